From an optimization exercise on the open Yosys and OpenROAD flow, aimed at small area; shortcuts taken in it are not production practice. Where RTL was checked, it was by simulation tests only, not by an equivalence proof against the original. The runs stand in the order in which they began. Some may have run side by side, so a run need not build on the results above it, and the first need not be the original design. The series may have gaps, and a smaller design here may also do less where the tests do not look. For runs 1 to 6, 9, 10, 15 and 17 to 21, only the layout was checked, not whether the RTL still works.

`config.mk`:
```
export PLATFORM = sky130hd
export DESIGN_NAME = lhce_parse
export DESIGN_NICKNAME = lhce_parse
export VERILOG_FILES = /design/flow/design.v
export SDC_FILE = /design/flow/constraint.sdc
export NUM_CORES = 4
export LEC_CHECK = 0
export CAP_MARGIN = 20
export CORE_MARGIN = 2
export CORE_UTILIZATION = 40
export PLACE_DENSITY = 0.6
export SLEW_MARGIN = 20
```
`constraint.sdc`:
```
create_clock -name core_clock -period 7.0 [get_ports {clk}]
set_input_delay 1.4000 -clock core_clock [delete_from_list [all_inputs] [get_ports {clk}]]
set_output_delay 1.4000 -clock core_clock [all_outputs]
set_load 0.01 [all_outputs]
```
`design.v`:
```
module lhce_parse (
    input  wire        clk,
    input  wire        rst,           
    input  wire        start,
    input  wire [3:0]  op,
    input  wire [15:0] src_addr,
    input  wire [15:0] src_len,
    input  wire [31:0] ph_src,
    input  wire [31:0] ph_dst,
    output wire        busy,
    output reg         done,
    output wire        mem_rd,
    output wire [9:0]  mem_addr,
    input  wire [31:0] mem_rdata,
    output wire [3:0]  err_code,
    output wire [3:0]  err_sub,
    output wire [31:0] r_csum,
    output wire [31:0] r_csum_field,
    output wire [31:0] r_ip_len,
    output wire [31:0] r_ip_misc,
    output wire [31:0] r_ip_src,
    output wire [31:0] r_ip_dst,
    output wire [31:0] r_ip_hdr,
    output wire [31:0] r_ip_chk,
    output wire [31:0] r_tcp_ports,
    output wire [31:0] r_tcp_seq,
    output wire [31:0] r_tcp_ack,
    output wire [31:0] r_tcp_ctl,
    output wire [31:0] r_tcp_csum,
    output wire [31:0] r_tcp_hdr,
    output wire [31:0] r_pay,
    output wire [31:0] r_out
);
    localparam [3:0] S_IDLE  = 4'd0;
    localparam [3:0] S_PRE   = 4'd1;    
    localparam [3:0] S_TINIT = 4'd2;    
    localparam [3:0] S_TAIL  = 4'd3;    
    localparam [3:0] S_PS    = 4'd4;    
    localparam [3:0] S_K6    = 4'd5;    
    localparam [3:0] S_TSUM  = 4'd6;    
    localparam [3:0] S_FLUSH = 4'd7;    
    localparam [3:0] S_ISUM  = 4'd8;    
    localparam [3:0] S_CAP   = 4'd9;    
    reg  [3:0]  st;
    reg  [2:0]  opk;       
    reg  [11:0] c_addr;    
    reg  [15:0] c_len;     
    reg  [3:0]  ihl;       
    reg         zq;        
    reg  [12:0] O;         
    reg  [4:0]  k;         
    reg  [15:0] R;         
    reg         cy;        
    reg         sw;        
    reg         addq;      
    reg  [1:0]  lane;      
    reg         m;         
    reg         tok;       
    reg  [7:0]  C [0:29];  
    reg  [2:0]  ec, es;
    reg  [15:0] q_calc;   reg q_match; reg q_present; reg [15:0] q_field;
    reg  [3:0]  q_ihl;    reg [15:0] q_tl; reg [15:0] q_hcs; reg [7:0] q_ttl;
    reg  [31:0] q_src, q_dst; reg [11:0] q_ipa; reg [15:0] q_ipcalc; reg q_ipm;
    reg  [31:0] q_ports, q_seq, q_ack; reg [15:0] q_win; reg [3:0] q_doff; reg [5:0] q_flags;
    reg  [15:0] q_urg, q_cs; reg [12:0] q_L; reg [11:0] q_sa;
    reg  [11:0] q_payl; reg [12:0] q_paya; reg [12:0] q_outl; reg [11:0] q_outa;
    wire fr   = (opk == 3'd7);
    wire ipc  = (opk == 3'd3);
    wire tcpc = (opk == 3'd4);
    wire ct   = (opk == 3'd2);
    wire csum = (opk == 3'd1) | ct;
    wire ipg  = fr | ipc;
    assign busy = (st != S_IDLE);
    reg [7:0] mb;
    always @(*) begin
        case (lane)
            2'd0: mb = mem_rdata[7:0];
            2'd1: mb = mem_rdata[15:8];
            2'd2: mb = mem_rdata[23:16];
            default: mb = mem_rdata[31:24];
        endcase
    end
    wire [5:0]  hl  = {ihl, 2'b00};
    wire [15:0] L   = c_len - {10'd0, hl};
    wire sum_st = (st == S_PS) | (st == S_TSUM) | (st == S_ISUM);
    wire [12:0] E = (st == S_PS)  ? 13'd20 :
                    (st == S_PRE) ? 13'd10 :
                    ((st == S_ISUM) & ipg) ? {7'd0, hl} : c_len[12:0];
    wire at_end = (O == E);
    wire align  = (sw == O[0]);
    wire skip   = (st == S_ISUM) ? (O[12:1] == 12'd5) :
                  (st == S_TSUM) ? (ct & (O[12:1] == 12'd8)) : 1'b0;
    wire iss_pre = (st == S_PRE) & ~at_end;
    wire iss_sum = sum_st & ~at_end & align;
    wire iss_cap = (st == S_CAP) & (k != 5'd31) & ~((k == 5'd0) & ~align);
    wire iss     = iss_pre | iss_sum | iss_cap;
    wire [11:0] addr = c_addr + O[11:0];
    assign mem_rd   = iss;
    assign mem_addr = addr[11:2];
    wire       k6inj = (st == S_K6) & ~sw;
    wire [7:0] ain = (addq ? mb : 8'd0) | ((st == S_TAIL) ? C[29] : 8'd0) |
                     {5'd0, k6inj, k6inj, 1'b0};
    wire [8:0] asum = {1'b0, R[7:0]} + {1'b0, ain} + {8'd0, cy};
    wire [15:0] p_tl  = {C[6], C[5]};
    wire [3:0]  p_ihl = C[8][3:0];
    wire [5:0]  p_hl  = {p_ihl, 2'b00};
    reg  [2:0]  pre_c, pre_s;
    always @(*) begin
        pre_c = 3'd2; pre_s = 3'd0;
        if (fr && {C[10], C[9]} != 16'h0800)    begin pre_c = 3'd1; pre_s = 3'd1; end
        else if (fr && c_len < 16'd20)           pre_s = 3'd1;
        else if (p_ihl < 4'd5)                   pre_s = 3'd2;
        else if (mb != 8'd6)                     pre_s = 3'd3;
        else if (C[8][7:4] != 4'd4)              pre_s = 3'd4;
        else if ({10'd0, p_hl} > p_tl)           pre_s = 3'd5;
        else if ({10'd0, p_hl} > c_len)          pre_s = 3'd6;
        else if (fr && p_tl > c_len)             pre_s = 3'd7;
    end
    wire [3:0]  doffn = C[17][7:4];
    wire [5:0]  doffb = {doffn, 2'b00};
    wire [16:0] Ld    = {1'b0, L} - {11'd0, doffb};
    wire        sum_ok = (fr ? tok : (R == 16'hFFFF)) & ({C[13], C[12]} != 16'hFFFF);
    wire        doff_ok = (doffn >= 4'd5) & ~Ld[16];
    wire [11:0] segaddr = c_addr + {6'd0, hl};
    wire [15:0] calc    = ~{R[7:0], R[15:8]};
    wire        eq      = (mb == ~R[7:0]);
    wire [16:0] rng = {1'b0, src_addr} + {1'b0, src_len};
    wire        op_ok = (op == 4'd1) | (op == 4'd2) | (op == 4'd3) | (op == 4'd4) | (op == 4'd7);
    wire commit = (st == S_CAP) & (k == 5'd31);
    wire tcp_pass = sum_ok & doff_ok;
    wire c_csum = commit & csum;
    wire c_ip   = commit & (ipc | (fr & tcp_pass));
    wire c_tcp  = commit & (tcpc | fr) & tcp_pass;
    wire c_fr   = commit & fr & tcp_pass;
    integer i;
    always @(posedge clk) begin
        C[0] <= mb & {8{~zq}};
        for (i = 1; i < 30; i = i + 1) C[i] <= C[i-1];
        if (st == S_IDLE) begin
            C[28] <= ph_src[31:24]; C[27] <= ph_src[23:16];
            C[26] <= ph_src[15:8];  C[25] <= ph_src[7:0];
            C[24] <= ph_dst[31:24]; C[23] <= ph_dst[23:16];
            C[22] <= ph_dst[15:8];  C[21] <= ph_dst[7:0];
        end
    end
    always @(posedge clk) begin
        R    <= {asum[7:0], R[15:8]};
        cy   <= asum[8];
        sw   <= ~sw;
        addq <= iss_sum & ~skip;
        lane <= addr[1:0];
        if (iss) O <= O + 13'd1;
        if (st == S_IDLE) begin
            opk    <= op[2:0];
            c_addr <= (op[2:0] == 3'd7) ? src_addr[11:0] + 12'd4 : src_addr[11:0];
            c_len  <= (op[2:0] == 3'd7) ? src_len - 16'd4 : src_len;
            ihl    <= 4'd0;
            zq     <= ((op[2:0] == 3'd1) && src_len < 16'd12) ||
                      ((op[2:0] == 3'd2) && src_len < 16'd18);
        end
        if (rst) begin
            st   <= S_IDLE;
            done <= 1'b0;
            ec   <= 3'd0;
            es   <= 3'd0;
        end else begin
            done <= 1'b0;
            case (st)
            S_IDLE: if (start) begin
                if (!op_ok) begin
                    done <= 1'b1; ec <= 3'd7; es <= 3'd1;
                end else if (rng > 17'd4096) begin
                    done <= 1'b1; ec <= 3'd6; es <= 3'd1;
                end else begin
                    case (op[2:0])
                    3'd1: begin
                        st <= S_ISUM; O <= 13'd0; R <= 16'd0; cy <= 1'b0;
                    end
                    3'd2: st <= S_TINIT;
                    3'd3: if (src_len < 16'd20) begin
                              done <= 1'b1; ec <= 3'd2; es <= 3'd1;
                          end else begin
                              st <= S_PRE; O <= 13'h1FFE;
                          end
                    3'd4: if (src_len < 16'd20) begin
                              done <= 1'b1; ec <= 3'd3; es <= 3'd1;
                          end else st <= S_TINIT;
                    default: if (src_len < 16'd4) begin
                              done <= 1'b1; ec <= 3'd1; es <= 3'd2;
                          end else begin
                              st <= S_PRE; O <= 13'h1FFE;
                          end
                    endcase
                end
            end
            S_PRE: if (at_end) begin
                if (pre_s != 3'd0) begin
                    st <= S_IDLE; done <= 1'b1; ec <= pre_c; es <= pre_s;
                end else begin
                    ihl   <= p_ihl;
                    c_len <= p_tl;
                    if (fr) st <= S_TINIT;
                    else begin
                        st <= S_ISUM; O <= 13'd0; R <= 16'd0; cy <= 1'b0;
                    end
                end
            end
            S_TINIT: begin
                if (fr && L < 16'd20) begin
                    st <= S_IDLE; done <= 1'b1; ec <= 3'd3; es <= 3'd1;
                end else begin
                    R  <= {L[7:0], L[15:8]};
                    cy <= 1'b0;
                    sw <= 1'b1;
                    k  <= 5'd0;
                    if (fr) begin st <= S_PS; O <= 13'd12; end
                    else st <= S_TAIL;
                end
            end
            S_TAIL: begin
                k <= k + 5'd1;
                if (k == 5'd7) st <= S_K6;
            end
            S_PS: if (at_end) st <= S_K6;
            S_K6: if (!sw) begin st <= S_TSUM; O <= {7'd0, hl}; end
            S_TSUM: if (at_end) begin
                k <= 5'd0;
                if (fr) st <= S_FLUSH;
                else begin st <= S_CAP; O <= {7'd0, hl}; end
            end
            S_FLUSH: begin
                k <= k + 5'd1;
                if (k == 5'd3) begin
                    tok <= (R == 16'hFFFF);
                    R   <= 16'd0; cy <= 1'b0;
                    st  <= S_ISUM; O <= 13'd0;
                end
            end
            S_ISUM: if (at_end) begin
                st <= S_CAP; O <= {7'd0, hl}; k <= 5'd0;
            end
            S_CAP: begin
                if (iss_cap) begin
                    k <= k + 5'd1;
                    if (k == 5'd19) O <= ct ? 13'd16 : 13'd10;
                    if (k == 5'd29) O <= ct ? 13'd14 : 13'd8;
                end
                if (k == 5'd21) m <= eq;
                if (k == 5'd22) m <= m & eq;
                if (commit) begin
                    st <= S_IDLE; done <= 1'b1;
                    if (csum | ipc | tcp_pass) begin ec <= 3'd0; es <= 3'd0; end
                    else if (!sum_ok) begin ec <= 3'd3; es <= 3'd2; end
                    else begin ec <= 3'd3; es <= 3'd3; end
                end
            end
            default: st <= S_IDLE;
            endcase
        end
    end
    always @(posedge clk) begin
        if (rst) begin
            q_calc <= 16'd0; q_match <= 1'b0; q_present <= 1'b0; q_field <= 16'd0;
        end else if (c_csum) begin
            q_calc <= calc; q_match <= m & ~zq; q_present <= ~zq; q_field <= {C[9], C[8]};
        end
    end
    always @(posedge clk) begin
        if (rst) begin
            q_ihl <= 4'd0; q_tl <= 16'd0; q_hcs <= 16'd0; q_ttl <= 8'd0;
            q_src <= 32'd0; q_dst <= 32'd0; q_ipa <= 12'd0; q_ipcalc <= 16'd0; q_ipm <= 1'b0;
        end else if (c_ip) begin
            q_ihl <= ihl; q_tl <= c_len; q_hcs <= {C[9], C[8]}; q_ttl <= mb;
            q_src <= {C[7], C[6], C[5], C[4]}; q_dst <= {C[3], C[2], C[1], C[0]};
            q_ipa <= c_addr; q_ipcalc <= calc; q_ipm <= m;
        end
    end
    always @(posedge clk) begin
        if (rst) begin
            q_ports <= 32'd0; q_seq <= 32'd0; q_ack <= 32'd0; q_win <= 16'd0;
            q_doff <= 4'd0; q_flags <= 6'd0; q_urg <= 16'd0; q_cs <= 16'd0;
            q_L <= 13'd0; q_sa <= 12'd0;
        end else if (c_tcp) begin
            q_ports <= {C[29], C[28], C[27], C[26]};
            q_seq   <= {C[25], C[24], C[23], C[22]};
            q_ack   <= {C[21], C[20], C[19], C[18]};
            q_doff  <= doffn; q_flags <= C[16][5:0];
            q_win   <= {C[15], C[14]};
            q_cs    <= {C[13], C[12]};
            q_urg   <= {C[11], C[10]};
            q_L     <= L[12:0];
            q_sa    <= segaddr;
        end
    end
    wire [11:0] outa = c_addr - 12'd4;
    wire [12:0] outl = c_len[12:0] + 13'd4;
    wire [12:0] paya = {1'b0, segaddr} + {7'd0, doffb};
    always @(posedge clk) begin
        if (rst) begin
            q_payl <= 12'd0; q_paya <= 13'd0; q_outl <= 13'd0; q_outa <= 12'd0;
        end else if (c_fr) begin
            q_payl <= Ld[11:0]; q_paya <= paya; q_outl <= outl; q_outa <= outa;
        end
    end
    wire ipv = |q_ihl;
    wire [15:0] ip_seg = q_tl - {10'd0, q_ihl, 2'b00};
    assign err_code     = {1'b0, ec};
    assign err_sub      = {1'b0, es};
    assign r_csum       = {14'd0, q_match, q_present, q_calc};
    assign r_csum_field = {16'd0, q_field};
    assign r_ip_len     = {5'd0, ipv, 2'd0, 2'd0, q_ihl, 2'd0, q_tl};
    assign r_ip_misc    = {q_hcs, 5'd0, ipv, ipv, 1'b0, q_ttl};
    assign r_ip_src     = q_src;
    assign r_ip_dst     = q_dst;
    assign r_ip_hdr     = {ip_seg, 4'd0, q_ipa};
    assign r_ip_chk     = {15'd0, q_ipm, q_ipcalc};
    assign r_tcp_ports  = q_ports;
    assign r_tcp_seq    = q_seq;
    assign r_tcp_ack    = q_ack;
    assign r_tcp_ctl    = {q_win, 2'd0, q_doff, 2'd0, 2'd0, q_flags};
    assign r_tcp_csum   = {q_urg, q_cs};
    assign r_tcp_hdr    = {3'd0, q_L, 4'd0, q_sa};
    assign r_pay        = {4'd0, q_payl, 3'd0, q_paya};
    assign r_out        = {3'd0, q_outl, 4'd0, q_outa};
endmodule
```
`run.sh`:
```
#!/bin/bash
# synth_recipe.tcl (not shown) runs the flow's synth.tcl, then flattens the netlist and writes it again
# the make line also repeats each setting of config.mk as NAME=value (left out here)
make -C /OpenROAD-flow-scripts/flow DESIGN_CONFIG=/design/flow/config.mk WORK_HOME=/design/flow/orfs CLKGATE_MAP_FILE= SYNTH_SCRIPT=/design/flow/synth_recipe.tcl finish
```
==> notes.md, run 1 <==
| Quantity | Value | Unit |
|---|---|---|
| Run status | no timing/DRC/antenna violations | - |
| RSZ-0062 raised after global routing | no | - |
| Worst-path maximum fanout | 8 | - |
| Worst Tran Pin Value | 1.05 | ns |
| Core region area | 73200 | um2 |
| Capturing instance or port of the critical path | mem_rd | - |
| Die Height | 276 | um |
| Cell type with the highest occurrence count on the critical path | sky130_fd_sc_hd__inv_1 | - |
| Detailed-route DRC error count | 0 | - |
| Vias in the first global route | 24200 | - |
| Worst skew pair latency | 0.66 | ns |
| Met1 usage | 34.3 | % |
| Hold Crit Class | reg2reg | - |
| Final min period | 5.53 | ns |
| Final wirelength | 108000 | um |
| Final Slew Violations | 0 | - |
| Met3 Use GR | 6.22 | % |
| Port Buf Inserts | 572 | - |
| I/O pins | 668 | - |
| Detailed-route vias per instance | 5.16 | - |
| Final weighted congestion in routability-driven placement | 0.957 | - |
| Hold violation count in the final report | 0 | - |
| Max incr delay on CP | 0.76 | ns |
| Pin count of the biggest net entering global routing | 110 | - |
| FF+latch count, synth | 724 | - |
| Crit. End Element | primary output | - |
| Post-synthesis sequential area ratio | 49.7 | % |
| Number of antenna violations at the first check in global routing | 2 | - |
| Register-to-Register Path Depth | 15 | - |
| Count of mapped cells out of synthesis | 3467 | - |
| Clock-pin transition on the worst setup and hold timing paths | 0.06 | ns |
| Worst clock skew | 0.0585 | ns |
| Fraction of final layout cells with drive strength greater than 1 | 5.13 | % |
| Global Route Usage Sum | 27.3 | % |
| Flop2flop setup slack | 1.77 | ns |
| Cts-stage hold buffer count | 0 | - |
| Busiest layer in global routing | met2 | - |
| Post-CTS setup-driven buffer insertion count | 0 | - |
| Critical Path Slowest Stage Cell | sky130_fd_sc_hd__dfxtp_1 | - |
| DRT iter0 DRCs | 1715 | - |
| Async set-or-reset flop fraction in the synthesized netlist | 0 | % |
| Instance count on the critical path | 8 | - |
| Category of cells accounting for the largest share of critical-path delay | compound AO/OA/AOI/OAI gates | - |
| Die X-Extent | 276 | um |
| Part of the cycle the worst path needs | 79.0 | % |
| EDFF count, synth | 23 | - |
| Quantity of gates resized following cts | 0 | - |
| Total iterations of the first detailed-routing run | 6 | - |
| Count of nets after finishing | 4169 | - |
| Met2 global-route usage | 45.8 | % |
| Max-cap violation count | 0 | - |
| Number of endpoints failing setup at the final stage | 0 | - |
| Number of clock sinks | 724 | - |
| Netlist Area Pre-Place | 29600 | um2 |
| Average cell area after synthesis | 8.55 | um2 |
| Fmax | 0.181 | GHz |
| Antenna-violating nets left | 0 | - |
| Row count | 99 | - |
| Startpoint class of the critical path | register | - |
| Number of buffers added by the clock tree synthesis step | 79 | - |
| Combined buffer and inverter count along the critical path | 3 | - |
| Post-DP HPWL | 79300 | um |
| R2r startpoint | ihl[1] | - |
| Critical path data arrival time | 4.13 | ns |
| Worst slew slack as a fraction of its limit | 29.0 | % |
| Layout-stage area growth over the synthesis result | 29.1 | % |
| Average wire per standard cell | 21.7 | um |
| Library cells used by synthesis | 83 | - |
| End of the worst register-to-register path | q_ports[17] | - |
| Worst setup path class | reg2out | - |
| Starting density of the core | 40.5 | % |
| Overall die area | 76300 | um2 |
| Startpoint of the worst setup timing path | c_len[0] | - |
| Global-route wire length before repair | 158000 | um |
| Number of vias in the routed layout | 25600 | - |
| TritonCTS clock tree | built | - |
| Library cell used as clock root buffer | sky130_fd_sc_hd__clkbuf_16 | - |
| Cell breakdown of the critical path | inv_1, a2111oi_0, o2111a_1, and4_1, a21boi_2, nor2_1, inv_1, clkdlybuf4s50_1 | - |
| Worst path required time | 5.60 | ns |
| Clock Tree Buf Depth | 3 | - |
| Overflow after GRT | 0 | - |
| Primary FF master, synth | sky130_fd_sc_hd__dfxtp_1 | - |
| Setup TNS after final layout | 0 | ns |
| Number of H-tree branching levels | 3 | - |
| Total of warnings raised by yosys | 2 | - |
-- layer usage --
metal  wire, um  vias to the layer above
met1      45700                    12100
met2      50800                      894
li1           -                    12400
met3       7130                      197
met5          0                        -
met4       4120                        0
-- sequential cells by signal, indices dropped and copies added, names as in the netlist, 16 cells and up --
| signal | flops |
|---|---|
| C | 240 |
| R | 16 |
| c_len | 16 |
| q_ack | 32 |
| q_calc | 16 |
| q_cs | 16 |
| q_dst | 32 |
| q_field | 16 |
| q_hcs | 16 |
| q_ipcalc | 16 |
| q_ports | 32 |
| q_seq | 32 |
| q_src | 32 |
| q_tl | 16 |
| q_urg | 16 |
| q_win | 16 |
-- layout make-up --
cell class,count,area [um2]
fill,7001,34900
sequential,724,14700
multi-input combinational,2436,13300
timing repair buffer,609,6060
clock buffer,112,2230
tap,959,1200
clock inverter,31,443
inverter,84,318
antenna,1,2.50
-- synthesized netlist by cell type, types with 5 or more instances --
master | count | area share [%]
sky130_fd_sc_hd__inv_1 | 83 | 1.1
sky130_fd_sc_hd__or4_1 | 5 | 0.13
sky130_fd_sc_hd__and4_1 | 6 | 0.18
sky130_fd_sc_hd__a22oi_1 | 6 | 0.15
sky130_fd_sc_hd__nand3b_1 | 6 | 0.15
sky130_fd_sc_hd__o22ai_1 | 26 | 0.55
sky130_fd_sc_hd__nor2_1 | 180 | 2.3
sky130_fd_sc_hd__nor3_1 | 43 | 0.73
sky130_fd_sc_hd__nand3_1 | 31 | 0.52
sky130_fd_sc_hd__o2111ai_1 | 6 | 0.18
sky130_fd_sc_hd__a2111oi_0 | 6 | 0.18
sky130_fd_sc_hd__clkbuf_1 | 145 | 1.8
sky130_fd_sc_hd__buf_1 | 8 | 0.10
sky130_fd_sc_hd__and3_1 | 19 | 0.40
sky130_fd_sc_hd__edfxtp_1 | 23 | 2.3
sky130_fd_sc_hd__buf_2 | 39 | 0.66
sky130_fd_sc_hd__or3_1 | 14 | 0.30
sky130_fd_sc_hd__nor4_1 | 22 | 0.46
sky130_fd_sc_hd__a211oi_1 | 77 | 2.0
sky130_fd_sc_hd__a31oi_1 | 8 | 0.17
sky130_fd_sc_hd__o31a_1 | 6 | 0.18
sky130_fd_sc_hd__o21a_1 | 12 | 0.30
sky130_fd_sc_hd__xnor2_1 | 88 | 2.6
sky130_fd_sc_hd__fa_1 | 9 | 0.61
sky130_fd_sc_hd__o211ai_1 | 12 | 0.30
sky130_fd_sc_hd__xor2_1 | 46 | 1.4
sky130_fd_sc_hd__nor2b_1 | 27 | 0.57
sky130_fd_sc_hd__buf_4 | 125 | 3.2
sky130_fd_sc_hd__nand2b_1 | 21 | 0.44
sky130_fd_sc_hd__o21ai_0 | 67 | 1.1
sky130_fd_sc_hd__a21o_1 | 32 | 0.81
sky130_fd_sc_hd__mux4_2 | 8 | 0.61
sky130_fd_sc_hd__nor4b_1 | 6 | 0.18
sky130_fd_sc_hd__nand4_1 | 29 | 0.61
sky130_fd_sc_hd__a21oi_1 | 398 | 6.7
sky130_fd_sc_hd__o31ai_1 | 6 | 0.15
sky130_fd_sc_hd__o21ba_2 | 5 | 0.17
sky130_fd_sc_hd__nand2_1 | 937 | 12
sky130_fd_sc_hd__ha_1 | 91 | 3.8
sky130_fd_sc_hd__a22o_1 | 5 | 0.15
sky130_fd_sc_hd__or2_2 | 8 | 0.17
sky130_fd_sc_hd__dfxtp_1 | 701 | 47
-- cells by family after synthesis --
group / synth area share (%)
DFF: 49.7
AOI/OAI and AO/OA: 14.5
and+or+nand+nor: 19.8
xor gates and xnor gates: 3.96
buffers and inverters: 6.83
muxes: 0.752
adders and majority gates: 4.45
other: 0.0127
-- how the worst min path moves through the flow --
stage                  start        to  slack, ns  cells after the start
finish              C[17][2]  C[18][2]       0.33                      0
global route        C[17][0]  C[18][0]       0.33                      0
CTS                  C[7][6]   C[8][6]       0.33                      0
detailed placement  C[17][2]  C[18][2]       0.31                      0
global placement    C[17][2]  C[18][2]       0.31                      0
floorplan           C[16][6]  C[17][6]       0.31                      0
-- through the flow --
step | hold slack [ns] | utilization [%] | std cells | setup slack (ns) | area [um2]
2_1_floorplan | 0.310 | - | 3561 | 2.60 | 30000
3_3_place_gp | 0.311 | 48.6 | 4812 | 1.41 | 35600
3_5_place_dp | 0.314 | 48.6 | 4812 | 1.35 | 35600
4_1_cts | 0.326 | 52.3 | 4955 | 1.43 | 38300
5_1_grt | 0.330 | 52.3 | 4956 | 1.21 | 38300
6_report | 0.325 | 52.3 | 4956 | 1.47 | 38300
-- worst register-to-register path: cells and delay by family, from the launching register on --
family	cells	cell delay (ns)
buffers and inverters	2	0.76
flip-flops	1	0.61
XOR/XNOR	1	0.49
adder cells (fa/ha/maj)	2	0.60
AND/OR/NAND/NOR	6	1.80
AO/OA/AOI/OAI	4	0.88
-- cell usage in the layout, fill, tap and decap left out, types with 26 or more instances in the layout --
cell / n
sky130_fd_sc_hd__a211oi_1: 77
sky130_fd_sc_hd__a21o_1: 32
sky130_fd_sc_hd__a21oi_1: 398
sky130_fd_sc_hd__buf_4: 33
sky130_fd_sc_hd__clkbuf_16: 79
sky130_fd_sc_hd__clkdlybuf4s50_1: 571
sky130_fd_sc_hd__conb_1: 95
sky130_fd_sc_hd__dfxtp_1: 701
sky130_fd_sc_hd__ha_1: 91
sky130_fd_sc_hd__inv_1: 82
sky130_fd_sc_hd__nand2_1: 937
sky130_fd_sc_hd__nand3_1: 29
sky130_fd_sc_hd__nand4_1: 29
sky130_fd_sc_hd__nor2_1: 180
sky130_fd_sc_hd__nor2b_1: 27
sky130_fd_sc_hd__nor3_1: 40
sky130_fd_sc_hd__o21ai_0: 67
sky130_fd_sc_hd__o22ai_1: 26
sky130_fd_sc_hd__xnor2_1: 88
sky130_fd_sc_hd__xor2_1: 46
Power of run 1 is not shown: the default activity estimate is doubtful for this run.
==> run 2, diff against run 1 <==
--- a/config.mk
+++ b/config.mk
@@ -5,6 +5,7 @@
 export SDC_FILE = /design/flow/constraint.sdc
 export NUM_CORES = 4
 export LEC_CHECK = 0
+export ABC_AREA = 1
 export CAP_MARGIN = 20
 export CORE_MARGIN = 2
 export CORE_UTILIZATION = 40
==> notes.md, run 2 <==
| Quantity | Value | Unit |
|---|---|---|
| Antenna-violating nets left | 0 | - |
| Overflow after GRT | 0 | - |
| Most frequent standard cell in the layout excluding fill and tap cells | sky130_fd_sc_hd__nand2_1 | - |
| Worst skew pair latency | 0.66 | ns |
| Fin Hold WS | 0.322 | ns |
| Multiplexer area fraction after synthesis | 0.0330 | % |
| Post-synthesis sequential area ratio | 48.6 | % |
| Main combinational cell family by area after synthesis | simple AND/OR/NAND/NOR gates | - |
| Library cell used as clock root buffer | sky130_fd_sc_hd__clkbuf_16 | - |
| Share of synthesized cell area in full adder, half adder and majority cells | 4.35 | % |
| Post-CTS setup-driven buffer insertion count | 0 | - |
| Netlist Area Pre-Place | 30300 | um2 |
| Run status | no timing/DRC/antenna violations | - |
| Layout-stage area growth over the synthesis result | 28.4 | % |
| Overall die area | 77900 | um2 |
| Number of buffers added by the clock tree synthesis step | 78 | - |
| Die Height | 279 | um |
| DRT iter0 DRCs | 2101 | - |
| Global Route Usage Sum | 27.8 | % |
| Total iterations of the first detailed-routing run | 5 | - |
| Starting density of the core | 40.6 | % |
| Core region area | 74700 | um2 |
| Register ranked first by flip-flop count | C | - |
| Fraction of final layout cells with drive strength greater than 1 | 4.98 | % |
| Fillcell total | 7233 | - |
| Final min period | 5.28 | ns |
| Hold violation count in the final report | 0 | - |
| Cell breakdown of the critical path | inv_1, o22ai_1, inv_1, a21oi_1, nor2_1, nand2_1, nor2_2, nand3_4, nand3b_2, nand2_2, clkdlybuf4s50_1 | - |
| Cell types with the highest counts after synthesis | sky130_fd_sc_hd__nand2_1, sky130_fd_sc_hd__dfxtp_1, sky130_fd_sc_hd__a21oi_1, sky130_fd_sc_hd__nor2_1, sky130_fd_sc_hd__o21ai_0 | - |
| Number of endpoints failing setup at the final stage | 0 | - |
| Combined buffer and inverter count along the critical path | 3 | - |
| Library cell with the largest summed area after synthesis | sky130_fd_sc_hd__dfxtp_1 | - |
| Detailed-route vias per instance | 5.06 | - |
| Max-cap violation count | 0 | - |
| Category of cells accounting for the largest share of critical-path delay | buffers and inverters | - |
| Worst path required time | 5.60 | ns |
| Post-synthesis xor/xnor area fraction | 2.57 | % |
| TritonCTS clock tree | built | - |
| Number of antenna violations at the first check in global routing | 4 | - |
| Max incr delay on CP | 0.67 | ns |
| Most frequent cells in the layout | sky130_fd_sc_hd__nand2_1, sky130_fd_sc_hd__dfxtp_1, sky130_fd_sc_hd__clkdlybuf4s50_1 | - |
| Startpoint class of the critical path | register | - |
| Worst clock skew | 0.0420 | ns |
| Row count | 100 | - |
| Area fraction of the dominant cell type after synthesis | 46.3 | % |
| Library cells used by synthesis | 60 | - |
| Pre-CTS worst setup slack | 1.90 | ns |
| Crit. End Element | primary output | - |
| Pin count of the biggest net entering global routing | 165 | - |
| Combined flip-flop and latch cell area | 14700 | um2 |
| Cell with the most instances after synthesis | sky130_fd_sc_hd__nand2_1 | - |
| Worst-path maximum fanout | 15 | - |
| Primary FF master, synth | sky130_fd_sc_hd__dfxtp_1 | - |
| Global-route wire length before repair | 164000 | um |
| Detailed-route DRC error count | 0 | - |
| DP Area | 36200 | um2 |
| Average wire per standard cell | 20.8 | um |
| Setup TNS after final layout | 0 | ns |
| Part of the cycle the worst path needs | 75.5 | % |
| Footprint of the multi-input gates | 13300 | um2 |
| Port Buf Inserts | 572 | - |
| Count of mapped cells out of synthesis | 3887 | - |
| Worst slew slack as a fraction of its limit | 30.7 | % |
| Final wirelength | 113000 | um |
| FF+latch count, synth | 724 | - |
| Async set-or-reset flop fraction in the synthesized netlist | 0 | % |
| Hold Crit Class | reg2reg | - |
| Vias in the first global route | 25500 | - |
| Worst setup path class | reg2out | - |
| Count of nets after finishing | 4612 | - |
| Cell type with the highest occurrence count on the critical path | sky130_fd_sc_hd__inv_1 | - |
| EDFF count, synth | 23 | - |
| Number of clock sinks | 724 | - |
| Final design instance area without fill | 38900 | um2 |
| Crit path setup slack, layout | 1.72 | ns |
| Clock Tree Buf Depth | 3 | - |
| Number of vias in the routed layout | 27400 | - |
| Total of warnings raised by yosys | 2 | - |
| Complex-gate fraction of the synthesized area | 13.4 | % |
| Cts-stage hold buffer count | 0 | - |
| Clock-pin transition on the worst setup and hold timing paths | 0.07 | ns |
| Simple-gate area share of the yosys netlist | 22.4 | % |
| I/O pins | 668 | - |
| Critical Path Slowest Stage Cell | sky130_fd_sc_hd__dfxtp_1 | - |
| Quantity of gates resized following cts | 0 | - |
| RSZ-0062 raised after global routing | no | - |
| Critical path data arrival time | 3.88 | ns |
| Fmax | 0.189 | GHz |
| Leading cell types by total area after synthesis | sky130_fd_sc_hd__dfxtp_1, sky130_fd_sc_hd__nand2_1, sky130_fd_sc_hd__a21oi_1 | - |
| Final Slew Violations | 0 | - |
| Flip-flop count of the largest register after layout | 240 | - |
| Worst Tran Pin Value | 1.03 | ns |
| Die X-Extent | 279 | um |
| Post-DP HPWL | 83200 | um |
| Final weighted congestion in routability-driven placement | 0.973 | - |
| Number of H-tree branching levels | 3 | - |
| Average cell area after synthesis | 7.79 | um2 |
[run 2: changes by cell type after synthesis, moves of 44 or more]
cell and delta:
sky130_fd_sc_hd__o21ai_0 +240, sky130_fd_sc_hd__a211oi_1 -68, sky130_fd_sc_hd__nor2_1 +193, sky130_fd_sc_hd__nand3_1 +100, sky130_fd_sc_hd__xnor2_1 -63, sky130_fd_sc_hd__clkbuf_1 -44
sky130_fd_sc_hd__inv_1 +181
[run 2: routing by layer]
metal | global-route usage [%] | part of all wire (%)
met1 | 37.0 | 44
met2 | 45.1 | 46
met3 | 6.06 | 7.4
met4 | 8.08 | 2.9
met5 | 0 | 0.011
[run 2: cell type report]
| cell class | instances | share of cell area (%) |
|---|---|---|
| diodes | 4 | 0.0257 |
| clock buffers | 108 | 5.77 |
| flip-flops and latches | 724 | 37.9 |
| clock inverters | 34 | 1.00 |
| inverters | 285 | 2.79 |
| repair buffers | 592 | 15.2 |
| well taps | 969 | 3.12 |
| multi-input cells | 2696 | 34.3 |
[run 2: worst register-to-register path, delay by kind of cell (launching register included)]
family,cells,cell delay (ns)
AO/OA/AOI/OAI,2,0.32
adder cells (fa/ha/maj),2,0.63
buffers and inverters,5,1.83
flip-flops,1,0.34
AND/OR/NAND/NOR,13,1.63
[run 2: logic make-up (layout without fill, tap and decap cells)]
group / count (synthesis) / count (layout)
compound gates: 773 / 773
xor+xnor: 89 / 89
fa+ha+maj: 100 / 100
buf+inv: 561 / 1019
flops: 724 / 724
mux: 1 / 1
other cells: 1 / 99
simple gates: 1638 / 1638
[run 2: metrics by stage]
stage	instances	utilization, %
2_1_floorplan	3981	-
3_3_place_gp	5266	48.5
3_5_place_dp	5266	48.5
4_1_cts	5408	52.1
5_1_grt	5409	52.1
6_report	5412	52.1
[run 2: path summary, 6_finish.rpt]
kind         startpoint       end  slack [ns]  cells past startpoint
max           c_len[11]    mem_rd        1.72                     11
max reg2reg    c_len[2]  q_seq[2]        2.14                     22
min reg2reg    C[16][7]  C[17][7]        0.32                      0
min            C[16][7]  C[17][7]        0.32                      0
Power of run 2 is not shown: the default activity estimate is doubtful for this run.
==> run 3, diff against run 2 <==
--- a/config.mk
+++ b/config.mk
@@ -9,5 +9,6 @@
 export CAP_MARGIN = 20
 export CORE_MARGIN = 2
 export CORE_UTILIZATION = 40
+export CTS_BUF_LIST = sky130_fd_sc_hd__clkbuf_2 sky130_fd_sc_hd__clkbuf_4 sky130_fd_sc_hd__clkbuf_8
 export PLACE_DENSITY = 0.6
 export SLEW_MARGIN = 20
==> notes.md, run 3 <==
| Quantity | Value | Unit |
|---|---|---|
| Vias in the first global route | 25900 | - |
| Post-DP HPWL | 83200 | um |
| Overall die area | 77900 | um2 |
| End of the worst register-to-register path | q_seq[26] | - |
| Startpoint of the worst setup timing path | c_len[11] | - |
| Die X-Extent | 279 | um |
| Cell breakdown of the critical path | inv_1, o22ai_1, inv_1, a21oi_1, nor2_1, nand2_1, nor2_2, nand3_4, nand3b_2, nand2_2, clkdlybuf4s50_1 | - |
| Number of cells in the design after placement | 5266 | - |
| Number of buffers added by the clock tree synthesis step | 118 | - |
| Worst setup path class | reg2out | - |
| Number of clock sinks | 724 | - |
| Clock-pin transition on the worst setup and hold timing paths | 0.06 | ns |
| Total iterations of the first detailed-routing run | 6 | - |
| Area fraction of the dominant cell type after synthesis | 46.3 | % |
| Library cell used as clock root buffer | sky130_fd_sc_hd__clkbuf_8 | - |
| Antenna-violating nets left | 0 | - |
| Async set-or-reset flop fraction in the synthesized netlist | 0 | % |
| Cell type with the highest occurrence count on the critical path | sky130_fd_sc_hd__inv_1 | - |
| Global-route wire length before repair | 165000 | um |
| Worst path required time | 5.60 | ns |
| Critical Path Slowest Stage Cell | sky130_fd_sc_hd__dfxtp_1 | - |
| DRT iter0 DRCs | 2009 | - |
| Register ranked first by flip-flop count | C | - |
| Detailed-route DRC error count | 0 | - |
| Worst skew pair latency | 0.78 | ns |
| FF+latch count, synth | 724 | - |
| Flop2flop setup slack | 2.13 | ns |
| Port Buf Inserts | 572 | - |
| Detailed-route vias per instance | 5.03 | - |
| I/O pins | 668 | - |
| Clock Tree Buf Depth | 3 | - |
| Final min period | 5.38 | ns |
| Startpoint class of the critical path | register | - |
| Most frequent standard cell in the layout excluding fill and tap cells | sky130_fd_sc_hd__nand2_1 | - |
| Worst clock skew | 0.0524 | ns |
| Quantity of gates resized following cts | 0 | - |
| Final Slew Violations | 0 | - |
| Hold Crit Class | reg2reg | - |
| Fillcell total | 7291 | - |
| Netlist Area Pre-Place | 30300 | um2 |
| EDFF count, synth | 23 | - |
| Leading cell types by total area after synthesis | sky130_fd_sc_hd__dfxtp_1, sky130_fd_sc_hd__nand2_1, sky130_fd_sc_hd__a21oi_1 | - |
| Fraction of final layout cells with drive strength greater than 1 | 6.80 | % |
| Register-to-Register Path Depth | 16 | - |
| Count of mapped cells out of synthesis | 3887 | - |
| Flip-flop count of the largest register after layout | 240 | - |
| Hold violation count in the final report | 0 | - |
| Max incr delay on CP | 0.68 | ns |
| Worst-path maximum fanout | 15 | - |
| Most frequent cells in the layout | sky130_fd_sc_hd__nand2_1, sky130_fd_sc_hd__dfxtp_1, sky130_fd_sc_hd__clkdlybuf4s50_1 | - |
| Cts-stage hold buffer count | 0 | - |
| Overflow after GRT | 0 | - |
| Capturing instance or port of the critical path | mem_rd | - |
| TritonCTS clock tree | built | - |
| Number of antenna violations at the first check in global routing | 4 | - |
| Global Route Usage Sum | 27.9 | % |
| Number of endpoints failing setup at the final stage | 0 | - |
| Worst slew slack as a fraction of its limit | 31.1 | % |
| Count of nets after finishing | 4652 | - |
| Library cells used by synthesis | 60 | - |
| Pin count of the biggest net entering global routing | 165 | - |
| Average wire per standard cell | 20.6 | um |
| Row count | 100 | - |
| Average cell area after synthesis | 7.79 | um2 |
| Max-cap violation count | 0 | - |
| R2r startpoint | ihl[1] | - |
| Part of the cycle the worst path needs | 76.8 | % |
| Final wirelength | 113000 | um |
| Worst Tran Pin Value | 1.02 | ns |
| Library cell with the largest summed area after synthesis | sky130_fd_sc_hd__dfxtp_1 | - |
| Cell types with the highest counts after synthesis | sky130_fd_sc_hd__nand2_1, sky130_fd_sc_hd__dfxtp_1, sky130_fd_sc_hd__a21oi_1, sky130_fd_sc_hd__nor2_1, sky130_fd_sc_hd__o21ai_0 | - |
| Primary FF master, synth | sky130_fd_sc_hd__dfxtp_1 | - |
| Run status | no timing/DRC/antenna violations | - |
| Critical path data arrival time | 3.98 | ns |
| Crit. End Element | primary output | - |
| Setup TNS after final layout | 0 | ns |
| Post-synthesis sequential area ratio | 48.6 | % |
| Fmax | 0.186 | GHz |
| Core region area | 74700 | um2 |
| Cell with the most instances after synthesis | sky130_fd_sc_hd__nand2_1 | - |
| Final weighted congestion in routability-driven placement | 0.973 | - |
| Number of H-tree branching levels | 3 | - |
| Number of vias in the routed layout | 27600 | - |
| Non-filler cells in the finished layout | 5487 | - |
| Layout-stage area growth over the synthesis result | 28.7 | % |
| Total of warnings raised by yosys | 2 | - |
| Post-CTS setup-driven buffer insertion count | 0 | - |
| Die Height | 279 | um |
| RSZ-0062 raised after global routing | no | - |
| Starting density of the core | 40.6 | % |
## run 3: cell counts after synthesis
Identical to the previous run, type by type.
## run 3: area by class of cell
| class | count | area, um2 | area share (%) |
|---|---|---|---|
| sequential | 724 | 14700 | 37.8 |
| multi-input combinational | 2696 | 13300 | 34.2 |
| timing repair buffer | 592 | 5900 | 15.1 |
| clock buffer | 187 | 2370 | 6.07 |
| tap | 969 | 1210 | 3.11 |
| inverter | 285 | 1090 | 2.79 |
| clock inverter | 28 | 364 | 0.934 |
| antenna | 6 | 15.0 | 0.0385 |
## run 3: per-layer routing
| layer | share of wire [%] | track usage, % |
|---|---|---|
| met1 | 44 | 36.9 |
| met2 | 46 | 45.3 |
| met3 | 7.5 | 6.21 |
| met4 | 2.8 | 8.34 |
| met5 | 0.011 | 0 |
## run 3: worst min path at each step
stage                     startpoint       end  slack [ns]  cells after the start
after CTS                   C[16][6]  C[17][6]        0.33                      0
final                       C[16][6]  C[17][6]        0.33                      0
after global placement      C[17][0]  C[18][0]        0.31                      0
after floorplan             C[16][6]  C[17][6]        0.31                      0
after detailed placement    C[17][2]  C[18][2]        0.31                      0
after global routing         C[7][4]   C[8][4]        0.33                      0
## run 3: kinds of logic after synthesis
logic type | count (synthesis) | share of synthesized area (%)
and+or+nand+nor | 1638 | 22.4
AOI/OAI and AO/OA | 773 | 13.4
DFF | 724 | 48.6
buffers and inverters | 561 | 8.67
adders and majority gates | 100 | 4.35
xor gates and xnor gates | 89 | 2.57
other | 1 | 0.0124
muxes | 1 | 0.0330
## run 3: critical path: cells and delay by family (launching register included)
family | cells | cell delay, ns
DFF | 1 | 0.68
buffers and inverters | 3 | 1.14
AOI/OAI and AO/OA | 2 | 0.43
and+or+nand+nor | 6 | 0.94
## run 3: through the flow
stage | utilization [%] | worst slack (ns) | hold slack, ns | cell area, um2
3_3_place_gp | 48.5 | 1.99 | 0.310 | 36200
2_1_floorplan | - | 3.19 | 0.310 | 30600
6_report | 52.2 | 1.62 | 0.327 | 39000
4_1_cts | 52.2 | 1.68 | 0.327 | 39000
5_1_grt | 52.2 | 1.51 | 0.330 | 39000
3_5_place_dp | 48.5 | 1.90 | 0.312 | 36200
Power of run 3 is not shown: the default activity estimate is doubtful for this run.
==> run 4, diff against run 3 <==
==> config.mk (replaced) <==
export PLATFORM = sky130hd
export DESIGN_NAME = lhce_parse
export DESIGN_NICKNAME = lhce_parse
export VERILOG_FILES = /design/flow/design.v
export SDC_FILE = /design/flow/constraint.sdc
export NUM_CORES = 4
export LEC_CHECK = 0
export CAP_MARGIN = 20
export CORE_MARGIN = 2
export CORE_UTILIZATION = 40
export CTS_CLUSTER_DIAMETER = 100
export CTS_CLUSTER_SIZE = 30
export PLACE_DENSITY = 0.6
export SLEW_MARGIN = 20
==> notes.md, run 4 <==
| Quantity | Value | Unit |
|---|---|---|
| Run status | no timing/DRC/antenna violations | - |
| Async set-or-reset flop fraction in the synthesized netlist | 0 | % |
| Category of cells accounting for the largest share of critical-path delay | simple AND/OR/NAND/NOR gates | - |
| Final min period | 5.50 | ns |
| Global Route Usage Sum | 26.7 | % |
| Register-to-Register Path Depth | 15 | - |
| EDFF count, synth | 23 | - |
| Flip-flop count of the largest register after layout | 240 | - |
| Worst-path maximum fanout | 19 | - |
| Layout-stage area growth over the synthesis result | 23.8 | % |
| Startpoint of the worst setup timing path | st[1] | - |
| Worst slew slack as a fraction of its limit | 30.4 | % |
| Worst Tran Pin Value | 1.03 | ns |
| Quantity of gates resized following cts | 0 | - |
| Row count | 99 | - |
| Library cells used by synthesis | 83 | - |
| Most frequent standard cell in the layout excluding fill and tap cells | sky130_fd_sc_hd__nand2_1 | - |
| Final wirelength | 106000 | um |
| Count of mapped cells out of synthesis | 3467 | - |
| Worst clock skew | 0.0360 | ns |
| Post-DP HPWL | 79300 | um |
| Fmax | 0.182 | GHz |
| Cell breakdown of the critical path | nor4b_4, nand3_1, o211ai_1, xor2_1, o221ai_2, a21boi_2, nor2_1, inv_1, clkdlybuf4s50_1 | - |
| Fin Hold WS | 0.339 | ns |
| Leading cell types by total area after synthesis | sky130_fd_sc_hd__dfxtp_1, sky130_fd_sc_hd__nand2_1, sky130_fd_sc_hd__a21oi_1 | - |
| Antenna-violating nets left | 0 | - |
| Area fraction of the dominant cell type after synthesis | 47.4 | % |
| Average cell area after synthesis | 8.55 | um2 |
| Met1 usage | 34.6 | % |
| Overall die area | 76300 | um2 |
| Cts-stage hold buffer count | 0 | - |
| Crit. End Element | primary output | - |
| Vias in the first global route | 23600 | - |
| Library cell used as clock root buffer | sky130_fd_sc_hd__clkbuf_16 | - |
| Number of buffers added by the clock tree synthesis step | 34 | - |
| Cell with the most instances after synthesis | sky130_fd_sc_hd__nand2_1 | - |
| Port Buf Inserts | 572 | - |
| Hold violation count in the final report | 0 | - |
| Library cell with the largest summed area after synthesis | sky130_fd_sc_hd__dfxtp_1 | - |
| Netlist Area Pre-Place | 29600 | um2 |
| Detailed-route vias per instance | 5.18 | - |
| Die Height | 276 | um |
| Pin count of the biggest net entering global routing | 110 | - |
| Primary FF master, synth | sky130_fd_sc_hd__dfxtp_1 | - |
| R2r startpoint | c_len[2] | - |
| DRT iter0 DRCs | 1857 | - |
| Total iterations of the first detailed-routing run | 5 | - |
| Detailed-route DRC error count | 0 | - |
| Flop2flop setup slack | 1.77 | ns |
| FF+latch count, synth | 724 | - |
| Post-CTS setup-driven buffer insertion count | 0 | - |
| TritonCTS clock tree | built | - |
| Worst setup path class | reg2out | - |
| Core region area | 73200 | um2 |
| Number of clock sinks | 724 | - |
| End of the worst register-to-register path | q_doff[1] | - |
| Crit path setup slack, layout | 1.50 | ns |
| Number of endpoints failing setup at the final stage | 0 | - |
| Fraction of final layout cells with drive strength greater than 1 | 3.41 | % |
| Count of nets after finishing | 4124 | - |
| Hold Crit Class | reg2reg | - |
| Final weighted congestion in routability-driven placement | 0.957 | - |
| Starting density of the core | 40.5 | % |
| Average wire per standard cell | 21.8 | um |
| RSZ-0062 raised after global routing | no | - |
| Clock-pin transition on the worst setup and hold timing paths | 0.11 | ns |
| Final Slew Violations | 0 | - |
| Number of H-tree branching levels | 2 | - |
| Startpoint class of the critical path | register | - |
| I/O pins | 668 | - |
| Cell types with the highest counts after synthesis | sky130_fd_sc_hd__nand2_1, sky130_fd_sc_hd__dfxtp_1, sky130_fd_sc_hd__a21oi_1 | - |
| Max incr delay on CP | 0.57 | ns |
| Global-route wire length before repair | 156000 | um |
| Combined buffer and inverter count along the critical path | 2 | - |
| Register ranked first by flip-flop count | C | - |
| Post-synthesis sequential area ratio | 49.7 | % |
| Setup TNS after final layout | 0 | ns |
| Overflow after GRT | 0 | - |
| Total of warnings raised by yosys | 2 | - |
| Pre-CTS worst setup slack | 1.35 | ns |
| Die X-Extent | 276 | um |
| Capturing instance or port of the critical path | mem_rd | - |
| Critical path data arrival time | 4.10 | ns |
| Worst path required time | 5.60 | ns |
| Clock Tree Buf Depth | 3 | - |
| Number of antenna violations at the first check in global routing | 3 | - |
| Busiest layer in global routing | met2 | - |
| Instance count on the critical path | 9 | - |
| Part of the cycle the worst path needs | 78.6 | % |
| Number of vias in the routed layout | 25200 | - |
| Met3 Use GR | 4.72 | % |
| Met2 global-route usage | 45.4 | % |
| Worst skew pair latency | 0.62 | ns |
| Most frequent cells in the layout | sky130_fd_sc_hd__nand2_1, sky130_fd_sc_hd__dfxtp_1, sky130_fd_sc_hd__clkdlybuf4s50_1 | - |
| Max-cap violation count | 0 | - |
| Critical Path Slowest Stage Cell | sky130_fd_sc_hd__dfxtp_1 | - |
[run 4: worst min-delay path by stage]
stage	endpoint	start	depth (start not counted)
2_1_floorplan	C[17][6]	C[16][6]	0
3_3_place_gp	C[18][2]	C[17][2]	0
3_5_place_dp	C[18][2]	C[17][2]	0
4_1_cts	C[18][2]	C[17][2]	0
5_1_grt	C[18][0]	C[17][0]	0
6_report	C[18][2]	C[17][2]	0
[run 4: worst reg2reg max path, cell delays in order, from the launching register on]
cell                      delay, ns
sky130_fd_sc_hd__dfxtp_1       0.41
sky130_fd_sc_hd__inv_1         0.33
sky130_fd_sc_hd__ha_1          0.23
sky130_fd_sc_hd__inv_1         0.05
sky130_fd_sc_hd__fa_1          0.42
sky130_fd_sc_hd__a21o_1        0.20
sky130_fd_sc_hd__a21oi_1       0.53
sky130_fd_sc_hd__a21oi_1       0.14
sky130_fd_sc_hd__a21oi_1       0.47
sky130_fd_sc_hd__and4_1        0.34
sky130_fd_sc_hd__a311o_1       0.41
sky130_fd_sc_hd__nor2_1        0.16
sky130_fd_sc_hd__nand3_4       0.69
sky130_fd_sc_hd__buf_4         0.53
sky130_fd_sc_hd__nand2_1       0.12
sky130_fd_sc_hd__a21oi_1       0.14
[run 4: metrics by stage]
step	utilization (%)	cells	area [um2]
3_3_place_gp	48.6	4812	35600
3_5_place_dp	48.6	4812	35600
6_report	50.1	4867	36700
4_1_cts	50.1	4864	36700
2_1_floorplan	-	3561	30000
5_1_grt	50.1	4865	36700
[run 4: per-layer routing]
metal	routed length, um	part of all wire, %
met1	45700	43
met2	50800	48
met3	6470	6.1
met4	3290	3.1
met5	0	0
[run 4: layout make-up]
type                    count  area (um2)
well taps                 959        1200
clock inverters            16         211
clock buffers              36         868
inverters                  84         318
fillers                  7130       36500
multi-input cells        2436       13300
flip-flops and latches    724       14700
diodes                      3        7.51
repair buffers            609        6060
[run 4: logic make-up after synthesis]
| kind of cell | count (synthesis) | share of synthesized area [%] |
|---|---|---|
| AND/OR/NAND/NOR | 1379 | 19.8 |
| flip-flops | 724 | 49.7 |
| AO/OA/AOI/OAI | 716 | 14.5 |
| buffers and inverters | 401 | 6.83 |
| XOR/XNOR | 134 | 3.96 |
| adder cells (fa/ha/maj) | 100 | 4.45 |
| multiplexers | 12 | 0.752 |
| other | 1 | 0.0127 |
Power of run 4 is not shown: the default activity estimate is doubtful for this run.
==> run 5, diff against run 4 <==
--- a/design.v
+++ b/design.v
@@ -63,7 +63,7 @@
     reg  [31:0] q_src, q_dst; reg [11:0] q_ipa; reg [15:0] q_ipcalc; reg q_ipm;
     reg  [31:0] q_ports, q_seq, q_ack; reg [15:0] q_win; reg [3:0] q_doff; reg [5:0] q_flags;
     reg  [15:0] q_urg, q_cs; reg [12:0] q_L; reg [11:0] q_sa;
-    reg  [11:0] q_payl; reg [12:0] q_paya; reg [12:0] q_outl; reg [11:0] q_outa;
+    reg  [4:0]  q_hdw;  reg [12:0] q_outl; reg [11:0] q_outa;
     wire fr   = (opk == 3'd7);
     wire ipc  = (opk == 3'd3);
     wire tcpc = (opk == 3'd4);
@@ -84,17 +84,17 @@
     wire [15:0] L   = c_len - {10'd0, hl};
     wire sum_st = (st == S_PS) | (st == S_TSUM) | (st == S_ISUM);
     wire [12:0] E = (st == S_PS)  ? 13'd20 :
-                    (st == S_PRE) ? 13'd10 :
                     ((st == S_ISUM) & ipg) ? {7'd0, hl} : c_len[12:0];
     wire at_end = (O == E);
     wire align  = (sw == O[0]);
     wire skip   = (st == S_ISUM) ? (O[12:1] == 12'd5) :
                   (st == S_TSUM) ? (ct & (O[12:1] == 12'd8)) : 1'b0;
-    wire iss_pre = (st == S_PRE) & ~at_end;
+    wire pre_end = (k == 5'd12);
+    wire iss_pre = (st == S_PRE) & ~pre_end;
     wire iss_sum = sum_st & ~at_end & align;
     wire iss_cap = (st == S_CAP) & (k != 5'd31) & ~((k == 5'd0) & ~align);
     wire iss     = iss_pre | iss_sum | iss_cap;
-    wire [11:0] addr = c_addr + O[11:0];
+    wire [12:0] addr = {1'b0, c_addr} + O;
     assign mem_rd   = iss;
     assign mem_addr = addr[11:2];
     wire       k6inj = (st == S_K6) & ~sw;
@@ -104,24 +104,26 @@
     wire [15:0] p_tl  = {C[6], C[5]};
     wire [3:0]  p_ihl = C[8][3:0];
     wire [5:0]  p_hl  = {p_ihl, 2'b00};
+    wire [4:0]  p_hl4 = {1'b0, p_ihl} + {4'd0, fr};     
+    wire [16:0] n_tl  = {1'b0, c_len} - {1'b0, p_tl};   
+    wire        tl_over = n_tl[16] | (n_tl[15:2] == 14'd0);
     reg  [2:0]  pre_c, pre_s;
     always @(*) begin
         pre_c = 3'd2; pre_s = 3'd0;
         if (fr && {C[10], C[9]} != 16'h0800)    begin pre_c = 3'd1; pre_s = 3'd1; end
-        else if (fr && c_len < 16'd20)           pre_s = 3'd1;
+        else if (fr && c_len < 16'd24)           pre_s = 3'd1;
         else if (p_ihl < 4'd5)                   pre_s = 3'd2;
         else if (mb != 8'd6)                     pre_s = 3'd3;
         else if (C[8][7:4] != 4'd4)              pre_s = 3'd4;
         else if ({10'd0, p_hl} > p_tl)           pre_s = 3'd5;
-        else if ({10'd0, p_hl} > c_len)          pre_s = 3'd6;
-        else if (fr && p_tl > c_len)             pre_s = 3'd7;
+        else if ({9'd0, p_hl4, 2'b00} > c_len)   pre_s = 3'd6;
+        else if (fr && tl_over)                  pre_s = 3'd7;
     end
     wire [3:0]  doffn = C[17][7:4];
     wire [5:0]  doffb = {doffn, 2'b00};
-    wire [16:0] Ld    = {1'b0, L} - {11'd0, doffb};
+    wire        doff_big = (L[15:6] == 10'd0) & (doffb > L[5:0]);
     wire        sum_ok = (fr ? tok : (R == 16'hFFFF)) & ({C[13], C[12]} != 16'hFFFF);
-    wire        doff_ok = (doffn >= 4'd5) & ~Ld[16];
-    wire [11:0] segaddr = c_addr + {6'd0, hl};
+    wire        doff_ok = (doffn >= 4'd5) & ~doff_big;
     wire [15:0] calc    = ~{R[7:0], R[15:8]};
     wire        eq      = (mb == ~R[7:0]);
     wire [16:0] rng = {1'b0, src_addr} + {1'b0, src_len};
@@ -152,8 +154,8 @@
         if (iss) O <= O + 13'd1;
         if (st == S_IDLE) begin
             opk    <= op[2:0];
-            c_addr <= (op[2:0] == 3'd7) ? src_addr[11:0] + 12'd4 : src_addr[11:0];
-            c_len  <= (op[2:0] == 3'd7) ? src_len - 16'd4 : src_len;
+            c_addr <= src_addr[11:0];
+            c_len  <= src_len;
             ihl    <= 4'd0;
             zq     <= ((op[2:0] == 3'd1) && src_len < 16'd12) ||
                       ((op[2:0] == 3'd2) && src_len < 16'd18);
@@ -180,7 +182,7 @@
                     3'd3: if (src_len < 16'd20) begin
                               done <= 1'b1; ec <= 3'd2; es <= 3'd1;
                           end else begin
-                              st <= S_PRE; O <= 13'h1FFE;
+                              st <= S_PRE; O <= 13'h1FFE; k <= 5'd0;
                           end
                     3'd4: if (src_len < 16'd20) begin
                               done <= 1'b1; ec <= 3'd3; es <= 3'd1;
@@ -188,17 +190,23 @@
                     default: if (src_len < 16'd4) begin
                               done <= 1'b1; ec <= 3'd1; es <= 3'd2;
                           end else begin
-                              st <= S_PRE; O <= 13'h1FFE;
+                              st <= S_PRE; O <= 13'd2; k <= 5'd0;
                           end
                     endcase
                 end
             end
-            S_PRE: if (at_end) begin
+            S_PRE: if (!pre_end) begin
+                if (iss_pre) begin
+                    k <= k + 5'd1;
+                    if (k == 5'd11) O <= {10'd0, fr, 2'b00};
+                end
+            end else begin
                 if (pre_s != 3'd0) begin
                     st <= S_IDLE; done <= 1'b1; ec <= pre_c; es <= pre_s;
                 end else begin
-                    ihl   <= p_ihl;
-                    c_len <= p_tl;
+                    ihl    <= p_ihl;
+                    c_len  <= p_tl;
+                    c_addr <= addr[11:0];    
                     if (fr) st <= S_TINIT;
                     else begin
                         st <= S_ISUM; O <= 13'd0; R <= 16'd0; cy <= 1'b0;
@@ -244,6 +252,7 @@
                     k <= k + 5'd1;
                     if (k == 5'd19) O <= ct ? 13'd16 : 13'd10;
                     if (k == 5'd29) O <= ct ? 13'd14 : 13'd8;
+                    if (k == 5'd30) O <= {7'd0, hl};    
                 end
                 if (k == 5'd21) m <= eq;
                 if (k == 5'd22) m <= m & eq;
@@ -289,19 +298,21 @@
             q_cs    <= {C[13], C[12]};
             q_urg   <= {C[11], C[10]};
             q_L     <= L[12:0];
-            q_sa    <= segaddr;
+            q_sa    <= addr[11:0];
         end
     end
     wire [11:0] outa = c_addr - 12'd4;
     wire [12:0] outl = c_len[12:0] + 13'd4;
-    wire [12:0] paya = {1'b0, segaddr} + {7'd0, doffb};
+    wire [4:0]  hdw  = {1'b0, ihl} + {1'b0, doffn} + 5'd1;
     always @(posedge clk) begin
         if (rst) begin
-            q_payl <= 12'd0; q_paya <= 13'd0; q_outl <= 13'd0; q_outa <= 12'd0;
+            q_hdw <= 5'd0; q_outl <= 13'd0; q_outa <= 12'd0;
         end else if (c_fr) begin
-            q_payl <= Ld[11:0]; q_paya <= paya; q_outl <= outl; q_outa <= outa;
+            q_hdw <= hdw; q_outl <= outl; q_outa <= outa;
         end
     end
+    wire [12:0] q_paya = {1'b0, q_outa} + {6'd0, q_hdw, 2'b00};
+    wire [11:0] q_payl = q_outl[11:0] - {5'd0, q_hdw, 2'b00};
     wire ipv = |q_ihl;
     wire [15:0] ip_seg = q_tl - {10'd0, q_ihl, 2'b00};
     assign err_code     = {1'b0, ec};
==> flow/run.sh (new file) <==
#!/bin/bash
# Standard layout (standard.sh, standard synthesis), with the port
# buffers that global placement inserts made of sky130_fd_sc_hd__buf_1.
set -euo pipefail
export BUFFER_PORTS_ARGS="-buffer_cell sky130_fd_sc_hd__buf_1"
bash standard.sh > standard.log 2>&1
==> standard.sh (new file) <==
#!/bin/bash
# synth_recipe.tcl (not shown) runs the flow's synth.tcl, then flattens the netlist and writes it again
# the make line also repeats each setting of config.mk as NAME=value (left out here)
make -C /OpenROAD-flow-scripts/flow DESIGN_CONFIG=/design/flow/config.mk WORK_HOME=/design/flow/orfs CLKGATE_MAP_FILE= SYNTH_SCRIPT=/design/flow/synth_recipe.tcl "${@:-finish}"
--- a/config.mk
+++ b/config.mk
@@ -8,7 +8,7 @@
 export CAP_MARGIN = 20
 export CORE_MARGIN = 2
 export CORE_UTILIZATION = 40
-export CTS_CLUSTER_DIAMETER = 100
-export CTS_CLUSTER_SIZE = 30
+export CTS_CLUSTER_DIAMETER = 80
+export CTS_CLUSTER_SIZE = 24
 export PLACE_DENSITY = 0.6
 export SLEW_MARGIN = 20
removed: run.sh
==> notes.md, run 5 <==
| Quantity | Value | Unit |
|---|---|---|
| Run status | no timing/DRC/antenna violations | - |
| FF+latch count, synth | 708 | - |
| Cell breakdown of the critical path | clkinv_1, o32ai_1, a211o_1, a221oi_1, and3_1, o31ai_2, buf_4, buf_1 | - |
| Final weighted congestion in routability-driven placement | 0.930 | - |
| Count of nets after finishing | 4200 | - |
| Most frequent cells in the layout | sky130_fd_sc_hd__nand2_1, sky130_fd_sc_hd__dfxtp_1, sky130_fd_sc_hd__buf_1 | - |
| Part of the cycle the worst path needs | 75.0 | % |
| Max incr delay on CP | 0.83 | ns |
| Primary FF master, synth | sky130_fd_sc_hd__dfxtp_1 | - |
| Hold violation count in the final report | 0 | - |
| Cell with the most instances after synthesis | sky130_fd_sc_hd__nand2_1 | - |
| Clock-pin transition on the worst setup and hold timing paths | 0.10 | ns |
| Worst skew pair latency | 0.61 | ns |
| Total iterations of the first detailed-routing run | 7 | - |
| Area fraction of the dominant cell type after synthesis | 47.1 | % |
| Core region area | 73200 | um2 |
| Async set-or-reset flop fraction in the synthesized netlist | 0 | % |
| Layout-stage area growth over the synthesis result | 12.5 | % |
| Worst setup path class | reg2out | - |
| Register ranked first by flip-flop count | C | - |
| Number of H-tree branching levels | 2 | - |
| Crit. End Element | primary output | - |
| Quantity of gates resized following cts | 0 | - |
| Launch point of the worst hold path | C[16][6] | - |
| Row count | 99 | - |
| R2r startpoint | opk[0] | - |
| Destination of the worst hold path | C[17][6] | - |
| End of the worst register-to-register path | R[10] | - |
| EDFF count, synth | 11 | - |
| Detailed-route vias per instance | 5.21 | - |
| Post-DP HPWL | 75900 | um |
| Critical Path Slowest Stage Cell | sky130_fd_sc_hd__dfxtp_1 | - |
| Global-route wire length before repair | 153000 | um |
| Final wirelength | 102000 | um |
| Fmax | 0.191 | GHz |
| Total of warnings raised by yosys | 2 | - |
| Fillcell total | 7513 | - |
| Max-cap violation count | 0 | - |
| DRT iter0 DRCs | 2079 | - |
| Category of cells accounting for the largest share of critical-path delay | buffers and inverters | - |
| Average cell area after synthesis | 8.40 | um2 |
| Vias in the first global route | 24100 | - |
| Number of endpoints failing setup at the final stage | 0 | - |
| Number of clock sinks | 708 | - |
| Number of buffers added by the clock tree synthesis step | 42 | - |
| Startpoint class of the critical path | register | - |
| Flop2flop setup slack | 2.02 | ns |
| Netlist Area Pre-Place | 29700 | um2 |
| Worst clock skew | 0.0344 | ns |
| Leading cell types by total area after synthesis | sky130_fd_sc_hd__dfxtp_1, sky130_fd_sc_hd__nand2_1, sky130_fd_sc_hd__a21oi_1 | - |
| Overflow after GRT | 0 | - |
| Cell types with the highest counts after synthesis | sky130_fd_sc_hd__nand2_1, sky130_fd_sc_hd__dfxtp_1, sky130_fd_sc_hd__a21oi_1 | - |
| Flip-flop count of the largest register after layout | 240 | - |
| Overall die area | 76300 | um2 |
| Fraction of final layout cells with drive strength greater than 1 | 3.37 | % |
| Hold Crit Class | reg2reg | - |
| Die Height | 276 | um |
| Final Slew Violations | 0 | - |
| Worst slew slack as a fraction of its limit | 24.9 | % |
| TritonCTS clock tree | built | - |
| Pin count of the biggest net entering global routing | 162 | - |
| Library cell with the largest summed area after synthesis | sky130_fd_sc_hd__dfxtp_1 | - |
| I/O pins | 668 | - |
| Hold Path Stages | 0 | - |
| Global Route Usage Sum | 25.8 | % |
| Average wire per standard cell | 20.7 | um |
| Starting density of the core | 40.5 | % |
| Worst path required time | 5.60 | ns |
| Post-synthesis sequential area ratio | 48.2 | % |
| Critical path data arrival time | 3.85 | ns |
| Number of vias in the routed layout | 25700 | - |
| Combined buffer and inverter count along the critical path | 3 | - |
| Cts-stage hold buffer count | 0 | - |
| RSZ-0062 raised after global routing | no | - |
| Die X-Extent | 276 | um |
| Final min period | 5.25 | ns |
| Port Buf Inserts | 572 | - |
| Library cells used by synthesis | 87 | - |
| Register-to-Register Path Depth | 16 | - |
| Library cell used as clock root buffer | sky130_fd_sc_hd__clkbuf_16 | - |
| Post-CTS setup-driven buffer insertion count | 0 | - |
| Antenna-violating nets left | 0 | - |
| Number of antenna violations at the first check in global routing | 5 | - |
| Detailed-route DRC error count | 0 | - |
| Count of mapped cells out of synthesis | 3529 | - |
| Worst Tran Pin Value | 1.10 | ns |
| Setup TNS after final layout | 0 | ns |
| Worst-path maximum fanout | 11 | - |
| Clock Tree Buf Depth | 3 | - |
| Most frequent standard cell in the layout excluding fill and tap cells | sky130_fd_sc_hd__nand2_1 | - |
run 5: cell types whose count changed in the layout (fill, tap and decap cells not counted), sizes merged, moves of 9 or more:
cell,delta
o22ai,-18
edfxtp,-12
mux2i,+19
xnor2,-17
clkbuf,+10
buf,+568
inv,+18
nand2,+14
clkdlybuf4s50,-571
a21oi,+15
or4,+9
nor2,+20
o21ai,+20
run 5: final cells by class:
class | count | area [um2] | area share, %
tap | 959 | 1200 | 3.60
antenna | 5 | 12.5 | 0.0375
timing repair buffer | 607 | 2460 | 7.38
inverter | 101 | 382 | 1.14
clock buffer | 45 | 1080 | 3.24
clock inverter | 18 | 282 | 0.844
sequential | 708 | 14300 | 42.8
multi-input combinational | 2502 | 13700 | 40.9
run 5: worst max-delay path by stage:
stage | start | to | depth (start not counted)
after detailed placement | src_len[1] | O[5] | 12
after CTS | st[0] | mem_rd | 8
after floorplan | src_addr[0] | O[5] | 13
final | c_len[6] | mem_rd | 8
after global routing | O[2] | mem_addr[9] | 10
after global placement | src_len[1] | O[5] | 12
run 5: metal layers:
layer  track usage [%]  part of all wire (%)  vias to the layer above
li1                  -                     -                    12500
met1              35.1                    45                    12200
met2              41.2                    45                      849
met3              4.85                   6.4                      155
met4              8.80                   3.2                        0
met5                 0                     0                        -
run 5: worst register-to-register path, cell delays in order (launching register included):
cell and delay (ns):
sky130_fd_sc_hd__edfxtp_1 0.48, sky130_fd_sc_hd__and2_1 0.30, sky130_fd_sc_hd__nand2_1 0.41, sky130_fd_sc_hd__inv_1 0.15
sky130_fd_sc_hd__ha_1 0.23, sky130_fd_sc_hd__ha_1 0.21, sky130_fd_sc_hd__and3_1 0.19, sky130_fd_sc_hd__ha_1 0.29
sky130_fd_sc_hd__nand4b_1 0.13, sky130_fd_sc_hd__or4_1 0.48, sky130_fd_sc_hd__and3_1 0.21, sky130_fd_sc_hd__nor2_1 0.20
sky130_fd_sc_hd__nand4_1 0.28, sky130_fd_sc_hd__a221oi_1 0.63, sky130_fd_sc_hd__nand2_1 0.37, sky130_fd_sc_hd__inv_1 0.24
sky130_fd_sc_hd__o22ai_1 0.11
run 5: through the flow:
stage	hold slack [ns]	instance area [um2]	worst slack, ns	std cells	utilization [%]
global route	0.342	33400	1.45	4945	45.6
global placement	0.310	32000	1.40	4877	43.7
CTS	0.333	33300	1.77	4940	45.6
finish	0.332	33400	1.75	4945	45.6
detailed placement	0.312	32000	1.39	4877	43.7
floorplan	0.310	30000	2.48	3623	-
run 5: logic make-up (layout without fill, tap and decap cells):
group / after synthesis / count (layout) / synth area share, %
mux: 30 / 30 / 1.35
flops: 708 / 708 / 48.2
fa+ha+maj: 103 / 103 / 4.57
xor+xnor: 109 / 109 / 3.22
other cells: 1 / 100 / 0.0126
buf+inv: 413 / 771 / 7.11
simple gates: 1411 / 1411 / 20.2
compound gates: 754 / 754 / 15.4
Power of run 5 is not shown: the default activity estimate is doubtful for this run.
==> run 6, diff against run 5 <==
==> run.sh (new file) <==
#!/bin/bash
# synth_recipe.tcl (not shown) runs the flow's synth.tcl, then flattens the netlist and writes it again
# the make line also repeats each setting of config.mk as NAME=value (left out here)
make -C /OpenROAD-flow-scripts/flow DESIGN_CONFIG=/design/flow/config.mk WORK_HOME=/design/flow/orfs CLKGATE_MAP_FILE= SYNTH_SCRIPT=/design/flow/synth_recipe.tcl finish
removed: flow/run.sh
removed: standard.sh
==> notes.md, run 6 <==
| Quantity | Value | Unit |
|---|---|---|
| Post-synthesis sequential area ratio | 48.2 | % |
| Fmax | 0.171 | GHz |
| Average wire per standard cell | 21.4 | um |
| Worst path required time | 5.60 | ns |
| Starting density of the core | 40.5 | % |
| Detailed-route DRC error count | 0 | - |
| Overflow after GRT | 0 | - |
| Detailed-route vias per instance | 5.21 | - |
| Quantity of gates resized following cts | 0 | - |
| Run status | no timing/DRC/antenna violations | - |
| Post-CTS setup-driven buffer insertion count | 0 | - |
| I/O pins | 668 | - |
| Hold Crit Class | reg2reg | - |
| Register ranked first by flip-flop count | C | - |
| Setup TNS after final layout | 0 | ns |
| Die X-Extent | 276 | um |
| TritonCTS clock tree | built | - |
| Routed length on met2 | 48400 | um |
| Worst-path maximum fanout | 4 | - |
| Async set-or-reset flop fraction in the synthesized netlist | 0 | % |
| Antenna-violating nets left | 0 | - |
| Fillcell total | 7147 | - |
| Most frequent standard cell in the layout excluding fill and tap cells | sky130_fd_sc_hd__nand2_1 | - |
| Core region area | 73200 | um2 |
| RSZ-0062 raised after global routing | no | - |
| Fin Hold WS | 0.334 | ns |
| Library cell with the largest summed area after synthesis | sky130_fd_sc_hd__dfxtp_1 | - |
| Area fraction of the dominant cell type after synthesis | 47.1 | % |
| Post-DP HPWL | 78100 | um |
| Worst Tran Pin Value | 1.06 | ns |
| Vias in the first global route | 24300 | - |
| Met1 layer wirelength in the final routing | 47700 | um |
| Netlist Area Pre-Place | 29700 | um2 |
| Number of H-tree branching levels | 2 | - |
| Hold violation count in the final report | 0 | - |
| Count of nets after finishing | 4201 | - |
| Worst skew pair latency | 0.60 | ns |
| Global-route wire length before repair | 157000 | um |
| Library cell used as clock root buffer | sky130_fd_sc_hd__clkbuf_16 | - |
| Final weighted congestion in routability-driven placement | 0.955 | - |
| Worst setup path class | reg2out | - |
| Number of antenna violations at the first check in global routing | 1 | - |
| Flip-flop count of the largest register after layout | 240 | - |
| Cell with the most instances after synthesis | sky130_fd_sc_hd__nand2_1 | - |
| Overall die area | 76300 | um2 |
| Number of buffers added by the clock tree synthesis step | 40 | - |
| Count of mapped cells out of synthesis | 3529 | - |
| FF+latch count, synth | 708 | - |
| Fraction of final layout cells with drive strength greater than 1 | 3.44 | % |
| Pre-CTS worst setup slack | 1.15 | ns |
| Worst clock skew | 0.0294 | ns |
| Final min period | 5.86 | ns |
| Cell types with the highest counts after synthesis | sky130_fd_sc_hd__nand2_1, sky130_fd_sc_hd__dfxtp_1, sky130_fd_sc_hd__a21oi_1 | - |
| Worst slew slack as a fraction of its limit | 29.0 | % |
| Number of vias in the routed layout | 25800 | - |
| Global Route Usage Sum | 26.6 | % |
| Final wirelength | 106000 | um |
| Crit path setup slack, layout | 1.14 | ns |
| Layout-stage area growth over the synthesis result | 24.4 | % |
| Clock-pin transition on the worst setup and hold timing paths | 0.10 | ns |
| DRT iter0 DRCs | 1769 | - |
| Clock Tree Buf Depth | 3 | - |
| Pin count of the biggest net entering global routing | 177 | - |
| Average cell area after synthesis | 8.40 | um2 |
| Critical path data arrival time | 4.46 | ns |
| Library cells used by synthesis | 87 | - |
| Total of warnings raised by yosys | 2 | - |
| Cts-stage hold buffer count | 0 | - |
| Primary FF master, synth | sky130_fd_sc_hd__dfxtp_1 | - |
| Port Buf Inserts | 572 | - |
| Length of routed met3 wiring | 6840 | um |
| Total iterations of the first detailed-routing run | 7 | - |
| Uppermost layer routed | met4 | - |
| Max-cap violation count | 0 | - |
| Leading cell types by total area after synthesis | sky130_fd_sc_hd__dfxtp_1, sky130_fd_sc_hd__nand2_1, sky130_fd_sc_hd__a21oi_1 | - |
| Final Slew Violations | 0 | - |
| Crit. End Element | primary output | - |
| Number of clock sinks | 708 | - |
| EDFF count, synth | 11 | - |
| Die Height | 276 | um |
| Most frequent cells in the layout | sky130_fd_sc_hd__nand2_1, sky130_fd_sc_hd__dfxtp_1, sky130_fd_sc_hd__clkdlybuf4s50_1 | - |
| Number of endpoints failing setup at the final stage | 0 | - |
| Row count | 99 | - |
| Part of the cycle the worst path needs | 83.7 | % |
| Startpoint class of the critical path | register | - |
## run 6: cells by family (layout without fill, tap and decap cells)
| group | Yosys count | after routing | share of synthesized area (%) |
|---|---|---|---|
| flops | 708 | 708 | 48.2 |
| other cells | 1 | 98 | 0.0126 |
| compound gates | 754 | 754 | 15.4 |
| simple gates | 1411 | 1411 | 20.2 |
| fa+ha+maj | 103 | 103 | 4.57 |
| xor+xnor | 109 | 109 | 3.22 |
| buf+inv | 413 | 774 | 7.11 |
| mux | 30 | 30 | 1.35 |
## run 6: layout make-up
cell class	instances	area, um2	share of cell area (%)
Tap cell	959	1200	3.25
Antenna cell	3	7.51	0.0204
Inverter	101	382	1.03
Clock inverter	16	198	0.536
Sequential cell	708	14300	38.7
Clock buffer	47	1100	2.98
Timing Repair Buffer	610	6050	16.4
Multi-Input combinational cell	2502	13700	37.0
## run 6: worst paths after layout
check / start / endpoint / slack [ns] / cells past startpoint
worst max-delay path: c_addr[0] / mem_addr[8] / 1.14 / 13
worst min-delay path: C[17][0] / C[18][0] / 0.33 / 0
worst max register to register: c_len[2] / q_ports[10] / 1.76 / 17
worst min register to register: C[17][0] / C[18][0] / 0.33 / 0
## run 6: critical path, stage by stage, from the launching register on
cell and delay, ns:
sky130_fd_sc_hd__dfxtp_1 0.60, sky130_fd_sc_hd__ha_1 0.26, sky130_fd_sc_hd__inv_1 0.05, sky130_fd_sc_hd__fa_1 0.39
sky130_fd_sc_hd__nor2b_1 0.12, sky130_fd_sc_hd__o21ai_0 0.10, sky130_fd_sc_hd__a21boi_0 0.25, sky130_fd_sc_hd__o21ai_0 0.14
sky130_fd_sc_hd__a21boi_0 0.26, sky130_fd_sc_hd__o21a_1 0.21, sky130_fd_sc_hd__o21ai_0 0.10, sky130_fd_sc_hd__a311oi_1 0.66
sky130_fd_sc_hd__inv_1 0.16, sky130_fd_sc_hd__clkdlybuf4s50_1 0.56
## run 6: layer usage
metal	up-vias	global-route usage [%]
met2	775	43.4
met5	-	0
met3	135	5.48
li1	12500	-
met1	12300	36.0
met4	0	6.81
## run 6: metrics by stage
stage | utilization [%] | cell area, um2 | std cells
finish | 50.4 | 36900 | 4946
global placement | 48.6 | 35600 | 4880
floorplan | - | 30000 | 3623
global route | 50.4 | 36900 | 4944
CTS | 50.4 | 36900 | 4943
detailed placement | 48.6 | 35600 | 4880
Power of run 6 is not shown: the default activity estimate is doubtful for this run.
==> run 7, diff against run 6 <==
--- a/design.v
+++ b/design.v
@@ -162,6 +162,7 @@
         end
         if (rst) begin
             st   <= S_IDLE;
+            sw   <= 1'b0;
             done <= 1'b0;
             ec   <= 3'd0;
             es   <= 3'd0;
==> flow/run.sh (new file) <==
#!/bin/bash
# Standard layout (standard.sh, standard synthesis), with the port
# buffers that global placement inserts made of sky130_fd_sc_hd__buf_1.
set -euo pipefail
export BUFFER_PORTS_ARGS="-buffer_cell sky130_fd_sc_hd__buf_1"
bash standard.sh > standard.log 2>&1
==> standard.sh (new file) <==
#!/bin/bash
# synth_recipe.tcl (not shown) runs the flow's synth.tcl, then flattens the netlist and writes it again
# the make line also repeats each setting of config.mk as NAME=value (left out here)
make -C /OpenROAD-flow-scripts/flow DESIGN_CONFIG=/design/flow/config.mk WORK_HOME=/design/flow/orfs CLKGATE_MAP_FILE= SYNTH_SCRIPT=/design/flow/synth_recipe.tcl "${@:-finish}"
removed: run.sh
==> notes.md, run 7 <==
| Quantity | Value | Unit |
|---|---|---|
| Part of the cycle the worst path needs | 80.5 | % |
| Worst clock skew | 0.0262 | ns |
| Fmax | 0.178 | GHz |
| Vias in the first global route | 24300 | - |
| Clock Tree Buf Depth | 3 | - |
| Worst setup path class | reg2reg | - |
| Primary FF master, synth | sky130_fd_sc_hd__dfxtp_1 | - |
| Worst-path maximum fanout | 32 | - |
| Netlist Area Pre-Place | 30200 | um2 |
| Fillcell total | 7633 | - |
| Port Buf Inserts | 572 | - |
| Cell types with the highest counts after synthesis | sky130_fd_sc_hd__nand2_1, sky130_fd_sc_hd__dfxtp_1, sky130_fd_sc_hd__a21oi_1 | - |
| Total iterations of the first detailed-routing run | 5 | - |
| Post-DP HPWL | 77300 | um |
| Library cell used as clock root buffer | sky130_fd_sc_hd__clkbuf_16 | - |
| Number of antenna violations at the first check in global routing | 2 | - |
| Row count | 100 | - |
| Number of endpoints failing setup at the final stage | 0 | - |
| Number of vias in the routed layout | 26000 | - |
| Met3 Use GR | 5.37 | % |
| Run status | no timing/DRC/antenna violations | - |
| Number of clock sinks | 708 | - |
| Hold violation count in the final report | 0 | - |
| RSZ-0062 raised after global routing | no | - |
| Most frequent cells in the layout | sky130_fd_sc_hd__nand2_1, sky130_fd_sc_hd__dfxtp_1, sky130_fd_sc_hd__buf_1 | - |
| Library cell with the largest summed area after synthesis | sky130_fd_sc_hd__dfxtp_1 | - |
| Worst skew pair latency | 0.62 | ns |
| Share of synthesized cell area in full adder, half adder and majority cells | 4.49 | % |
| Number of buffers added by the clock tree synthesis step | 44 | - |
| Overflow after GRT | 0 | - |
| Setup TNS after final layout | 0 | ns |
| Count of nets after finishing | 4217 | - |
| Crit. End Element | register | - |
| Antenna-violating nets left | 0 | - |
| Worst Tran Pin Value | 1.10 | ns |
| Critical path data arrival time | 6.13 | ns |
| Register ranked first by flip-flop count | C | - |
| Library cells used by synthesis | 107 | - |
| Area fraction of the dominant cell type after synthesis | 46.1 | % |
| Startpoint class of the critical path | register | - |
| Fin util | 45.6 | % |
| Worst path required time | 7.50 | ns |
| Pin count of the biggest net entering global routing | 168 | - |
| Core region area | 74700 | um2 |
| Busiest layer in global routing | met2 | - |
| Met1 usage | 32.7 | % |
| I/O pins | 668 | - |
| Footprint of the multi-input gates | 14200 | um2 |
| Cell with the most instances after synthesis | sky130_fd_sc_hd__nand2_1 | - |
| Average cell area after synthesis | 8.54 | um2 |
| Main combinational cell family by area after synthesis | simple AND/OR/NAND/NOR gates | - |
| Global-route wire length before repair | 154000 | um |
| Overall die area | 77800 | um2 |
| Met2 global-route usage | 43.6 | % |
| Leading cell types by total area after synthesis | sky130_fd_sc_hd__dfxtp_1, sky130_fd_sc_hd__nand2_1, sky130_fd_sc_hd__a21oi_1 | - |
| Final min period | 5.63 | ns |
| Die Height | 279 | um |
| Worst slew slack as a fraction of its limit | 26.0 | % |
| Average wire per standard cell | 21.0 | um |
| TritonCTS clock tree | built | - |
| Flip-flop count of the largest register after layout | 240 | - |
| Post-synthesis sequential area ratio | 47.2 | % |
| Final antenna diode count | 0 | - |
| Final Slew Violations | 0 | - |
| Quantity of gates resized following cts | 0 | - |
| Fraction of final layout cells with drive strength greater than 1 | 4.43 | % |
| Count of mapped cells out of synthesis | 3539 | - |
| FF+latch count, synth | 708 | - |
| Multiplexer area fraction after synthesis | 2.31 | % |
| Complex-gate fraction of the synthesized area | 15.9 | % |
| Hold Crit Class | reg2reg | - |
| Async set-or-reset flop fraction in the synthesized netlist | 0 | % |
| DRT iter0 DRCs | 1722 | - |
| Global Route Usage Sum | 25.6 | % |
| Most frequent standard cell in the layout excluding fill and tap cells | sky130_fd_sc_hd__nand2_1 | - |
| Detailed-route vias per instance | 5.24 | - |
| Combined flip-flop and latch cell area | 14300 | um2 |
| EDFF count, synth | 11 | - |
| Layout-stage area growth over the synthesis result | 12.6 | % |
| Total of warnings raised by yosys | 2 | - |
| Max-cap violation count | 0 | - |
| Final wirelength | 104000 | um |
| Cts-stage hold buffer count | 0 | - |
| Post-synthesis xor/xnor area fraction | 3.16 | % |
| Die X-Extent | 279 | um |
| Clock-pin transition on the worst setup and hold timing paths | 0.08 | ns |
| Number of H-tree branching levels | 2 | - |
| Post-CTS setup-driven buffer insertion count | 0 | - |
| Simple-gate area share of the yosys netlist | 19.9 | % |
| Starting density of the core | 40.5 | % |
| Final weighted congestion in routability-driven placement | 0.923 | - |
| Detailed-route DRC error count | 0 | - |
run 7: cell types whose count changed after synthesis, moves of 10 or more:
cell	previous run	this run
sky130_fd_sc_hd__a21oi_1	413	400
sky130_fd_sc_hd__buf_2	33	60
sky130_fd_sc_hd__buf_4	133	121
sky130_fd_sc_hd__clkbuf_1	135	113
sky130_fd_sc_hd__mux2_4	0	13
sky130_fd_sc_hd__nand2_1	952	920
sky130_fd_sc_hd__nor2_1	200	180
sky130_fd_sc_hd__o21ai_0	86	61
sky130_fd_sc_hd__o21ai_1	2	12
run 7: path summary, 6_finish.rpt:
path,startpoint,end,slack [ns],cells past startpoint
worst max-delay path,opk[0],ihl[0],1.37,14
worst min-delay path,C[16][6],C[17][6],0.33,0
worst max register to register,opk[0],ihl[0],1.37,14
worst min register to register,C[16][6],C[17][6],0.33,0
run 7: routing by layer:
metal  vias up  share of wire (%)
met5         -                  0
met1     12500                 43
met4         0                2.9
met2       778                 48
li1      12600                  -
met3       152                6.5
run 7: cell type report:
| cell class | count | area share (%) |
|---|---|---|
| clock inverter | 19 | 0.849 |
| tap | 969 | 3.56 |
| clock buffer | 47 | 3.29 |
| timing repair buffer | 610 | 7.34 |
| inverter | 108 | 1.20 |
| multi-input combinational | 2507 | 41.8 |
| sequential | 708 | 41.9 |
run 7: per-stage QoR:
step           instance area [um2]  hold WS (ns)  std cells  worst slack, ns
2_1_floorplan                30600         0.310       3633             2.60
4_1_cts                      34000         0.337       4967             1.43
3_5_place_dp                 32600         0.314       4901             1.29
6_report                     34100         0.334       4968             1.37
5_1_grt                      34100         0.342       4968            0.912
3_3_place_gp                 32600         0.310       4901             1.35
run 7: cells by family after synthesis:
group,after synthesis
AOI/OAI and AO/OA,766
xor gates and xnor gates,109
adders and majority gates,103
buffers and inverters,418
DFF,708
muxes,53
other,1
and+or+nand+nor,1381
run 7: critical path, cell delays in order, from the launching register on:
cell and delay [ns]:
sky130_fd_sc_hd__edfxtp_1 0.50, sky130_fd_sc_hd__and2_0 0.33, sky130_fd_sc_hd__nand2_1 0.64, sky130_fd_sc_hd__inv_1 0.51
sky130_fd_sc_hd__ha_1 0.36, sky130_fd_sc_hd__ha_1 0.20, sky130_fd_sc_hd__and3_1 0.18, sky130_fd_sc_hd__ha_1 0.29
sky130_fd_sc_hd__nand4b_1 0.12, sky130_fd_sc_hd__o311ai_1 0.53, sky130_fd_sc_hd__nand4_1 0.33, sky130_fd_sc_hd__nor2_1 0.28
sky130_fd_sc_hd__nor4bb_4 0.31, sky130_fd_sc_hd__buf_4 0.53, sky130_fd_sc_hd__mux2_1 0.37
Power of run 7 is not shown: the default activity estimate is doubtful for this run.
==> run 8, diff against run 7 <==
==> run.sh (new file) <==
#!/bin/bash
# synth_recipe.tcl (not shown) runs the flow's synth.tcl, then flattens the netlist and writes it again
# the make line also repeats each setting of config.mk as NAME=value (left out here)
make -C /OpenROAD-flow-scripts/flow DESIGN_CONFIG=/design/flow/config.mk WORK_HOME=/design/flow/orfs CLKGATE_MAP_FILE= SYNTH_SCRIPT=/design/flow/synth_recipe.tcl finish
removed: flow/run.sh
removed: standard.sh
==> notes.md, run 8 <==
| Quantity | Value | Unit |
|---|---|---|
| Total of warnings raised by yosys | 2 | - |
| Post-DP HPWL | 80500 | um |
| Pre-CTS worst setup slack | 1.24 | ns |
| Fraction of final layout cells with drive strength greater than 1 | 4.45 | % |
| Die Height | 279 | um |
| Number of H-tree branching levels | 2 | - |
| Port Buf Inserts | 572 | - |
| Worst Tran Pin Value | 1.04 | ns |
| Count of mapped cells out of synthesis | 3539 | - |
| Worst clock skew | 0.0376 | ns |
| Final antenna diode count | 0 | - |
| Antenna-violating nets left | 0 | - |
| Library cell with the largest summed area after synthesis | sky130_fd_sc_hd__dfxtp_1 | - |
| Vias in the first global route | 24600 | - |
| Most frequent cells in the layout | sky130_fd_sc_hd__nand2_1, sky130_fd_sc_hd__dfxtp_1, sky130_fd_sc_hd__clkdlybuf4s50_1 | - |
| Global-route wire length before repair | 159000 | um |
| Detailed-route DRC error count | 0 | - |
| Setup TNS after final layout | 0 | ns |
| TritonCTS clock tree | built | - |
| Number of antenna violations at the first check in global routing | 1 | - |
| Fmax | 0.181 | GHz |
| Average wire per standard cell | 21.9 | um |
| DRT iter0 DRCs | 1919 | - |
| Count of nets after finishing | 4215 | - |
| Worst setup path class | reg2out | - |
| Clock-pin transition on the worst setup and hold timing paths | 0.09 | ns |
| Register-to-Register Path Depth | 15 | - |
| Die X-Extent | 279 | um |
| Post-CTS setup-driven buffer insertion count | 0 | - |
| Part of the cycle the worst path needs | 78.9 | % |
| Pin count of the biggest net entering global routing | 200 | - |
| RSZ-0062 raised after global routing | no | - |
| Worst skew pair latency | 0.62 | ns |
| Critical Path Slowest Stage Cell | sky130_fd_sc_hd__dfxtp_1 | - |
| Cell breakdown of the critical path | ha_1, inv_1, fa_1, nor2b_1, o21ai_0, a21boi_0, o21ai_0, a21oi_1, o21ai_0, a211o_1, o311ai_0, buf_4, clkdlybuf4s50_1 | - |
| Global Route Usage Sum | 26.7 | % |
| Crit. End Element | primary output | - |
| Most frequent standard cell in the layout excluding fill and tap cells | sky130_fd_sc_hd__nand2_1 | - |
| Final min period | 5.52 | ns |
| Final weighted congestion in routability-driven placement | 0.939 | - |
| Quantity of gates resized following cts | 0 | - |
| FF+latch count, synth | 708 | - |
| Hold Path Stages | 0 | - |
| Number of endpoints failing setup at the final stage | 0 | - |
| Number of clock sinks | 708 | - |
| Fillcell total | 7317 | - |
| Library cell used as clock root buffer | sky130_fd_sc_hd__clkbuf_16 | - |
| Cell with the most instances after synthesis | sky130_fd_sc_hd__nand2_1 | - |
| Number of buffers added by the clock tree synthesis step | 43 | - |
| Row count | 100 | - |
| Worst-path maximum fanout | 4 | - |
| Leading cell types by total area after synthesis | sky130_fd_sc_hd__dfxtp_1, sky130_fd_sc_hd__nand2_1, sky130_fd_sc_hd__a21oi_1 | - |
| End of the worst register-to-register path | c_addr[5] | - |
| Cell type with the highest occurrence count on the critical path | sky130_fd_sc_hd__o21ai_0 | - |
| Overflow after GRT | 0 | - |
| Destination of the worst hold path | C[18][2] | - |
| Final Slew Violations | 0 | - |
| Starting density of the core | 40.5 | % |
| Worst path required time | 5.60 | ns |
| EDFF count, synth | 11 | - |
| Max-cap violation count | 0 | - |
| Flip-flop count of the largest register after layout | 240 | - |
| Crit path setup slack, layout | 1.48 | ns |
| Clock Tree Buf Depth | 3 | - |
| Post-synthesis sequential area ratio | 47.2 | % |
| Worst slew slack as a fraction of its limit | 29.1 | % |
| Area fraction of the dominant cell type after synthesis | 46.1 | % |
| Run status | no timing/DRC/antenna violations | - |
| Netlist Area Pre-Place | 30200 | um2 |
| Async set-or-reset flop fraction in the synthesized netlist | 0 | % |
| Cell types with the highest counts after synthesis | sky130_fd_sc_hd__nand2_1, sky130_fd_sc_hd__dfxtp_1, sky130_fd_sc_hd__a21oi_1 | - |
| Hold violation count in the final report | 0 | - |
| Overall die area | 77800 | um2 |
| Hold Crit Class | reg2reg | - |
| Library cells used by synthesis | 107 | - |
| Layout-stage area growth over the synthesis result | 24.5 | % |
| Final wirelength | 109000 | um |
| I/O pins | 668 | - |
| Max incr delay on CP | 0.57 | ns |
| Total iterations of the first detailed-routing run | 7 | - |
| Primary FF master, synth | sky130_fd_sc_hd__dfxtp_1 | - |
| Critical path data arrival time | 4.12 | ns |
| Startpoint class of the critical path | register | - |
| Average cell area after synthesis | 8.54 | um2 |
| Launch point of the worst hold path | C[17][2] | - |
| Cts-stage hold buffer count | 0 | - |
| Detailed-route vias per instance | 5.24 | - |
| Core region area | 74700 | um2 |
| R2r startpoint | opk[0] | - |
| Number of vias in the routed layout | 26000 | - |
| Register ranked first by flip-flop count | C | - |
| Flop2flop setup slack | 1.81 | ns |
## run 8: cell types whose count changed in the layout (fill, tap and decap cells not counted), moves of 2 or more
| cell | change |
|---|---|
| sky130_fd_sc_hd__buf_1 | -571 |
| sky130_fd_sc_hd__clkdlybuf4s50_1 | +571 |
| sky130_fd_sc_hd__clkbuf_1 | -2 |
| sky130_fd_sc_hd__clkbuf_8 | +2 |
| sky130_fd_sc_hd__inv_12 | +2 |
## run 8: cell families (layout without fill, tap and decap cells)
family / Yosys count / in the layout / share of synthesized area [%]
xor gates and xnor gates: 109 / 109 / 3.16
adders and majority gates: 103 / 103 / 4.49
buffers and inverters: 418 / 783 / 7.01
DFF: 708 / 708 / 47.2
and+or+nand+nor: 1381 / 1381 / 19.9
AOI/OAI and AO/OA: 766 / 766 / 15.9
muxes: 53 / 53 / 2.31
other: 1 / 95 / 0.0124
## run 8: how the worst max path moves through the flow
stage | startpoint | end | slack [ns]
2_1_floorplan | src_addr[0] | k[0] | 2.60
3_3_place_gp | src_addr[0] | k[1] | 1.24
3_5_place_dp | src_len[0] | k[0] | 1.24
4_1_cts | O[0] | mem_addr[8] | 1.46
5_1_grt | O[0] | mem_addr[8] | 1.30
6_report | c_addr[0] | mem_addr[8] | 1.48
## run 8: routing by layer
layer,GRT usage (%),vias up,routed length [um]
li1,-,12700,-
met1,33.9,12400,45900
met2,45.5,781,52000
met3,5.80,148,7510
met4,7.94,0,3190
met5,0,-,0
## run 8: per-stage QoR
| step | instances | util, % | hold WS (ns) | instance area, um2 |
|---|---|---|---|---|
| after global placement | 4901 | 48.5 | 0.312 | 36200 |
| after detailed placement | 4901 | 48.5 | 0.316 | 36200 |
| after global routing | 4967 | 50.4 | 0.346 | 37600 |
| after floorplan | 3633 | - | 0.310 | 30600 |
| final | 4967 | 50.4 | 0.335 | 37600 |
| after CTS | 4967 | 50.4 | 0.338 | 37600 |
## run 8: final cells by class
class	count	area, um2	area share, %
clock buffers	46	1120	2.97
clock inverters	20	293	0.778
inverters	108	408	1.08
multi-input cells	2507	14200	37.9
flip-flops and latches	708	14300	38.0
well taps	969	1210	3.22
repair buffers	609	6070	16.1
## run 8: critical path, delay by kind of cell (launching register included)
kind	cells	cell delay, ns
flip-flops	1	0.57
AO/OA/AOI/OAI	7	1.30
buffers and inverters	3	0.84
AND/OR/NAND/NOR	1	0.11
adder cells (fa/ha/maj)	2	0.71
Power of run 8 is not shown: the default activity estimate is doubtful for this run.
==> run 9, diff against run 8 <==
--- a/design.v
+++ b/design.v
@@ -81,7 +81,7 @@
         endcase
     end
     wire [5:0]  hl  = {ihl, 2'b00};
-    wire [15:0] L   = c_len - {10'd0, hl};
+    wire [15:0] L   = {c_len[15:2] - {10'd0, ihl}, c_len[1:0]};
     wire sum_st = (st == S_PS) | (st == S_TSUM) | (st == S_ISUM);
     wire [12:0] E = (st == S_PS)  ? 13'd20 :
                     ((st == S_ISUM) & ipg) ? {7'd0, hl} : c_len[12:0];
@@ -159,6 +159,10 @@
             ihl    <= 4'd0;
             zq     <= ((op[2:0] == 3'd1) && src_len < 16'd12) ||
                       ((op[2:0] == 3'd2) && src_len < 16'd18);
+            O      <= (op[2:0] == 3'd7) ? 13'd2 : (op[2:0] == 3'd3) ? 13'h1FFE : 13'd0;
+            k      <= 5'd0;
+            R      <= 16'd0;
+            cy     <= 1'b0;
         end
         if (rst) begin
             st   <= S_IDLE;
@@ -176,14 +180,12 @@
                     done <= 1'b1; ec <= 3'd6; es <= 3'd1;
                 end else begin
                     case (op[2:0])
-                    3'd1: begin
-                        st <= S_ISUM; O <= 13'd0; R <= 16'd0; cy <= 1'b0;
-                    end
+                    3'd1: st <= S_ISUM;
                     3'd2: st <= S_TINIT;
                     3'd3: if (src_len < 16'd20) begin
                               done <= 1'b1; ec <= 3'd2; es <= 3'd1;
                           end else begin
-                              st <= S_PRE; O <= 13'h1FFE; k <= 5'd0;
+                              st <= S_PRE;
                           end
                     3'd4: if (src_len < 16'd20) begin
                               done <= 1'b1; ec <= 3'd3; es <= 3'd1;
@@ -191,40 +193,34 @@
                     default: if (src_len < 16'd4) begin
                               done <= 1'b1; ec <= 3'd1; es <= 3'd2;
                           end else begin
-                              st <= S_PRE; O <= 13'd2; k <= 5'd0;
+                              st <= S_PRE;
                           end
                     endcase
                 end
             end
             S_PRE: if (!pre_end) begin
-                if (iss_pre) begin
-                    k <= k + 5'd1;
-                    if (k == 5'd11) O <= {10'd0, fr, 2'b00};
-                end
+                k <= k + 5'd1;
+                if (k == 5'd11) O <= {10'd0, fr, 2'b00};
             end else begin
+                ihl    <= p_ihl;
+                c_len  <= p_tl;
+                c_addr <= addr[11:0];    
+                O <= 13'd0; R <= 16'd0; cy <= 1'b0;
                 if (pre_s != 3'd0) begin
                     st <= S_IDLE; done <= 1'b1; ec <= pre_c; es <= pre_s;
-                end else begin
-                    ihl    <= p_ihl;
-                    c_len  <= p_tl;
-                    c_addr <= addr[11:0];    
-                    if (fr) st <= S_TINIT;
-                    else begin
-                        st <= S_ISUM; O <= 13'd0; R <= 16'd0; cy <= 1'b0;
-                    end
-                end
+                end else if (fr) st <= S_TINIT;
+                else st <= S_ISUM;
             end
             S_TINIT: begin
+                R  <= {L[7:0], L[15:8]};
+                cy <= 1'b0;
+                sw <= 1'b1;
+                k  <= 5'd0;
+                O  <= 13'd12;
                 if (fr && L < 16'd20) begin
                     st <= S_IDLE; done <= 1'b1; ec <= 3'd3; es <= 3'd1;
-                end else begin
-                    R  <= {L[7:0], L[15:8]};
-                    cy <= 1'b0;
-                    sw <= 1'b1;
-                    k  <= 5'd0;
-                    if (fr) begin st <= S_PS; O <= 13'd12; end
-                    else st <= S_TAIL;
-                end
+                end else if (fr) st <= S_PS;
+                else st <= S_TAIL;
             end
             S_TAIL: begin
                 k <= k + 5'd1;
@@ -302,8 +298,8 @@
             q_sa    <= addr[11:0];
         end
     end
-    wire [11:0] outa = c_addr - 12'd4;
-    wire [12:0] outl = c_len[12:0] + 13'd4;
+    wire [11:0] outa = {c_addr[11:2] - 10'd1, c_addr[1:0]};
+    wire [12:0] outl = {c_len[12:2] + 11'd1, c_len[1:0]};
     wire [4:0]  hdw  = {1'b0, ihl} + {1'b0, doffn} + 5'd1;
     always @(posedge clk) begin
         if (rst) begin
@@ -312,10 +308,10 @@
             q_hdw <= hdw; q_outl <= outl; q_outa <= outa;
         end
     end
-    wire [12:0] q_paya = {1'b0, q_outa} + {6'd0, q_hdw, 2'b00};
-    wire [11:0] q_payl = q_outl[11:0] - {5'd0, q_hdw, 2'b00};
+    wire [12:0] q_paya = {{1'b0, q_outa[11:2]} + {6'd0, q_hdw}, q_outa[1:0]};
+    wire [11:0] q_payl = {q_outl[11:2] - {5'd0, q_hdw}, q_outl[1:0]};
     wire ipv = |q_ihl;
-    wire [15:0] ip_seg = q_tl - {10'd0, q_ihl, 2'b00};
+    wire [15:0] ip_seg = {q_tl[15:2] - {10'd0, q_ihl}, q_tl[1:0]};
     assign err_code     = {1'b0, ec};
     assign err_sub      = {1'b0, es};
     assign r_csum       = {14'd0, q_match, q_present, q_calc};
==> flow/run.sh (new file) <==
#!/bin/bash
# Standard layout (standard.sh, standard synthesis), with the port
# buffers that global placement inserts made of sky130_fd_sc_hd__buf_1.
set -euo pipefail
export BUFFER_PORTS_ARGS="-buffer_cell sky130_fd_sc_hd__buf_1"
bash standard.sh > standard.log 2>&1
==> standard.sh (new file) <==
#!/bin/bash
# synth_recipe.tcl (not shown) runs the flow's synth.tcl, then flattens the netlist and writes it again
# the make line also repeats each setting of config.mk as NAME=value (left out here)
make -C /OpenROAD-flow-scripts/flow DESIGN_CONFIG=/design/flow/config.mk WORK_HOME=/design/flow/orfs CLKGATE_MAP_FILE= SYNTH_SCRIPT=/design/flow/synth_recipe.tcl "${@:-finish}"
--- a/config.mk
+++ b/config.mk
@@ -8,7 +8,7 @@
 export CAP_MARGIN = 20
 export CORE_MARGIN = 2
 export CORE_UTILIZATION = 40
-export CTS_CLUSTER_DIAMETER = 80
-export CTS_CLUSTER_SIZE = 24
+export CTS_CLUSTER_DIAMETER = 90
+export CTS_CLUSTER_SIZE = 30
 export PLACE_DENSITY = 0.6
 export SLEW_MARGIN = 20
removed: run.sh
==> notes.md, run 9 <==
| Quantity | Value | Unit |
|---|---|---|
| Cts-stage hold buffer count | 0 | - |
| Detailed-route vias per instance | 5.16 | - |
| Average cell area after synthesis | 8.45 | um2 |
| I/O pins | 668 | - |
| Final Slew Violations | 0 | - |
| Cell with the most instances after synthesis | sky130_fd_sc_hd__nand2_1 | - |
| Run status | no timing/DRC/antenna violations | - |
| Die X-Extent | 275 | um |
| Primary FF master, synth | sky130_fd_sc_hd__dfxtp_1 | - |
| Cell types with the highest counts after synthesis | sky130_fd_sc_hd__nand2_1, sky130_fd_sc_hd__dfxtp_1, sky130_fd_sc_hd__a21oi_1 | - |
| Worst skew pair latency | 0.62 | ns |
| Post-synthesis sequential area ratio | 48.5 | % |
| Row count | 99 | - |
| Destination of the worst hold path | C[17][6] | - |
| R2r startpoint | ihl[1] | - |
| Hold violation count in the final report | 0 | - |
| Library cells used by synthesis | 88 | - |
| Layout-stage area growth over the synthesis result | 12.0 | % |
| Flip-flop count of the largest register after layout | 240 | - |
| Count of nets after finishing | 4128 | - |
| Fmax | 0.185 | GHz |
| Detailed-route DRC error count | 0 | - |
| Library cell used as clock root buffer | sky130_fd_sc_hd__clkbuf_16 | - |
| Number of clock sinks | 708 | - |
| Register-to-Register Path Depth | 15 | - |
| Clock-pin transition on the worst setup and hold timing paths | 0.11 | ns |
| Final weighted congestion in routability-driven placement | 0.902 | - |
| Total iterations of the first detailed-routing run | 8 | - |
| Footprint of the multi-input gates | 13500 | um2 |
| Hold Crit Class | reg2reg | - |
| Combined flip-flop and latch cell area | 14200 | um2 |
| Global-route wire length before repair | 144000 | um |
| Worst path required time | 5.60 | ns |
| Hold Path Stages | 0 | - |
| Overall die area | 75500 | um2 |
| Vias in the first global route | 22800 | - |
| RSZ-0062 raised after global routing | no | - |
| Worst-path maximum fanout | 23 | - |
| Setup TNS after final layout | 0 | ns |
| Async set-or-reset flop fraction in the synthesized netlist | 0 | % |
| Worst clock skew | 0.0381 | ns |
| Leading cell types by total area after synthesis | sky130_fd_sc_hd__dfxtp_1, sky130_fd_sc_hd__nand2_1, sky130_fd_sc_hd__a21oi_1 | - |
| Pin count of the biggest net entering global routing | 177 | - |
| Final min period | 5.40 | ns |
| Count of mapped cells out of synthesis | 3472 | - |
| Max-cap violation count | 0 | - |
| Worst Tran Pin Value | 1.09 | ns |
| Antenna-violating nets left | 0 | - |
| Worst setup path class | reg2out | - |
| Library cell with the largest summed area after synthesis | sky130_fd_sc_hd__dfxtp_1 | - |
| Total of warnings raised by yosys | 2 | - |
| Area fraction of the dominant cell type after synthesis | 47.9 | % |
| Port Buf Inserts | 572 | - |
| Startpoint class of the critical path | register | - |
| Core region area | 72800 | um2 |
| Most frequent standard cell in the layout excluding fill and tap cells | sky130_fd_sc_hd__nand2_1 | - |
| Post-CTS setup-driven buffer insertion count | 0 | - |
| Post-DP HPWL | 72000 | um |
| Number of buffers added by the clock tree synthesis step | 35 | - |
| Fraction of final layout cells with drive strength greater than 1 | 3.35 | % |
| Fillcell total | 7400 | - |
| Average wire per standard cell | 20.3 | um |
| Netlist Area Pre-Place | 29300 | um2 |
| Overflow after GRT | 0 | - |
| Most frequent cells in the layout | sky130_fd_sc_hd__nand2_1, sky130_fd_sc_hd__dfxtp_1, sky130_fd_sc_hd__buf_1 | - |
| Clock Tree Buf Depth | 3 | - |
| Crit. End Element | primary output | - |
| Critical path data arrival time | 4.00 | ns |
| Quantity of gates resized following cts | 0 | - |
| TritonCTS clock tree | built | - |
| Register ranked first by flip-flop count | C | - |
| Number of vias in the routed layout | 25100 | - |
| Startpoint of the worst setup timing path | st[3] | - |
| Worst slew slack as a fraction of its limit | 26.5 | % |
| Launch point of the worst hold path | C[16][6] | - |
| Final wirelength | 99000 | um |
| FF+latch count, synth | 708 | - |
| Flop2flop setup slack | 1.90 | ns |
| Number of endpoints failing setup at the final stage | 0 | - |
| Global Route Usage Sum | 24.9 | % |
| Number of H-tree branching levels | 2 | - |
| End of the worst register-to-register path | q_L[5] | - |
| Part of the cycle the worst path needs | 77.1 | % |
| EDFF count, synth | 6 | - |
| DRT iter0 DRCs | 1943 | - |
| Number of antenna violations at the first check in global routing | 6 | - |
| Die Height | 275 | um |
| Starting density of the core | 40.3 | % |
[run 9: cell count changes after synthesis, sizes merged, moves of 14 or more]
cell | previous run | this run
o21ai | 74 | 100
clkbuf | 113 | 151
mux2 | 16 | 2
nand2 | 921 | 936
buf | 197 | 159
inv | 106 | 91
[run 9: logic make-up after synthesis]
kind of cell	share of synthesized area, %
adders and majority gates	4.62
AOI/OAI and AO/OA	15.3
other	0.0128
buffers and inverters	6.93
DFF	48.5
muxes	1.45
xor gates and xnor gates	3.22
and+or+nand+nor	19.9
[run 9: critical path, cell delays in order (launching register included)]
cell and delay, ns:
sky130_fd_sc_hd__dfxtp_1 0.84, sky130_fd_sc_hd__nor4b_1 0.69, sky130_fd_sc_hd__nand3_1 0.29, sky130_fd_sc_hd__a211oi_1 0.38, sky130_fd_sc_hd__xnor2_1 0.13, sky130_fd_sc_hd__nor4_1 0.33, sky130_fd_sc_hd__nand2_1 0.18, sky130_fd_sc_hd__a31o_2 0.29
sky130_fd_sc_hd__buf_1 0.23
[run 9: cell type report]
type                            count  share of cell area [%]
Clock buffer                       37                    2.75
Clock inverter                     18                   0.876
Inverter                           92                    1.06
Timing Repair Buffer              597                    7.27
Sequential cell                   708                    43.3
Antenna cell                        1                 0.00762
Tap cell                          959                    3.65
Multi-Input combinational cell   2456                    41.1
[run 9: how the worst max path moves through the flow]
stage | end | slack (ns) | cells past startpoint
after global placement | q_L[5] | 2.06 | 15
after detailed placement | st[1] | 1.96 | 14
after global routing | mem_rd | 1.47 | 8
final | mem_rd | 1.60 | 8
after floorplan | st[1] | 2.80 | 13
after CTS | mem_rd | 1.70 | 8
[run 9: stage by stage]
stage / cells / utilization, % / instance area (um2) / hold WS (ns) / worst slack, ns
finish: 4868 / 45.1 / 32900 / 0.338 / 1.60
global route: 4867 / 45.1 / 32800 / 0.347 / 1.47
CTS: 4867 / 45.1 / 32800 / 0.337 / 1.70
detailed placement: 4812 / 43.5 / 31700 / 0.312 / 1.96
global placement: 4812 / 43.5 / 31700 / 0.312 / 2.06
floorplan: 3566 / - / 29700 / 0.310 / 2.80
[run 9: routing by layer]
layer	share of wire, %	global-route usage, %	wire (um)
met1	44	33.6	44000
met2	45	39.4	44700
met3	7.1	5.77	7050
met4	3.3	7.78	3230
met5	0.060	0	59
Power of run 9 is not shown: the default activity estimate is doubtful for this run.
==> run 10, diff against run 9 <==
--- a/config.mk
+++ b/config.mk
@@ -8,7 +8,7 @@
 export CAP_MARGIN = 20
 export CORE_MARGIN = 2
 export CORE_UTILIZATION = 40
-export CTS_CLUSTER_DIAMETER = 90
-export CTS_CLUSTER_SIZE = 30
+export CTS_CLUSTER_DIAMETER = 80
+export CTS_CLUSTER_SIZE = 24
 export PLACE_DENSITY = 0.6
 export SLEW_MARGIN = 20
==> notes.md, run 10 <==
| Quantity | Value | Unit |
|---|---|---|
| Run status | no timing/DRC/antenna violations | - |
| Row count | 99 | - |
| Starting density of the core | 40.3 | % |
| Overall die area | 75500 | um2 |
| Count of nets after finishing | 4136 | - |
| Startpoint of the worst setup timing path | st[3] | - |
| Flip-flop count of the largest register after layout | 240 | - |
| Destination of the worst hold path | C[17][7] | - |
| Number of antenna violations at the first check in global routing | 5 | - |
| Post-CTS setup-driven buffer insertion count | 0 | - |
| Simple-gate area share of the yosys netlist | 19.9 | % |
| Main combinational cell family by area after synthesis | simple AND/OR/NAND/NOR gates | - |
| Final min period | 5.40 | ns |
| Combined flip-flop and latch cell area | 14200 | um2 |
| Leading cell types by total area after synthesis | sky130_fd_sc_hd__dfxtp_1, sky130_fd_sc_hd__nand2_1, sky130_fd_sc_hd__a21oi_1 | - |
| Instance count on the critical path | 8 | - |
| Cell with the most instances after synthesis | sky130_fd_sc_hd__nand2_1 | - |
| Category of cells accounting for the largest share of critical-path delay | simple AND/OR/NAND/NOR gates | - |
| Count of mapped cells out of synthesis | 3472 | - |
| EDFF count, synth | 6 | - |
| Port Buf Inserts | 572 | - |
| Number of buffers added by the clock tree synthesis step | 43 | - |
| Cell breakdown of the critical path | nor4b_1, nand3_1, a211oi_1, xnor2_1, nor4_1, nand2_1, a31o_2, buf_1 | - |
| Worst skew pair latency | 0.62 | ns |
| Pre-CTS worst setup slack | 1.96 | ns |
| Fraction of final layout cells with drive strength greater than 1 | 3.60 | % |
| Core region area | 72800 | um2 |
| Setup TNS after final layout | 0 | ns |
| Most frequent standard cell in the layout excluding fill and tap cells | sky130_fd_sc_hd__nand2_1 | - |
| Hold violation count in the final report | 0 | - |
| Worst slew slack as a fraction of its limit | 28.9 | % |
| Antenna-violating nets left | 0 | - |
| Fmax | 0.185 | GHz |
| Final wirelength | 99400 | um |
| Register-to-Register Path Depth | 15 | - |
| Hold Path Stages | 0 | - |
| Part of the cycle the worst path needs | 77.1 | % |
| Launch point of the worst hold path | C[16][7] | - |
| Global-route wire length before repair | 144000 | um |
| Register ranked first by flip-flop count | C | - |
| Post-synthesis sequential area ratio | 48.5 | % |
| Hold Crit Class | reg2reg | - |
| Detailed-route DRC error count | 0 | - |
| Library cells used by synthesis | 88 | - |
| Detailed-route vias per instance | 5.16 | - |
| R2r startpoint | ihl[1] | - |
| Global Route Usage Sum | 24.9 | % |
| FF+latch count, synth | 708 | - |
| Max incr delay on CP | 0.81 | ns |
| Pin count of the biggest net entering global routing | 177 | - |
| Layout-stage area growth over the synthesis result | 12.7 | % |
| Number of vias in the routed layout | 25200 | - |
| Share of synthesized cell area in full adder, half adder and majority cells | 4.62 | % |
| Complex-gate fraction of the synthesized area | 15.3 | % |
| Fillcell total | 7394 | - |
| DRT iter0 DRCs | 1872 | - |
| Netlist Area Pre-Place | 29300 | um2 |
| DP Area | 31700 | um2 |
| Area fraction of the dominant cell type after synthesis | 47.9 | % |
| Quantity of gates resized following cts | 0 | - |
| Cell types with the highest counts after synthesis | sky130_fd_sc_hd__nand2_1, sky130_fd_sc_hd__dfxtp_1, sky130_fd_sc_hd__a21oi_1 | - |
| Average wire per standard cell | 20.4 | um |
| Number of H-tree branching levels | 2 | - |
| Multiplexer area fraction after synthesis | 1.45 | % |
| Flop2flop setup slack | 1.96 | ns |
| Worst clock skew | 0.0309 | ns |
| Crit path setup slack, layout | 1.60 | ns |
| Die Height | 275 | um |
| Startpoint class of the critical path | register | - |
| Number of endpoints failing setup at the final stage | 0 | - |
| Critical path data arrival time | 4.00 | ns |
| Clock-pin transition on the worst setup and hold timing paths | 0.09 | ns |
| Number of clock sinks | 708 | - |
| Combined buffer and inverter count along the critical path | 1 | - |
| Average cell area after synthesis | 8.45 | um2 |
| Total of warnings raised by yosys | 2 | - |
| Crit. End Element | primary output | - |
| Library cell with the largest summed area after synthesis | sky130_fd_sc_hd__dfxtp_1 | - |
| Final weighted congestion in routability-driven placement | 0.902 | - |
| Most frequent cells in the layout | sky130_fd_sc_hd__nand2_1, sky130_fd_sc_hd__dfxtp_1, sky130_fd_sc_hd__buf_1 | - |
| Final design instance area without fill | 33100 | um2 |
| Post-DP HPWL | 72000 | um |
| Cts-stage hold buffer count | 0 | - |
| Post-synthesis xor/xnor area fraction | 3.22 | % |
| Max-cap violation count | 0 | - |
| RSZ-0062 raised after global routing | no | - |
| TritonCTS clock tree | built | - |
| Final Slew Violations | 0 | - |
| Primary FF master, synth | sky130_fd_sc_hd__dfxtp_1 | - |
| Total iterations of the first detailed-routing run | 6 | - |
| Worst path required time | 5.60 | ns |
| Worst setup path class | reg2out | - |
| Vias in the first global route | 22900 | - |
| Clock Tree Buf Depth | 3 | - |
| Worst-path maximum fanout | 23 | - |
| Footprint of the multi-input gates | 13500 | um2 |
| Worst Tran Pin Value | 1.07 | ns |
| I/O pins | 668 | - |
| Library cell used as clock root buffer | sky130_fd_sc_hd__clkbuf_16 | - |
| Die X-Extent | 275 | um |
| Critical Path Slowest Stage Cell | sky130_fd_sc_hd__dfxtp_1 | - |
| Fin util | 45.4 | % |
| Async set-or-reset flop fraction in the synthesized netlist | 0 | % |
| Overflow after GRT | 0 | - |
| End of the worst register-to-register path | q_L[5] | - |
-- run 10: layout make-up --
class / count / area share (%)
Multi-Input combinational cell: 2456 / 40.8
Clock inverter: 20 / 0.923
Clock buffer: 45 / 3.31
Inverter: 92 / 1.05
Antenna cell: 2 / 0.0151
Sequential cell: 708 / 43.1
Timing Repair Buffer: 597 / 7.23
Tap cell: 959 / 3.63
-- run 10: logic make-up (layout without fill, tap and decap cells) --
group	count (synthesis)	in the layout
other	1	97
AOI/OAI and AO/OA	746	746
xor gates and xnor gates	108	108
muxes	32	32
and+or+nand+nor	1372	1372
adders and majority gates	103	103
DFF	708	708
buffers and inverters	402	754
-- run 10: metrics by stage --
| stage | cells | hold WS, ns |
|---|---|---|
| after global routing | 4877 | 0.337 |
| after detailed placement | 4812 | 0.312 |
| after floorplan | 3566 | 0.310 |
| after global placement | 4812 | 0.312 |
| final | 4879 | 0.333 |
| after CTS | 4877 | 0.334 |
-- run 10: worst max-delay path by stage --
| stage | end | slack [ns] |
|---|---|---|
| final | mem_rd | 1.60 |
| after detailed placement | st[1] | 1.96 |
| after CTS | mem_rd | 1.69 |
| after floorplan | st[1] | 2.80 |
| after global routing | mem_rd | 1.48 |
| after global placement | q_L[5] | 2.06 |
-- run 10: layer usage --
layer  track usage (%)  share of wire (%)  vias up
met5                 0              0.046        -
met3              6.04                7.5      152
li1                  -                  -    12300
met2              39.5                 45      810
met1              33.4                 44    11900
met4              7.89                3.1        8
Power of run 10 is not shown: the default activity estimate is doubtful for this run.
==> run 11, diff against run 10 <==
--- a/design.v
+++ b/design.v
@@ -58,12 +58,12 @@
     reg         tok;       
     reg  [7:0]  C [0:29];  
     reg  [2:0]  ec, es;
-    reg  [15:0] q_calc;   reg q_match; reg q_present; reg [15:0] q_field;
-    reg  [3:0]  q_ihl;    reg [15:0] q_tl; reg [15:0] q_hcs; reg [7:0] q_ttl;
-    reg  [31:0] q_src, q_dst; reg [11:0] q_ipa; reg [15:0] q_ipcalc; reg q_ipm;
-    reg  [31:0] q_ports, q_seq, q_ack; reg [15:0] q_win; reg [3:0] q_doff; reg [5:0] q_flags;
-    reg  [15:0] q_urg, q_cs; reg [12:0] q_L; reg [11:0] q_sa;
-    reg  [4:0]  q_hdw;  reg [12:0] q_outl; reg [11:0] q_outa;
+    wire [15:0] q_calc;   wire q_match; wire q_present; wire [15:0] q_field;
+    wire [3:0]  q_ihl;    wire [15:0] q_tl; wire [15:0] q_hcs; wire [7:0] q_ttl;
+    wire [31:0] q_src, q_dst; wire [11:0] q_ipa; wire [15:0] q_ipcalc; wire q_ipm;
+    wire [31:0] q_ports, q_seq, q_ack; wire [15:0] q_win; wire [3:0] q_doff; wire [5:0] q_flags;
+    wire [15:0] q_urg, q_cs; wire [12:0] q_L; wire [11:0] q_sa;
+    wire [4:0]  q_hdw;  wire [12:0] q_outl; wire [11:0] q_outa;
     wire fr   = (opk == 3'd7);
     wire ipc  = (opk == 3'd3);
     wire tcpc = (opk == 3'd4);
@@ -264,50 +264,27 @@
             endcase
         end
     end
-    always @(posedge clk) begin
-        if (rst) begin
-            q_calc <= 16'd0; q_match <= 1'b0; q_present <= 1'b0; q_field <= 16'd0;
-        end else if (c_csum) begin
-            q_calc <= calc; q_match <= m & ~zq; q_present <= ~zq; q_field <= {C[9], C[8]};
-        end
-    end
-    always @(posedge clk) begin
-        if (rst) begin
-            q_ihl <= 4'd0; q_tl <= 16'd0; q_hcs <= 16'd0; q_ttl <= 8'd0;
-            q_src <= 32'd0; q_dst <= 32'd0; q_ipa <= 12'd0; q_ipcalc <= 16'd0; q_ipm <= 1'b0;
-        end else if (c_ip) begin
-            q_ihl <= ihl; q_tl <= c_len; q_hcs <= {C[9], C[8]}; q_ttl <= mb;
-            q_src <= {C[7], C[6], C[5], C[4]}; q_dst <= {C[3], C[2], C[1], C[0]};
-            q_ipa <= c_addr; q_ipcalc <= calc; q_ipm <= m;
-        end
-    end
-    always @(posedge clk) begin
-        if (rst) begin
-            q_ports <= 32'd0; q_seq <= 32'd0; q_ack <= 32'd0; q_win <= 16'd0;
-            q_doff <= 4'd0; q_flags <= 6'd0; q_urg <= 16'd0; q_cs <= 16'd0;
-            q_L <= 13'd0; q_sa <= 12'd0;
-        end else if (c_tcp) begin
-            q_ports <= {C[29], C[28], C[27], C[26]};
-            q_seq   <= {C[25], C[24], C[23], C[22]};
-            q_ack   <= {C[21], C[20], C[19], C[18]};
-            q_doff  <= doffn; q_flags <= C[16][5:0];
-            q_win   <= {C[15], C[14]};
-            q_cs    <= {C[13], C[12]};
-            q_urg   <= {C[11], C[10]};
-            q_L     <= L[12:0];
-            q_sa    <= addr[11:0];
-        end
-    end
+    wire e1_cs = c_csum & ~rst;  wire e0_cs = ~c_csum & ~rst;
+    wire e1_ip = c_ip   & ~rst;  wire e0_ip = ~c_ip   & ~rst;
+    wire e1_tc = c_tcp  & ~rst;  wire e0_tc = ~c_tcp  & ~rst;
+    wire e1_fr = c_fr   & ~rst;  wire e0_fr = ~c_fr   & ~rst;
+    lhce_rreg #(34) u_cs (.clk(clk), .e1(e1_cs), .e0(e0_cs),
+        .d({calc, m & ~zq, ~zq, C[9], C[8]}),
+        .q({q_calc, q_match, q_present, q_field}));
+    lhce_rreg #(137) u_ip (.clk(clk), .e1(e1_ip), .e0(e0_ip),
+        .d({ihl, c_len, C[9], C[8], mb, C[7], C[6], C[5], C[4],
+            C[3], C[2], C[1], C[0], c_addr, calc, m}),
+        .q({q_ihl, q_tl, q_hcs, q_ttl, q_src, q_dst, q_ipa, q_ipcalc, q_ipm}));
+    lhce_rreg #(179) u_tc (.clk(clk), .e1(e1_tc), .e0(e0_tc),
+        .d({C[29], C[28], C[27], C[26], C[25], C[24], C[23], C[22],
+            C[21], C[20], C[19], C[18], C[15], C[14], doffn, C[16][5:0],
+            C[11], C[10], C[13], C[12], L[12:0], addr[11:0]}),
+        .q({q_ports, q_seq, q_ack, q_win, q_doff, q_flags, q_urg, q_cs, q_L, q_sa}));
     wire [11:0] outa = {c_addr[11:2] - 10'd1, c_addr[1:0]};
     wire [12:0] outl = {c_len[12:2] + 11'd1, c_len[1:0]};
     wire [4:0]  hdw  = {1'b0, ihl} + {1'b0, doffn} + 5'd1;
-    always @(posedge clk) begin
-        if (rst) begin
-            q_hdw <= 5'd0; q_outl <= 13'd0; q_outa <= 12'd0;
-        end else if (c_fr) begin
-            q_hdw <= hdw; q_outl <= outl; q_outa <= outa;
-        end
-    end
+    lhce_rreg #(30) u_fr (.clk(clk), .e1(e1_fr), .e0(e0_fr),
+        .d({hdw, outl, outa}), .q({q_hdw, q_outl, q_outa}));
     wire [12:0] q_paya = {{1'b0, q_outa[11:2]} + {6'd0, q_hdw}, q_outa[1:0]};
     wire [11:0] q_payl = {q_outl[11:2] - {5'd0, q_hdw}, q_outl[1:0]};
     wire ipv = |q_ihl;
@@ -331,3 +308,14 @@
     assign r_pay        = {4'd0, q_payl, 3'd0, q_paya};
     assign r_out        = {3'd0, q_outl, 4'd0, q_outa};
 endmodule
+module lhce_rreg #(
+    parameter W = 8
+) (
+    input  wire         clk,
+    input  wire         e1,
+    input  wire         e0,
+    input  wire [W-1:0] d,
+    output reg  [W-1:0] q
+);
+    always @(posedge clk) q <= (d & {W{e1}}) | (q & {W{e0}});
+endmodule
--- a/config.mk
+++ b/config.mk
@@ -8,7 +8,9 @@
 export CAP_MARGIN = 20
 export CORE_MARGIN = 2
 export CORE_UTILIZATION = 40
-export CTS_CLUSTER_DIAMETER = 80
-export CTS_CLUSTER_SIZE = 24
+export CTS_CLUSTER_DIAMETER = 90
+export CTS_CLUSTER_SIZE = 30
 export PLACE_DENSITY = 0.6
 export SLEW_MARGIN = 20
+export SYNTH_HIERARCHICAL = 1
+export SYNTH_MINIMUM_KEEP_SIZE = 0
==> notes.md, run 11 <==
| Quantity | Value | Unit |
|---|---|---|
| Run status | no timing/DRC/antenna violations | - |
| Starting density of the core | 40.2 | % |
| Final design instance area without fill | 31300 | um2 |
| Hold Crit Class | reg2reg | - |
| Post-synthesis sequential area ratio | 50.7 | % |
| Cell with the most instances after synthesis | sky130_fd_sc_hd__dfxtp_1 | - |
| Library cells used by synthesis | 78 | - |
| FF+latch count, synth | 708 | - |
| Worst setup path class | reg2reg | - |
| Register ranked first by flip-flop count | C | - |
| Final Slew Violations | 0 | - |
| Post-CTS setup-driven buffer insertion count | 0 | - |
| Critical path data arrival time | 5.92 | ns |
| Total iterations of the first detailed-routing run | 5 | - |
| Final min period | 5.37 | ns |
| Worst clock skew | 0.0483 | ns |
| TritonCTS clock tree | built | - |
| Startpoint class of the critical path | register | - |
| Row count | 97 | - |
| Layout-stage area growth over the synthesis result | 11.4 | % |
| Average cell area after synthesis | 10.3 | um2 |
| Number of clock sinks | 708 | - |
| Hold violation count in the final report | 0 | - |
| Post-DP HPWL | 66900 | um |
| Vias in the first global route | 20100 | - |
| Worst skew pair latency | 0.60 | ns |
| Worst path required time | 7.55 | ns |
| Overflow after GRT | 0 | - |
| Quantity of gates resized following cts | 0 | - |
| Most frequent cells in the layout | sky130_fd_sc_hd__dfxtp_1, sky130_fd_sc_hd__buf_1, sky130_fd_sc_hd__a22o_1 | - |
| Pin count of the biggest net entering global routing | 167 | - |
| Clock-pin transition on the worst setup and hold timing paths | 0.12 | ns |
| Crit path setup slack, layout | 1.63 | ns |
| Fmax | 0.186 | GHz |
| Cts-stage hold buffer count | 0 | - |
| Fraction of final layout cells with drive strength greater than 1 | 3.33 | % |
| Final weighted congestion in routability-driven placement | 0.926 | - |
| Total of warnings raised by yosys | 12 | - |
| Pre-CTS worst setup slack | 1.76 | ns |
| Area fraction of the dominant cell type after synthesis | 50.1 | % |
| Critical Path Slowest Stage Cell | sky130_fd_sc_hd__o31a_2 | - |
| Setup TNS after final layout | 0 | ns |
| Detailed-route DRC error count | 0 | - |
| Part of the cycle the worst path needs | 76.7 | % |
| Cell types with the highest counts after synthesis | sky130_fd_sc_hd__dfxtp_1, sky130_fd_sc_hd__a22o_1, sky130_fd_sc_hd__nand2_1 | - |
| Die Height | 269 | um |
| Uppermost layer routed | met5 | - |
| Routed length on met2 | 41500 | um |
| Worst slew slack as a fraction of its limit | 31.1 | % |
| Primary FF master, synth | sky130_fd_sc_hd__dfxtp_1 | - |
| EDFF count, synth | 6 | - |
| Count of mapped cells out of synthesis | 2714 | - |
| Port Buf Inserts | 572 | - |
| Global-route wire length before repair | 130000 | um |
| Max incr delay on CP | 0.74 | ns |
| RSZ-0062 raised after global routing | no | - |
| Library cell with the largest summed area after synthesis | sky130_fd_sc_hd__dfxtp_1 | - |
| DP Area | 30100 | um2 |
| Worst-path maximum fanout | 69 | - |
| DRT iter0 DRCs | 1867 | - |
| Detailed-route vias per instance | 5.30 | - |
| Number of buffers added by the clock tree synthesis step | 34 | - |
| Flip-flop count of the largest register after layout | 240 | - |
| Worst Tran Pin Value | 1.03 | ns |
| I/O pins | 668 | - |
| Final wirelength | 90400 | um |
| Length of routed met3 wiring | 6710 | um |
| Crit. End Element | register | - |
| Library cell used as clock root buffer | sky130_fd_sc_hd__clkbuf_16 | - |
| Die X-Extent | 269 | um |
| Fillcell total | 6817 | - |
| Antenna-violating nets left | 0 | - |
| Async set-or-reset flop fraction in the synthesized netlist | 0 | % |
| Cell breakdown of the critical path | inv_1, ha_1, nor2b_1, o31a_1, nor2b_1, inv_1, ha_1, nand2_1, o21ai_0, o31ai_1, o21ai_0, nor2_1, a21oi_2, buf_4, o31a_2, buf_12, a22o_1 | - |
| Most frequent standard cell in the layout excluding fill and tap cells | sky130_fd_sc_hd__dfxtp_1 | - |
| Netlist Area Pre-Place | 28100 | um2 |
| Number of endpoints failing setup at the final stage | 0 | - |
| Clock Tree Buf Depth | 3 | - |
| Global Route Usage Sum | 23.6 | % |
| Number of vias in the routed layout | 21900 | - |
| Count of nets after finishing | 3407 | - |
| Number of antenna violations at the first check in global routing | 2 | - |
| Leading cell types by total area after synthesis | sky130_fd_sc_hd__dfxtp_1, sky130_fd_sc_hd__a22o_1, sky130_fd_sc_hd__ha_1 | - |
| Average wire per standard cell | 21.9 | um |
| Number of H-tree branching levels | 2 | - |
| Met1 layer wirelength in the final routing | 40400 | um |
| Core region area | 69800 | um2 |
| Leading registers by flop count | C: 240 flops, u_tc.q: 179 flops, u_ip.q: 137 flops | - |
| Max-cap violation count | 0 | - |
| Overall die area | 72300 | um2 |
==> run 11: cell types whose count changed in the layout (fill, tap and decap cells not counted), sizes merged, moves of 10 or more <==
cell	delta
a211oi	-69
a21oi	-319
a22o	+381
and2	+11
inv	+16
nand2	-642
nor2	-86
nor3	-10
==> run 11: cell families after synthesis <==
family / synth area share, %
flip-flops: 50.7
other: 0.0134
AO/OA/AOI/OAI: 20.4
buffers and inverters: 8.24
AND/OR/NAND/NOR: 10.6
XOR/XNOR: 3.56
adder cells (fa/ha/maj): 4.83
multiplexers: 1.64
==> run 11: final timing paths <==
path / cells past startpoint / startpoint / slack [ns] / end
worst min-delay path: 0 / C[7][7] / 0.34 / C[8][7]
worst max register to register: 17 / ihl[1] / 1.63 / u_ip.q[116]
worst min register to register: 0 / C[7][7] / 0.34 / C[8][7]
worst max-delay path: 17 / ihl[1] / 1.63 / u_ip.q[116]
==> run 11: per-stage QoR <==
step | std cells | hold slack, ns | utilization, %
after floorplan | 2808 | 0.310 | -
after global placement | 4073 | 0.312 | 43.2
after detailed placement | 4073 | 0.315 | 43.2
after CTS | 4125 | 0.327 | 44.8
after global routing | 4126 | 0.335 | 44.8
final | 4127 | 0.337 | 44.8
==> run 11: cell type report <==
class / count / area [um2] / share of cell area (%)
flip-flops and latches: 708 / 14200 / 45.5
multi-input cells: 1722 / 12000 / 38.2
repair buffers: 591 / 2340 / 7.48
well taps: 940 / 1180 / 3.76
clock buffers: 37 / 893 / 2.86
inverters: 112 / 423 / 1.35
clock inverters: 15 / 253 / 0.808
diodes: 2 / 5.00 / 0.0160
==> run 11: routing by layer <==
layer,GRT usage (%),vias to the layer above
li1,-,10400
met1,32.5,10500
met2,37.8,792
met3,5.21,109
met4,5.30,2
met5,0,-
==> run 11: worst max-delay path, delay by kind of cell (launching register included) <==
family | cells | cell delay [ns]
simple gates | 4 | 0.69
fa+ha+maj | 2 | 0.63
flops | 1 | 0.58
buf+inv | 4 | 1.00
compound gates | 7 | 2.32
Power of run 11 is not shown: the default activity estimate is doubtful for this run.
==> run 12, diff against run 11 <==
--- a/config.mk
+++ b/config.mk
@@ -8,8 +8,9 @@
 export CAP_MARGIN = 20
 export CORE_MARGIN = 2
 export CORE_UTILIZATION = 40
-export CTS_CLUSTER_DIAMETER = 90
-export CTS_CLUSTER_SIZE = 30
+export CTS_BUF_LIST = sky130_fd_sc_hd__clkbuf_8
+export CTS_CLUSTER_DIAMETER = 60
+export CTS_CLUSTER_SIZE = 20
 export PLACE_DENSITY = 0.6
 export SLEW_MARGIN = 20
 export SYNTH_HIERARCHICAL = 1
==> notes.md, run 12 <==
| Quantity | Value | Unit |
|---|---|---|
| Total iterations of the first detailed-routing run | 6 | - |
| Part of the cycle the worst path needs | 77.3 | % |
| Number of vias in the routed layout | 21900 | - |
| Fmax | 0.185 | GHz |
| Die Height | 269 | um |
| Combined buffer and inverter count along the critical path | 1 | - |
| Number of buffers added by the clock tree synthesis step | 51 | - |
| Clock-pin transition on the worst setup and hold timing paths | 0.12 | ns |
| Most frequent standard cell in the layout excluding fill and tap cells | sky130_fd_sc_hd__dfxtp_1 | - |
| Final min period | 5.41 | ns |
| Quantity of gates resized following cts | 0 | - |
| Count of mapped cells out of synthesis | 2714 | - |
| Average wire per standard cell | 21.8 | um |
| Port Buf Inserts | 572 | - |
| Register ranked first by flip-flop count | C | - |
| Number of H-tree branching levels | 2 | - |
| Global-route wire length before repair | 130000 | um |
| Final wirelength | 90700 | um |
| Overall die area | 72300 | um2 |
| R2r startpoint | ihl[1] | - |
| Worst path required time | 5.60 | ns |
| Count of nets after finishing | 3424 | - |
| Primary FF master, synth | sky130_fd_sc_hd__dfxtp_1 | - |
| Worst skew pair latency | 0.72 | ns |
| EDFF count, synth | 6 | - |
| Destination of the worst hold path | C[18][2] | - |
| Number of endpoints failing setup at the final stage | 0 | - |
| Cell with the most instances after synthesis | sky130_fd_sc_hd__dfxtp_1 | - |
| Setup TNS after final layout | 0 | ns |
| Leading cell types by total area after synthesis | sky130_fd_sc_hd__dfxtp_1, sky130_fd_sc_hd__a22o_1, sky130_fd_sc_hd__ha_1 | - |
| Hold Path Stages | 0 | - |
| Pin count of the biggest net entering global routing | 167 | - |
| Layout-stage area growth over the synthesis result | 11.1 | % |
| Critical path data arrival time | 4.01 | ns |
| Post-CTS setup-driven buffer insertion count | 0 | - |
| Multiplexer area fraction after synthesis | 1.64 | % |
| Category of cells accounting for the largest share of critical-path delay | simple AND/OR/NAND/NOR gates | - |
| Final Slew Violations | 0 | - |
| Worst setup path class | reg2out | - |
| Register-to-Register Path Depth | 17 | - |
| Worst clock skew | 0.0507 | ns |
| Library cells used by synthesis | 78 | - |
| Flip-flop count of the largest register after layout | 240 | - |
| Main combinational cell family by area after synthesis | compound AO/OA/AOI/OAI gates | - |
| Non-filler cells in the finished layout | 4159 | - |
| Launch point of the worst hold path | C[17][2] | - |
| Row count | 97 | - |
| Overflow after GRT | 0 | - |
| Crit. End Element | primary output | - |
| Simple-gate area share of the yosys netlist | 10.6 | % |
| Startpoint class of the critical path | register | - |
| Total of warnings raised by yosys | 12 | - |
| I/O pins | 668 | - |
| Async set-or-reset flop fraction in the synthesized netlist | 0 | % |
| Library cell with the largest summed area after synthesis | sky130_fd_sc_hd__dfxtp_1 | - |
| Number of cells in the design after placement | 4073 | - |
| End of the worst register-to-register path | u_ip.q[10] | - |
| Cts-stage hold buffer count | 0 | - |
| Detailed-route DRC error count | 0 | - |
| Global Route Usage Sum | 23.7 | % |
| Post-synthesis xor/xnor area fraction | 3.56 | % |
| Critical Path Slowest Stage Cell | sky130_fd_sc_hd__dfxtp_1 | - |
| Number of antenna violations at the first check in global routing | 4 | - |
| Most frequent cells in the layout | sky130_fd_sc_hd__dfxtp_1, sky130_fd_sc_hd__buf_1, sky130_fd_sc_hd__a22o_1 | - |
| Core region area | 69800 | um2 |
| Hold Crit Class | reg2reg | - |
| Share of synthesized cell area in full adder, half adder and majority cells | 4.83 | % |
| Detailed-route vias per instance | 5.28 | - |
| Leading registers by flop count | C: 240 flops, u_tc.q: 179 flops, u_ip.q: 137 flops | - |
| Antenna-violating nets left | 0 | - |
| FF+latch count, synth | 708 | - |
| Flop2flop setup slack | 1.64 | ns |
| Fraction of final layout cells with drive strength greater than 1 | 4.20 | % |
| Cell breakdown of the critical path | or4b_1, o21ai_0, o311ai_0, xnor2_1, and4_4, a2111o_1, nand2_1, buf_1 | - |
| Final weighted congestion in routability-driven placement | 0.926 | - |
| Area fraction of the dominant cell type after synthesis | 50.1 | % |
| DRT iter0 DRCs | 1831 | - |
| Worst-path maximum fanout | 18 | - |
| Vias in the first global route | 20300 | - |
| RSZ-0062 raised after global routing | no | - |
| Library cell used as clock root buffer | sky130_fd_sc_hd__clkbuf_8 | - |
| Average cell area after synthesis | 10.3 | um2 |
| Worst Tran Pin Value | 1.02 | ns |
| TritonCTS clock tree | built | - |
| Hold violation count in the final report | 0 | - |
| Starting density of the core | 40.2 | % |
| Netlist Area Pre-Place | 28100 | um2 |
| Complex-gate fraction of the synthesized area | 20.4 | % |
| Cell types with the highest counts after synthesis | sky130_fd_sc_hd__dfxtp_1, sky130_fd_sc_hd__a22o_1, sky130_fd_sc_hd__nand2_1 | - |
| Worst slew slack as a fraction of its limit | 31.7 | % |
| Run status | no timing/DRC/antenna violations | - |
| Number of clock sinks | 708 | - |
| Max incr delay on CP | 0.73 | ns |
| Die X-Extent | 269 | um |
| Post-synthesis sequential area ratio | 50.7 | % |
| Max-cap violation count | 0 | - |
| Post-DP HPWL | 66900 | um |
| Clock Tree Buf Depth | 3 | - |
## run 12: routing by layer
layer	vias up	share of wire (%)	track usage (%)
li1	10500	-	-
met4	2	2.3	6.28
met1	10500	44	32.5
met3	123	7.8	5.44
met2	839	45	37.5
met5	-	0.0088	0
## run 12: final cells by class
cell class              count  area (um2)
clock inverters            26         313
fillers                  6856       38600
well taps                 940        1180
inverters                 112         423
clock buffers              55         757
flip-flops and latches    708       14200
repair buffers            591        2340
diodes                      5        12.5
multi-input cells        1722       12000
## run 12: worst max-delay path by stage
stage / to / slack (ns) / start / cells after the start
2_1_floorplan: es[0] / 2.82 / src_addr[2] / 11
3_3_place_gp: u_ip.q[100] / 1.85 / ihl[1] / 17
3_5_place_dp: u_ip.q[113] / 1.76 / ihl[1] / 17
4_1_cts: mem_rd / 1.61 / st[3] / 8
5_1_grt: u_ip.q[112] / 1.29 / ihl[1] / 17
6_report: mem_rd / 1.59 / st[3] / 8
## run 12: through the flow
step           area, um2  hold slack (ns)  util, %  worst slack, ns
6_report           31200            0.336     44.7             1.59
3_5_place_dp       30100            0.315     43.2             1.76
5_1_grt            31200            0.344     44.7             1.29
2_1_floorplan      28400            0.310        -             2.82
3_3_place_gp       30100            0.312     43.2             1.85
4_1_cts            31200            0.336     44.7             1.61
## run 12: cells by family (layout without fill, tap and decap cells)
| logic type | count (synthesis) | in the layout |
|---|---|---|
| xor gates and xnor gates | 114 | 114 |
| other | 1 | 100 |
| adders and majority gates | 103 | 103 |
| and+or+nand+nor | 629 | 629 |
| buffers and inverters | 378 | 784 |
| muxes | 36 | 36 |
| AOI/OAI and AO/OA | 745 | 745 |
| DFF | 708 | 708 |
Power of run 12 is not shown: the default activity estimate is doubtful for this run.
==> run 13, diff against run 12 <==
--- a/config.mk
+++ b/config.mk
@@ -8,9 +8,9 @@
 export CAP_MARGIN = 20
 export CORE_MARGIN = 2
 export CORE_UTILIZATION = 40
-export CTS_BUF_LIST = sky130_fd_sc_hd__clkbuf_8
-export CTS_CLUSTER_DIAMETER = 60
-export CTS_CLUSTER_SIZE = 20
+export CTS_BUF_LIST = sky130_fd_sc_hd__clkbuf_4
+export CTS_CLUSTER_DIAMETER = 40
+export CTS_CLUSTER_SIZE = 10
 export PLACE_DENSITY = 0.6
 export SLEW_MARGIN = 20
 export SYNTH_HIERARCHICAL = 1
==> notes.md, run 13 <==
| Quantity | Value | Unit |
|---|---|---|
| Run status | no timing/DRC/antenna violations | - |
| Worst clock skew | 0.133 | ns |
| Final weighted congestion in routability-driven placement | 0.926 | - |
| Worst skew pair latency | 0.96 | ns |
| Worst path required time | 5.60 | ns |
| Number of antenna violations at the first check in global routing | 5 | - |
| Average wire per standard cell | 21.6 | um |
| Flip-flop count of the largest register after layout | 240 | - |
| RSZ-0062 raised after global routing | no | - |
| Number of vias in the routed layout | 22400 | - |
| Complex-gate fraction of the synthesized area | 20.4 | % |
| Main combinational cell family by area after synthesis | compound AO/OA/AOI/OAI gates | - |
| Part of the cycle the worst path needs | 79.6 | % |
| Critical Path Slowest Stage Cell | sky130_fd_sc_hd__dfxtp_1 | - |
| Leading cell types by total area after synthesis | sky130_fd_sc_hd__dfxtp_1, sky130_fd_sc_hd__a22o_1, sky130_fd_sc_hd__ha_1 | - |
| Pin count of the biggest net entering global routing | 167 | - |
| Register ranked first by flip-flop count | C | - |
| TritonCTS clock tree | built | - |
| Final Slew Violations | 0 | - |
| Final design instance area without fill | 31400 | um2 |
| Cell types with the highest counts after synthesis | sky130_fd_sc_hd__dfxtp_1, sky130_fd_sc_hd__a22o_1, sky130_fd_sc_hd__nand2_1 | - |
| Die X-Extent | 269 | um |
| Vias in the first global route | 20900 | - |
| Global Route Usage Sum | 24.0 | % |
| Fin util | 45.1 | % |
| Non-filler cells in the finished layout | 4243 | - |
| Port Buf Inserts | 572 | - |
| Starting density of the core | 40.2 | % |
| Row count | 97 | - |
| Library cell with the largest summed area after synthesis | sky130_fd_sc_hd__dfxtp_1 | - |
| Library cell used as clock root buffer | sky130_fd_sc_hd__clkbuf_4 | - |
| Netlist Area Pre-Place | 28100 | um2 |
| Core region area | 69800 | um2 |
| Post-DP HPWL | 66900 | um |
| Clock-pin transition on the worst setup and hold timing paths | 0.11 | ns |
| Worst-path maximum fanout | 18 | - |
| Area fraction of the dominant cell type after synthesis | 50.1 | % |
| FF+latch count, synth | 708 | - |
| Share of synthesized cell area in full adder, half adder and majority cells | 4.83 | % |
| Cell breakdown of the critical path | or4b_1, or3_1, a21oi_1, xnor2_1, and4_4, a2111o_1, nand2_1, buf_1 | - |
| Average cell area after synthesis | 10.3 | um2 |
| Number of cells in the design after placement | 4073 | - |
| Worst setup path class | reg2out | - |
| Final wirelength | 91700 | um |
| Most frequent cells in the layout | sky130_fd_sc_hd__dfxtp_1, sky130_fd_sc_hd__buf_1, sky130_fd_sc_hd__a22o_1 | - |
| Overflow after GRT | 0 | - |
| Primary FF master, synth | sky130_fd_sc_hd__dfxtp_1 | - |
| Crit. End Element | primary output | - |
| Async set-or-reset flop fraction in the synthesized netlist | 0 | % |
| Multiplexer area fraction after synthesis | 1.64 | % |
| Max incr delay on CP | 0.73 | ns |
| Post-synthesis sequential area ratio | 50.7 | % |
| Post-synthesis xor/xnor area fraction | 3.56 | % |
| Count of mapped cells out of synthesis | 2714 | - |
| Hold violation count in the final report | 0 | - |
| Die Height | 269 | um |
| Layout-stage area growth over the synthesis result | 12.0 | % |
| Number of buffers added by the clock tree synthesis step | 101 | - |
| Total iterations of the first detailed-routing run | 6 | - |
| Simple-gate area share of the yosys netlist | 10.6 | % |
| Hold Crit Class | reg2reg | - |
| Post-CTS setup-driven buffer insertion count | 0 | - |
| Clock Tree Buf Depth | 3 | - |
| Worst Tran Pin Value | 1.06 | ns |
| EDFF count, synth | 6 | - |
| Cell with the most instances after synthesis | sky130_fd_sc_hd__dfxtp_1 | - |
| Startpoint class of the critical path | register | - |
| Most frequent standard cell in the layout excluding fill and tap cells | sky130_fd_sc_hd__dfxtp_1 | - |
| Worst slew slack as a fraction of its limit | 28.7 | % |
| Count of nets after finishing | 3474 | - |
| Setup TNS after final layout | 0 | ns |
| Number of H-tree branching levels | 3 | - |
| Number of clock sinks | 708 | - |
| Final min period | 5.57 | ns |
| DRT iter0 DRCs | 1620 | - |
| I/O pins | 668 | - |
| Max-cap violation count | 0 | - |
| Global-route wire length before repair | 132000 | um |
| Critical path data arrival time | 4.17 | ns |
| Cts-stage hold buffer count | 0 | - |
| Overall die area | 72300 | um2 |
| Quantity of gates resized following cts | 0 | - |
| Fillcell total | 6891 | - |
| Library cells used by synthesis | 78 | - |
| Antenna-violating nets left | 0 | - |
| Number of endpoints failing setup at the final stage | 0 | - |
| Fraction of final layout cells with drive strength greater than 1 | 6.07 | % |
| Fmax | 0.180 | GHz |
| Detailed-route vias per instance | 5.27 | - |
| Detailed-route DRC error count | 0 | - |
| DP Area | 30100 | um2 |
| Leading registers by flop count | C: 240 flops, u_tc.q: 179 flops, u_ip.q: 137 flops | - |
| Total of warnings raised by yosys | 12 | - |
[run 13: cell counts after synthesis]
No cell type changed its count.
[run 13: critical path, delay by kind of cell (launching register included)]
family	cells	cell delay (ns)
DFF	1	0.73
buffers and inverters	1	0.29
AOI/OAI and AO/OA	2	0.70
and+or+nand+nor	4	1.44
xor gates and xnor gates	1	0.08
[run 13: path summary, 6_finish.rpt]
path	start	slack, ns	depth (start not counted)	end
worst max-delay path	st[3]	1.43	8	mem_rd
worst min-delay path	C[14][2]	0.27	0	C[15][2]
worst max register to register	ihl[1]	1.66	17	u_ip.q[112]
worst min register to register	C[14][2]	0.27	0	C[15][2]
[run 13: layout make-up]
cell class	instances	area [um2]	share of cell area, %
repair buffers	591	2340	7.44
flip-flops and latches	708	14200	45.3
well taps	940	1180	3.74
clock buffers	105	788	2.51
multi-input cells	1722	12000	38.0
inverters	112	423	1.34
diodes	8	20.0	0.0637
clock inverters	57	512	1.63
[run 13: routing by layer]
metal | routed length [um] | global-route usage (%) | vias up | part of all wire (%)
met5 | 12 | 0 | - | 0.013
met4 | 2530 | 7.85 | 2 | 2.8
met3 | 7140 | 5.99 | 164 | 7.8
met2 | 41500 | 37.7 | 856 | 45
met1 | 40500 | 32.3 | 10700 | 44
li1 | - | - | 10600 | -
[run 13: cell families (layout without fill, tap and decap cells)]
kind of cell / Yosys count / after routing
XOR/XNOR: 114 / 114
adder cells (fa/ha/maj): 103 / 103
other: 1 / 103
buffers and inverters: 378 / 865
multiplexers: 36 / 36
AND/OR/NAND/NOR: 629 / 629
AO/OA/AOI/OAI: 745 / 745
flip-flops: 708 / 708
[run 13: metrics by stage]
stage	setup WS, ns	hold WS [ns]
global route	1.17	0.317
floorplan	2.82	0.310
finish	1.43	0.272
global placement	1.85	0.312
CTS	1.39	0.289
detailed placement	1.76	0.315
Power of run 13 is not shown: the default activity estimate is doubtful for this run.
==> run 14, diff against run 13 <==
==> flow/run.sh (replaced) <==
#!/bin/bash
# Standard layout (standard.sh, standard synthesis), with the port
# buffers that global placement inserts made of sky130_fd_sc_hd__buf_1 and
# one tie cell per constant value.
set -euo pipefail
export BUFFER_PORTS_ARGS="-buffer_cell sky130_fd_sc_hd__buf_1"
export SKIP_REPAIR_TIE_FANOUT=1
bash standard.sh > standard.log 2>&1
--- a/config.mk
+++ b/config.mk
@@ -8,9 +8,8 @@
 export CAP_MARGIN = 20
 export CORE_MARGIN = 2
 export CORE_UTILIZATION = 40
-export CTS_BUF_LIST = sky130_fd_sc_hd__clkbuf_4
-export CTS_CLUSTER_DIAMETER = 40
-export CTS_CLUSTER_SIZE = 10
+export CTS_CLUSTER_DIAMETER = 90
+export CTS_CLUSTER_SIZE = 30
 export PLACE_DENSITY = 0.6
 export SLEW_MARGIN = 20
 export SYNTH_HIERARCHICAL = 1
==> notes.md, run 14 <==
| Quantity | Value | Unit |
|---|---|---|
| Final wirelength | 89000 | um |
| Worst Tran Pin Value | 1.18 | ns |
| Vias in the first global route | 20200 | - |
| Die X-Extent | 269 | um |
| Library cell used as clock root buffer | sky130_fd_sc_hd__clkbuf_16 | - |
| Antenna-violating nets left | 0 | - |
| Max-cap violation count | 0 | - |
| Worst skew pair latency | 0.60 | ns |
| Fmax | 0.188 | GHz |
| Met2 global-route usage | 37.6 | % |
| Worst-path maximum fanout | 137 | - |
| Part of the cycle the worst path needs | 76.2 | % |
| Library cells used by synthesis | 78 | - |
| Die Height | 269 | um |
| Area fraction of the dominant cell type after synthesis | 50.1 | % |
| Busiest layer in global routing | met2 | - |
| Run status | no timing/DRC/antenna violations | - |
| Number of antenna violations at the first check in global routing | 5 | - |
| Post-DP HPWL | 65400 | um |
| Hold violation count in the final report | 0 | - |
| Cell types with the highest counts after synthesis | sky130_fd_sc_hd__dfxtp_1, sky130_fd_sc_hd__a22o_1, sky130_fd_sc_hd__nand2_1 | - |
| Global-route wire length before repair | 129000 | um |
| Leading registers by flop count | C: 240 flops, u_tc.q: 179 flops, u_ip.q: 137 flops | - |
| Flop2flop setup slack | 1.67 | ns |
| Library cell with the largest summed area after synthesis | sky130_fd_sc_hd__dfxtp_1 | - |
| Critical path data arrival time | 5.87 | ns |
| Core region area | 69800 | um2 |
| Count of mapped cells out of synthesis | 2714 | - |
| Worst setup path class | reg2reg | - |
| EDFF count, synth | 6 | - |
| Met3 Use GR | 5.00 | % |
| Detailed-route vias per instance | 5.35 | - |
| Number of buffers added by the clock tree synthesis step | 36 | - |
| Number of vias in the routed layout | 21600 | - |
| Fraction of final layout cells with drive strength greater than 1 | 3.56 | % |
| Netlist Area Pre-Place | 28100 | um2 |
| Register ranked first by flip-flop count | C | - |
| Most frequent standard cell in the layout excluding fill and tap cells | sky130_fd_sc_hd__dfxtp_1 | - |
| Row count | 97 | - |
| Share of synthesized cell area in full adder, half adder and majority cells | 4.83 | % |
| Number of cells in the design after placement | 3978 | - |
| Final weighted congestion in routability-driven placement | 0.908 | - |
| Port Buf Inserts | 572 | - |
| Overall die area | 72300 | um2 |
| Number of clock sinks | 708 | - |
| Async set-or-reset flop fraction in the synthesized netlist | 0 | % |
| Post-synthesis xor/xnor area fraction | 3.56 | % |
| Simple-gate area share of the yosys netlist | 10.6 | % |
| Worst clock skew | 0.0441 | ns |
| Main combinational cell family by area after synthesis | compound AO/OA/AOI/OAI gates | - |
| TritonCTS clock tree | built | - |
| I/O pins | 668 | - |
| Most frequent cells in the layout | sky130_fd_sc_hd__dfxtp_1, sky130_fd_sc_hd__buf_1, sky130_fd_sc_hd__a22o_1 | - |
| Clock Tree Buf Depth | 3 | - |
| Clock-pin transition on the worst setup and hold timing paths | 0.11 | ns |
| RSZ-0062 raised after global routing | no | - |
| Pin count of the biggest net entering global routing | 166 | - |
| Worst slew slack as a fraction of its limit | 21.0 | % |
| Crit. End Element | register | - |
| Starting density of the core | 40.2 | % |
| Crit path setup slack, layout | 1.67 | ns |
| Fillcell total | 6777 | - |
| Final Slew Violations | 0 | - |
| Leading cell types by total area after synthesis | sky130_fd_sc_hd__dfxtp_1, sky130_fd_sc_hd__a22o_1, sky130_fd_sc_hd__ha_1 | - |
| Quantity of gates resized following cts | 0 | - |
| FF+latch count, synth | 708 | - |
| Count of nets after finishing | 3314 | - |
| Number of H-tree branching levels | 2 | - |
| Primary FF master, synth | sky130_fd_sc_hd__dfxtp_1 | - |
| Cts-stage hold buffer count | 0 | - |
| Overflow after GRT | 0 | - |
| Met1 usage | 31.1 | % |
| Global Route Usage Sum | 23.4 | % |
| Multiplexer area fraction after synthesis | 1.64 | % |
| Startpoint class of the critical path | register | - |
| Number of endpoints failing setup at the final stage | 0 | - |
| Non-filler cells in the finished layout | 4034 | - |
| Worst path required time | 7.54 | ns |
| Total of warnings raised by yosys | 12 | - |
| Post-CTS setup-driven buffer insertion count | 0 | - |
| Detailed-route DRC error count | 0 | - |
| Total iterations of the first detailed-routing run | 5 | - |
| Average wire per standard cell | 22.1 | um |
| Cell with the most instances after synthesis | sky130_fd_sc_hd__dfxtp_1 | - |
| Pre-CTS worst setup slack | 1.79 | ns |
| DRT iter0 DRCs | 1562 | - |
| Setup TNS after final layout | 0 | ns |
| Final min period | 5.33 | ns |
| Average cell area after synthesis | 10.3 | um2 |
| Complex-gate fraction of the synthesized area | 20.4 | % |
| Layout-stage area growth over the synthesis result | 10.4 | % |
| Post-synthesis sequential area ratio | 50.7 | % |
| Hold Crit Class | reg2reg | - |
| Flip-flop count of the largest register after layout | 240 | - |
[run 14: cell types whose count changed in the layout (fill, tap and decap cells not counted), moves of 11 or more]
cell / before / now
sky130_fd_sc_hd__clkinv_1: 18 / 1
sky130_fd_sc_hd__conb_1: 95 / 1
sky130_fd_sc_hd__clkinv_2: 12 / 1
sky130_fd_sc_hd__clkbuf_16: 0 / 36
sky130_fd_sc_hd__clkbuf_4: 105 / 0
[run 14: final cells by class]
type | count | area, um2 | share of cell area, %
antenna | 1 | 2.50 | 0.00807
tap | 940 | 1180 | 3.79
inverter | 112 | 423 | 1.36
clock buffer | 38 | 918 | 2.96
clock inverter | 17 | 288 | 0.928
timing repair buffer | 590 | 2360 | 7.60
sequential | 708 | 14200 | 45.9
multi-input combinational | 1628 | 11600 | 37.4
[run 14: cells by family after synthesis]
family,count (synthesis)
adder cells (fa/ha/maj),103
flip-flops,708
AND/OR/NAND/NOR,629
other,1
multiplexers,36
XOR/XNOR,114
buffers and inverters,378
AO/OA/AOI/OAI,745
[run 14: stage by stage]
stage / util (%) / area [um2] / hold slack (ns)
6_report: 44.4 / 31000 / 0.310
5_1_grt: 44.4 / 31000 / 0.310
4_1_cts: 44.4 / 31000 / 0.317
3_5_place_dp: 42.7 / 29800 / 0.315
3_3_place_gp: 42.6 / 29800 / 0.311
2_1_floorplan: - / 28100 / 0.310
[run 14: worst paths after layout]
| path | from | to | cells past startpoint |
|---|---|---|---|
| setup reg to reg | c_len[2] | u_ip.q[28] | 18 |
| setup / recovery | c_len[2] | u_ip.q[28] | 18 |
| hold / removal | C[16][3] | C[17][3] | 0 |
| hold reg to reg | C[16][3] | C[17][3] | 0 |
[run 14: routing by layer]
| metal | part of all wire [%] | up-vias |
|---|---|---|
| li1 | - | 10400 |
| met1 | 44 | 10300 |
| met2 | 46 | 765 |
| met3 | 6.8 | 150 |
| met4 | 3.2 | 8 |
| met5 | 0.064 | - |
[run 14: worst max-delay path, cell delays in order (launching register included)]
cell	delay [ns]
sky130_fd_sc_hd__dfxtp_1	0.65
sky130_fd_sc_hd__inv_1	0.30
sky130_fd_sc_hd__ha_1	0.29
sky130_fd_sc_hd__nor2b_1	0.16
sky130_fd_sc_hd__o21ai_0	0.11
sky130_fd_sc_hd__nand3b_1	0.09
sky130_fd_sc_hd__nor2b_1	0.36
sky130_fd_sc_hd__inv_1	0.12
sky130_fd_sc_hd__ha_1	0.33
sky130_fd_sc_hd__nand2_1	0.06
sky130_fd_sc_hd__o21ai_0	0.15
sky130_fd_sc_hd__o31ai_1	0.08
sky130_fd_sc_hd__o21ai_0	0.67
sky130_fd_sc_hd__nor2_1	0.21
sky130_fd_sc_hd__a21oi_2	0.19
sky130_fd_sc_hd__buf_4	0.34
sky130_fd_sc_hd__o31a_2	0.24
sky130_fd_sc_hd__buf_12	0.32
sky130_fd_sc_hd__a22o_1	0.24
Power of run 14 is not shown: the default activity estimate is doubtful for this run.
==> run 15, diff against run 14 <==
--- a/design.v
+++ b/design.v
@@ -56,7 +56,7 @@
     reg  [1:0]  lane;      
     reg         m;         
     reg         tok;       
-    reg  [7:0]  C [0:29];  
+    wire [7:0]  C [0:29];  
     reg  [2:0]  ec, es;
     wire [15:0] q_calc;   wire q_match; wire q_present; wire [15:0] q_field;
     wire [3:0]  q_ihl;    wire [15:0] q_tl; wire [15:0] q_hcs; wire [7:0] q_ttl;
@@ -134,25 +134,63 @@
     wire c_ip   = commit & (ipc | (fr & tcp_pass));
     wire c_tcp  = commit & (tcpc | fr) & tcp_pass;
     wire c_fr   = commit & fr & tcp_pass;
-    integer i;
+    reg  [167:0] cql;       
+    reg  [7:0]   cq29;     
+    wire [63:0]  cm;       
+    wire         idle = (st == S_IDLE);
     always @(posedge clk) begin
-        C[0] <= mb & {8{~zq}};
-        for (i = 1; i < 30; i = i + 1) C[i] <= C[i-1];
-        if (st == S_IDLE) begin
-            C[28] <= ph_src[31:24]; C[27] <= ph_src[23:16];
-            C[26] <= ph_src[15:8];  C[25] <= ph_src[7:0];
-            C[24] <= ph_dst[31:24]; C[23] <= ph_dst[23:16];
-            C[22] <= ph_dst[15:8];  C[21] <= ph_dst[7:0];
+        cql <= {cql[159:0], mb & {8{~zq}}};
+        cq29 <= cm[63:56];
+    end
+    lhce_rreg #(64) u_tail (.clk(clk), .e1(idle), .e0(~idle),
+        .d({ph_src, ph_dst}), .q(cm), .h({cm[55:0], cql[167:160]}));
+    genvar gi;
+    generate
+        for (gi = 0; gi < 21; gi = gi + 1) begin : g_ch
+            assign C[gi] = cql[8*gi+7:8*gi];
+        end
+        for (gi = 21; gi < 29; gi = gi + 1) begin : g_cm
+            assign C[gi] = cm[8*(gi-21)+7:8*(gi-21)];
+        end
+    endgenerate
+    assign C[29] = cq29;
+    reg       fin;
+    reg [2:0] fec, fes;
+    always @(*) begin
+        fin = 1'b0; fec = 3'd0; fes = 3'd0;
+        case (st)
+        S_IDLE: if (start) begin
+            fin = 1'b1;
+            if (!op_ok)                                  begin fec = 3'd7; fes = 3'd1; end
+            else if (rng > 17'd4096)                     begin fec = 3'd6; fes = 3'd1; end
+            else if (op[2:0] == 3'd3 && src_len < 16'd20) begin fec = 3'd2; fes = 3'd1; end
+            else if (op[2:0] == 3'd4 && src_len < 16'd20) begin fec = 3'd3; fes = 3'd1; end
+            else if (op[2:0] == 3'd7 && src_len < 16'd4)  begin fec = 3'd1; fes = 3'd2; end
+            else fin = 1'b0;
+        end
+        S_PRE:   begin fin = pre_end & (pre_s != 3'd0); fec = pre_c; fes = pre_s; end
+        S_TINIT: begin fin = fr & (L < 16'd20); fec = 3'd3; fes = 3'd1; end
+        S_CAP:   begin
+            fin = commit;
+            if (csum | ipc | tcp_pass) begin fec = 3'd0; fes = 3'd0; end
+            else if (!sum_ok)          begin fec = 3'd3; fes = 3'd2; end
+            else                       begin fec = 3'd3; fes = 3'd3; end
         end
+        default: ;
+        endcase
     end
+    lhce_rreg #(6) u_err (.clk(clk), .e1(fin & ~rst), .e0(~fin & ~rst),
+        .d({fec, fes}), .q({ec, es}), .h({ec, es}));
     always @(posedge clk) begin
         R    <= {asum[7:0], R[15:8]};
         cy   <= asum[8];
         sw   <= ~sw;
         addq <= iss_sum & ~skip;
         lane <= addr[1:0];
+        done <= fin & ~rst;
         if (iss) O <= O + 13'd1;
-        if (st == S_IDLE) begin
+        case (st)
+        S_IDLE: begin
             opk    <= op[2:0];
             c_addr <= src_addr[11:0];
             c_len  <= src_len;
@@ -163,105 +201,66 @@
             k      <= 5'd0;
             R      <= 16'd0;
             cy     <= 1'b0;
+            if (start & ~fin)
+                st <= (op[2:0] == 3'd1) ? S_ISUM :
+                      (op[2:0] == 3'd2 || op[2:0] == 3'd4) ? S_TINIT : S_PRE;
         end
-        if (rst) begin
-            st   <= S_IDLE;
-            sw   <= 1'b0;
-            done <= 1'b0;
-            ec   <= 3'd0;
-            es   <= 3'd0;
+        S_PRE: if (!pre_end) begin
+            k <= k + 5'd1;
+            if (k == 5'd11) O <= {10'd0, fr, 2'b00};
         end else begin
-            done <= 1'b0;
-            case (st)
-            S_IDLE: if (start) begin
-                if (!op_ok) begin
-                    done <= 1'b1; ec <= 3'd7; es <= 3'd1;
-                end else if (rng > 17'd4096) begin
-                    done <= 1'b1; ec <= 3'd6; es <= 3'd1;
-                end else begin
-                    case (op[2:0])
-                    3'd1: st <= S_ISUM;
-                    3'd2: st <= S_TINIT;
-                    3'd3: if (src_len < 16'd20) begin
-                              done <= 1'b1; ec <= 3'd2; es <= 3'd1;
-                          end else begin
-                              st <= S_PRE;
-                          end
-                    3'd4: if (src_len < 16'd20) begin
-                              done <= 1'b1; ec <= 3'd3; es <= 3'd1;
-                          end else st <= S_TINIT;
-                    default: if (src_len < 16'd4) begin
-                              done <= 1'b1; ec <= 3'd1; es <= 3'd2;
-                          end else begin
-                              st <= S_PRE;
-                          end
-                    endcase
-                end
-            end
-            S_PRE: if (!pre_end) begin
-                k <= k + 5'd1;
-                if (k == 5'd11) O <= {10'd0, fr, 2'b00};
-            end else begin
-                ihl    <= p_ihl;
-                c_len  <= p_tl;
-                c_addr <= addr[11:0];    
-                O <= 13'd0; R <= 16'd0; cy <= 1'b0;
-                if (pre_s != 3'd0) begin
-                    st <= S_IDLE; done <= 1'b1; ec <= pre_c; es <= pre_s;
-                end else if (fr) st <= S_TINIT;
-                else st <= S_ISUM;
-            end
-            S_TINIT: begin
-                R  <= {L[7:0], L[15:8]};
-                cy <= 1'b0;
-                sw <= 1'b1;
-                k  <= 5'd0;
-                O  <= 13'd12;
-                if (fr && L < 16'd20) begin
-                    st <= S_IDLE; done <= 1'b1; ec <= 3'd3; es <= 3'd1;
-                end else if (fr) st <= S_PS;
-                else st <= S_TAIL;
-            end
-            S_TAIL: begin
-                k <= k + 5'd1;
-                if (k == 5'd7) st <= S_K6;
-            end
-            S_PS: if (at_end) st <= S_K6;
-            S_K6: if (!sw) begin st <= S_TSUM; O <= {7'd0, hl}; end
-            S_TSUM: if (at_end) begin
-                k <= 5'd0;
-                if (fr) st <= S_FLUSH;
-                else begin st <= S_CAP; O <= {7'd0, hl}; end
+            ihl    <= p_ihl;
+            c_len  <= p_tl;
+            c_addr <= addr[11:0];    
+            O <= 13'd0; R <= 16'd0; cy <= 1'b0;
+            st <= fin ? S_IDLE : fr ? S_TINIT : S_ISUM;
+        end
+        S_TINIT: begin
+            R  <= {L[7:0], L[15:8]};
+            cy <= 1'b0;
+            sw <= 1'b1;
+            k  <= 5'd0;
+            O  <= 13'd12;
+            st <= fin ? S_IDLE : fr ? S_PS : S_TAIL;
+        end
+        S_TAIL: begin
+            k <= k + 5'd1;
+            if (k == 5'd7) st <= S_K6;
+        end
+        S_PS: if (at_end) st <= S_K6;
+        S_K6: if (!sw) begin st <= S_TSUM; O <= {7'd0, hl}; end
+        S_TSUM: if (at_end) begin
+            k <= 5'd0;
+            O <= {7'd0, hl};
+            st <= fr ? S_FLUSH : S_CAP;
+        end
+        S_FLUSH: begin
+            k <= k + 5'd1;
+            if (k == 5'd3) begin
+                tok <= (R == 16'hFFFF);
+                R   <= 16'd0; cy <= 1'b0;
+                st  <= S_ISUM; O <= 13'd0;
             end
-            S_FLUSH: begin
+        end
+        S_ISUM: if (at_end) begin
+            st <= S_CAP; O <= {7'd0, hl}; k <= 5'd0;
+        end
+        S_CAP: begin
+            if (iss_cap) begin
                 k <= k + 5'd1;
-                if (k == 5'd3) begin
-                    tok <= (R == 16'hFFFF);
-                    R   <= 16'd0; cy <= 1'b0;
-                    st  <= S_ISUM; O <= 13'd0;
-                end
-            end
-            S_ISUM: if (at_end) begin
-                st <= S_CAP; O <= {7'd0, hl}; k <= 5'd0;
-            end
-            S_CAP: begin
-                if (iss_cap) begin
-                    k <= k + 5'd1;
-                    if (k == 5'd19) O <= ct ? 13'd16 : 13'd10;
-                    if (k == 5'd29) O <= ct ? 13'd14 : 13'd8;
-                    if (k == 5'd30) O <= {7'd0, hl};    
-                end
-                if (k == 5'd21) m <= eq;
-                if (k == 5'd22) m <= m & eq;
-                if (commit) begin
-                    st <= S_IDLE; done <= 1'b1;
-                    if (csum | ipc | tcp_pass) begin ec <= 3'd0; es <= 3'd0; end
-                    else if (!sum_ok) begin ec <= 3'd3; es <= 3'd2; end
-                    else begin ec <= 3'd3; es <= 3'd3; end
-                end
+                if (k == 5'd19) O <= ct ? 13'd16 : 13'd10;
+                if (k == 5'd29) O <= ct ? 13'd14 : 13'd8;
+                if (k == 5'd30) O <= {7'd0, hl};    
             end
-            default: st <= S_IDLE;
-            endcase
+            if (k == 5'd21) m <= eq;
+            if (k == 5'd22) m <= m & eq;
+            if (commit) st <= S_IDLE;
+        end
+        default: st <= S_IDLE;
+        endcase
+        if (rst) begin
+            st <= S_IDLE;
+            sw <= 1'b0;
         end
     end
     wire e1_cs = c_csum & ~rst;  wire e0_cs = ~c_csum & ~rst;
@@ -270,21 +269,21 @@
     wire e1_fr = c_fr   & ~rst;  wire e0_fr = ~c_fr   & ~rst;
     lhce_rreg #(34) u_cs (.clk(clk), .e1(e1_cs), .e0(e0_cs),
         .d({calc, m & ~zq, ~zq, C[9], C[8]}),
-        .q({q_calc, q_match, q_present, q_field}));
+        .q({q_calc, q_match, q_present, q_field}), .h({q_calc, q_match, q_present, q_field}));
     lhce_rreg #(137) u_ip (.clk(clk), .e1(e1_ip), .e0(e0_ip),
         .d({ihl, c_len, C[9], C[8], mb, C[7], C[6], C[5], C[4],
             C[3], C[2], C[1], C[0], c_addr, calc, m}),
-        .q({q_ihl, q_tl, q_hcs, q_ttl, q_src, q_dst, q_ipa, q_ipcalc, q_ipm}));
+        .q({q_ihl, q_tl, q_hcs, q_ttl, q_src, q_dst, q_ipa, q_ipcalc, q_ipm}), .h({q_ihl, q_tl, q_hcs, q_ttl, q_src, q_dst, q_ipa, q_ipcalc, q_ipm}));
     lhce_rreg #(179) u_tc (.clk(clk), .e1(e1_tc), .e0(e0_tc),
         .d({C[29], C[28], C[27], C[26], C[25], C[24], C[23], C[22],
             C[21], C[20], C[19], C[18], C[15], C[14], doffn, C[16][5:0],
             C[11], C[10], C[13], C[12], L[12:0], addr[11:0]}),
-        .q({q_ports, q_seq, q_ack, q_win, q_doff, q_flags, q_urg, q_cs, q_L, q_sa}));
+        .q({q_ports, q_seq, q_ack, q_win, q_doff, q_flags, q_urg, q_cs, q_L, q_sa}), .h({q_ports, q_seq, q_ack, q_win, q_doff, q_flags, q_urg, q_cs, q_L, q_sa}));
     wire [11:0] outa = {c_addr[11:2] - 10'd1, c_addr[1:0]};
     wire [12:0] outl = {c_len[12:2] + 11'd1, c_len[1:0]};
     wire [4:0]  hdw  = {1'b0, ihl} + {1'b0, doffn} + 5'd1;
     lhce_rreg #(30) u_fr (.clk(clk), .e1(e1_fr), .e0(e0_fr),
-        .d({hdw, outl, outa}), .q({q_hdw, q_outl, q_outa}));
+        .d({hdw, outl, outa}), .q({q_hdw, q_outl, q_outa}), .h({q_hdw, q_outl, q_outa}));
     wire [12:0] q_paya = {{1'b0, q_outa[11:2]} + {6'd0, q_hdw}, q_outa[1:0]};
     wire [11:0] q_payl = {q_outl[11:2] - {5'd0, q_hdw}, q_outl[1:0]};
     wire ipv = |q_ihl;
@@ -315,7 +314,8 @@
     input  wire         e1,
     input  wire         e0,
     input  wire [W-1:0] d,
+    input  wire [W-1:0] h,
     output reg  [W-1:0] q
 );
-    always @(posedge clk) q <= (d & {W{e1}}) | (q & {W{e0}});
+    always @(posedge clk) q <= (d & {W{e1}}) | (h & {W{e0}});
 endmodule
==> notes.md, run 15 <==
| Quantity | Value | Unit |
|---|---|---|
| Final Slew Violations | 0 | - |
| Flip-flop count of the largest register after layout | 179 | - |
| Count of mapped cells out of synthesis | 2552 | - |
| Average wire per standard cell | 24.6 | um |
| Port Buf Inserts | 572 | - |
| Starting density of the core | 40.4 | % |
| Cell with the most instances after synthesis | sky130_fd_sc_hd__dfxtp_1 | - |
| Worst slew slack as a fraction of its limit | 33.9 | % |
| Fin util | 44.5 | % |
| Launch point of the worst hold path | cql[138] | - |
| RSZ-0062 raised after global routing | no | - |
| Pin count of the biggest net entering global routing | 166 | - |
| Cell breakdown of the critical path | ha_1, nor2b_1, o31a_1, or2_2, ha_1, and4_1, a21oi_1, a21o_1, nor2_1, a21oi_2, buf_4, o31a_2, buf_4, a22o_1 | - |
| Library cell with the largest summed area after synthesis | sky130_fd_sc_hd__dfxtp_1 | - |
| Worst-path maximum fanout | 39 | - |
| EDFF count, synth | 43 | - |
| Max incr delay on CP | 0.88 | ns |
| Post-synthesis sequential area ratio | 51.7 | % |
| Number of vias in the routed layout | 21800 | - |
| Crit path setup slack, layout | 1.88 | ns |
| Setup TNS after final layout | 0 | ns |
| Most frequent cells in the layout | sky130_fd_sc_hd__dfxtp_1, sky130_fd_sc_hd__buf_1, sky130_fd_sc_hd__a22o_1 | - |
| Worst path required time | 7.55 | ns |
| Crit. End Element | register | - |
| Fraction of final layout cells with drive strength greater than 1 | 4.89 | % |
| Cell types with the highest counts after synthesis | sky130_fd_sc_hd__dfxtp_1, sky130_fd_sc_hd__a22o_1, sky130_fd_sc_hd__nand2_1 | - |
| Total iterations of the first detailed-routing run | 6 | - |
| Worst Tran Pin Value | 0.991 | ns |
| Global-route wire length before repair | 141000 | um |
| Post-DP HPWL | 71700 | um |
| Clock Tree Buf Depth | 3 | - |
| Library cells used by synthesis | 95 | - |
| Hold Crit Class | reg2reg | - |
| Fmax | 0.195 | GHz |
| Final weighted congestion in routability-driven placement | 0.911 | - |
| Core region area | 70000 | um2 |
| I/O pins | 668 | - |
| R2r startpoint | c_len[3] | - |
| Worst clock skew | 0.0397 | ns |
| Leading cell types by total area after synthesis | sky130_fd_sc_hd__dfxtp_1, sky130_fd_sc_hd__a22o_1, sky130_fd_sc_hd__edfxtp_1 | - |
| Footprint of the multi-input gates | 11300 | um2 |
| Final min period | 5.12 | ns |
| Register ranked first by flip-flop count | u_tc.q | - |
| Antenna-violating nets left | 0 | - |
| Total of warnings raised by yosys | 13 | - |
| Count of nets after finishing | 3165 | - |
| Cts-stage hold buffer count | 0 | - |
| Critical path data arrival time | 5.67 | ns |
| Die X-Extent | 270 | um |
| DRT iter0 DRCs | 1664 | - |
| Most frequent standard cell in the layout excluding fill and tap cells | sky130_fd_sc_hd__dfxtp_1 | - |
| Leading registers by flop count | u_tc.q: 179 flops, cql: 168 flops, u_ip.q: 137 flops | - |
| Row count | 97 | - |
| Combined flip-flop and latch cell area | 14600 | um2 |
| Max-cap violation count | 0 | - |
| Area fraction of the dominant cell type after synthesis | 47.1 | % |
| Hold violation count in the final report | 0 | - |
| Post-CTS setup-driven buffer insertion count | 0 | - |
| Pre-CTS worst setup slack | 1.54 | ns |
| Critical Path Slowest Stage Cell | sky130_fd_sc_hd__o31a_2 | - |
| Fillcell total | 6730 | - |
| Detailed-route DRC error count | 0 | - |
| Final wirelength | 95800 | um |
| Startpoint class of the critical path | register | - |
| Library cell used as clock root buffer | sky130_fd_sc_hd__clkbuf_16 | - |
| Final design instance area without fill | 31100 | um2 |
| Die Height | 270 | um |
| TritonCTS clock tree | built | - |
| Overflow after GRT | 0 | - |
| Detailed-route vias per instance | 5.59 | - |
| Vias in the first global route | 21200 | - |
| Worst setup path class | reg2reg | - |
| Layout-stage area growth over the synthesis result | 10.2 | % |
| Number of endpoints failing setup at the final stage | 0 | - |
| Average cell area after synthesis | 11.1 | um2 |
| Number of antenna violations at the first check in global routing | 2 | - |
| FF+latch count, synth | 708 | - |
| Global Route Usage Sum | 25.2 | % |
| Run status | no timing/DRC/antenna violations | - |
| Overall die area | 72800 | um2 |
| Quantity of gates resized following cts | 0 | - |
| Number of buffers added by the clock tree synthesis step | 36 | - |
| Netlist Area Pre-Place | 28300 | um2 |
| Primary FF master, synth | sky130_fd_sc_hd__dfxtp_1 | - |
| Number of H-tree branching levels | 2 | - |
| Worst skew pair latency | 0.61 | ns |
| DP Area | 29900 | um2 |
| Number of clock sinks | 708 | - |
| Async set-or-reset flop fraction in the synthesized netlist | 0 | % |
| Startpoint of the worst setup timing path | c_len[3] | - |
| Part of the cycle the worst path needs | 73.1 | % |
| Clock-pin transition on the worst setup and hold timing paths | 0.11 | ns |
==> run 15: cell count changes after synthesis, sizes merged, moves of 29 or more <==
cell    change
a22o       +66
clkbuf     -29
dfxtp      -37
edfxtp     +37
nand2     -173
==> run 15: worst max-delay path: cells and delay by family, from the launching register on <==
kind                     cells  cell delay [ns]
flip-flops                   1             0.77
AO/OA/AOI/OAI                6             1.95
buffers and inverters        2             0.87
AND/OR/NAND/NOR              4             0.81
adder cells (fa/ha/maj)      2             0.64
==> run 15: metrics by stage <==
step                      cells  hold slack [ns]
final                      3891            0.337
after global placement     3829            0.310
after global routing       3889            0.349
after floorplan            2552            0.310
after detailed placement   3829            0.315
after CTS                  3887            0.340
==> run 15: cells by family (layout without fill, tap and decap cells) <==
kind of cell | after synthesis | count (layout) | synth area share, %
xor+xnor | 109 | 109 | 3.38
other cells | 1 | 5 | 0.0133
flops | 708 | 708 | 51.7
fa+ha+maj | 103 | 103 | 4.80
simple gates | 483 | 483 | 8.95
buf+inv | 365 | 760 | 8.45
mux | 19 | 19 | 1.06
compound gates | 764 | 764 | 21.7
==> run 15: per-layer routing <==
| metal | vias to the layer above | part of all wire [%] | track usage [%] |
|---|---|---|---|
| met2 | 853 | 46 | 41.1 |
| met3 | 133 | 6.8 | 4.59 |
| li1 | 10000 | - | - |
| met5 | - | 0 | 0 |
| met1 | 10800 | 44 | 34.2 |
| met4 | 0 | 2.9 | 7.25 |
==> run 15: area by class of cell <==
cell class                      instances  area share (%)
Sequential cell                       708            46.9
Multi-Input combinational cell       1479            36.4
Timing Repair Buffer                  598            7.64
Tap cell                              940            3.78
Clock buffer                           40            3.08
Inverter                              104            1.25
Clock inverter                         18           0.928
Antenna cell                            4          0.0321
==> run 15: worst paths after layout <==
kind,endpoint,slack [ns],cells past startpoint
worst max-delay path,u_ip.q[68],1.88,14
worst min-delay path,cql[146],0.34,0
worst max register to register,u_ip.q[68],1.88,14
worst min register to register,cql[146],0.34,0
Power of run 15 is not shown: the default activity estimate is doubtful for this run.
==> run 16, diff against run 15 <==
==> design.v: back to that of run 11 <==
--- a/config.mk
+++ b/config.mk
@@ -7,10 +7,10 @@
 export LEC_CHECK = 0
 export CAP_MARGIN = 20
 export CORE_MARGIN = 2
-export CORE_UTILIZATION = 40
+export CORE_UTILIZATION = 60
 export CTS_CLUSTER_DIAMETER = 90
 export CTS_CLUSTER_SIZE = 30
-export PLACE_DENSITY = 0.6
+export PLACE_DENSITY = 0.75
 export SLEW_MARGIN = 20
 export SYNTH_HIERARCHICAL = 1
 export SYNTH_MINIMUM_KEEP_SIZE = 0
==> notes.md, run 16 <==
| Quantity | Value | Unit |
|---|---|---|
| Flop2flop setup slack | 1.56 | ns |
| Library cells used by synthesis | 78 | - |
| FF+latch count, synth | 708 | - |
| Pin count of the biggest net entering global routing | 180 | - |
| Worst setup path class | reg2reg | - |
| Global Route Usage Sum | 34.4 | % |
| Average cell area after synthesis | 10.3 | um2 |
| Count of mapped cells out of synthesis | 2714 | - |
| I/O pins | 668 | - |
| Number of antenna violations at the first check in global routing | 4 | - |
| Die X-Extent | 220 | um |
| Async set-or-reset flop fraction in the synthesized netlist | 0 | % |
| Core region area | 46400 | um2 |
| Cell with the most instances after synthesis | sky130_fd_sc_hd__dfxtp_1 | - |
| Final Slew Violations | 0 | - |
| Layout-stage area growth over the synthesis result | 7.93 | % |
| Non-filler cells in the finished layout | 3686 | - |
| Detailed-route vias per instance | 6.14 | - |
| Part of the cycle the worst path needs | 77.7 | % |
| RSZ-0062 raised after global routing | no | - |
| Number of buffers added by the clock tree synthesis step | 31 | - |
| Number of vias in the routed layout | 22700 | - |
| Count of nets after finishing | 3306 | - |
| Fmax | 0.184 | GHz |
| Global-route wire length before repair | 128000 | um |
| EDFF count, synth | 6 | - |
| Netlist Area Pre-Place | 28100 | um2 |
| Number of cells in the design after placement | 3642 | - |
| Hold violation count in the final report | 0 | - |
| Starting density of the core | 60.6 | % |
| Hold Path Stages | 0 | - |
| Capturing instance or port of the critical path | u_ip.q[41] | - |
| Flip-flop count of the largest register after layout | 240 | - |
| DRT iter0 DRCs | 2227 | - |
| Startpoint class of the critical path | register | - |
| Cell breakdown of the critical path | inv_1, ha_1, nor2b_1, o31a_1, nor2b_1, inv_1, ha_1, nand2_1, o21ai_0, o31ai_1, o21ai_0, nor2_1, a21oi_2, buf_4, o31a_2, buf_12, a22o_1 | - |
| Library cell with the largest summed area after synthesis | sky130_fd_sc_hd__dfxtp_1 | - |
| Final min period | 5.44 | ns |
| Startpoint of the worst setup timing path | ihl[1] | - |
| Combined buffer and inverter count along the critical path | 4 | - |
| Worst skew pair latency | 0.65 | ns |
| TritonCTS clock tree | built | - |
| Post-synthesis sequential area ratio | 50.7 | % |
| Antenna-violating nets left | 0 | - |
| Clock Tree Buf Depth | 3 | - |
| Post-DP HPWL | 64600 | um |
| Instance count on the critical path | 17 | - |
| Area fraction of the dominant cell type after synthesis | 50.1 | % |
| Row count | 79 | - |
| Final design instance area without fill | 30300 | um2 |
| Worst clock skew | 0.0198 | ns |
| Number of clock sinks | 708 | - |
| Total of warnings raised by yosys | 12 | - |
| Setup TNS after final layout | 0 | ns |
| End of the worst register-to-register path | u_ip.q[41] | - |
| Max-cap violation count | 0 | - |
| Register-to-Register Path Depth | 17 | - |
| Die Height | 220 | um |
| Leading registers by flop count | C: 240 flops, u_tc.q: 179 flops, u_ip.q: 137 flops | - |
| Critical Path Slowest Stage Cell | sky130_fd_sc_hd__o31a_2 | - |
| Final wirelength | 88000 | um |
| Most frequent cells in the layout | sky130_fd_sc_hd__dfxtp_1, sky130_fd_sc_hd__buf_1, sky130_fd_sc_hd__a22o_1 | - |
| Run status | no timing/DRC/antenna violations | - |
| Number of endpoints failing setup at the final stage | 0 | - |
| Fin Hold WS | 0.336 | ns |
| Category of cells accounting for the largest share of critical-path delay | compound AO/OA/AOI/OAI gates | - |
| Overall die area | 48500 | um2 |
| DP Area | 29300 | um2 |
| Total iterations of the first detailed-routing run | 7 | - |
| Post-CTS setup-driven buffer insertion count | 0 | - |
| Average wire per standard cell | 23.9 | um |
| Cell types with the highest counts after synthesis | sky130_fd_sc_hd__dfxtp_1, sky130_fd_sc_hd__a22o_1, sky130_fd_sc_hd__nand2_1 | - |
| Worst Tran Pin Value | 1.05 | ns |
| Port Buf Inserts | 572 | - |
| Leading cell types by total area after synthesis | sky130_fd_sc_hd__dfxtp_1, sky130_fd_sc_hd__a22o_1, sky130_fd_sc_hd__ha_1 | - |
| Fraction of final layout cells with drive strength greater than 1 | 3.05 | % |
| Critical path data arrival time | 6.03 | ns |
| Final weighted congestion in routability-driven placement | 0.940 | - |
| R2r startpoint | ihl[1] | - |
| Clock-pin transition on the worst setup and hold timing paths | 0.10 | ns |
| Crit. End Element | register | - |
| Hold Crit Class | reg2reg | - |
| Cts-stage hold buffer count | 0 | - |
| Vias in the first global route | 20900 | - |
| Register ranked first by flip-flop count | C | - |
| Max incr delay on CP | 0.70 | ns |
| Worst slew slack as a fraction of its limit | 29.8 | % |
| Primary FF master, synth | sky130_fd_sc_hd__dfxtp_1 | - |
| Number of H-tree branching levels | 1 | - |
| Most frequent standard cell in the layout excluding fill and tap cells | sky130_fd_sc_hd__dfxtp_1 | - |
| Worst path required time | 7.59 | ns |
| Quantity of gates resized following cts | 0 | - |
| Overflow after GRT | 0 | - |
| Detailed-route DRC error count | 0 | - |
| Library cell used as clock root buffer | sky130_fd_sc_hd__clkbuf_16 | - |
| Worst-path maximum fanout | 83 | - |
-- run 16: cell types whose count changed after synthesis, sizes merged, moves of 24 or more --
cell,change
nand2,+173
mux2i,+25
edfxtp,-37
clkbuf,+29
o21ai,+25
a22o,-66
buf,-24
dfxtp,+37
-- run 16: how the worst min path moves through the flow --
| stage | slack (ns) | from | to |
|---|---|---|---|
| after floorplan | 0.31 | C[16][6] | C[17][6] |
| after global placement | 0.31 | C[17][3] | C[18][3] |
| after detailed placement | 0.31 | C[17][2] | C[18][2] |
| after CTS | 0.33 | C[16][7] | C[17][7] |
| after global routing | 0.33 | C[16][7] | C[17][7] |
| final | 0.34 | C[16][7] | C[17][7] |
-- run 16: logic make-up after synthesis --
| logic type | synth area share [%] |
|---|---|
| AND/OR/NAND/NOR | 10.6 |
| multiplexers | 1.64 |
| flip-flops | 50.7 |
| XOR/XNOR | 3.56 |
| adder cells (fa/ha/maj) | 4.83 |
| buffers and inverters | 8.24 |
| AO/OA/AOI/OAI | 20.4 |
| other | 0.0134 |
-- run 16: final cells by class --
type                       instances  area (um2)
clock inverter                    11         199
clock buffer                      32         779
antenna                            1        2.50
multi-input combinational       1628       11600
inverter                         112         423
tap                              607         759
fill                            3795       16100
sequential                       708       14200
timing repair buffer             587        2310
-- run 16: stage by stage --
step | util [%] | setup WS (ns)
detailed placement | 63.3 | 1.72
global route | 65.4 | 1.26
finish | 65.4 | 1.56
global placement | 63.2 | 1.91
CTS | 65.4 | 1.71
floorplan | - | 2.82
-- run 16: worst register-to-register path, cell delays in order, from the launching register on --
cell and delay, ns:
sky130_fd_sc_hd__dfxtp_1 0.56, sky130_fd_sc_hd__inv_1 0.19, sky130_fd_sc_hd__ha_1 0.30, sky130_fd_sc_hd__nor2b_1 0.14, sky130_fd_sc_hd__o31a_1 0.29, sky130_fd_sc_hd__nor2b_1 0.30
sky130_fd_sc_hd__inv_1 0.12, sky130_fd_sc_hd__ha_1 0.33, sky130_fd_sc_hd__nand2_1 0.06, sky130_fd_sc_hd__o21ai_0 0.17, sky130_fd_sc_hd__o31ai_1 0.10, sky130_fd_sc_hd__o21ai_0 0.69
sky130_fd_sc_hd__nor2_1 0.23, sky130_fd_sc_hd__a21oi_2 0.19, sky130_fd_sc_hd__buf_4 0.32, sky130_fd_sc_hd__o31a_2 0.70, sky130_fd_sc_hd__buf_12 0.40, sky130_fd_sc_hd__a22o_1 0.30
-- run 16: layer usage --
layer | wire length (um) | GRT usage (%) | share of wire (%)
met5 | 26 | 0 | 0.030
met1 | 36400 | 46.7 | 41
met2 | 39500 | 54.0 | 45
met3 | 8070 | 7.05 | 9.2
met4 | 3950 | 13.9 | 4.5
Power of run 16 is not shown: the default activity estimate is doubtful for this run.
==> run 17, diff against run 16 <==
==> design.v (replaced) <==
module lhce_parse (
    input  wire        clk,
    input  wire        rst,           
    input  wire        start,
    input  wire [3:0]  op,
    input  wire [15:0] src_addr,
    input  wire [15:0] src_len,
    input  wire [31:0] ph_src,
    input  wire [31:0] ph_dst,
    output wire        busy,
    output reg         done,
    output wire        mem_rd,
    output wire [9:0]  mem_addr,
    input  wire [31:0] mem_rdata,
    output wire [3:0]  err_code,
    output wire [3:0]  err_sub,
    output wire [31:0] r_csum,
    output wire [31:0] r_csum_field,
    output wire [31:0] r_ip_len,
    output wire [31:0] r_ip_misc,
    output wire [31:0] r_ip_src,
    output wire [31:0] r_ip_dst,
    output wire [31:0] r_ip_hdr,
    output wire [31:0] r_ip_chk,
    output wire [31:0] r_tcp_ports,
    output wire [31:0] r_tcp_seq,
    output wire [31:0] r_tcp_ack,
    output wire [31:0] r_tcp_ctl,
    output wire [31:0] r_tcp_csum,
    output wire [31:0] r_tcp_hdr,
    output wire [31:0] r_pay,
    output wire [31:0] r_out
);
    localparam [3:0] S_IDLE  = 4'd0;
    localparam [3:0] S_PRE   = 4'd1;    
    localparam [3:0] S_TINIT = 4'd2;    
    localparam [3:0] S_TAIL  = 4'd3;    
    localparam [3:0] S_PS    = 4'd4;    
    localparam [3:0] S_K6    = 4'd5;    
    localparam [3:0] S_TSUM  = 4'd6;    
    localparam [3:0] S_FLUSH = 4'd7;    
    localparam [3:0] S_ISUM  = 4'd8;    
    localparam [3:0] S_CAP   = 4'd9;    
    localparam [3:0] S_RCHK  = 4'd10;   
    reg  [3:0]  st;
    reg  [2:0]  opk;       
    reg  [11:0] c_addr;    
    reg  [15:0] c_len;     
    reg  [3:0]  ihl;       
    reg         zq;        
    reg  [12:0] O;         
    reg  [4:0]  k;         
    reg  [15:0] R;         
    reg         cy;        
    reg         sw;        
    reg         addq;      
    reg  [1:0]  lane;      
    reg         m;         
    reg         tok;       
    reg         rbig;      
    wire [7:0]  C [0:29];  
    reg  [2:0]  ec, es;
    wire [15:0] q_calc;   wire q_match; wire q_present; wire [15:0] q_field;
    wire [3:0]  q_ihl;    wire [15:0] q_tl; wire [15:0] q_hcs; wire [7:0] q_ttl;
    wire [31:0] q_src, q_dst; wire [11:0] q_ipa; wire [15:0] q_ipcalc; wire q_ipm;
    wire [31:0] q_ports, q_seq, q_ack; wire [15:0] q_win; wire [3:0] q_doff; wire [5:0] q_flags;
    wire [15:0] q_urg, q_cs; wire [12:0] q_L; wire [11:0] q_sa;
    wire [4:0]  q_hdw;  wire [12:0] q_outl; wire [11:0] q_outa;
    wire fr   = (opk == 3'd7);
    wire ipc  = (opk == 3'd3);
    wire tcpc = (opk == 3'd4);
    wire ct   = (opk == 3'd2);
    wire csum = (opk == 3'd1) | ct;
    wire ipg  = fr | ipc;
    assign busy = (st != S_IDLE);
    reg [7:0] mb;
    always @(*) begin
        case (lane)
            2'd0: mb = mem_rdata[7:0];
            2'd1: mb = mem_rdata[15:8];
            2'd2: mb = mem_rdata[23:16];
            default: mb = mem_rdata[31:24];
        endcase
    end
    wire [5:0]  hl  = {ihl, 2'b00};
    wire [15:0] L   = {c_len[15:2] - {10'd0, ihl}, c_len[1:0]};
    wire sum_st = (st == S_PS) | (st == S_TSUM) | (st == S_ISUM);
    wire [12:0] E = (st == S_PS)  ? 13'd20 :
                    ((st == S_ISUM) & ipg) ? {7'd0, hl} : c_len[12:0];
    wire at_end = (O == E);
    wire align  = (sw == O[0]);
    wire skip   = (st == S_ISUM) ? (O[12:1] == 12'd5) :
                  (st == S_TSUM) ? (ct & (O[12:1] == 12'd8)) : 1'b0;
    wire pre_end = (k == 5'd12);
    wire iss_pre = (st == S_PRE) & ~pre_end;
    wire iss_sum = sum_st & ~at_end & align;
    wire iss_cap = (st == S_CAP) & (k != 5'd31) & ~((k == 5'd0) & ~align);
    wire iss     = iss_pre | iss_sum | iss_cap;
    wire [12:0] addr = {1'b0, c_addr} + O;
    assign mem_rd   = iss;
    assign mem_addr = addr[11:2];
    wire       k6inj = (st == S_K6) & ~sw;
    wire [7:0] ain = (addq ? mb : 8'd0) | ((st == S_TAIL) ? C[29] : 8'd0) |
                     {5'd0, k6inj, k6inj, 1'b0};
    wire [8:0] asum = {1'b0, R[7:0]} + {1'b0, ain} + {8'd0, cy};
    wire [15:0] p_tl  = {C[6], C[5]};
    wire [3:0]  p_ihl = C[8][3:0];
    wire [5:0]  p_hl  = {p_ihl, 2'b00};
    wire        tl_over = p_tl > c_len;
    reg  [2:0]  pre_c, pre_s;
    always @(*) begin
        pre_c = 3'd2; pre_s = 3'd0;
        if (fr && {C[10], C[9]} != 16'h0800)    begin pre_c = 3'd1; pre_s = 3'd1; end
        else if (fr && c_len < 16'd20)           pre_s = 3'd1;
        else if (p_ihl < 4'd5)                   pre_s = 3'd2;
        else if (mb != 8'd6)                     pre_s = 3'd3;
        else if (C[8][7:4] != 4'd4)              pre_s = 3'd4;
        else if ({10'd0, p_hl} > p_tl)           pre_s = 3'd5;
        else if ({10'd0, p_hl} > c_len)          pre_s = 3'd6;
        else if (fr && tl_over)                  pre_s = 3'd7;
    end
    wire [3:0]  doffn = C[17][7:4];
    wire [5:0]  doffb = {doffn, 2'b00};
    wire        doff_big = (L[15:6] == 10'd0) & (doffb > L[5:0]);
    wire        sum_ok = (fr ? tok : (R == 16'hFFFF)) & ({C[13], C[12]} != 16'hFFFF);
    wire        doff_ok = (doffn >= 4'd5) & ~doff_big;
    wire [15:0] calc    = ~{R[7:0], R[15:8]};
    wire        eq      = (mb == ~R[7:0]);
    wire big_in = (src_addr[15:13] != 3'd0) || (src_addr[12] && src_addr[11:0] != 12'd0) ||
                  (src_len[15:13] != 3'd0)  || (src_len[12] && src_len[11:0] != 12'd0) ||
                  (src_addr[12] && src_len != 16'd0);
    wire rng_bad = rbig | (addr[12] & (addr[11:0] != 12'd0));
    wire        op_ok = (op == 4'd1) | (op == 4'd2) | (op == 4'd3) | (op == 4'd4) | (op == 4'd7);
    wire commit = (st == S_CAP) & (k == 5'd31);
    wire tcp_pass = sum_ok & doff_ok;
    wire c_csum = commit & csum;
    wire c_ip   = commit & (ipc | (fr & tcp_pass));
    wire c_tcp  = commit & (tcpc | fr) & tcp_pass;
    wire c_fr   = commit & fr & tcp_pass;
    reg  [159:0] cql;      
    reg  [15:0]  cqh;      
    wire [63:0]  cm;       
    wire         idle = (st == S_IDLE);
    always @(posedge clk) begin
        cql <= {cql[151:0], mb & {8{~zq}}};
        cqh <= {cqh[7:0], cm[63:56]};
    end
    lhce_rreg #(64) u_tail (.clk(clk), .e1(idle), .e0(~idle),
        .d({ph_src, ph_dst}), .q(cm), .h({cm[55:0], cql[159:152]}));
    genvar gi;
    generate
        for (gi = 0; gi < 20; gi = gi + 1) begin : g_ch
            assign C[gi] = cql[8*gi+7:8*gi];
        end
        for (gi = 20; gi < 28; gi = gi + 1) begin : g_cm
            assign C[gi] = cm[8*(gi-20)+7:8*(gi-20)];
        end
    endgenerate
    assign C[28] = cqh[7:0];
    assign C[29] = cqh[15:8];
    reg       fin;
    reg [2:0] fec, fes;
    always @(*) begin
        fin = 1'b0; fec = 3'd0; fes = 3'd0;
        case (st)
        S_IDLE: begin fin = start & ~op_ok; fec = 3'd7; fes = 3'd1; end
        S_RCHK: begin
            fin = 1'b1;
            if (rng_bad)                           begin fec = 3'd6; fes = 3'd1; end
            else if (ipc  && c_len < 16'd20)       begin fec = 3'd2; fes = 3'd1; end
            else if (tcpc && c_len < 16'd20)       begin fec = 3'd3; fes = 3'd1; end
            else if (fr   && c_len < 16'd4)        begin fec = 3'd1; fes = 3'd2; end
            else fin = 1'b0;
        end
        S_PRE:   begin fin = pre_end & (pre_s != 3'd0); fec = pre_c; fes = pre_s; end
        S_TINIT: begin fin = fr & (L < 16'd20); fec = 3'd3; fes = 3'd1; end
        S_CAP:   begin
            fin = commit;
            if (csum | ipc | tcp_pass) begin fec = 3'd0; fes = 3'd0; end
            else if (!sum_ok)          begin fec = 3'd3; fes = 3'd2; end
            else                       begin fec = 3'd3; fes = 3'd3; end
        end
        default: ;
        endcase
    end
    lhce_rreg #(6) u_err (.clk(clk), .e1(fin & ~rst), .e0(~fin & ~rst),
        .d({fec, fes}), .q({ec, es}), .h({ec, es}));
    always @(posedge clk) begin
        R    <= {asum[7:0], R[15:8]};
        cy   <= asum[8];
        sw   <= ~sw;
        addq <= iss_sum & ~skip;
        lane <= addr[1:0];
        done <= fin & ~rst;
        if (iss) O <= O + 13'd1;
        case (st)
        S_IDLE: begin
            opk    <= op[2:0];
            c_addr <= src_addr[11:0];
            c_len  <= src_len;
            ihl    <= {3'd0, op[2:0] == 3'd7};    
            zq     <= ((op[2:0] == 3'd1) && src_len < 16'd12) ||
                      ((op[2:0] == 3'd2) && src_len < 16'd18);
            rbig   <= big_in;
            O      <= src_len[12:0];                     
            if (start & ~fin) st <= S_RCHK;
        end
        S_RCHK: begin
            c_len <= L;
            ihl   <= 4'd0;
            O     <= fr ? 13'd2 : ipc ? 13'h1FFE : 13'd0;
            k     <= 5'd0;
            R     <= 16'd0;
            cy    <= 1'b0;
            st    <= fin ? S_IDLE : (opk == 3'd1) ? S_ISUM : (ct | tcpc) ? S_TINIT : S_PRE;
        end
        S_PRE: if (!pre_end) begin
            k <= k + 5'd1;
            if (k == 5'd11) O <= {10'd0, fr, 2'b00};
        end else begin
            ihl    <= p_ihl;
            c_len  <= p_tl;
            c_addr <= addr[11:0];    
            O <= 13'd0; R <= 16'd0; cy <= 1'b0;
            st <= fin ? S_IDLE : fr ? S_TINIT : S_ISUM;
        end
        S_TINIT: begin
            R  <= {L[7:0], L[15:8]};
            cy <= 1'b0;
            sw <= 1'b1;
            k  <= 5'd0;
            O  <= 13'd12;
            st <= fin ? S_IDLE : fr ? S_PS : S_TAIL;
        end
        S_TAIL: begin
            k <= k + 5'd1;
            if (k == 5'd7) st <= S_K6;
        end
        S_PS: if (at_end) st <= S_K6;
        S_K6: if (!sw) begin st <= S_TSUM; O <= {7'd0, hl}; end
        S_TSUM: if (at_end) begin
            k <= 5'd0;
            O <= {7'd0, hl};
            st <= fr ? S_FLUSH : S_CAP;
        end
        S_FLUSH: begin
            k <= k + 5'd1;
            if (k == 5'd3) begin
                tok <= (R == 16'hFFFF);
                R   <= 16'd0; cy <= 1'b0;
                st  <= S_ISUM; O <= 13'd0;
            end
        end
        S_ISUM: if (at_end) begin
            st <= S_CAP; O <= {7'd0, hl}; k <= 5'd0;
        end
        S_CAP: begin
            if (iss_cap) begin
                k <= k + 5'd1;
                if (k == 5'd19) O <= ct ? 13'd16 : 13'd10;
                if (k == 5'd29) O <= ct ? 13'd14 : 13'd8;
                if (k == 5'd30) O <= {7'd0, hl};    
            end
            if (k == 5'd21) m <= eq;
            if (k == 5'd22) m <= m & eq;
            if (commit) st <= S_IDLE;
        end
        default: st <= S_IDLE;
        endcase
        if (rst) begin
            st <= S_IDLE;
            sw <= 1'b0;
        end
    end
    wire e1_cs = c_csum & ~rst;  wire e0_cs = ~c_csum & ~rst;
    wire e1_ip = c_ip   & ~rst;  wire e0_ip = ~c_ip   & ~rst;
    wire e1_tc = c_tcp  & ~rst;  wire e0_tc = ~c_tcp  & ~rst;
    wire e1_fr = c_fr   & ~rst;  wire e0_fr = ~c_fr   & ~rst;
    lhce_rreg #(34) u_cs (.clk(clk), .e1(e1_cs), .e0(e0_cs),
        .d({calc, m & ~zq, ~zq, C[9], C[8]}),
        .q({q_calc, q_match, q_present, q_field}), .h({q_calc, q_match, q_present, q_field}));
    lhce_rreg #(137) u_ip (.clk(clk), .e1(e1_ip), .e0(e0_ip),
        .d({ihl, c_len, C[9], C[8], mb, C[7], C[6], C[5], C[4],
            C[3], C[2], C[1], C[0], c_addr, calc, m}),
        .q({q_ihl, q_tl, q_hcs, q_ttl, q_src, q_dst, q_ipa, q_ipcalc, q_ipm}), .h({q_ihl, q_tl, q_hcs, q_ttl, q_src, q_dst, q_ipa, q_ipcalc, q_ipm}));
    lhce_rreg #(179) u_tc (.clk(clk), .e1(e1_tc), .e0(e0_tc),
        .d({C[29], C[28], C[27], C[26], C[25], C[24], C[23], C[22],
            C[21], C[20], C[19], C[18], C[15], C[14], doffn, C[16][5:0],
            C[11], C[10], C[13], C[12], L[12:0], addr[11:0]}),
        .q({q_ports, q_seq, q_ack, q_win, q_doff, q_flags, q_urg, q_cs, q_L, q_sa}), .h({q_ports, q_seq, q_ack, q_win, q_doff, q_flags, q_urg, q_cs, q_L, q_sa}));
    wire [11:0] outa = {c_addr[11:2] - 10'd1, c_addr[1:0]};
    wire [12:0] outl = {c_len[12:2] + 11'd1, c_len[1:0]};
    wire [4:0]  hdw  = {1'b0, ihl} + {1'b0, doffn} + 5'd1;
    lhce_rreg #(30) u_fr (.clk(clk), .e1(e1_fr), .e0(e0_fr),
        .d({hdw, outl, outa}), .q({q_hdw, q_outl, q_outa}), .h({q_hdw, q_outl, q_outa}));
    wire [12:0] q_paya = {{1'b0, q_outa[11:2]} + {6'd0, q_hdw}, q_outa[1:0]};
    wire [11:0] q_payl = {q_outl[11:2] - {5'd0, q_hdw}, q_outl[1:0]};
    wire ipv = |q_ihl;
    wire [15:0] ip_seg = {q_tl[15:2] - {10'd0, q_ihl}, q_tl[1:0]};
    assign err_code     = {1'b0, ec};
    assign err_sub      = {1'b0, es};
    assign r_csum       = {14'd0, q_match, q_present, q_calc};
    assign r_csum_field = {16'd0, q_field};
    assign r_ip_len     = {5'd0, ipv, 2'd0, 2'd0, q_ihl, 2'd0, q_tl};
    assign r_ip_misc    = {q_hcs, 5'd0, ipv, ipv, 1'b0, q_ttl};
    assign r_ip_src     = q_src;
    assign r_ip_dst     = q_dst;
    assign r_ip_hdr     = {ip_seg, 4'd0, q_ipa};
    assign r_ip_chk     = {15'd0, q_ipm, q_ipcalc};
    assign r_tcp_ports  = q_ports;
    assign r_tcp_seq    = q_seq;
    assign r_tcp_ack    = q_ack;
    assign r_tcp_ctl    = {q_win, 2'd0, q_doff, 2'd0, 2'd0, q_flags};
    assign r_tcp_csum   = {q_urg, q_cs};
    assign r_tcp_hdr    = {3'd0, q_L, 4'd0, q_sa};
    assign r_pay        = {4'd0, q_payl, 3'd0, q_paya};
    assign r_out        = {3'd0, q_outl, 4'd0, q_outa};
endmodule
module lhce_rreg #(
    parameter W = 8
) (
    input  wire         clk,
    input  wire         e1,
    input  wire         e0,
    input  wire [W-1:0] d,
    input  wire [W-1:0] h,
    output reg  [W-1:0] q
);
    always @(posedge clk) q <= (d & {W{e1}}) | (h & {W{e0}});
endmodule
==> notes.md, run 17 <==
| Quantity | Value | Unit |
|---|---|---|
| Run status | no timing/DRC/antenna violations | - |
| Number of clock sinks | 709 | - |
| Detailed-route DRC error count | 0 | - |
| RSZ-0062 raised after global routing | no | - |
| Worst-path maximum fanout | 113 | - |
| Die X-Extent | 218 | um |
| Post-synthesis sequential area ratio | 53.5 | % |
| Number of endpoints failing setup at the final stage | 0 | - |
| Leading cell types by total area after synthesis | sky130_fd_sc_hd__dfxtp_1, sky130_fd_sc_hd__a22o_1, sky130_fd_sc_hd__edfxtp_1 | - |
| Cell breakdown of the critical path | inv_1, ha_1, inv_1, fa_1, xnor2_1, ha_1, nand3_1, o22ai_1, o311ai_2, a21oi_1, a21oi_4, buf_12, a22o_1 | - |
| Overall die area | 47300 | um2 |
| Cell with the most instances after synthesis | sky130_fd_sc_hd__dfxtp_1 | - |
| Quantity of gates resized following cts | 0 | - |
| Layout-stage area growth over the synthesis result | 7.59 | % |
| Clock Tree Buf Depth | 3 | - |
| Area fraction of the dominant cell type after synthesis | 48.7 | % |
| Final min period | 5.52 | ns |
| Fin Hold WS | 0.338 | ns |
| Overflow after GRT | 0 | - |
| Clock-pin transition on the worst setup and hold timing paths | 0.11 | ns |
| Cell types with the highest counts after synthesis | sky130_fd_sc_hd__dfxtp_1, sky130_fd_sc_hd__a22o_1, sky130_fd_sc_hd__buf_4, sky130_fd_sc_hd__inv_1, sky130_fd_sc_hd__nand2_1 | - |
| Total iterations of the first detailed-routing run | 6 | - |
| Cts-stage hold buffer count | 0 | - |
| Average wire per standard cell | 25.5 | um |
| Setup TNS after final layout | 0 | ns |
| Critical Path Slowest Stage Cell | sky130_fd_sc_hd__xnor2_1 | - |
| Register ranked first by flip-flop count | u_tc.q | - |
| Row count | 78 | - |
| Final weighted congestion in routability-driven placement | 0.964 | - |
| Pin count of the biggest net entering global routing | 126 | - |
| Total of warnings raised by yosys | 13 | - |
| Die Height | 218 | um |
| Fillcell total | 3701 | - |
| Count of mapped cells out of synthesis | 2432 | - |
| Flip-flop count of the largest register after layout | 179 | - |
| Port Buf Inserts | 572 | - |
| Most frequent standard cell in the layout excluding fill and tap cells | sky130_fd_sc_hd__dfxtp_1 | - |
| Vias in the first global route | 20000 | - |
| Average cell area after synthesis | 11.2 | um2 |
| Critical path data arrival time | 6.09 | ns |
| Final Slew Violations | 0 | - |
| Library cell used as clock root buffer | sky130_fd_sc_hd__clkbuf_16 | - |
| I/O pins | 668 | - |
| Count of nets after finishing | 3022 | - |
| Primary FF master, synth | sky130_fd_sc_hd__dfxtp_1 | - |
| Footprint of the multi-input gates | 10400 | um2 |
| Number of H-tree branching levels | 1 | - |
| Number of buffers added by the clock tree synthesis step | 29 | - |
| Final wirelength | 87000 | um |
| Flop2flop setup slack | 1.48 | ns |
| Antenna-violating nets left | 0 | - |
| Crit. End Element | register | - |
| Fmax | 0.181 | GHz |
| Leading registers by flop count | u_tc.q: 179 flops, cql: 160 flops, u_ip.q: 137 flops | - |
| Post-CTS setup-driven buffer insertion count | 0 | - |
| Max-cap violation count | 0 | - |
| Worst clock skew | 0.0207 | ns |
| Worst Tran Pin Value | 1.24 | ns |
| Startpoint class of the critical path | register | - |
| TritonCTS clock tree | built | - |
| Fraction of final layout cells with drive strength greater than 1 | 3.70 | % |
| Part of the cycle the worst path needs | 78.9 | % |
| Most frequent cells in the layout | sky130_fd_sc_hd__dfxtp_1, sky130_fd_sc_hd__buf_1, sky130_fd_sc_hd__a22o_1 | - |
| FF+latch count, synth | 709 | - |
| Detailed-route vias per instance | 6.15 | - |
| Worst slew slack as a fraction of its limit | 16.8 | % |
| Global-route wire length before repair | 127000 | um |
| Async set-or-reset flop fraction in the synthesized netlist | 0 | % |
| Max incr delay on CP | 0.97 | ns |
| Global Route Usage Sum | 35.3 | % |
| Hold violation count in the final report | 0 | - |
| Library cell with the largest summed area after synthesis | sky130_fd_sc_hd__dfxtp_1 | - |
| Worst path required time | 7.57 | ns |
| Number of antenna violations at the first check in global routing | 7 | - |
| Post-DP HPWL | 64200 | um |
| Combined flip-flop and latch cell area | 14600 | um2 |
| Hold Crit Class | reg2reg | - |
| Netlist Area Pre-Place | 27400 | um2 |
| DRT iter0 DRCs | 1945 | - |
| Number of vias in the routed layout | 21000 | - |
| Library cells used by synthesis | 86 | - |
| Core region area | 45200 | um2 |
| EDFF count, synth | 44 | - |
| Starting density of the core | 60.5 | % |
| Worst skew pair latency | 0.62 | ns |
| Worst setup path class | reg2reg | - |
==> run 17: final timing paths <==
check             cells past startpoint     start         end
setup / recovery                     13  c_len[2]  u_ip.q[20]
hold / removal                        0  cql[138]    cql[146]
setup reg to reg                     13  c_len[2]  u_ip.q[20]
hold reg to reg                       0  cql[138]    cql[146]
==> run 17: cell families (layout without fill, tap and decap cells) <==
logic type	Yosys count	in the layout	share of synthesized area (%)
simple gates	400	400	7.77
mux	9	9	0.700
buf+inv	379	759	8.98
other cells	1	8	0.0137
fa+ha+maj	86	86	4.15
compound gates	745	745	21.6
xor+xnor	103	103	3.30
flops	709	709	53.5
==> run 17: per-layer routing <==
layer | share of wire, % | track usage [%] | wire length, um
met1 | 41 | 46.8 | 35600
met2 | 47 | 56.3 | 40500
met3 | 8.1 | 6.97 | 7070
met4 | 4.5 | 15.3 | 3880
met5 | 0.011 | 0 | 10
==> run 17: metrics by stage <==
stage / cell area (um2) / std cells / worst slack, ns / util [%]
3_3_place_gp: 28500 / 3369 / 1.80 / 63.2
6_report: 29400 / 3419 / 1.48 / 65.1
4_1_cts: 29400 / 3411 / 1.69 / 65.0
3_5_place_dp: 28600 / 3369 / 1.71 / 63.2
2_1_floorplan: 27400 / 2432 / 3.20 / -
5_1_grt: 29400 / 3417 / 1.35 / 65.1
==> run 17: worst max-delay path, delay by kind of cell, from the launching register on <==
| kind | cells | cell delay (ns) |
|---|---|---|
| AO/OA/AOI/OAI | 5 | 1.88 |
| XOR/XNOR | 1 | 0.97 |
| adder cells (fa/ha/maj) | 3 | 1.05 |
| buffers and inverters | 3 | 0.86 |
| flip-flops | 1 | 0.54 |
| AND/OR/NAND/NOR | 1 | 0.09 |
==> run 17: final cells by class <==
type / count / share of cell area (%)
flip-flops and latches: 709 / 49.7
multi-input cells: 1344 / 35.2
repair buffers: 598 / 8.11
well taps: 600 / 2.55
clock buffers: 34 / 2.53
inverters: 119 / 1.52
clock inverters: 8 / 0.310
diodes: 7 / 0.0595
Power of run 17 is not shown: the default activity estimate is doubtful for this run.
==> run 18, diff against run 17 <==
--- a/config.mk
+++ b/config.mk
@@ -7,10 +7,10 @@
 export LEC_CHECK = 0
 export CAP_MARGIN = 20
 export CORE_MARGIN = 2
-export CORE_UTILIZATION = 60
+export CORE_UTILIZATION = 75
 export CTS_CLUSTER_DIAMETER = 90
 export CTS_CLUSTER_SIZE = 30
-export PLACE_DENSITY = 0.75
+export PLACE_DENSITY = 0.88
 export SLEW_MARGIN = 20
 export SYNTH_HIERARCHICAL = 1
 export SYNTH_MINIMUM_KEEP_SIZE = 0
==> notes.md, run 18 <==
| Quantity | Value | Unit |
|---|---|---|
| Number of vias in the routed layout | 22400 | - |
| Destination of the worst hold path | cql[143] | - |
| Crit. End Element | primary output | - |
| Post-CTS setup-driven buffer insertion count | 0 | - |
| Hold Crit Class | reg2reg | - |
| Final wirelength | 91600 | um |
| Max incr delay on CP | 0.99 | ns |
| Quantity of gates resized following cts | 0 | - |
| Non-filler cells in the finished layout | 3266 | - |
| Register-to-Register Path Depth | 16 | - |
| Worst skew pair latency | 0.61 | ns |
| Category of cells accounting for the largest share of critical-path delay | compound AO/OA/AOI/OAI gates | - |
| Cts-stage hold buffer count | 0 | - |
| Die X-Extent | 195 | um |
| Fmax | 0.186 | GHz |
| Cell with the most instances after synthesis | sky130_fd_sc_hd__dfxtp_1 | - |
| Combined buffer and inverter count along the critical path | 1 | - |
| Leading cell types by total area after synthesis | sky130_fd_sc_hd__dfxtp_1, sky130_fd_sc_hd__a22o_1, sky130_fd_sc_hd__edfxtp_1 | - |
| Global-route wire length before repair | 135000 | um |
| Primary FF master, synth | sky130_fd_sc_hd__dfxtp_1 | - |
| Cell breakdown of the critical path | and4b_1, a211oi_1, or3_1, a211oi_2, o211ai_2, a311o_4, buf_1 | - |
| Die Height | 195 | um |
| Critical Path Slowest Stage Cell | sky130_fd_sc_hd__dfxtp_1 | - |
| Worst Tran Pin Value | 1.17 | ns |
| Average wire per standard cell | 28.0 | um |
| Post-synthesis sequential area ratio | 53.5 | % |
| Hold violation count in the final report | 0 | - |
| Worst slew slack as a fraction of its limit | 22.2 | % |
| Average cell area after synthesis | 11.2 | um2 |
| Final design instance area without fill | 29100 | um2 |
| Library cell used as clock root buffer | sky130_fd_sc_hd__clkbuf_16 | - |
| Overflow after GRT | 0 | - |
| Cell types with the highest counts after synthesis | sky130_fd_sc_hd__dfxtp_1, sky130_fd_sc_hd__a22o_1, sky130_fd_sc_hd__buf_4, sky130_fd_sc_hd__inv_1, sky130_fd_sc_hd__nand2_1 | - |
| Total of warnings raised by yosys | 13 | - |
| Part of the cycle the worst path needs | 77.0 | % |
| Detailed-route vias per instance | 6.84 | - |
| Count of mapped cells out of synthesis | 2432 | - |
| Final weighted congestion in routability-driven placement | 1.00 | - |
| Post-DP HPWL | 67100 | um |
| EDFF count, synth | 44 | - |
| Layout-stage area growth over the synthesis result | 6.20 | % |
| Number of antenna violations at the first check in global routing | 7 | - |
| Number of H-tree branching levels | 1 | - |
| Startpoint of the worst setup timing path | st[3] | - |
| Startpoint class of the critical path | register | - |
| Clock Tree Buf Depth | 3 | - |
| Number of cells in the design after placement | 3221 | - |
| Worst setup path class | reg2out | - |
| Number of buffers added by the clock tree synthesis step | 27 | - |
| Footprint of the multi-input gates | 10400 | um2 |
| Leading registers by flop count | u_tc.q: 179 flops, cql: 160 flops, u_ip.q: 137 flops | - |
| Pin count of the biggest net entering global routing | 106 | - |
| Fin Hold WS | 0.337 | ns |
| DRT iter0 DRCs | 2525 | - |
| Register ranked first by flip-flop count | u_tc.q | - |
| RSZ-0062 raised after global routing | no | - |
| Max-cap violation count | 0 | - |
| Fraction of final layout cells with drive strength greater than 1 | 3.15 | % |
| Launch point of the worst hold path | cql[135] | - |
| Met1 usage | 59.9 | % |
| Number of clock sinks | 709 | - |
| Fillcell total | 2109 | - |
| Run status | no timing/DRC/antenna violations | - |
| Total iterations of the first detailed-routing run | 6 | - |
| Starting density of the core | 76.5 | % |
| Met2 global-route usage | 72.2 | % |
| Row count | 69 | - |
| Antenna-violating nets left | 0 | - |
| Busiest layer in global routing | met2 | - |
| Final Slew Violations | 0 | - |
| DP Area | 28300 | um2 |
| Worst-path maximum fanout | 24 | - |
| Overall die area | 38000 | um2 |
| Vias in the first global route | 21500 | - |
| End of the worst register-to-register path | u_ip.q[113] | - |
| Combined flip-flop and latch cell area | 14600 | um2 |
| Flop2flop setup slack | 1.68 | ns |
| Hold Path Stages | 0 | - |
| Global Route Usage Sum | 46.4 | % |
| Area fraction of the dominant cell type after synthesis | 48.7 | % |
| Clock-pin transition on the worst setup and hold timing paths | 0.12 | ns |
| Port Buf Inserts | 572 | - |
| Library cells used by synthesis | 86 | - |
| Library cell with the largest summed area after synthesis | sky130_fd_sc_hd__dfxtp_1 | - |
| Detailed-route DRC error count | 0 | - |
| Met3 Use GR | 11.8 | % |
| Async set-or-reset flop fraction in the synthesized netlist | 0 | % |
| Setup TNS after final layout | 0 | ns |
| R2r startpoint | c_len[2] | - |
| Final min period | 5.39 | ns |
| Netlist Area Pre-Place | 27400 | um2 |
| Count of nets after finishing | 3010 | - |
| I/O pins | 668 | - |
| Worst path required time | 5.60 | ns |
| Most frequent standard cell in the layout excluding fill and tap cells | sky130_fd_sc_hd__dfxtp_1 | - |
| FF+latch count, synth | 709 | - |
| Core region area | 35700 | um2 |
| Worst clock skew | 0.0231 | ns |
| Flip-flop count of the largest register after layout | 179 | - |
| Number of endpoints failing setup at the final stage | 0 | - |
| TritonCTS clock tree | built | - |
| Critical path data arrival time | 3.99 | ns |
| Most frequent cells in the layout | sky130_fd_sc_hd__dfxtp_1, sky130_fd_sc_hd__buf_1, sky130_fd_sc_hd__a22o_1 | - |
-- run 18: layout make-up --
type                       count  area share [%]
sequential                   709            50.4
multi-input combinational   1344            35.7
timing repair buffer         588            7.85
clock buffer                  36            2.44
tap                          461            1.99
inverter                     119            1.54
antenna                        7          0.0603
clock inverter                 2          0.0474
-- run 18: worst register-to-register path: cells and delay by family, from the launching register on --
kind,cells,cell delay (ns)
adder cells (fa/ha/maj),2,0.61
buffers and inverters,4,0.90
AO/OA/AOI/OAI,5,2.27
AND/OR/NAND/NOR,4,0.70
XOR/XNOR,1,0.24
flip-flops,1,0.52
-- run 18: metrics by stage --
step	setup WS (ns)	utilization [%]
6_report	1.61	81.3
2_1_floorplan	3.20	-
4_1_cts	1.77	81.2
5_1_grt	1.52	81.3
3_5_place_dp	1.98	79.2
3_3_place_gp	2.15	79.2
-- run 18: cells by family (layout without fill, tap and decap cells) --
family	after synthesis	count (layout)	share of synthesized area, %
AOI/OAI and AO/OA	745	745	21.6
DFF	709	709	53.5
and+or+nand+nor	400	400	7.77
buffers and inverters	379	745	8.98
xor gates and xnor gates	103	103	3.30
adders and majority gates	86	86	4.15
muxes	9	9	0.700
other	1	8	0.0137
-- run 18: routing by layer --
layer,wire length [um],vias up,part of all wire [%]
met5,28,-,0.031
met3,11100,374,12
met2,40900,1697,45
met4,6010,4,6.6
li1,-,9501,-
met1,33600,10800,37
-- run 18: worst max-delay path by stage --
stage                  end  slack [ns]  depth (start not counted)
6_report            mem_rd        1.61                          7
5_1_grt        u_ip.q[113]        1.52                         16
4_1_cts             mem_rd        1.77                          7
3_5_place_dp   u_ip.q[113]        1.98                         16
3_3_place_gp   u_ip.q[114]        2.15                         16
2_1_floorplan        R[15]        3.20                         11
Power of run 18 is not shown: the default activity estimate is doubtful for this run.
==> run 19, diff against run 18 <==
--- a/design.v
+++ b/design.v
@@ -83,7 +83,10 @@
         endcase
     end
     wire [5:0]  hl  = {ihl, 2'b00};
-    wire [15:0] L   = {c_len[15:2] - {10'd0, ihl}, c_len[1:0]};
+    wire [15:0] L;         
+    lhce_rip #(.W(14), .NB(4), .SUB(1)) u_L (.a(c_len[15:2]), .b(ihl), .ci(1'b1),
+        .s(L[15:2]), .co());
+    assign L[1:0] = c_len[1:0];
     wire sum_st = (st == S_PS) | (st == S_TSUM) | (st == S_ISUM);
     wire [12:0] E = (st == S_PS)  ? 13'd20 :
                     ((st == S_ISUM) & ipg) ? {7'd0, hl} : c_len[12:0];
@@ -288,15 +291,32 @@
             C[21], C[20], C[19], C[18], C[15], C[14], doffn, C[16][5:0],
             C[11], C[10], C[13], C[12], L[12:0], addr[11:0]}),
         .q({q_ports, q_seq, q_ack, q_win, q_doff, q_flags, q_urg, q_cs, q_L, q_sa}), .h({q_ports, q_seq, q_ack, q_win, q_doff, q_flags, q_urg, q_cs, q_L, q_sa}));
-    wire [11:0] outa = {c_addr[11:2] - 10'd1, c_addr[1:0]};
-    wire [12:0] outl = {c_len[12:2] + 11'd1, c_len[1:0]};
-    wire [4:0]  hdw  = {1'b0, ihl} + {1'b0, doffn} + 5'd1;
+    wire [11:0] outa;      
+    wire [12:0] outl;      
+    wire [4:0]  hdw;       
+    lhce_rip #(.W(10), .NB(0), .SUB(1)) u_outa (.a(c_addr[11:2]), .b(1'b0), .ci(1'b0),
+        .s(outa[11:2]), .co());
+    assign outa[1:0] = c_addr[1:0];
+    lhce_rip #(.W(11), .NB(0), .SUB(0)) u_outl (.a(c_len[12:2]), .b(1'b0), .ci(1'b1),
+        .s(outl[12:2]), .co());
+    assign outl[1:0] = c_len[1:0];
+    lhce_rip #(.W(4), .NB(4), .SUB(0)) u_hdw (.a(ihl), .b(doffn), .ci(1'b1),
+        .s(hdw[3:0]), .co(hdw[4]));
     lhce_rreg #(30) u_fr (.clk(clk), .e1(e1_fr), .e0(e0_fr),
         .d({hdw, outl, outa}), .q({q_hdw, q_outl, q_outa}), .h({q_hdw, q_outl, q_outa}));
-    wire [12:0] q_paya = {{1'b0, q_outa[11:2]} + {6'd0, q_hdw}, q_outa[1:0]};
-    wire [11:0] q_payl = {q_outl[11:2] - {5'd0, q_hdw}, q_outl[1:0]};
+    wire [12:0] q_paya;    
+    wire [11:0] q_payl;    
+    lhce_rip #(.W(10), .NB(5), .SUB(0)) u_paya (.a(q_outa[11:2]), .b(q_hdw), .ci(1'b0),
+        .s(q_paya[11:2]), .co(q_paya[12]));
+    assign q_paya[1:0] = q_outa[1:0];
+    lhce_rip #(.W(10), .NB(5), .SUB(1)) u_payl (.a(q_outl[11:2]), .b(q_hdw), .ci(1'b1),
+        .s(q_payl[11:2]), .co());
+    assign q_payl[1:0] = q_outl[1:0];
     wire ipv = |q_ihl;
-    wire [15:0] ip_seg = {q_tl[15:2] - {10'd0, q_ihl}, q_tl[1:0]};
+    wire [15:0] ip_seg;    
+    lhce_rip #(.W(14), .NB(4), .SUB(1)) u_seg (.a(q_tl[15:2]), .b(q_ihl), .ci(1'b1),
+        .s(ip_seg[15:2]), .co());
+    assign ip_seg[1:0] = q_tl[1:0];
     assign err_code     = {1'b0, ec};
     assign err_sub      = {1'b0, es};
     assign r_csum       = {14'd0, q_match, q_present, q_calc};
@@ -328,3 +348,48 @@
 );
     always @(posedge clk) q <= (d & {W{e1}}) | (h & {W{e0}});
 endmodule
+module lhce_rip #(
+    parameter W   = 8,
+    parameter NB  = 4,
+    parameter SUB = 0
+) (
+    input  wire [W-1:0]  a,
+    input  wire [(NB > 0 ? NB : 1)-1:0] b,
+    input  wire          ci,
+    output wire [W-1:0]  s,
+    output wire          co
+);
+    wire [W:0] c;
+    assign c[0] = ci;
+    genvar i;
+    generate
+        for (i = 0; i < W; i = i + 1) begin : g
+            if (i < NB) begin : f
+                lhce_fa u (.a(a[i]), .b(SUB ? ~b[i] : b[i]), .ci(c[i]), .s(s[i]), .co(c[i+1]));
+            end else if (SUB) begin : d
+                lhce_dec u (.a(a[i]), .ci(c[i]), .s(s[i]), .co(c[i+1]));
+            end else begin : h
+                lhce_inc u (.a(a[i]), .ci(c[i]), .s(s[i]), .co(c[i+1]));
+            end
+        end
+    endgenerate
+    assign co = c[W];
+endmodule
+module lhce_fa (input wire a, input wire b, input wire ci, output wire s, output wire co);
+    assign s  = a ^ b ^ ci;
+    assign co = (a & b) | (a & ci) | (b & ci);
+endmodule
+module lhce_dec (input wire a, input wire ci, output wire s, output wire co);
+    lhce_xnor u_s (.a(a), .b(ci), .y(s));
+    lhce_or   u_c (.a(a), .b(ci), .y(co));
+endmodule
+module lhce_xnor (input wire a, input wire b, output wire y);
+    assign y = ~(a ^ b);
+endmodule
+module lhce_or (input wire a, input wire b, output wire y);
+    assign y = a | b;
+endmodule
+module lhce_inc (input wire a, input wire ci, output wire s, output wire co);
+    assign s  = a ^ ci;
+    assign co = a & ci;
+endmodule
--- a/config.mk
+++ b/config.mk
@@ -7,10 +7,10 @@
 export LEC_CHECK = 0
 export CAP_MARGIN = 20
 export CORE_MARGIN = 2
-export CORE_UTILIZATION = 75
+export CORE_UTILIZATION = 60
 export CTS_CLUSTER_DIAMETER = 90
 export CTS_CLUSTER_SIZE = 30
-export PLACE_DENSITY = 0.88
+export PLACE_DENSITY = 0.75
 export SLEW_MARGIN = 20
 export SYNTH_HIERARCHICAL = 1
 export SYNTH_MINIMUM_KEEP_SIZE = 0
==> notes.md, run 19 <==
| Quantity | Value | Unit |
|---|---|---|
| Fin util | 66.2 | % |
| Number of H-tree branching levels | 1 | - |
| Pre-CTS worst setup slack | 0.324 | ns |
| Crit. End Element | primary output | - |
| Detailed-route DRC error count | 0 | - |
| Most frequent cells in the layout | sky130_fd_sc_hd__dfxtp_1, sky130_fd_sc_hd__buf_1, sky130_fd_sc_hd__a22o_1 | - |
| Met3 Use GR | 7.19 | % |
| Capturing instance or port of the critical path | r_ip_hdr[31] | - |
| Final weighted congestion in routability-driven placement | 0.959 | - |
| Starting density of the core | 60.8 | % |
| TritonCTS clock tree | built | - |
| Post-DP HPWL | 60300 | um |
| Register-to-Register Path Depth | 22 | - |
| Worst-path maximum fanout | 4 | - |
| Final min period | 6.77 | ns |
| Vias in the first global route | 19200 | - |
| Startpoint class of the critical path | register | - |
| Part of the cycle the worst path needs | 96.7 | % |
| Setup TNS after final layout | 0 | ns |
| Number of endpoints failing setup at the final stage | 0 | - |
| Total iterations of the first detailed-routing run | 6 | - |
| End of the worst register-to-register path | u_tc.q[147] | - |
| Port Buf Inserts | 572 | - |
| I/O pins | 668 | - |
| Final Slew Violations | 0 | - |
| Worst path required time | 5.60 | ns |
| Number of clock sinks | 709 | - |
| Worst clock skew | 0.0451 | ns |
| Flip-flop count of the largest register after layout | 179 | - |
| Global Route Usage Sum | 33.3 | % |
| Library cell used as clock root buffer | sky130_fd_sc_hd__clkbuf_16 | - |
| Final wirelength | 81300 | um |
| R2r startpoint | c_len[2] | - |
| Average wire per standard cell | 24.4 | um |
| Critical path data arrival time | 5.37 | ns |
| Global-route wire length before repair | 120000 | um |
| Met1 usage | 45.5 | % |
| Met2 global-route usage | 53.0 | % |
| Max-cap violation count | 0 | - |
| Hold Crit Class | reg2reg | - |
| Worst setup path class | reg2out | - |
| Crit path setup slack, layout | 0.228 | ns |
| Overall die area | 46500 | um2 |
| Clock-pin transition on the worst setup and hold timing paths | 0.11 | ns |
| Number of antenna violations at the first check in global routing | 1 | - |
| Die Height | 216 | um |
| DRT iter0 DRCs | 2216 | - |
| Run status | no timing/DRC/antenna violations | - |
| Number of buffers added by the clock tree synthesis step | 28 | - |
| RSZ-0062 raised after global routing | no | - |
| Hold violation count in the final report | 0 | - |
| Startpoint of the worst setup timing path | u_ip.q[133] | - |
| Average cell area after synthesis | 11.5 | um2 |
| Worst skew pair latency | 0.64 | ns |
| Die X-Extent | 216 | um |
| DP Area | 28400 | um2 |
| Detailed-route vias per instance | 6.14 | - |
| Pin count of the biggest net entering global routing | 110 | - |
| Layout-stage area growth over the synthesis result | 8.94 | % |
| Overflow after GRT | 0 | - |
| Flop2flop setup slack | 0.26 | ns |
| Clock Tree Buf Depth | 3 | - |
| Worst slew slack as a fraction of its limit | 27.2 | % |
| Total of warnings raised by yosys | 13 | - |
| Fmax | 0.148 | GHz |
| Count of mapped cells out of synthesis | 2331 | - |
| Count of nets after finishing | 2954 | - |
| Busiest layer in global routing | met2 | - |
| Antenna-violating nets left | 0 | - |
| Row count | 77 | - |
| Register ranked first by flip-flop count | u_tc.q | - |
| Core region area | 44200 | um2 |
| Netlist Area Pre-Place | 26900 | um2 |
| Final design instance area without fill | 29300 | um2 |
| Most frequent standard cell in the layout excluding fill and tap cells | sky130_fd_sc_hd__dfxtp_1 | - |
| Leading registers by flop count | u_tc.q: 179 flops, cql: 160 flops, u_ip.q: 137 flops | - |
| Worst Tran Pin Value | 1.09 | ns |
| Number of vias in the routed layout | 20500 | - |
| Fraction of final layout cells with drive strength greater than 1 | 4.24 | % |
-- run 19: repair_timing --
action,in CTS,in global routing
setup buffers,0,1
hold buffers,0,0
endpoints found under the setup margin,0,96
resized for setup,0,2
-- run 19: worst min-delay path by stage --
stage	slack, ns	depth (start not counted)	end	start
final	0.34	0	cql[144]	cql[136]
after global routing	0.34	0	cql[144]	cql[136]
after CTS	0.34	0	cql[144]	cql[136]
after detailed placement	0.31	0	cql[146]	cql[138]
after global placement	0.31	0	cql[145]	cql[137]
after floorplan	0.31	0	cql[142]	cql[134]
-- run 19: per-layer routing --
metal | routed length (um) | vias up | part of all wire, %
li1 | - | 9224 | -
met2 | 37000 | 1044 | 46
met5 | 0 | - | 0
met4 | 2840 | 0 | 3.5
met3 | 7770 | 170 | 9.6
met1 | 33600 | 10000 | 41
-- run 19: area by class of cell --
cell class | instances | area (um2)
Fill cell | 3604 | 14900
Sequential cell | 709 | 14600
Multi-Input combinational cell | 1286 | 10100
Timing Repair Buffer | 619 | 2720
Clock buffer | 36 | 752
Tap cell | 592 | 741
Inverter | 81 | 304
Clock inverter | 4 | 71.3
Antenna cell | 3 | 7.51
-- run 19: metrics by stage --
stage               hold WS (ns)  cells
global route               0.342   3327
floorplan                  0.310   2331
CTS                        0.337   3326
finish                     0.336   3330
global placement           0.311   3286
detailed placement         0.313   3286
-- run 19: critical path, stage by stage, from the launching register on --
cell,delay [ns]
sky130_fd_sc_hd__dfxtp_1,0.45
sky130_fd_sc_hd__inv_1,0.09
sky130_fd_sc_hd__fa_1,0.41
sky130_fd_sc_hd__fa_1,0.40
sky130_fd_sc_hd__fa_1,0.40
sky130_fd_sc_hd__fa_1,0.40
sky130_fd_sc_hd__or2_1,0.26
sky130_fd_sc_hd__or2_1,0.25
sky130_fd_sc_hd__or2_1,0.26
sky130_fd_sc_hd__or2_1,0.25
sky130_fd_sc_hd__or2_1,0.25
sky130_fd_sc_hd__or2_1,0.26
sky130_fd_sc_hd__or2_1,0.26
sky130_fd_sc_hd__or2_1,0.25
sky130_fd_sc_hd__or2_1,0.24
sky130_fd_sc_hd__xnor2_1,0.14
sky130_fd_sc_hd__buf_1,0.16
Power of run 19 is not shown: the default activity estimate is doubtful for this run.
==> run 20, diff against run 19 <==
--- a/design.v
+++ b/design.v
@@ -99,13 +99,23 @@
     wire iss_sum = sum_st & ~at_end & align;
     wire iss_cap = (st == S_CAP) & (k != 5'd31) & ~((k == 5'd0) & ~align);
     wire iss     = iss_pre | iss_sum | iss_cap;
-    wire [12:0] addr = {1'b0, c_addr} + O;
+    wire [12:0] addr;      
+    lhce_rip #(.W(13), .NB(12), .SUB(0)) u_addr (.a(O), .b(c_addr), .ci(1'b0),
+        .s(addr), .co());
+    wire [12:0] O_inc;
+    lhce_rip #(.W(13), .NB(0), .SUB(0)) u_oinc (.a(O), .b(1'b0), .ci(1'b1),
+        .s(O_inc), .co());
+    wire [4:0] k_inc;
+    lhce_rip #(.W(5), .NB(0), .SUB(0)) u_kinc (.a(k), .b(1'b0), .ci(1'b1),
+        .s(k_inc), .co());
     assign mem_rd   = iss;
     assign mem_addr = addr[11:2];
     wire       k6inj = (st == S_K6) & ~sw;
     wire [7:0] ain = (addq ? mb : 8'd0) | ((st == S_TAIL) ? C[29] : 8'd0) |
                      {5'd0, k6inj, k6inj, 1'b0};
-    wire [8:0] asum = {1'b0, R[7:0]} + {1'b0, ain} + {8'd0, cy};
+    wire [8:0] asum;
+    lhce_rip #(.W(8), .NB(8), .SUB(0)) u_asum (.a(R[7:0]), .b(ain), .ci(cy),
+        .s(asum[7:0]), .co(asum[8]));
     wire [15:0] p_tl  = {C[6], C[5]};
     wire [3:0]  p_ihl = C[8][3:0];
     wire [5:0]  p_hl  = {p_ihl, 2'b00};
@@ -195,7 +205,7 @@
         addq <= iss_sum & ~skip;
         lane <= addr[1:0];
         done <= fin & ~rst;
-        if (iss) O <= O + 13'd1;
+        if (iss) O <= O_inc;
         case (st)
         S_IDLE: begin
             opk    <= op[2:0];
@@ -218,7 +228,7 @@
             st    <= fin ? S_IDLE : (opk == 3'd1) ? S_ISUM : (ct | tcpc) ? S_TINIT : S_PRE;
         end
         S_PRE: if (!pre_end) begin
-            k <= k + 5'd1;
+            k <= k_inc;
             if (k == 5'd11) O <= {10'd0, fr, 2'b00};
         end else begin
             ihl    <= p_ihl;
@@ -236,7 +246,7 @@
             st <= fin ? S_IDLE : fr ? S_PS : S_TAIL;
         end
         S_TAIL: begin
-            k <= k + 5'd1;
+            k <= k_inc;
             if (k == 5'd7) st <= S_K6;
         end
         S_PS: if (at_end) st <= S_K6;
@@ -247,7 +257,7 @@
             st <= fr ? S_FLUSH : S_CAP;
         end
         S_FLUSH: begin
-            k <= k + 5'd1;
+            k <= k_inc;
             if (k == 5'd3) begin
                 tok <= (R == 16'hFFFF);
                 R   <= 16'd0; cy <= 1'b0;
@@ -259,7 +269,7 @@
         end
         S_CAP: begin
             if (iss_cap) begin
-                k <= k + 5'd1;
+                k <= k_inc;
                 if (k == 5'd19) O <= ct ? 13'd16 : 13'd10;
                 if (k == 5'd29) O <= ct ? 13'd14 : 13'd8;
                 if (k == 5'd30) O <= {7'd0, hl};    
==> notes.md, run 20 <==
| Quantity | Value | Unit |
|---|---|---|
| Clock-pin transition on the worst setup and hold timing paths | 0.11 | ns |
| Count of nets after finishing | 2892 | - |
| Fin util | 66.3 | % |
| Worst path required time | 5.60 | ns |
| Fin Hold WS | 0.338 | ns |
| Starting density of the core | 60.4 | % |
| Startpoint class of the critical path | register | - |
| Pin count of the biggest net entering global routing | 108 | - |
| Crit. End Element | primary output | - |
| I/O pins | 668 | - |
| Global-route wire length before repair | 118000 | um |
| Final min period | 7.01 | ns |
| Hold Crit Class | reg2reg | - |
| Hold violation count in the final report | 0 | - |
| Average wire per standard cell | 24.9 | um |
| Final Slew Violations | 0 | - |
| Final wirelength | 81100 | um |
| Number of antenna violations at the first check in global routing | 7 | - |
| Layout-stage area growth over the synthesis result | 9.75 | % |
| Worst clock skew | 0.0257 | ns |
| Number of buffers added by the clock tree synthesis step | 28 | - |
| Detailed-route vias per instance | 6.15 | - |
| DP Area | 28100 | um2 |
| Die Height | 215 | um |
| Footprint of the multi-input gates | 9990 | um2 |
| Cts-stage hold buffer count | 0 | - |
| Worst Tran Pin Value | 1.03 | ns |
| Most frequent cells in the layout | sky130_fd_sc_hd__dfxtp_1, sky130_fd_sc_hd__buf_1, sky130_fd_sc_hd__a22o_1 | - |
| TritonCTS clock tree | built | - |
| Port Buf Inserts | 572 | - |
| Final weighted congestion in routability-driven placement | 0.939 | - |
| Number of endpoints failing setup at the final stage | 1 | - |
| Register ranked first by flip-flop count | u_tc.q | - |
| Global Route Usage Sum | 33.2 | % |
| Worst-path maximum fanout | 3 | - |
| Leading registers by flop count | u_tc.q: 179 flops, cql: 160 flops, u_ip.q: 137 flops | - |
| Fillcell total | 3523 | - |
| Run status | finished with violations | - |
| RSZ-0062 raised after global routing | yes | - |
| Number of clock sinks | 709 | - |
| Library cell used as clock root buffer | sky130_fd_sc_hd__clkbuf_16 | - |
| Netlist Area Pre-Place | 26600 | um2 |
| Clock Tree Buf Depth | 3 | - |
| Count of mapped cells out of synthesis | 2235 | - |
| Final design instance area without fill | 29200 | um2 |
| DRT iter0 DRCs | 1973 | - |
| Average cell area after synthesis | 11.9 | um2 |
| Worst skew pair latency | 0.63 | ns |
| Core region area | 44000 | um2 |
| Number of H-tree branching levels | 1 | - |
| Overall die area | 46000 | um2 |
| Total of warnings raised by yosys | 13 | - |
| Row count | 77 | - |
| Hold Path Stages | 0 | - |
| Register-to-Register Path Depth | 20 | - |
| Total iterations of the first detailed-routing run | 7 | - |
| Detailed-route DRC error count | 0 | - |
| Most frequent standard cell in the layout excluding fill and tap cells | sky130_fd_sc_hd__dfxtp_1 | - |
| Worst setup path class | reg2out | - |
| Setup TNS after final layout | -0.0107 | ns |
| Die X-Extent | 215 | um |
| Vias in the first global route | 19200 | - |
| Antenna-violating nets left | 0 | - |
| Combined flip-flop and latch cell area | 14600 | um2 |
| Max-cap violation count | 0 | - |
| Part of the cycle the worst path needs | 100 | % |
| Fraction of final layout cells with drive strength greater than 1 | 5.41 | % |
| Flip-flop count of the largest register after layout | 179 | - |
| Crit path setup slack, layout | -0.0107 | ns |
| Critical path data arrival time | 5.61 | ns |
| Fmax | 0.143 | GHz |
| Worst slew slack as a fraction of its limit | 31.3 | % |
| Causes of the layout check failure | negative setup slack | - |
| Overflow after GRT | 0 | - |
| Post-DP HPWL | 58300 | um |
| Number of vias in the routed layout | 20000 | - |
[run 20: area by class of cell]
class	instances	share of cell area [%]
flip-flops and latches	709	50.1
multi-input cells	1220	34.2
repair buffers	628	9.47
well taps	592	2.54
clock buffers	34	2.48
inverters	65	0.835
clock inverters	6	0.300
diodes	6	0.0514
[run 20: metrics by stage]
| stage | setup slack, ns | std cells |
|---|---|---|
| after floorplan | 0.178 | 2235 |
| after global routing | -0.155 | 3260 |
| after detailed placement | -0.333 | 3203 |
| after global placement | -0.149 | 3203 |
| final | -0.0107 | 3260 |
| after CTS | -0.0585 | 3244 |
[run 20: layer usage]
metal / track usage [%] / part of all wire (%) / up-vias
li1: - / - / 8960
met1: 42.7 / 40 / 9889
met2: 53.8 / 46 / 993
met3: 7.28 / 9.1 / 199
met4: 14.8 / 4.8 / 2
met5: 0 / 0.016 / -
[run 20: repair_timing]
action,4_1_cts,5_1_grt
resized for setup,15,17
setup buffers,1,5
cloned,0,5
setup endpoints to repair,14,351
pin swaps,2,8
[run 20: final timing paths]
kind	slack (ns)	end	start
setup / recovery	-0.01	mem_addr[9]	c_addr[0]
hold / removal	0.34	cql[144]	cql[136]
setup reg to reg	0.17	st[1]	c_addr[0]
hold reg to reg	0.34	cql[144]	cql[136]
[run 20: critical path: stages, from the launching register on]
cell and delay, ns:
sky130_fd_sc_hd__edfxtp_1 0.42, sky130_fd_sc_hd__fa_2 0.36, sky130_fd_sc_hd__fa_2 0.35, sky130_fd_sc_hd__fa_2 0.35, sky130_fd_sc_hd__fa_2 0.35, sky130_fd_sc_hd__fa_2 0.34
sky130_fd_sc_hd__fa_2 0.34, sky130_fd_sc_hd__fa_2 0.34, sky130_fd_sc_hd__fa_2 0.34, sky130_fd_sc_hd__fa_2 0.35, sky130_fd_sc_hd__fa_2 0.36, sky130_fd_sc_hd__fa_2 0.34
sky130_fd_sc_hd__fa_1 0.53, sky130_fd_sc_hd__buf_6 0.12, sky130_fd_sc_hd__buf_6 0.10
Power of run 20 is not shown: the default activity estimate is doubtful for this run.
==> run 21, diff against run 20 <==
--- a/design.v
+++ b/design.v
@@ -99,9 +99,7 @@
     wire iss_sum = sum_st & ~at_end & align;
     wire iss_cap = (st == S_CAP) & (k != 5'd31) & ~((k == 5'd0) & ~align);
     wire iss     = iss_pre | iss_sum | iss_cap;
-    wire [12:0] addr;      
-    lhce_rip #(.W(13), .NB(12), .SUB(0)) u_addr (.a(O), .b(c_addr), .ci(1'b0),
-        .s(addr), .co());
+    wire [12:0] addr = {1'b0, c_addr} + O;
     wire [12:0] O_inc;
     lhce_rip #(.W(13), .NB(0), .SUB(0)) u_oinc (.a(O), .b(1'b0), .ci(1'b1),
         .s(O_inc), .co());
@@ -323,9 +321,11 @@
         .s(q_payl[11:2]), .co());
     assign q_payl[1:0] = q_outl[1:0];
     wire ipv = |q_ihl;
-    wire [15:0] ip_seg;    
-    lhce_rip #(.W(14), .NB(4), .SUB(1)) u_seg (.a(q_tl[15:2]), .b(q_ihl), .ci(1'b1),
-        .s(ip_seg[15:2]), .co());
+    wire [15:0] ip_seg;
+    wire        seg_c;
+    lhce_rip #(.W(4), .NB(4), .SUB(1)) u_seg (.a(q_tl[5:2]), .b(q_ihl), .ci(1'b1),
+        .s(ip_seg[5:2]), .co(seg_c));
+    lhce_decp #(.W(10)) u_segh (.a(q_tl[15:6]), .ci(seg_c), .s(ip_seg[15:6]));
     assign ip_seg[1:0] = q_tl[1:0];
     assign err_code     = {1'b0, ec};
     assign err_sub      = {1'b0, es};
@@ -403,3 +403,26 @@
     assign s  = a ^ ci;
     assign co = a & ci;
 endmodule
+module lhce_decp #(
+    parameter W = 8
+) (
+    input  wire [W-1:0] a,
+    input  wire         ci,
+    output wire [W-1:0] s
+);
+    wire [W:0] p;
+    assign p[0] = 1'b0;
+    genvar i;
+    generate
+        for (i = 0; i < W; i = i + 1) begin : g
+            wire c;
+            if (i == 0) begin : z
+                assign c = ci;
+            end else begin : o
+                lhce_or u_p (.a(p[i-1]), .b(a[i-1]), .y(p[i]));
+                lhce_or u_c (.a(ci), .b(p[i]), .y(c));
+            end
+            lhce_xnor u_s (.a(a[i]), .b(c), .y(s[i]));
+        end
+    endgenerate
+endmodule
==> notes.md, run 21 <==
| Quantity | Value | Unit |
|---|---|---|
| RSZ-0062 raised after global routing | no | - |
| Worst skew pair latency | 0.64 | ns |
| Average cell area after synthesis | 11.7 | um2 |
| Final antenna diode count | 0 | - |
| Clock Tree Buf Depth | 3 | - |
| DP Area | 28100 | um2 |
| Number of clock sinks | 709 | - |
| Number of buffers added by the clock tree synthesis step | 29 | - |
| Worst Tran Pin Value | 1.08 | ns |
| Most frequent cells in the layout | sky130_fd_sc_hd__dfxtp_1, sky130_fd_sc_hd__buf_1, sky130_fd_sc_hd__a22o_1 | - |
| Fraction of final layout cells with drive strength greater than 1 | 4.10 | % |
| Clock-pin transition on the worst setup and hold timing paths | 0.12 | ns |
| Run status | no timing/DRC/antenna violations | - |
| Hold Crit Class | reg2reg | - |
| Detailed-route DRC error count | 0 | - |
| I/O pins | 668 | - |
| Worst path required time | 7.57 | ns |
| Starting density of the core | 60.6 | % |
| Worst slew slack as a fraction of its limit | 28.0 | % |
| Final design instance area without fill | 29000 | um2 |
| Library cell used as clock root buffer | sky130_fd_sc_hd__clkbuf_16 | - |
| Post-DP HPWL | 58100 | um |
| Total iterations of the first detailed-routing run | 6 | - |
| Leading registers by flop count | u_tc.q: 179 flops, cql: 160 flops, u_ip.q: 137 flops | - |
| Crit. End Element | register | - |
| Row count | 77 | - |
| Detailed-route vias per instance | 6.15 | - |
| Average wire per standard cell | 24.3 | um |
| Die Height | 215 | um |
| Count of nets after finishing | 2912 | - |
| Count of mapped cells out of synthesis | 2282 | - |
| TritonCTS clock tree | built | - |
| Fmax | 0.146 | GHz |
| Hold violation count in the final report | 0 | - |
| Global Route Usage Sum | 32.9 | % |
| Startpoint class of the critical path | register | - |
| DRT iter0 DRCs | 1860 | - |
| Pin count of the biggest net entering global routing | 99 | - |
| Number of endpoints failing setup at the final stage | 0 | - |
| Vias in the first global route | 19200 | - |
| Global-route wire length before repair | 118000 | um |
| Number of antenna violations at the first check in global routing | 1 | - |
| Antenna-violating nets left | 0 | - |
| Overflow after GRT | 0 | - |
| Number of vias in the routed layout | 20100 | - |
| Worst setup path class | reg2reg | - |
| Most frequent standard cell in the layout excluding fill and tap cells | sky130_fd_sc_hd__dfxtp_1 | - |
| Netlist Area Pre-Place | 26700 | um2 |
| Critical path data arrival time | 7.43 | ns |
| Total of warnings raised by yosys | 13 | - |
| Register ranked first by flip-flop count | u_tc.q | - |
| Fillcell total | 3601 | - |
| Port Buf Inserts | 572 | - |
| Final weighted congestion in routability-driven placement | 0.928 | - |
| Cts-stage hold buffer count | 0 | - |
| Setup TNS after final layout | 0 | ns |
| Final min period | 6.87 | ns |
| Number of H-tree branching levels | 1 | - |
| Flip-flop count of the largest register after layout | 179 | - |
| Part of the cycle the worst path needs | 98.1 | % |
| Worst clock skew | 0.0341 | ns |
| Overall die area | 46300 | um2 |
| Final wirelength | 79600 | um |
| Max-cap violation count | 0 | - |
| Worst-path maximum fanout | 97 | - |
| Final Slew Violations | 0 | - |
| Die X-Extent | 215 | um |
| Layout-stage area growth over the synthesis result | 8.50 | % |
| Core region area | 44100 | um2 |
[run 21: area by class of cell]
cell class                 count  area [um2]  area share (%)
sequential                   709       14600            50.4
multi-input combinational   1255       10000            34.5
timing repair buffer         607        2540            8.74
tap                          592         741            2.55
clock buffer                  32         737            2.54
inverter                      70         263           0.906
clock inverter                 7         100           0.345
[run 21: per-stage QoR]
step                instances  utilization (%)  hold WS (ns)  worst slack [ns]
detailed placement       3231             63.8         0.312             0.254
CTS                      3270             65.6         0.335             0.175
floorplan                2282                -         0.310             0.962
global route             3272             65.8         0.344            0.0127
finish                   3272             65.8         0.334             0.132
global placement         3231             63.7         0.311             0.501
[run 21: routing by layer]
metal	vias to the layer above	share of wire (%)	GRT usage, %
li1	9033	-	-
met1	9850	40	43.1
met2	1016	46	53.3
met3	206	9.1	6.85
met4	2	4.8	14.1
met5	-	0.016	0
[run 21: path summary, 6_finish.rpt]
| check | from | to | slack (ns) | cells after the start |
|---|---|---|---|---|
| max reg2reg | c_len[2] | u_tc.q[124] | 0.13 | 22 |
| min | cql[134] | cql[142] | 0.33 | 0 |
| min reg2reg | cql[134] | cql[142] | 0.33 | 0 |
| max | c_len[2] | u_tc.q[124] | 0.13 | 22 |
[run 21: timing repair]
| item | 4_1_cts | 5_1_grt |
|---|---|---|
| hold endpoints to repair | 0 | 0 |
| resized for setup | 0 | 2 |
| setup buffers | 0 | 2 |
| setup endpoints to repair | 0 | 133 |
[run 21: worst max-delay path: stages, from the launching register on]
cell and delay [ns]:
sky130_fd_sc_hd__edfxtp_1 0.44, sky130_fd_sc_hd__fa_1 0.44, sky130_fd_sc_hd__fa_1 0.42, sky130_fd_sc_hd__fa_1 0.43, sky130_fd_sc_hd__fa_1 0.43, sky130_fd_sc_hd__or2_1 0.28, sky130_fd_sc_hd__or2_1 0.27, sky130_fd_sc_hd__or2_1 0.26
sky130_fd_sc_hd__or2_1 0.27, sky130_fd_sc_hd__or2_1 0.26, sky130_fd_sc_hd__or2_1 0.25, sky130_fd_sc_hd__or2_1 0.27, sky130_fd_sc_hd__or2_1 0.26, sky130_fd_sc_hd__or2_1 0.25, sky130_fd_sc_hd__xnor2_1 0.16, sky130_fd_sc_hd__nor4_1 0.29
sky130_fd_sc_hd__nand3_1 0.17, sky130_fd_sc_hd__nor3_1 0.23, sky130_fd_sc_hd__a211o_1 0.28, sky130_fd_sc_hd__nor2_1 0.16, sky130_fd_sc_hd__a31oi_4 0.31, sky130_fd_sc_hd__buf_12 0.39, sky130_fd_sc_hd__a22o_1 0.21
Power of run 21 is not shown: the default activity estimate is doubtful for this run.
==> run 22, diff against run 21 <==
--- a/design.v
+++ b/design.v
@@ -322,10 +322,8 @@
     assign q_payl[1:0] = q_outl[1:0];
     wire ipv = |q_ihl;
     wire [15:0] ip_seg;
-    wire        seg_c;
-    lhce_rip #(.W(4), .NB(4), .SUB(1)) u_seg (.a(q_tl[5:2]), .b(q_ihl), .ci(1'b1),
-        .s(ip_seg[5:2]), .co(seg_c));
-    lhce_decp #(.W(10)) u_segh (.a(q_tl[15:6]), .ci(seg_c), .s(ip_seg[15:6]));
+    lhce_rip #(.W(14), .NB(4), .SUB(1)) u_seg (.a(q_tl[15:2]), .b(q_ihl), .ci(1'b1),
+        .s(ip_seg[15:2]), .co());
     assign ip_seg[1:0] = q_tl[1:0];
     assign err_code     = {1'b0, ec};
     assign err_sub      = {1'b0, es};
@@ -376,12 +374,14 @@
         for (i = 0; i < W; i = i + 1) begin : g
             if (i < NB) begin : f
                 lhce_fa u (.a(a[i]), .b(SUB ? ~b[i] : b[i]), .ci(c[i]), .s(s[i]), .co(c[i+1]));
-            end else if (SUB) begin : d
-                lhce_dec u (.a(a[i]), .ci(c[i]), .s(s[i]), .co(c[i+1]));
-            end else begin : h
+            end else if (!SUB) begin : h
                 lhce_inc u (.a(a[i]), .ci(c[i]), .s(s[i]), .co(c[i+1]));
             end
         end
+        if (SUB && W > NB) begin : d
+            lhce_decp #(.W(W - NB)) u (.a(a[W-1:NB]), .ci(c[NB]), .s(s[W-1:NB]));
+            assign c[W] = 1'b0;
+        end
     endgenerate
     assign co = c[W];
 endmodule
@@ -389,10 +389,6 @@
     assign s  = a ^ b ^ ci;
     assign co = (a & b) | (a & ci) | (b & ci);
 endmodule
-module lhce_dec (input wire a, input wire ci, output wire s, output wire co);
-    lhce_xnor u_s (.a(a), .b(ci), .y(s));
-    lhce_or   u_c (.a(a), .b(ci), .y(co));
-endmodule
 module lhce_xnor (input wire a, input wire b, output wire y);
     assign y = ~(a ^ b);
 endmodule
==> notes.md, run 22 <==
| Quantity | Value | Unit |
|---|---|---|
| Met3 Use GR | 7.09 | % |
| Number of antenna violations at the first check in global routing | 4 | - |
| Post-CTS setup-driven buffer insertion count | 0 | - |
| Leading registers by flop count | u_tc.q: 179 flops, cql: 160 flops, u_ip.q: 137 flops | - |
| Clock Tree Buf Depth | 3 | - |
| Fillcell total | 3556 | - |
| Number of buffers added by the clock tree synthesis step | 28 | - |
| Library cell used as clock root buffer | sky130_fd_sc_hd__clkbuf_16 | - |
| Row count | 77 | - |
| Launch point of the worst hold path | cql[134] | - |
| Worst-path maximum fanout | 75 | - |
| Global-route wire length before repair | 119000 | um |
| Worst slew slack as a fraction of its limit | 26.3 | % |
| Quantity of gates resized following cts | 0 | - |
| Number of clock sinks | 709 | - |
| Part of the cycle the worst path needs | 81.3 | % |
| Worst setup path class | reg2reg | - |
| Fraction of final layout cells with drive strength greater than 1 | 3.56 | % |
| Hold violation count in the final report | 0 | - |
| Crit. End Element | register | - |
| Average wire per standard cell | 24.3 | um |
| Detailed-route DRC error count | 0 | - |
| R2r startpoint | ihl[0] | - |
| Port Buf Inserts | 572 | - |
| Busiest layer in global routing | met2 | - |
| Worst Tran Pin Value | 1.10 | ns |
| Met2 global-route usage | 52.9 | % |
| Total iterations of the first detailed-routing run | 6 | - |
| Starting density of the core | 60.8 | % |
| Critical path data arrival time | 6.25 | ns |
| Cts-stage hold buffer count | 0 | - |
| Footprint of the multi-input gates | 10100 | um2 |
| Most frequent cells in the layout | sky130_fd_sc_hd__dfxtp_1, sky130_fd_sc_hd__buf_1, sky130_fd_sc_hd__a22o_1 | - |
| Number of vias in the routed layout | 20100 | - |
| Total of warnings raised by yosys | 13 | - |
| Final min period | 5.69 | ns |
| DRT iter0 DRCs | 2099 | - |
| Worst skew pair latency | 0.65 | ns |
| Startpoint class of the critical path | register | - |
| Vias in the first global route | 19300 | - |
| RSZ-0062 raised after global routing | no | - |
| Count of nets after finishing | 2925 | - |
| Number of H-tree branching levels | 1 | - |
| End of the worst register-to-register path | u_tc.q[11] | - |
| Clock-pin transition on the worst setup and hold timing paths | 0.12 | ns |
| Die X-Extent | 216 | um |
| Destination of the worst hold path | cql[142] | - |
| Overall die area | 46500 | um2 |
| Hold Path Stages | 0 | - |
| I/O pins | 668 | - |
| Layout-stage area growth over the synthesis result | 7.95 | % |
| Number of endpoints failing setup at the final stage | 0 | - |
| Die Height | 216 | um |
| Final Slew Violations | 0 | - |
| Worst clock skew | 0.0467 | ns |
| Met1 usage | 44.3 | % |
| Flip-flop count of the largest register after layout | 179 | - |
| Combined flip-flop and latch cell area | 14600 | um2 |
| Register-to-Register Path Depth | 15 | - |
| Final weighted congestion in routability-driven placement | 0.994 | - |
| Antenna-violating nets left | 0 | - |
| Fmax | 0.176 | GHz |
| Register ranked first by flip-flop count | u_tc.q | - |
| Global Route Usage Sum | 32.9 | % |
| Netlist Area Pre-Place | 26900 | um2 |
| Run status | no timing/DRC/antenna violations | - |
| Flop2flop setup slack | 1.31 | ns |
| Max-cap violation count | 0 | - |
| Overflow after GRT | 0 | - |
| Detailed-route vias per instance | 6.12 | - |
| Core region area | 44200 | um2 |
| Final wirelength | 79900 | um |
| Count of mapped cells out of synthesis | 2307 | - |
| Post-DP HPWL | 58000 | um |
| TritonCTS clock tree | built | - |
| Hold Crit Class | reg2reg | - |
| Average cell area after synthesis | 11.7 | um2 |
| Worst path required time | 7.56 | ns |
| Setup TNS after final layout | 0 | ns |
| Most frequent standard cell in the layout excluding fill and tap cells | sky130_fd_sc_hd__dfxtp_1 | - |
| Pin count of the biggest net entering global routing | 176 | - |
-- run 22: cell types whose count changed in the layout (fill, tap and decap cells not counted), sizes merged --
cell / change
buf: -11
inv: -5
conb: +3
clkbuf: +1
clkinv: +4
or2: +22
diode: +4
-- run 22: area by class of cell --
| type | instances | share of cell area [%] |
|---|---|---|
| inverter | 70 | 0.905 |
| clock buffer | 33 | 2.48 |
| antenna | 4 | 0.0345 |
| tap | 592 | 2.55 |
| timing repair buffer | 596 | 8.39 |
| clock inverter | 6 | 0.289 |
| sequential | 709 | 50.4 |
| multi-input combinational | 1280 | 34.9 |
-- run 22: how the worst max path moves through the flow --
| stage | slack [ns] | from | to | cells past startpoint |
|---|---|---|---|---|
| floorplan | 1.42 | mem_rdata[24] | R[15] | 11 |
| global placement | 1.20 | mem_rdata[16] | R[15] | 12 |
| detailed placement | 1.16 | mem_rdata[16] | R[15] | 12 |
| CTS | 1.22 | c_len[6] | u_ip.q[18] | 19 |
| global route | 1.18 | ihl[0] | u_tc.q[153] | 15 |
| finish | 1.31 | ihl[0] | u_tc.q[11] | 15 |
-- run 22: per-stage QoR --
stage	util (%)	hold WS, ns	cell area, um2	instances	setup WS, ns
after detailed placement	63.7	0.312	28200	3246	1.16
after CTS	65.5	0.338	29000	3285	1.22
final	65.6	0.338	29000	3290	1.31
after global routing	65.6	0.344	29000	3289	1.18
after floorplan	-	0.310	26900	2307	1.42
after global placement	63.7	0.311	28200	3246	1.20
-- run 22: metal layers --
metal	part of all wire, %	up-vias
met5	0.016	-
met4	3.6	2
met3	8.8	176
met2	46	1006
met1	42	9874
li1	-	9064
-- run 22: critical path, stage by stage (launching register included) --
cell and delay, ns:
sky130_fd_sc_hd__edfxtp_1 0.59, sky130_fd_sc_hd__inv_1 0.11, sky130_fd_sc_hd__fa_1 0.41, sky130_fd_sc_hd__fa_1 0.41, sky130_fd_sc_hd__fa_1 0.40, sky130_fd_sc_hd__fa_1 0.52, sky130_fd_sc_hd__or2_1 0.27, sky130_fd_sc_hd__xnor2_1 0.56
sky130_fd_sc_hd__nor4_1 0.09, sky130_fd_sc_hd__nand3_1 0.15, sky130_fd_sc_hd__nor3_1 0.07, sky130_fd_sc_hd__a211o_1 0.35, sky130_fd_sc_hd__nor4_2 0.71, sky130_fd_sc_hd__buf_12 0.34, sky130_fd_sc_hd__buf_12 0.35, sky130_fd_sc_hd__a22o_1 0.21
Power of run 22 is not shown: the default activity estimate is doubtful for this run.
==> run 23, diff against run 22 <==
--- a/config.mk
+++ b/config.mk
@@ -7,10 +7,10 @@
 export LEC_CHECK = 0
 export CAP_MARGIN = 20
 export CORE_MARGIN = 2
-export CORE_UTILIZATION = 60
-export CTS_CLUSTER_DIAMETER = 90
-export CTS_CLUSTER_SIZE = 30
-export PLACE_DENSITY = 0.75
+export CORE_UTILIZATION = 72
+export CTS_CLUSTER_DIAMETER = 80
+export CTS_CLUSTER_SIZE = 26
+export PLACE_DENSITY = 0.85
 export SLEW_MARGIN = 20
 export SYNTH_HIERARCHICAL = 1
 export SYNTH_MINIMUM_KEEP_SIZE = 0
==> notes.md, run 23 <==
| Quantity | Value | Unit |
|---|---|---|
| Final min period | 6.37 | ns |
| Worst setup path class | reg2reg | - |
| Worst path required time | 7.50 | ns |
| Hold violation count in the final report | 0 | - |
| Fraction of final layout cells with drive strength greater than 1 | 3.52 | % |
| Clock-pin transition on the worst setup and hold timing paths | 0.10 | ns |
| Hold Crit Class | reg2reg | - |
| Final Slew Violations | 0 | - |
| Die Height | 197 | um |
| Average cell area after synthesis | 11.7 | um2 |
| Pin count of the biggest net entering global routing | 177 | - |
| Layout-stage area growth over the synthesis result | 7.57 | % |
| I/O pins | 668 | - |
| Starting density of the core | 73.3 | % |
| Average wire per standard cell | 26.2 | um |
| Part of the cycle the worst path needs | 91.0 | % |
| Run status | no timing/DRC/antenna violations | - |
| R2r startpoint | c_len[6] | - |
| Row count | 70 | - |
| Number of H-tree branching levels | 2 | - |
| Flop2flop setup slack | 0.63 | ns |
| Total iterations of the first detailed-routing run | 7 | - |
| Number of cells in the design after placement | 3116 | - |
| Fmax | 0.157 | GHz |
| Worst-path maximum fanout | 94 | - |
| Launch point of the worst hold path | cql[136] | - |
| Final wirelength | 82900 | um |
| Post-DP HPWL | 60000 | um |
| Most frequent cells in the layout | sky130_fd_sc_hd__dfxtp_1, sky130_fd_sc_hd__buf_1, sky130_fd_sc_hd__a22o_1 | - |
| Global-route wire length before repair | 122000 | um |
| Quantity of gates resized following cts | 0 | - |
| Flip-flop count of the largest register after layout | 179 | - |
| Count of mapped cells out of synthesis | 2307 | - |
| Max-cap violation count | 0 | - |
| Critical path data arrival time | 6.87 | ns |
| Total of warnings raised by yosys | 13 | - |
| Port Buf Inserts | 572 | - |
| Library cell used as clock root buffer | sky130_fd_sc_hd__clkbuf_16 | - |
| Leading registers by flop count | u_tc.q: 179 flops, cql: 160 flops, u_ip.q: 137 flops | - |
| Startpoint class of the critical path | register | - |
| DRT iter0 DRCs | 2325 | - |
| Number of vias in the routed layout | 20900 | - |
| Post-CTS setup-driven buffer insertion count | 0 | - |
| Register-to-Register Path Depth | 19 | - |
| Die X-Extent | 197 | um |
| Detailed-route DRC error count | 0 | - |
| Clock Tree Buf Depth | 3 | - |
| Non-filler cells in the finished layout | 3168 | - |
| Register ranked first by flip-flop count | u_tc.q | - |
| Vias in the first global route | 19800 | - |
| Global Route Usage Sum | 41.0 | % |
| Final weighted congestion in routability-driven placement | 0.993 | - |
| Number of endpoints failing setup at the final stage | 0 | - |
| Number of antenna violations at the first check in global routing | 5 | - |
| End of the worst register-to-register path | u_ip.q[80] | - |
| RSZ-0062 raised after global routing | no | - |
| Core region area | 36700 | um2 |
| Detailed-route vias per instance | 6.59 | - |
| Antenna-violating nets left | 0 | - |
| Number of clock sinks | 709 | - |
| Count of nets after finishing | 2924 | - |
| Hold Path Stages | 0 | - |
| Setup TNS after final layout | 0 | ns |
| Number of buffers added by the clock tree synthesis step | 34 | - |
| Crit. End Element | register | - |
| Netlist Area Pre-Place | 26900 | um2 |
| TritonCTS clock tree | built | - |
| Worst clock skew | 0.0397 | ns |
| Most frequent standard cell in the layout excluding fill and tap cells | sky130_fd_sc_hd__dfxtp_1 | - |
| Overflow after GRT | 0 | - |
| Worst slew slack as a fraction of its limit | 26.3 | % |
| Cts-stage hold buffer count | 0 | - |
| Overall die area | 38900 | um2 |
| Destination of the worst hold path | cql[144] | - |
| Worst skew pair latency | 0.58 | ns |
| Worst Tran Pin Value | 1.10 | ns |
## run 23: cell type report
type	instances	area [um2]
Sequential cell	709	14600
Timing Repair Buffer	589	2330
Inverter	70	263
Multi-Input combinational cell	1280	10100
Fill cell	2351	7770
Clock inverter	6	86.3
Tap cell	468	586
Antenna cell	4	10.0
Clock buffer	42	881
## run 23: routing by layer
| metal | vias to the layer above | track usage (%) | part of all wire, % |
|---|---|---|---|
| met1 | 10100 | 52.8 | 38 |
| met4 | 4 | 20.5 | 5.7 |
| li1 | 9087 | - | - |
| met5 | - | 1.66 | 0.033 |
| met2 | 1352 | 63.3 | 45 |
| met3 | 305 | 11.9 | 12 |
## run 23: critical path, cell delays in order (launching register included)
cell                       delay, ns
sky130_fd_sc_hd__edfxtp_1       0.57
sky130_fd_sc_hd__or2_1          0.30
sky130_fd_sc_hd__or2_1          0.23
sky130_fd_sc_hd__or2_1          0.21
sky130_fd_sc_hd__or2_1          0.22
sky130_fd_sc_hd__or2_1          0.22
sky130_fd_sc_hd__or2_1          0.22
sky130_fd_sc_hd__or2_1          0.23
sky130_fd_sc_hd__or2_1          0.22
sky130_fd_sc_hd__or2_1          0.20
sky130_fd_sc_hd__or2_1          0.24
sky130_fd_sc_hd__xnor2_1        0.16
sky130_fd_sc_hd__nor4_1         0.30
sky130_fd_sc_hd__nand3_1        0.18
sky130_fd_sc_hd__nor3_1         0.23
sky130_fd_sc_hd__a211o_1        0.25
sky130_fd_sc_hd__a211oi_1       0.17
sky130_fd_sc_hd__nor2_4         0.87
sky130_fd_sc_hd__buf_4          0.93
sky130_fd_sc_hd__a22o_1         0.28
## run 23: worst max path at each step
stage                             start    endpoint  slack [ns]  cells past startpoint
after detailed placement       c_len[6]  u_ip.q[76]        0.85                     19
after global placement         c_len[6]  u_ip.q[33]        0.97                     19
final                          c_len[6]  u_ip.q[80]        0.63                     19
after CTS                      c_len[6]  u_ip.q[80]        0.78                     19
after floorplan           mem_rdata[24]       R[15]        1.42                     11
after global routing           c_len[6]  u_ip.q[80]        0.37                     19
## run 23: per-stage QoR
| stage | area [um2] | util (%) | worst slack (ns) | hold slack, ns |
|---|---|---|---|---|
| after floorplan | 26900 | - | 1.42 | 0.310 |
| final | 28900 | 78.8 | 0.628 | 0.327 |
| after CTS | 28900 | 78.8 | 0.775 | 0.332 |
| after global placement | 27900 | 76.1 | 0.972 | 0.311 |
| after detailed placement | 27900 | 76.1 | 0.847 | 0.312 |
| after global routing | 28900 | 78.8 | 0.367 | 0.322 |
Power of run 23 is not shown: the default activity estimate is doubtful for this run.
==> run 24, diff against run 23 <==
--- a/config.mk
+++ b/config.mk
@@ -7,10 +7,11 @@
 export LEC_CHECK = 0
 export CAP_MARGIN = 20
 export CORE_MARGIN = 2
-export CORE_UTILIZATION = 72
-export CTS_CLUSTER_DIAMETER = 80
-export CTS_CLUSTER_SIZE = 26
-export PLACE_DENSITY = 0.85
+export CORE_UTILIZATION = 60
+export CTS_BUF_LIST = sky130_fd_sc_hd__clkbuf_8
+export CTS_CLUSTER_DIAMETER = 50
+export CTS_CLUSTER_SIZE = 18
+export PLACE_DENSITY = 0.75
 export SLEW_MARGIN = 20
 export SYNTH_HIERARCHICAL = 1
 export SYNTH_MINIMUM_KEEP_SIZE = 0
==> notes.md, run 24 <==
| Quantity | Value | Unit |
|---|---|---|
| Run status | no timing/DRC/antenna violations | - |
| Final wirelength | 80300 | um |
| Library cell used as clock root buffer | sky130_fd_sc_hd__clkbuf_8 | - |
| Worst slew slack as a fraction of its limit | 26.1 | % |
| Average cell area after synthesis | 11.7 | um2 |
| Pre-CTS worst setup slack | 1.16 | ns |
| Final weighted congestion in routability-driven placement | 0.994 | - |
| Most frequent cells in the layout | sky130_fd_sc_hd__dfxtp_1, sky130_fd_sc_hd__buf_1, sky130_fd_sc_hd__a22o_1 | - |
| RSZ-0062 raised after global routing | no | - |
| Post-DP HPWL | 58000 | um |
| Startpoint class of the critical path | register | - |
| Overflow after GRT | 0 | - |
| Global-route wire length before repair | 120000 | um |
| Count of nets after finishing | 2949 | - |
| Antenna-violating nets left | 0 | - |
| Hold Crit Class | reg2reg | - |
| Fmax | 0.174 | GHz |
| Layout-stage area growth over the synthesis result | 8.76 | % |
| Clock Tree Buf Depth | 3 | - |
| Total of warnings raised by yosys | 13 | - |
| Total iterations of the first detailed-routing run | 6 | - |
| Vias in the first global route | 19600 | - |
| Number of clock sinks | 709 | - |
| Number of antenna violations at the first check in global routing | 2 | - |
| Number of buffers added by the clock tree synthesis step | 52 | - |
| Cts-stage hold buffer count | 0 | - |
| I/O pins | 668 | - |
| Die X-Extent | 216 | um |
| Detailed-route vias per instance | 6.10 | - |
| Final min period | 5.73 | ns |
| Global Route Usage Sum | 33.3 | % |
| Setup TNS after final layout | 0 | ns |
| Core region area | 44200 | um2 |
| Register ranked first by flip-flop count | u_tc.q | - |
| Detailed-route DRC error count | 0 | - |
| Hold violation count in the final report | 0 | - |
| Netlist Area Pre-Place | 26900 | um2 |
| Met3 Use GR | 7.86 | % |
| Average wire per standard cell | 24.1 | um |
| Critical path data arrival time | 6.34 | ns |
| Die Height | 216 | um |
| Met1 usage | 44.2 | % |
| Worst skew pair latency | 0.70 | ns |
| Worst-path maximum fanout | 93 | - |
| Most frequent standard cell in the layout excluding fill and tap cells | sky130_fd_sc_hd__dfxtp_1 | - |
| Worst Tran Pin Value | 1.11 | ns |
| Number of endpoints failing setup at the final stage | 0 | - |
| Max-cap violation count | 0 | - |
| Starting density of the core | 60.8 | % |
| Worst setup path class | reg2reg | - |
| Number of H-tree branching levels | 2 | - |
| Met2 global-route usage | 52.6 | % |
| Flop2flop setup slack | 1.27 | ns |
| Fraction of final layout cells with drive strength greater than 1 | 5.09 | % |
| Worst path required time | 7.60 | ns |
| Post-CTS setup-driven buffer insertion count | 0 | - |
| Crit path setup slack, layout | 1.27 | ns |
| Flip-flop count of the largest register after layout | 179 | - |
| Part of the cycle the worst path needs | 81.9 | % |
| TritonCTS clock tree | built | - |
| Quantity of gates resized following cts | 0 | - |
| Clock-pin transition on the worst setup and hold timing paths | 0.10 | ns |
| DRT iter0 DRCs | 2071 | - |
| Number of vias in the routed layout | 20300 | - |
| Worst clock skew | 0.0519 | ns |
| Port Buf Inserts | 572 | - |
| Crit. End Element | register | - |
| Pin count of the biggest net entering global routing | 176 | - |
| Count of mapped cells out of synthesis | 2307 | - |
| Leading registers by flop count | u_tc.q: 179 flops, cql: 160 flops, u_ip.q: 137 flops | - |
| Row count | 77 | - |
| Overall die area | 46500 | um2 |
| Busiest layer in global routing | met2 | - |
| Final Slew Violations | 0 | - |
## run 24: cell count changes in the layout (fill, tap and decap cells not counted), sizes merged
cell,delta
buf,+8
bufinv,+3
clkbuf,+11
clkinv,+5
clkinvlp,+3
diode,-2
inv,+7
## run 24: area by class of cell
cell class,count,area [um2]
diodes,2,5.00
clock buffers,54,743
clock inverters,24,283
fillers,3532,15000
inverters,70,263
multi-input cells,1280,10100
flip-flops and latches,709,14600
well taps,592,741
repair buffers,596,2430
## run 24: through the flow
step | instances | hold slack [ns] | utilization [%] | cell area, um2
2_1_floorplan | 2307 | 0.310 | - | 26900
3_3_place_gp | 3246 | 0.311 | 63.7 | 28200
3_5_place_dp | 3246 | 0.312 | 63.7 | 28200
4_1_cts | 3324 | 0.337 | 66.0 | 29200
5_1_grt | 3326 | 0.337 | 66.1 | 29200
6_report | 3327 | 0.337 | 66.1 | 29200
## run 24: critical path: stages, from the launching register on
cell                       delay [ns]
sky130_fd_sc_hd__edfxtp_1        0.61
sky130_fd_sc_hd__or2_1           0.32
sky130_fd_sc_hd__or2_1           0.22
sky130_fd_sc_hd__or2_1           0.22
sky130_fd_sc_hd__or2_1           0.22
sky130_fd_sc_hd__or2_1           0.23
sky130_fd_sc_hd__or2_1           0.22
sky130_fd_sc_hd__or2_1           0.22
sky130_fd_sc_hd__or2_1           0.22
sky130_fd_sc_hd__or2_1           0.20
sky130_fd_sc_hd__or2_1           0.24
sky130_fd_sc_hd__xnor2_1         0.19
sky130_fd_sc_hd__nor4_1          0.25
sky130_fd_sc_hd__nand3_1         0.16
sky130_fd_sc_hd__nor3_1          0.22
sky130_fd_sc_hd__a211o_1         0.24
sky130_fd_sc_hd__a211oi_1        0.16
sky130_fd_sc_hd__nor2_4          0.62
sky130_fd_sc_hd__buf_16          0.24
sky130_fd_sc_hd__buf_12          0.33
sky130_fd_sc_hd__a22o_1          0.19
## run 24: per-layer routing
layer	vias up	part of all wire, %
met2	1046	45
met1	9884	42
met5	-	0.016
met3	218	8.9
li1	9133	-
met4	2	4.2
## run 24: path summary, 6_finish.rpt
check | from | endpoint | cells past startpoint
worst max-delay path | c_len[6] | u_ip.q[23] | 20
worst min-delay path | cql[134] | cql[142] | 0
worst max register to register | c_len[6] | u_ip.q[23] | 20
worst min register to register | cql[134] | cql[142] | 0
Power of run 24 is not shown: the default activity estimate is doubtful for this run.
==> run 25, diff against run 24 <==
--- a/design.v
+++ b/design.v
@@ -121,8 +121,9 @@
     reg  [2:0]  pre_c, pre_s;
     always @(*) begin
         pre_c = 3'd2; pre_s = 3'd0;
-        if (fr && {C[10], C[9]} != 16'h0800)    begin pre_c = 3'd1; pre_s = 3'd1; end
-        else if (fr && c_len < 16'd20)           pre_s = 3'd1;
+        if (fr && c_len[15:2] == 14'h3FFF)      begin pre_c = 3'd1; pre_s = 3'd2; end
+        else if (fr && {C[10], C[9]} != 16'h0800) begin pre_c = 3'd1; pre_s = 3'd1; end
+        else if (c_len < 16'd20)                 pre_s = 3'd1;
         else if (p_ihl < 4'd5)                   pre_s = 3'd2;
         else if (mb != 8'd6)                     pre_s = 3'd3;
         else if (C[8][7:4] != 4'd4)              pre_s = 3'd4;
@@ -175,16 +176,9 @@
         fin = 1'b0; fec = 3'd0; fes = 3'd0;
         case (st)
         S_IDLE: begin fin = start & ~op_ok; fec = 3'd7; fes = 3'd1; end
-        S_RCHK: begin
-            fin = 1'b1;
-            if (rng_bad)                           begin fec = 3'd6; fes = 3'd1; end
-            else if (ipc  && c_len < 16'd20)       begin fec = 3'd2; fes = 3'd1; end
-            else if (tcpc && c_len < 16'd20)       begin fec = 3'd3; fes = 3'd1; end
-            else if (fr   && c_len < 16'd4)        begin fec = 3'd1; fes = 3'd2; end
-            else fin = 1'b0;
-        end
+        S_RCHK:  begin fin = rng_bad; fec = 3'd6; fes = 3'd1; end
         S_PRE:   begin fin = pre_end & (pre_s != 3'd0); fec = pre_c; fes = pre_s; end
-        S_TINIT: begin fin = fr & (L < 16'd20); fec = 3'd3; fes = 3'd1; end
+        S_TINIT: begin fin = (fr | tcpc) & (L < 16'd20); fec = 3'd3; fes = 3'd1; end
         S_CAP:   begin
             fin = commit;
             if (csum | ipc | tcp_pass) begin fec = 3'd0; fes = 3'd0; end
@@ -241,7 +235,7 @@
             sw <= 1'b1;
             k  <= 5'd0;
             O  <= 13'd12;
-            st <= fin ? S_IDLE : fr ? S_PS : S_TAIL;
+            st <= fin ? S_IDLE : fr ? S_PS : S_TAIL;    
         end
         S_TAIL: begin
             k <= k_inc;
--- a/config.mk
+++ b/config.mk
@@ -8,9 +8,8 @@
 export CAP_MARGIN = 20
 export CORE_MARGIN = 2
 export CORE_UTILIZATION = 60
-export CTS_BUF_LIST = sky130_fd_sc_hd__clkbuf_8
-export CTS_CLUSTER_DIAMETER = 50
-export CTS_CLUSTER_SIZE = 18
+export CTS_CLUSTER_DIAMETER = 90
+export CTS_CLUSTER_SIZE = 30
 export PLACE_DENSITY = 0.75
 export SLEW_MARGIN = 20
 export SYNTH_HIERARCHICAL = 1
==> notes.md, run 25 <==
| Quantity | Value | Unit |
|---|---|---|
| Run status | no timing/DRC/antenna violations | - |
| Crit. End Element | register | - |
| Post-CTS setup-driven buffer insertion count | 0 | - |
| Post-DP HPWL | 57800 | um |
| Number of buffers added by the clock tree synthesis step | 28 | - |
| RSZ-0062 raised after global routing | no | - |
| I/O pins | 668 | - |
| Clock-pin transition on the worst setup and hold timing paths | 0.11 | ns |
| Worst clock skew | 0.0196 | ns |
| Global-route wire length before repair | 118000 | um |
| End of the worst register-to-register path | u_tc.q[88] | - |
| Final wirelength | 79000 | um |
| Startpoint of the worst setup timing path | ihl[0] | - |
| Overflow after GRT | 0 | - |
| Startpoint class of the critical path | register | - |
| Leading registers by flop count | u_tc.q: 179 flops, cql: 160 flops, u_ip.q: 137 flops | - |
| Detailed-route DRC error count | 0 | - |
| TritonCTS clock tree | built | - |
| Port Buf Inserts | 572 | - |
| Max-cap violation count | 0 | - |
| Count of nets after finishing | 2929 | - |
| Launch point of the worst hold path | cql[134] | - |
| Cell breakdown of the critical path | inv_1, fa_1, fa_1, fa_1, fa_1, or2_1, xnor2_1, or4_1, nor4_1, o31ai_1, o22ai_1, or2_2, nor2_1, a31oi_4, buf_12, a22o_1 | - |
| Netlist Area Pre-Place | 26900 | um2 |
| Flip-flop count of the largest register after layout | 179 | - |
| Final min period | 5.99 | ns |
| Most frequent standard cell in the layout excluding fill and tap cells | sky130_fd_sc_hd__dfxtp_1 | - |
| Antenna-violating nets left | 0 | - |
| Register-to-Register Path Depth | 16 | - |
| Overall die area | 46600 | um2 |
| Hold violation count in the final report | 0 | - |
| Number of clock sinks | 709 | - |
| Library cell used as clock root buffer | sky130_fd_sc_hd__clkbuf_16 | - |
| Part of the cycle the worst path needs | 85.6 | % |
| Clock Tree Buf Depth | 3 | - |
| Setup TNS after final layout | 0 | ns |
| Core region area | 44200 | um2 |
| Total iterations of the first detailed-routing run | 6 | - |
| Vias in the first global route | 19300 | - |
| R2r startpoint | ihl[0] | - |
| Row count | 77 | - |
| Cts-stage hold buffer count | 0 | - |
| Critical path data arrival time | 6.56 | ns |
| Number of antenna violations at the first check in global routing | 2 | - |
| Number of endpoints failing setup at the final stage | 0 | - |
| Fraction of final layout cells with drive strength greater than 1 | 3.34 | % |
| Hold Crit Class | reg2reg | - |
| DRT iter0 DRCs | 1627 | - |
| Layout-stage area growth over the synthesis result | 7.67 | % |
| Max incr delay on CP | 0.72 | ns |
| Worst slew slack as a fraction of its limit | 27.7 | % |
| Quantity of gates resized following cts | 0 | - |
| Detailed-route vias per instance | 6.08 | - |
| Global Route Usage Sum | 32.5 | % |
| Critical Path Slowest Stage Cell | sky130_fd_sc_hd__a31oi_4 | - |
| Worst skew pair latency | 0.62 | ns |
| Flop2flop setup slack | 1.01 | ns |
| Die X-Extent | 216 | um |
| Number of vias in the routed layout | 20000 | - |
| Most frequent cells in the layout | sky130_fd_sc_hd__dfxtp_1, sky130_fd_sc_hd__buf_1, sky130_fd_sc_hd__a22o_1 | - |
| Fmax | 0.167 | GHz |
| Count of mapped cells out of synthesis | 2310 | - |
| Worst setup path class | reg2reg | - |
| Die Height | 216 | um |
| Final Slew Violations | 0 | - |
| Hold Path Stages | 0 | - |
| Number of H-tree branching levels | 1 | - |
| Starting density of the core | 60.9 | % |
| Worst path required time | 7.57 | ns |
| Worst-path maximum fanout | 66 | - |
| Average cell area after synthesis | 11.7 | um2 |
| Worst Tran Pin Value | 1.08 | ns |
| Category of cells accounting for the largest share of critical-path delay | adder cells | - |
| Destination of the worst hold path | cql[142] | - |
| Cell type with the highest occurrence count on the critical path | sky130_fd_sc_hd__fa_1 | - |
| Final weighted congestion in routability-driven placement | 0.926 | - |
| Pin count of the biggest net entering global routing | 180 | - |
| Total of warnings raised by yosys | 13 | - |
| Combined buffer and inverter count along the critical path | 2 | - |
| Register ranked first by flip-flop count | u_tc.q | - |
| Average wire per standard cell | 24.0 | um |
[run 25: cell types whose count changed in the layout (fill, tap and decap cells not counted), sizes merged, moves of 7 or more]
cell / previous run / this run
o21a: 4 / 11
nand2: 107 / 100
nor3: 31 / 23
clkbuf: 54 / 34
o221ai: 5 / 12
[run 25: routing by layer]
metal	global-route usage (%)	vias up	wire, um
met3	6.79	185	6850
li1	-	9092	-
met1	42.2	9754	31900
met5	0	-	0
met2	53.2	986	36800
met4	13.1	0	3500
[run 25: worst max-delay path by stage]
stage / to / slack (ns) / cells after the start
global placement: R[15] / 1.10 / 12
floorplan: R[15] / 1.43 / 11
detailed placement: R[15] / 1.06 / 12
CTS: u_tc.q[39] / 1.21 / 16
finish: u_tc.q[88] / 1.01 / 16
global route: u_tc.q[79] / 0.92 / 16
[run 25: per-stage QoR]
| step | worst slack, ns | hold slack, ns | instances | util, % | instance area (um2) |
|---|---|---|---|---|---|
| 2_1_floorplan | 1.43 | 0.310 | 2310 | - | 26900 |
| 3_3_place_gp | 1.10 | 0.311 | 3251 | 63.7 | 28200 |
| 3_5_place_dp | 1.06 | 0.313 | 3251 | 63.7 | 28200 |
| 4_1_cts | 1.21 | 0.338 | 3289 | 65.5 | 29000 |
| 5_1_grt | 0.919 | 0.344 | 3290 | 65.6 | 29000 |
| 6_report | 1.01 | 0.338 | 3290 | 65.6 | 29000 |
[run 25: area by class of cell]
type                       count  area [um2]
tap                          592         741
clock inverter                 4        71.3
clock buffer                  34         754
timing repair buffer         594        2360
antenna                        1        2.50
multi-input combinational   1277       10100
fill                        3542       15200
sequential                   709       14600
inverter                      79         297
Power of run 25 is not shown: the default activity estimate is doubtful for this run.
==> run 26, diff against run 25 <==
--- a/config.mk
+++ b/config.mk
@@ -8,8 +8,8 @@
 export CAP_MARGIN = 20
 export CORE_MARGIN = 2
 export CORE_UTILIZATION = 60
-export CTS_CLUSTER_DIAMETER = 90
-export CTS_CLUSTER_SIZE = 30
+export CTS_CLUSTER_DIAMETER = 70
+export CTS_CLUSTER_SIZE = 36
 export PLACE_DENSITY = 0.75
 export SLEW_MARGIN = 20
 export SYNTH_HIERARCHICAL = 1
==> notes.md, run 26 <==
| Quantity | Value | Unit |
|---|---|---|
| Run status | no timing/DRC/antenna violations | - |
| Worst skew pair latency | 0.60 | ns |
| Worst clock skew | 0.0467 | ns |
| Worst-path maximum fanout | 179 | - |
| Part of the cycle the worst path needs | 85.0 | % |
| Worst path required time | 7.50 | ns |
| Number of endpoints failing setup at the final stage | 0 | - |
| Clock-pin transition on the worst setup and hold timing paths | 0.12 | ns |
| Average cell area after synthesis | 11.7 | um2 |
| Overflow after GRT | 0 | - |
| Most frequent cells in the layout | sky130_fd_sc_hd__dfxtp_1, sky130_fd_sc_hd__buf_1, sky130_fd_sc_hd__a22o_1 | - |
| Number of vias in the routed layout | 20100 | - |
| Detailed-route DRC error count | 0 | - |
| Worst setup path class | reg2reg | - |
| Detailed-route vias per instance | 6.07 | - |
| Crit path setup slack, layout | 1.05 | ns |
| Register ranked first by flip-flop count | u_tc.q | - |
| Startpoint class of the critical path | register | - |
| Max incr delay on CP | 0.65 | ns |
| Number of H-tree branching levels | 2 | - |
| Cell type with the highest occurrence count on the critical path | sky130_fd_sc_hd__fa_1 | - |
| Global Route Usage Sum | 32.9 | % |
| Port Buf Inserts | 572 | - |
| Most frequent standard cell in the layout excluding fill and tap cells | sky130_fd_sc_hd__dfxtp_1 | - |
| Vias in the first global route | 19500 | - |
| Met2 global-route usage | 53.4 | % |
| Worst Tran Pin Value | 1.07 | ns |
| Count of mapped cells out of synthesis | 2310 | - |
| Met1 usage | 42.3 | % |
| Cell breakdown of the critical path | inv_1, fa_1, fa_1, fa_1, fa_1, or2_1, xnor2_1, or4_1, nor4_1, o31ai_1, o22ai_1, or2_2, or3_1, nor2_4, buf_12, a22o_1 | - |
| Cts-stage hold buffer count | 0 | - |
| Flip-flop count of the largest register after layout | 179 | - |
| Global-route wire length before repair | 118000 | um |
| Die X-Extent | 216 | um |
| Starting density of the core | 60.9 | % |
| Max-cap violation count | 0 | - |
| Post-CTS setup-driven buffer insertion count | 0 | - |
| Final min period | 5.95 | ns |
| Final Slew Violations | 0 | - |
| Overall die area | 46600 | um2 |
| Netlist Area Pre-Place | 26900 | um2 |
| Worst slew slack as a fraction of its limit | 28.1 | % |
| Hold Crit Class | reg2reg | - |
| Number of buffers added by the clock tree synthesis step | 35 | - |
| Clock Tree Buf Depth | 3 | - |
| Leading registers by flop count | u_tc.q: 179 flops, cql: 160 flops, u_ip.q: 137 flops | - |
| Final wirelength | 79400 | um |
| Critical Path Slowest Stage Cell | sky130_fd_sc_hd__edfxtp_1 | - |
| Die Height | 216 | um |
| Pin count of the biggest net entering global routing | 180 | - |
| Busiest layer in global routing | met2 | - |
| Core region area | 44200 | um2 |
| Row count | 77 | - |
| Setup TNS after final layout | 0 | ns |
| Antenna-violating nets left | 0 | - |
| Number of antenna violations at the first check in global routing | 2 | - |
| Met3 Use GR | 7.10 | % |
| Library cell used as clock root buffer | sky130_fd_sc_hd__clkbuf_16 | - |
| Fraction of final layout cells with drive strength greater than 1 | 4.20 | % |
| Fmax | 0.168 | GHz |
| Critical path data arrival time | 6.45 | ns |
| Pre-CTS worst setup slack | 1.06 | ns |
| Average wire per standard cell | 24.0 | um |
| Total of warnings raised by yosys | 13 | - |
| Total iterations of the first detailed-routing run | 5 | - |
| Final weighted congestion in routability-driven placement | 0.926 | - |
| Hold violation count in the final report | 0 | - |
| I/O pins | 668 | - |
| Number of clock sinks | 709 | - |
| Layout-stage area growth over the synthesis result | 9.22 | % |
| DRT iter0 DRCs | 1838 | - |
| RSZ-0062 raised after global routing | no | - |
| Quantity of gates resized following cts | 0 | - |
| Post-DP HPWL | 57800 | um |
| Count of nets after finishing | 2936 | - |
| Crit. End Element | register | - |
| TritonCTS clock tree | built | - |
## run 26: worst max-delay path, delay by kind of cell, from the launching register on
family	cells	cell delay [ns]
AND/OR/NAND/NOR	6	1.47
XOR/XNOR	1	0.57
buffers and inverters	2	0.58
AO/OA/AOI/OAI	3	0.49
flip-flops	1	0.65
adder cells (fa/ha/maj)	4	1.76
## run 26: final timing paths
path / start / endpoint / slack [ns] / depth (start not counted)
max: ihl[0] / u_tc.q[9] / 1.05 / 16
min: cql[134] / cql[142] / 0.34 / 0
max reg2reg: ihl[0] / u_tc.q[9] / 1.05 / 16
min reg2reg: cql[134] / cql[142] / 0.34 / 0
## run 26: area by class of cell
type / count / area (um2)
antenna: 1 / 2.50
clock buffer: 37 / 926
clock inverter: 21 / 317
fill: 3498 / 14800
inverter: 79 / 297
multi-input combinational: 1277 / 10100
sequential: 709 / 14600
tap: 592 / 741
timing repair buffer: 594 / 2360
## run 26: layer usage
layer,routed length [um],vias up
li1,-,9104
met1,31900,9809
met2,37100,987
met3,6650,189
met4,3630,2
met5,13,-
## run 26: metrics by stage
stage | hold slack, ns | instance area (um2) | std cells | util (%)
CTS | 0.341 | 29400 | 3309 | 66.5
global placement | 0.311 | 28200 | 3251 | 63.7
global route | 0.346 | 29400 | 3310 | 66.5
floorplan | 0.310 | 26900 | 2310 | -
detailed placement | 0.313 | 28200 | 3251 | 63.7
finish | 0.341 | 29400 | 3310 | 66.5
Power of run 26 is not shown: the default activity estimate is doubtful for this run.
==> run 27, diff against run 26 <==
==> config.mk (replaced) <==
export PLATFORM = sky130hd
export DESIGN_NAME = lhce_parse
export DESIGN_NICKNAME = lhce_parse
export VERILOG_FILES = /design/flow/design.v
export SDC_FILE = /design/flow/constraint.sdc
export NUM_CORES = 4
export LEC_CHECK = 0
export CAP_MARGIN = 0
export CORE_MARGIN = 2
export CORE_UTILIZATION = 60
export CTS_CLUSTER_DIAMETER = 90
export CTS_CLUSTER_SIZE = 30
export PLACE_DENSITY = 0.75
export SLEW_MARGIN = 0
export SYNTH_HIERARCHICAL = 1
export SYNTH_MINIMUM_KEEP_SIZE = 0
==> notes.md, run 27 <==
| Quantity | Value | Unit |
|---|---|---|
| RSZ-0062 raised after global routing | no | - |
| Number of clock sinks | 709 | - |
| Final Slew Violations | 0 | - |
| Final min period | 5.95 | ns |
| Final wirelength | 78900 | um |
| Number of endpoints failing setup at the final stage | 0 | - |
| Category of cells accounting for the largest share of critical-path delay | adder cells | - |
| Hold violation count in the final report | 0 | - |
| Cell type with the highest occurrence count on the critical path | sky130_fd_sc_hd__fa_1 | - |
| Overall die area | 46600 | um2 |
| Run status | no timing/DRC/antenna violations | - |
| Layout-stage area growth over the synthesis result | 7.49 | % |
| Worst slew slack as a fraction of its limit | 12.8 | % |
| Post-CTS setup-driven buffer insertion count | 0 | - |
| Final weighted congestion in routability-driven placement | 0.926 | - |
| Worst skew pair latency | 0.63 | ns |
| Worst setup path class | reg2reg | - |
| Worst clock skew | 0.0407 | ns |
| Overflow after GRT | 0 | - |
| Pin count of the biggest net entering global routing | 180 | - |
| Port Buf Inserts | 572 | - |
| Total of warnings raised by yosys | 13 | - |
| Number of buffers added by the clock tree synthesis step | 28 | - |
| Most frequent cells in the layout | sky130_fd_sc_hd__dfxtp_1, sky130_fd_sc_hd__buf_1, sky130_fd_sc_hd__a22o_1 | - |
| Cts-stage hold buffer count | 0 | - |
| Most frequent standard cell in the layout excluding fill and tap cells | sky130_fd_sc_hd__dfxtp_1 | - |
| Leading registers by flop count | u_tc.q: 179 flops, cql: 160 flops, u_ip.q: 137 flops | - |
| Die Height | 216 | um |
| Cell breakdown of the critical path | inv_1, fa_1, fa_1, fa_1, fa_1, or2_1, xnor2_1, or4_1, nor4_1, o31ai_1, o22ai_1, or2_2, nor2_1, a31oi_4, buf_12, a22o_1 | - |
| Final antenna diode count | 0 | - |
| Worst Tran Pin Value | 1.30 | ns |
| Die X-Extent | 216 | um |
| Flip-flop count of the largest register after layout | 179 | - |
| Max-cap violation count | 0 | - |
| Crit. End Element | register | - |
| Part of the cycle the worst path needs | 85.1 | % |
| Count of nets after finishing | 2929 | - |
| Detailed-route vias per instance | 6.10 | - |
| Average cell area after synthesis | 11.7 | um2 |
| Netlist Area Pre-Place | 26900 | um2 |
| Register ranked first by flip-flop count | u_tc.q | - |
| Critical Path Slowest Stage Cell | sky130_fd_sc_hd__a31oi_4 | - |
| Antenna-violating nets left | 0 | - |
| Clock-pin transition on the worst setup and hold timing paths | 0.12 | ns |
| Number of H-tree branching levels | 1 | - |
| Worst-path maximum fanout | 66 | - |
| Number of vias in the routed layout | 20100 | - |
| Average wire per standard cell | 24.0 | um |
| Count of mapped cells out of synthesis | 2310 | - |
| DRT iter0 DRCs | 1792 | - |
| Core region area | 44200 | um2 |
| Detailed-route DRC error count | 0 | - |
| Max incr delay on CP | 0.73 | ns |
| I/O pins | 668 | - |
| TritonCTS clock tree | built | - |
| Global Route Usage Sum | 32.5 | % |
| Number of antenna violations at the first check in global routing | 2 | - |
| Fmax | 0.168 | GHz |
| Worst path required time | 7.55 | ns |
| Hold Crit Class | reg2reg | - |
| Fraction of final layout cells with drive strength greater than 1 | 3.26 | % |
| Clock Tree Buf Depth | 3 | - |
| Quantity of gates resized following cts | 0 | - |
| Global-route wire length before repair | 118000 | um |
| Library cell used as clock root buffer | sky130_fd_sc_hd__clkbuf_16 | - |
| Startpoint class of the critical path | register | - |
| Starting density of the core | 60.9 | % |
| Total iterations of the first detailed-routing run | 5 | - |
| Combined buffer and inverter count along the critical path | 2 | - |
| Critical path data arrival time | 6.51 | ns |
| Setup TNS after final layout | 0 | ns |
| Post-DP HPWL | 57800 | um |
| Row count | 77 | - |
| Vias in the first global route | 19200 | - |
-- run 27: path summary, 6_finish.rpt --
check,start,endpoint,slack [ns],cells after the start
hold reg to reg,cql[134],cql[142],0.34,0
setup / recovery,ihl[0],u_tc.q[88],1.05,16
hold / removal,cql[134],cql[142],0.34,0
setup reg to reg,ihl[0],u_tc.q[88],1.05,16
-- run 27: area by class of cell --
cell class                      count  area, um2
Inverter                           79        297
Timing Repair Buffer              594       2360
Fill cell                        3557      15300
Tap cell                          592        741
Clock buffer                       32        716
Multi-Input combinational cell   1277      10100
Sequential cell                   709      14600
Clock inverter                      5       68.8
-- run 27: routing by layer --
metal	share of wire [%]	routed length [um]	GRT usage (%)
met1	40	31600	42.1
met2	47	37000	53.6
met4	4.2	3320	12.1
met3	8.8	6960	6.88
met5	0	0	0
-- run 27: through the flow --
stage	hold slack (ns)	instances	setup WS [ns]	util [%]	area, um2
detailed placement	0.313	3251	1.06	63.7	28200
finish	0.338	3288	1.05	65.4	28900
floorplan	0.310	2310	1.43	-	26900
CTS	0.338	3288	1.19	65.4	28900
global route	0.344	3288	0.866	65.4	28900
global placement	0.311	3251	1.10	63.7	28200
Power of run 27 is not shown: the default activity estimate is doubtful for this run.
==> run 28, diff against run 27 <==
--- a/design.v
+++ b/design.v
@@ -59,7 +59,7 @@
     reg         tok;       
     reg         rbig;      
     wire [7:0]  C [0:29];  
-    reg  [2:0]  ec, es;
+    wire [2:0]  ec, es;
     wire [15:0] q_calc;   wire q_match; wire q_present; wire [15:0] q_field;
     wire [3:0]  q_ihl;    wire [15:0] q_tl; wire [15:0] q_hcs; wire [7:0] q_ttl;
     wire [31:0] q_src, q_dst; wire [11:0] q_ipa; wire [15:0] q_ipcalc; wire q_ipm;
==> notes.md, run 28 <==
| Quantity | Value | Unit |
|---|---|---|
| Hold violation count in the final report | 0 | - |
| Average cell area after synthesis | 11.7 | um2 |
| Total of warnings raised by yosys | 13 | - |
| Final min period | 5.95 | ns |
| Number of clock sinks | 709 | - |
| Vias in the first global route | 19200 | - |
| Critical path data arrival time | 6.51 | ns |
| Flip-flop count of the largest register after layout | 179 | - |
| Total iterations of the first detailed-routing run | 5 | - |
| Setup TNS after final layout | 0 | ns |
| Layout-stage area growth over the synthesis result | 7.49 | % |
| TritonCTS clock tree | built | - |
| Count of mapped cells out of synthesis | 2310 | - |
| Clock-pin transition on the worst setup and hold timing paths | 0.12 | ns |
| DRT iter0 DRCs | 1792 | - |
| Final antenna diode count | 0 | - |
| Category of cells accounting for the largest share of critical-path delay | adder cells | - |
| Number of H-tree branching levels | 1 | - |
| Startpoint of the worst setup timing path | ihl[0] | - |
| Global-route wire length before repair | 118000 | um |
| Die Height | 216 | um |
| Port Buf Inserts | 572 | - |
| Global Route Usage Sum | 32.5 | % |
| Worst setup path class | reg2reg | - |
| Netlist Area Pre-Place | 26900 | um2 |
| Count of nets after finishing | 2929 | - |
| Run status | no timing/DRC/antenna violations | - |
| Cts-stage hold buffer count | 0 | - |
| Launch point of the worst hold path | cql[134] | - |
| Fraction of final layout cells with drive strength greater than 1 | 3.26 | % |
| Register-to-Register Path Depth | 16 | - |
| Worst-path maximum fanout | 66 | - |
| DP Area | 28200 | um2 |
| Worst clock skew | 0.0407 | ns |
| Post-CTS setup-driven buffer insertion count | 0 | - |
| Pin count of the biggest net entering global routing | 180 | - |
| Die X-Extent | 216 | um |
| Worst path required time | 7.55 | ns |
| Number of antenna violations at the first check in global routing | 2 | - |
| Flop2flop setup slack | 1.05 | ns |
| Most frequent cells in the layout | sky130_fd_sc_hd__dfxtp_1, sky130_fd_sc_hd__buf_1, sky130_fd_sc_hd__a22o_1 | - |
| Starting density of the core | 60.9 | % |
| End of the worst register-to-register path | u_tc.q[88] | - |
| Worst Tran Pin Value | 1.30 | ns |
| Final design instance area without fill | 28900 | um2 |
| Core region area | 44200 | um2 |
| Max incr delay on CP | 0.73 | ns |
| Fmax | 0.168 | GHz |
| Hold Crit Class | reg2reg | - |
| Startpoint class of the critical path | register | - |
| Register ranked first by flip-flop count | u_tc.q | - |
| Hold Path Stages | 0 | - |
| Library cell used as clock root buffer | sky130_fd_sc_hd__clkbuf_16 | - |
| Leading registers by flop count | u_tc.q: 179 flops, cql: 160 flops, u_ip.q: 137 flops | - |
| Worst skew pair latency | 0.63 | ns |
| Fin Hold WS | 0.338 | ns |
| I/O pins | 668 | - |
| Average wire per standard cell | 24.0 | um |
| Most frequent standard cell in the layout excluding fill and tap cells | sky130_fd_sc_hd__dfxtp_1 | - |
| RSZ-0062 raised after global routing | no | - |
| Cell breakdown of the critical path | inv_1, fa_1, fa_1, fa_1, fa_1, or2_1, xnor2_1, or4_1, nor4_1, o31ai_1, o22ai_1, or2_2, nor2_1, a31oi_4, buf_12, a22o_1 | - |
| Final weighted congestion in routability-driven placement | 0.926 | - |
| Row count | 77 | - |
| Max-cap violation count | 0 | - |
| Worst slew slack as a fraction of its limit | 12.8 | % |
| Detailed-route vias per instance | 6.10 | - |
| Detailed-route DRC error count | 0 | - |
| Number of cells in the design after placement | 3251 | - |
| Part of the cycle the worst path needs | 85.1 | % |
| Antenna-violating nets left | 0 | - |
| Cell type with the highest occurrence count on the critical path | sky130_fd_sc_hd__fa_1 | - |
| Number of buffers added by the clock tree synthesis step | 28 | - |
| Final Slew Violations | 0 | - |
| Clock Tree Buf Depth | 3 | - |
| Crit. End Element | register | - |
| Combined buffer and inverter count along the critical path | 2 | - |
| Final wirelength | 78900 | um |
| Post-DP HPWL | 57800 | um |
| Destination of the worst hold path | cql[142] | - |
| Number of endpoints failing setup at the final stage | 0 | - |
| Non-filler cells in the finished layout | 3288 | - |
| Overall die area | 46600 | um2 |
| Quantity of gates resized following cts | 0 | - |
| Overflow after GRT | 0 | - |
| R2r startpoint | ihl[0] | - |
| Number of vias in the routed layout | 20100 | - |
| Critical Path Slowest Stage Cell | sky130_fd_sc_hd__a31oi_4 | - |
## run 28: cell counts in the layout (fill, tap and decap cells not counted)
No cell type changed its count.
## run 28: how the worst max path moves through the flow
stage          depth (start not counted)  slack [ns]     endpoint
5_1_grt                               16        0.87   u_tc.q[88]
2_1_floorplan                         11        1.43        R[15]
4_1_cts                               16        1.19  u_tc.q[102]
3_3_place_gp                          12        1.10        R[15]
6_report                              16        1.05   u_tc.q[88]
3_5_place_dp                          12        1.06        R[15]
## run 28: metal layers
layer  track usage [%]  part of all wire (%)  wire length [um]
met5                 0                     0                 0
met4              12.1                   4.2              3320
met3              6.88                   8.8              6960
met2              53.6                    47             37000
met1              42.1                    40             31600
## run 28: cell type report
class	count	area, um2
inverters	79	297
flip-flops and latches	709	14600
fillers	3557	15300
clock inverters	5	68.8
well taps	592	741
multi-input cells	1277	10100
clock buffers	32	716
repair buffers	594	2360
## run 28: metrics by stage
| stage | utilization [%] | setup slack, ns |
|---|---|---|
| after floorplan | - | 1.43 |
| after global placement | 63.7 | 1.10 |
| after detailed placement | 63.7 | 1.06 |
| after CTS | 65.4 | 1.19 |
| after global routing | 65.4 | 0.866 |
| final | 65.4 | 1.05 |
Power of run 28 is not shown: the default activity estimate is doubtful for this run.
==> run 29, diff against run 28 <==
--- a/config.mk
+++ b/config.mk
@@ -10,6 +10,8 @@
 export CORE_UTILIZATION = 60
 export CTS_CLUSTER_DIAMETER = 90
 export CTS_CLUSTER_SIZE = 30
+export GPL_ROUTABILITY_DRIVEN = 0
+export GPL_TIMING_DRIVEN = 0
 export PLACE_DENSITY = 0.75
 export SLEW_MARGIN = 0
 export SYNTH_HIERARCHICAL = 1
==> notes.md, run 29 <==
| Quantity | Value | Unit |
|---|---|---|
| TritonCTS clock tree | built | - |
| Leading registers by flop count | u_tc.q: 179 flops, cql: 160 flops, u_ip.q: 137 flops | - |
| Antenna-violating nets left | 0 | - |
| Worst setup path class | reg2reg | - |
| Final antenna diode count | 0 | - |
| Detailed-route vias per instance | 6.00 | - |
| R2r startpoint | ihl[0] | - |
| Number of vias in the routed layout | 21100 | - |
| Fmax | 0.167 | GHz |
| Clock-pin transition on the worst setup and hold timing paths | 0.11 | ns |
| Worst Tran Pin Value | 0.991 | ns |
| Run status | no timing/DRC/antenna violations | - |
| Non-filler cells in the finished layout | 3516 | - |
| Cell type with the highest occurrence count on the critical path | sky130_fd_sc_hd__fa_1 | - |
| Clock Tree Buf Depth | 3 | - |
| Final Slew Violations | 0 | - |
| Register-to-Register Path Depth | 16 | - |
| Max-cap violation count | 0 | - |
| Number of buffers added by the clock tree synthesis step | 29 | - |
| Launch point of the worst hold path | cql[26] | - |
| Overflow after GRT | 0 | - |
| Register ranked first by flip-flop count | u_tc.q | - |
| Fraction of final layout cells with drive strength greater than 1 | 9.51 | % |
| Instance count on the critical path | 16 | - |
| Vias in the first global route | 20500 | - |
| Worst path required time | 7.56 | ns |
| Die X-Extent | 216 | um |
| Average wire per standard cell | 23.9 | um |
| Final design instance area without fill | 30700 | um2 |
| Cell breakdown of the critical path | inv_1, fa_1, fa_1, fa_1, fa_1, or2_1, xnor2_1, or4_1, nor4_1, o31ai_1, o22ai_1, or2_2, a2111oi_0, buf_6, buf_6, a22o_1 | - |
| Quantity of gates resized following cts | 0 | - |
| Layout-stage area growth over the synthesis result | 14.0 | % |
| Most frequent standard cell in the layout excluding fill and tap cells | sky130_fd_sc_hd__dfxtp_1 | - |
| Global Route Usage Sum | 34.7 | % |
| Die Height | 216 | um |
| Number of cells in the design after placement | 3474 | - |
| Cts-stage hold buffer count | 0 | - |
| Startpoint class of the critical path | register | - |
| Global-route wire length before repair | 125000 | um |
| Max incr delay on CP | 0.90 | ns |
| Fillcell total | 3397 | - |
| Worst-path maximum fanout | 10 | - |
| DRT iter0 DRCs | 2023 | - |
| RSZ-0062 raised after global routing | no | - |
| Post-DP HPWL | 64600 | um |
| Hold Path Stages | 0 | - |
| DP Area | 29800 | um2 |
| Number of clock sinks | 709 | - |
| I/O pins | 668 | - |
| Number of H-tree branching levels | 1 | - |
| Netlist Area Pre-Place | 26900 | um2 |
| Post-CTS setup-driven buffer insertion count | 0 | - |
| Final min period | 5.99 | ns |
| Final wirelength | 84000 | um |
| Worst slew slack as a fraction of its limit | 32.2 | % |
| Count of nets after finishing | 3153 | - |
| Number of endpoints failing setup at the final stage | 0 | - |
| Overall die area | 46600 | um2 |
| Most frequent cells in the layout | sky130_fd_sc_hd__dfxtp_1, sky130_fd_sc_hd__buf_1, sky130_fd_sc_hd__a22o_1 | - |
| Combined buffer and inverter count along the critical path | 3 | - |
| Core region area | 44200 | um2 |
| Pre-CTS worst setup slack | 1.05 | ns |
| Critical path data arrival time | 6.55 | ns |
| Pin count of the biggest net entering global routing | 107 | - |
| Total of warnings raised by yosys | 13 | - |
| Row count | 77 | - |
| Setup TNS after final layout | 0 | ns |
| Worst skew pair latency | 0.63 | ns |
| Total iterations of the first detailed-routing run | 6 | - |
| Hold violation count in the final report | 0 | - |
| Category of cells accounting for the largest share of critical-path delay | adder cells | - |
| Number of antenna violations at the first check in global routing | 0 | - |
| Crit path setup slack, layout | 1.01 | ns |
| Worst clock skew | 0.0429 | ns |
| Detailed-route DRC error count | 0 | - |
| Startpoint of the worst setup timing path | ihl[0] | - |
| Hold Crit Class | reg2reg | - |
| Count of mapped cells out of synthesis | 2310 | - |
| Library cell used as clock root buffer | sky130_fd_sc_hd__clkbuf_16 | - |
| Average cell area after synthesis | 11.7 | um2 |
| Part of the cycle the worst path needs | 85.6 | % |
| Port Buf Inserts | 572 | - |
| Flip-flop count of the largest register after layout | 179 | - |
| Critical Path Slowest Stage Cell | sky130_fd_sc_hd__a2111oi_0 | - |
| Starting density of the core | 60.9 | % |
| Crit. End Element | register | - |
[run 29: worst paths after layout]
| check | end | slack (ns) |
|---|---|---|
| setup / recovery | u_ip.q[26] | 1.01 |
| hold / removal | cql[34] | 0.34 |
| setup reg to reg | u_ip.q[26] | 1.01 |
| hold reg to reg | cql[34] | 0.34 |
[run 29: cell type report]
| cell class | instances | area (um2) | share of cell area, % |
|---|---|---|---|
| clock buffer | 34 | 766 | 2.49 |
| multi-input combinational | 1277 | 10100 | 32.8 |
| inverter | 79 | 297 | 0.966 |
| tap | 592 | 741 | 2.41 |
| clock inverter | 8 | 118 | 0.383 |
| buffer | 245 | 1930 | 6.30 |
| timing repair buffer | 572 | 2150 | 7.00 |
| sequential | 709 | 14600 | 47.7 |
[run 29: per-layer routing]
| layer | vias up | GRT usage, % | share of wire, % |
|---|---|---|---|
| li1 | 9547 | - | - |
| met1 | 10200 | 43.3 | 38 |
| met2 | 1150 | 57.2 | 47 |
| met3 | 217 | 8.41 | 9.7 |
| met4 | 0 | 15.3 | 5.1 |
| met5 | - | 0 | 0 |
[run 29: metrics by stage]
step / util, % / hold WS (ns)
3_5_place_dp: 67.4 / 0.312
6_report: 69.4 / 0.336
3_3_place_gp: 67.4 / 0.311
4_1_cts: 69.4 / 0.337
2_1_floorplan: - / 0.310
5_1_grt: 69.4 / 0.346
[run 29: worst reg2reg max path, delay by kind of cell (launching register included)]
kind	cells	cell delay (ns)
DFF	1	0.66
xor gates and xnor gates	1	0.60
adders and majority gates	4	1.76
buffers and inverters	3	0.69
AOI/OAI and AO/OA	4	1.29
and+or+nand+nor	4	0.92
Power of run 29 is not shown: the default activity estimate is doubtful for this run.

-- what the ideal ports hide --
The results above use ideal ports. As a check the final layouts listed here were re-extracted and re-timed, cells and wires unchanged.
Step 1: set_driving_cell puts a clkbuf_16 on clk and a buf_2 on each other input, an assumption about the parent block.
Step 2 also shifts input and output timing later by t, the mid clock arrival at the registers, as if the neighbouring blocks saw the same clock.
a / b / c = no drivers / after step 1 / after step 2; a / b = the first two.
| run | shift t [ns] | setup WS [ns] | hold slack, ns |
|---|---|---|---|
| run 1 | 0.700 | 1.469 / 1.400 / 1.299 | 0.325 / 0.325 / 0.325 |
| run 2 | 0.703 | 1.716 / 1.649 / 1.871 | 0.322 / 0.322 / 0.322 |
| run 3 | 0.816 | 1.622 / 1.556 / 1.841 | 0.327 / 0.327 / 0.327 |
| run 4 | 0.670 | 1.497 / 1.430 / 1.320 | 0.339 / 0.339 / 0.339 |
| run 5 | 0.656 | 1.753 / 1.689 / 1.276 | 0.332 / 0.332 / 0.332 |
| run 6 | 0.657 | 1.144 / 1.077 / 1.067 | 0.334 / 0.334 / 0.334 |
| run 7 | 0.672 | 1.367 / 1.367 / 1.060 | 0.334 / 0.334 / 0.334 |
| run 8 | 0.672 | 1.477 / 1.405 / 1.171 | 0.335 / 0.335 / 0.335 |
| run 9 | 0.665 | 1.601 / 1.535 / 1.821 | 0.338 / 0.338 / 0.338 |
| run 10 | 0.678 | 1.601 / 1.531 / 1.822 | 0.333 / 0.333 / 0.333 |
| run 11 | 0.642 | 1.632 / 1.632 / 1.632 | 0.337 / 0.337 / 0.337 |
| run 12 | 0.760 | 1.587 / 1.525 / 1.644 | 0.336 / 0.336 / 0.336 |
| run 13 | 0.956 | 1.429 / 1.368 / 1.662 | 0.272 / 0.272 / 0.272 |
| run 14 | 0.650 | 1.668 / 1.668 / 1.668 | 0.310 / 0.310 / 0.310 |
| run 15 | 0.658 | 1.884 / 1.829 / 1.484 | 0.337 / 0.337 / 0.337 |
| run 16 | 0.702 | 1.558 / 1.558 / 1.558 | 0.336 / 0.336 / 0.336 |
| run 17 | 0.673 | 1.478 / 1.478 / 1.478 | 0.338 / 0.338 / 0.338 |
| run 18 | 0.657 | 1.610 / 1.551 / 1.680 | 0.337 / 0.337 / 0.337 |
| run 19 | 0.677 | 0.228 / 0.168 / 0.259 | 0.336 / 0.336 / 0.336 |
| run 20 | 0.672 | -0.011 / -0.070 / 0.171 | 0.338 / 0.338 / 0.338 |
| run 21 | 0.685 | 0.132 / 0.132 / 0.132 | 0.334 / 0.334 / 0.334 |
| run 22 | 0.690 | 1.306 / 1.306 / 1.130 | 0.338 / 0.338 / 0.338 |
| run 23 | 0.611 | 0.628 / 0.628 / 0.628 | 0.327 / 0.327 / 0.327 |
| run 24 | 0.736 | 1.266 / 1.266 / 1.144 | 0.337 / 0.337 / 0.337 |
| run 25 | 0.677 | 1.006 / 1.006 / 1.006 | 0.338 / 0.338 / 0.338 |
| run 26 | 0.635 | 1.052 / 1.052 / 1.029 | 0.341 / 0.341 / 0.341 |
| run 27 | 0.673 | 1.045 / 1.045 / 1.045 | 0.338 / 0.338 / 0.338 |
| run 28 | 0.673 | 1.045 / 1.045 / 1.045 | 0.338 / 0.338 / 0.338 |
| run 29 | 0.672 | 1.011 / 1.011 / 0.962 | 0.336 / 0.336 / 0.336 |
For run 5, which loses most, drivers alone change the setup slack by -0.064 ns; drivers and shift together by -0.477 ns.
